Source: an optimization exercise on an open RTL-to-GDS flow (aim: small area, a short achievable clock period and few clock cycles). Production flows keep margins and buffers that such runs may drop.
RTL that was checked went through simulation tests only; none was proved equivalent to the original.
Runs are listed by start time; runs that overlapped did not see each other's results, and the first one shown may already differ from the original design.
Not every run is shown, and edits may drop behaviour that the tests do not exercise.
Only the layout flow was run in runs 2, 3, 5 and 8 to 10; the RTL was not checked for function there.

==> flow/design.v <==
module fm_fp_lzc (
    input  wire [26:0] x,
    output reg  [4:0]  n
);
    integer i;
    always @(*) begin
        n = 5'd27;
        for (i = 0; i < 27; i = i + 1)
            if (x[i]) n = 5'd26 - i[4:0];
    end
endmodule
module fm_fp_pack (
    input  wire        sign,
    input  wire [11:0] exp,      
    input  wire [26:0] m,
    output wire [31:0] y
);
    wire signed [11:0] e = exp;
    wire        ovf  = (e >= 12'sd255);
    wire        sub  = (e <= 12'sd0);
    wire [11:0] shamt = 12'd1 - exp;            
    reg  [26:0] ms;
    reg  [53:0] tmp;
    always @(*) begin
        if (sub) begin
            if (shamt > 12'd26) begin
                ms = {26'd0, |m};
            end else begin
                tmp = {m, 27'd0} >> shamt[4:0];
                ms  = {tmp[53:28], tmp[27] | (|tmp[26:0])};
            end
        end else begin
            tmp = 54'd0;
            ms  = m;
        end
    end
    wire [7:0]  ef   = sub ? 8'd0 : e[7:0];
    wire        lsb  = ms[3];
    wire        g    = ms[2];
    wire        rs   = ms[1] | ms[0];
    wire        inc  = g & (rs | lsb);
    wire [30:0] mag  = {ef, ms[25:3]} + {30'd0, inc};
    assign y = ovf ? {sign, 8'hFF, 23'd0} : {sign, mag};
endmodule
module fm_fp_add (
    input  wire [31:0] a,
    input  wire [31:0] b_in,
    input  wire        sub,
    output reg  [31:0] y
);
    wire [31:0] b = {b_in[31] ^ sub, b_in[30:0]};
    wire a_nan  = (a[30:23] == 8'hFF) && (a[22:0] != 0);
    wire b_nan  = (b[30:23] == 8'hFF) && (b[22:0] != 0);
    wire a_inf  = (a[30:23] == 8'hFF) && (a[22:0] == 0);
    wire b_inf  = (b[30:23] == 8'hFF) && (b[22:0] == 0);
    wire a_zero = (a[30:0] == 0);
    wire b_zero = (b[30:0] == 0);
    wire        swap = (b[30:0] > a[30:0]);
    wire [31:0] x = swap ? b : a;
    wire [31:0] z = swap ? a : b;
    wire [7:0]  ex = (x[30:23] == 0) ? 8'd1 : x[30:23];
    wire [7:0]  ez = (z[30:23] == 0) ? 8'd1 : z[30:23];
    wire [23:0] mx = {x[30:23] != 0, x[22:0]};
    wire [23:0] mz = {z[30:23] != 0, z[22:0]};
    wire [7:0]  d  = ex - ez;
    reg  [26:0] mz_al;
    reg  [52:0] tmp;
    always @(*) begin
        tmp = {mz, 3'd0, 26'd0} >> d[4:0];
        if (d > 8'd26)
            mz_al = {26'd0, |mz};
        else
            mz_al = {tmp[52:27], tmp[26] | (|tmp[25:0])};
    end
    wire        eff_sub = x[31] ^ z[31];
    wire [27:0] sum  = {1'b0, mx, 3'd0} + {1'b0, mz_al};
    wire [26:0] diff = {mx, 3'd0} - mz_al;
    reg  [26:0] m_pre;
    reg  [11:0] e_pre;
    always @(*) begin
        if (!eff_sub) begin
            if (sum[27]) begin
                m_pre = {sum[27:2], sum[1] | sum[0]};
                e_pre = {4'd0, ex} + 12'd1;
            end else begin
                m_pre = sum[26:0];
                e_pre = {4'd0, ex};
            end
        end else begin
            m_pre = diff;
            e_pre = {4'd0, ex};
        end
    end
    wire [4:0]  lz;
    fm_fp_lzc u_lzc (.x(m_pre), .n(lz));
    wire [26:0] m_n = m_pre << lz;
    wire [11:0] e_n = e_pre - {7'd0, lz};
    wire [31:0] packed_y;
    fm_fp_pack u_pack (.sign(x[31]), .exp(e_n), .m(m_n), .y(packed_y));
    always @(*) begin
        if (a_nan || b_nan || (a_inf && b_inf && (a[31] != b[31])))
            y = 32'h7FC00000;
        else if (a_inf)
            y = a;
        else if (b_inf)
            y = b;
        else if (a_zero && b_zero)
            y = {a[31] & b[31], 31'd0};
        else if (b_zero)
            y = a;
        else if (a_zero)
            y = b;
        else if (m_pre == 27'd0)
            y = 32'h00000000;
        else
            y = packed_y;
    end
endmodule
module fm_fp_mul (
    input  wire [31:0] a,
    input  wire [31:0] b,
    output reg  [31:0] y
);
    wire a_nan  = (a[30:23] == 8'hFF) && (a[22:0] != 0);
    wire b_nan  = (b[30:23] == 8'hFF) && (b[22:0] != 0);
    wire a_inf  = (a[30:23] == 8'hFF) && (a[22:0] == 0);
    wire b_inf  = (b[30:23] == 8'hFF) && (b[22:0] == 0);
    wire a_zero = (a[30:0] == 0);
    wire b_zero = (b[30:0] == 0);
    wire sign   = a[31] ^ b[31];
    wire [4:0] lza, lzb;
    fm_fp_lzc u_lza (.x({a[30:23] != 0, a[22:0], 3'd0}), .n(lza));
    fm_fp_lzc u_lzb (.x({b[30:23] != 0, b[22:0], 3'd0}), .n(lzb));
    wire [23:0] ma = {a[30:23] != 0, a[22:0]} << lza;
    wire [23:0] mb = {b[30:23] != 0, b[22:0]} << lzb;
    wire [11:0] ea = ((a[30:23] == 0) ? 12'd1 : {4'd0, a[30:23]}) - {7'd0, lza};
    wire [11:0] eb = ((b[30:23] == 0) ? 12'd1 : {4'd0, b[30:23]}) - {7'd0, lzb};
    wire [47:0] p = ma * mb;
    reg  [26:0] m;
    reg  [11:0] e;
    always @(*) begin
        if (p[47]) begin
            m = {p[47:22], |p[21:0]};
            e = ea + eb - 12'd126;
        end else begin
            m = {p[46:21], |p[20:0]};
            e = ea + eb - 12'd127;
        end
    end
    wire [31:0] packed_y;
    fm_fp_pack u_pack (.sign(sign), .exp(e), .m(m), .y(packed_y));
    always @(*) begin
        if (a_nan || b_nan || (a_inf && b_zero) || (b_inf && a_zero))
            y = 32'h7FC00000;
        else if (a_inf || b_inf)
            y = {sign, 8'hFF, 23'd0};
        else if (a_zero || b_zero)
            y = {sign, 31'd0};
        else
            y = packed_y;
    end
endmodule
module fm_fp_div (
    input  wire        clk,
    input  wire        rst,
    input  wire        start,
    input  wire [31:0] a,
    input  wire [31:0] b,
    output reg         done,
    output reg  [31:0] y
);
    wire a_nan  = (a[30:23] == 8'hFF) && (a[22:0] != 0);
    wire b_nan  = (b[30:23] == 8'hFF) && (b[22:0] != 0);
    wire a_inf  = (a[30:23] == 8'hFF) && (a[22:0] == 0);
    wire b_inf  = (b[30:23] == 8'hFF) && (b[22:0] == 0);
    wire a_zero = (a[30:0] == 0);
    wire b_zero = (b[30:0] == 0);
    wire sign   = a[31] ^ b[31];
    wire [4:0] lza, lzb;
    fm_fp_lzc u_lza (.x({a[30:23] != 0, a[22:0], 3'd0}), .n(lza));
    fm_fp_lzc u_lzb (.x({b[30:23] != 0, b[22:0], 3'd0}), .n(lzb));
    wire [23:0] ma = {a[30:23] != 0, a[22:0]} << lza;
    wire [23:0] mb = {b[30:23] != 0, b[22:0]} << lzb;
    wire [11:0] ea = ((a[30:23] == 0) ? 12'd1 : {4'd0, a[30:23]}) - {7'd0, lza};
    wire [11:0] eb = ((b[30:23] == 0) ? 12'd1 : {4'd0, b[30:23]}) - {7'd0, lzb};
    wire        a_lt = (ma < mb);
    reg         busy;
    reg  [4:0]  cnt;
    reg  [25:0] rem;
    reg  [23:0] dvs;
    reg  [26:0] q;
    reg  [11:0] e_q;
    reg         s_q;
    wire [25:0] rem_sub = rem - {2'd0, dvs};
    wire        ge      = (rem >= {2'd0, dvs});
    wire [31:0] packed_y;
    fm_fp_pack u_pack (.sign(s_q), .exp(e_q), .m({q[26:1], q[0] | (rem != 26'd0)}), .y(packed_y));
    always @(posedge clk) begin
        if (rst) begin
            busy <= 1'b0;
            done <= 1'b0;
            cnt  <= 5'd0;
            rem  <= 26'd0;
            dvs  <= 24'd0;
            q    <= 27'd0;
            e_q  <= 12'd0;
            s_q  <= 1'b0;
            y    <= 32'd0;
        end else begin
            done <= 1'b0;
            if (start) begin
                if (a_nan || b_nan || (a_inf && b_inf) || (a_zero && b_zero)) begin
                    y    <= 32'h7FC00000;
                    done <= 1'b1;
                end else if (a_inf || b_zero) begin
                    y    <= {sign, 8'hFF, 23'd0};
                    done <= 1'b1;
                end else if (a_zero || b_inf) begin
                    y    <= {sign, 31'd0};
                    done <= 1'b1;
                end else begin
                    busy <= 1'b1;
                    cnt  <= 5'd27;
                    rem  <= a_lt ? {1'b0, ma, 1'b0} : {2'b0, ma};
                    dvs  <= mb;
                    q    <= 27'd0;
                    e_q  <= ea - eb + (a_lt ? 12'd126 : 12'd127);
                    s_q  <= sign;
                end
            end else if (busy) begin
                if (cnt != 5'd0) begin
                    q   <= {q[25:0], ge};
                    rem <= (ge ? rem_sub : rem) << 1;
                    cnt <= cnt - 5'd1;
                end else begin
                    busy <= 1'b0;
                    done <= 1'b1;
                    y    <= packed_y;
                end
            end
        end
    end
endmodule
module fm_fp_cmp (
    input  wire [31:0] a,
    input  wire [31:0] b,
    output wire        lt,
    output wire        eq,
    output wire        unord
);
    wire a_nan = (a[30:23] == 8'hFF) && (a[22:0] != 0);
    wire b_nan = (b[30:23] == 8'hFF) && (b[22:0] != 0);
    wire both_zero = (a[30:0] == 0) && (b[30:0] == 0);
    wire [31:0] ka = a[31] ? ~a : (a | 32'h80000000);
    wire [31:0] kb = b[31] ? ~b : (b | 32'h80000000);
    assign unord = a_nan | b_nan;
    assign eq    = !unord && (both_zero || (a == b));
    assign lt    = !unord && !both_zero && (ka < kb);
endmodule
module fm_sine_rom (
    input  wire [9:0] addr,
    output reg  [31:0] data
);
    always @(*) begin
        case (addr)
            10'd0: data = 32'h00000000;
            10'd1: data = 32'h3BC90F88;
            10'd2: data = 32'h3C490E90;
            10'd3: data = 32'h3C96C9B6;
            10'd4: data = 32'h3CC90AB0;
            10'd5: data = 32'h3CFB49BA;
            10'd6: data = 32'h3D16C32C;
            10'd7: data = 32'h3D2FE007;
            10'd8: data = 32'h3D48FB30;
            10'd9: data = 32'h3D621469;
            10'd10: data = 32'h3D7B2B74;
            10'd11: data = 32'h3D8A200A;
            10'd12: data = 32'h3D96A905;
            10'd13: data = 32'h3DA3308C;
            10'd14: data = 32'h3DAFB680;
            10'd15: data = 32'h3DBC3AC3;
            10'd16: data = 32'h3DC8BD36;
            10'd17: data = 32'h3DD53DB9;
            10'd18: data = 32'h3DE1BC2E;
            10'd19: data = 32'h3DEE3876;
            10'd20: data = 32'h3DFAB273;
            10'd21: data = 32'h3E039502;
            10'd22: data = 32'h3E09CF86;
            10'd23: data = 32'h3E1008B7;
            10'd24: data = 32'h3E164083;
            10'd25: data = 32'h3E1C76DE;
            10'd26: data = 32'h3E22ABB6;
            10'd27: data = 32'h3E28DEFC;
            10'd28: data = 32'h3E2F10A2;
            10'd29: data = 32'h3E354098;
            10'd30: data = 32'h3E3B6ECF;
            10'd31: data = 32'h3E419B37;
            10'd32: data = 32'h3E47C5C2;
            10'd33: data = 32'h3E4DEE60;
            10'd34: data = 32'h3E541501;
            10'd35: data = 32'h3E5A3997;
            10'd36: data = 32'h3E605C13;
            10'd37: data = 32'h3E667C66;
            10'd38: data = 32'h3E6C9A7F;
            10'd39: data = 32'h3E72B651;
            10'd40: data = 32'h3E78CFCC;
            10'd41: data = 32'h3E7EE6E1;
            10'd42: data = 32'h3E827DC0;
            10'd43: data = 32'h3E8586CE;
            10'd44: data = 32'h3E888E93;
            10'd45: data = 32'h3E8B9507;
            10'd46: data = 32'h3E8E9A22;
            10'd47: data = 32'h3E919DDD;
            10'd48: data = 32'h3E94A031;
            10'd49: data = 32'h3E97A117;
            10'd50: data = 32'h3E9AA086;
            10'd51: data = 32'h3E9D9E78;
            10'd52: data = 32'h3EA09AE5;
            10'd53: data = 32'h3EA395C5;
            10'd54: data = 32'h3EA68F12;
            10'd55: data = 32'h3EA986C4;
            10'd56: data = 32'h3EAC7CD4;
            10'd57: data = 32'h3EAF713A;
            10'd58: data = 32'h3EB263EF;
            10'd59: data = 32'h3EB554EC;
            10'd60: data = 32'h3EB8442A;
            10'd61: data = 32'h3EBB31A0;
            10'd62: data = 32'h3EBE1D4A;
            10'd63: data = 32'h3EC1071E;
            10'd64: data = 32'h3EC3EF15;
            10'd65: data = 32'h3EC6D529;
            10'd66: data = 32'h3EC9B953;
            10'd67: data = 32'h3ECC9B8B;
            10'd68: data = 32'h3ECF7BCA;
            10'd69: data = 32'h3ED25A09;
            10'd70: data = 32'h3ED53641;
            10'd71: data = 32'h3ED8106B;
            10'd72: data = 32'h3EDAE880;
            10'd73: data = 32'h3EDDBE79;
            10'd74: data = 32'h3EE0924F;
            10'd75: data = 32'h3EE363FA;
            10'd76: data = 32'h3EE63375;
            10'd77: data = 32'h3EE900B7;
            10'd78: data = 32'h3EEBCBBB;
            10'd79: data = 32'h3EEE9479;
            10'd80: data = 32'h3EF15AEA;
            10'd81: data = 32'h3EF41F07;
            10'd82: data = 32'h3EF6E0CB;
            10'd83: data = 32'h3EF9A02D;
            10'd84: data = 32'h3EFC5D27;
            10'd85: data = 32'h3EFF17B2;
            10'd86: data = 32'h3F00E7E4;
            10'd87: data = 32'h3F0242B1;
            10'd88: data = 32'h3F039C3D;
            10'd89: data = 32'h3F04F484;
            10'd90: data = 32'h3F064B82;
            10'd91: data = 32'h3F07A136;
            10'd92: data = 32'h3F08F59B;
            10'd93: data = 32'h3F0A48AD;
            10'd94: data = 32'h3F0B9A6B;
            10'd95: data = 32'h3F0CEAD0;
            10'd96: data = 32'h3F0E39DA;
            10'd97: data = 32'h3F0F8784;
            10'd98: data = 32'h3F10D3CD;
            10'd99: data = 32'h3F121EB0;
            10'd100: data = 32'h3F13682A;
            10'd101: data = 32'h3F14B039;
            10'd102: data = 32'h3F15F6D9;
            10'd103: data = 32'h3F173C07;
            10'd104: data = 32'h3F187FC0;
            10'd105: data = 32'h3F19C200;
            10'd106: data = 32'h3F1B02C6;
            10'd107: data = 32'h3F1C420C;
            10'd108: data = 32'h3F1D7FD1;
            10'd109: data = 32'h3F1EBC12;
            10'd110: data = 32'h3F1FF6CB;
            10'd111: data = 32'h3F212FF9;
            10'd112: data = 32'h3F226799;
            10'd113: data = 32'h3F239DA9;
            10'd114: data = 32'h3F24D225;
            10'd115: data = 32'h3F26050A;
            10'd116: data = 32'h3F273656;
            10'd117: data = 32'h3F286605;
            10'd118: data = 32'h3F299415;
            10'd119: data = 32'h3F2AC082;
            10'd120: data = 32'h3F2BEB4A;
            10'd121: data = 32'h3F2D1469;
            10'd122: data = 32'h3F2E3BDE;
            10'd123: data = 32'h3F2F61A5;
            10'd124: data = 32'h3F3085BB;
            10'd125: data = 32'h3F31A81D;
            10'd126: data = 32'h3F32C8C9;
            10'd127: data = 32'h3F33E7BC;
            10'd128: data = 32'h3F3504F3;
            10'd129: data = 32'h3F36206C;
            10'd130: data = 32'h3F373A23;
            10'd131: data = 32'h3F385216;
            10'd132: data = 32'h3F396842;
            10'd133: data = 32'h3F3A7CA4;
            10'd134: data = 32'h3F3B8F3B;
            10'd135: data = 32'h3F3CA003;
            10'd136: data = 32'h3F3DAEF9;
            10'd137: data = 32'h3F3EBC1B;
            10'd138: data = 32'h3F3FC767;
            10'd139: data = 32'h3F40D0DA;
            10'd140: data = 32'h3F41D870;
            10'd141: data = 32'h3F42DE29;
            10'd142: data = 32'h3F43E200;
            10'd143: data = 32'h3F44E3F5;
            10'd144: data = 32'h3F45E403;
            10'd145: data = 32'h3F46E22A;
            10'd146: data = 32'h3F47DE65;
            10'd147: data = 32'h3F48D8B3;
            10'd148: data = 32'h3F49D112;
            10'd149: data = 32'h3F4AC77F;
            10'd150: data = 32'h3F4BBBF8;
            10'd151: data = 32'h3F4CAE79;
            10'd152: data = 32'h3F4D9F02;
            10'd153: data = 32'h3F4E8D90;
            10'd154: data = 32'h3F4F7A1F;
            10'd155: data = 32'h3F5064AF;
            10'd156: data = 32'h3F514D3D;
            10'd157: data = 32'h3F5233C6;
            10'd158: data = 32'h3F531849;
            10'd159: data = 32'h3F53FAC3;
            10'd160: data = 32'h3F54DB31;
            10'd161: data = 32'h3F55B993;
            10'd162: data = 32'h3F5695E5;
            10'd163: data = 32'h3F577026;
            10'd164: data = 32'h3F584853;
            10'd165: data = 32'h3F591E6A;
            10'd166: data = 32'h3F59F26A;
            10'd167: data = 32'h3F5AC450;
            10'd168: data = 32'h3F5B941A;
            10'd169: data = 32'h3F5C61C7;
            10'd170: data = 32'h3F5D2D53;
            10'd171: data = 32'h3F5DF6BE;
            10'd172: data = 32'h3F5EBE05;
            10'd173: data = 32'h3F5F8327;
            10'd174: data = 32'h3F604621;
            10'd175: data = 32'h3F6106F2;
            10'd176: data = 32'h3F61C598;
            10'd177: data = 32'h3F628210;
            10'd178: data = 32'h3F633C5A;
            10'd179: data = 32'h3F63F473;
            10'd180: data = 32'h3F64AA59;
            10'd181: data = 32'h3F655E0B;
            10'd182: data = 32'h3F660F88;
            10'd183: data = 32'h3F66BECC;
            10'd184: data = 32'h3F676BD8;
            10'd185: data = 32'h3F6816A8;
            10'd186: data = 32'h3F68BF3C;
            10'd187: data = 32'h3F696591;
            10'd188: data = 32'h3F6A09A7;
            10'd189: data = 32'h3F6AAB7B;
            10'd190: data = 32'h3F6B4B0C;
            10'd191: data = 32'h3F6BE858;
            10'd192: data = 32'h3F6C835E;
            10'd193: data = 32'h3F6D1C1D;
            10'd194: data = 32'h3F6DB293;
            10'd195: data = 32'h3F6E46BE;
            10'd196: data = 32'h3F6ED89E;
            10'd197: data = 32'h3F6F6830;
            10'd198: data = 32'h3F6FF573;
            10'd199: data = 32'h3F708066;
            10'd200: data = 32'h3F710908;
            10'd201: data = 32'h3F718F57;
            10'd202: data = 32'h3F721352;
            10'd203: data = 32'h3F7294F8;
            10'd204: data = 32'h3F731447;
            10'd205: data = 32'h3F73913F;
            10'd206: data = 32'h3F740BDD;
            10'd207: data = 32'h3F748422;
            10'd208: data = 32'h3F74FA0B;
            10'd209: data = 32'h3F756D97;
            10'd210: data = 32'h3F75DEC6;
            10'd211: data = 32'h3F764D97;
            10'd212: data = 32'h3F76BA07;
            10'd213: data = 32'h3F772417;
            10'd214: data = 32'h3F778BC5;
            10'd215: data = 32'h3F77F110;
            10'd216: data = 32'h3F7853F8;
            10'd217: data = 32'h3F78B47B;
            10'd218: data = 32'h3F791298;
            10'd219: data = 32'h3F796E4E;
            10'd220: data = 32'h3F79C79D;
            10'd221: data = 32'h3F7A1E84;
            10'd222: data = 32'h3F7A7302;
            10'd223: data = 32'h3F7AC516;
            10'd224: data = 32'h3F7B14BE;
            10'd225: data = 32'h3F7B61FC;
            10'd226: data = 32'h3F7BACCD;
            10'd227: data = 32'h3F7BF531;
            10'd228: data = 32'h3F7C3B28;
            10'd229: data = 32'h3F7C7EB0;
            10'd230: data = 32'h3F7CBFC9;
            10'd231: data = 32'h3F7CFE73;
            10'd232: data = 32'h3F7D3AAC;
            10'd233: data = 32'h3F7D7474;
            10'd234: data = 32'h3F7DABCC;
            10'd235: data = 32'h3F7DE0B1;
            10'd236: data = 32'h3F7E1324;
            10'd237: data = 32'h3F7E4323;
            10'd238: data = 32'h3F7E70B0;
            10'd239: data = 32'h3F7E9BC9;
            10'd240: data = 32'h3F7EC46D;
            10'd241: data = 32'h3F7EEA9D;
            10'd242: data = 32'h3F7F0E58;
            10'd243: data = 32'h3F7F2F9D;
            10'd244: data = 32'h3F7F4E6D;
            10'd245: data = 32'h3F7F6AC7;
            10'd246: data = 32'h3F7F84AB;
            10'd247: data = 32'h3F7F9C18;
            10'd248: data = 32'h3F7FB10F;
            10'd249: data = 32'h3F7FC38F;
            10'd250: data = 32'h3F7FD397;
            10'd251: data = 32'h3F7FE129;
            10'd252: data = 32'h3F7FEC43;
            10'd253: data = 32'h3F7FF4E6;
            10'd254: data = 32'h3F7FFB11;
            10'd255: data = 32'h3F7FFEC4;
            10'd256: data = 32'h3F800000;
            10'd257: data = 32'h3F7FFEC4;
            10'd258: data = 32'h3F7FFB11;
            10'd259: data = 32'h3F7FF4E6;
            10'd260: data = 32'h3F7FEC43;
            10'd261: data = 32'h3F7FE129;
            10'd262: data = 32'h3F7FD397;
            10'd263: data = 32'h3F7FC38F;
            10'd264: data = 32'h3F7FB10F;
            10'd265: data = 32'h3F7F9C18;
            10'd266: data = 32'h3F7F84AB;
            10'd267: data = 32'h3F7F6AC7;
            10'd268: data = 32'h3F7F4E6D;
            10'd269: data = 32'h3F7F2F9D;
            10'd270: data = 32'h3F7F0E58;
            10'd271: data = 32'h3F7EEA9D;
            10'd272: data = 32'h3F7EC46D;
            10'd273: data = 32'h3F7E9BC9;
            10'd274: data = 32'h3F7E70B0;
            10'd275: data = 32'h3F7E4323;
            10'd276: data = 32'h3F7E1324;
            10'd277: data = 32'h3F7DE0B1;
            10'd278: data = 32'h3F7DABCC;
            10'd279: data = 32'h3F7D7474;
            10'd280: data = 32'h3F7D3AAC;
            10'd281: data = 32'h3F7CFE73;
            10'd282: data = 32'h3F7CBFC9;
            10'd283: data = 32'h3F7C7EB0;
            10'd284: data = 32'h3F7C3B28;
            10'd285: data = 32'h3F7BF531;
            10'd286: data = 32'h3F7BACCD;
            10'd287: data = 32'h3F7B61FC;
            10'd288: data = 32'h3F7B14BE;
            10'd289: data = 32'h3F7AC516;
            10'd290: data = 32'h3F7A7302;
            10'd291: data = 32'h3F7A1E84;
            10'd292: data = 32'h3F79C79D;
            10'd293: data = 32'h3F796E4E;
            10'd294: data = 32'h3F791298;
            10'd295: data = 32'h3F78B47B;
            10'd296: data = 32'h3F7853F8;
            10'd297: data = 32'h3F77F110;
            10'd298: data = 32'h3F778BC5;
            10'd299: data = 32'h3F772417;
            10'd300: data = 32'h3F76BA07;
            10'd301: data = 32'h3F764D97;
            10'd302: data = 32'h3F75DEC6;
            10'd303: data = 32'h3F756D97;
            10'd304: data = 32'h3F74FA0B;
            10'd305: data = 32'h3F748422;
            10'd306: data = 32'h3F740BDD;
            10'd307: data = 32'h3F73913F;
            10'd308: data = 32'h3F731447;
            10'd309: data = 32'h3F7294F8;
            10'd310: data = 32'h3F721352;
            10'd311: data = 32'h3F718F57;
            10'd312: data = 32'h3F710908;
            10'd313: data = 32'h3F708066;
            10'd314: data = 32'h3F6FF573;
            10'd315: data = 32'h3F6F6830;
            10'd316: data = 32'h3F6ED89E;
            10'd317: data = 32'h3F6E46BE;
            10'd318: data = 32'h3F6DB293;
            10'd319: data = 32'h3F6D1C1D;
            10'd320: data = 32'h3F6C835E;
            10'd321: data = 32'h3F6BE858;
            10'd322: data = 32'h3F6B4B0C;
            10'd323: data = 32'h3F6AAB7B;
            10'd324: data = 32'h3F6A09A7;
            10'd325: data = 32'h3F696591;
            10'd326: data = 32'h3F68BF3C;
            10'd327: data = 32'h3F6816A8;
            10'd328: data = 32'h3F676BD8;
            10'd329: data = 32'h3F66BECC;
            10'd330: data = 32'h3F660F88;
            10'd331: data = 32'h3F655E0B;
            10'd332: data = 32'h3F64AA59;
            10'd333: data = 32'h3F63F473;
            10'd334: data = 32'h3F633C5A;
            10'd335: data = 32'h3F628210;
            10'd336: data = 32'h3F61C598;
            10'd337: data = 32'h3F6106F2;
            10'd338: data = 32'h3F604621;
            10'd339: data = 32'h3F5F8327;
            10'd340: data = 32'h3F5EBE05;
            10'd341: data = 32'h3F5DF6BE;
            10'd342: data = 32'h3F5D2D53;
            10'd343: data = 32'h3F5C61C7;
            10'd344: data = 32'h3F5B941A;
            10'd345: data = 32'h3F5AC450;
            10'd346: data = 32'h3F59F26A;
            10'd347: data = 32'h3F591E6A;
            10'd348: data = 32'h3F584853;
            10'd349: data = 32'h3F577026;
            10'd350: data = 32'h3F5695E5;
            10'd351: data = 32'h3F55B993;
            10'd352: data = 32'h3F54DB31;
            10'd353: data = 32'h3F53FAC3;
            10'd354: data = 32'h3F531849;
            10'd355: data = 32'h3F5233C6;
            10'd356: data = 32'h3F514D3D;
            10'd357: data = 32'h3F5064AF;
            10'd358: data = 32'h3F4F7A1F;
            10'd359: data = 32'h3F4E8D90;
            10'd360: data = 32'h3F4D9F02;
            10'd361: data = 32'h3F4CAE79;
            10'd362: data = 32'h3F4BBBF8;
            10'd363: data = 32'h3F4AC77F;
            10'd364: data = 32'h3F49D112;
            10'd365: data = 32'h3F48D8B3;
            10'd366: data = 32'h3F47DE65;
            10'd367: data = 32'h3F46E22A;
            10'd368: data = 32'h3F45E403;
            10'd369: data = 32'h3F44E3F5;
            10'd370: data = 32'h3F43E200;
            10'd371: data = 32'h3F42DE29;
            10'd372: data = 32'h3F41D870;
            10'd373: data = 32'h3F40D0DA;
            10'd374: data = 32'h3F3FC767;
            10'd375: data = 32'h3F3EBC1B;
            10'd376: data = 32'h3F3DAEF9;
            10'd377: data = 32'h3F3CA003;
            10'd378: data = 32'h3F3B8F3B;
            10'd379: data = 32'h3F3A7CA4;
            10'd380: data = 32'h3F396842;
            10'd381: data = 32'h3F385216;
            10'd382: data = 32'h3F373A23;
            10'd383: data = 32'h3F36206C;
            10'd384: data = 32'h3F3504F3;
            10'd385: data = 32'h3F33E7BC;
            10'd386: data = 32'h3F32C8C9;
            10'd387: data = 32'h3F31A81D;
            10'd388: data = 32'h3F3085BB;
            10'd389: data = 32'h3F2F61A5;
            10'd390: data = 32'h3F2E3BDE;
            10'd391: data = 32'h3F2D1469;
            10'd392: data = 32'h3F2BEB4A;
            10'd393: data = 32'h3F2AC082;
            10'd394: data = 32'h3F299415;
            10'd395: data = 32'h3F286605;
            10'd396: data = 32'h3F273656;
            10'd397: data = 32'h3F26050A;
            10'd398: data = 32'h3F24D225;
            10'd399: data = 32'h3F239DA9;
            10'd400: data = 32'h3F226799;
            10'd401: data = 32'h3F212FF9;
            10'd402: data = 32'h3F1FF6CB;
            10'd403: data = 32'h3F1EBC12;
            10'd404: data = 32'h3F1D7FD1;
            10'd405: data = 32'h3F1C420C;
            10'd406: data = 32'h3F1B02C6;
            10'd407: data = 32'h3F19C200;
            10'd408: data = 32'h3F187FC0;
            10'd409: data = 32'h3F173C07;
            10'd410: data = 32'h3F15F6D9;
            10'd411: data = 32'h3F14B039;
            10'd412: data = 32'h3F13682A;
            10'd413: data = 32'h3F121EB0;
            10'd414: data = 32'h3F10D3CD;
            10'd415: data = 32'h3F0F8784;
            10'd416: data = 32'h3F0E39DA;
            10'd417: data = 32'h3F0CEAD0;
            10'd418: data = 32'h3F0B9A6B;
            10'd419: data = 32'h3F0A48AD;
            10'd420: data = 32'h3F08F59B;
            10'd421: data = 32'h3F07A136;
            10'd422: data = 32'h3F064B82;
            10'd423: data = 32'h3F04F484;
            10'd424: data = 32'h3F039C3D;
            10'd425: data = 32'h3F0242B1;
            10'd426: data = 32'h3F00E7E4;
            10'd427: data = 32'h3EFF17B2;
            10'd428: data = 32'h3EFC5D27;
            10'd429: data = 32'h3EF9A02D;
            10'd430: data = 32'h3EF6E0CB;
            10'd431: data = 32'h3EF41F07;
            10'd432: data = 32'h3EF15AEA;
            10'd433: data = 32'h3EEE9479;
            10'd434: data = 32'h3EEBCBBB;
            10'd435: data = 32'h3EE900B7;
            10'd436: data = 32'h3EE63375;
            10'd437: data = 32'h3EE363FA;
            10'd438: data = 32'h3EE0924F;
            10'd439: data = 32'h3EDDBE79;
            10'd440: data = 32'h3EDAE880;
            10'd441: data = 32'h3ED8106B;
            10'd442: data = 32'h3ED53641;
            10'd443: data = 32'h3ED25A09;
            10'd444: data = 32'h3ECF7BCA;
            10'd445: data = 32'h3ECC9B8B;
            10'd446: data = 32'h3EC9B953;
            10'd447: data = 32'h3EC6D529;
            10'd448: data = 32'h3EC3EF15;
            10'd449: data = 32'h3EC1071E;
            10'd450: data = 32'h3EBE1D4A;
            10'd451: data = 32'h3EBB31A0;
            10'd452: data = 32'h3EB8442A;
            10'd453: data = 32'h3EB554EC;
            10'd454: data = 32'h3EB263EF;
            10'd455: data = 32'h3EAF713A;
            10'd456: data = 32'h3EAC7CD4;
            10'd457: data = 32'h3EA986C4;
            10'd458: data = 32'h3EA68F12;
            10'd459: data = 32'h3EA395C5;
            10'd460: data = 32'h3EA09AE5;
            10'd461: data = 32'h3E9D9E78;
            10'd462: data = 32'h3E9AA086;
            10'd463: data = 32'h3E97A117;
            10'd464: data = 32'h3E94A031;
            10'd465: data = 32'h3E919DDD;
            10'd466: data = 32'h3E8E9A22;
            10'd467: data = 32'h3E8B9507;
            10'd468: data = 32'h3E888E93;
            10'd469: data = 32'h3E8586CE;
            10'd470: data = 32'h3E827DC0;
            10'd471: data = 32'h3E7EE6E1;
            10'd472: data = 32'h3E78CFCC;
            10'd473: data = 32'h3E72B651;
            10'd474: data = 32'h3E6C9A7F;
            10'd475: data = 32'h3E667C66;
            10'd476: data = 32'h3E605C13;
            10'd477: data = 32'h3E5A3997;
            10'd478: data = 32'h3E541501;
            10'd479: data = 32'h3E4DEE60;
            10'd480: data = 32'h3E47C5C2;
            10'd481: data = 32'h3E419B37;
            10'd482: data = 32'h3E3B6ECF;
            10'd483: data = 32'h3E354098;
            10'd484: data = 32'h3E2F10A2;
            10'd485: data = 32'h3E28DEFC;
            10'd486: data = 32'h3E22ABB6;
            10'd487: data = 32'h3E1C76DE;
            10'd488: data = 32'h3E164083;
            10'd489: data = 32'h3E1008B7;
            10'd490: data = 32'h3E09CF86;
            10'd491: data = 32'h3E039502;
            10'd492: data = 32'h3DFAB273;
            10'd493: data = 32'h3DEE3876;
            10'd494: data = 32'h3DE1BC2E;
            10'd495: data = 32'h3DD53DB9;
            10'd496: data = 32'h3DC8BD36;
            10'd497: data = 32'h3DBC3AC3;
            10'd498: data = 32'h3DAFB680;
            10'd499: data = 32'h3DA3308C;
            10'd500: data = 32'h3D96A905;
            10'd501: data = 32'h3D8A200A;
            10'd502: data = 32'h3D7B2B74;
            10'd503: data = 32'h3D621469;
            10'd504: data = 32'h3D48FB30;
            10'd505: data = 32'h3D2FE007;
            10'd506: data = 32'h3D16C32C;
            10'd507: data = 32'h3CFB49BA;
            10'd508: data = 32'h3CC90AB0;
            10'd509: data = 32'h3C96C9B6;
            10'd510: data = 32'h3C490E90;
            10'd511: data = 32'h3BC90F88;
            10'd512: data = 32'h00000000;
            10'd513: data = 32'hBBC90F88;
            10'd514: data = 32'hBC490E90;
            10'd515: data = 32'hBC96C9B6;
            10'd516: data = 32'hBCC90AB0;
            10'd517: data = 32'hBCFB49BA;
            10'd518: data = 32'hBD16C32C;
            10'd519: data = 32'hBD2FE007;
            10'd520: data = 32'hBD48FB30;
            10'd521: data = 32'hBD621469;
            10'd522: data = 32'hBD7B2B74;
            10'd523: data = 32'hBD8A200A;
            10'd524: data = 32'hBD96A905;
            10'd525: data = 32'hBDA3308C;
            10'd526: data = 32'hBDAFB680;
            10'd527: data = 32'hBDBC3AC3;
            10'd528: data = 32'hBDC8BD36;
            10'd529: data = 32'hBDD53DB9;
            10'd530: data = 32'hBDE1BC2E;
            10'd531: data = 32'hBDEE3876;
            10'd532: data = 32'hBDFAB273;
            10'd533: data = 32'hBE039502;
            10'd534: data = 32'hBE09CF86;
            10'd535: data = 32'hBE1008B7;
            10'd536: data = 32'hBE164083;
            10'd537: data = 32'hBE1C76DE;
            10'd538: data = 32'hBE22ABB6;
            10'd539: data = 32'hBE28DEFC;
            10'd540: data = 32'hBE2F10A2;
            10'd541: data = 32'hBE354098;
            10'd542: data = 32'hBE3B6ECF;
            10'd543: data = 32'hBE419B37;
            10'd544: data = 32'hBE47C5C2;
            10'd545: data = 32'hBE4DEE60;
            10'd546: data = 32'hBE541501;
            10'd547: data = 32'hBE5A3997;
            10'd548: data = 32'hBE605C13;
            10'd549: data = 32'hBE667C66;
            10'd550: data = 32'hBE6C9A7F;
            10'd551: data = 32'hBE72B651;
            10'd552: data = 32'hBE78CFCC;
            10'd553: data = 32'hBE7EE6E1;
            10'd554: data = 32'hBE827DC0;
            10'd555: data = 32'hBE8586CE;
            10'd556: data = 32'hBE888E93;
            10'd557: data = 32'hBE8B9507;
            10'd558: data = 32'hBE8E9A22;
            10'd559: data = 32'hBE919DDD;
            10'd560: data = 32'hBE94A031;
            10'd561: data = 32'hBE97A117;
            10'd562: data = 32'hBE9AA086;
            10'd563: data = 32'hBE9D9E78;
            10'd564: data = 32'hBEA09AE5;
            10'd565: data = 32'hBEA395C5;
            10'd566: data = 32'hBEA68F12;
            10'd567: data = 32'hBEA986C4;
            10'd568: data = 32'hBEAC7CD4;
            10'd569: data = 32'hBEAF713A;
            10'd570: data = 32'hBEB263EF;
            10'd571: data = 32'hBEB554EC;
            10'd572: data = 32'hBEB8442A;
            10'd573: data = 32'hBEBB31A0;
            10'd574: data = 32'hBEBE1D4A;
            10'd575: data = 32'hBEC1071E;
            10'd576: data = 32'hBEC3EF15;
            10'd577: data = 32'hBEC6D529;
            10'd578: data = 32'hBEC9B953;
            10'd579: data = 32'hBECC9B8B;
            10'd580: data = 32'hBECF7BCA;
            10'd581: data = 32'hBED25A09;
            10'd582: data = 32'hBED53641;
            10'd583: data = 32'hBED8106B;
            10'd584: data = 32'hBEDAE880;
            10'd585: data = 32'hBEDDBE79;
            10'd586: data = 32'hBEE0924F;
            10'd587: data = 32'hBEE363FA;
            10'd588: data = 32'hBEE63375;
            10'd589: data = 32'hBEE900B7;
            10'd590: data = 32'hBEEBCBBB;
            10'd591: data = 32'hBEEE9479;
            10'd592: data = 32'hBEF15AEA;
            10'd593: data = 32'hBEF41F07;
            10'd594: data = 32'hBEF6E0CB;
            10'd595: data = 32'hBEF9A02D;
            10'd596: data = 32'hBEFC5D27;
            10'd597: data = 32'hBEFF17B2;
            10'd598: data = 32'hBF00E7E4;
            10'd599: data = 32'hBF0242B1;
            10'd600: data = 32'hBF039C3D;
            10'd601: data = 32'hBF04F484;
            10'd602: data = 32'hBF064B82;
            10'd603: data = 32'hBF07A136;
            10'd604: data = 32'hBF08F59B;
            10'd605: data = 32'hBF0A48AD;
            10'd606: data = 32'hBF0B9A6B;
            10'd607: data = 32'hBF0CEAD0;
            10'd608: data = 32'hBF0E39DA;
            10'd609: data = 32'hBF0F8784;
            10'd610: data = 32'hBF10D3CD;
            10'd611: data = 32'hBF121EB0;
            10'd612: data = 32'hBF13682A;
            10'd613: data = 32'hBF14B039;
            10'd614: data = 32'hBF15F6D9;
            10'd615: data = 32'hBF173C07;
            10'd616: data = 32'hBF187FC0;
            10'd617: data = 32'hBF19C200;
            10'd618: data = 32'hBF1B02C6;
            10'd619: data = 32'hBF1C420C;
            10'd620: data = 32'hBF1D7FD1;
            10'd621: data = 32'hBF1EBC12;
            10'd622: data = 32'hBF1FF6CB;
            10'd623: data = 32'hBF212FF9;
            10'd624: data = 32'hBF226799;
            10'd625: data = 32'hBF239DA9;
            10'd626: data = 32'hBF24D225;
            10'd627: data = 32'hBF26050A;
            10'd628: data = 32'hBF273656;
            10'd629: data = 32'hBF286605;
            10'd630: data = 32'hBF299415;
            10'd631: data = 32'hBF2AC082;
            10'd632: data = 32'hBF2BEB4A;
            10'd633: data = 32'hBF2D1469;
            10'd634: data = 32'hBF2E3BDE;
            10'd635: data = 32'hBF2F61A5;
            10'd636: data = 32'hBF3085BB;
            10'd637: data = 32'hBF31A81D;
            10'd638: data = 32'hBF32C8C9;
            10'd639: data = 32'hBF33E7BC;
            10'd640: data = 32'hBF3504F3;
            10'd641: data = 32'hBF36206C;
            10'd642: data = 32'hBF373A23;
            10'd643: data = 32'hBF385216;
            10'd644: data = 32'hBF396842;
            10'd645: data = 32'hBF3A7CA4;
            10'd646: data = 32'hBF3B8F3B;
            10'd647: data = 32'hBF3CA003;
            10'd648: data = 32'hBF3DAEF9;
            10'd649: data = 32'hBF3EBC1B;
            10'd650: data = 32'hBF3FC767;
            10'd651: data = 32'hBF40D0DA;
            10'd652: data = 32'hBF41D870;
            10'd653: data = 32'hBF42DE29;
            10'd654: data = 32'hBF43E200;
            10'd655: data = 32'hBF44E3F5;
            10'd656: data = 32'hBF45E403;
            10'd657: data = 32'hBF46E22A;
            10'd658: data = 32'hBF47DE65;
            10'd659: data = 32'hBF48D8B3;
            10'd660: data = 32'hBF49D112;
            10'd661: data = 32'hBF4AC77F;
            10'd662: data = 32'hBF4BBBF8;
            10'd663: data = 32'hBF4CAE79;
            10'd664: data = 32'hBF4D9F02;
            10'd665: data = 32'hBF4E8D90;
            10'd666: data = 32'hBF4F7A1F;
            10'd667: data = 32'hBF5064AF;
            10'd668: data = 32'hBF514D3D;
            10'd669: data = 32'hBF5233C6;
            10'd670: data = 32'hBF531849;
            10'd671: data = 32'hBF53FAC3;
            10'd672: data = 32'hBF54DB31;
            10'd673: data = 32'hBF55B993;
            10'd674: data = 32'hBF5695E5;
            10'd675: data = 32'hBF577026;
            10'd676: data = 32'hBF584853;
            10'd677: data = 32'hBF591E6A;
            10'd678: data = 32'hBF59F26A;
            10'd679: data = 32'hBF5AC450;
            10'd680: data = 32'hBF5B941A;
            10'd681: data = 32'hBF5C61C7;
            10'd682: data = 32'hBF5D2D53;
            10'd683: data = 32'hBF5DF6BE;
            10'd684: data = 32'hBF5EBE05;
            10'd685: data = 32'hBF5F8327;
            10'd686: data = 32'hBF604621;
            10'd687: data = 32'hBF6106F2;
            10'd688: data = 32'hBF61C598;
            10'd689: data = 32'hBF628210;
            10'd690: data = 32'hBF633C5A;
            10'd691: data = 32'hBF63F473;
            10'd692: data = 32'hBF64AA59;
            10'd693: data = 32'hBF655E0B;
            10'd694: data = 32'hBF660F88;
            10'd695: data = 32'hBF66BECC;
            10'd696: data = 32'hBF676BD8;
            10'd697: data = 32'hBF6816A8;
            10'd698: data = 32'hBF68BF3C;
            10'd699: data = 32'hBF696591;
            10'd700: data = 32'hBF6A09A7;
            10'd701: data = 32'hBF6AAB7B;
            10'd702: data = 32'hBF6B4B0C;
            10'd703: data = 32'hBF6BE858;
            10'd704: data = 32'hBF6C835E;
            10'd705: data = 32'hBF6D1C1D;
            10'd706: data = 32'hBF6DB293;
            10'd707: data = 32'hBF6E46BE;
            10'd708: data = 32'hBF6ED89E;
            10'd709: data = 32'hBF6F6830;
            10'd710: data = 32'hBF6FF573;
            10'd711: data = 32'hBF708066;
            10'd712: data = 32'hBF710908;
            10'd713: data = 32'hBF718F57;
            10'd714: data = 32'hBF721352;
            10'd715: data = 32'hBF7294F8;
            10'd716: data = 32'hBF731447;
            10'd717: data = 32'hBF73913F;
            10'd718: data = 32'hBF740BDD;
            10'd719: data = 32'hBF748422;
            10'd720: data = 32'hBF74FA0B;
            10'd721: data = 32'hBF756D97;
            10'd722: data = 32'hBF75DEC6;
            10'd723: data = 32'hBF764D97;
            10'd724: data = 32'hBF76BA07;
            10'd725: data = 32'hBF772417;
            10'd726: data = 32'hBF778BC5;
            10'd727: data = 32'hBF77F110;
            10'd728: data = 32'hBF7853F8;
            10'd729: data = 32'hBF78B47B;
            10'd730: data = 32'hBF791298;
            10'd731: data = 32'hBF796E4E;
            10'd732: data = 32'hBF79C79D;
            10'd733: data = 32'hBF7A1E84;
            10'd734: data = 32'hBF7A7302;
            10'd735: data = 32'hBF7AC516;
            10'd736: data = 32'hBF7B14BE;
            10'd737: data = 32'hBF7B61FC;
            10'd738: data = 32'hBF7BACCD;
            10'd739: data = 32'hBF7BF531;
            10'd740: data = 32'hBF7C3B28;
            10'd741: data = 32'hBF7C7EB0;
            10'd742: data = 32'hBF7CBFC9;
            10'd743: data = 32'hBF7CFE73;
            10'd744: data = 32'hBF7D3AAC;
            10'd745: data = 32'hBF7D7474;
            10'd746: data = 32'hBF7DABCC;
            10'd747: data = 32'hBF7DE0B1;
            10'd748: data = 32'hBF7E1324;
            10'd749: data = 32'hBF7E4323;
            10'd750: data = 32'hBF7E70B0;
            10'd751: data = 32'hBF7E9BC9;
            10'd752: data = 32'hBF7EC46D;
            10'd753: data = 32'hBF7EEA9D;
            10'd754: data = 32'hBF7F0E58;
            10'd755: data = 32'hBF7F2F9D;
            10'd756: data = 32'hBF7F4E6D;
            10'd757: data = 32'hBF7F6AC7;
            10'd758: data = 32'hBF7F84AB;
            10'd759: data = 32'hBF7F9C18;
            10'd760: data = 32'hBF7FB10F;
            10'd761: data = 32'hBF7FC38F;
            10'd762: data = 32'hBF7FD397;
            10'd763: data = 32'hBF7FE129;
            10'd764: data = 32'hBF7FEC43;
            10'd765: data = 32'hBF7FF4E6;
            10'd766: data = 32'hBF7FFB11;
            10'd767: data = 32'hBF7FFEC4;
            10'd768: data = 32'hBF800000;
            10'd769: data = 32'hBF7FFEC4;
            10'd770: data = 32'hBF7FFB11;
            10'd771: data = 32'hBF7FF4E6;
            10'd772: data = 32'hBF7FEC43;
            10'd773: data = 32'hBF7FE129;
            10'd774: data = 32'hBF7FD397;
            10'd775: data = 32'hBF7FC38F;
            10'd776: data = 32'hBF7FB10F;
            10'd777: data = 32'hBF7F9C18;
            10'd778: data = 32'hBF7F84AB;
            10'd779: data = 32'hBF7F6AC7;
            10'd780: data = 32'hBF7F4E6D;
            10'd781: data = 32'hBF7F2F9D;
            10'd782: data = 32'hBF7F0E58;
            10'd783: data = 32'hBF7EEA9D;
            10'd784: data = 32'hBF7EC46D;
            10'd785: data = 32'hBF7E9BC9;
            10'd786: data = 32'hBF7E70B0;
            10'd787: data = 32'hBF7E4323;
            10'd788: data = 32'hBF7E1324;
            10'd789: data = 32'hBF7DE0B1;
            10'd790: data = 32'hBF7DABCC;
            10'd791: data = 32'hBF7D7474;
            10'd792: data = 32'hBF7D3AAC;
            10'd793: data = 32'hBF7CFE73;
            10'd794: data = 32'hBF7CBFC9;
            10'd795: data = 32'hBF7C7EB0;
            10'd796: data = 32'hBF7C3B28;
            10'd797: data = 32'hBF7BF531;
            10'd798: data = 32'hBF7BACCD;
            10'd799: data = 32'hBF7B61FC;
            10'd800: data = 32'hBF7B14BE;
            10'd801: data = 32'hBF7AC516;
            10'd802: data = 32'hBF7A7302;
            10'd803: data = 32'hBF7A1E84;
            10'd804: data = 32'hBF79C79D;
            10'd805: data = 32'hBF796E4E;
            10'd806: data = 32'hBF791298;
            10'd807: data = 32'hBF78B47B;
            10'd808: data = 32'hBF7853F8;
            10'd809: data = 32'hBF77F110;
            10'd810: data = 32'hBF778BC5;
            10'd811: data = 32'hBF772417;
            10'd812: data = 32'hBF76BA07;
            10'd813: data = 32'hBF764D97;
            10'd814: data = 32'hBF75DEC6;
            10'd815: data = 32'hBF756D97;
            10'd816: data = 32'hBF74FA0B;
            10'd817: data = 32'hBF748422;
            10'd818: data = 32'hBF740BDD;
            10'd819: data = 32'hBF73913F;
            10'd820: data = 32'hBF731447;
            10'd821: data = 32'hBF7294F8;
            10'd822: data = 32'hBF721352;
            10'd823: data = 32'hBF718F57;
            10'd824: data = 32'hBF710908;
            10'd825: data = 32'hBF708066;
            10'd826: data = 32'hBF6FF573;
            10'd827: data = 32'hBF6F6830;
            10'd828: data = 32'hBF6ED89E;
            10'd829: data = 32'hBF6E46BE;
            10'd830: data = 32'hBF6DB293;
            10'd831: data = 32'hBF6D1C1D;
            10'd832: data = 32'hBF6C835E;
            10'd833: data = 32'hBF6BE858;
            10'd834: data = 32'hBF6B4B0C;
            10'd835: data = 32'hBF6AAB7B;
            10'd836: data = 32'hBF6A09A7;
            10'd837: data = 32'hBF696591;
            10'd838: data = 32'hBF68BF3C;
            10'd839: data = 32'hBF6816A8;
            10'd840: data = 32'hBF676BD8;
            10'd841: data = 32'hBF66BECC;
            10'd842: data = 32'hBF660F88;
            10'd843: data = 32'hBF655E0B;
            10'd844: data = 32'hBF64AA59;
            10'd845: data = 32'hBF63F473;
            10'd846: data = 32'hBF633C5A;
            10'd847: data = 32'hBF628210;
            10'd848: data = 32'hBF61C598;
            10'd849: data = 32'hBF6106F2;
            10'd850: data = 32'hBF604621;
            10'd851: data = 32'hBF5F8327;
            10'd852: data = 32'hBF5EBE05;
            10'd853: data = 32'hBF5DF6BE;
            10'd854: data = 32'hBF5D2D53;
            10'd855: data = 32'hBF5C61C7;
            10'd856: data = 32'hBF5B941A;
            10'd857: data = 32'hBF5AC450;
            10'd858: data = 32'hBF59F26A;
            10'd859: data = 32'hBF591E6A;
            10'd860: data = 32'hBF584853;
            10'd861: data = 32'hBF577026;
            10'd862: data = 32'hBF5695E5;
            10'd863: data = 32'hBF55B993;
            10'd864: data = 32'hBF54DB31;
            10'd865: data = 32'hBF53FAC3;
            10'd866: data = 32'hBF531849;
            10'd867: data = 32'hBF5233C6;
            10'd868: data = 32'hBF514D3D;
            10'd869: data = 32'hBF5064AF;
            10'd870: data = 32'hBF4F7A1F;
            10'd871: data = 32'hBF4E8D90;
            10'd872: data = 32'hBF4D9F02;
            10'd873: data = 32'hBF4CAE79;
            10'd874: data = 32'hBF4BBBF8;
            10'd875: data = 32'hBF4AC77F;
            10'd876: data = 32'hBF49D112;
            10'd877: data = 32'hBF48D8B3;
            10'd878: data = 32'hBF47DE65;
            10'd879: data = 32'hBF46E22A;
            10'd880: data = 32'hBF45E403;
            10'd881: data = 32'hBF44E3F5;
            10'd882: data = 32'hBF43E200;
            10'd883: data = 32'hBF42DE29;
            10'd884: data = 32'hBF41D870;
            10'd885: data = 32'hBF40D0DA;
            10'd886: data = 32'hBF3FC767;
            10'd887: data = 32'hBF3EBC1B;
            10'd888: data = 32'hBF3DAEF9;
            10'd889: data = 32'hBF3CA003;
            10'd890: data = 32'hBF3B8F3B;
            10'd891: data = 32'hBF3A7CA4;
            10'd892: data = 32'hBF396842;
            10'd893: data = 32'hBF385216;
            10'd894: data = 32'hBF373A23;
            10'd895: data = 32'hBF36206C;
            10'd896: data = 32'hBF3504F3;
            10'd897: data = 32'hBF33E7BC;
            10'd898: data = 32'hBF32C8C9;
            10'd899: data = 32'hBF31A81D;
            10'd900: data = 32'hBF3085BB;
            10'd901: data = 32'hBF2F61A5;
            10'd902: data = 32'hBF2E3BDE;
            10'd903: data = 32'hBF2D1469;
            10'd904: data = 32'hBF2BEB4A;
            10'd905: data = 32'hBF2AC082;
            10'd906: data = 32'hBF299415;
            10'd907: data = 32'hBF286605;
            10'd908: data = 32'hBF273656;
            10'd909: data = 32'hBF26050A;
            10'd910: data = 32'hBF24D225;
            10'd911: data = 32'hBF239DA9;
            10'd912: data = 32'hBF226799;
            10'd913: data = 32'hBF212FF9;
            10'd914: data = 32'hBF1FF6CB;
            10'd915: data = 32'hBF1EBC12;
            10'd916: data = 32'hBF1D7FD1;
            10'd917: data = 32'hBF1C420C;
            10'd918: data = 32'hBF1B02C6;
            10'd919: data = 32'hBF19C200;
            10'd920: data = 32'hBF187FC0;
            10'd921: data = 32'hBF173C07;
            10'd922: data = 32'hBF15F6D9;
            10'd923: data = 32'hBF14B039;
            10'd924: data = 32'hBF13682A;
            10'd925: data = 32'hBF121EB0;
            10'd926: data = 32'hBF10D3CD;
            10'd927: data = 32'hBF0F8784;
            10'd928: data = 32'hBF0E39DA;
            10'd929: data = 32'hBF0CEAD0;
            10'd930: data = 32'hBF0B9A6B;
            10'd931: data = 32'hBF0A48AD;
            10'd932: data = 32'hBF08F59B;
            10'd933: data = 32'hBF07A136;
            10'd934: data = 32'hBF064B82;
            10'd935: data = 32'hBF04F484;
            10'd936: data = 32'hBF039C3D;
            10'd937: data = 32'hBF0242B1;
            10'd938: data = 32'hBF00E7E4;
            10'd939: data = 32'hBEFF17B2;
            10'd940: data = 32'hBEFC5D27;
            10'd941: data = 32'hBEF9A02D;
            10'd942: data = 32'hBEF6E0CB;
            10'd943: data = 32'hBEF41F07;
            10'd944: data = 32'hBEF15AEA;
            10'd945: data = 32'hBEEE9479;
            10'd946: data = 32'hBEEBCBBB;
            10'd947: data = 32'hBEE900B7;
            10'd948: data = 32'hBEE63375;
            10'd949: data = 32'hBEE363FA;
            10'd950: data = 32'hBEE0924F;
            10'd951: data = 32'hBEDDBE79;
            10'd952: data = 32'hBEDAE880;
            10'd953: data = 32'hBED8106B;
            10'd954: data = 32'hBED53641;
            10'd955: data = 32'hBED25A09;
            10'd956: data = 32'hBECF7BCA;
            10'd957: data = 32'hBECC9B8B;
            10'd958: data = 32'hBEC9B953;
            10'd959: data = 32'hBEC6D529;
            10'd960: data = 32'hBEC3EF15;
            10'd961: data = 32'hBEC1071E;
            10'd962: data = 32'hBEBE1D4A;
            10'd963: data = 32'hBEBB31A0;
            10'd964: data = 32'hBEB8442A;
            10'd965: data = 32'hBEB554EC;
            10'd966: data = 32'hBEB263EF;
            10'd967: data = 32'hBEAF713A;
            10'd968: data = 32'hBEAC7CD4;
            10'd969: data = 32'hBEA986C4;
            10'd970: data = 32'hBEA68F12;
            10'd971: data = 32'hBEA395C5;
            10'd972: data = 32'hBEA09AE5;
            10'd973: data = 32'hBE9D9E78;
            10'd974: data = 32'hBE9AA086;
            10'd975: data = 32'hBE97A117;
            10'd976: data = 32'hBE94A031;
            10'd977: data = 32'hBE919DDD;
            10'd978: data = 32'hBE8E9A22;
            10'd979: data = 32'hBE8B9507;
            10'd980: data = 32'hBE888E93;
            10'd981: data = 32'hBE8586CE;
            10'd982: data = 32'hBE827DC0;
            10'd983: data = 32'hBE7EE6E1;
            10'd984: data = 32'hBE78CFCC;
            10'd985: data = 32'hBE72B651;
            10'd986: data = 32'hBE6C9A7F;
            10'd987: data = 32'hBE667C66;
            10'd988: data = 32'hBE605C13;
            10'd989: data = 32'hBE5A3997;
            10'd990: data = 32'hBE541501;
            10'd991: data = 32'hBE4DEE60;
            10'd992: data = 32'hBE47C5C2;
            10'd993: data = 32'hBE419B37;
            10'd994: data = 32'hBE3B6ECF;
            10'd995: data = 32'hBE354098;
            10'd996: data = 32'hBE2F10A2;
            10'd997: data = 32'hBE28DEFC;
            10'd998: data = 32'hBE22ABB6;
            10'd999: data = 32'hBE1C76DE;
            10'd1000: data = 32'hBE164083;
            10'd1001: data = 32'hBE1008B7;
            10'd1002: data = 32'hBE09CF86;
            10'd1003: data = 32'hBE039502;
            10'd1004: data = 32'hBDFAB273;
            10'd1005: data = 32'hBDEE3876;
            10'd1006: data = 32'hBDE1BC2E;
            10'd1007: data = 32'hBDD53DB9;
            10'd1008: data = 32'hBDC8BD36;
            10'd1009: data = 32'hBDBC3AC3;
            10'd1010: data = 32'hBDAFB680;
            10'd1011: data = 32'hBDA3308C;
            10'd1012: data = 32'hBD96A905;
            10'd1013: data = 32'hBD8A200A;
            10'd1014: data = 32'hBD7B2B74;
            10'd1015: data = 32'hBD621469;
            10'd1016: data = 32'hBD48FB30;
            10'd1017: data = 32'hBD2FE007;
            10'd1018: data = 32'hBD16C32C;
            10'd1019: data = 32'hBCFB49BA;
            10'd1020: data = 32'hBCC90AB0;
            10'd1021: data = 32'hBC96C9B6;
            10'd1022: data = 32'hBC490E90;
            10'd1023: data = 32'hBBC90F88;
            default: data = 32'h00000000;
        endcase
    end
endmodule
module fm_sine (
    input  wire [31:0] p,
    output wire [31:0] y
);
    wire        finite = (p[30:23] != 8'hFF);
    wire [7:0]  e   = (p[30:23] == 0) ? 8'd1 : p[30:23];
    wire [23:0] m   = {p[30:23] != 0, p[22:0]};
    reg  [9:0]  idx_pos;    
    reg         frac_nz;    
    reg  [63:0] u;
    always @(*) begin
        u = 64'd0;
        if (e < 8'd117) begin
            idx_pos = 10'd0;
            frac_nz = (m != 24'd0);
        end else if (e > 8'd150) begin
            idx_pos = 10'd0;
            frac_nz = 1'b0;
        end else begin
            u = {m, 40'd0} >> (8'd150 - e);
            idx_pos = u[39:30];
            frac_nz = (u[29:0] != 30'd0);
        end
    end
    wire [9:0] idx = p[31] ? (10'd0 - idx_pos - {9'd0, frac_nz}) : idx_pos;
    wire [31:0] rom_y;
    fm_sine_rom u_rom (.addr(idx), .data(rom_y));
    assign y = finite ? rom_y : 32'h00000000;
endmodule
module fm_note_rom (
    input  wire [6:0] addr,
    output reg  [31:0] data
);
    always @(*) begin
        case (addr)
            7'd0: data = 32'h4102D013;
            7'd1: data = 32'h410A9760;
            7'd2: data = 32'h4112D517;
            7'd3: data = 32'h411B9041;
            7'd4: data = 32'h4124D054;
            7'd5: data = 32'h412E9D37;
            7'd6: data = 32'h4138FF49;
            7'd7: data = 32'h4143FF6A;
            7'd8: data = 32'h414FA700;
            7'd9: data = 32'h415C0000;
            7'd10: data = 32'h416914F6;
            7'd11: data = 32'h4176F110;
            7'd12: data = 32'h4182D013;
            7'd13: data = 32'h418A9760;
            7'd14: data = 32'h4192D517;
            7'd15: data = 32'h419B9041;
            7'd16: data = 32'h41A4D054;
            7'd17: data = 32'h41AE9D37;
            7'd18: data = 32'h41B8FF49;
            7'd19: data = 32'h41C3FF6A;
            7'd20: data = 32'h41CFA700;
            7'd21: data = 32'h41DC0000;
            7'd22: data = 32'h41E914F6;
            7'd23: data = 32'h41F6F110;
            7'd24: data = 32'h4202D013;
            7'd25: data = 32'h420A9760;
            7'd26: data = 32'h4212D517;
            7'd27: data = 32'h421B9041;
            7'd28: data = 32'h4224D054;
            7'd29: data = 32'h422E9D37;
            7'd30: data = 32'h4238FF49;
            7'd31: data = 32'h4243FF6A;
            7'd32: data = 32'h424FA700;
            7'd33: data = 32'h425C0000;
            7'd34: data = 32'h426914F6;
            7'd35: data = 32'h4276F110;
            7'd36: data = 32'h4282D013;
            7'd37: data = 32'h428A9760;
            7'd38: data = 32'h4292D517;
            7'd39: data = 32'h429B9041;
            7'd40: data = 32'h42A4D054;
            7'd41: data = 32'h42AE9D37;
            7'd42: data = 32'h42B8FF49;
            7'd43: data = 32'h42C3FF6A;
            7'd44: data = 32'h42CFA700;
            7'd45: data = 32'h42DC0000;
            7'd46: data = 32'h42E914F6;
            7'd47: data = 32'h42F6F110;
            7'd48: data = 32'h4302D013;
            7'd49: data = 32'h430A9760;
            7'd50: data = 32'h4312D517;
            7'd51: data = 32'h431B9041;
            7'd52: data = 32'h4324D054;
            7'd53: data = 32'h432E9D37;
            7'd54: data = 32'h4338FF49;
            7'd55: data = 32'h4343FF6A;
            7'd56: data = 32'h434FA700;
            7'd57: data = 32'h435C0000;
            7'd58: data = 32'h436914F6;
            7'd59: data = 32'h4376F110;
            7'd60: data = 32'h4382D013;
            7'd61: data = 32'h438A9760;
            7'd62: data = 32'h4392D517;
            7'd63: data = 32'h439B9041;
            7'd64: data = 32'h43A4D054;
            7'd65: data = 32'h43AE9D37;
            7'd66: data = 32'h43B8FF49;
            7'd67: data = 32'h43C3FF6A;
            7'd68: data = 32'h43CFA700;
            7'd69: data = 32'h43DC0000;
            7'd70: data = 32'h43E914F6;
            7'd71: data = 32'h43F6F110;
            7'd72: data = 32'h4402D013;
            7'd73: data = 32'h440A9760;
            7'd74: data = 32'h4412D517;
            7'd75: data = 32'h441B9041;
            7'd76: data = 32'h4424D054;
            7'd77: data = 32'h442E9D37;
            7'd78: data = 32'h4438FF49;
            7'd79: data = 32'h4443FF6A;
            7'd80: data = 32'h444FA700;
            7'd81: data = 32'h445C0000;
            7'd82: data = 32'h446914F6;
            7'd83: data = 32'h4476F110;
            7'd84: data = 32'h4482D013;
            7'd85: data = 32'h448A9760;
            7'd86: data = 32'h4492D517;
            7'd87: data = 32'h449B9041;
            7'd88: data = 32'h44A4D054;
            7'd89: data = 32'h44AE9D37;
            7'd90: data = 32'h44B8FF49;
            7'd91: data = 32'h44C3FF6A;
            7'd92: data = 32'h44CFA700;
            7'd93: data = 32'h44DC0000;
            7'd94: data = 32'h44E914F6;
            7'd95: data = 32'h44F6F110;
            7'd96: data = 32'h4502D013;
            7'd97: data = 32'h450A9760;
            7'd98: data = 32'h4512D517;
            7'd99: data = 32'h451B9041;
            7'd100: data = 32'h4524D054;
            7'd101: data = 32'h452E9D37;
            7'd102: data = 32'h4538FF49;
            7'd103: data = 32'h4543FF6A;
            7'd104: data = 32'h454FA700;
            7'd105: data = 32'h455C0000;
            7'd106: data = 32'h456914F6;
            7'd107: data = 32'h4576F110;
            7'd108: data = 32'h4582D013;
            7'd109: data = 32'h458A9760;
            7'd110: data = 32'h4592D517;
            7'd111: data = 32'h459B9041;
            7'd112: data = 32'h45A4D054;
            7'd113: data = 32'h45AE9D37;
            7'd114: data = 32'h45B8FF49;
            7'd115: data = 32'h45C3FF6A;
            7'd116: data = 32'h45CFA700;
            7'd117: data = 32'h45DC0000;
            7'd118: data = 32'h45E914F6;
            7'd119: data = 32'h45F6F110;
            7'd120: data = 32'h4602D013;
            7'd121: data = 32'h460A9760;
            7'd122: data = 32'h4612D517;
            7'd123: data = 32'h461B9041;
            7'd124: data = 32'h4624D054;
            7'd125: data = 32'h462E9D37;
            7'd126: data = 32'h4638FF49;
            7'd127: data = 32'h4643FF6A;
            default: data = 32'h00000000;
        endcase
    end
endmodule
module phase_accumulator_oscillator (
    input  wire        clk,
    input  wire        rst,
    input  wire        cmd_valid,
    output wire        cmd_ready,
    input  wire [31:0] cmd_word,
    output wire        rsp_valid,
    input  wire        rsp_ready,
    output reg  [31:0] rsp_word,
    output reg  [31:0] ch_out,
    output reg         ch_valid
);
    localparam [2:0] STG_ATTACK  = 3'd0;
    localparam [2:0] STG_DECAY   = 3'd1;
    localparam [2:0] STG_SUSTAIN = 3'd2;
    localparam [2:0] STG_RELEASE = 3'd3;
    localparam [2:0] STG_IDLE    = 3'd4;
    localparam [3:0] RC_OK      = 4'd0;
    localparam [3:0] RC_ILLEGAL = 4'd1;
    localparam [3:0] RC_BADRATE = 4'd2;
    localparam [3:0] RC_NORATE  = 4'd3;
    localparam [31:0] F_ZERO = 32'h00000000;
    localparam [31:0] F_ONE  = 32'h3F800000;
    localparam [31:0] T_MIN  = 32'h35800000;    
    localparam [4:0] S_RECV     = 5'd0,
                     S_DECODE   = 5'd1,
                     S_RSP0     = 5'd2,
                     S_RSP1     = 5'd3,
                     S_V_START  = 5'd4,
                     S_ENV_DIV  = 5'd5,
                     S_ENV_WAIT = 5'd6,
                     S_ENV_ADD  = 5'd7,
                     S_FM       = 5'd8,
                     S_MINC     = 5'd9,
                     S_MWAIT    = 5'd10,
                     S_MADD     = 5'd11,
                     S_MWRAP    = 5'd12,
                     S_DEV1     = 5'd13,
                     S_DEV2     = 5'd14,
                     S_CF       = 5'd15,
                     S_CINC     = 5'd16,
                     S_CWAIT    = 5'd17,
                     S_CADD     = 5'd18,
                     S_CWRAP    = 5'd19,
                     S_OUT      = 5'd20,
                     S_ACC      = 5'd21,
                     S_V_NEXT   = 5'd22,
                     S_GAIN     = 5'd23;
    reg [4:0]   state;
    reg [2:0]   wcnt;
    reg [31:0]  w0, w1, w2, w3, w4, w5, w6, w7;    
    reg [63:0]  cph, mph, lvl, nfreq;
    reg [5:0]   stg;
    reg [1:0]   nvb;
    reg [13:0]  note;
    reg [31:0]  sr;
    reg         srv;
    reg         nf;
    reg         vi;           
    reg [31:0]  tmp;
    reg [31:0]  fm;
    reg [31:0]  snd;          
    reg [31:0]  acc;
    reg [3:0]   rcode;
    reg [31:0]  rsample;
    wire [3:0] opc    = w0[31:28];
    wire [3:0] rsv    = w0[27:24];
    wire [7:0] nnum   = w0[7:0];
    wire       illegal = (opc == 4'd0) || (opc > 4'd5) || (rsv != 4'd0) ||
                         (((opc == 4'd1) || (opc == 4'd2) || (opc == 4'd5)) && (w0[23:0] != 24'd0));
    wire [31:0] gain    = w1;
    wire [31:0] ratio   = w2;
    wire [31:0] depth   = w3;
    wire [31:0] attack_t  = w4;
    wire [31:0] decay_t   = w5;
    wire [31:0] sustain = w6;
    wire [31:0] release_t = w7;
    wire [31:0] v_cph   = vi ? cph[63:32]   : cph[31:0];
    wire [31:0] v_mph   = vi ? mph[63:32]   : mph[31:0];
    wire [31:0] v_lvl   = vi ? lvl[63:32]   : lvl[31:0];
    wire [31:0] v_nfreq = vi ? nfreq[63:32] : nfreq[31:0];
    wire [2:0]  v_stg   = vi ? stg[5:3]     : stg[2:0];
    wire match1 = nvb[0] && (note[6:0]  == nnum[6:0]);
    wire match2 = nvb[1] && (note[13:7] == nnum[6:0]);
    wire free1  = (stg[2:0] == STG_IDLE);
    wire free2  = (stg[5:3] == STG_IDLE);
    wire sel2   = !(free1 || match1) && (free2 || match2);
    wire [31:0] note_freq;
    fm_note_rom u_note_rom (.addr(nnum[6:0]), .data(note_freq));
    reg  [31:0] add_a, add_b, mul_a, mul_b, div_a, div_b, sin_p;
    reg         add_sub, div_start;
    wire [31:0] add_y, mul_y, div_y, sin_y;
    wire        div_done;
    fm_fp_add u_add (.a(add_a), .b_in(add_b), .sub(add_sub), .y(add_y));
    fm_fp_mul u_mul (.a(mul_a), .b(mul_b), .y(mul_y));
    fm_fp_div u_div (.clk(clk), .rst(rst), .start(div_start), .a(div_a), .b(div_b),
                     .done(div_done), .y(div_y));
    fm_sine   u_sine (.p(sin_p), .y(sin_y));
    wire [31:0] t_sel = (v_stg == STG_ATTACK) ? attack_t :
                        (v_stg == STG_DECAY)  ? decay_t  : release_t;
    wire        t_lt, t_eq, t_un;
    fm_fp_cmp u_cmp_t (.a(t_sel), .b(T_MIN), .lt(t_lt), .eq(t_eq), .unord(t_un));
    wire        t_gt  = !t_un && !t_lt && !t_eq;
    wire [31:0] t_clamped = t_gt ? t_sel : T_MIN;
    wire        l1_lt, l1_eq, l1_un;
    fm_fp_cmp u_cmp_l1 (.a(add_y), .b(F_ONE), .lt(l1_lt), .eq(l1_eq), .unord(l1_un));
    wire        l_ge_one = !l1_un && !l1_lt;
    wire        ls_lt, ls_eq, ls_un;
    fm_fp_cmp u_cmp_ls (.a(add_y), .b(sustain), .lt(ls_lt), .eq(ls_eq), .unord(ls_un));
    wire        l_le_sus = !ls_un && (ls_lt || ls_eq);
    wire        l0_lt, l0_eq, l0_un;
    fm_fp_cmp u_cmp_l0 (.a(add_y), .b(F_ZERO), .lt(l0_lt), .eq(l0_eq), .unord(l0_un));
    wire        l_le_zero = !l0_un && (l0_lt || l0_eq);
    wire        p_lt, p_eq, p_un;
    fm_fp_cmp u_cmp_p (.a(tmp), .b(F_ONE), .lt(p_lt), .eq(p_eq), .unord(p_un));
    wire        p_ge_one = !p_un && !p_lt;
    wire        r_lt, r_eq, r_un;
    fm_fp_cmp u_cmp_r (.a(w1), .b(F_ZERO), .lt(r_lt), .eq(r_eq), .unord(r_un));
    wire        rate_ok = !r_un && !r_lt && !r_eq;
    wire        s_finite = (mul_y[30:23] != 8'hFF);
    always @(*) begin
        add_a = v_lvl;  add_b = 32'd0;  add_sub = 1'b0;
        mul_a = t_clamped; mul_b = sr;
        div_a = F_ONE;  div_b = tmp;  div_start = 1'b0;
        sin_p = v_mph;
        case (state)
            S_ENV_DIV:  begin div_a = F_ONE; div_b = tmp; div_start = 1'b1; end
            S_ENV_ADD:  begin add_a = v_lvl; add_b = div_y; add_sub = (v_stg != STG_ATTACK); end
            S_FM:       begin mul_a = v_nfreq; mul_b = ratio; end
            S_MINC:     begin div_a = fm; div_b = sr; div_start = 1'b1; end
            S_MADD:     begin add_a = v_mph; add_b = div_y; sin_p = v_mph; end
            S_MWRAP:    begin add_a = tmp; add_b = F_ONE; add_sub = 1'b1; end
            S_DEV1:     begin mul_a = snd; mul_b = depth; end
            S_DEV2:     begin mul_a = tmp; mul_b = v_nfreq; end
            S_CF:       begin add_a = fm; add_b = tmp; end
            S_CINC:     begin div_a = tmp; div_b = sr; div_start = 1'b1; end
            S_CADD:     begin add_a = v_cph; add_b = div_y; sin_p = v_cph; end
            S_CWRAP:    begin add_a = tmp; add_b = F_ONE; add_sub = 1'b1; end
            S_OUT:      begin mul_a = snd; mul_b = v_lvl; end
            S_ACC:      begin add_a = acc; add_b = tmp; end
            S_GAIN:     begin mul_a = acc; mul_b = gain; end
            default: ;
        endcase
    end
    assign cmd_ready = (state == S_RECV);
    assign rsp_valid = (state == S_RSP0) || (state == S_RSP1);
    always @(*) begin
        if (state == S_RSP1)
            rsp_word = rsample;
        else
            rsp_word = {26'd0, nf, srv, rcode};
    end
    always @(posedge clk) begin
        if (rst) begin
            state    <= S_RECV;
            wcnt     <= 3'd0;
            w0 <= 32'd0; w1 <= 32'd0; w2 <= 32'd0; w3 <= 32'd0;
            w4 <= 32'd0; w5 <= 32'd0; w6 <= 32'd0; w7 <= 32'd0;
            cph      <= 64'd0;
            mph      <= 64'd0;
            lvl      <= 64'd0;
            nfreq    <= 64'd0;
            stg      <= {STG_IDLE, STG_IDLE};
            nvb      <= 2'b00;
            note     <= 14'd0;
            sr       <= 32'd0;
            srv      <= 1'b0;
            nf       <= 1'b0;
            vi       <= 1'b0;
            tmp      <= 32'd0;
            fm       <= 32'd0;
            snd      <= 32'd0;
            acc      <= 32'd0;
            rcode    <= 4'd0;
            rsample  <= 32'd0;
            ch_out   <= 32'd0;
            ch_valid <= 1'b0;
        end else begin
            ch_valid <= 1'b0;
            case (state)
                S_RECV: begin
                    if (cmd_valid) begin
                        case (wcnt)
                            3'd0: w0 <= cmd_word;
                            3'd1: w1 <= cmd_word;
                            3'd2: w2 <= cmd_word;
                            3'd3: w3 <= cmd_word;
                            3'd4: w4 <= cmd_word;
                            3'd5: w5 <= cmd_word;
                            3'd6: w6 <= cmd_word;
                            default: w7 <= cmd_word;
                        endcase
                        wcnt <= wcnt + 3'd1;
                        if (wcnt == 3'd7)
                            state <= S_DECODE;
                    end
                end
                S_DECODE: begin
                    rcode   <= RC_OK;
                    rsample <= F_ZERO;
                    state   <= S_RSP0;
                    if (illegal) begin
                        rcode <= RC_ILLEGAL;
                    end else begin
                        case (opc)
                            4'd1: begin    
                                cph   <= 64'd0;
                                mph   <= 64'd0;
                                lvl   <= 64'd0;
                                nfreq <= 64'd0;
                                stg   <= {STG_IDLE, STG_IDLE};
                                nvb   <= 2'b00;
                                note  <= 14'd0;
                                nf    <= 1'b0;
                            end
                            4'd2: begin    
                                if (rate_ok) begin
                                    sr  <= w1;
                                    srv <= 1'b1;
                                end else begin
                                    rcode <= RC_BADRATE;
                                end
                            end
                            4'd3: begin    
                                if (!nnum[7]) begin
                                    if (sel2) begin
                                        nvb[1]         <= 1'b1;
                                        note[13:7]     <= nnum[6:0];
                                        nfreq[63:32]   <= note_freq;
                                        stg[5:3]       <= STG_ATTACK;
                                    end else begin
                                        nvb[0]         <= 1'b1;
                                        note[6:0]      <= nnum[6:0];
                                        nfreq[31:0]    <= note_freq;
                                        stg[2:0]       <= STG_ATTACK;
                                    end
                                end
                            end
                            4'd4: begin    
                                if (!nnum[7]) begin
                                    if (match1 && !free1) stg[2:0] <= STG_RELEASE;
                                    if (match2 && !free2) stg[5:3] <= STG_RELEASE;
                                end
                            end
                            default: begin    
                                if (!srv) begin
                                    rcode <= RC_NORATE;
                                end else begin
                                    vi    <= 1'b0;
                                    acc   <= F_ZERO;
                                    state <= S_V_START;
                                end
                            end
                        endcase
                    end
                end
                S_RSP0: if (rsp_ready) state <= S_RSP1;
                S_RSP1: if (rsp_ready) state <= S_RECV;
                S_V_START: begin
                    if (v_stg == STG_IDLE) begin
                        state <= S_V_NEXT;
                    end else if (v_stg == STG_SUSTAIN) begin
                        if (vi) lvl[63:32] <= sustain; else lvl[31:0] <= sustain;
                        state <= S_FM;
                    end else begin
                        tmp   <= mul_y;               
                        state <= S_ENV_DIV;
                    end
                end
                S_ENV_DIV:  state <= S_ENV_WAIT;      
                S_ENV_WAIT: if (div_done) state <= S_ENV_ADD;
                S_ENV_ADD: begin
                    case (v_stg)
                        STG_ATTACK: begin
                            if (l_ge_one) begin
                                if (vi) begin lvl[63:32] <= F_ONE; stg[5:3] <= STG_DECAY; end
                                else    begin lvl[31:0]  <= F_ONE; stg[2:0] <= STG_DECAY; end
                            end else begin
                                if (vi) lvl[63:32] <= add_y; else lvl[31:0] <= add_y;
                            end
                        end
                        STG_DECAY: begin
                            if (l_le_sus) begin
                                if (vi) begin lvl[63:32] <= sustain; stg[5:3] <= STG_SUSTAIN; end
                                else    begin lvl[31:0]  <= sustain; stg[2:0] <= STG_SUSTAIN; end
                            end else begin
                                if (vi) lvl[63:32] <= add_y; else lvl[31:0] <= add_y;
                            end
                        end
                        default: begin    
                            if (l_le_zero) begin
                                if (vi) begin lvl[63:32] <= F_ZERO; stg[5:3] <= STG_IDLE; end
                                else    begin lvl[31:0]  <= F_ZERO; stg[2:0] <= STG_IDLE; end
                            end else begin
                                if (vi) lvl[63:32] <= add_y; else lvl[31:0] <= add_y;
                            end
                        end
                    endcase
                    state <= S_FM;
                end
                S_FM: begin
                    fm    <= mul_y;                   
                    state <= S_MINC;
                end
                S_MINC:  state <= S_MWAIT;            
                S_MWAIT: if (div_done) state <= S_MADD;
                S_MADD: begin
                    tmp   <= add_y;                   
                    snd   <= sin_y;                   
                    state <= S_MWRAP;
                end
                S_MWRAP: begin
                    if (vi) mph[63:32] <= p_ge_one ? add_y : tmp;
                    else    mph[31:0]  <= p_ge_one ? add_y : tmp;
                    state <= S_DEV1;
                end
                S_DEV1: begin
                    tmp   <= mul_y;                   
                    state <= S_DEV2;
                end
                S_DEV2: begin
                    tmp   <= mul_y;                   
                    state <= S_CF;
                end
                S_CF: begin
                    tmp   <= add_y;                   
                    state <= S_CINC;
                end
                S_CINC:  state <= S_CWAIT;            
                S_CWAIT: if (div_done) state <= S_CADD;
                S_CADD: begin
                    tmp   <= add_y;                   
                    snd   <= sin_y;                   
                    state <= S_CWRAP;
                end
                S_CWRAP: begin
                    if (vi) cph[63:32] <= p_ge_one ? add_y : tmp;
                    else    cph[31:0]  <= p_ge_one ? add_y : tmp;
                    state <= S_OUT;
                end
                S_OUT: begin
                    tmp   <= mul_y;                   
                    state <= S_ACC;
                end
                S_ACC: begin
                    acc   <= add_y;
                    state <= S_V_NEXT;
                end
                S_V_NEXT: begin
                    if (!vi) begin
                        vi    <= 1'b1;
                        state <= S_V_START;
                    end else begin
                        state <= S_GAIN;
                    end
                end
                S_GAIN: begin
                    if (s_finite) begin
                        rsample <= mul_y;
                        ch_out  <= mul_y;
                    end else begin
                        rsample <= F_ZERO;
                        ch_out  <= F_ZERO;
                        nf      <= 1'b1;
                    end
                    ch_valid <= 1'b1;
                    rcode    <= RC_OK;
                    state    <= S_RSP0;
                end
                default: state <= S_RECV;
            endcase
        end
    end
endmodule
==> flow/run.sh <==
#!/bin/bash
# synth_recipe.tcl (not shown) runs the flow's synth.tcl, then flattens the netlist and writes it again
# the make line also repeats each setting of config.mk as NAME=value (left out here)
make -C /OpenROAD-flow-scripts/flow DESIGN_CONFIG=/design/flow/config.mk WORK_HOME=/design/flow/orfs CLKGATE_MAP_FILE= SYNTH_SCRIPT=/design/flow/synth_recipe.tcl finish
==> flow/config.mk <==
export PLATFORM = sky130hd
export DESIGN_NAME = phase_accumulator_oscillator
export DESIGN_NICKNAME = phase_accumulator_oscillator
export VERILOG_FILES = /design/flow/design.v
export SDC_FILE = /design/flow/constraint.sdc
export NUM_CORES = 8
export LEC_CHECK = 0
export CAP_MARGIN = 35
export CORE_MARGIN = 2
export CORE_UTILIZATION = 40
export SLEW_MARGIN = 35
export SYNTH_MEMORY_MAX_BITS = 65536
==> flow/constraint.sdc <==
create_clock -name core_clock -period 20.0 [get_ports {clk}]
set_input_delay 4.0000 -clock core_clock [delete_from_list [all_inputs] [get_ports {clk}]]
set_output_delay 4.0000 -clock core_clock [all_outputs]
set_load 0.01 [all_outputs]
==> out/qor.log, run 1 <==
INFO  die            row_count=193
INFO  route          wire_per_inst=33.20um
INFO  critical_path  timing.critical_path.to_type=flip-flop
INFO  placement      numPlacedInstances=20010
INFO  sta            worstMarginPinSlew=1.148ns
INFO  placement      total_half_perimeter_wirelength_after_legalization_and_detailed_placement=519200um
INFO  logic_synthesis synthFlopType=sky130_fd_sc_hd__dfxtp_1
INFO  logic_synthesis synth-async-reset-ratio=0%
INFO  logic_synthesis yosys.cell_types.count=140
INFO  logic_synthesis total_of_flip_flops_plus_latches_after_synthesis=915
INFO  sta            achievable-frequency=51.50MHz
INFO  critical_path  start_kind=flip-flop
INFO  logic_synthesis post_syn_area_per_cell=7.036um2
INFO  die            die_y=530.0um
INFO  route          dr_wl_met3=101100um
INFO  sta            report.final.slew_viol_count=0
INFO  critical_path  crit_fanout=19
INFO  critical_path  critical_path_class=reg -> reg
INFO  placement      place.gp.congestion=1.142
INFO  sta            slew-limit-headroom=23.49%
INFO  route          top_layer_used_by_detailed_routing=met5
INFO  logic_synthesis synth_edf_count=0
INFO  global_routing grt_overflow_total=0
INFO  flow_run       drv_cap=0
INFO  critical_path  cp_slowest_stage_delay=0.57ns
INFO  placement      count_of_buffers_from_port_buffering=102
INFO  logic_synthesis syn_nets=16710
INFO  clocking       cts.path.max_buffers=3
INFO  clocking       worst_skew_pair.late_latency=0.81ns
INFO  sta            final_hold_violation_count=0
INFO  clocking       cts_tree=built
INFO  global_routing grt_antenna_before_repair=72
INFO  sta            timing.clock.skew=0.1037ns
INFO  clocking       h_tree_level_count=3
INFO  route          wl_met2=256700um
INFO  die            core=0.2758mm2
INFO  run_status     run_status=no timing/DRC/antenna violations
INFO  global_routing first_global_vias=122400
INFO  clocking       cts.sink_count=915
INFO  logic_synthesis sequential_fraction_of_the_synthesis_area=16.55%
INFO  route          vias_per_cell=6.680
INFO  final_layout   final_net_count=17420
INFO  logic_synthesis yosys_warnings=9
INFO  sta            min_period_over_period=97.09%
INFO  route          totalWireLength=672900um
INFO  final_layout   post_route_non_filler_standard_cell_count=20270
INFO  global_routing total_routing_usage_reported_by_global_routing=45.74%
INFO  global_routing grt_max_degree=156
INFO  die            start_util=40.12%
INFO  global_routing grt_pass1_wl=933000um
INFO  worst_hold_path hold_class=reg -> reg
INFO  final_layout   area_growth=18.21%
INFO  final_layout   fraction_of_final_layout_cells_with_drive_strength_greater_than_1=16.11%
INFO  sta            setup_viol_count_final=0
INFO  critical_path  critPathRequiredTime=20.70ns
INFO  route          drc_errors=0
INFO  logic_synthesis syn-instance-count=15730
INFO  route          routed-via-count=135400
INFO  clocking       cts_root_buffer=sky130_fd_sc_hd__clkbuf_16
INFO  critical_path  crit_path_max_delay_cell_type=sky130_fd_sc_hd__or4b_4
INFO  route          detailedRoute.firstPassIterationCount=10
INFO  clocking       worst_path_clk_slew=0.07ns
INFO  route          postRouteAntennaNets=0
INFO  critical_path  critPathArrivalTime=20.11ns
INFO  critical_path  critical-path-top-cell-by-count=sky130_fd_sc_hd__buf_4
INFO  sta            period_needed=19.42ns
INFO  final_layout   utilization_after_layout=47.43%
INFO  die            ioPinCount=103
INFO  route          met1_length=271200um
INFO  clocking       cts.hold.buffers_added=0
INFO  die            die_footprint=0.2809mm2
INFO  die            die_width=530.0um
INFO  clocking       cts_made_buffers=103
INFO  logic_synthesis synth_area=0.1107mm2
INFO  route          drtIter0Drc=22140
final timing paths:
check	start	endpoint	slack, ns	cells after the start
min reg2reg	ch_out[28]$_SDFFE_PP0P_	ch_out[28]$_SDFFE_PP0P_	0.43	2
min	ch_out[28]$_SDFFE_PP0P_	ch_out[28]$_SDFFE_PP0P_	0.43	2
max	state[0]$_SDFFE_PP0P_	lvl[37]$_SDFFE_PP0P_	0.58	103
max reg2reg	state[0]$_SDFFE_PP0P_	lvl[37]$_SDFFE_PP0P_	0.58	103
kinds of logic (layout without fill, tap and decap cells):
| logic type | count (synthesis) | after routing | synth area share, % |
|---|---|---|---|
| flops | 915 | 915 | 16.55 |
| fa+ha+maj | 949 | 949 | 14.18 |
| simple gates | 6006 | 6006 | 24.16 |
| other cells | 0 | 38 | 0 |
| buf+inv | 2161 | 2959 | 7.606 |
| mux | 682 | 682 | 6.729 |
| compound gates | 4710 | 4711 | 28.35 |
| xor+xnor | 303 | 303 | 2.423 |
cells in the final DEF, fill, tap and decap left out, drive strengths merged, types with 123 or more instances in the layout:
master	instances
nand2	2645
buf	1779
nor2	1594
a21oi	1381
dfxtp	915
inv	884
o21ai	878
mux2i	524
fa	509
ha	440
nand3	360
nor3	322
a22oi	264
a211oi	213
xnor2	207
o211ai	196
and2	164
a31oi	164
o22ai	153
nor4	153
and3	137
clkbuf	136
a21o	134
nand4	129
a221oi	123
per-layer routing:
layer / GRT usage (%) / vias up
met2: 61.17 / 9909
met4: 23.02 / 86
met1: 61.21 / 65510
met5: 1.248 / -
met3: 20.06 / 2143
li1: - / 57750
flip-flops by register name, summed over array words and instances, names as in the netlist, 55 cells and up:
signal and count:
lvl 64, mph 64, nfreq 55, cph 64
cell type report:
type	instances	area, um2
Tap cell	3705	4636
Clock inverter	58	857.1
Multi-Input combinational cell	12650	85730
Inverter	885	3326
Antenna cell	38	95.09
Sequential cell	915	18340
Clock buffer	133	2890
Fill cell	28420	145000
Timing Repair Buffer	1883	14920
per-stage QoR:
| stage | hold WS (ns) | instance area [um2] | setup WS, ns | TNS, ns |
|---|---|---|---|---|
| floorplan | 0.4153 | 110800 | 0.008338 | 0 |
| global placement | 0.4243 | 125400 | -0.9389 | -54.99 |
| detailed placement | 0.4286 | 125700 | -0.2999 | -11.13 |
| CTS | 0.4373 | 129500 | 0.06276 | 0 |
| global route | 0.4529 | 130700 | -0.1851 | -3.292 |
| finish | 0.4345 | 130800 | 0.5829 | 0 |
synthesized netlist by cell type, types with 71 or more instances:
library cell / number / area [um2]
sky130_fd_sc_hd__mux2i_1: 522 / 5225
sky130_fd_sc_hd__a22oi_1: 264 / 1982
sky130_fd_sc_hd__a31oi_1: 162 / 1013
sky130_fd_sc_hd__a311oi_1: 102 / 893.4
sky130_fd_sc_hd__a221o_1: 71 / 710.7
sky130_fd_sc_hd__o221ai_1: 109 / 954.7
sky130_fd_sc_hd__mux2_2: 121 / 1363
sky130_fd_sc_hd__nand4_1: 128 / 800.8
sky130_fd_sc_hd__a21oi_1: 1377 / 6892
sky130_fd_sc_hd__nor4_1: 141 / 882.1
sky130_fd_sc_hd__nor2_1: 1587 / 5957
sky130_fd_sc_hd__nand2b_1: 110 / 688.2
sky130_fd_sc_hd__o211ai_1: 192 / 1441
sky130_fd_sc_hd__a221oi_1: 120 / 1051
sky130_fd_sc_hd__a22o_1: 116 / 1016
sky130_fd_sc_hd__and2_1: 158 / 988.5
sky130_fd_sc_hd__o21ai_0: 827 / 4139
sky130_fd_sc_hd__clkbuf_1: 1026 / 3851
sky130_fd_sc_hd__xnor2_1: 207 / 1813
sky130_fd_sc_hd__nand3_1: 356 / 1782
sky130_fd_sc_hd__buf_1: 123 / 461.7
sky130_fd_sc_hd__a21o_1: 134 / 1006
sky130_fd_sc_hd__nor2b_1: 92 / 575.6
sky130_fd_sc_hd__a211oi_1: 207 / 1554
sky130_fd_sc_hd__xor2_1: 94 / 823.3
sky130_fd_sc_hd__and3_1: 136 / 850.8
sky130_fd_sc_hd__nand2_1: 2641 / 9913
sky130_fd_sc_hd__o31ai_1: 74 / 555.5
sky130_fd_sc_hd__nor3_1: 319 / 1597
sky130_fd_sc_hd__inv_1: 860 / 3228
sky130_fd_sc_hd__fa_1: 509 / 10190
sky130_fd_sc_hd__o22ai_1: 153 / 957.2
sky130_fd_sc_hd__dfxtp_1: 915 / 18320
sky130_fd_sc_hd__ha_1: 440 / 5505
worst max-delay path: cells and delay by family, from the launching register on:
kind | cells | cell delay [ns]
fa+ha+maj | 6 | 1.67
mux | 2 | 0.59
compound gates | 38 | 6.94
buf+inv | 26 | 3.94
flops | 1 | 0.38
xor+xnor | 1 | 0.24
simple gates | 30 | 5.54
timing repair:
| item | in CTS | in global routing |
|---|---|---|
| endpoints found under the setup margin | 68 | 183 |
| resized for setup | 11 | 159 |
| pin swaps | 1 | 34 |
| gates cloned | 0 | 3 |
| setup buffers | 2 | 16 |
Testbench counts, summed over its fixed seeds: cycles 1,078,549.
Power of run 1 is left out: the tool's default activity adds up to more than one toggle a clock period on the data nets, which glitch-free logic cannot reach.
==> inputs of run 2 (changes only) <==
==> flow/design.v (replaced) <==
module fm_fp_lzc (
    input  wire [26:0] x,
    output reg  [4:0]  n
);
    integer i;
    always @(*) begin
        n = 5'd27;
        for (i = 0; i < 27; i = i + 1)
            if (x[i]) n = 5'd26 - i[4:0];
    end
endmodule
module fm_fp_pack (
    input  wire        sign,
    input  wire [11:0] exp,      
    input  wire [26:0] m,
    output wire [31:0] y
);
    wire signed [11:0] e = exp;
    wire        ovf  = (e >= 12'sd255);
    wire        sub  = (e <= 12'sd0);
    wire [11:0] shamt = 12'd1 - exp;            
    reg  [26:0] ms;
    reg  [53:0] tmp;
    always @(*) begin
        if (sub) begin
            if (shamt > 12'd26) begin
                ms = {26'd0, |m};
                tmp = 54'd0;
            end else begin
                tmp = {m, 27'd0} >> shamt[4:0];
                ms  = {tmp[53:28], tmp[27] | (|tmp[26:0])};
            end
        end else begin
            tmp = 54'd0;
            ms  = m;
        end
    end
    wire [7:0]  ef   = sub ? 8'd0 : e[7:0];
    wire        lsb  = ms[3];
    wire        g    = ms[2];
    wire        rs   = ms[1] | ms[0];
    wire        inc  = g & (rs | lsb);
    wire [30:0] mag  = {ef, ms[25:3]} + {30'd0, inc};
    assign y = ovf ? {sign, 8'hFF, 23'd0} : {sign, mag};
endmodule
module fm_fp_add #(parameter LAT = 3) (
    input  wire        clk,
    input  wire [31:0] a,
    input  wire [31:0] b,
    output wire [31:0] y
);
    wire a_nan  = (a[30:23] == 8'hFF) && (a[22:0] != 0);
    wire b_nan  = (b[30:23] == 8'hFF) && (b[22:0] != 0);
    wire a_inf  = (a[30:23] == 8'hFF) && (a[22:0] == 0);
    wire b_inf  = (b[30:23] == 8'hFF) && (b[22:0] == 0);
    wire a_zero = (a[30:0] == 0);
    wire b_zero = (b[30:0] == 0);
    wire        swap = (b[30:0] > a[30:0]);
    wire [31:0] x = swap ? b : a;
    wire [31:0] z = swap ? a : b;
    wire [7:0]  ex = (x[30:23] == 0) ? 8'd1 : x[30:23];
    wire [7:0]  ez = (z[30:23] == 0) ? 8'd1 : z[30:23];
    wire [23:0] mx = {x[30:23] != 0, x[22:0]};
    wire [23:0] mz = {z[30:23] != 0, z[22:0]};
    wire [7:0]  d  = ex - ez;
    reg  [26:0] mz_al;
    reg  [52:0] tmp;
    always @(*) begin
        tmp = {mz, 3'd0, 26'd0} >> d[4:0];
        if (d > 8'd26)
            mz_al = {26'd0, |mz};
        else
            mz_al = {tmp[52:27], tmp[26] | (|tmp[25:0])};
    end
    wire [1:0] spec = (a_nan || b_nan || (a_inf && b_inf && (a[31] != b[31]))) ? 2'd1 :
                      (a_inf || b_inf) ? 2'd2 :
                      (a_zero && b_zero) ? 2'd3 : 2'd0;
    reg         s1_sx, s1_sub, s1_zs;
    reg  [7:0]  s1_ex;
    reg  [23:0] s1_mx;
    reg  [26:0] s1_mz;
    reg  [1:0]  s1_spec;
    always @(posedge clk) begin
        s1_sx   <= x[31];
        s1_sub  <= x[31] ^ z[31];
        s1_zs   <= a[31] & b[31];
        s1_ex   <= ex;
        s1_mx   <= mx;
        s1_mz   <= mz_al;
        s1_spec <= spec;
    end
    wire [27:0] sum  = {1'b0, s1_mx, 3'd0} + {1'b0, s1_mz};
    wire [26:0] diff = {s1_mx, 3'd0} - s1_mz;
    wire [26:0] m_pre = s1_sub ? diff : (sum[27] ? {sum[27:2], sum[1] | sum[0]} : sum[26:0]);
    wire [8:0]  e_pre = {1'b0, s1_ex} + {8'd0, !s1_sub && sum[27]};
    wire [4:0]  lz;
    fm_fp_lzc u_lzc (.x(m_pre), .n(lz));
    wire [1:0]  spec1 = (s1_spec == 2'd0 && m_pre == 27'd0) ? 2'd3 : s1_spec;
    wire        zs1   = (s1_spec == 2'd3) & s1_zs;    
    wire [26:0] s2_m;
    wire [8:0]  s2_e;
    wire [4:0]  s2_lz;
    wire        s2_sx, s2_zs;
    wire [1:0]  s2_spec;
    generate if (LAT == 3) begin : g3
        reg  [26:0] r_m;
        reg  [8:0]  r_e;
        reg  [4:0]  r_lz;
        reg         r_sx, r_zs;
        reg  [1:0]  r_spec;
        always @(posedge clk) begin
            r_m    <= m_pre;
            r_e    <= e_pre;
            r_lz   <= lz;
            r_sx   <= s1_sx;
            r_zs   <= zs1;
            r_spec <= spec1;
        end
        assign s2_m = r_m; assign s2_e = r_e; assign s2_lz = r_lz; assign s2_sx = r_sx;
        assign s2_spec = r_spec; assign s2_zs = r_zs;
    end else begin : g2
        assign s2_m = m_pre; assign s2_e = e_pre; assign s2_lz = lz; assign s2_sx = s1_sx;
        assign s2_spec = spec1; assign s2_zs = zs1;
    end endgenerate
    wire        norm = ({4'd0, s2_lz} < s2_e);
    wire [4:0]  sh   = norm ? s2_lz : (s2_e[4:0] - 5'd1);
    wire [26:0] m_n  = s2_m << sh;
    wire [8:0]  ef   = norm ? (s2_e - {4'd0, s2_lz}) : 9'd0;
    wire        inc  = m_n[2] & (m_n[1] | m_n[0] | m_n[3]);
    wire [30:0] mag  = {ef[7:0], m_n[25:3]} + {30'd0, inc};
    wire [31:0] res  = (ef >= 9'd255) ? {s2_sx, 8'hFF, 23'd0} : {s2_sx, mag};
    reg  [31:0] y_r;
    always @(posedge clk) begin
        case (s2_spec)
            2'd1:    y_r <= 32'h7FC00000;
            2'd2:    y_r <= {s2_sx, 8'hFF, 23'd0};
            2'd3:    y_r <= {s2_zs, 31'd0};
            default: y_r <= res;
        endcase
    end
    assign y = y_r;
endmodule
module fm_fp_mul (
    input  wire        clk,
    input  wire [31:0] a,
    input  wire [31:0] b,
    output reg  [31:0] y
);
    wire a_nan  = (a[30:23] == 8'hFF) && (a[22:0] != 0);
    wire b_nan  = (b[30:23] == 8'hFF) && (b[22:0] != 0);
    wire a_inf  = (a[30:23] == 8'hFF) && (a[22:0] == 0);
    wire b_inf  = (b[30:23] == 8'hFF) && (b[22:0] == 0);
    wire a_zero = (a[30:0] == 0);
    wire b_zero = (b[30:0] == 0);
    wire sign   = a[31] ^ b[31];
    wire [23:0] ma = {a[30:23] != 0, a[22:0]};
    wire [23:0] mb = {b[30:23] != 0, b[22:0]};
    wire [4:0]  lza, lzb;
    fm_fp_lzc u_lza (.x({ma, 3'd0}), .n(lza));
    fm_fp_lzc u_lzb (.x({mb, 3'd0}), .n(lzb));
    reg  [35:0] s1_lo, s1_hi;
    reg  [9:0]  s1_e;         
    reg  [5:0]  s1_lz;
    reg         s1_sign;
    reg  [1:0]  s1_spec;      
    always @(posedge clk) begin
        s1_lo   <= ma * mb[11:0];
        s1_hi   <= ma * mb[23:12];
        s1_e    <= {2'd0, (a[30:23] == 0) ? 8'd1 : a[30:23]} +
                   {2'd0, (b[30:23] == 0) ? 8'd1 : b[30:23]};
        s1_lz   <= {1'b0, lza} + {1'b0, lzb};
        s1_sign <= sign;
        s1_spec <= (a_nan || b_nan || (a_inf && b_zero) || (b_inf && a_zero)) ? 2'd1 :
                   (a_inf || b_inf) ? 2'd2 :
                   (a_zero || b_zero) ? 2'd3 : 2'd0;
    end
    wire [47:0] p  = {12'd0, s1_lo} + {s1_hi, 12'd0};
    wire [47:0] pn = p << s1_lz;           
    reg  [26:0] s2_m;
    reg  [11:0] s2_e;
    reg         s2_sign;
    reg  [1:0]  s2_spec;
    always @(posedge clk) begin
        if (pn[47]) begin
            s2_m <= {pn[47:22], |pn[21:0]};
            s2_e <= {2'd0, s1_e} - 12'd126 - {6'd0, s1_lz};
        end else begin
            s2_m <= {pn[46:21], |pn[20:0]};
            s2_e <= {2'd0, s1_e} - 12'd127 - {6'd0, s1_lz};
        end
        s2_sign <= s1_sign;
        s2_spec <= s1_spec;
    end
    wire [31:0] packed_y;
    fm_fp_pack u_pack (.sign(s2_sign), .exp(s2_e), .m(s2_m), .y(packed_y));
    always @(posedge clk) begin
        case (s2_spec)
            2'd1:    y <= 32'h7FC00000;
            2'd2:    y <= {s2_sign, 8'hFF, 23'd0};
            2'd3:    y <= {s2_sign, 31'd0};
            default: y <= packed_y;
        endcase
    end
endmodule
module fm_fp_div (
    input  wire        clk,
    input  wire        rst,
    input  wire        start,
    input  wire [31:0] a,
    input  wire [31:0] b,
    output reg  [31:0] y
);
    wire a_nan  = (a[30:23] == 8'hFF) && (a[22:0] != 0);
    wire b_nan  = (b[30:23] == 8'hFF) && (b[22:0] != 0);
    wire a_inf  = (a[30:23] == 8'hFF) && (a[22:0] == 0);
    wire b_inf  = (b[30:23] == 8'hFF) && (b[22:0] == 0);
    wire a_zero = (a[30:0] == 0);
    wire b_zero = (b[30:0] == 0);
    wire sign   = a[31] ^ b[31];
    wire [4:0] lza, lzb;
    fm_fp_lzc u_lza (.x({a[30:23] != 0, a[22:0], 3'd0}), .n(lza));
    fm_fp_lzc u_lzb (.x({b[30:23] != 0, b[22:0], 3'd0}), .n(lzb));
    wire [23:0] ma = {a[30:23] != 0, a[22:0]} << lza;
    wire [23:0] mb = {b[30:23] != 0, b[22:0]} << lzb;
    wire [11:0] ea = ((a[30:23] == 0) ? 12'd1 : {4'd0, a[30:23]}) - {7'd0, lza};
    wire [11:0] eb = ((b[30:23] == 0) ? 12'd1 : {4'd0, b[30:23]}) - {7'd0, lzb};
    wire        a_lt = (ma < mb);
    wire [1:0]  spec = (a_nan || b_nan || (a_inf && b_inf) || (a_zero && b_zero)) ? 2'd1 :
                       (a_inf || b_zero) ? 2'd2 :
                       (a_zero || b_inf) ? 2'd3 : 2'd0;
    reg         busy;
    reg  [2:0]  cnt;
    reg  [25:0] rem;
    reg  [23:0] dvs;
    reg  [27:0] q;
    reg  [11:0] e_q;
    reg         s_q;
    reg  [1:0]  spec_q;
    reg  [25:0] r4;
    reg  [3:0]  qb;
    integer k;
    always @(*) begin
        r4 = rem;
        for (k = 3; k >= 0; k = k - 1) begin
            qb[k] = (r4 >= {2'd0, dvs});
            r4 = (qb[k] ? r4 - {2'd0, dvs} : r4) << 1;
        end
    end
    wire [31:0] packed_y;
    fm_fp_pack u_pack (.sign(s_q), .exp(e_q), .m({q[27:2], q[1] | q[0] | (rem != 26'd0)}),
                       .y(packed_y));
    always @(posedge clk) begin
        if (rst) begin
            busy <= 1'b0;
            cnt  <= 3'd0;
        end else begin
            if (start) begin
                busy <= 1'b1;
                cnt  <= 3'd7;
            end else if (busy) begin
                if (cnt != 3'd0) cnt <= cnt - 3'd1;
                else busy <= 1'b0;
            end
        end
    end
    always @(posedge clk) begin
        if (start) begin
            rem    <= a_lt ? {1'b0, ma, 1'b0} : {2'b0, ma};
            dvs    <= mb;
            q      <= 28'd0;
            e_q    <= ea - eb + (a_lt ? 12'd126 : 12'd127);
            s_q    <= sign;
            spec_q <= spec;
        end else if (busy && cnt != 3'd0) begin
            q   <= {q[23:0], qb};
            rem <= r4;
        end
        if (busy && cnt == 3'd0) begin
            case (spec_q)
                2'd1:    y <= 32'h7FC00000;
                2'd2:    y <= {s_q, 8'hFF, 23'd0};
                2'd3:    y <= {s_q, 31'd0};
                default: y <= packed_y;
            endcase
        end
    end
endmodule
module fm_fp_cmp (
    input  wire [31:0] a,
    input  wire [31:0] b,
    output wire        lt,
    output wire        eq,
    output wire        unord
);
    wire a_nan = (a[30:23] == 8'hFF) && (a[22:0] != 0);
    wire b_nan = (b[30:23] == 8'hFF) && (b[22:0] != 0);
    wire both_zero = (a[30:0] == 0) && (b[30:0] == 0);
    wire [31:0] ka = a[31] ? ~a : (a | 32'h80000000);
    wire [31:0] kb = b[31] ? ~b : (b | 32'h80000000);
    assign unord = a_nan | b_nan;
    assign eq    = !unord && (both_zero || (a == b));
    assign lt    = !unord && !both_zero && (ka < kb);
endmodule
module fm_fp_wrap (
    input  wire [31:0] p,
    output reg  [31:0] y
);
    wire [7:0]  e    = p[30:23];
    wire [22:0] f    = p[22:0];
    wire [23:0] sig  = {1'b1, f};
    wire        ge1  = !p[31] && (e >= 8'd127) && !((e == 8'hFF) && (f != 23'd0));
    wire [4:0]  lz;
    fm_fp_lzc u_lz (.x({f, 4'd0}), .n(lz));           
    wire [22:0] fn   = f << (lz + 5'd1);              
    wire [31:0] y127 = (f == 23'd0) ? 32'h00000000 : {1'b0, 8'd126 - {3'd0, lz}, fn};
    wire [7:0]  sh   = 8'd150 - e;
    wire [23:0] r    = sig - (24'd1 << sh[4:0]);
    wire [31:0] ymid = r[23] ? {1'b0, e, r[22:0]} : {1'b0, e - 8'd1, r[21:0], 1'b0};
    always @(*) begin
        if (!ge1)
            y = p;
        else if (e == 8'd127)
            y = y127;
        else if (e <= 8'd150)
            y = ymid;
        else if (e == 8'd151)
            y = (f == 23'd0) ? 32'h4B7FFFFF : (f[0] ? {1'b0, e, f - 23'd1} : p);
        else
            y = p;
    end
endmodule
module fm_sine_rom (
    input  wire [8:0]  addr,
    output reg  [30:0] data
);
    always @(*) begin
        case (addr)
            9'd0: data = 31'h00000000;
            9'd1: data = 31'h3BC90F88;
            9'd2: data = 31'h3C490E90;
            9'd3: data = 31'h3C96C9B6;
            9'd4: data = 31'h3CC90AB0;
            9'd5: data = 31'h3CFB49BA;
            9'd6: data = 31'h3D16C32C;
            9'd7: data = 31'h3D2FE007;
            9'd8: data = 31'h3D48FB30;
            9'd9: data = 31'h3D621469;
            9'd10: data = 31'h3D7B2B74;
            9'd11: data = 31'h3D8A200A;
            9'd12: data = 31'h3D96A905;
            9'd13: data = 31'h3DA3308C;
            9'd14: data = 31'h3DAFB680;
            9'd15: data = 31'h3DBC3AC3;
            9'd16: data = 31'h3DC8BD36;
            9'd17: data = 31'h3DD53DB9;
            9'd18: data = 31'h3DE1BC2E;
            9'd19: data = 31'h3DEE3876;
            9'd20: data = 31'h3DFAB273;
            9'd21: data = 31'h3E039502;
            9'd22: data = 31'h3E09CF86;
            9'd23: data = 31'h3E1008B7;
            9'd24: data = 31'h3E164083;
            9'd25: data = 31'h3E1C76DE;
            9'd26: data = 31'h3E22ABB6;
            9'd27: data = 31'h3E28DEFC;
            9'd28: data = 31'h3E2F10A2;
            9'd29: data = 31'h3E354098;
            9'd30: data = 31'h3E3B6ECF;
            9'd31: data = 31'h3E419B37;
            9'd32: data = 31'h3E47C5C2;
            9'd33: data = 31'h3E4DEE60;
            9'd34: data = 31'h3E541501;
            9'd35: data = 31'h3E5A3997;
            9'd36: data = 31'h3E605C13;
            9'd37: data = 31'h3E667C66;
            9'd38: data = 31'h3E6C9A7F;
            9'd39: data = 31'h3E72B651;
            9'd40: data = 31'h3E78CFCC;
            9'd41: data = 31'h3E7EE6E1;
            9'd42: data = 31'h3E827DC0;
            9'd43: data = 31'h3E8586CE;
            9'd44: data = 31'h3E888E93;
            9'd45: data = 31'h3E8B9507;
            9'd46: data = 31'h3E8E9A22;
            9'd47: data = 31'h3E919DDD;
            9'd48: data = 31'h3E94A031;
            9'd49: data = 31'h3E97A117;
            9'd50: data = 31'h3E9AA086;
            9'd51: data = 31'h3E9D9E78;
            9'd52: data = 31'h3EA09AE5;
            9'd53: data = 31'h3EA395C5;
            9'd54: data = 31'h3EA68F12;
            9'd55: data = 31'h3EA986C4;
            9'd56: data = 31'h3EAC7CD4;
            9'd57: data = 31'h3EAF713A;
            9'd58: data = 31'h3EB263EF;
            9'd59: data = 31'h3EB554EC;
            9'd60: data = 31'h3EB8442A;
            9'd61: data = 31'h3EBB31A0;
            9'd62: data = 31'h3EBE1D4A;
            9'd63: data = 31'h3EC1071E;
            9'd64: data = 31'h3EC3EF15;
            9'd65: data = 31'h3EC6D529;
            9'd66: data = 31'h3EC9B953;
            9'd67: data = 31'h3ECC9B8B;
            9'd68: data = 31'h3ECF7BCA;
            9'd69: data = 31'h3ED25A09;
            9'd70: data = 31'h3ED53641;
            9'd71: data = 31'h3ED8106B;
            9'd72: data = 31'h3EDAE880;
            9'd73: data = 31'h3EDDBE79;
            9'd74: data = 31'h3EE0924F;
            9'd75: data = 31'h3EE363FA;
            9'd76: data = 31'h3EE63375;
            9'd77: data = 31'h3EE900B7;
            9'd78: data = 31'h3EEBCBBB;
            9'd79: data = 31'h3EEE9479;
            9'd80: data = 31'h3EF15AEA;
            9'd81: data = 31'h3EF41F07;
            9'd82: data = 31'h3EF6E0CB;
            9'd83: data = 31'h3EF9A02D;
            9'd84: data = 31'h3EFC5D27;
            9'd85: data = 31'h3EFF17B2;
            9'd86: data = 31'h3F00E7E4;
            9'd87: data = 31'h3F0242B1;
            9'd88: data = 31'h3F039C3D;
            9'd89: data = 31'h3F04F484;
            9'd90: data = 31'h3F064B82;
            9'd91: data = 31'h3F07A136;
            9'd92: data = 31'h3F08F59B;
            9'd93: data = 31'h3F0A48AD;
            9'd94: data = 31'h3F0B9A6B;
            9'd95: data = 31'h3F0CEAD0;
            9'd96: data = 31'h3F0E39DA;
            9'd97: data = 31'h3F0F8784;
            9'd98: data = 31'h3F10D3CD;
            9'd99: data = 31'h3F121EB0;
            9'd100: data = 31'h3F13682A;
            9'd101: data = 31'h3F14B039;
            9'd102: data = 31'h3F15F6D9;
            9'd103: data = 31'h3F173C07;
            9'd104: data = 31'h3F187FC0;
            9'd105: data = 31'h3F19C200;
            9'd106: data = 31'h3F1B02C6;
            9'd107: data = 31'h3F1C420C;
            9'd108: data = 31'h3F1D7FD1;
            9'd109: data = 31'h3F1EBC12;
            9'd110: data = 31'h3F1FF6CB;
            9'd111: data = 31'h3F212FF9;
            9'd112: data = 31'h3F226799;
            9'd113: data = 31'h3F239DA9;
            9'd114: data = 31'h3F24D225;
            9'd115: data = 31'h3F26050A;
            9'd116: data = 31'h3F273656;
            9'd117: data = 31'h3F286605;
            9'd118: data = 31'h3F299415;
            9'd119: data = 31'h3F2AC082;
            9'd120: data = 31'h3F2BEB4A;
            9'd121: data = 31'h3F2D1469;
            9'd122: data = 31'h3F2E3BDE;
            9'd123: data = 31'h3F2F61A5;
            9'd124: data = 31'h3F3085BB;
            9'd125: data = 31'h3F31A81D;
            9'd126: data = 31'h3F32C8C9;
            9'd127: data = 31'h3F33E7BC;
            9'd128: data = 31'h3F3504F3;
            9'd129: data = 31'h3F36206C;
            9'd130: data = 31'h3F373A23;
            9'd131: data = 31'h3F385216;
            9'd132: data = 31'h3F396842;
            9'd133: data = 31'h3F3A7CA4;
            9'd134: data = 31'h3F3B8F3B;
            9'd135: data = 31'h3F3CA003;
            9'd136: data = 31'h3F3DAEF9;
            9'd137: data = 31'h3F3EBC1B;
            9'd138: data = 31'h3F3FC767;
            9'd139: data = 31'h3F40D0DA;
            9'd140: data = 31'h3F41D870;
            9'd141: data = 31'h3F42DE29;
            9'd142: data = 31'h3F43E200;
            9'd143: data = 31'h3F44E3F5;
            9'd144: data = 31'h3F45E403;
            9'd145: data = 31'h3F46E22A;
            9'd146: data = 31'h3F47DE65;
            9'd147: data = 31'h3F48D8B3;
            9'd148: data = 31'h3F49D112;
            9'd149: data = 31'h3F4AC77F;
            9'd150: data = 31'h3F4BBBF8;
            9'd151: data = 31'h3F4CAE79;
            9'd152: data = 31'h3F4D9F02;
            9'd153: data = 31'h3F4E8D90;
            9'd154: data = 31'h3F4F7A1F;
            9'd155: data = 31'h3F5064AF;
            9'd156: data = 31'h3F514D3D;
            9'd157: data = 31'h3F5233C6;
            9'd158: data = 31'h3F531849;
            9'd159: data = 31'h3F53FAC3;
            9'd160: data = 31'h3F54DB31;
            9'd161: data = 31'h3F55B993;
            9'd162: data = 31'h3F5695E5;
            9'd163: data = 31'h3F577026;
            9'd164: data = 31'h3F584853;
            9'd165: data = 31'h3F591E6A;
            9'd166: data = 31'h3F59F26A;
            9'd167: data = 31'h3F5AC450;
            9'd168: data = 31'h3F5B941A;
            9'd169: data = 31'h3F5C61C7;
            9'd170: data = 31'h3F5D2D53;
            9'd171: data = 31'h3F5DF6BE;
            9'd172: data = 31'h3F5EBE05;
            9'd173: data = 31'h3F5F8327;
            9'd174: data = 31'h3F604621;
            9'd175: data = 31'h3F6106F2;
            9'd176: data = 31'h3F61C598;
            9'd177: data = 31'h3F628210;
            9'd178: data = 31'h3F633C5A;
            9'd179: data = 31'h3F63F473;
            9'd180: data = 31'h3F64AA59;
            9'd181: data = 31'h3F655E0B;
            9'd182: data = 31'h3F660F88;
            9'd183: data = 31'h3F66BECC;
            9'd184: data = 31'h3F676BD8;
            9'd185: data = 31'h3F6816A8;
            9'd186: data = 31'h3F68BF3C;
            9'd187: data = 31'h3F696591;
            9'd188: data = 31'h3F6A09A7;
            9'd189: data = 31'h3F6AAB7B;
            9'd190: data = 31'h3F6B4B0C;
            9'd191: data = 31'h3F6BE858;
            9'd192: data = 31'h3F6C835E;
            9'd193: data = 31'h3F6D1C1D;
            9'd194: data = 31'h3F6DB293;
            9'd195: data = 31'h3F6E46BE;
            9'd196: data = 31'h3F6ED89E;
            9'd197: data = 31'h3F6F6830;
            9'd198: data = 31'h3F6FF573;
            9'd199: data = 31'h3F708066;
            9'd200: data = 31'h3F710908;
            9'd201: data = 31'h3F718F57;
            9'd202: data = 31'h3F721352;
            9'd203: data = 31'h3F7294F8;
            9'd204: data = 31'h3F731447;
            9'd205: data = 31'h3F73913F;
            9'd206: data = 31'h3F740BDD;
            9'd207: data = 31'h3F748422;
            9'd208: data = 31'h3F74FA0B;
            9'd209: data = 31'h3F756D97;
            9'd210: data = 31'h3F75DEC6;
            9'd211: data = 31'h3F764D97;
            9'd212: data = 31'h3F76BA07;
            9'd213: data = 31'h3F772417;
            9'd214: data = 31'h3F778BC5;
            9'd215: data = 31'h3F77F110;
            9'd216: data = 31'h3F7853F8;
            9'd217: data = 31'h3F78B47B;
            9'd218: data = 31'h3F791298;
            9'd219: data = 31'h3F796E4E;
            9'd220: data = 31'h3F79C79D;
            9'd221: data = 31'h3F7A1E84;
            9'd222: data = 31'h3F7A7302;
            9'd223: data = 31'h3F7AC516;
            9'd224: data = 31'h3F7B14BE;
            9'd225: data = 31'h3F7B61FC;
            9'd226: data = 31'h3F7BACCD;
            9'd227: data = 31'h3F7BF531;
            9'd228: data = 31'h3F7C3B28;
            9'd229: data = 31'h3F7C7EB0;
            9'd230: data = 31'h3F7CBFC9;
            9'd231: data = 31'h3F7CFE73;
            9'd232: data = 31'h3F7D3AAC;
            9'd233: data = 31'h3F7D7474;
            9'd234: data = 31'h3F7DABCC;
            9'd235: data = 31'h3F7DE0B1;
            9'd236: data = 31'h3F7E1324;
            9'd237: data = 31'h3F7E4323;
            9'd238: data = 31'h3F7E70B0;
            9'd239: data = 31'h3F7E9BC9;
            9'd240: data = 31'h3F7EC46D;
            9'd241: data = 31'h3F7EEA9D;
            9'd242: data = 31'h3F7F0E58;
            9'd243: data = 31'h3F7F2F9D;
            9'd244: data = 31'h3F7F4E6D;
            9'd245: data = 31'h3F7F6AC7;
            9'd246: data = 31'h3F7F84AB;
            9'd247: data = 31'h3F7F9C18;
            9'd248: data = 31'h3F7FB10F;
            9'd249: data = 31'h3F7FC38F;
            9'd250: data = 31'h3F7FD397;
            9'd251: data = 31'h3F7FE129;
            9'd252: data = 31'h3F7FEC43;
            9'd253: data = 31'h3F7FF4E6;
            9'd254: data = 31'h3F7FFB11;
            9'd255: data = 31'h3F7FFEC4;
            9'd256: data = 31'h3F800000;
            default: data = 31'h00000000;
        endcase
    end
endmodule
module fm_sine (
    input  wire [31:0] p,
    output wire [31:0] y
);
    wire        finite = (p[30:23] != 8'hFF);
    wire [7:0]  e   = (p[30:23] == 0) ? 8'd1 : p[30:23];
    wire [23:0] m   = {p[30:23] != 0, p[22:0]};
    reg  [9:0]  idx_pos;    
    reg         frac_nz;    
    reg  [63:0] u;
    always @(*) begin
        u = 64'd0;
        if (e < 8'd117) begin
            idx_pos = 10'd0;
            frac_nz = (m != 24'd0);
        end else if (e > 8'd150) begin
            idx_pos = 10'd0;
            frac_nz = 1'b0;
        end else begin
            u = {m, 40'd0} >> (8'd150 - e);
            idx_pos = u[39:30];
            frac_nz = (u[29:0] != 30'd0);
        end
    end
    wire [9:0] idx  = p[31] ? (10'd0 - idx_pos - {9'd0, frac_nz}) : idx_pos;
    wire [8:0] addr = idx[8] ? (9'd256 - {1'b0, idx[7:0]}) : {1'b0, idx[7:0]};
    wire [30:0] mag;
    fm_sine_rom u_rom (.addr(addr), .data(mag));
    wire neg = idx[9] && (addr != 9'd0);
    assign y = finite ? {neg, mag} : 32'h00000000;
endmodule
module fm_note_rom (
    input  wire [6:0]  addr,
    output wire [31:0] data
);
    wire [14:0] prod = addr * 8'd171;
    wire [3:0]  oct  = prod[14:11];           
    wire [6:0]  semi = addr - {oct, 3'd0} - {1'b0, oct, 2'd0};
    reg  [22:0] frac;
    always @(*) begin
        case (semi[3:0])
            4'd0:    frac = 23'h02D013;
            4'd1:    frac = 23'h0A9760;
            4'd2:    frac = 23'h12D517;
            4'd3:    frac = 23'h1B9041;
            4'd4:    frac = 23'h24D054;
            4'd5:    frac = 23'h2E9D37;
            4'd6:    frac = 23'h38FF49;
            4'd7:    frac = 23'h43FF6A;
            4'd8:    frac = 23'h4FA700;
            4'd9:    frac = 23'h5C0000;
            4'd10:   frac = 23'h6914F6;
            default: frac = 23'h76F110;
        endcase
    end
    assign data = {1'b0, 8'd130 + {4'd0, oct}, frac};
endmodule
module phase_accumulator_oscillator (
    input  wire        clk,
    input  wire        rst,
    input  wire        cmd_valid,
    output wire        cmd_ready,
    input  wire [31:0] cmd_word,
    output wire        rsp_valid,
    input  wire        rsp_ready,
    output reg  [31:0] rsp_word,
    output reg  [31:0] ch_out,
    output reg         ch_valid
);
    localparam [2:0] STG_ATTACK  = 3'd0;
    localparam [2:0] STG_DECAY   = 3'd1;
    localparam [2:0] STG_SUSTAIN = 3'd2;
    localparam [2:0] STG_RELEASE = 3'd3;
    localparam [2:0] STG_IDLE    = 3'd4;
    localparam [1:0] RC_OK      = 2'd0;
    localparam [1:0] RC_ILLEGAL = 2'd1;
    localparam [1:0] RC_BADRATE = 2'd2;
    localparam [1:0] RC_NORATE  = 2'd3;
    localparam [31:0] F_ZERO = 32'h00000000;
    localparam [31:0] F_ONE  = 32'h3F800000;
    localparam [31:0] T_MIN  = 32'h35800000;    
    localparam integer O_D1   = 0;     
    localparam integer O_F3   = 0;     
    localparam integer O_E3   = 1;     
    localparam integer O_D2   = 3;     
    localparam integer O_MPHW = 3;     
    localparam integer O_MODS = 4;     
    localparam integer O_LVLW = 4;     
    localparam integer O_C1   = 6;     
    localparam integer O_DIV  = 9;     
    localparam integer O_LVLC = 12;    
    localparam integer O_O1A  = 15;    
    localparam integer O_C3   = 18;    
    localparam integer O_O1B  = 18;    
    localparam integer O_O1H  = 18;    
    localparam integer O_ACC  = 21;    
    localparam integer O_CPHW = 21;    
    localparam integer O_CARS = 22;    
    localparam integer O_ACCH = 24;    
    localparam integer O_G    = 29;    
    localparam integer O_END  = 32;    
    localparam integer NQ     = 5;     
    reg         q0_v, q1_v;
    reg  [31:0] q0_w, q1_w;
    reg         cmd_ready_r;
    assign cmd_ready = cmd_ready_r;
    reg  [3:0]  wcnt;                  
    reg  [3:0]  h_opc;
    reg         h_rsv0, h_low0;
    reg  [7:0]  h_note;
    reg  [31:0] w1, w2, w3, w4, w5, w6, w7;
    wire        bank_full = wcnt[3];
    wire        h_render  = (h_opc == 4'd5) && h_rsv0 && h_low0;
    reg  [31:0] cph1, cph2, mph1, mph2, lvl1, lvl2, nfreq1, nfreq2;
    reg  [2:0]  stg1, stg2;
    reg         nv1, nv2;
    reg  [6:0]  note1, note2;
    reg  [31:0] sr;
    reg         srv, nf;
    reg  [31:0] fm1, fm2, minc1, minc2, dlt_a, dlt_d, dlt_r;
    reg         fmv1, fmv2, dva, dvd, dvr;
    reg  [31:0] mod1, mod2, car1, car2, lvlc1, lvlc2, o1h, acch;
    reg  [O_END:0] s;                  
    reg  [O_G:0]   rr;                 
    reg         f0_a1, f0_a2;          
    reg         f1_a1, f1_a2;          
    reg         f2_a1, f2_a2;          
    reg  [2:0]  spc;                   
    reg  [4:0]  rage;                  
    reg  [31:0] e_p1   [0:NQ-1];       
    reg  [1:0]  e_code [0:NQ-1];
    reg         e_isr  [0:NQ-1];
    reg         e_nf   [0:NQ-1];
    reg         e_srv  [0:NQ-1];
    reg  [2:0]  ap, cp, hp;            
    reg  [2:0]  qcnt;                  
    reg  [2:0]  ifl;                   
    reg  [2:0]  rcnt;                  
    reg         phase;                 
    reg         prep;
    reg  [4:0]  pc;
    reg         prep_fm, pn1, pn2;
    reg  [1:0]  px1, px2;              
    function [2:0] inc5(input [2:0] x);
        inc5 = (x == 3'd4) ? 3'd0 : x + 3'd1;
    endfunction
    wire [3:0] opc = h_opc;
    wire illegal = (opc == 4'd0) || (opc > 4'd5) || !h_rsv0 ||
                   (((opc == 4'd1) || (opc == 4'd2) || (opc == 4'd5)) && !h_low0);
    wire is_reset = !illegal && (opc == 4'd1);
    wire is_rate  = !illegal && (opc == 4'd2);
    wire is_non   = !illegal && (opc == 4'd3);
    wire is_noff  = !illegal && (opc == 4'd4);
    wire is_rnd   = !illegal && (opc == 4'd5);
    wire render_ok = is_rnd && srv;
    wire [6:0] nnum = h_note[6:0];
    wire act1 = (stg1 != STG_IDLE);
    wire act2 = (stg2 != STG_IDLE);
    wire env1 = (stg1 == STG_ATTACK) || (stg1 == STG_DECAY) || (stg1 == STG_RELEASE);
    wire env2 = (stg2 == STG_ATTACK) || (stg2 == STG_DECAY) || (stg2 == STG_RELEASE);
    wire [1:0] x1 = (stg1 == STG_ATTACK) ? 2'd0 : (stg1 == STG_DECAY) ? 2'd1 : 2'd2;
    wire [1:0] x2 = (stg2 == STG_ATTACK) ? 2'd0 : (stg2 == STG_DECAY) ? 2'd1 : 2'd2;
    wire dv1 = (x1 == 2'd0) ? dva : (x1 == 2'd1) ? dvd : dvr;
    wire dv2 = (x2 == 2'd0) ? dva : (x2 == 2'd1) ? dvd : dvr;
    wire nd1 = act1 && env1 && !dv1;
    wire nd2 = act2 && env2 && !dv2;
    wire nfm = (act1 && !fmv1) || (act2 && !fmv2);
    wire needprep = nfm || nd1 || nd2;
    wire drained  = (ifl == 3'd0);
    wire credit   = (qcnt < NQ);
    wire slot_ok  = bank_full && (spc == 3'd0) && credit && !prep;
    wire clash    = rr[10] | rr[11] | rr[13] | rr[14] | rr[16] | rr[17] | rr[18] |
                    rr[19] | rr[24] | rr[25] | rr[27] | rr[28];
    wire issue    = slot_ok &&
                    ((is_reset || is_rate) ? drained :
                     render_ok ? (!needprep && !clash) : 1'b1);
    wire prep_go  = slot_ok && render_ok && needprep && (rage >= 5'd30);
    wire match1 = nv1 && (note1 == nnum);
    wire match2 = nv2 && (note2 == nnum);
    wire free1  = (stg1 == STG_IDLE);
    wire free2  = (stg2 == STG_IDLE);
    wire sel2   = !(free1 || match1) && (free2 || match2);
    wire [31:0] note_freq;
    fm_note_rom u_note_rom (.addr(nnum), .data(note_freq));
    wire rate_ok = !w1[31] && (w1[30:0] != 31'd0) &&
                   !((w1[30:23] == 8'hFF) && (w1[22:0] != 23'd0));
    wire pop = q0_v && (!bank_full || issue);
    wire [3:0] widx = bank_full ? 4'd0 : wcnt;      
    wire [31:0] key = (widx == 4'd2) ? w2 : (widx == 4'd4) ? w4 :
                      (widx == 4'd5) ? w5 : w7;
    wire key_ne = (q0_w != key);
    always @(posedge clk) begin
        if (rst) begin
            q0_v <= 1'b0;
            q1_v <= 1'b0;
            cmd_ready_r <= 1'b1;
        end else begin : qblk
            reg n0_v, n1_v;
            reg [31:0] n0_w, n1_w;
            n0_v = q0_v; n0_w = q0_w; n1_v = q1_v; n1_w = q1_w;
            if (pop) begin
                n0_v = q1_v; n0_w = q1_w; n1_v = 1'b0;
            end
            if (cmd_valid && cmd_ready_r) begin
                if (!n0_v) begin n0_v = 1'b1; n0_w = cmd_word; end
                else begin n1_v = 1'b1; n1_w = cmd_word; end
            end
            q0_v <= n0_v; q0_w <= n0_w; q1_v <= n1_v; q1_w <= n1_w;
            cmd_ready_r <= !n1_v;
        end
    end
    reg  [31:0] mul_a, mul_b, ade_a, ade_b, adp_a, adp_b, d1_a, d1_b, d2_a, d2_b, sin_p;
    reg         d1_go, d2_go;
    wire [31:0] mul_y, ade_y, adp_y, d1_y, d2_y, sin_y, wrap_y;
    fm_fp_mul u_mul (.clk(clk), .a(mul_a), .b(mul_b), .y(mul_y));
    fm_fp_add #(.LAT(3)) u_ade (.clk(clk), .a(ade_a), .b(ade_b), .y(ade_y));
    fm_fp_add #(.LAT(3)) u_adp (.clk(clk), .a(adp_a), .b(adp_b), .y(adp_y));
    fm_fp_div u_div1 (.clk(clk), .rst(rst), .start(d1_go), .a(d1_a), .b(d1_b), .y(d1_y));
    fm_fp_div u_div2 (.clk(clk), .rst(rst), .start(d2_go), .a(d2_a), .b(d2_b), .y(d2_y));
    fm_sine   u_sine (.p(sin_p), .y(sin_y));
    fm_fp_wrap u_wrap (.p(adp_y), .y(wrap_y));
    wire r_d1a = rr[O_D1];
    wire r_d1b = rr[O_D1+1];
    wire r_f3a = rr[O_F3];
    wire r_f3b = rr[O_F3+1];
    wire r_e3a = rr[O_E3];
    wire r_e3b = rr[O_E3+1];
    wire r_d2a = rr[O_D2];
    wire r_d2b = rr[O_D2+1];
    wire r_mwa = rr[O_MPHW] && f0_a1;
    wire r_mwb = rr[O_MPHW+1] && f0_a2;
    wire r_msa = rr[O_MODS];
    wire r_msb = rr[O_MODS+1];
    wire r_lwa = rr[O_LVLW] && f0_a1;
    wire r_lwb = rr[O_LVLW+1] && f0_a2;
    wire r_c1a = rr[O_C1];
    wire r_c1b = rr[O_C1+1];
    wire r_dva = rr[O_DIV];
    wire r_dvb = rr[O_DIV+1];
    wire r_lca = rr[O_LVLC];
    wire r_lcb = rr[O_LVLC+1];
    wire r_o1a = rr[O_O1A];
    wire r_o1b = rr[O_O1B];
    wire r_o1h = rr[O_O1H];
    wire r_c3a = rr[O_C3];
    wire r_c3b = rr[O_C3+1];
    wire r_acc = rr[O_ACC];
    wire r_cwa = rr[O_CPHW] && f2_a1;
    wire r_cwb = rr[O_CPHW+1] && f2_a2;
    wire r_csa = rr[O_CARS];
    wire r_csb = rr[O_CARS+1];
    wire r_ach = rr[O_ACCH];
    wire r_g = rr[O_G];
    wire [31:0] t1 = (px1 == 2'd0) ? w4 : (px1 == 2'd1) ? w5 : w7;
    wire [31:0] t2 = (px2 == 2'd0) ? w4 : (px2 == 2'd1) ? w5 : w7;
    wire t1_gt = !t1[31] && (t1[30:0] > T_MIN[30:0]) && !((t1[30:23] == 8'hFF) && (t1[22:0] != 23'd0));
    wire t2_gt = !t2[31] && (t2[30:0] > T_MIN[30:0]) && !((t2[30:23] == 8'hFF) && (t2[22:0] != 23'd0));
    wire p_m0 = prep && (pc == 5'd0);
    wire p_m1 = prep && (pc == 5'd1);
    wire p_m8 = prep && (pc == 5'd8);
    wire p_m9 = prep && (pc == 5'd9);
    wire p_3  = prep && (pc == 5'd3);
    wire p_4  = prep && (pc == 5'd4);
    wire p_11 = prep && (pc == 5'd11);
    wire p_12 = prep && (pc == 5'd12);
    wire p_13 = prep && (pc == 5'd13);
    wire p_20 = prep && (pc == 5'd20);
    wire p_21 = prep && (pc == 5'd21);
    wire [31:0] dlt1 = (stg1 == STG_ATTACK) ? dlt_a : (stg1 == STG_DECAY) ? {~dlt_d[31], dlt_d[30:0]} :
                       {~dlt_r[31], dlt_r[30:0]};
    wire [31:0] dlt2 = (stg2 == STG_ATTACK) ? dlt_a : (stg2 == STG_DECAY) ? {~dlt_d[31], dlt_d[30:0]} :
                       {~dlt_r[31], dlt_r[30:0]};
    wire [2:0]  gidx = cp;
    always @(*) begin
        mul_a = mod1; mul_b = w3;
        if (r_d1b)       begin mul_a = mod2;  mul_b = w3; end
        else if (r_d2a)  begin mul_a = mul_y; mul_b = nfreq1; end
        else if (r_d2b)  begin mul_a = mul_y; mul_b = nfreq2; end
        else if (r_o1a)  begin mul_a = car1;  mul_b = lvlc1; end
        else if (r_o1b)  begin mul_a = car2;  mul_b = lvlc2; end
        else if (r_g)    begin mul_a = acch;  mul_b = e_p1[gidx]; end
        else if (p_m0)   begin mul_a = nfreq1; mul_b = w2; end
        else if (p_m1)   begin mul_a = nfreq2; mul_b = w2; end
        else if (p_m8)   begin mul_a = t1_gt ? t1 : T_MIN; mul_b = sr; end
        else if (p_m9)   begin mul_a = t2_gt ? t2 : T_MIN; mul_b = sr; end
        ade_a = lvl1; ade_b = dlt1;
        if (r_e3b)       begin ade_a = lvl2; ade_b = dlt2; end
        else if (r_c1a)  begin ade_a = fm1;  ade_b = mul_y; end
        else if (r_c1b)  begin ade_a = fm2;  ade_b = mul_y; end
        else if (r_acc)  begin ade_a = o1h;  ade_b = f2_a2 ? mul_y : F_ZERO; end
        adp_a = mph1; adp_b = minc1;
        if (r_f3b)       begin adp_a = mph2; adp_b = minc2; end
        else if (r_c3a)  begin adp_a = cph1; adp_b = d1_y; end
        else if (r_c3b)  begin adp_a = cph2; adp_b = d2_y; end
        d1_go = r_dva || p_3 || p_11;
        d2_go = r_dvb || p_4 || p_12;
        d1_a = ade_y; d1_b = sr;
        d2_a = ade_y; d2_b = sr;
        if (p_3)  begin d1_a = mul_y; d1_b = sr; end
        if (p_11) begin d1_a = F_ONE; d1_b = mul_y; end
        if (p_4)  begin d2_a = mul_y; d2_b = sr; end
        if (p_12) begin d2_a = F_ONE; d2_b = mul_y; end
        sin_p = mph1;
        if (r_msb)       sin_p = mph2;
        else if (r_csa)  sin_p = cph1;
        else if (r_csb)  sin_p = cph2;
    end
    wire        l_nan    = (ade_y[30:23] == 8'hFF) && (ade_y[22:0] != 23'd0);
    wire        l_ge_one = !ade_y[31] && (ade_y[30:0] >= F_ONE[30:0]) && !l_nan;
    wire        l_le_zero = !l_nan && (ade_y[31] || (ade_y[30:0] == 31'd0));
    wire        ls_lt, ls_eq, ls_un;
    fm_fp_cmp u_cmp_ls (.a(ade_y), .b(w6), .lt(ls_lt), .eq(ls_eq), .unord(ls_un));
    wire        l_le_sus = !ls_un && (ls_lt || ls_eq);
    function [34:0] env_next(input [2:0] st, input [31:0] l, input ge1, input lesus,
                             input lez, input [31:0] sus);
        case (st)
            STG_ATTACK:  env_next = ge1   ? {STG_DECAY,   F_ONE}  : {STG_ATTACK,  l};
            STG_DECAY:   env_next = lesus ? {STG_SUSTAIN, sus}    : {STG_DECAY,   l};
            STG_SUSTAIN: env_next = {STG_SUSTAIN, sus};
            default:     env_next = lez   ? {STG_IDLE,    F_ZERO} : {STG_RELEASE, l};
        endcase
    endfunction
    wire [34:0] env1_n = env_next(stg1, ade_y, l_ge_one, l_le_sus, l_le_zero, w6);
    wire [34:0] env2_n = env_next(stg2, ade_y, l_ge_one, l_le_sus, l_le_zero, w6);
    wire        s_finite = (mul_y[30:23] != 8'hFF);
    integer i;
    always @(posedge clk) begin
        if (rst) begin
            wcnt  <= 4'd0;
            cph1 <= F_ZERO; cph2 <= F_ZERO; mph1 <= F_ZERO; mph2 <= F_ZERO;
            lvl1 <= F_ZERO; lvl2 <= F_ZERO; nfreq1 <= F_ZERO; nfreq2 <= F_ZERO;
            stg1 <= STG_IDLE; stg2 <= STG_IDLE;
            nv1 <= 1'b0; nv2 <= 1'b0; note1 <= 7'd0; note2 <= 7'd0;
            sr <= F_ZERO; srv <= 1'b0; nf <= 1'b0;
            fmv1 <= 1'b0; fmv2 <= 1'b0; dva <= 1'b0; dvd <= 1'b0; dvr <= 1'b0;
            mod1 <= F_ZERO; mod2 <= F_ZERO; car1 <= F_ZERO; car2 <= F_ZERO;
            s <= {(O_END+1){1'b0}};
            rr <= {(O_G+1){1'b0}};
            spc <= 3'd0; rage <= 5'd31;
            ap <= 3'd0; cp <= 3'd0; hp <= 3'd0; qcnt <= 3'd0; phase <= 1'b0;
            ifl <= 3'd0; rcnt <= 3'd0;
            prep <= 1'b0; pc <= 5'd0;
            ch_out <= F_ZERO; ch_valid <= 1'b0;
        end else begin
            ch_valid <= 1'b0;
            if (pop) begin
                case (widx)
                    4'd0: begin
                        h_opc  <= q0_w[31:28];
                        h_rsv0 <= (q0_w[27:24] == 4'd0);
                        h_low0 <= (q0_w[23:0] == 24'd0);
                        h_note <= q0_w[7:0];
                    end
                    4'd1: w1 <= q0_w;
                    default: ;
                endcase
                if (h_render && widx != 4'd0) begin
                    case (widx)
                        4'd2: begin w2 <= q0_w; if (key_ne) begin fmv1 <= 1'b0; fmv2 <= 1'b0; end end
                        4'd3: w3 <= q0_w;
                        4'd4: begin w4 <= q0_w; if (key_ne) dva <= 1'b0; end
                        4'd5: begin w5 <= q0_w; if (key_ne) dvd <= 1'b0; end
                        4'd6: w6 <= q0_w;
                        4'd7: begin w7 <= q0_w; if (key_ne) dvr <= 1'b0; end
                        default: ;
                    endcase
                end
                wcnt <= widx + 4'd1;
            end else if (issue) begin
                wcnt <= 4'd0;
            end
            s <= {s[O_END-1:0], issue};
            rr <= {rr[O_G-1:0], issue && render_ok};
            if (issue) begin
                f0_a1 <= act1;
                f0_a2 <= act2;
                spc   <= 3'd7;
            end else if (spc != 3'd0) begin
                spc <= spc - 3'd1;
            end
            if (s[7])  begin f1_a1 <= f0_a1; f1_a2 <= f0_a2; end
            if (s[15]) begin f2_a1 <= f1_a1; f2_a2 <= f1_a2; end
            if (issue && render_ok) rage <= 5'd0;
            else if (rage != 5'd31) rage <= rage + 5'd1;
            if (issue) begin
                e_p1[ap]   <= render_ok ? w1 : F_ZERO;
                e_isr[ap]  <= render_ok;
                e_code[ap] <= illegal ? RC_ILLEGAL :
                              (is_rate && !rate_ok) ? RC_BADRATE :
                              (is_rnd && !srv) ? RC_NORATE : RC_OK;
                ap <= inc5(ap);
                if (is_reset) begin
                    cph1 <= F_ZERO; cph2 <= F_ZERO; mph1 <= F_ZERO; mph2 <= F_ZERO;
                    lvl1 <= F_ZERO; lvl2 <= F_ZERO; nfreq1 <= F_ZERO; nfreq2 <= F_ZERO;
                    stg1 <= STG_IDLE; stg2 <= STG_IDLE;
                    nv1 <= 1'b0; nv2 <= 1'b0; note1 <= 7'd0; note2 <= 7'd0;
                    nf <= 1'b0;
                    mod1 <= F_ZERO; mod2 <= F_ZERO; car1 <= F_ZERO; car2 <= F_ZERO;
                    fmv1 <= 1'b0; fmv2 <= 1'b0;
                end
                if (is_rate && rate_ok) begin
                    sr  <= w1;
                    srv <= 1'b1;
                    fmv1 <= 1'b0; fmv2 <= 1'b0; dva <= 1'b0; dvd <= 1'b0; dvr <= 1'b0;
                end
                if (is_non && !h_note[7]) begin
                    if (sel2) begin
                        nv2 <= 1'b1; note2 <= nnum; nfreq2 <= note_freq; stg2 <= STG_ATTACK;
                        if (note_freq != nfreq2) fmv2 <= 1'b0;
                    end else begin
                        nv1 <= 1'b1; note1 <= nnum; nfreq1 <= note_freq; stg1 <= STG_ATTACK;
                        if (note_freq != nfreq1) fmv1 <= 1'b0;
                    end
                end
                if (is_noff && !h_note[7]) begin
                    if (match1 && !free1) stg1 <= STG_RELEASE;
                    if (match2 && !free2) stg2 <= STG_RELEASE;
                end
            end
            if (prep_go) begin
                prep    <= 1'b1;
                prep_fm <= nfm;
                pc      <= nfm ? 5'd0 : 5'd8;
                pn1     <= act1 && env1;
                pn2     <= act2 && env2;
                px1     <= x1;
                px2     <= x2;
            end else if (prep) begin
                pc <= pc + 5'd1;
                if (pc == 5'd21) prep <= 1'b0;
            end
            if (p_3 && prep_fm)  fm1 <= mul_y;
            if (p_4 && prep_fm)  fm2 <= mul_y;
            if (p_12 && prep_fm) minc1 <= d1_y;
            if (p_13 && prep_fm) begin minc2 <= d2_y; fmv1 <= 1'b1; fmv2 <= 1'b1; end
            if (p_20 && pn1) begin
                case (px1)
                    2'd0: begin dlt_a <= d1_y; dva <= 1'b1; end
                    2'd1: begin dlt_d <= d1_y; dvd <= 1'b1; end
                    default: begin dlt_r <= d1_y; dvr <= 1'b1; end
                endcase
            end
            if (p_21 && pn2) begin
                case (px2)
                    2'd0: begin dlt_a <= d2_y; dva <= 1'b1; end
                    2'd1: begin dlt_d <= d2_y; dvd <= 1'b1; end
                    default: begin dlt_r <= d2_y; dvr <= 1'b1; end
                endcase
            end
            if (r_mwa) mph1 <= wrap_y;
            if (r_mwb) mph2 <= wrap_y;
            if (r_msa) mod1 <= sin_y;
            if (r_msb) mod2 <= sin_y;
            if (r_lwa) begin stg1 <= env1_n[34:32]; lvl1 <= env1_n[31:0]; end
            if (r_lwb) begin stg2 <= env2_n[34:32]; lvl2 <= env2_n[31:0]; end
            if (r_lca) lvlc1 <= lvl1;
            if (r_lcb) lvlc2 <= lvl2;
            if (r_o1h) o1h <= !f2_a1 ? F_ZERO :
                              (mul_y == 32'h80000000) ? F_ZERO : mul_y;
            if (r_cwa) cph1 <= wrap_y;
            if (r_cwb) cph2 <= wrap_y;
            if (r_csa) car1 <= sin_y;
            if (r_csb) car2 <= sin_y;
            if (r_ach) acch <= ade_y;
            if (s[O_END]) begin
                if (e_isr[cp]) begin
                    if (s_finite) begin
                        e_p1[cp] <= mul_y;
                        ch_out   <= mul_y;
                        e_nf[cp] <= nf;
                    end else begin
                        e_p1[cp] <= F_ZERO;
                        ch_out   <= F_ZERO;
                        nf       <= 1'b1;
                        e_nf[cp] <= 1'b1;
                    end
                    ch_valid <= 1'b1;
                end else begin
                    e_nf[cp] <= nf;
                end
                e_srv[cp] <= srv;
                cp <= inc5(cp);
            end
            if (rsp_valid && rsp_ready) begin
                phase <= !phase;
                if (phase) hp <= inc5(hp);
            end
            qcnt <= qcnt + {2'd0, issue} - {2'd0, rsp_valid && rsp_ready && phase};
            ifl  <= ifl + {2'd0, issue} - {2'd0, s[O_END]};
            rcnt <= rcnt + {2'd0, s[O_END]} - {2'd0, rsp_valid && rsp_ready && phase};
        end
    end
    assign rsp_valid = (rcnt != 3'd0);
    always @(*) begin
        if (phase)
            rsp_word = e_p1[hp];
        else
            rsp_word = {26'd0, e_nf[hp], e_srv[hp], 2'b00, e_code[hp]};
    end
endmodule
==> out/qor.log, run 2 <==
INFO  run_status     run_status=no timing/DRC/antenna violations
INFO  die            start_util=40.21% [+0.082 points]
INFO  sta            final_hold_violation_count=0 [unchanged]
INFO  logic_synthesis synthTopCellsByCount=2493 x sky130_fd_sc_hd__nand2_1, 1945 x sky130_fd_sc_hd__nor2_1, 1602 x sky130_fd_sc_hd__a21oi_1, 1350 x sky130_fd_sc_hd__o21ai_0, 1185 x sky130_fd_sc_hd__inv_1
INFO  worst_hold_path holdPathStages=1 [-1]
INFO  logic_synthesis syn_nets=22410 [+34%]
INFO  route          vias_per_cell=6.322 [-5.4%]
INFO  logic_synthesis yosys.cell_types.count=141 [+0.71%]
INFO  sta            rsz0062_at_grt=no
INFO  clocking       cts.sink_count=2129 [+130%]
INFO  die            core=0.4418mm2 [+60%]
INFO  critical_path  crit_path_max_delay_cell_type=sky130_fd_sc_hd__o311ai_0
INFO  worst_hold_path hold_class=reg -> reg
INFO  critical_path  critPathArrivalTime=18.37ns [-1.74 ns]
INFO  clocking       worst_skew_pair.late_latency=1.03ns [+0.22 ns]
INFO  sta            setup_viol_count_final=0 [unchanged]
INFO  global_routing total_routing_usage_reported_by_global_routing=32.63% [-13 points]
INFO  global_routing grt_antenna_before_repair=50 [-31%]
INFO  die            ioPinCount=103 [unchanged]
INFO  critical_path  timing.critical_path.to_type=flip-flop
INFO  global_routing grt_pass1_wl=1101000um [+18%]
INFO  critical_path  timing.reg2reg.worst_path_depth=62 [-40%]
INFO  critical_path  critical-path-top-cell-by-count=sky130_fd_sc_hd__a21o_1
INFO  clocking       cts_root_buffer=sky130_fd_sc_hd__clkbuf_16
INFO  die            row_count=244 [+26%]
INFO  logic_synthesis top_area_cell_type_share_of_the_netlist_area=17.68% [+1.1 points]
INFO  sta            achievable-frequency=56.49MHz [+9.7%]
INFO  route          drtIter0Drc=22530 [+1.8%]
INFO  logic_synthesis synthFlopType=sky130_fd_sc_hd__dfxtp_1
INFO  route          detailedRoute.firstPassIterationCount=9 [-1]
INFO  clocking       worst_path_clk_slew=0.07ns [about the same]
INFO  logic_synthesis synth_area=0.1776mm2 [+61%]
INFO  logic_synthesis post-synth-top-area-cell=sky130_fd_sc_hd__edfxtp_1
INFO  die            die_y=670.4um [+26%]
INFO  placement      count_of_buffers_from_port_buffering=102 [unchanged]
INFO  final_layout   layout.cells.most_common_list=2481 x sky130_fd_sc_hd__nand2_1, 1904 x sky130_fd_sc_hd__nor2_1, 1578 x sky130_fd_sc_hd__a21oi_1
INFO  logic_synthesis total_of_flip_flops_plus_latches_after_synthesis=2129 [+130%]
INFO  route          drc_errors=0 [unchanged]
INFO  placement      total_half_perimeter_wirelength_after_legalization_and_detailed_placement=564400um [+8.7%]
INFO  critical_path  path_delay_family=compound AO/OA/AOI/OAI gates
INFO  sta            slew-limit-headroom=27.23% [+3.7 points]
INFO  clocking       cts_tree=built
INFO  sta            setup_tns_final=0ns [unchanged]
INFO  final_layout   registers.top_by_ff_count=e_p1
INFO  die            die_footprint=0.4494mm2 [+60%]
INFO  critical_path  critical_path_class=reg -> reg
INFO  route          routed-via-count=168600 [+25%]
INFO  clocking       cts_made_buffers=262 [+150%]
INFO  final_layout   fraction_of_final_layout_cells_with_drive_strength_greater_than_1=9.144% [-7.0 points]
INFO  critical_path  critPathRequiredTime=20.67ns [-0.03 ns]
INFO  critical_path  critical_path.n_buffers_inverters=4 [-85%]
INFO  logic_synthesis yosys_warnings=10 [+1]
INFO  clocking       cts.path.max_buffers=4 [+1]
INFO  global_routing grt_overflow_total=0 [unchanged]
INFO  critical_path  cp_slowest_stage_delay=0.68ns [+0.11 ns]
INFO  final_layout   area_growth=9.713%
INFO  global_routing first_global_vias=157300 [+28%]
INFO  clocking       post_cts.resized_instances=0 [-11]
INFO  logic_synthesis synth-async-reset-ratio=0% [unchanged]
INFO  sta            period_needed=17.70ns [-1.714 ns]
INFO  logic_synthesis sequential_fraction_of_the_synthesis_area=29.89% [+13 points]
INFO  logic_synthesis synthTopCellsByArea=sky130_fd_sc_hd__edfxtp_1 18%, sky130_fd_sc_hd__dfxtp_1 12%, sky130_fd_sc_hd__mux2i_1 6.1%
INFO  logic_synthesis synth.most_common_cell=sky130_fd_sc_hd__nand2_1
INFO  global_routing grt_max_degree=118 [-24%]
INFO  sta            timing.clock.skew=0.1656ns [+0.06194 ns]
INFO  sta            report.final.slew_viol_count=0 [unchanged]
INFO  flow_run       drv_cap=0 [unchanged]
INFO  logic_synthesis post_syn_area_per_cell=8.446um2 [+20%]
INFO  final_layout   mostFrequentLayoutCell=sky130_fd_sc_hd__nand2_1
INFO  route          wire_per_inst=28.72um [-13%]
INFO  clocking       h_tree_level_count=5 [+2]
INFO  clocking       cts.hold.buffers_added=0 [unchanged]
INFO  final_layout   reg.largest.list=e_p1 (160), u_mul.s1_hi (36), u_mul.s1_lo (36)
INFO  logic_synthesis syn-instance-count=21030 [+34%]
INFO  critical_path  start_kind=flip-flop
INFO  critical_path  number_of_gates_on_the_worst_path_with_buffers_counted=62 [-40%]
INFO  clocking       post_cts.repair.setup_buffers=0 [-2]
INFO  route          postRouteAntennaNets=0 [unchanged]
INFO  final_layout   final_net_count=21900 [+26%]
INFO  sta            worstMarginPinSlew=1.061ns [-0.08645 ns]
INFO  sta            min_period_over_period=88.51% [-8.6 points]
INFO  final_layout   largest_register_ff_count=160
INFO  logic_synthesis synth_edf_count=1046 [+1046]
INFO  route          totalWireLength=765900um [+14%]
INFO  critical_path  crit_fanout=16 [-3]
INFO  placement      place.gp.congestion=1.058 [-7.4%]
INFO  die            die_width=670.4um [+26%]
-- run 2: worst paths after layout --
check	from	to	slack [ns]
setup / recovery	u_div2.dvs[0]$_DFFE_PN_	u_div2.rem[18]$_DFFE_PP_	2.30
hold / removal	s[19]$_SDFF_PP0_	s[20]$_SDFF_PP0_	0.32
setup reg to reg	u_div2.dvs[0]$_DFFE_PN_	u_div2.rem[18]$_DFFE_PP_	2.30
hold reg to reg	s[19]$_SDFF_PP0_	s[20]$_SDFF_PP0_	0.32
-- run 2: final cells by class --
| type | instances | area [um2] |
|---|---|---|
| repair buffers | 644 | 5264 |
| flip-flops and latches | 2129 | 53140 |
| inverters | 1214 | 4571 |
| multi-input cells | 16270 | 115600 |
| clock buffers | 347 | 7346 |
| well taps | 5904 | 7387 |
| fillers | 43670 | 246900 |
| diodes | 28 | 70.07 |
| clock inverters | 130 | 1470 |
-- run 2: metrics by stage --
| stage | hold WS [ns] | instance area (um2) | instances | utilization [%] | setup WS, ns |
|---|---|---|---|---|---|
| final | 0.3225 | 194900 | 26670 | 44.11 | 2.297 |
| after global routing | 0.3425 | 194800 | 26640 | 44.10 | 1.157 |
| after CTS | 0.3330 | 194600 | 26640 | 44.04 | 2.380 |
| after detailed placement | 0.3193 | 185700 | 26160 | 42.05 | 2.456 |
| after global placement | 0.3130 | 185400 | 26150 | 41.96 | 2.495 |
| after floorplan | 0.3096 | 177600 | 21030 | - | 5.263 |
-- run 2: cell families (layout without fill, tap and decap cells) --
group,count (synthesis),after routing,share of synthesized area [%]
compound gates,5672,5672,20.54
xor+xnor,733,733,3.629
fa+ha+maj,1343,1343,11.54
buf+inv,2629,2335,5.730
flops,2129,2129,29.89
mux,1562,1562,10.77
other cells,0,28,0
simple gates,6962,6962,17.91
-- run 2: metal layers --
| layer | GRT usage (%) | wire length (um) |
|---|---|---|
| met1 | 42.29 | 300500 |
| met2 | 48.75 | 323200 |
| met3 | 8.387 | 86040 |
| met4 | 19.64 | 55670 |
| met5 | 0.3720 | 491 |
-- run 2: worst register-to-register path, delay by kind of cell, from the launching register on --
kind                       cells  cell delay (ns)
and+or+nand+nor                5             1.60
DFF                            1             0.57
adders and majority gates      5             1.74
muxes                          3             1.09
buffers and inverters          4             0.85
AOI/OAI and AO/OA             45            11.60
Power of run 2 is not shown: the default activity estimate is doubtful for this run.
==> inputs of run 3 (changes only) <==
--- a/flow/design.v
+++ b/flow/design.v
@@ -56,12 +56,20 @@
     wire a_zero = (a[30:0] == 0);
     wire b_zero = (b[30:0] == 0);
-    wire        swap = (b[30:0] > a[30:0]);
-    wire [31:0] x = swap ? b : a;
-    wire [31:0] z = swap ? a : b;
-    wire [7:0]  ex = (x[30:23] == 0) ? 8'd1 : x[30:23];
-    wire [7:0]  ez = (z[30:23] == 0) ? 8'd1 : z[30:23];
-    wire [23:0] mx = {x[30:23] != 0, x[22:0]};
-    wire [23:0] mz = {z[30:23] != 0, z[22:0]};
-    wire [7:0]  d  = ex - ez;
+    wire [7:0]  ea1 = (a[30:23] == 0) ? 8'd1 : a[30:23];
+    wire [7:0]  eb1 = (b[30:23] == 0) ? 8'd1 : b[30:23];
+    wire [23:0] ma  = {a[30:23] != 0, a[22:0]};
+    wire [23:0] mb  = {b[30:23] != 0, b[22:0]};
+    wire        e_agt = (ea1 > eb1);
+    wire        e_eq  = (ea1 == eb1);
+    wire        m_ge  = (ma >= mb);
+    wire        swap  = e_eq ? !m_ge : !e_agt;
+    wire [7:0]  dab   = ea1 - eb1;
+    wire [7:0]  dba   = eb1 - ea1;
+    wire [31:0] x  = swap ? b : a;
+    wire [31:0] z  = swap ? a : b;
+    wire [7:0]  ex = swap ? eb1 : ea1;
+    wire [23:0] mx = swap ? mb : ma;
+    wire [23:0] mz = e_eq ? (swap ? ma : mb) : (e_agt ? mb : ma);
+    wire [7:0]  d  = e_eq ? 8'd0 : (e_agt ? dab : dba);
     reg  [26:0] mz_al;
     reg  [52:0] tmp;
@@ -159,5 +167,7 @@
     fm_fp_lzc u_lza (.x({ma, 3'd0}), .n(lza));
     fm_fp_lzc u_lzb (.x({mb, 3'd0}), .n(lzb));
-    reg  [35:0] s1_lo, s1_hi;
+    wire [47:0] ps, pcy;
+    fm_booth24 u_booth (.x(ma), .y(mb), .ps(ps), .pc(pcy));
+    reg  [47:0] s1_lo, s1_hi;
     reg  [9:0]  s1_e;         
     reg  [5:0]  s1_lz;
@@ -165,6 +175,6 @@
     reg  [1:0]  s1_spec;      
     always @(posedge clk) begin
-        s1_lo   <= ma * mb[11:0];
-        s1_hi   <= ma * mb[23:12];
+        s1_lo   <= ps;
+        s1_hi   <= pcy;
         s1_e    <= {2'd0, (a[30:23] == 0) ? 8'd1 : a[30:23]} +
                    {2'd0, (b[30:23] == 0) ? 8'd1 : b[30:23]};
@@ -175,5 +185,5 @@
                    (a_zero || b_zero) ? 2'd3 : 2'd0;
     end
-    wire [47:0] p  = {12'd0, s1_lo} + {s1_hi, 12'd0};
+    wire [47:0] p  = s1_lo + s1_hi;
     wire [47:0] pn = p << s1_lz;           
     reg  [26:0] s2_m;
@@ -181,11 +191,13 @@
     reg         s2_sign;
     reg  [1:0]  s2_spec;
+    wire [11:0] e_hi = {2'd0, s1_e} - 12'd126 - {6'd0, s1_lz};
+    wire [11:0] e_lo = {2'd0, s1_e} - 12'd127 - {6'd0, s1_lz};
     always @(posedge clk) begin
         if (pn[47]) begin
             s2_m <= {pn[47:22], |pn[21:0]};
-            s2_e <= {2'd0, s1_e} - 12'd126 - {6'd0, s1_lz};
+            s2_e <= e_hi;
         end else begin
             s2_m <= {pn[46:21], |pn[20:0]};
-            s2_e <= {2'd0, s1_e} - 12'd127 - {6'd0, s1_lz};
+            s2_e <= e_lo;
         end
         s2_sign <= s1_sign;
@@ -203,4 +215,677 @@
     end
 endmodule
+module fm_booth24 (
+    input  wire [23:0] x,
+    input  wire [23:0] y,
+    output wire [47:0] ps,
+    output wire [47:0] pc
+);
+    wire [25:0] ye = {2'b00, y};
+    wire one0 = ye[0] ^ 1'b0;
+    wire two0 = (ye[1] & ~ye[0] & ~1'b0) | (~ye[1] & ye[0] & 1'b0);
+    wire neg0 = ye[1];
+    wire [24:0] m0 = ({25{one0}} & {1'b0, x}) | ({25{two0}} & {x, 1'b0});
+    wire [24:0] b0 = m0 ^ {25{neg0}};
+    wire one1 = ye[2] ^ ye[1];
+    wire two1 = (ye[3] & ~ye[2] & ~ye[1]) | (~ye[3] & ye[2] & ye[1]);
+    wire neg1 = ye[3];
+    wire [24:0] m1 = ({25{one1}} & {1'b0, x}) | ({25{two1}} & {x, 1'b0});
+    wire [24:0] b1 = m1 ^ {25{neg1}};
+    wire one2 = ye[4] ^ ye[3];
+    wire two2 = (ye[5] & ~ye[4] & ~ye[3]) | (~ye[5] & ye[4] & ye[3]);
+    wire neg2 = ye[5];
+    wire [24:0] m2 = ({25{one2}} & {1'b0, x}) | ({25{two2}} & {x, 1'b0});
+    wire [24:0] b2 = m2 ^ {25{neg2}};
+    wire one3 = ye[6] ^ ye[5];
+    wire two3 = (ye[7] & ~ye[6] & ~ye[5]) | (~ye[7] & ye[6] & ye[5]);
+    wire neg3 = ye[7];
+    wire [24:0] m3 = ({25{one3}} & {1'b0, x}) | ({25{two3}} & {x, 1'b0});
+    wire [24:0] b3 = m3 ^ {25{neg3}};
+    wire one4 = ye[8] ^ ye[7];
+    wire two4 = (ye[9] & ~ye[8] & ~ye[7]) | (~ye[9] & ye[8] & ye[7]);
+    wire neg4 = ye[9];
+    wire [24:0] m4 = ({25{one4}} & {1'b0, x}) | ({25{two4}} & {x, 1'b0});
+    wire [24:0] b4 = m4 ^ {25{neg4}};
+    wire one5 = ye[10] ^ ye[9];
+    wire two5 = (ye[11] & ~ye[10] & ~ye[9]) | (~ye[11] & ye[10] & ye[9]);
+    wire neg5 = ye[11];
+    wire [24:0] m5 = ({25{one5}} & {1'b0, x}) | ({25{two5}} & {x, 1'b0});
+    wire [24:0] b5 = m5 ^ {25{neg5}};
+    wire one6 = ye[12] ^ ye[11];
+    wire two6 = (ye[13] & ~ye[12] & ~ye[11]) | (~ye[13] & ye[12] & ye[11]);
+    wire neg6 = ye[13];
+    wire [24:0] m6 = ({25{one6}} & {1'b0, x}) | ({25{two6}} & {x, 1'b0});
+    wire [24:0] b6 = m6 ^ {25{neg6}};
+    wire one7 = ye[14] ^ ye[13];
+    wire two7 = (ye[15] & ~ye[14] & ~ye[13]) | (~ye[15] & ye[14] & ye[13]);
+    wire neg7 = ye[15];
+    wire [24:0] m7 = ({25{one7}} & {1'b0, x}) | ({25{two7}} & {x, 1'b0});
+    wire [24:0] b7 = m7 ^ {25{neg7}};
+    wire one8 = ye[16] ^ ye[15];
+    wire two8 = (ye[17] & ~ye[16] & ~ye[15]) | (~ye[17] & ye[16] & ye[15]);
+    wire neg8 = ye[17];
+    wire [24:0] m8 = ({25{one8}} & {1'b0, x}) | ({25{two8}} & {x, 1'b0});
+    wire [24:0] b8 = m8 ^ {25{neg8}};
+    wire one9 = ye[18] ^ ye[17];
+    wire two9 = (ye[19] & ~ye[18] & ~ye[17]) | (~ye[19] & ye[18] & ye[17]);
+    wire neg9 = ye[19];
+    wire [24:0] m9 = ({25{one9}} & {1'b0, x}) | ({25{two9}} & {x, 1'b0});
+    wire [24:0] b9 = m9 ^ {25{neg9}};
+    wire one10 = ye[20] ^ ye[19];
+    wire two10 = (ye[21] & ~ye[20] & ~ye[19]) | (~ye[21] & ye[20] & ye[19]);
+    wire neg10 = ye[21];
+    wire [24:0] m10 = ({25{one10}} & {1'b0, x}) | ({25{two10}} & {x, 1'b0});
+    wire [24:0] b10 = m10 ^ {25{neg10}};
+    wire one11 = ye[22] ^ ye[21];
+    wire two11 = (ye[23] & ~ye[22] & ~ye[21]) | (~ye[23] & ye[22] & ye[21]);
+    wire neg11 = ye[23];
+    wire [24:0] m11 = ({25{one11}} & {1'b0, x}) | ({25{two11}} & {x, 1'b0});
+    wire [24:0] b11 = m11 ^ {25{neg11}};
+    wire one12 = ye[24] ^ ye[23];
+    wire two12 = (ye[25] & ~ye[24] & ~ye[23]) | (~ye[25] & ye[24] & ye[23]);
+    wire neg12 = ye[25];
+    wire [24:0] m12 = ({25{one12}} & {1'b0, x}) | ({25{two12}} & {x, 1'b0});
+    wire [24:0] b12 = m12 ^ {25{neg12}};
+    wire t1 = b0[24] ^ b1[22];
+    wire t2 = b0[24] & b1[22];
+    wire t3 = ~neg0 ^ b1[23] ^ b2[21];
+    wire t4 = (~neg0 & b1[23]) | (~neg0 & b2[21]) | (b1[23] & b2[21]);
+    wire t5 = b1[24] ^ b2[22];
+    wire t6 = b1[24] & b2[22];
+    wire t7 = b0[16] ^ b1[14];
+    wire t8 = b0[16] & b1[14];
+    wire t9 = b0[17] ^ b1[15];
+    wire t10 = b0[17] & b1[15];
+    wire t11 = b0[18] ^ b1[16] ^ b2[14];
+    wire t12 = (b0[18] & b1[16]) | (b0[18] & b2[14]) | (b1[16] & b2[14]);
+    wire t13 = b3[12] ^ b4[10];
+    wire t14 = b3[12] & b4[10];
+    wire t15 = b0[19] ^ b1[17] ^ b2[15];
+    wire t16 = (b0[19] & b1[17]) | (b0[19] & b2[15]) | (b1[17] & b2[15]);
+    wire t17 = b3[13] ^ b4[11];
+    wire t18 = b3[13] & b4[11];
+    wire t19 = b0[20] ^ b1[18] ^ b2[16];
+    wire t20 = (b0[20] & b1[18]) | (b0[20] & b2[16]) | (b1[18] & b2[16]);
+    wire t21 = b3[14] ^ b4[12] ^ b5[10];
+    wire t22 = (b3[14] & b4[12]) | (b3[14] & b5[10]) | (b4[12] & b5[10]);
+    wire t23 = b6[8] ^ b7[6];
+    wire t24 = b6[8] & b7[6];
+    wire t25 = b0[21] ^ b1[19] ^ b2[17];
+    wire t26 = (b0[21] & b1[19]) | (b0[21] & b2[17]) | (b1[19] & b2[17]);
+    wire t27 = b3[15] ^ b4[13] ^ b5[11];
+    wire t28 = (b3[15] & b4[13]) | (b3[15] & b5[11]) | (b4[13] & b5[11]);
+    wire t29 = b6[9] ^ b7[7];
+    wire t30 = b6[9] & b7[7];
+    wire t31 = b0[22] ^ b1[20] ^ b2[18];
+    wire t32 = (b0[22] & b1[20]) | (b0[22] & b2[18]) | (b1[20] & b2[18]);
+    wire t33 = b3[16] ^ b4[14] ^ b5[12];
+    wire t34 = (b3[16] & b4[14]) | (b3[16] & b5[12]) | (b4[14] & b5[12]);
+    wire t35 = b6[10] ^ b7[8] ^ b8[6];
+    wire t36 = (b6[10] & b7[8]) | (b6[10] & b8[6]) | (b7[8] & b8[6]);
+    wire t37 = b9[4] ^ b10[2];
+    wire t38 = b9[4] & b10[2];
+    wire t39 = b0[23] ^ b1[21] ^ b2[19];
+    wire t40 = (b0[23] & b1[21]) | (b0[23] & b2[19]) | (b1[21] & b2[19]);
+    wire t41 = b3[17] ^ b4[15] ^ b5[13];
+    wire t42 = (b3[17] & b4[15]) | (b3[17] & b5[13]) | (b4[15] & b5[13]);
+    wire t43 = b6[11] ^ b7[9] ^ b8[7];
+    wire t44 = (b6[11] & b7[9]) | (b6[11] & b8[7]) | (b7[9] & b8[7]);
+    wire t45 = b9[5] ^ b10[3];
+    wire t46 = b9[5] & b10[3];
+    wire t47 = t1 ^ b2[20] ^ b3[18];
+    wire t48 = (t1 & b2[20]) | (t1 & b3[18]) | (b2[20] & b3[18]);
+    wire t49 = b4[16] ^ b5[14] ^ b6[12];
+    wire t50 = (b4[16] & b5[14]) | (b4[16] & b6[12]) | (b5[14] & b6[12]);
+    wire t51 = b7[10] ^ b8[8] ^ b9[6];
+    wire t52 = (b7[10] & b8[8]) | (b7[10] & b9[6]) | (b8[8] & b9[6]);
+    wire t53 = b10[4] ^ b11[2] ^ b12[0];
+    wire t54 = (b10[4] & b11[2]) | (b10[4] & b12[0]) | (b11[2] & b12[0]);
+    wire t55 = t3 ^ b3[19] ^ b4[17];
+    wire t56 = (t3 & b3[19]) | (t3 & b4[17]) | (b3[19] & b4[17]);
+    wire t57 = b5[15] ^ b6[13] ^ b7[11];
+    wire t58 = (b5[15] & b6[13]) | (b5[15] & b7[11]) | (b6[13] & b7[11]);
+    wire t59 = b8[9] ^ b9[7] ^ b10[5];
+    wire t60 = (b8[9] & b9[7]) | (b8[9] & b10[5]) | (b9[7] & b10[5]);
+    wire t61 = b11[3] ^ b12[1] ^ 1'b1;
+    wire t62 = (b11[3] & b12[1]) | (b11[3] & 1'b1) | (b12[1] & 1'b1);
+    wire t63 = t5 ^ b3[20] ^ b4[18];
+    wire t64 = (t5 & b3[20]) | (t5 & b4[18]) | (b3[20] & b4[18]);
+    wire t65 = b5[16] ^ b6[14] ^ b7[12];
+    wire t66 = (b5[16] & b6[14]) | (b5[16] & b7[12]) | (b6[14] & b7[12]);
+    wire t67 = b8[10] ^ b9[8] ^ b10[6];
+    wire t68 = (b8[10] & b9[8]) | (b8[10] & b10[6]) | (b9[8] & b10[6]);
+    wire t69 = b11[4] ^ b12[2] ^ 1'b1;
+    wire t70 = (b11[4] & b12[2]) | (b11[4] & 1'b1) | (b12[2] & 1'b1);
+    wire t71 = ~neg1 ^ b2[23] ^ b3[21];
+    wire t72 = (~neg1 & b2[23]) | (~neg1 & b3[21]) | (b2[23] & b3[21]);
+    wire t73 = b4[19] ^ b5[17] ^ b6[15];
+    wire t74 = (b4[19] & b5[17]) | (b4[19] & b6[15]) | (b5[17] & b6[15]);
+    wire t75 = b7[13] ^ b8[11] ^ b9[9];
+    wire t76 = (b7[13] & b8[11]) | (b7[13] & b9[9]) | (b8[11] & b9[9]);
+    wire t77 = b10[7] ^ b11[5] ^ b12[3];
+    wire t78 = (b10[7] & b11[5]) | (b10[7] & b12[3]) | (b11[5] & b12[3]);
+    wire t79 = b2[24] ^ b3[22] ^ b4[20];
+    wire t80 = (b2[24] & b3[22]) | (b2[24] & b4[20]) | (b3[22] & b4[20]);
+    wire t81 = b5[18] ^ b6[16] ^ b7[14];
+    wire t82 = (b5[18] & b6[16]) | (b5[18] & b7[14]) | (b6[16] & b7[14]);
+    wire t83 = b8[12] ^ b9[10] ^ b10[8];
+    wire t84 = (b8[12] & b9[10]) | (b8[12] & b10[8]) | (b9[10] & b10[8]);
+    wire t85 = b11[6] ^ b12[4];
+    wire t86 = b11[6] & b12[4];
+    wire t87 = ~neg2 ^ b3[23] ^ b4[21];
+    wire t88 = (~neg2 & b3[23]) | (~neg2 & b4[21]) | (b3[23] & b4[21]);
+    wire t89 = b5[19] ^ b6[17] ^ b7[15];
+    wire t90 = (b5[19] & b6[17]) | (b5[19] & b7[15]) | (b6[17] & b7[15]);
+    wire t91 = b8[13] ^ b9[11] ^ b10[9];
+    wire t92 = (b8[13] & b9[11]) | (b8[13] & b10[9]) | (b9[11] & b10[9]);
+    wire t93 = b3[24] ^ b4[22] ^ b5[20];
+    wire t94 = (b3[24] & b4[22]) | (b3[24] & b5[20]) | (b4[22] & b5[20]);
+    wire t95 = b6[18] ^ b7[16] ^ b8[14];
+    wire t96 = (b6[18] & b7[16]) | (b6[18] & b8[14]) | (b7[16] & b8[14]);
+    wire t97 = b9[12] ^ b10[10];
+    wire t98 = b9[12] & b10[10];
+    wire t99 = ~neg3 ^ b4[23] ^ b5[21];
+    wire t100 = (~neg3 & b4[23]) | (~neg3 & b5[21]) | (b4[23] & b5[21]);
+    wire t101 = b6[19] ^ b7[17] ^ b8[15];
+    wire t102 = (b6[19] & b7[17]) | (b6[19] & b8[15]) | (b7[17] & b8[15]);
+    wire t103 = b4[24] ^ b5[22] ^ b6[20];
+    wire t104 = (b4[24] & b5[22]) | (b4[24] & b6[20]) | (b5[22] & b6[20]);
+    wire t105 = b7[18] ^ b8[16];
+    wire t106 = b7[18] & b8[16];
+    wire t107 = ~neg4 ^ b5[23] ^ b6[21];
+    wire t108 = (~neg4 & b5[23]) | (~neg4 & b6[21]) | (b5[23] & b6[21]);
+    wire t109 = b5[24] ^ b6[22];
+    wire t110 = b5[24] & b6[22];
+    wire t111 = b0[10] ^ b1[8];
+    wire t112 = b0[10] & b1[8];
+    wire t113 = b0[11] ^ b1[9];
+    wire t114 = b0[11] & b1[9];
+    wire t115 = b0[12] ^ b1[10] ^ b2[8];
+    wire t116 = (b0[12] & b1[10]) | (b0[12] & b2[8]) | (b1[10] & b2[8]);
+    wire t117 = b3[6] ^ b4[4];
+    wire t118 = b3[6] & b4[4];
+    wire t119 = b0[13] ^ b1[11] ^ b2[9];
+    wire t120 = (b0[13] & b1[11]) | (b0[13] & b2[9]) | (b1[11] & b2[9]);
+    wire t121 = b3[7] ^ b4[5];
+    wire t122 = b3[7] & b4[5];
+    wire t123 = b0[14] ^ b1[12] ^ b2[10];
+    wire t124 = (b0[14] & b1[12]) | (b0[14] & b2[10]) | (b1[12] & b2[10]);
+    wire t125 = b3[8] ^ b4[6] ^ b5[4];
+    wire t126 = (b3[8] & b4[6]) | (b3[8] & b5[4]) | (b4[6] & b5[4]);
+    wire t127 = b6[2] ^ b7[0];
+    wire t128 = b6[2] & b7[0];
+    wire t129 = b0[15] ^ b1[13] ^ b2[11];
+    wire t130 = (b0[15] & b1[13]) | (b0[15] & b2[11]) | (b1[13] & b2[11]);
+    wire t131 = b3[9] ^ b4[7] ^ b5[5];
+    wire t132 = (b3[9] & b4[7]) | (b3[9] & b5[5]) | (b4[7] & b5[5]);
+    wire t133 = b6[3] ^ b7[1];
+    wire t134 = b6[3] & b7[1];
+    wire t135 = t7 ^ b2[12] ^ b3[10];
+    wire t136 = (t7 & b2[12]) | (t7 & b3[10]) | (b2[12] & b3[10]);
+    wire t137 = b4[8] ^ b5[6] ^ b6[4];
+    wire t138 = (b4[8] & b5[6]) | (b4[8] & b6[4]) | (b5[6] & b6[4]);
+    wire t139 = b7[2] ^ b8[0] ^ neg8;
+    wire t140 = (b7[2] & b8[0]) | (b7[2] & neg8) | (b8[0] & neg8);
+    wire t141 = t9 ^ b2[13] ^ b3[11];
+    wire t142 = (t9 & b2[13]) | (t9 & b3[11]) | (b2[13] & b3[11]);
+    wire t143 = b4[9] ^ b5[7] ^ b6[5];
+    wire t144 = (b4[9] & b5[7]) | (b4[9] & b6[5]) | (b5[7] & b6[5]);
+    wire t145 = b7[3] ^ b8[1] ^ t8;
+    wire t146 = (b7[3] & b8[1]) | (b7[3] & t8) | (b8[1] & t8);
+    wire t147 = t11 ^ t13 ^ b5[8];
+    wire t148 = (t11 & t13) | (t11 & b5[8]) | (t13 & b5[8]);
+    wire t149 = b6[6] ^ b7[4] ^ b8[2];
+    wire t150 = (b6[6] & b7[4]) | (b6[6] & b8[2]) | (b7[4] & b8[2]);
+    wire t151 = b9[0] ^ neg9 ^ t10;
+    wire t152 = (b9[0] & neg9) | (b9[0] & t10) | (neg9 & t10);
+    wire t153 = t15 ^ t17 ^ b5[9];
+    wire t154 = (t15 & t17) | (t15 & b5[9]) | (t17 & b5[9]);
+    wire t155 = b6[7] ^ b7[5] ^ b8[3];
+    wire t156 = (b6[7] & b7[5]) | (b6[7] & b8[3]) | (b7[5] & b8[3]);
+    wire t157 = b9[1] ^ t12 ^ t14;
+    wire t158 = (b9[1] & t12) | (b9[1] & t14) | (t12 & t14);
+    wire t159 = t19 ^ t21 ^ t23;
+    wire t160 = (t19 & t21) | (t19 & t23) | (t21 & t23);
+    wire t161 = b8[4] ^ b9[2] ^ b10[0];
+    wire t162 = (b8[4] & b9[2]) | (b8[4] & b10[0]) | (b9[2] & b10[0]);
+    wire t163 = neg10 ^ t16 ^ t18;
+    wire t164 = (neg10 & t16) | (neg10 & t18) | (t16 & t18);
+    wire t165 = t25 ^ t27 ^ t29;
+    wire t166 = (t25 & t27) | (t25 & t29) | (t27 & t29);
+    wire t167 = b8[5] ^ b9[3] ^ b10[1];
+    wire t168 = (b8[5] & b9[3]) | (b8[5] & b10[1]) | (b9[3] & b10[1]);
+    wire t169 = t20 ^ t22 ^ t24;
+    wire t170 = (t20 & t22) | (t20 & t24) | (t22 & t24);
+    wire t171 = t31 ^ t33 ^ t35;
+    wire t172 = (t31 & t33) | (t31 & t35) | (t33 & t35);
+    wire t173 = t37 ^ b11[0] ^ neg11;
+    wire t174 = (t37 & b11[0]) | (t37 & neg11) | (b11[0] & neg11);
+    wire t175 = t26 ^ t28 ^ t30;
+    wire t176 = (t26 & t28) | (t26 & t30) | (t28 & t30);
+    wire t177 = t39 ^ t41 ^ t43;
+    wire t178 = (t39 & t41) | (t39 & t43) | (t41 & t43);
+    wire t179 = t45 ^ b11[1] ^ t32;
+    wire t180 = (t45 & b11[1]) | (t45 & t32) | (b11[1] & t32);
+    wire t181 = t34 ^ t36 ^ t38;
+    wire t182 = (t34 & t36) | (t34 & t38) | (t36 & t38);
+    wire t183 = t47 ^ t49 ^ t51;
+    wire t184 = (t47 & t49) | (t47 & t51) | (t49 & t51);
+    wire t185 = t53 ^ neg12 ^ t40;
+    wire t186 = (t53 & neg12) | (t53 & t40) | (neg12 & t40);
+    wire t187 = t42 ^ t44 ^ t46;
+    wire t188 = (t42 & t44) | (t42 & t46) | (t44 & t46);
+    wire t189 = t55 ^ t57 ^ t59;
+    wire t190 = (t55 & t57) | (t55 & t59) | (t57 & t59);
+    wire t191 = t61 ^ t2 ^ t48;
+    wire t192 = (t61 & t2) | (t61 & t48) | (t2 & t48);
+    wire t193 = t50 ^ t52 ^ t54;
+    wire t194 = (t50 & t52) | (t50 & t54) | (t52 & t54);
+    wire t195 = t63 ^ t65 ^ t67;
+    wire t196 = (t63 & t65) | (t63 & t67) | (t65 & t67);
+    wire t197 = t69 ^ t4 ^ t56;
+    wire t198 = (t69 & t4) | (t69 & t56) | (t4 & t56);
+    wire t199 = t58 ^ t60 ^ t62;
+    wire t200 = (t58 & t60) | (t58 & t62) | (t60 & t62);
+    wire t201 = t71 ^ t73 ^ t75;
+    wire t202 = (t71 & t73) | (t71 & t75) | (t73 & t75);
+    wire t203 = t77 ^ t6 ^ t64;
+    wire t204 = (t77 & t6) | (t77 & t64) | (t6 & t64);
+    wire t205 = t66 ^ t68 ^ t70;
+    wire t206 = (t66 & t68) | (t66 & t70) | (t68 & t70);
+    wire t207 = t79 ^ t81 ^ t83;
+    wire t208 = (t79 & t81) | (t79 & t83) | (t81 & t83);
+    wire t209 = t85 ^ 1'b1 ^ t72;
+    wire t210 = (t85 & 1'b1) | (t85 & t72) | (1'b1 & t72);
+    wire t211 = t74 ^ t76 ^ t78;
+    wire t212 = (t74 & t76) | (t74 & t78) | (t76 & t78);
+    wire t213 = t87 ^ t89 ^ t91;
+    wire t214 = (t87 & t89) | (t87 & t91) | (t89 & t91);
+    wire t215 = b11[7] ^ b12[5] ^ t80;
+    wire t216 = (b11[7] & b12[5]) | (b11[7] & t80) | (b12[5] & t80);
+    wire t217 = t82 ^ t84 ^ t86;
+    wire t218 = (t82 & t84) | (t82 & t86) | (t84 & t86);
+    wire t219 = t93 ^ t95 ^ t97;
+    wire t220 = (t93 & t95) | (t93 & t97) | (t95 & t97);
+    wire t221 = b11[8] ^ b12[6] ^ 1'b1;
+    wire t222 = (b11[8] & b12[6]) | (b11[8] & 1'b1) | (b12[6] & 1'b1);
+    wire t223 = t88 ^ t90 ^ t92;
+    wire t224 = (t88 & t90) | (t88 & t92) | (t90 & t92);
+    wire t225 = t99 ^ t101 ^ b9[13];
+    wire t226 = (t99 & t101) | (t99 & b9[13]) | (t101 & b9[13]);
+    wire t227 = b10[11] ^ b11[9] ^ b12[7];
+    wire t228 = (b10[11] & b11[9]) | (b10[11] & b12[7]) | (b11[9] & b12[7]);
+    wire t229 = t94 ^ t96 ^ t98;
+    wire t230 = (t94 & t96) | (t94 & t98) | (t96 & t98);
+    wire t231 = t103 ^ t105 ^ b9[14];
+    wire t232 = (t103 & t105) | (t103 & b9[14]) | (t105 & b9[14]);
+    wire t233 = b10[12] ^ b11[10] ^ b12[8];
+    wire t234 = (b10[12] & b11[10]) | (b10[12] & b12[8]) | (b11[10] & b12[8]);
+    wire t235 = 1'b1 ^ t100 ^ t102;
+    wire t236 = (1'b1 & t100) | (1'b1 & t102) | (t100 & t102);
+    wire t237 = t107 ^ b7[19] ^ b8[17];
+    wire t238 = (t107 & b7[19]) | (t107 & b8[17]) | (b7[19] & b8[17]);
+    wire t239 = b9[15] ^ b10[13] ^ b11[11];
+    wire t240 = (b9[15] & b10[13]) | (b9[15] & b11[11]) | (b10[13] & b11[11]);
+    wire t241 = b12[9] ^ t104 ^ t106;
+    wire t242 = (b12[9] & t104) | (b12[9] & t106) | (t104 & t106);
+    wire t243 = t109 ^ b7[20] ^ b8[18];
+    wire t244 = (t109 & b7[20]) | (t109 & b8[18]) | (b7[20] & b8[18]);
+    wire t245 = b9[16] ^ b10[14] ^ b11[12];
+    wire t246 = (b9[16] & b10[14]) | (b9[16] & b11[12]) | (b10[14] & b11[12]);
+    wire t247 = b12[10] ^ 1'b1 ^ t108;
+    wire t248 = (b12[10] & 1'b1) | (b12[10] & t108) | (1'b1 & t108);
+    wire t249 = ~neg5 ^ b6[23] ^ b7[21];
+    wire t250 = (~neg5 & b6[23]) | (~neg5 & b7[21]) | (b6[23] & b7[21]);
+    wire t251 = b8[19] ^ b9[17] ^ b10[15];
+    wire t252 = (b8[19] & b9[17]) | (b8[19] & b10[15]) | (b9[17] & b10[15]);
+    wire t253 = b11[13] ^ b12[11] ^ t110;
+    wire t254 = (b11[13] & b12[11]) | (b11[13] & t110) | (b12[11] & t110);
+    wire t255 = b6[24] ^ b7[22] ^ b8[20];
+    wire t256 = (b6[24] & b7[22]) | (b6[24] & b8[20]) | (b7[22] & b8[20]);
+    wire t257 = b9[18] ^ b10[16] ^ b11[14];
+    wire t258 = (b9[18] & b10[16]) | (b9[18] & b11[14]) | (b10[16] & b11[14]);
+    wire t259 = b12[12] ^ 1'b1;
+    wire t260 = b12[12] & 1'b1;
+    wire t261 = ~neg6 ^ b7[23] ^ b8[21];
+    wire t262 = (~neg6 & b7[23]) | (~neg6 & b8[21]) | (b7[23] & b8[21]);
+    wire t263 = b9[19] ^ b10[17] ^ b11[15];
+    wire t264 = (b9[19] & b10[17]) | (b9[19] & b11[15]) | (b10[17] & b11[15]);
+    wire t265 = b7[24] ^ b8[22] ^ b9[20];
+    wire t266 = (b7[24] & b8[22]) | (b7[24] & b9[20]) | (b8[22] & b9[20]);
+    wire t267 = b10[18] ^ b11[16];
+    wire t268 = b10[18] & b11[16];
+    wire t269 = ~neg7 ^ b8[23] ^ b9[21];
+    wire t270 = (~neg7 & b8[23]) | (~neg7 & b9[21]) | (b8[23] & b9[21]);
+    wire t271 = b8[24] ^ b9[22];
+    wire t272 = b8[24] & b9[22];
+    wire t273 = b0[6] ^ b1[4];
+    wire t274 = b0[6] & b1[4];
+    wire t275 = b0[7] ^ b1[5];
+    wire t276 = b0[7] & b1[5];
+    wire t277 = b0[8] ^ b1[6] ^ b2[4];
+    wire t278 = (b0[8] & b1[6]) | (b0[8] & b2[4]) | (b1[6] & b2[4]);
+    wire t279 = b3[2] ^ b4[0];
+    wire t280 = b3[2] & b4[0];
+    wire t281 = b0[9] ^ b1[7] ^ b2[5];
+    wire t282 = (b0[9] & b1[7]) | (b0[9] & b2[5]) | (b1[7] & b2[5]);
+    wire t283 = b3[3] ^ b4[1];
+    wire t284 = b3[3] & b4[1];
+    wire t285 = t111 ^ b2[6] ^ b3[4];
+    wire t286 = (t111 & b2[6]) | (t111 & b3[4]) | (b2[6] & b3[4]);
+    wire t287 = b4[2] ^ b5[0] ^ neg5;
+    wire t288 = (b4[2] & b5[0]) | (b4[2] & neg5) | (b5[0] & neg5);
+    wire t289 = t113 ^ b2[7] ^ b3[5];
+    wire t290 = (t113 & b2[7]) | (t113 & b3[5]) | (b2[7] & b3[5]);
+    wire t291 = b4[3] ^ b5[1] ^ t112;
+    wire t292 = (b4[3] & b5[1]) | (b4[3] & t112) | (b5[1] & t112);
+    wire t293 = t115 ^ t117 ^ b5[2];
+    wire t294 = (t115 & t117) | (t115 & b5[2]) | (t117 & b5[2]);
+    wire t295 = b6[0] ^ neg6 ^ t114;
+    wire t296 = (b6[0] & neg6) | (b6[0] & t114) | (neg6 & t114);
+    wire t297 = t119 ^ t121 ^ b5[3];
+    wire t298 = (t119 & t121) | (t119 & b5[3]) | (t121 & b5[3]);
+    wire t299 = b6[1] ^ t116 ^ t118;
+    wire t300 = (b6[1] & t116) | (b6[1] & t118) | (t116 & t118);
+    wire t301 = t123 ^ t125 ^ t127;
+    wire t302 = (t123 & t125) | (t123 & t127) | (t125 & t127);
+    wire t303 = neg7 ^ t120 ^ t122;
+    wire t304 = (neg7 & t120) | (neg7 & t122) | (t120 & t122);
+    wire t305 = t129 ^ t131 ^ t133;
+    wire t306 = (t129 & t131) | (t129 & t133) | (t131 & t133);
+    wire t307 = t124 ^ t126 ^ t128;
+    wire t308 = (t124 & t126) | (t124 & t128) | (t126 & t128);
+    wire t309 = t135 ^ t137 ^ t139;
+    wire t310 = (t135 & t137) | (t135 & t139) | (t137 & t139);
+    wire t311 = t130 ^ t132 ^ t134;
+    wire t312 = (t130 & t132) | (t130 & t134) | (t132 & t134);
+    wire t313 = t141 ^ t143 ^ t145;
+    wire t314 = (t141 & t143) | (t141 & t145) | (t143 & t145);
+    wire t315 = t136 ^ t138 ^ t140;
+    wire t316 = (t136 & t138) | (t136 & t140) | (t138 & t140);
+    wire t317 = t147 ^ t149 ^ t151;
+    wire t318 = (t147 & t149) | (t147 & t151) | (t149 & t151);
+    wire t319 = t142 ^ t144 ^ t146;
+    wire t320 = (t142 & t144) | (t142 & t146) | (t144 & t146);
+    wire t321 = t153 ^ t155 ^ t157;
+    wire t322 = (t153 & t155) | (t153 & t157) | (t155 & t157);
+    wire t323 = t148 ^ t150 ^ t152;
+    wire t324 = (t148 & t150) | (t148 & t152) | (t150 & t152);
+    wire t325 = t159 ^ t161 ^ t163;
+    wire t326 = (t159 & t161) | (t159 & t163) | (t161 & t163);
+    wire t327 = t154 ^ t156 ^ t158;
+    wire t328 = (t154 & t156) | (t154 & t158) | (t156 & t158);
+    wire t329 = t165 ^ t167 ^ t169;
+    wire t330 = (t165 & t167) | (t165 & t169) | (t167 & t169);
+    wire t331 = t160 ^ t162 ^ t164;
+    wire t332 = (t160 & t162) | (t160 & t164) | (t162 & t164);
+    wire t333 = t171 ^ t173 ^ t175;
+    wire t334 = (t171 & t173) | (t171 & t175) | (t173 & t175);
+    wire t335 = t166 ^ t168 ^ t170;
+    wire t336 = (t166 & t168) | (t166 & t170) | (t168 & t170);
+    wire t337 = t177 ^ t179 ^ t181;
+    wire t338 = (t177 & t179) | (t177 & t181) | (t179 & t181);
+    wire t339 = t172 ^ t174 ^ t176;
+    wire t340 = (t172 & t174) | (t172 & t176) | (t174 & t176);
+    wire t341 = t183 ^ t185 ^ t187;
+    wire t342 = (t183 & t185) | (t183 & t187) | (t185 & t187);
+    wire t343 = t178 ^ t180 ^ t182;
+    wire t344 = (t178 & t180) | (t178 & t182) | (t180 & t182);
+    wire t345 = t189 ^ t191 ^ t193;
+    wire t346 = (t189 & t191) | (t189 & t193) | (t191 & t193);
+    wire t347 = t184 ^ t186 ^ t188;
+    wire t348 = (t184 & t186) | (t184 & t188) | (t186 & t188);
+    wire t349 = t195 ^ t197 ^ t199;
+    wire t350 = (t195 & t197) | (t195 & t199) | (t197 & t199);
+    wire t351 = t190 ^ t192 ^ t194;
+    wire t352 = (t190 & t192) | (t190 & t194) | (t192 & t194);
+    wire t353 = t201 ^ t203 ^ t205;
+    wire t354 = (t201 & t203) | (t201 & t205) | (t203 & t205);
+    wire t355 = t196 ^ t198 ^ t200;
+    wire t356 = (t196 & t198) | (t196 & t200) | (t198 & t200);
+    wire t357 = t207 ^ t209 ^ t211;
+    wire t358 = (t207 & t209) | (t207 & t211) | (t209 & t211);
+    wire t359 = t202 ^ t204 ^ t206;
+    wire t360 = (t202 & t204) | (t202 & t206) | (t204 & t206);
+    wire t361 = t213 ^ t215 ^ t217;
+    wire t362 = (t213 & t215) | (t213 & t217) | (t215 & t217);
+    wire t363 = t208 ^ t210 ^ t212;
+    wire t364 = (t208 & t210) | (t208 & t212) | (t210 & t212);
+    wire t365 = t219 ^ t221 ^ t223;
+    wire t366 = (t219 & t221) | (t219 & t223) | (t221 & t223);
+    wire t367 = t214 ^ t216 ^ t218;
+    wire t368 = (t214 & t216) | (t214 & t218) | (t216 & t218);
+    wire t369 = t225 ^ t227 ^ t229;
+    wire t370 = (t225 & t227) | (t225 & t229) | (t227 & t229);
+    wire t371 = t220 ^ t222 ^ t224;
+    wire t372 = (t220 & t222) | (t220 & t224) | (t222 & t224);
+    wire t373 = t231 ^ t233 ^ t235;
+    wire t374 = (t231 & t233) | (t231 & t235) | (t233 & t235);
+    wire t375 = t226 ^ t228 ^ t230;
+    wire t376 = (t226 & t228) | (t226 & t230) | (t228 & t230);
+    wire t377 = t237 ^ t239 ^ t241;
+    wire t378 = (t237 & t239) | (t237 & t241) | (t239 & t241);
+    wire t379 = t232 ^ t234 ^ t236;
+    wire t380 = (t232 & t234) | (t232 & t236) | (t234 & t236);
+    wire t381 = t243 ^ t245 ^ t247;
+    wire t382 = (t243 & t245) | (t243 & t247) | (t245 & t247);
+    wire t383 = t238 ^ t240 ^ t242;
+    wire t384 = (t238 & t240) | (t238 & t242) | (t240 & t242);
+    wire t385 = t249 ^ t251 ^ t253;
+    wire t386 = (t249 & t251) | (t249 & t253) | (t251 & t253);
+    wire t387 = t244 ^ t246 ^ t248;
+    wire t388 = (t244 & t246) | (t244 & t248) | (t246 & t248);
+    wire t389 = t255 ^ t257 ^ t259;
+    wire t390 = (t255 & t257) | (t255 & t259) | (t257 & t259);
+    wire t391 = t250 ^ t252 ^ t254;
+    wire t392 = (t250 & t252) | (t250 & t254) | (t252 & t254);
+    wire t393 = t261 ^ t263 ^ b12[13];
+    wire t394 = (t261 & t263) | (t261 & b12[13]) | (t263 & b12[13]);
+    wire t395 = t256 ^ t258 ^ t260;
+    wire t396 = (t256 & t258) | (t256 & t260) | (t258 & t260);
+    wire t397 = t265 ^ t267 ^ b12[14];
+    wire t398 = (t265 & t267) | (t265 & b12[14]) | (t267 & b12[14]);
+    wire t399 = 1'b1 ^ t262 ^ t264;
+    wire t400 = (1'b1 & t262) | (1'b1 & t264) | (t262 & t264);
+    wire t401 = t269 ^ b10[19] ^ b11[17];
+    wire t402 = (t269 & b10[19]) | (t269 & b11[17]) | (b10[19] & b11[17]);
+    wire t403 = b12[15] ^ t266 ^ t268;
+    wire t404 = (b12[15] & t266) | (b12[15] & t268) | (t266 & t268);
+    wire t405 = t271 ^ b10[20] ^ b11[18];
+    wire t406 = (t271 & b10[20]) | (t271 & b11[18]) | (b10[20] & b11[18]);
+    wire t407 = b12[16] ^ 1'b1 ^ t270;
+    wire t408 = (b12[16] & 1'b1) | (b12[16] & t270) | (1'b1 & t270);
+    wire t409 = ~neg8 ^ b9[23] ^ b10[21];
+    wire t410 = (~neg8 & b9[23]) | (~neg8 & b10[21]) | (b9[23] & b10[21]);
+    wire t411 = b11[19] ^ b12[17] ^ t272;
+    wire t412 = (b11[19] & b12[17]) | (b11[19] & t272) | (b12[17] & t272);
+    wire t413 = b9[24] ^ b10[22] ^ b11[20];
+    wire t414 = (b9[24] & b10[22]) | (b9[24] & b11[20]) | (b10[22] & b11[20]);
+    wire t415 = b12[18] ^ 1'b1;
+    wire t416 = b12[18] & 1'b1;
+    wire t417 = ~neg9 ^ b10[23] ^ b11[21];
+    wire t418 = (~neg9 & b10[23]) | (~neg9 & b11[21]) | (b10[23] & b11[21]);
+    wire t419 = b10[24] ^ b11[22];
+    wire t420 = b10[24] & b11[22];
+    wire t421 = b0[4] ^ b1[2];
+    wire t422 = b0[4] & b1[2];
+    wire t423 = b0[5] ^ b1[3];
+    wire t424 = b0[5] & b1[3];
+    wire t425 = t273 ^ b2[2] ^ b3[0];
+    wire t426 = (t273 & b2[2]) | (t273 & b3[0]) | (b2[2] & b3[0]);
+    wire t427 = t275 ^ b2[3] ^ b3[1];
+    wire t428 = (t275 & b2[3]) | (t275 & b3[1]) | (b2[3] & b3[1]);
+    wire t429 = t277 ^ t279 ^ neg4;
+    wire t430 = (t277 & t279) | (t277 & neg4) | (t279 & neg4);
+    wire t431 = t281 ^ t283 ^ t278;
+    wire t432 = (t281 & t283) | (t281 & t278) | (t283 & t278);
+    wire t433 = t285 ^ t287 ^ t282;
+    wire t434 = (t285 & t287) | (t285 & t282) | (t287 & t282);
+    wire t435 = t289 ^ t291 ^ t286;
+    wire t436 = (t289 & t291) | (t289 & t286) | (t291 & t286);
+    wire t437 = t293 ^ t295 ^ t290;
+    wire t438 = (t293 & t295) | (t293 & t290) | (t295 & t290);
+    wire t439 = t297 ^ t299 ^ t294;
+    wire t440 = (t297 & t299) | (t297 & t294) | (t299 & t294);
+    wire t441 = t301 ^ t303 ^ t298;
+    wire t442 = (t301 & t303) | (t301 & t298) | (t303 & t298);
+    wire t443 = t305 ^ t307 ^ t302;
+    wire t444 = (t305 & t307) | (t305 & t302) | (t307 & t302);
+    wire t445 = t309 ^ t311 ^ t306;
+    wire t446 = (t309 & t311) | (t309 & t306) | (t311 & t306);
+    wire t447 = t313 ^ t315 ^ t310;
+    wire t448 = (t313 & t315) | (t313 & t310) | (t315 & t310);
+    wire t449 = t317 ^ t319 ^ t314;
+    wire t450 = (t317 & t319) | (t317 & t314) | (t319 & t314);
+    wire t451 = t321 ^ t323 ^ t318;
+    wire t452 = (t321 & t323) | (t321 & t318) | (t323 & t318);
+    wire t453 = t325 ^ t327 ^ t322;
+    wire t454 = (t325 & t327) | (t325 & t322) | (t327 & t322);
+    wire t455 = t329 ^ t331 ^ t326;
+    wire t456 = (t329 & t331) | (t329 & t326) | (t331 & t326);
+    wire t457 = t333 ^ t335 ^ t330;
+    wire t458 = (t333 & t335) | (t333 & t330) | (t335 & t330);
+    wire t459 = t337 ^ t339 ^ t334;
+    wire t460 = (t337 & t339) | (t337 & t334) | (t339 & t334);
+    wire t461 = t341 ^ t343 ^ t338;
+    wire t462 = (t341 & t343) | (t341 & t338) | (t343 & t338);
+    wire t463 = t345 ^ t347 ^ t342;
+    wire t464 = (t345 & t347) | (t345 & t342) | (t347 & t342);
+    wire t465 = t349 ^ t351 ^ t346;
+    wire t466 = (t349 & t351) | (t349 & t346) | (t351 & t346);
+    wire t467 = t353 ^ t355 ^ t350;
+    wire t468 = (t353 & t355) | (t353 & t350) | (t355 & t350);
+    wire t469 = t357 ^ t359 ^ t354;
+    wire t470 = (t357 & t359) | (t357 & t354) | (t359 & t354);
+    wire t471 = t361 ^ t363 ^ t358;
+    wire t472 = (t361 & t363) | (t361 & t358) | (t363 & t358);
+    wire t473 = t365 ^ t367 ^ t362;
+    wire t474 = (t365 & t367) | (t365 & t362) | (t367 & t362);
+    wire t475 = t369 ^ t371 ^ t366;
+    wire t476 = (t369 & t371) | (t369 & t366) | (t371 & t366);
+    wire t477 = t373 ^ t375 ^ t370;
+    wire t478 = (t373 & t375) | (t373 & t370) | (t375 & t370);
+    wire t479 = t377 ^ t379 ^ t374;
+    wire t480 = (t377 & t379) | (t377 & t374) | (t379 & t374);
+    wire t481 = t381 ^ t383 ^ t378;
+    wire t482 = (t381 & t383) | (t381 & t378) | (t383 & t378);
+    wire t483 = t385 ^ t387 ^ t382;
+    wire t484 = (t385 & t387) | (t385 & t382) | (t387 & t382);
+    wire t485 = t389 ^ t391 ^ t386;
+    wire t486 = (t389 & t391) | (t389 & t386) | (t391 & t386);
+    wire t487 = t393 ^ t395 ^ t390;
+    wire t488 = (t393 & t395) | (t393 & t390) | (t395 & t390);
+    wire t489 = t397 ^ t399 ^ t394;
+    wire t490 = (t397 & t399) | (t397 & t394) | (t399 & t394);
+    wire t491 = t401 ^ t403 ^ t398;
+    wire t492 = (t401 & t403) | (t401 & t398) | (t403 & t398);
+    wire t493 = t405 ^ t407 ^ t402;
+    wire t494 = (t405 & t407) | (t405 & t402) | (t407 & t402);
+    wire t495 = t409 ^ t411 ^ t406;
+    wire t496 = (t409 & t411) | (t409 & t406) | (t411 & t406);
+    wire t497 = t413 ^ t415 ^ t410;
+    wire t498 = (t413 & t415) | (t413 & t410) | (t415 & t410);
+    wire t499 = t417 ^ b12[19] ^ t414;
+    wire t500 = (t417 & b12[19]) | (t417 & t414) | (b12[19] & t414);
+    wire t501 = t419 ^ b12[20] ^ 1'b1;
+    wire t502 = (t419 & b12[20]) | (t419 & 1'b1) | (b12[20] & 1'b1);
+    wire t503 = ~neg10 ^ b11[23] ^ b12[21];
+    wire t504 = (~neg10 & b11[23]) | (~neg10 & b12[21]) | (b11[23] & b12[21]);
+    wire t505 = b11[24] ^ b12[22];
+    wire t506 = b11[24] & b12[22];
+    wire t507 = b0[2] ^ b1[0];
+    wire t508 = b0[2] & b1[0];
+    wire t509 = b0[3] ^ b1[1];
+    wire t510 = b0[3] & b1[1];
+    wire t511 = t421 ^ b2[0] ^ neg2;
+    wire t512 = (t421 & b2[0]) | (t421 & neg2) | (b2[0] & neg2);
+    wire t513 = t423 ^ b2[1] ^ t422;
+    wire t514 = (t423 & b2[1]) | (t423 & t422) | (b2[1] & t422);
+    wire t515 = t425 ^ neg3 ^ t424;
+    wire t516 = (t425 & neg3) | (t425 & t424) | (neg3 & t424);
+    wire t517 = t427 ^ t274 ^ t426;
+    wire t518 = (t427 & t274) | (t427 & t426) | (t274 & t426);
+    wire t519 = t429 ^ t276 ^ t428;
+    wire t520 = (t429 & t276) | (t429 & t428) | (t276 & t428);
+    wire t521 = t431 ^ t280 ^ t430;
+    wire t522 = (t431 & t280) | (t431 & t430) | (t280 & t430);
+    wire t523 = t433 ^ t284 ^ t432;
+    wire t524 = (t433 & t284) | (t433 & t432) | (t284 & t432);
+    wire t525 = t435 ^ t288 ^ t434;
+    wire t526 = (t435 & t288) | (t435 & t434) | (t288 & t434);
+    wire t527 = t437 ^ t292 ^ t436;
+    wire t528 = (t437 & t292) | (t437 & t436) | (t292 & t436);
+    wire t529 = t439 ^ t296 ^ t438;
+    wire t530 = (t439 & t296) | (t439 & t438) | (t296 & t438);
+    wire t531 = t441 ^ t300 ^ t440;
+    wire t532 = (t441 & t300) | (t441 & t440) | (t300 & t440);
+    wire t533 = t443 ^ t304 ^ t442;
+    wire t534 = (t443 & t304) | (t443 & t442) | (t304 & t442);
+    wire t535 = t445 ^ t308 ^ t444;
+    wire t536 = (t445 & t308) | (t445 & t444) | (t308 & t444);
+    wire t537 = t447 ^ t312 ^ t446;
+    wire t538 = (t447 & t312) | (t447 & t446) | (t312 & t446);
+    wire t539 = t449 ^ t316 ^ t448;
+    wire t540 = (t449 & t316) | (t449 & t448) | (t316 & t448);
+    wire t541 = t451 ^ t320 ^ t450;
+    wire t542 = (t451 & t320) | (t451 & t450) | (t320 & t450);
+    wire t543 = t453 ^ t324 ^ t452;
+    wire t544 = (t453 & t324) | (t453 & t452) | (t324 & t452);
+    wire t545 = t455 ^ t328 ^ t454;
+    wire t546 = (t455 & t328) | (t455 & t454) | (t328 & t454);
+    wire t547 = t457 ^ t332 ^ t456;
+    wire t548 = (t457 & t332) | (t457 & t456) | (t332 & t456);
+    wire t549 = t459 ^ t336 ^ t458;
+    wire t550 = (t459 & t336) | (t459 & t458) | (t336 & t458);
+    wire t551 = t461 ^ t340 ^ t460;
+    wire t552 = (t461 & t340) | (t461 & t460) | (t340 & t460);
+    wire t553 = t463 ^ t344 ^ t462;
+    wire t554 = (t463 & t344) | (t463 & t462) | (t344 & t462);
+    wire t555 = t465 ^ t348 ^ t464;
+    wire t556 = (t465 & t348) | (t465 & t464) | (t348 & t464);
+    wire t557 = t467 ^ t352 ^ t466;
+    wire t558 = (t467 & t352) | (t467 & t466) | (t352 & t466);
+    wire t559 = t469 ^ t356 ^ t468;
+    wire t560 = (t469 & t356) | (t469 & t468) | (t356 & t468);
+    wire t561 = t471 ^ t360 ^ t470;
+    wire t562 = (t471 & t360) | (t471 & t470) | (t360 & t470);
+    wire t563 = t473 ^ t364 ^ t472;
+    wire t564 = (t473 & t364) | (t473 & t472) | (t364 & t472);
+    wire t565 = t475 ^ t368 ^ t474;
+    wire t566 = (t475 & t368) | (t475 & t474) | (t368 & t474);
+    wire t567 = t477 ^ t372 ^ t476;
+    wire t568 = (t477 & t372) | (t477 & t476) | (t372 & t476);
+    wire t569 = t479 ^ t376 ^ t478;
+    wire t570 = (t479 & t376) | (t479 & t478) | (t376 & t478);
+    wire t571 = t481 ^ t380 ^ t480;
+    wire t572 = (t481 & t380) | (t481 & t480) | (t380 & t480);
+    wire t573 = t483 ^ t384 ^ t482;
+    wire t574 = (t483 & t384) | (t483 & t482) | (t384 & t482);
+    wire t575 = t485 ^ t388 ^ t484;
+    wire t576 = (t485 & t388) | (t485 & t484) | (t388 & t484);
+    wire t577 = t487 ^ t392 ^ t486;
+    wire t578 = (t487 & t392) | (t487 & t486) | (t392 & t486);
+    wire t579 = t489 ^ t396 ^ t488;
+    wire t580 = (t489 & t396) | (t489 & t488) | (t396 & t488);
+    wire t581 = t491 ^ t400 ^ t490;
+    wire t582 = (t491 & t400) | (t491 & t490) | (t400 & t490);
+    wire t583 = t493 ^ t404 ^ t492;
+    wire t584 = (t493 & t404) | (t493 & t492) | (t404 & t492);
+    wire t585 = t495 ^ t408 ^ t494;
+    wire t586 = (t495 & t408) | (t495 & t494) | (t408 & t494);
+    wire t587 = t497 ^ t412 ^ t496;
+    wire t588 = (t497 & t412) | (t497 & t496) | (t412 & t496);
+    wire t589 = t499 ^ t416 ^ t498;
+    wire t590 = (t499 & t416) | (t499 & t498) | (t416 & t498);
+    wire t591 = t501 ^ t418 ^ t500;
+    wire t592 = (t501 & t418) | (t501 & t500) | (t418 & t500);
+    wire t593 = t503 ^ t420 ^ t502;
+    wire t594 = (t503 & t420) | (t503 & t502) | (t420 & t502);
+    wire t595 = t505 ^ 1'b1 ^ t504;
+    wire t596 = (t505 & 1'b1) | (t505 & t504) | (1'b1 & t504);
+    wire t597 = ~neg11 ^ b12[23] ^ t506;
+    wire t598 = (~neg11 & b12[23]) | (~neg11 & t506) | (b12[23] & t506);
+    assign ps = {t597, t595, t593, t591, t589, t587, t585, t583, t581, t579, t577, t575, t573, t571, t569, t567, t565, t563, t561, t559, t557, t555, t553, t551, t549, t547, t545, t543, t541, t539, t537, t535, t533, t531, t529, t527, t525, t523, t521, t519, t517, t515, t513, t511, t509, t507, b0[1], b0[0]};
+    assign pc = {t596, t594, t592, t590, t588, t586, t584, t582, t580, t578, t576, t574, t572, t570, t568, t566, t564, t562, t560, t558, t556, t554, t552, t550, t548, t546, t544, t542, t540, t538, t536, t534, t532, t530, t528, t526, t524, t522, t520, t518, t516, t514, t512, t510, t508, neg1, 1'b0, neg0};
+endmodule
 module fm_fp_div (
     input  wire        clk,
@@ -221,39 +906,108 @@
     fm_fp_lzc u_lza (.x({a[30:23] != 0, a[22:0], 3'd0}), .n(lza));
     fm_fp_lzc u_lzb (.x({b[30:23] != 0, b[22:0], 3'd0}), .n(lzb));
-    wire [23:0] ma = {a[30:23] != 0, a[22:0]} << lza;
-    wire [23:0] mb = {b[30:23] != 0, b[22:0]} << lzb;
-    wire [11:0] ea = ((a[30:23] == 0) ? 12'd1 : {4'd0, a[30:23]}) - {7'd0, lza};
-    wire [11:0] eb = ((b[30:23] == 0) ? 12'd1 : {4'd0, b[30:23]}) - {7'd0, lzb};
-    wire        a_lt = (ma < mb);
     wire [1:0]  spec = (a_nan || b_nan || (a_inf && b_inf) || (a_zero && b_zero)) ? 2'd1 :
                        (a_inf || b_zero) ? 2'd2 :
                        (a_zero || b_inf) ? 2'd3 : 2'd0;
-    reg         busy;
+    reg  [23:0] n_ma, n_mb;
+    reg  [11:0] n_e;
+    reg         n_s;
+    reg  [1:0]  n_spec;
+    always @(posedge clk) begin
+        if (start) begin
+            n_ma   <= {a[30:23] != 0, a[22:0]} << lza;
+            n_mb   <= {b[30:23] != 0, b[22:0]} << lzb;
+            n_e    <= (((a[30:23] == 0) ? 12'd1 : {4'd0, a[30:23]}) - {7'd0, lza}) -
+                      (((b[30:23] == 0) ? 12'd1 : {4'd0, b[30:23]}) - {7'd0, lzb});
+            n_s    <= sign;
+            n_spec <= spec;
+        end
+    end
+    reg         go2;
+    wire        a_lt = (n_ma < n_mb);
+    reg  [24:0] u_x;
+    reg  [23:0] u_d;
+    reg  [11:0] u_e;
+    reg         u_s;
+    reg  [1:0]  u_spec;
+    always @(posedge clk) begin
+        if (go2) begin
+            u_x    <= a_lt ? {n_ma, 1'b0} : {1'b0, n_ma};
+            u_d    <= n_mb;
+            u_e    <= n_e + (a_lt ? 12'd126 : 12'd127);
+            u_s    <= n_s;
+            u_spec <= n_spec;
+        end
+    end
+    reg         busy, first;
     reg  [2:0]  cnt;
-    reg  [25:0] rem;
+    reg  [27:0] ws, wc;
+    reg  [3:0]  v;
+    reg  [24:0] q, qm;
     reg  [23:0] dvs;
-    reg  [27:0] q;
     reg  [11:0] e_q;
     reg         s_q;
     reg  [1:0]  spec_q;
-    reg  [25:0] r4;
-    reg  [3:0]  qb;
+    wire [27:0] ws_f = {2'd0, u_x, 1'b1};
+    wire [27:0] wc_f = ~{3'd0, u_d, 1'b0};
+    wire [3:0]  v_f  = ws_f[26:23] + wc_f[26:23];
+    wire [27:0] ws_i = first ? ws_f : ws;
+    wire [27:0] wc_i = first ? wc_f : wc;
+    wire [3:0]  v_i  = first ? v_f : v;
+    wire [24:0] q_i  = first ? 25'd1 : q;
+    wire [24:0] qm_i = first ? 25'd0 : qm;
+    wire [23:0] d_i  = first ? u_d : dvs;
+    wire [27:0] d28  = {3'd0, d_i, 1'b0};
+    wire [27:0] nd28 = ~d28;
+    reg  [27:0] s_n, c_n, s2, c2, sP, cP, sZ, cZ, sM, cM;
+    reg  [3:0]  v_n, vP, vZ, vM;
+    reg  [24:0] q_n, qm_n;
     integer k;
     always @(*) begin
-        r4 = rem;
-        for (k = 3; k >= 0; k = k - 1) begin
-            qb[k] = (r4 >= {2'd0, dvs});
-            r4 = (qb[k] ? r4 - {2'd0, dvs} : r4) << 1;
+        s_n = ws_i; c_n = wc_i; v_n = v_i; q_n = q_i; qm_n = qm_i;
+        for (k = 0; k < 3; k = k + 1) begin
+            s2 = {s_n[26:0], 1'b0};
+            c2 = {c_n[26:0], 1'b0};
+            sP = s2 ^ {c2[27:1], 1'b1} ^ nd28;
+            cP = {((s2 & {c2[27:1], 1'b1}) | (s2 & nd28) | ({c2[27:1], 1'b1} & nd28)), 1'b0};
+            sZ = s2 ^ c2;
+            cZ = {(s2 & c2), 1'b0};
+            sM = s2 ^ c2 ^ d28;
+            cM = {((s2 & c2) | (s2 & d28) | (c2 & d28)), 1'b0};
+            vP = sP[26:23] + cP[26:23];
+            vZ = sZ[26:23] + cZ[26:23];
+            vM = sM[26:23] + cM[26:23];
+            if (!v_n[3]) begin                         
+                s_n = sP; c_n = cP; v_n = vP;
+                qm_n = {q_n[23:0], 1'b0};  q_n = {q_n[23:0], 1'b1};
+            end else if (v_n == 4'hF) begin            
+                s_n = sZ; c_n = cZ; v_n = vZ;
+                q_n = {q_n[23:0], 1'b0};   qm_n = {qm_n[23:0], 1'b1};
+            end else begin                             
+                s_n = sM; c_n = cM; v_n = vM;
+                q_n = {qm_n[23:0], 1'b1};  qm_n = {qm_n[23:0], 1'b0};
+            end
         end
     end
+    reg  [24:0] f_q;
+    reg         f_st, f_s, f_go;
+    reg  [11:0] f_e;
+    reg  [1:0]  f_spec;
+    wire [27:0] dd28  = {3'd0, dvs, 1'b0};
+    wire [27:0] w_fin = ws + wc;
+    wire [27:0] w_cor = ws + wc + dd28;          
     wire [31:0] packed_y;
-    fm_fp_pack u_pack (.sign(s_q), .exp(e_q), .m({q[27:2], q[1] | q[0] | (rem != 26'd0)}),
-                       .y(packed_y));
+    fm_fp_pack u_pack (.sign(f_s), .exp(f_e), .m({f_q, f_st, 1'b0}), .y(packed_y));
     always @(posedge clk) begin
         if (rst) begin
-            busy <= 1'b0;
-            cnt  <= 3'd0;
+            busy  <= 1'b0;
+            go2   <= 1'b0;
+            first <= 1'b0;
+            cnt   <= 3'd0;
+            f_go  <= 1'b0;
         end else begin
-            if (start) begin
+            go2   <= start;
+            first <= go2;
+            f_go  <= busy && (cnt == 3'd0);
+            if (first) begin
                 busy <= 1'b1;
                 cnt  <= 3'd7;
@@ -265,20 +1019,25 @@
     end
     always @(posedge clk) begin
-        if (start) begin
-            rem    <= a_lt ? {1'b0, ma, 1'b0} : {2'b0, ma};
-            dvs    <= mb;
-            q      <= 28'd0;
-            e_q    <= ea - eb + (a_lt ? 12'd126 : 12'd127);
-            s_q    <= sign;
-            spec_q <= spec;
-        end else if (busy && cnt != 3'd0) begin
-            q   <= {q[23:0], qb};
-            rem <= r4;
+        if (first || (busy && cnt != 3'd0)) begin
+            ws <= s_n; wc <= c_n; v <= v_n; q <= q_n; qm <= qm_n;
+        end
+        if (first) begin
+            dvs    <= u_d;
+            e_q    <= u_e;
+            s_q    <= u_s;
+            spec_q <= u_spec;
         end
         if (busy && cnt == 3'd0) begin
-            case (spec_q)
+            f_q    <= w_fin[27] ? qm : q;
+            f_st   <= w_fin[27] ? (w_cor != 28'd0) : (w_fin != 28'd0);
+            f_e    <= e_q;
+            f_s    <= s_q;
+            f_spec <= spec_q;
+        end
+        if (f_go) begin
+            case (f_spec)
                 2'd1:    y <= 32'h7FC00000;
-                2'd2:    y <= {s_q, 8'hFF, 23'd0};
-                2'd3:    y <= {s_q, 31'd0};
+                2'd2:    y <= {f_s, 8'hFF, 23'd0};
+                2'd3:    y <= {f_s, 31'd0};
                 default: y <= packed_y;
             endcase
@@ -598,4 +1357,5 @@
 endmodule
 module fm_sine (
+    input  wire        clk,
     input  wire [31:0] p,
     output wire [31:0] y
@@ -621,10 +1381,16 @@
         end
     end
-    wire [9:0] idx  = p[31] ? (10'd0 - idx_pos - {9'd0, frac_nz}) : idx_pos;
+    wire [9:0] idx_c = p[31] ? (10'd0 - idx_pos - {9'd0, frac_nz}) : idx_pos;
+    reg  [9:0] idx;
+    reg        fin;
+    always @(posedge clk) begin
+        idx <= idx_c;
+        fin <= finite;
+    end
     wire [8:0] addr = idx[8] ? (9'd256 - {1'b0, idx[7:0]}) : {1'b0, idx[7:0]};
     wire [30:0] mag;
     fm_sine_rom u_rom (.addr(addr), .data(mag));
     wire neg = idx[9] && (addr != 9'd0);
-    assign y = finite ? {neg, mag} : 32'h00000000;
+    assign y = fin ? {neg, mag} : 32'h00000000;
 endmodule
 module fm_note_rom (
@@ -660,5 +1426,5 @@
     output wire        cmd_ready,
     input  wire [31:0] cmd_word,
-    output wire        rsp_valid,
+    output reg         rsp_valid,
     input  wire        rsp_ready,
     output reg  [31:0] rsp_word,
@@ -680,22 +1446,22 @@
     localparam integer O_D1   = 0;     
     localparam integer O_F3   = 0;     
-    localparam integer O_E3   = 1;     
     localparam integer O_D2   = 3;     
     localparam integer O_MPHW = 3;     
+    localparam integer O_E3   = 2;     
     localparam integer O_MODS = 4;     
-    localparam integer O_LVLW = 4;     
+    localparam integer O_LVLW = 5;     
     localparam integer O_C1   = 6;     
     localparam integer O_DIV  = 9;     
-    localparam integer O_LVLC = 12;    
-    localparam integer O_O1A  = 15;    
-    localparam integer O_C3   = 18;    
-    localparam integer O_O1B  = 18;    
-    localparam integer O_O1H  = 18;    
-    localparam integer O_ACC  = 21;    
-    localparam integer O_CPHW = 21;    
-    localparam integer O_CARS = 22;    
-    localparam integer O_ACCH = 24;    
-    localparam integer O_G    = 29;    
-    localparam integer O_END  = 32;    
+    localparam integer O_LVLC = 13;    
+    localparam integer O_C3   = 21;    
+    localparam integer O_O1A  = 21;    
+    localparam integer O_O1B  = 22;    
+    localparam integer O_O1H  = 24;    
+    localparam integer O_CPHW = 24;    
+    localparam integer O_ACC  = 25;    
+    localparam integer O_CARS = 25;    
+    localparam integer O_ACCH = 28;    
+    localparam integer O_G    = 31;    
+    localparam integer O_END  = 34;    
     localparam integer NQ     = 5;     
     reg         q0_v, q1_v;
@@ -719,4 +1485,6 @@
     reg         fmv1, fmv2, dva, dvd, dvr;
     reg  [31:0] mod1, mod2, car1, car2, lvlc1, lvlc2, o1h, acch;
+    reg  [31:0] sus;                   
+    reg  [31:0] pm_a, pm_b;            
     reg  [O_END:0] s;                  
     reg  [O_G:0]   rr;                 
@@ -724,6 +1492,6 @@
     reg         f1_a1, f1_a2;          
     reg         f2_a1, f2_a2;          
+    reg         f3_a1, f3_a2;          
     reg  [2:0]  spc;                   
-    reg  [4:0]  rage;                  
     reg  [31:0] e_p1   [0:NQ-1];       
     reg  [1:0]  e_code [0:NQ-1];
@@ -735,4 +1503,5 @@
     reg  [2:0]  ifl;                   
     reg  [2:0]  rcnt;                  
+    reg         cdel;                  
     reg         phase;                 
     reg         prep;
@@ -768,10 +1537,10 @@
     wire credit   = (qcnt < NQ);
     wire slot_ok  = bank_full && (spc == 3'd0) && credit && !prep;
-    wire clash    = rr[10] | rr[11] | rr[13] | rr[14] | rr[16] | rr[17] | rr[18] |
-                    rr[19] | rr[24] | rr[25] | rr[27] | rr[28];
+    wire clash    = rr[8] | rr[9] | (|rr[22:16]) | rr[26] | rr[27] | rr[29] | rr[30];
     wire issue    = slot_ok &&
                     ((is_reset || is_rate) ? drained :
                      render_ok ? (!needprep && !clash) : 1'b1);
-    wire prep_go  = slot_ok && render_ok && needprep && (rage >= 5'd30);
+    wire prep_clash = (|rr[13:0]) | (|rr[22:19]) | rr[29] | rr[30];
+    wire prep_go  = slot_ok && render_ok && needprep && !prep_clash;
     wire match1 = nv1 && (note1 == nnum);
     wire match2 = nv2 && (note2 == nnum);
@@ -816,5 +1585,5 @@
     fm_fp_div u_div1 (.clk(clk), .rst(rst), .start(d1_go), .a(d1_a), .b(d1_b), .y(d1_y));
     fm_fp_div u_div2 (.clk(clk), .rst(rst), .start(d2_go), .a(d2_a), .b(d2_b), .y(d2_y));
-    fm_sine   u_sine (.p(sin_p), .y(sin_y));
+    fm_sine   u_sine (.clk(clk), .p(sin_p), .y(sin_y));
     fm_fp_wrap u_wrap (.p(adp_y), .y(wrap_y));
     wire r_d1a = rr[O_D1];
@@ -844,10 +1613,12 @@
     wire r_c3b = rr[O_C3+1];
     wire r_acc = rr[O_ACC];
-    wire r_cwa = rr[O_CPHW] && f2_a1;
-    wire r_cwb = rr[O_CPHW+1] && f2_a2;
+    wire r_cwa = rr[O_CPHW] && f3_a1;
+    wire r_cwb = rr[O_CPHW+1] && f3_a2;
     wire r_csa = rr[O_CARS];
     wire r_csb = rr[O_CARS+1];
     wire r_ach = rr[O_ACCH];
     wire r_g = rr[O_G];
+    wire [31:0] t0 = (x1 == 2'd0) ? w4 : (x1 == 2'd1) ? w5 : w7;
+    wire t0_gt = !t0[31] && (t0[30:0] > T_MIN[30:0]) && !((t0[30:23] == 8'hFF) && (t0[22:0] != 23'd0));
     wire [31:0] t1 = (px1 == 2'd0) ? w4 : (px1 == 2'd1) ? w5 : w7;
     wire [31:0] t2 = (px2 == 2'd0) ? w4 : (px2 == 2'd1) ? w5 : w7;
@@ -862,7 +1633,8 @@
     wire p_11 = prep && (pc == 5'd11);
     wire p_12 = prep && (pc == 5'd12);
-    wire p_13 = prep && (pc == 5'd13);
-    wire p_20 = prep && (pc == 5'd20);
-    wire p_21 = prep && (pc == 5'd21);
+    wire p_15 = prep && (pc == 5'd15);
+    wire p_16 = prep && (pc == 5'd16);
+    wire p_23 = prep && (pc == 5'd23);
+    wire p_24 = prep && (pc == 5'd24);
     wire [31:0] dlt1 = (stg1 == STG_ATTACK) ? dlt_a : (stg1 == STG_DECAY) ? {~dlt_d[31], dlt_d[30:0]} :
                        {~dlt_r[31], dlt_r[30:0]};
@@ -878,13 +1650,10 @@
         else if (r_o1b)  begin mul_a = car2;  mul_b = lvlc2; end
         else if (r_g)    begin mul_a = acch;  mul_b = e_p1[gidx]; end
-        else if (p_m0)   begin mul_a = nfreq1; mul_b = w2; end
-        else if (p_m1)   begin mul_a = nfreq2; mul_b = w2; end
-        else if (p_m8)   begin mul_a = t1_gt ? t1 : T_MIN; mul_b = sr; end
-        else if (p_m9)   begin mul_a = t2_gt ? t2 : T_MIN; mul_b = sr; end
+        else if (p_m0 || p_m1 || p_m8 || p_m9) begin mul_a = pm_a; mul_b = pm_b; end
         ade_a = lvl1; ade_b = dlt1;
         if (r_e3b)       begin ade_a = lvl2; ade_b = dlt2; end
         else if (r_c1a)  begin ade_a = fm1;  ade_b = mul_y; end
         else if (r_c1b)  begin ade_a = fm2;  ade_b = mul_y; end
-        else if (r_acc)  begin ade_a = o1h;  ade_b = f2_a2 ? mul_y : F_ZERO; end
+        else if (r_acc)  begin ade_a = o1h;  ade_b = f3_a2 ? mul_y : F_ZERO; end
         adp_a = mph1; adp_b = minc1;
         if (r_f3b)       begin adp_a = mph2; adp_b = minc2; end
@@ -908,5 +1677,5 @@
     wire        l_le_zero = !l_nan && (ade_y[31] || (ade_y[30:0] == 31'd0));
     wire        ls_lt, ls_eq, ls_un;
-    fm_fp_cmp u_cmp_ls (.a(ade_y), .b(w6), .lt(ls_lt), .eq(ls_eq), .unord(ls_un));
+    fm_fp_cmp u_cmp_ls (.a(ade_y), .b(sus), .lt(ls_lt), .eq(ls_eq), .unord(ls_un));
     wire        l_le_sus = !ls_un && (ls_lt || ls_eq);
     function [34:0] env_next(input [2:0] st, input [31:0] l, input ge1, input lesus,
@@ -919,6 +1688,6 @@
         endcase
     endfunction
-    wire [34:0] env1_n = env_next(stg1, ade_y, l_ge_one, l_le_sus, l_le_zero, w6);
-    wire [34:0] env2_n = env_next(stg2, ade_y, l_ge_one, l_le_sus, l_le_zero, w6);
+    wire [34:0] env1_n = env_next(stg1, ade_y, l_ge_one, l_le_sus, l_le_zero, sus);
+    wire [34:0] env2_n = env_next(stg2, ade_y, l_ge_one, l_le_sus, l_le_zero, sus);
     wire        s_finite = (mul_y[30:23] != 8'hFF);
     integer i;
@@ -935,7 +1704,8 @@
             s <= {(O_END+1){1'b0}};
             rr <= {(O_G+1){1'b0}};
-            spc <= 3'd0; rage <= 5'd31;
+            spc <= 3'd0;
             ap <= 3'd0; cp <= 3'd0; hp <= 3'd0; qcnt <= 3'd0; phase <= 1'b0;
-            ifl <= 3'd0; rcnt <= 3'd0;
+            ifl <= 3'd0; rcnt <= 3'd0; cdel <= 1'b0;
+            rsp_valid <= 1'b0;
             prep <= 1'b0; pc <= 5'd0;
             ch_out <= F_ZERO; ch_valid <= 1'b0;
@@ -979,8 +1749,8 @@
             if (s[7])  begin f1_a1 <= f0_a1; f1_a2 <= f0_a2; end
             if (s[15]) begin f2_a1 <= f1_a1; f2_a2 <= f1_a2; end
-            if (issue && render_ok) rage <= 5'd0;
-            else if (rage != 5'd31) rage <= rage + 5'd1;
+            if (s[23]) begin f3_a1 <= f2_a1; f3_a2 <= f2_a2; end
             if (issue) begin
                 e_p1[ap]   <= render_ok ? w1 : F_ZERO;
+                sus        <= w6;
                 e_isr[ap]  <= render_ok;
                 e_code[ap] <= illegal ? RC_ILLEGAL :
@@ -1017,4 +1787,15 @@
             end
             if (prep_go) begin
+                pm_a <= nfm ? nfreq1 : (t0_gt ? t0 : T_MIN);
+                pm_b <= nfm ? w2 : sr;
+            end else if (prep && pc == 5'd0) begin
+                pm_a <= nfreq2;
+            end else if (prep && pc == 5'd7) begin
+                pm_a <= t1_gt ? t1 : T_MIN;
+                pm_b <= sr;
+            end else if (prep && pc == 5'd8) begin
+                pm_a <= t2_gt ? t2 : T_MIN;
+            end
+            if (prep_go) begin
                 prep    <= 1'b1;
                 prep_fm <= nfm;
@@ -1026,11 +1807,11 @@
             end else if (prep) begin
                 pc <= pc + 5'd1;
-                if (pc == 5'd21) prep <= 1'b0;
+                if (pc == 5'd24 || (pc == 5'd16 && !pn1 && !pn2)) prep <= 1'b0;
             end
             if (p_3 && prep_fm)  fm1 <= mul_y;
             if (p_4 && prep_fm)  fm2 <= mul_y;
-            if (p_12 && prep_fm) minc1 <= d1_y;
-            if (p_13 && prep_fm) begin minc2 <= d2_y; fmv1 <= 1'b1; fmv2 <= 1'b1; end
-            if (p_20 && pn1) begin
+            if (p_15 && prep_fm) minc1 <= d1_y;
+            if (p_16 && prep_fm) begin minc2 <= d2_y; fmv1 <= 1'b1; fmv2 <= 1'b1; end
+            if (p_23 && pn1) begin
                 case (px1)
                     2'd0: begin dlt_a <= d1_y; dva <= 1'b1; end
@@ -1039,5 +1820,5 @@
                 endcase
             end
-            if (p_21 && pn2) begin
+            if (p_24 && pn2) begin
                 case (px2)
                     2'd0: begin dlt_a <= d2_y; dva <= 1'b1; end
@@ -1048,16 +1829,16 @@
             if (r_mwa) mph1 <= wrap_y;
             if (r_mwb) mph2 <= wrap_y;
-            if (r_msa) mod1 <= sin_y;
-            if (r_msb) mod2 <= sin_y;
+            if (rr[O_MODS+1]) mod1 <= sin_y;
+            if (rr[O_MODS+2]) mod2 <= sin_y;
             if (r_lwa) begin stg1 <= env1_n[34:32]; lvl1 <= env1_n[31:0]; end
             if (r_lwb) begin stg2 <= env2_n[34:32]; lvl2 <= env2_n[31:0]; end
             if (r_lca) lvlc1 <= lvl1;
             if (r_lcb) lvlc2 <= lvl2;
-            if (r_o1h) o1h <= !f2_a1 ? F_ZERO :
+            if (r_o1h) o1h <= !f3_a1 ? F_ZERO :
                               (mul_y == 32'h80000000) ? F_ZERO : mul_y;
             if (r_cwa) cph1 <= wrap_y;
             if (r_cwb) cph2 <= wrap_y;
-            if (r_csa) car1 <= sin_y;
-            if (r_csb) car2 <= sin_y;
+            if (rr[O_CARS+1]) car1 <= sin_y;
+            if (rr[O_CARS+2]) car2 <= sin_y;
             if (r_ach) acch <= ade_y;
             if (s[O_END]) begin
@@ -1080,19 +1861,22 @@
                 cp <= inc5(cp);
             end
-            if (rsp_valid && rsp_ready) begin
-                phase <= !phase;
-                if (phase) hp <= inc5(hp);
+            begin : rsp
+                reg       tk, ph_n;
+                reg [2:0] hp_n, rc_n;
+                tk   = rsp_valid && rsp_ready;
+                ph_n = tk ? !phase : phase;
+                hp_n = (tk && phase) ? inc5(hp) : hp;
+                rc_n = rcnt + {2'd0, cdel} - {2'd0, tk && phase};
+                phase <= ph_n;
+                hp    <= hp_n;
+                rcnt  <= rc_n;
+                rsp_valid <= (rc_n != 3'd0);
+                rsp_word  <= ph_n ? e_p1[hp_n] :
+                             {26'd0, e_nf[hp_n], e_srv[hp_n], 2'b00, e_code[hp_n]};
+                qcnt <= qcnt + {2'd0, issue} - {2'd0, tk && phase};
             end
-            qcnt <= qcnt + {2'd0, issue} - {2'd0, rsp_valid && rsp_ready && phase};
+            cdel <= s[O_END];
             ifl  <= ifl + {2'd0, issue} - {2'd0, s[O_END]};
-            rcnt <= rcnt + {2'd0, s[O_END]} - {2'd0, rsp_valid && rsp_ready && phase};
         end
     end
-    assign rsp_valid = (rcnt != 3'd0);
-    always @(*) begin
-        if (phase)
-            rsp_word = e_p1[hp];
-        else
-            rsp_word = {26'd0, e_nf[hp], e_srv[hp], 2'b00, e_code[hp]};
-    end
 endmodule
--- a/flow/config.mk
+++ b/flow/config.mk
@@ -8,5 +8,5 @@
 export CAP_MARGIN = 35
 export CORE_MARGIN = 2
-export CORE_UTILIZATION = 40
+export CORE_UTILIZATION = 60
 export SLEW_MARGIN = 35
 export SYNTH_MEMORY_MAX_BITS = 65536
==> out/qor.log, run 3 <==
INFO  run_status     run_status=no timing/DRC/antenna violations
INFO  route          drc_errors=0 [unchanged]
INFO  logic_synthesis synthTopCellsByArea=sky130_fd_sc_hd__edfxtp_1 23%, sky130_fd_sc_hd__dfxtp_1 11%, sky130_fd_sc_hd__mux2i_1 6.1%
INFO  logic_synthesis synth.most_common_cell=sky130_fd_sc_hd__nand2_1
INFO  clocking       cts.hold.buffers_added=0 [unchanged]
INFO  flow_run       drv_cap=0 [unchanged]
INFO  final_layout   largest_register_ff_count=160 [unchanged]
INFO  route          postRouteAntennaNets=0 [unchanged]
INFO  die            start_util=60.32% [+20 points]
INFO  final_layout   reg.largest.list=e_p1 (160), u_mul.s1_lo (48), u_mul.s1_hi (47)
INFO  sta            setup_tns_final=0ns [unchanged]
INFO  placement      count_of_buffers_from_port_buffering=102 [unchanged]
INFO  logic_synthesis compound_gate_portion_of_the_synthesized_area=21.20% [+0.66 points]
INFO  logic_synthesis synth.area.mux_share=9.539% [-1.2 points]
INFO  critical_path  crit_fanout=109 [+93]
INFO  clocking       cts_made_buffers=306 [+17%]
INFO  clocking       cts.sink_count=2739 [+29%]
INFO  sta            min_period_over_period=44.24% [-44 points]
INFO  critical_path  reg2reg_slack=11.15ns [+8.85 ns]
INFO  global_routing grt_max_degree=113 [-4.2%]
INFO  logic_synthesis yosys.cell_types.count=112 [-21%]
INFO  route          wire_per_inst=30.68um [+6.8%]
INFO  logic_synthesis synth-xor-area-share=3.066% [-0.56 points]
INFO  sta            worstMarginPinSlew=1.149ns [+0.08775 ns]
INFO  die            ioPinCount=103 [unchanged]
INFO  sta            slew-limit-headroom=23.41% [-3.8 points]
INFO  route          routed-via-count=202600 [+20%]
INFO  final_layout   registers.top_by_ff_count=e_p1
INFO  final_layout   multiInputGateArea=0.1293mm2 [+12%]
INFO  global_routing total_routing_usage_reported_by_global_routing=47.49% [+15 points]
INFO  clocking       post_cts.repair.setup_buffers=0 [unchanged]
INFO  placement      place.gp.congestion=1.103 [+4.3%]
INFO  die            die_y=596.7um [-11%]
INFO  clocking       post_cts.resized_instances=0 [unchanged]
INFO  critical_path  crit_path_max_delay_cell_type=sky130_fd_sc_hd__dfxtp_4
INFO  critical_path  timing.reg2reg.worst_path_depth=30 [-52%]
INFO  critical_path  start_kind=flip-flop
INFO  logic_synthesis synth_comb_area_leader=compound AO/OA/AOI/OAI gates
INFO  clocking       cts.path.max_buffers=4 [unchanged]
INFO  logic_synthesis syn_nets=26030 [+16%]
INFO  worst_hold_path holdPathStages=0 [-1]
INFO  critical_path  timing.critical_path.to_type=flip-flop
INFO  clocking       worst_skew_pair.late_latency=1.04ns [about the same]
INFO  critical_path  cp_slowest_stage_delay=0.85ns [+0.17 ns]
INFO  sta            setup_viol_count_final=0 [unchanged]
INFO  sta            report.final.slew_viol_count=0 [unchanged]
INFO  logic_synthesis synth-async-reset-ratio=0% [unchanged]
INFO  clocking       worst_path_clk_slew=0.06ns [about the same]
INFO  logic_synthesis synthTopCellsByCount=2734 x sky130_fd_sc_hd__nand2_1, 2255 x sky130_fd_sc_hd__nor2_1, 2041 x sky130_fd_sc_hd__a21oi_1, 1894 x sky130_fd_sc_hd__o21ai_0, 1626 x sky130_fd_sc_hd__edfxtp_1
INFO  logic_synthesis total_of_flip_flops_plus_latches_after_synthesis=2739 [+29%]
INFO  final_layout   seq_area=0.07117mm2 [+34%]
INFO  die            row_count=217 [-11%]
INFO  clocking       cts_tree=built
INFO  global_routing first_global_vias=187000 [+19%]
INFO  route          totalWireLength=877200um [+15%]
INFO  route          drtIter0Drc=33240 [+47%]
INFO  logic_synthesis synth_area=0.2108mm2 [+19%]
INFO  die            die_footprint=0.3561mm2 [-21%]
INFO  clocking       h_tree_level_count=5 [unchanged]
INFO  sta            timing.clock.skew=0.1320ns [-0.03362 ns]
INFO  final_layout   area_growth=7.957%
INFO  sta            rsz0062_at_grt=no
INFO  final_layout   filler_cell_count=28740 [-34%]
INFO  die            die_width=596.7um [-11%]
INFO  clocking       cts_root_buffer=sky130_fd_sc_hd__clkbuf_16
INFO  global_routing grt_antenna_before_repair=102 [+100%]
INFO  logic_synthesis yosys_warnings=10 [unchanged]
INFO  logic_synthesis top_area_cell_type_share_of_the_netlist_area=23.16% [+5.5 points]
INFO  logic_synthesis post-synth-top-area-cell=sky130_fd_sc_hd__edfxtp_1
INFO  route          detailedRoute.firstPassIterationCount=12 [+3]
INFO  logic_synthesis syn-instance-count=24520 [+17%]
INFO  final_layout   final_net_count=25180 [+15%]
INFO  global_routing grt_overflow_total=0 [unchanged]
INFO  logic_synthesis synth_edf_count=1626 [+55%]
INFO  placement      total_half_perimeter_wirelength_after_legalization_and_detailed_placement=625100um [+11%]
INFO  die            core=0.3494mm2 [-21%]
INFO  sta            period_needed=8.849ns [-8.854 ns]
INFO  sta            achievable-frequency=113.0MHz [+100%]
INFO  critical_path  critPathArrivalTime=9.65ns [-8.72 ns]
INFO  logic_synthesis sequential_fraction_of_the_synthesis_area=33.73% [+3.8 points]
INFO  logic_synthesis post_syn_area_per_cell=8.597um2 [+1.8%]
INFO  global_routing grt_pass1_wl=1265000um [+15%]
INFO  critical_path  critPathRequiredTime=20.81ns [+0.14 ns]
INFO  final_layout   layout.cells.most_common_list=2723 x sky130_fd_sc_hd__nand2_1, 2208 x sky130_fd_sc_hd__nor2_1, 2005 x sky130_fd_sc_hd__a21oi_1
INFO  route          vias_per_cell=7.086 [+12%]
INFO  logic_synthesis simple_gate_area_share_of_the_yosys_netlist=15.96% [-1.9 points]
INFO  final_layout   fraction_of_final_layout_cells_with_drive_strength_greater_than_1=8.583% [-0.56 points]
INFO  final_layout   mostFrequentLayoutCell=sky130_fd_sc_hd__nand2_1
INFO  sta            final_hold_violation_count=0 [unchanged]
INFO  logic_synthesis synthFlopType=sky130_fd_sc_hd__edfxtp_1
INFO  logic_synthesis synth_adder_area_share=10.80% [-0.74 points]
INFO  critical_path  critical_path_class=reg -> reg
INFO  worst_hold_path hold_class=reg -> reg
run 3: cell count changes in the layout (fill, tap and decap cells not counted), sizes merged, moves of 85 or more:
cell / previous run / this run
nor2: 1954 / 2256
mux2i: 1076 / 1291
o21ai: 1422 / 1960
edfxtp: 1046 / 1626
a31oi: 193 / 278
a22oi: 144 / 271
nand2: 2496 / 2736
a21oi: 1609 / 2041
o22ai: 121 / 317
run 3: area by class of cell:
type                    instances  share of cell area [%]
well taps                    4599                   2.529
clock buffers                 403                   3.762
diodes                         64                 0.07038
multi-input cells           18610                   56.83
clock inverters               161                  0.7714
inverters                    1293                   2.137
repair buffers                728                   2.622
flip-flops and latches       2739                   31.27
run 3: worst paths after layout:
kind,from,end
max,rr[21]$_SDFF_PP0_,u_adp.s1_mz[0]$_DFF_P_
min,u_adp.s1_sx$_DFF_P_,u_adp.g3.r_sx$_DFF_P_
max reg2reg,rr[21]$_SDFF_PP0_,u_adp.s1_mz[0]$_DFF_P_
min reg2reg,u_adp.s1_sx$_DFF_P_,u_adp.g3.r_sx$_DFF_P_
run 3: kinds of logic after synthesis:
logic type / Yosys count
flip-flops: 2739
XOR/XNOR: 738
adder cells (fa/ha/maj): 1476
AND/OR/NAND/NOR: 7521
multiplexers: 1742
buffers and inverters: 3172
AO/OA/AOI/OAI: 7130
run 3: critical path, delay by kind of cell (launching register included):
family	cells	cell delay, ns
compound gates	11	2.33
simple gates	10	2.28
buf+inv	6	1.94
flops	1	0.85
fa+ha+maj	2	0.57
mux	1	0.40
run 3: routing by layer:
layer / GRT usage [%] / vias up / routed length [um]
li1: - / 87370 / -
met1: 58.63 / 95890 / 309400
met2: 69.00 / 15430 / 361900
met3: 16.00 / 3861 / 124600
met4: 34.97 / 50 / 80900
met5: 0.2975 / - / 372
run 3: metrics by stage:
step | std cells | worst slack, ns | utilization [%] | hold slack, ns | area (um2)
6_report | 28590 | 11.15 | 65.12 | 0.3261 | 227600
4_1_cts | 28520 | 11.46 | 64.98 | 0.3223 | 227100
2_1_floorplan | 24520 | 9.520 | - | 0.3096 | 210800
3_3_place_gp | 27950 | 11.56 | 61.91 | 0.3121 | 216300
3_5_place_dp | 27960 | 11.53 | 62.03 | 0.3121 | 216700
5_1_grt | 28540 | 10.69 | 65.08 | 0.3280 | 227400
Power of run 3 is not shown: the default activity estimate is doubtful for this run.
==> inputs of run 4 (changes only) <==
--- a/flow/design.v
+++ b/flow/design.v
@@ -191,13 +191,11 @@
     reg         s2_sign;
     reg  [1:0]  s2_spec;
-    wire [11:0] e_hi = {2'd0, s1_e} - 12'd126 - {6'd0, s1_lz};
-    wire [11:0] e_lo = {2'd0, s1_e} - 12'd127 - {6'd0, s1_lz};
     always @(posedge clk) begin
         if (pn[47]) begin
             s2_m <= {pn[47:22], |pn[21:0]};
-            s2_e <= e_hi;
+            s2_e <= {2'd0, s1_e} - 12'd126 - {6'd0, s1_lz};
         end else begin
             s2_m <= {pn[46:21], |pn[20:0]};
-            s2_e <= e_lo;
+            s2_e <= {2'd0, s1_e} - 12'd127 - {6'd0, s1_lz};
         end
         s2_sign <= s1_sign;
@@ -906,24 +904,14 @@
     fm_fp_lzc u_lza (.x({a[30:23] != 0, a[22:0], 3'd0}), .n(lza));
     fm_fp_lzc u_lzb (.x({b[30:23] != 0, b[22:0], 3'd0}), .n(lzb));
+    wire [23:0] ma = {a[30:23] != 0, a[22:0]} << lza;
+    wire [23:0] mb = {b[30:23] != 0, b[22:0]} << lzb;
+    wire [11:0] ea = ((a[30:23] == 0) ? 12'd1 : {4'd0, a[30:23]}) - {7'd0, lza};
+    wire [11:0] eb = ((b[30:23] == 0) ? 12'd1 : {4'd0, b[30:23]}) - {7'd0, lzb};
+    wire        a_lt = (ma < mb);
     wire [1:0]  spec = (a_nan || b_nan || (a_inf && b_inf) || (a_zero && b_zero)) ? 2'd1 :
                        (a_inf || b_zero) ? 2'd2 :
                        (a_zero || b_inf) ? 2'd3 : 2'd0;
-    reg  [23:0] n_ma, n_mb;
-    reg  [11:0] n_e;
-    reg         n_s;
-    reg  [1:0]  n_spec;
-    always @(posedge clk) begin
-        if (start) begin
-            n_ma   <= {a[30:23] != 0, a[22:0]} << lza;
-            n_mb   <= {b[30:23] != 0, b[22:0]} << lzb;
-            n_e    <= (((a[30:23] == 0) ? 12'd1 : {4'd0, a[30:23]}) - {7'd0, lza}) -
-                      (((b[30:23] == 0) ? 12'd1 : {4'd0, b[30:23]}) - {7'd0, lzb});
-            n_s    <= sign;
-            n_spec <= spec;
-        end
-    end
-    reg         go2;
-    wire        a_lt = (n_ma < n_mb);
-    reg  [24:0] u_x;
+    wire [24:0] xr = (a_lt ? {ma, 1'b0} : {1'b0, ma}) - {1'b0, mb};
+    reg  [24:0] u_r;
     reg  [23:0] u_d;
     reg  [11:0] u_e;
@@ -931,10 +919,10 @@
     reg  [1:0]  u_spec;
     always @(posedge clk) begin
-        if (go2) begin
-            u_x    <= a_lt ? {n_ma, 1'b0} : {1'b0, n_ma};
-            u_d    <= n_mb;
-            u_e    <= n_e + (a_lt ? 12'd126 : 12'd127);
-            u_s    <= n_s;
-            u_spec <= n_spec;
+        if (start) begin
+            u_r    <= xr;
+            u_d    <= mb;
+            u_e    <= ea - eb + (a_lt ? 12'd126 : 12'd127);
+            u_s    <= sign;
+            u_spec <= spec;
         end
     end
@@ -948,10 +936,7 @@
     reg         s_q;
     reg  [1:0]  spec_q;
-    wire [27:0] ws_f = {2'd0, u_x, 1'b1};
-    wire [27:0] wc_f = ~{3'd0, u_d, 1'b0};
-    wire [3:0]  v_f  = ws_f[26:23] + wc_f[26:23];
-    wire [27:0] ws_i = first ? ws_f : ws;
-    wire [27:0] wc_i = first ? wc_f : wc;
-    wire [3:0]  v_i  = first ? v_f : v;
+    wire [27:0] ws_i = first ? {2'd0, u_r, 1'b0} : ws;
+    wire [27:0] wc_i = first ? 28'd0 : wc;
+    wire [3:0]  v_i  = first ? {1'b0, u_r[24:22]} : v;      
     wire [24:0] q_i  = first ? 25'd1 : q;
     wire [24:0] qm_i = first ? 25'd0 : qm;
@@ -1001,11 +986,9 @@
         if (rst) begin
             busy  <= 1'b0;
-            go2   <= 1'b0;
             first <= 1'b0;
             cnt   <= 3'd0;
             f_go  <= 1'b0;
         end else begin
-            go2   <= start;
-            first <= go2;
+            first <= start;
             f_go  <= busy && (cnt == 3'd0);
             if (first) begin
@@ -1446,22 +1429,22 @@
     localparam integer O_D1   = 0;     
     localparam integer O_F3   = 0;     
+    localparam integer O_E3   = 1;     
     localparam integer O_D2   = 3;     
     localparam integer O_MPHW = 3;     
-    localparam integer O_E3   = 2;     
     localparam integer O_MODS = 4;     
-    localparam integer O_LVLW = 5;     
+    localparam integer O_LVLW = 4;     
     localparam integer O_C1   = 6;     
     localparam integer O_DIV  = 9;     
-    localparam integer O_LVLC = 13;    
-    localparam integer O_C3   = 21;    
-    localparam integer O_O1A  = 21;    
-    localparam integer O_O1B  = 22;    
-    localparam integer O_O1H  = 24;    
-    localparam integer O_CPHW = 24;    
-    localparam integer O_ACC  = 25;    
-    localparam integer O_CARS = 25;    
-    localparam integer O_ACCH = 28;    
-    localparam integer O_G    = 31;    
-    localparam integer O_END  = 34;    
+    localparam integer O_LVLC = 12;    
+    localparam integer O_O1A  = 18;    
+    localparam integer O_C3   = 20;    
+    localparam integer O_O1B  = 21;    
+    localparam integer O_O1H  = 21;    
+    localparam integer O_CPHW = 23;    
+    localparam integer O_ACC  = 24;    
+    localparam integer O_CARS = 24;    
+    localparam integer O_ACCH = 27;    
+    localparam integer O_G    = 30;    
+    localparam integer O_END  = 33;    
     localparam integer NQ     = 5;     
     reg         q0_v, q1_v;
@@ -1485,6 +1468,4 @@
     reg         fmv1, fmv2, dva, dvd, dvr;
     reg  [31:0] mod1, mod2, car1, car2, lvlc1, lvlc2, o1h, acch;
-    reg  [31:0] sus;                   
-    reg  [31:0] pm_a, pm_b;            
     reg  [O_END:0] s;                  
     reg  [O_G:0]   rr;                 
@@ -1537,9 +1518,10 @@
     wire credit   = (qcnt < NQ);
     wire slot_ok  = bank_full && (spc == 3'd0) && credit && !prep;
-    wire clash    = rr[8] | rr[9] | (|rr[22:16]) | rr[26] | rr[27] | rr[29] | rr[30];
+    wire clash    = rr[8] | rr[11] | rr[13] | rr[14] | (|rr[22:16]) |
+                    rr[25] | rr[26] | rr[28] | rr[29];
     wire issue    = slot_ok &&
                     ((is_reset || is_rate) ? drained :
                      render_ok ? (!needprep && !clash) : 1'b1);
-    wire prep_clash = (|rr[13:0]) | (|rr[22:19]) | rr[29] | rr[30];
+    wire prep_clash = (|rr[12:0]) | rr[16] | rr[17] | (|rr[21:19]) | rr[28] | rr[29];
     wire prep_go  = slot_ok && render_ok && needprep && !prep_clash;
     wire match1 = nv1 && (note1 == nnum);
@@ -1613,5 +1595,5 @@
     wire r_c3b = rr[O_C3+1];
     wire r_acc = rr[O_ACC];
-    wire r_cwa = rr[O_CPHW] && f3_a1;
+    wire r_cwa = rr[O_CPHW] && f2_a1;
     wire r_cwb = rr[O_CPHW+1] && f3_a2;
     wire r_csa = rr[O_CARS];
@@ -1619,6 +1601,4 @@
     wire r_ach = rr[O_ACCH];
     wire r_g = rr[O_G];
-    wire [31:0] t0 = (x1 == 2'd0) ? w4 : (x1 == 2'd1) ? w5 : w7;
-    wire t0_gt = !t0[31] && (t0[30:0] > T_MIN[30:0]) && !((t0[30:23] == 8'hFF) && (t0[22:0] != 23'd0));
     wire [31:0] t1 = (px1 == 2'd0) ? w4 : (px1 == 2'd1) ? w5 : w7;
     wire [31:0] t2 = (px2 == 2'd0) ? w4 : (px2 == 2'd1) ? w5 : w7;
@@ -1633,8 +1613,8 @@
     wire p_11 = prep && (pc == 5'd11);
     wire p_12 = prep && (pc == 5'd12);
+    wire p_14 = prep && (pc == 5'd14);
     wire p_15 = prep && (pc == 5'd15);
-    wire p_16 = prep && (pc == 5'd16);
+    wire p_22 = prep && (pc == 5'd22);
     wire p_23 = prep && (pc == 5'd23);
-    wire p_24 = prep && (pc == 5'd24);
     wire [31:0] dlt1 = (stg1 == STG_ATTACK) ? dlt_a : (stg1 == STG_DECAY) ? {~dlt_d[31], dlt_d[30:0]} :
                        {~dlt_r[31], dlt_r[30:0]};
@@ -1650,5 +1630,8 @@
         else if (r_o1b)  begin mul_a = car2;  mul_b = lvlc2; end
         else if (r_g)    begin mul_a = acch;  mul_b = e_p1[gidx]; end
-        else if (p_m0 || p_m1 || p_m8 || p_m9) begin mul_a = pm_a; mul_b = pm_b; end
+        else if (p_m0)   begin mul_a = nfreq1; mul_b = w2; end
+        else if (p_m1)   begin mul_a = nfreq2; mul_b = w2; end
+        else if (p_m8)   begin mul_a = t1_gt ? t1 : T_MIN; mul_b = sr; end
+        else if (p_m9)   begin mul_a = t2_gt ? t2 : T_MIN; mul_b = sr; end
         ade_a = lvl1; ade_b = dlt1;
         if (r_e3b)       begin ade_a = lvl2; ade_b = dlt2; end
@@ -1677,5 +1660,5 @@
     wire        l_le_zero = !l_nan && (ade_y[31] || (ade_y[30:0] == 31'd0));
     wire        ls_lt, ls_eq, ls_un;
-    fm_fp_cmp u_cmp_ls (.a(ade_y), .b(sus), .lt(ls_lt), .eq(ls_eq), .unord(ls_un));
+    fm_fp_cmp u_cmp_ls (.a(ade_y), .b(w6), .lt(ls_lt), .eq(ls_eq), .unord(ls_un));
     wire        l_le_sus = !ls_un && (ls_lt || ls_eq);
     function [34:0] env_next(input [2:0] st, input [31:0] l, input ge1, input lesus,
@@ -1688,6 +1671,6 @@
         endcase
     endfunction
-    wire [34:0] env1_n = env_next(stg1, ade_y, l_ge_one, l_le_sus, l_le_zero, sus);
-    wire [34:0] env2_n = env_next(stg2, ade_y, l_ge_one, l_le_sus, l_le_zero, sus);
+    wire [34:0] env1_n = env_next(stg1, ade_y, l_ge_one, l_le_sus, l_le_zero, w6);
+    wire [34:0] env2_n = env_next(stg2, ade_y, l_ge_one, l_le_sus, l_le_zero, w6);
     wire        s_finite = (mul_y[30:23] != 8'hFF);
     integer i;
@@ -1752,5 +1735,4 @@
             if (issue) begin
                 e_p1[ap]   <= render_ok ? w1 : F_ZERO;
-                sus        <= w6;
                 e_isr[ap]  <= render_ok;
                 e_code[ap] <= illegal ? RC_ILLEGAL :
@@ -1787,15 +1769,4 @@
             end
             if (prep_go) begin
-                pm_a <= nfm ? nfreq1 : (t0_gt ? t0 : T_MIN);
-                pm_b <= nfm ? w2 : sr;
-            end else if (prep && pc == 5'd0) begin
-                pm_a <= nfreq2;
-            end else if (prep && pc == 5'd7) begin
-                pm_a <= t1_gt ? t1 : T_MIN;
-                pm_b <= sr;
-            end else if (prep && pc == 5'd8) begin
-                pm_a <= t2_gt ? t2 : T_MIN;
-            end
-            if (prep_go) begin
                 prep    <= 1'b1;
                 prep_fm <= nfm;
@@ -1807,11 +1778,11 @@
             end else if (prep) begin
                 pc <= pc + 5'd1;
-                if (pc == 5'd24 || (pc == 5'd16 && !pn1 && !pn2)) prep <= 1'b0;
+                if (pc == 5'd23 || (pc == 5'd15 && !pn1 && !pn2)) prep <= 1'b0;
             end
             if (p_3 && prep_fm)  fm1 <= mul_y;
             if (p_4 && prep_fm)  fm2 <= mul_y;
-            if (p_15 && prep_fm) minc1 <= d1_y;
-            if (p_16 && prep_fm) begin minc2 <= d2_y; fmv1 <= 1'b1; fmv2 <= 1'b1; end
-            if (p_23 && pn1) begin
+            if (p_14 && prep_fm) minc1 <= d1_y;
+            if (p_15 && prep_fm) begin minc2 <= d2_y; fmv1 <= 1'b1; fmv2 <= 1'b1; end
+            if (p_22 && pn1) begin
                 case (px1)
                     2'd0: begin dlt_a <= d1_y; dva <= 1'b1; end
@@ -1820,5 +1791,5 @@
                 endcase
             end
-            if (p_24 && pn2) begin
+            if (p_23 && pn2) begin
                 case (px2)
                     2'd0: begin dlt_a <= d2_y; dva <= 1'b1; end
@@ -1835,5 +1806,5 @@
             if (r_lca) lvlc1 <= lvl1;
             if (r_lcb) lvlc2 <= lvl2;
-            if (r_o1h) o1h <= !f3_a1 ? F_ZERO :
+            if (r_o1h) o1h <= !f2_a1 ? F_ZERO :
                               (mul_y == 32'h80000000) ? F_ZERO : mul_y;
             if (r_cwa) cph1 <= wrap_y;
--- a/flow/config.mk
+++ b/flow/config.mk
@@ -8,5 +8,5 @@
 export CAP_MARGIN = 35
 export CORE_MARGIN = 2
-export CORE_UTILIZATION = 60
+export CORE_UTILIZATION = 40
 export SLEW_MARGIN = 35
 export SYNTH_MEMORY_MAX_BITS = 65536
==> out/qor.log, run 4 <==
INFO  logic_synthesis syn_nets=25500 [-2.0%]
INFO  global_routing first_global_vias=176700 [-5.5%]
INFO  global_routing grt_overflow_total=0 [unchanged]
INFO  final_layout   filler_cell_count=49030 [+71%]
INFO  global_routing grt_antenna_before_repair=65 [-36%]
INFO  sta            setup_tns_final=0ns [unchanged]
INFO  final_layout   largest_register_ff_count=160 [unchanged]
INFO  critical_path  timing.reg2reg.worst_path_depth=48 [+60%]
INFO  critical_path  r2r-start=prep$_SDFF_PP0_
INFO  logic_synthesis post_syn_area_per_cell=8.431um2 [-1.9%]
INFO  die            die_y=714.5um [+20%]
INFO  die            row_count=260 [+20%]
INFO  final_layout   finalInstanceArea=0.2209mm2 [-2.9%]
INFO  worst_hold_path hold_class=reg -> reg
INFO  placement      count_of_buffers_from_port_buffering=102 [unchanged]
INFO  logic_synthesis synthFlopType=sky130_fd_sc_hd__edfxtp_1
INFO  critical_path  crit_fanout=66 [-39%]
INFO  clocking       cts_made_buffers=303 [-0.98%]
INFO  critical_path  regToRegEndpoint=u_div1.u_r[24]$_DFFE_PP_
INFO  run_status     run_status=no timing/DRC/antenna violations
INFO  worst_hold_path worstHoldStart=u_adp.s1_sx$_DFF_P_
INFO  placement      numPlacedInstances=29500 [+5.5%]
INFO  clocking       worst_path_clk_slew=0.06ns [about the same]
INFO  clocking       post_cts.repair.setup_buffers=0 [unchanged]
INFO  die            start_util=40.23% [-20 points]
INFO  global_routing grt_util_met3=8.657% [-7.3 points]
INFO  sta            min_period_over_period=62.36% [+18 points]
INFO  final_layout   mostFrequentLayoutCell=sky130_fd_sc_hd__nand2_1
INFO  die            die_width=714.5um [+20%]
INFO  critical_path  start_kind=flip-flop
INFO  logic_synthesis synth.most_common_cell=sky130_fd_sc_hd__nand2_1
INFO  placement      total_half_perimeter_wirelength_after_legalization_and_detailed_placement=615400um [-1.6%]
INFO  route          detailedRoute.firstPassIterationCount=11 [-1]
INFO  clocking       worst_skew_pair.late_latency=1.02ns [-0.02 ns]
INFO  final_layout   registers.top_by_ff_count=e_p1
INFO  critical_path  timing.critical_path.to_type=flip-flop
INFO  final_layout   area_growth=9.388%
INFO  global_routing grt_max_degree=134 [+19%]
INFO  clocking       post_cts.resized_instances=0 [unchanged]
INFO  critical_path  critPathArrivalTime=13.17ns [+3.52 ns]
INFO  logic_synthesis synth-async-reset-ratio=0% [unchanged]
INFO  final_layout   final_net_count=24680 [-2.0%]
INFO  global_routing grt_busiest_layer=met2
INFO  sta            report.final.slew_viol_count=0 [unchanged]
INFO  sta            worstMarginPinSlew=1.145ns [-0.003955 ns]
INFO  final_layout   fraction_of_final_layout_cells_with_drive_strength_greater_than_1=8.383% [-0.20 points]
INFO  clocking       cts_tree=built
INFO  placement      post_dp_cell_area=0.2104mm2 [-2.9%]
INFO  sta            setup_viol_count_final=0 [unchanged]
INFO  sta            achievable-frequency=80.17MHz [-29%]
INFO  critical_path  critPathRequiredTime=20.70ns [-0.11 ns]
INFO  clocking       h_tree_level_count=5 [unchanged]
INFO  logic_synthesis sequential_fraction_of_the_synthesis_area=31.86% [-1.9 points]
INFO  global_routing grt_pass1_wl=1235000um [-2.3%]
INFO  logic_synthesis total_of_flip_flops_plus_latches_after_synthesis=2512 [-8.3%]
INFO  route          wire_per_inst=28.36um [-7.6%]
INFO  route          vias_per_cell=6.347 [-10%]
INFO  logic_synthesis top_area_cell_type_share_of_the_netlist_area=20.86% [-2.3 points]
INFO  sta            final_hold_violation_count=0 [unchanged]
INFO  die            ioPinCount=103 [unchanged]
INFO  sta            timing.clock.skew=0.1150ns [-0.01706 ns]
INFO  route          postRouteAntennaNets=0 [unchanged]
INFO  logic_synthesis yosys.cell_types.count=122 [+8.9%]
INFO  logic_synthesis synthTopCellsByArea=sky130_fd_sc_hd__edfxtp_1 21%, sky130_fd_sc_hd__dfxtp_1 11%, sky130_fd_sc_hd__ha_1 5.8%
INFO  die            die_footprint=0.5106mm2 [+43%]
INFO  logic_synthesis synthTopCellsByCount=2564 x sky130_fd_sc_hd__nand2_1, 2142 x sky130_fd_sc_hd__nor2_1, 2126 x sky130_fd_sc_hd__a21oi_1, 1864 x sky130_fd_sc_hd__o21ai_0, 1487 x sky130_fd_sc_hd__clkbuf_1
INFO  sta            rsz0062_at_grt=no
INFO  logic_synthesis post-synth-top-area-cell=sky130_fd_sc_hd__edfxtp_1
INFO  route          drc_errors=0 [unchanged]
INFO  sta            period_needed=12.47ns [+3.624 ns]
INFO  worst_hold_path min_to=u_adp.g3.r_sx$_DFF_P_
INFO  route          totalWireLength=853400um [-2.7%]
INFO  clocking       cts_root_buffer=sky130_fd_sc_hd__clkbuf_16
INFO  placement      place.gp.congestion=1.066 [-3.4%]
INFO  sta            slew-limit-headroom=23.02% [-0.39 points]
INFO  worst_hold_path holdPathStages=0 [unchanged]
INFO  global_routing total_routing_usage_reported_by_global_routing=32.06% [-15 points]
INFO  die            core=0.5020mm2 [+44%]
INFO  critical_path  critical_path_class=reg -> reg
INFO  sta            tightest_hold_margin=0.3271ns [+0.001062 ns]
INFO  flow_run       drv_cap=0 [unchanged]
INFO  logic_synthesis yosys_warnings=10 [unchanged]
INFO  route          routed-via-count=191000 [-5.7%]
INFO  clocking       cts.sink_count=2512 [-8.3%]
INFO  route          drtIter0Drc=26410 [-21%]
INFO  logic_synthesis synth_edf_count=1403 [-14%]
INFO  global_routing groute.layer.met1.usage=43.05% [-16 points]
INFO  logic_synthesis synth_area=0.2019mm2 [-4.2%]
INFO  critical_path  critical-path-top-cell-by-count=sky130_fd_sc_hd__o21ai_0
INFO  critical_path  crit_path_max_delay_cell_type=sky130_fd_sc_hd__or4_2
INFO  critical_path  reg2reg_slack=7.53ns [-3.62 ns]
INFO  critical_path  cp_slowest_stage_delay=1.01ns [+0.16 ns]
INFO  global_routing met2_usage=47.70% [-21 points]
INFO  clocking       cts.hold.buffers_added=0 [unchanged]
INFO  final_layout   post_route_non_filler_standard_cell_count=30090 [+5.2%]
INFO  final_layout   reg.largest.list=e_p1 (160), u_mul.s1_lo (48), u_mul.s1_hi (47)
INFO  clocking       cts.path.max_buffers=4 [unchanged]
INFO  final_layout   layout.cells.most_common_list=2549 x sky130_fd_sc_hd__nand2_1, 2115 x sky130_fd_sc_hd__nor2_1, 2111 x sky130_fd_sc_hd__a21oi_1
INFO  logic_synthesis syn-instance-count=23950 [-2.3%]
## run 4: cell types whose count changed in the layout (fill, tap and decap cells not counted), sizes merged, moves of 66 or more
cell / delta
nor2: -113
nand2: -172
a221o: -69
edfxtp: -223
a21oi: +87
nor3: +66
mux2i: -151
## run 4: kinds of logic after synthesis
group | synth area share (%)
flip-flops | 31.86
multiplexers | 9.050
XOR/XNOR | 3.247
AO/OA/AOI/OAI | 22.02
adder cells (fa/ha/maj) | 11.54
buffers and inverters | 5.775
AND/OR/NAND/NOR | 16.51
## run 4: worst max path at each step
stage	start	endpoint	slack (ns)	cells after the start
detailed placement	prep$_SDFF_PP0_	u_div1.u_r[24]$_DFFE_PP_	7.80	48
finish	prep$_SDFF_PP0_	u_div1.u_r[24]$_DFFE_PP_	7.53	48
CTS	prep$_SDFF_PP0_	u_div1.u_r[24]$_DFFE_PP_	7.71	48
global placement	prep$_SDFF_PP0_	u_div1.u_r[24]$_DFFE_PP_	7.29	48
global route	prep$_SDFF_PP0_	u_div1.u_r[24]$_DFFE_PP_	6.63	48
floorplan	rst	fm2[0]$_DFFE_PP_	7.81	6
## run 4: metal layers
metal,share of wire [%],vias to the layer above
li1,-,85300
met1,41,92450
met2,42,10910
met3,11,2272
met4,5.9,62
met5,0.045,-
## run 4: layout make-up
type                    count  area (um2)  area share, %
clock inverters           158        1708         0.7732
repair buffers            703        5762          2.608
well taps                6681        8359          3.784
diodes                     31       77.57        0.03512
clock buffers             401        8446          3.823
inverters                1237        4652          2.106
multi-input cells       18370      127500          57.71
flip-flops and latches   2512       64410          29.16
## run 4: critical path, delay by kind of cell (launching register included)
family | cells | cell delay (ns)
compound gates | 26 | 5.21
xor+xnor | 1 | 0.16
fa+ha+maj | 3 | 0.95
buf+inv | 3 | 0.84
flops | 1 | 0.76
mux | 3 | 1.11
simple gates | 12 | 3.07
## run 4: metrics by stage
step                      setup WS [ns]  util (%)
after CTS                         7.713     43.94
final                             7.527     44.01
after detailed placement          7.797     41.92
after floorplan                   7.809         -
after global placement            7.290     41.85
after global routing              6.628     43.99
Testbench counts for the RTL of run 4, summed over its fixed seeds: cycles 53,684.
Power of run 4 is not shown: the default activity estimate is doubtful for this run.
==> inputs of run 5 (changes only) <==
--- a/flow/design.v
+++ b/flow/design.v
@@ -191,11 +191,13 @@
     reg         s2_sign;
     reg  [1:0]  s2_spec;
+    wire [11:0] e_hi = {2'd0, s1_e} - 12'd126 - {6'd0, s1_lz};
+    wire [11:0] e_lo = {2'd0, s1_e} - 12'd127 - {6'd0, s1_lz};
     always @(posedge clk) begin
         if (pn[47]) begin
             s2_m <= {pn[47:22], |pn[21:0]};
-            s2_e <= {2'd0, s1_e} - 12'd126 - {6'd0, s1_lz};
+            s2_e <= e_hi;
         end else begin
             s2_m <= {pn[46:21], |pn[20:0]};
-            s2_e <= {2'd0, s1_e} - 12'd127 - {6'd0, s1_lz};
+            s2_e <= e_lo;
         end
         s2_sign <= s1_sign;
@@ -904,25 +906,38 @@
     fm_fp_lzc u_lza (.x({a[30:23] != 0, a[22:0], 3'd0}), .n(lza));
     fm_fp_lzc u_lzb (.x({b[30:23] != 0, b[22:0], 3'd0}), .n(lzb));
-    wire [23:0] ma = {a[30:23] != 0, a[22:0]} << lza;
-    wire [23:0] mb = {b[30:23] != 0, b[22:0]} << lzb;
-    wire [11:0] ea = ((a[30:23] == 0) ? 12'd1 : {4'd0, a[30:23]}) - {7'd0, lza};
-    wire [11:0] eb = ((b[30:23] == 0) ? 12'd1 : {4'd0, b[30:23]}) - {7'd0, lzb};
-    wire        a_lt = (ma < mb);
     wire [1:0]  spec = (a_nan || b_nan || (a_inf && b_inf) || (a_zero && b_zero)) ? 2'd1 :
                        (a_inf || b_zero) ? 2'd2 :
                        (a_zero || b_inf) ? 2'd3 : 2'd0;
-    wire [24:0] xr = (a_lt ? {ma, 1'b0} : {1'b0, ma}) - {1'b0, mb};
-    reg  [24:0] u_r;
-    reg  [23:0] u_d;
+    reg  [23:0] n_ma, n_mb;
+    reg  [11:0] n_e;
+    reg         n_s;
+    reg  [1:0]  n_spec;
+    always @(posedge clk) begin
+        if (start) begin
+            n_ma   <= {a[30:23] != 0, a[22:0]} << lza;
+            n_mb   <= {b[30:23] != 0, b[22:0]} << lzb;
+            n_e    <= (((a[30:23] == 0) ? 12'd1 : {4'd0, a[30:23]}) - {7'd0, lza}) -
+                      (((b[30:23] == 0) ? 12'd1 : {4'd0, b[30:23]}) - {7'd0, lzb});
+            n_s    <= sign;
+            n_spec <= spec;
+        end
+    end
+    reg         go2;
+    wire        a_lt = (n_ma < n_mb);
+    reg  [24:0] u_x;
+    reg  [3:0]  u_v;
+    wire [24:0] xx  = a_lt ? {n_ma, 1'b0} : {1'b0, n_ma};
+    wire [27:0] wsx = {2'd0, xx, 1'b1};
+    wire [27:0] wcx = ~{3'd0, n_mb, 1'b0};
     reg  [11:0] u_e;
     reg         u_s;
     reg  [1:0]  u_spec;
     always @(posedge clk) begin
-        if (start) begin
-            u_r    <= xr;
-            u_d    <= mb;
-            u_e    <= ea - eb + (a_lt ? 12'd126 : 12'd127);
-            u_s    <= sign;
-            u_spec <= spec;
+        if (go2) begin
+            u_x    <= xx;
+            u_v    <= wsx[26:23] + wcx[26:23];
+            u_e    <= n_e + (a_lt ? 12'd126 : 12'd127);
+            u_s    <= n_s;
+            u_spec <= n_spec;
         end
     end
@@ -936,10 +951,12 @@
     reg         s_q;
     reg  [1:0]  spec_q;
-    wire [27:0] ws_i = first ? {2'd0, u_r, 1'b0} : ws;
-    wire [27:0] wc_i = first ? 28'd0 : wc;
-    wire [3:0]  v_i  = first ? {1'b0, u_r[24:22]} : v;      
+    wire [27:0] ws_f = {2'd0, u_x, 1'b1};
+    wire [27:0] wc_f = ~{3'd0, n_mb, 1'b0};    
+    wire [27:0] ws_i = first ? ws_f : ws;
+    wire [27:0] wc_i = first ? wc_f : wc;
+    wire [3:0]  v_i  = first ? u_v : v;
     wire [24:0] q_i  = first ? 25'd1 : q;
     wire [24:0] qm_i = first ? 25'd0 : qm;
-    wire [23:0] d_i  = first ? u_d : dvs;
+    wire [23:0] d_i  = first ? n_mb : dvs;
     wire [27:0] d28  = {3'd0, d_i, 1'b0};
     wire [27:0] nd28 = ~d28;
@@ -986,9 +1003,11 @@
         if (rst) begin
             busy  <= 1'b0;
+            go2   <= 1'b0;
             first <= 1'b0;
             cnt   <= 3'd0;
             f_go  <= 1'b0;
         end else begin
-            first <= start;
+            go2   <= start;
+            first <= go2;
             f_go  <= busy && (cnt == 3'd0);
             if (first) begin
@@ -1006,5 +1025,5 @@
         end
         if (first) begin
-            dvs    <= u_d;
+            dvs    <= n_mb;
             e_q    <= u_e;
             s_q    <= u_s;
@@ -1429,22 +1448,22 @@
     localparam integer O_D1   = 0;     
     localparam integer O_F3   = 0;     
-    localparam integer O_E3   = 1;     
     localparam integer O_D2   = 3;     
     localparam integer O_MPHW = 3;     
+    localparam integer O_E3   = 2;     
     localparam integer O_MODS = 4;     
-    localparam integer O_LVLW = 4;     
+    localparam integer O_LVLW = 5;     
     localparam integer O_C1   = 6;     
     localparam integer O_DIV  = 9;     
-    localparam integer O_LVLC = 12;    
-    localparam integer O_O1A  = 18;    
-    localparam integer O_C3   = 20;    
-    localparam integer O_O1B  = 21;    
-    localparam integer O_O1H  = 21;    
-    localparam integer O_CPHW = 23;    
-    localparam integer O_ACC  = 24;    
-    localparam integer O_CARS = 24;    
-    localparam integer O_ACCH = 27;    
-    localparam integer O_G    = 30;    
-    localparam integer O_END  = 33;    
+    localparam integer O_LVLC = 13;    
+    localparam integer O_C3   = 21;    
+    localparam integer O_O1A  = 21;    
+    localparam integer O_O1B  = 22;    
+    localparam integer O_O1H  = 24;    
+    localparam integer O_CPHW = 24;    
+    localparam integer O_ACC  = 25;    
+    localparam integer O_CARS = 25;    
+    localparam integer O_ACCH = 28;    
+    localparam integer O_G    = 31;    
+    localparam integer O_END  = 34;    
     localparam integer NQ     = 5;     
     reg         q0_v, q1_v;
@@ -1468,4 +1487,7 @@
     reg         fmv1, fmv2, dva, dvd, dvr;
     reg  [31:0] mod1, mod2, car1, car2, lvlc1, lvlc2, o1h, acch;
+    reg  [31:0] sus;                   
+    reg  [31:0] pm_a, pm_b;            
+    reg  [31:0] gl;                    
     reg  [O_END:0] s;                  
     reg  [O_G:0]   rr;                 
@@ -1518,10 +1540,9 @@
     wire credit   = (qcnt < NQ);
     wire slot_ok  = bank_full && (spc == 3'd0) && credit && !prep;
-    wire clash    = rr[8] | rr[11] | rr[13] | rr[14] | (|rr[22:16]) |
-                    rr[25] | rr[26] | rr[28] | rr[29];
+    wire clash    = rr[8] | rr[9] | (|rr[22:16]) | rr[26] | rr[27] | rr[29] | rr[30];
     wire issue    = slot_ok &&
                     ((is_reset || is_rate) ? drained :
                      render_ok ? (!needprep && !clash) : 1'b1);
-    wire prep_clash = (|rr[12:0]) | rr[16] | rr[17] | (|rr[21:19]) | rr[28] | rr[29];
+    wire prep_clash = (|rr[13:0]) | (|rr[22:19]) | rr[29] | rr[30];
     wire prep_go  = slot_ok && render_ok && needprep && !prep_clash;
     wire match1 = nv1 && (note1 == nnum);
@@ -1595,5 +1616,5 @@
     wire r_c3b = rr[O_C3+1];
     wire r_acc = rr[O_ACC];
-    wire r_cwa = rr[O_CPHW] && f2_a1;
+    wire r_cwa = rr[O_CPHW] && f3_a1;
     wire r_cwb = rr[O_CPHW+1] && f3_a2;
     wire r_csa = rr[O_CARS];
@@ -1601,4 +1622,6 @@
     wire r_ach = rr[O_ACCH];
     wire r_g = rr[O_G];
+    wire [31:0] t0 = (x1 == 2'd0) ? w4 : (x1 == 2'd1) ? w5 : w7;
+    wire t0_gt = !t0[31] && (t0[30:0] > T_MIN[30:0]) && !((t0[30:23] == 8'hFF) && (t0[22:0] != 23'd0));
     wire [31:0] t1 = (px1 == 2'd0) ? w4 : (px1 == 2'd1) ? w5 : w7;
     wire [31:0] t2 = (px2 == 2'd0) ? w4 : (px2 == 2'd1) ? w5 : w7;
@@ -1613,46 +1636,79 @@
     wire p_11 = prep && (pc == 5'd11);
     wire p_12 = prep && (pc == 5'd12);
-    wire p_14 = prep && (pc == 5'd14);
     wire p_15 = prep && (pc == 5'd15);
-    wire p_22 = prep && (pc == 5'd22);
+    wire p_16 = prep && (pc == 5'd16);
     wire p_23 = prep && (pc == 5'd23);
+    wire p_24 = prep && (pc == 5'd24);
     wire [31:0] dlt1 = (stg1 == STG_ATTACK) ? dlt_a : (stg1 == STG_DECAY) ? {~dlt_d[31], dlt_d[30:0]} :
                        {~dlt_r[31], dlt_r[30:0]};
     wire [31:0] dlt2 = (stg2 == STG_ATTACK) ? dlt_a : (stg2 == STG_DECAY) ? {~dlt_d[31], dlt_d[30:0]} :
                        {~dlt_r[31], dlt_r[30:0]};
-    wire [2:0]  gidx = cp;
+    reg  [2:0]  msel, esel;
+    reg  [1:0]  psel, ssel, dsel1, dsel2;
+    wire        iss_r = issue && render_ok;
+    always @(posedge clk) begin
+        msel <= iss_r                  ? 3'd0 :
+                rr[O_D1]               ? 3'd1 :
+                rr[O_D2-1]             ? 3'd2 :
+                rr[O_D2]               ? 3'd3 :
+                rr[O_O1A-1]            ? 3'd4 :
+                rr[O_O1B-1]            ? 3'd5 :
+                rr[O_G-1]              ? 3'd6 : 3'd7;
+        esel <= rr[O_E3-1]             ? 3'd0 :
+                rr[O_E3]               ? 3'd1 :
+                rr[O_C1-1]             ? 3'd2 :
+                rr[O_C1]               ? 3'd3 : 3'd4;
+        psel <= iss_r                  ? 2'd0 :
+                rr[O_F3]               ? 2'd1 :
+                rr[O_C3-1]             ? 2'd2 : 2'd3;
+        ssel <= rr[O_MODS-1]           ? 2'd0 :
+                rr[O_MODS]             ? 2'd1 :
+                rr[O_CARS-1]           ? 2'd2 : 2'd3;
+        dsel1 <= (prep && pc == 5'd2)  ? 2'd1 : (prep && pc == 5'd10) ? 2'd2 : 2'd0;
+        dsel2 <= (prep && pc == 5'd3)  ? 2'd1 : (prep && pc == 5'd11) ? 2'd2 : 2'd0;
+        if (rr[O_G-1]) gl <= e_p1[cp];
+    end
     always @(*) begin
-        mul_a = mod1; mul_b = w3;
-        if (r_d1b)       begin mul_a = mod2;  mul_b = w3; end
-        else if (r_d2a)  begin mul_a = mul_y; mul_b = nfreq1; end
-        else if (r_d2b)  begin mul_a = mul_y; mul_b = nfreq2; end
-        else if (r_o1a)  begin mul_a = car1;  mul_b = lvlc1; end
-        else if (r_o1b)  begin mul_a = car2;  mul_b = lvlc2; end
-        else if (r_g)    begin mul_a = acch;  mul_b = e_p1[gidx]; end
-        else if (p_m0)   begin mul_a = nfreq1; mul_b = w2; end
-        else if (p_m1)   begin mul_a = nfreq2; mul_b = w2; end
-        else if (p_m8)   begin mul_a = t1_gt ? t1 : T_MIN; mul_b = sr; end
-        else if (p_m9)   begin mul_a = t2_gt ? t2 : T_MIN; mul_b = sr; end
-        ade_a = lvl1; ade_b = dlt1;
-        if (r_e3b)       begin ade_a = lvl2; ade_b = dlt2; end
-        else if (r_c1a)  begin ade_a = fm1;  ade_b = mul_y; end
-        else if (r_c1b)  begin ade_a = fm2;  ade_b = mul_y; end
-        else if (r_acc)  begin ade_a = o1h;  ade_b = f3_a2 ? mul_y : F_ZERO; end
-        adp_a = mph1; adp_b = minc1;
-        if (r_f3b)       begin adp_a = mph2; adp_b = minc2; end
-        else if (r_c3a)  begin adp_a = cph1; adp_b = d1_y; end
-        else if (r_c3b)  begin adp_a = cph2; adp_b = d2_y; end
+        case (msel)
+            3'd0:    begin mul_a = mod1;  mul_b = w3; end
+            3'd1:    begin mul_a = mod2;  mul_b = w3; end
+            3'd2:    begin mul_a = mul_y; mul_b = nfreq1; end
+            3'd3:    begin mul_a = mul_y; mul_b = nfreq2; end
+            3'd4:    begin mul_a = car1;  mul_b = lvlc1; end
+            3'd5:    begin mul_a = car2;  mul_b = lvlc2; end
+            3'd6:    begin mul_a = acch;  mul_b = gl; end
+            default: begin mul_a = pm_a;  mul_b = pm_b; end
+        endcase
+        case (esel)
+            3'd0:    begin ade_a = lvl1; ade_b = dlt1; end
+            3'd1:    begin ade_a = lvl2; ade_b = dlt2; end
+            3'd2:    begin ade_a = fm1;  ade_b = mul_y; end
+            3'd3:    begin ade_a = fm2;  ade_b = mul_y; end
+            default: begin ade_a = o1h;  ade_b = f3_a2 ? mul_y : F_ZERO; end
+        endcase
+        case (psel)
+            2'd0:    begin adp_a = mph1; adp_b = minc1; end
+            2'd1:    begin adp_a = mph2; adp_b = minc2; end
+            2'd2:    begin adp_a = cph1; adp_b = d1_y; end
+            default: begin adp_a = cph2; adp_b = d2_y; end
+        endcase
         d1_go = r_dva || p_3 || p_11;
         d2_go = r_dvb || p_4 || p_12;
-        d1_a = ade_y; d1_b = sr;
-        d2_a = ade_y; d2_b = sr;
-        if (p_3)  begin d1_a = mul_y; d1_b = sr; end
-        if (p_11) begin d1_a = F_ONE; d1_b = mul_y; end
-        if (p_4)  begin d2_a = mul_y; d2_b = sr; end
-        if (p_12) begin d2_a = F_ONE; d2_b = mul_y; end
-        sin_p = mph1;
-        if (r_msb)       sin_p = mph2;
-        else if (r_csa)  sin_p = cph1;
-        else if (r_csb)  sin_p = cph2;
+        case (dsel1)
+            2'd1:    begin d1_a = mul_y; d1_b = sr; end
+            2'd2:    begin d1_a = F_ONE; d1_b = mul_y; end
+            default: begin d1_a = ade_y; d1_b = sr; end
+        endcase
+        case (dsel2)
+            2'd1:    begin d2_a = mul_y; d2_b = sr; end
+            2'd2:    begin d2_a = F_ONE; d2_b = mul_y; end
+            default: begin d2_a = ade_y; d2_b = sr; end
+        endcase
+        case (ssel)
+            2'd0:    sin_p = mph1;
+            2'd1:    sin_p = mph2;
+            2'd2:    sin_p = cph1;
+            default: sin_p = cph2;
+        endcase
     end
     wire        l_nan    = (ade_y[30:23] == 8'hFF) && (ade_y[22:0] != 23'd0);
@@ -1660,5 +1716,5 @@
     wire        l_le_zero = !l_nan && (ade_y[31] || (ade_y[30:0] == 31'd0));
     wire        ls_lt, ls_eq, ls_un;
-    fm_fp_cmp u_cmp_ls (.a(ade_y), .b(w6), .lt(ls_lt), .eq(ls_eq), .unord(ls_un));
+    fm_fp_cmp u_cmp_ls (.a(ade_y), .b(sus), .lt(ls_lt), .eq(ls_eq), .unord(ls_un));
     wire        l_le_sus = !ls_un && (ls_lt || ls_eq);
     function [34:0] env_next(input [2:0] st, input [31:0] l, input ge1, input lesus,
@@ -1671,6 +1727,6 @@
         endcase
     endfunction
-    wire [34:0] env1_n = env_next(stg1, ade_y, l_ge_one, l_le_sus, l_le_zero, w6);
-    wire [34:0] env2_n = env_next(stg2, ade_y, l_ge_one, l_le_sus, l_le_zero, w6);
+    wire [34:0] env1_n = env_next(stg1, ade_y, l_ge_one, l_le_sus, l_le_zero, sus);
+    wire [34:0] env2_n = env_next(stg2, ade_y, l_ge_one, l_le_sus, l_le_zero, sus);
     wire        s_finite = (mul_y[30:23] != 8'hFF);
     integer i;
@@ -1735,4 +1791,5 @@
             if (issue) begin
                 e_p1[ap]   <= render_ok ? w1 : F_ZERO;
+                sus        <= w6;
                 e_isr[ap]  <= render_ok;
                 e_code[ap] <= illegal ? RC_ILLEGAL :
@@ -1757,8 +1814,8 @@
                     if (sel2) begin
                         nv2 <= 1'b1; note2 <= nnum; nfreq2 <= note_freq; stg2 <= STG_ATTACK;
-                        if (note_freq != nfreq2) fmv2 <= 1'b0;
+                        fmv2 <= 1'b0;
                     end else begin
                         nv1 <= 1'b1; note1 <= nnum; nfreq1 <= note_freq; stg1 <= STG_ATTACK;
-                        if (note_freq != nfreq1) fmv1 <= 1'b0;
+                        fmv1 <= 1'b0;
                     end
                 end
@@ -1769,4 +1826,15 @@
             end
             if (prep_go) begin
+                pm_a <= nfm ? nfreq1 : (t0_gt ? t0 : T_MIN);
+                pm_b <= nfm ? w2 : sr;
+            end else if (prep && pc == 5'd0) begin
+                pm_a <= nfreq2;
+            end else if (prep && pc == 5'd7) begin
+                pm_a <= t1_gt ? t1 : T_MIN;
+                pm_b <= sr;
+            end else if (prep && pc == 5'd8) begin
+                pm_a <= t2_gt ? t2 : T_MIN;
+            end
+            if (prep_go) begin
                 prep    <= 1'b1;
                 prep_fm <= nfm;
@@ -1778,11 +1846,11 @@
             end else if (prep) begin
                 pc <= pc + 5'd1;
-                if (pc == 5'd23 || (pc == 5'd15 && !pn1 && !pn2)) prep <= 1'b0;
+                if (pc == 5'd24 || (pc == 5'd16 && !pn1 && !pn2)) prep <= 1'b0;
             end
             if (p_3 && prep_fm)  fm1 <= mul_y;
             if (p_4 && prep_fm)  fm2 <= mul_y;
-            if (p_14 && prep_fm) minc1 <= d1_y;
-            if (p_15 && prep_fm) begin minc2 <= d2_y; fmv1 <= 1'b1; fmv2 <= 1'b1; end
-            if (p_22 && pn1) begin
+            if (p_15 && prep_fm) minc1 <= d1_y;
+            if (p_16 && prep_fm) begin minc2 <= d2_y; fmv1 <= 1'b1; fmv2 <= 1'b1; end
+            if (p_23 && pn1) begin
                 case (px1)
                     2'd0: begin dlt_a <= d1_y; dva <= 1'b1; end
@@ -1791,5 +1859,5 @@
                 endcase
             end
-            if (p_23 && pn2) begin
+            if (p_24 && pn2) begin
                 case (px2)
                     2'd0: begin dlt_a <= d2_y; dva <= 1'b1; end
@@ -1806,5 +1874,5 @@
             if (r_lca) lvlc1 <= lvl1;
             if (r_lcb) lvlc2 <= lvl2;
-            if (r_o1h) o1h <= !f2_a1 ? F_ZERO :
+            if (r_o1h) o1h <= !f3_a1 ? F_ZERO :
                               (mul_y == 32'h80000000) ? F_ZERO : mul_y;
             if (r_cwa) cph1 <= wrap_y;
--- a/flow/config.mk
+++ b/flow/config.mk
@@ -8,5 +8,5 @@
 export CAP_MARGIN = 35
 export CORE_MARGIN = 2
-export CORE_UTILIZATION = 40
+export CORE_UTILIZATION = 60
 export SLEW_MARGIN = 35
 export SYNTH_MEMORY_MAX_BITS = 65536
==> out/qor.log, run 5 <==
INFO  worst_hold_path worstHoldStart=u_adp.s1_sx$_DFF_P_
INFO  critical_path  critical_path_class=reg -> reg
INFO  run_status     run_status=no timing/DRC/antenna violations
INFO  critical_path  critPathRequiredTime=20.83ns [+0.13 ns]
INFO  global_routing grt_max_degree=140 [+4.5%]
INFO  critical_path  crit_path_max_delay_cell_type=sky130_fd_sc_hd__buf_4
INFO  clocking       cts.path.max_buffers=4 [unchanged]
INFO  placement      place.gp.congestion=1.083 [+1.6%]
INFO  route          postRouteAntennaNets=0 [unchanged]
INFO  logic_synthesis synthFlopType=sky130_fd_sc_hd__edfxtp_1
INFO  critical_path  timing.reg2reg.worst_path_depth=28 [-42%]
INFO  final_layout   layout.cells.most_common_list=2296 x sky130_fd_sc_hd__nand2_1, 2068 x sky130_fd_sc_hd__o21ai_0, 1767 x sky130_fd_sc_hd__nor2_1
INFO  logic_synthesis yosys_warnings=10 [unchanged]
INFO  die            core=0.3494mm2 [-30%]
INFO  logic_synthesis syn_nets=25240 [-1.0%]
INFO  critical_path  regToRegEndpoint=u_ade.s1_mz[0]$_DFF_P_
INFO  logic_synthesis top_area_cell_type_share_of_the_netlist_area=23.07% [+2.2 points]
INFO  logic_synthesis synth.most_common_cell=sky130_fd_sc_hd__nand2_1
INFO  final_layout   final_net_count=24300 [-1.5%]
INFO  final_layout   registers.top_by_ff_count=e_p1
INFO  critical_path  start_kind=flip-flop
INFO  die            die_width=596.5um [-17%]
INFO  clocking       cts_root_buffer=sky130_fd_sc_hd__clkbuf_16
INFO  final_layout   reg.largest.list=e_p1 (160), u_mul.s1_lo (48), u_mul.s1_hi (47)
INFO  logic_synthesis synth-async-reset-ratio=0% [unchanged]
INFO  critical_path  crit_fanout=65 [-1.5%]
INFO  die            die_y=596.5um [-17%]
INFO  logic_synthesis total_of_flip_flops_plus_latches_after_synthesis=2744 [+9.2%]
INFO  route          routed-via-count=195200 [+2.2%]
INFO  critical_path  cp_slowest_stage_delay=0.60ns [-0.41 ns]
INFO  die            ioPinCount=103 [unchanged]
INFO  placement      total_half_perimeter_wirelength_after_legalization_and_detailed_placement=585400um [-4.9%]
INFO  critical_path  r2r-start=stg1[2]$_SDFFE_PP1P_
INFO  final_layout   fraction_of_final_layout_cells_with_drive_strength_greater_than_1=9.951% [+1.6 points]
INFO  final_layout   mostFrequentLayoutCell=sky130_fd_sc_hd__nand2_1
INFO  route          vias_per_cell=7.042 [+11%]
INFO  logic_synthesis synthTopCellsByArea=sky130_fd_sc_hd__edfxtp_1 23%, sky130_fd_sc_hd__dfxtp_1 11%, sky130_fd_sc_hd__fa_1 5.4%
INFO  route          totalWireLength=820500um [-3.9%]
INFO  final_layout   area_growth=7.870%
INFO  sta            min_period_over_period=44.48% [-18 points]
INFO  final_layout   largest_register_ff_count=160 [unchanged]
INFO  sta            final_hold_violation_count=0 [unchanged]
INFO  sta            rsz0062_at_grt=no
INFO  flow_run       drv_cap=0 [unchanged]
INFO  logic_synthesis sequential_fraction_of_the_synthesis_area=33.77% [+1.9 points]
INFO  sta            setup_tns_final=0ns [unchanged]
INFO  critical_path  reg2reg_slack=11.10ns [+3.58 ns]
INFO  route          wire_per_inst=29.60um [+4.4%]
INFO  route          drtIter0Drc=29590 [+12%]
INFO  global_routing grt_overflow_total=0 [unchanged]
INFO  logic_synthesis yosys.cell_types.count=119 [-2.5%]
INFO  logic_synthesis post-synth-top-area-cell=sky130_fd_sc_hd__edfxtp_1
INFO  sta            slew-limit-headroom=19.76% [-3.3 points]
INFO  worst_hold_path hold_class=reg -> reg
INFO  sta            period_needed=8.896ns [-3.577 ns]
INFO  critical_path  critical-path-top-cell-by-count=sky130_fd_sc_hd__buf_4
INFO  route          drc_errors=0 [unchanged]
INFO  clocking       cts.sink_count=2744 [+9.2%]
INFO  clocking       h_tree_level_count=5 [unchanged]
INFO  sta            worstMarginPinSlew=1.196ns [+0.05064 ns]
INFO  clocking       post_cts.resized_instances=0 [unchanged]
INFO  route          detailedRoute.firstPassIterationCount=10 [-1]
INFO  worst_hold_path holdPathStages=0 [unchanged]
INFO  clocking       cts_made_buffers=307 [+1.3%]
INFO  logic_synthesis syn-instance-count=23720 [-0.95%]
INFO  clocking       cts.hold.buffers_added=0 [unchanged]
INFO  sta            timing.clock.skew=0.08323ns [-0.03172 ns]
INFO  clocking       worst_skew_pair.late_latency=0.99ns [-0.03 ns]
INFO  sta            setup_viol_count_final=0 [unchanged]
INFO  global_routing grt_antenna_before_repair=90 [+38%]
INFO  global_routing grt_pass1_wl=1195000um [-3.2%]
INFO  die            row_count=217 [-17%]
INFO  clocking       post_cts.repair.setup_buffers=0 [unchanged]
INFO  sta            achievable-frequency=112.4MHz [+40%]
INFO  clocking       cts_tree=built
INFO  global_routing first_global_vias=179000 [+1.3%]
INFO  clocking       worst_path_clk_slew=0.07ns [about the same]
INFO  die            start_util=60.27% [+20 points]
INFO  die            die_footprint=0.3558mm2 [-30%]
INFO  worst_hold_path min_to=u_adp.g3.r_sx$_DFF_P_
INFO  logic_synthesis synth_edf_count=1618 [+15%]
INFO  logic_synthesis post_syn_area_per_cell=8.877um2 [+5.3%]
INFO  sta            report.final.slew_viol_count=0 [unchanged]
INFO  critical_path  critPathArrivalTime=9.73ns [-3.44 ns]
INFO  global_routing total_routing_usage_reported_by_global_routing=44.55% [+12 points]
INFO  logic_synthesis synthTopCellsByCount=2308 x sky130_fd_sc_hd__nand2_1, 2088 x sky130_fd_sc_hd__o21ai_0, 1799 x sky130_fd_sc_hd__nor2_1, 1703 x sky130_fd_sc_hd__a21oi_1, 1618 x sky130_fd_sc_hd__edfxtp_1
INFO  final_layout   utilization_after_layout=65.01% [+21 points]
INFO  logic_synthesis synth_area=0.2106mm2 [+4.3%]
INFO  critical_path  timing.critical_path.to_type=flip-flop
INFO  placement      count_of_buffers_from_port_buffering=102 [unchanged]
==> run 5: cell count changes in the layout (fill, tap and decap cells not counted), moves of 200 or more <==
cell                       before   now
sky130_fd_sc_hd__mux2_2       240   440
sky130_fd_sc_hd__nor2_1      2115  1767
sky130_fd_sc_hd__edfxtp_1    1403  1618
sky130_fd_sc_hd__nand2_1     2549  2296
sky130_fd_sc_hd__a21oi_1     2111  1675
sky130_fd_sc_hd__o21ai_0     1827  2068
==> run 5: critical path, delay by kind of cell, from the launching register on <==
| family | cells | cell delay [ns] |
|---|---|---|
| compound gates | 9 | 2.54 |
| fa+ha+maj | 2 | 0.60 |
| buf+inv | 7 | 2.21 |
| flops | 1 | 0.30 |
| mux | 1 | 0.40 |
| simple gates | 9 | 2.60 |
==> run 5: cell type report <==
class,count,area [um2]
Multi-Input combinational cell,17830,129100
Fill cell,29070,122300
Sequential cell,2744,71200
Clock buffer,379,8563
Tap cell,4599,5754
Timing Repair Buffer,633,5335
Inverter,1262,4753
Clock inverter,190,2237
Antenna cell,81,202.7
==> run 5: how the worst max path moves through the flow <==
stage	slack (ns)	start	endpoint	cells after the start
after floorplan	9.74	rst	stg2[2]$_SDFFE_PP1P_	5
after global placement	10.99	ssel[1]$_SDFF_PP0_	u_sine.idx[9]$_DFF_P_	31
after detailed placement	11.05	ssel[1]$_SDFF_PP0_	u_sine.idx[9]$_DFF_P_	31
after CTS	11.03	ssel[1]$_SDFF_PP0_	u_sine.idx[9]$_DFF_P_	31
after global routing	10.63	stg1[2]$_SDFFE_PP1P_	u_ade.s1_mz[0]$_DFF_P_	28
final	11.10	stg1[2]$_SDFFE_PP1P_	u_ade.s1_mz[0]$_DFF_P_	28
==> run 5: logic make-up after synthesis <==
logic type / count (synthesis) / share of synthesized area [%]
AOI/OAI and AO/OA: 7023 / 21.03
xor gates and xnor gates: 657 / 2.756
adders and majority gates: 1496 / 10.91
buffers and inverters: 3146 / 5.662
DFF: 2744 / 33.77
muxes: 1847 / 11.11
and+or+nand+nor: 6811 / 14.76
==> run 5: metrics by stage <==
step                worst slack, ns  instances  cell area, um2  hold WS (ns)
global route                  10.63      27660          227000        0.3461
detailed placement            11.05      27070          215800        0.3158
global placement              10.99      27060          215400        0.3123
finish                        11.10      27720          227200        0.3255
CTS                           11.03      27640          226600        0.3294
floorplan                     9.740      23720          210600        0.3096
==> run 5: metal layers <==
metal | part of all wire, % | track usage, % | vias to the layer above
met2 | 42 | 64.69 | 13270
met5 | 0.053 | 0.06761 | -
met4 | 7.9 | 29.00 | 56
li1 | - | - | 85430
met3 | 13 | 13.42 | 3012
met1 | 37 | 57.66 | 93450
Power of run 5 is not shown: the default activity estimate is doubtful for this run.
==> inputs of run 6 (changes only) <==
--- a/flow/design.v
+++ b/flow/design.v
@@ -888,11 +888,14 @@
     assign pc = {t596, t594, t592, t590, t588, t586, t584, t582, t580, t578, t576, t574, t572, t570, t568, t566, t564, t562, t560, t558, t556, t554, t552, t550, t548, t546, t544, t542, t540, t538, t536, t534, t532, t530, t528, t526, t524, t522, t520, t518, t516, t514, t512, t510, t508, neg1, 1'b0, neg0};
 endmodule
-module fm_fp_div (
+module fm_fp_divpre (
     input  wire        clk,
-    input  wire        rst,
-    input  wire        start,
     input  wire [31:0] a,
     input  wire [31:0] b,
-    output reg  [31:0] y
+    output reg  [24:0] u_x,
+    output reg  [23:0] u_d,
+    output reg  [3:0]  u_v,
+    output reg  [11:0] u_e,
+    output reg         u_s,
+    output reg  [1:0]  u_spec
 );
     wire a_nan  = (a[30:23] == 8'hFF) && (a[22:0] != 0);
@@ -914,5 +917,5 @@
     reg  [1:0]  n_spec;
     always @(posedge clk) begin
-        if (start) begin
+        begin
             n_ma   <= {a[30:23] != 0, a[22:0]} << lza;
             n_mb   <= {b[30:23] != 0, b[22:0]} << lzb;
@@ -923,17 +926,12 @@
         end
     end
-    reg         go2;
     wire        a_lt = (n_ma < n_mb);
-    reg  [24:0] u_x;
-    reg  [3:0]  u_v;
     wire [24:0] xx  = a_lt ? {n_ma, 1'b0} : {1'b0, n_ma};
     wire [27:0] wsx = {2'd0, xx, 1'b1};
     wire [27:0] wcx = ~{3'd0, n_mb, 1'b0};
-    reg  [11:0] u_e;
-    reg         u_s;
-    reg  [1:0]  u_spec;
     always @(posedge clk) begin
-        if (go2) begin
+        begin
             u_x    <= xx;
+            u_d    <= n_mb;
             u_v    <= wsx[26:23] + wcx[26:23];
             u_e    <= n_e + (a_lt ? 12'd126 : 12'd127);
@@ -942,5 +940,18 @@
         end
     end
-    reg         busy, first;
+endmodule
+module fm_fp_divcore (
+    input  wire        clk,
+    input  wire        rst,
+    input  wire        first,
+    input  wire [24:0] u_x,
+    input  wire [23:0] u_d,
+    input  wire [3:0]  u_v,
+    input  wire [11:0] u_e,
+    input  wire        u_s,
+    input  wire [1:0]  u_spec,
+    output reg  [31:0] y
+);
+    reg         busy;
     reg  [2:0]  cnt;
     reg  [27:0] ws, wc;
@@ -952,11 +963,11 @@
     reg  [1:0]  spec_q;
     wire [27:0] ws_f = {2'd0, u_x, 1'b1};
-    wire [27:0] wc_f = ~{3'd0, n_mb, 1'b0};    
+    wire [27:0] wc_f = ~{3'd0, u_d, 1'b0};
     wire [27:0] ws_i = first ? ws_f : ws;
     wire [27:0] wc_i = first ? wc_f : wc;
     wire [3:0]  v_i  = first ? u_v : v;
-    wire [24:0] q_i  = first ? 25'd1 : q;
-    wire [24:0] qm_i = first ? 25'd0 : qm;
-    wire [23:0] d_i  = first ? n_mb : dvs;
+    wire [24:0] q_i  = {q[24:1], first | q[0]};
+    wire [24:0] qm_i = {qm[24:1], !first & qm[0]};
+    wire [23:0] d_i  = first ? u_d : dvs;
     wire [27:0] d28  = {3'd0, d_i, 1'b0};
     wire [27:0] nd28 = ~d28;
@@ -1003,11 +1014,7 @@
         if (rst) begin
             busy  <= 1'b0;
-            go2   <= 1'b0;
-            first <= 1'b0;
             cnt   <= 3'd0;
             f_go  <= 1'b0;
         end else begin
-            go2   <= start;
-            first <= go2;
             f_go  <= busy && (cnt == 3'd0);
             if (first) begin
@@ -1025,5 +1032,5 @@
         end
         if (first) begin
-            dvs    <= n_mb;
+            dvs    <= u_d;
             e_q    <= u_e;
             s_q    <= u_s;
@@ -1047,4 +1054,25 @@
     end
 endmodule
+module fm_fp_div (
+    input  wire        clk,
+    input  wire        rst,
+    input  wire        start,
+    input  wire [31:0] a,
+    input  wire [31:0] b,
+    output wire [31:0] y
+);
+    wire [24:0] u_x;
+    wire [23:0] u_d;
+    wire [3:0]  u_v;
+    wire [11:0] u_e;
+    wire        u_s;
+    wire [1:0]  u_spec;
+    reg  [1:0]  st;
+    always @(posedge clk) st <= rst ? 2'd0 : {st[0], start};
+    fm_fp_divpre u_pre (.clk(clk), .a(a), .b(b), .u_x(u_x), .u_d(u_d),
+                        .u_v(u_v), .u_e(u_e), .u_s(u_s), .u_spec(u_spec));
+    fm_fp_divcore u_core (.clk(clk), .rst(rst), .first(st[1]), .u_x(u_x), .u_d(u_d),
+                          .u_v(u_v), .u_e(u_e), .u_s(u_s), .u_spec(u_spec), .y(y));
+endmodule
 module fm_fp_cmp (
     input  wire [31:0] a,
@@ -1383,11 +1411,13 @@
         end
     end
-    wire [9:0] idx_c = p[31] ? (10'd0 - idx_pos - {9'd0, frac_nz}) : idx_pos;
-    reg  [9:0] idx;
-    reg        fin;
+    reg  [9:0] ip;
+    reg        fz, sg, fin;
     always @(posedge clk) begin
-        idx <= idx_c;
+        ip  <= idx_pos;
+        fz  <= frac_nz;
+        sg  <= p[31];
         fin <= finite;
     end
+    wire [9:0] idx = sg ? (10'd0 - ip - {9'd0, fz}) : ip;
     wire [8:0] addr = idx[8] ? (9'd256 - {1'b0, idx[7:0]}) : {1'b0, idx[7:0]};
     wire [30:0] mag;
@@ -1488,5 +1518,6 @@
     reg  [31:0] mod1, mod2, car1, car2, lvlc1, lvlc2, o1h, acch;
     reg  [31:0] sus;                   
-    reg  [31:0] pm_a, pm_b;            
+    reg  [31:0] pm_a;                  
+    reg         pm_w2;                 
     reg  [31:0] gl;                    
     reg  [O_END:0] s;                  
@@ -1580,12 +1611,32 @@
         end
     end
-    reg  [31:0] mul_a, mul_b, ade_a, ade_b, adp_a, adp_b, d1_a, d1_b, d2_a, d2_b, sin_p;
+    reg  [31:0] mul_a, mul_b, ade_a, ade_b, adp_a, adp_b, dv_a, dv_b, sin_p;
     reg         d1_go, d2_go;
+    reg  [1:0]  d1_st, d2_st;          
+    wire [24:0] u_x;
+    wire [23:0] u_d;
+    wire [3:0]  u_v;
+    wire [11:0] u_e;
+    wire        u_s;
+    wire [1:0]  u_spec;
     wire [31:0] mul_y, ade_y, adp_y, d1_y, d2_y, sin_y, wrap_y;
     fm_fp_mul u_mul (.clk(clk), .a(mul_a), .b(mul_b), .y(mul_y));
     fm_fp_add #(.LAT(3)) u_ade (.clk(clk), .a(ade_a), .b(ade_b), .y(ade_y));
     fm_fp_add #(.LAT(3)) u_adp (.clk(clk), .a(adp_a), .b(adp_b), .y(adp_y));
-    fm_fp_div u_div1 (.clk(clk), .rst(rst), .start(d1_go), .a(d1_a), .b(d1_b), .y(d1_y));
-    fm_fp_div u_div2 (.clk(clk), .rst(rst), .start(d2_go), .a(d2_a), .b(d2_b), .y(d2_y));
+    fm_fp_divpre  u_dpre (.clk(clk), .a(dv_a), .b(dv_b), .u_x(u_x), .u_d(u_d), .u_v(u_v),
+                          .u_e(u_e), .u_s(u_s), .u_spec(u_spec));
+    fm_fp_divcore u_div1 (.clk(clk), .rst(rst), .first(d1_st[1]), .u_x(u_x), .u_d(u_d),
+                          .u_v(u_v), .u_e(u_e), .u_s(u_s), .u_spec(u_spec), .y(d1_y));
+    fm_fp_divcore u_div2 (.clk(clk), .rst(rst), .first(d2_st[1]), .u_x(u_x), .u_d(u_d),
+                          .u_v(u_v), .u_e(u_e), .u_s(u_s), .u_spec(u_spec), .y(d2_y));
+    always @(posedge clk) begin
+        if (rst) begin
+            d1_st <= 2'd0;
+            d2_st <= 2'd0;
+        end else begin
+            d1_st <= {d1_st[0], d1_go};
+            d2_st <= {d2_st[0], d2_go};
+        end
+    end
     fm_sine   u_sine (.clk(clk), .p(sin_p), .y(sin_y));
     fm_fp_wrap u_wrap (.p(adp_y), .y(wrap_y));
@@ -1640,10 +1691,6 @@
     wire p_23 = prep && (pc == 5'd23);
     wire p_24 = prep && (pc == 5'd24);
-    wire [31:0] dlt1 = (stg1 == STG_ATTACK) ? dlt_a : (stg1 == STG_DECAY) ? {~dlt_d[31], dlt_d[30:0]} :
-                       {~dlt_r[31], dlt_r[30:0]};
-    wire [31:0] dlt2 = (stg2 == STG_ATTACK) ? dlt_a : (stg2 == STG_DECAY) ? {~dlt_d[31], dlt_d[30:0]} :
-                       {~dlt_r[31], dlt_r[30:0]};
-    reg  [2:0]  msel, esel;
-    reg  [1:0]  psel, ssel, dsel1, dsel2;
+    reg  [2:0]  msel, esel, bsel;
+    reg  [1:0]  psel, ssel, dsel;
     wire        iss_r = issue && render_ok;
     always @(posedge clk) begin
@@ -1659,4 +1706,7 @@
                 rr[O_C1-1]             ? 3'd2 :
                 rr[O_C1]               ? 3'd3 : 3'd4;
+        bsel <= rr[O_E3-1]             ? {1'b0, x1} :
+                rr[O_E3]               ? {1'b0, x2} :
+                (rr[O_C1-1] || rr[O_C1] || (rr[O_ACC-1] && f3_a2)) ? 3'd3 : 3'd4;
         psel <= iss_r                  ? 2'd0 :
                 rr[O_F3]               ? 2'd1 :
@@ -1665,6 +1715,6 @@
                 rr[O_MODS]             ? 2'd1 :
                 rr[O_CARS-1]           ? 2'd2 : 2'd3;
-        dsel1 <= (prep && pc == 5'd2)  ? 2'd1 : (prep && pc == 5'd10) ? 2'd2 : 2'd0;
-        dsel2 <= (prep && pc == 5'd3)  ? 2'd1 : (prep && pc == 5'd11) ? 2'd2 : 2'd0;
+        dsel <= (prep && (pc == 5'd2 || pc == 5'd3))   ? 2'd1 :
+                (prep && (pc == 5'd10 || pc == 5'd11)) ? 2'd2 : 2'd0;
         if (rr[O_G-1]) gl <= e_p1[cp];
     end
@@ -1678,12 +1728,19 @@
             3'd5:    begin mul_a = car2;  mul_b = lvlc2; end
             3'd6:    begin mul_a = acch;  mul_b = gl; end
-            default: begin mul_a = pm_a;  mul_b = pm_b; end
+            default: begin mul_a = pm_a;  mul_b = pm_w2 ? w2 : sr; end
         endcase
         case (esel)
-            3'd0:    begin ade_a = lvl1; ade_b = dlt1; end
-            3'd1:    begin ade_a = lvl2; ade_b = dlt2; end
-            3'd2:    begin ade_a = fm1;  ade_b = mul_y; end
-            3'd3:    begin ade_a = fm2;  ade_b = mul_y; end
-            default: begin ade_a = o1h;  ade_b = f3_a2 ? mul_y : F_ZERO; end
+            3'd0:    ade_a = lvl1;
+            3'd1:    ade_a = lvl2;
+            3'd2:    ade_a = fm1;
+            3'd3:    ade_a = fm2;
+            default: ade_a = o1h;
+        endcase
+        case (bsel)
+            3'd0:    ade_b = dlt_a;
+            3'd1:    ade_b = {~dlt_d[31], dlt_d[30:0]};
+            3'd2:    ade_b = {~dlt_r[31], dlt_r[30:0]};
+            3'd3:    ade_b = mul_y;
+            default: ade_b = F_ZERO;
         endcase
         case (psel)
@@ -1695,13 +1752,8 @@
         d1_go = r_dva || p_3 || p_11;
         d2_go = r_dvb || p_4 || p_12;
-        case (dsel1)
-            2'd1:    begin d1_a = mul_y; d1_b = sr; end
-            2'd2:    begin d1_a = F_ONE; d1_b = mul_y; end
-            default: begin d1_a = ade_y; d1_b = sr; end
-        endcase
-        case (dsel2)
-            2'd1:    begin d2_a = mul_y; d2_b = sr; end
-            2'd2:    begin d2_a = F_ONE; d2_b = mul_y; end
-            default: begin d2_a = ade_y; d2_b = sr; end
+        case (dsel)
+            2'd1:    begin dv_a = mul_y; dv_b = sr; end
+            2'd2:    begin dv_a = F_ONE; dv_b = mul_y; end
+            default: begin dv_a = ade_y; dv_b = sr; end
         endcase
         case (ssel)
@@ -1827,10 +1879,10 @@
             if (prep_go) begin
                 pm_a <= nfm ? nfreq1 : (t0_gt ? t0 : T_MIN);
-                pm_b <= nfm ? w2 : sr;
+                pm_w2 <= nfm;
             end else if (prep && pc == 5'd0) begin
                 pm_a <= nfreq2;
             end else if (prep && pc == 5'd7) begin
                 pm_a <= t1_gt ? t1 : T_MIN;
-                pm_b <= sr;
+                pm_w2 <= 1'b0;
             end else if (prep && pc == 5'd8) begin
                 pm_a <= t2_gt ? t2 : T_MIN;
@@ -1840,6 +1892,6 @@
                 prep_fm <= nfm;
                 pc      <= nfm ? 5'd0 : 5'd8;
-                pn1     <= act1 && env1;
-                pn2     <= act2 && env2;
+                pn1     <= nd1;
+                pn2     <= nd2;
                 px1     <= x1;
                 px2     <= x2;
==> out/qor.log, run 6 <==
INFO  clocking       cts.path.max_buffers=4 [unchanged]
INFO  sta            setup_tns_final=0ns [unchanged]
INFO  final_layout   registers.top_by_ff_count=e_p1
INFO  route          detailedRoute.firstPassIterationCount=12 [+2]
INFO  critical_path  critical_path_class=reg -> reg
INFO  final_layout   post_route_non_filler_standard_cell_count=25890 [-6.6%]
INFO  logic_synthesis synthTopCellsByCount=2061 x sky130_fd_sc_hd__nand2_1, 1744 x sky130_fd_sc_hd__o21ai_0, 1649 x sky130_fd_sc_hd__nor2_1, 1527 x sky130_fd_sc_hd__a21oi_1, 1373 x sky130_fd_sc_hd__edfxtp_1
INFO  route          drtIter0Drc=28030 [-5.2%]
INFO  placement      count_of_buffers_from_port_buffering=102 [unchanged]
INFO  route          routed-via-count=182600 [-6.4%]
INFO  critical_path  critPathArrivalTime=10.22ns [+0.49 ns]
INFO  logic_synthesis synth-async-reset-ratio=0% [unchanged]
INFO  placement      place.gp.congestion=1.079 [-0.40%]
INFO  global_routing grt_pass1_wl=1135000um [-5.1%]
INFO  clocking       post_cts.resized_instances=0 [unchanged]
INFO  final_layout   fraction_of_final_layout_cells_with_drive_strength_greater_than_1=10.67% [+0.72 points]
INFO  die            row_count=210 [-3.2%]
INFO  clocking       worst_path_clk_slew=0.07ns [about the same]
INFO  critical_path  critical_path.n_buffers_inverters=4 [-3]
INFO  sta            worstMarginPinSlew=1.145ns [-0.05095 ns]
INFO  sta            min_period_over_period=46.72% [+2.2 points]
INFO  clocking       cts_made_buffers=295 [-3.9%]
INFO  critical_path  critical_path.cell_chain=buf_4 -> mux4_2 -> or4_1 -> nor2_1 -> nor2_1 -> ha_1 -> buf_4 -> inv_4 -> or4_1 -> nand3_1 -> o31ai_1 -> a31oi_4 -> buf_4 -> mux2_2 -> a22oi_1 -> o221ai_1 -> o2bb2a_1 -> or4b_1 -> nor4_1 -> a31oi_1 -> o31a_1
INFO  critical_path  critical-path-top-cell-by-count=sky130_fd_sc_hd__buf_4
INFO  die            core=0.3279mm2 [-6.2%]
INFO  sta            final_hold_violation_count=0 [unchanged]
INFO  die            start_util=60.39% [+0.12 points]
INFO  sta            rsz0062_at_grt=no
INFO  logic_synthesis synth_edf_count=1373 [-15%]
INFO  logic_synthesis post-synth-top-area-cell=sky130_fd_sc_hd__edfxtp_1
INFO  final_layout   filler_cell_count=26870 [-7.6%]
INFO  final_layout   mostFrequentLayoutCell=sky130_fd_sc_hd__nand2_1
INFO  worst_hold_path hold_class=reg -> reg
INFO  final_layout   final_net_count=22700 [-6.6%]
INFO  placement      total_half_perimeter_wirelength_after_legalization_and_detailed_placement=563400um [-3.7%]
INFO  route          vias_per_cell=7.054 [+0.17%]
INFO  logic_synthesis top_area_cell_type_share_of_the_netlist_area=20.82% [-2.3 points]
INFO  route          postRouteAntennaNets=0 [unchanged]
INFO  clocking       cts_tree=built
INFO  die            ioPinCount=103 [unchanged]
INFO  placement      numPlacedInstances=25240 [-6.8%]
INFO  critical_path  path_delay_family=simple AND/OR/NAND/NOR gates
INFO  logic_synthesis synthFlopType=sky130_fd_sc_hd__edfxtp_1
INFO  route          wire_per_inst=30.41um [+2.7%]
INFO  sta            report.final.slew_viol_count=0 [unchanged]
INFO  sta            tightest_hold_margin=0.3269ns [+0.001353 ns]
INFO  die            die_y=578.5um [-3.0%]
INFO  run_status     run_status=no timing/DRC/antenna violations
INFO  logic_synthesis synth.most_common_cell=sky130_fd_sc_hd__nand2_1
INFO  logic_synthesis yosys.cell_types.count=123 [+3.4%]
INFO  final_layout   largest_register_ff_count=160 [unchanged]
INFO  logic_synthesis syn-instance-count=21930 [-7.6%]
INFO  logic_synthesis total_of_flip_flops_plus_latches_after_synthesis=2633 [-4.0%]
INFO  clocking       cts.sink_count=2633 [-4.0%]
INFO  clocking       worst_skew_pair.late_latency=1.02ns [+0.03 ns]
INFO  logic_synthesis sequential_fraction_of_the_synthesis_area=33.56% [-0.22 points]
INFO  critical_path  crit_fanout=67 [+3.1%]
INFO  sta            period_needed=9.344ns [+0.4480 ns]
INFO  critical_path  cp_slowest_stage_delay=0.78ns [+0.18 ns]
INFO  route          drc_errors=0 [unchanged]
INFO  global_routing first_global_vias=166800 [-6.8%]
INFO  critical_path  start_kind=flip-flop
INFO  critical_path  timing.critical_path.to_type=flip-flop
INFO  final_layout   layout.cells.most_common_list=2048 x sky130_fd_sc_hd__nand2_1, 1718 x sky130_fd_sc_hd__o21ai_0, 1611 x sky130_fd_sc_hd__nor2_1
INFO  clocking       h_tree_level_count=5 [unchanged]
INFO  logic_synthesis synth_area=0.1980mm2 [-6.0%]
INFO  flow_run       drv_cap=0 [unchanged]
INFO  final_layout   area_growth=8.054%
INFO  global_routing grt_max_degree=146 [+4.3%]
INFO  critical_path  critPathRequiredTime=20.87ns [+0.04 ns]
INFO  die            die_footprint=0.3347mm2 [-5.9%]
INFO  global_routing total_routing_usage_reported_by_global_routing=45.57% [+1.0 points]
INFO  sta            slew-limit-headroom=23.23% [+3.5 points]
INFO  logic_synthesis yosys_warnings=11 [+1]
INFO  global_routing grt_overflow_total=0 [unchanged]
INFO  final_layout   reg.largest.list=e_p1 (160), u_mul.s1_lo (48), u_mul.s1_hi (47)
INFO  route          totalWireLength=787300um [-4.1%]
INFO  clocking       cts.hold.buffers_added=0 [unchanged]
INFO  critical_path  crit_path_max_delay_cell_type=sky130_fd_sc_hd__buf_4
INFO  logic_synthesis synthTopCellsByArea=sky130_fd_sc_hd__edfxtp_1 21%, sky130_fd_sc_hd__dfxtp_1 13%, sky130_fd_sc_hd__fa_1 6.1%
INFO  clocking       post_cts.repair.setup_buffers=0 [unchanged]
INFO  global_routing grt_antenna_before_repair=80 [-11%]
INFO  die            die_width=578.5um [-3.0%]
INFO  sta            setup_viol_count_final=0 [unchanged]
INFO  clocking       cts_root_buffer=sky130_fd_sc_hd__clkbuf_16
INFO  logic_synthesis post_syn_area_per_cell=9.030um2 [+1.7%]
INFO  logic_synthesis syn_nets=23430 [-7.2%]
INFO  sta            achievable-frequency=107.0MHz [-4.8%]
INFO  sta            timing.clock.skew=0.1201ns [+0.03691 ns]
-- run 6: cell count changes in the layout (fill, tap and decap cells not counted), sizes merged, moves of 135 or more --
cell    previous run  this run
a22oi            326       166
o21ai           2126      1781
edfxtp          1618      1373
a21oi           1707      1531
nand2           2309      2062
nor2            1802      1654
nor3             556       421
-- run 6: final timing paths --
check	start	end	slack, ns	cells past startpoint
worst min register to register	u_mul.s1_sign$_DFF_P_	u_mul.s2_sign$_DFF_P_	0.33	0
worst min-delay path	u_mul.s1_sign$_DFF_P_	u_mul.s2_sign$_DFF_P_	0.33	0
worst max register to register	psel[0]$_SDFF_PP0_	u_adp.s1_mz[0]$_DFF_P_	10.66	21
worst max-delay path	psel[0]$_SDFF_PP0_	u_adp.s1_mz[0]$_DFF_P_	10.66	21
-- run 6: per-layer routing --
layer | vias to the layer above | global-route usage, % | share of wire (%)
li1 | 78780 | - | -
met2 | 13320 | 64.69 | 41
met4 | 54 | 29.01 | 7.3
met5 | - | 0.4112 | 0.082
met1 | 87650 | 58.43 | 37
met3 | 2835 | 16.90 | 14
-- run 6: cells by family after synthesis --
kind of cell	Yosys count	synth area share (%)
adder cells (fa/ha/maj)	1466	11.54
buffers and inverters	2963	5.722
AND/OR/NAND/NOR	6148	14.26
flip-flops	2633	33.56
multiplexers	1934	12.36
AO/OA/AOI/OAI	6112	19.57
XOR/XNOR	676	2.990
-- run 6: layout make-up --
type                    instances  area [um2]  area share, %
well taps                    4346        5438          2.541
multi-input cells           16340      121700          56.88
clock buffers                 384        8148          3.808
repair buffers                634        5310          2.481
diodes                         95       237.7         0.1111
clock inverters               160        1737         0.8116
flip-flops and latches       2633       66510          31.08
inverters                    1302        4901          2.290
-- run 6: per-stage QoR --
step / setup WS [ns] / cell area (um2) / utilization (%)
2_1_floorplan: 9.273 / 198000 / -
3_3_place_gp: 10.71 / 203000 / 61.91
3_5_place_dp: 10.73 / 203600 / 62.07
4_1_cts: 10.75 / 213400 / 65.09
5_1_grt: 10.25 / 213800 / 65.20
6_report: 10.66 / 214000 / 65.26
Testbench counts for the RTL of run 6, summed over its fixed seeds: cycles 53,443.
Power of run 6 is not shown: the default activity estimate is doubtful for this run.
==> inputs of run 7 (changes only) <==
==> flow/flow/run.sh (new file) <==
#!/bin/bash
cp standard.sh standard_sh_copy.log
export SETUP_SLACK_MARGIN=12.5
bash standard.sh > standard.log 2>&1
==> flow/standard.sh (new file) <==
#!/bin/bash
# synth_recipe.tcl (not shown) runs the flow's synth.tcl, then flattens the netlist and writes it again
# the make line also repeats each setting of config.mk as NAME=value (left out here)
make -C /OpenROAD-flow-scripts/flow DESIGN_CONFIG=/design/flow/config.mk WORK_HOME=/design/flow/orfs CLKGATE_MAP_FILE= SYNTH_SCRIPT=/design/flow/synth_recipe.tcl "${@:-finish}"
removed: flow/run.sh
==> out/qor.log, run 7 <==
INFO  critical_path  timing.critical_path.to_type=flip-flop
INFO  logic_synthesis synth_edf_count=1373 [unchanged]
INFO  logic_synthesis synth-async-reset-ratio=0% [unchanged]
INFO  logic_synthesis total_of_flip_flops_plus_latches_after_synthesis=2633 [unchanged]
INFO  logic_synthesis synthFlopType=sky130_fd_sc_hd__edfxtp_1
INFO  sta            min_period_over_period=36.34% [-10 points]
INFO  sta            setup_viol_count_final=0 [unchanged]
INFO  global_routing grt_max_degree=122 [-16%]
INFO  logic_synthesis synthTopCellsByCount=2061 x sky130_fd_sc_hd__nand2_1, 1744 x sky130_fd_sc_hd__o21ai_0, 1649 x sky130_fd_sc_hd__nor2_1, 1527 x sky130_fd_sc_hd__a21oi_1, 1373 x sky130_fd_sc_hd__edfxtp_1
INFO  route          vias_per_cell=7.005 [-0.70%]
INFO  logic_synthesis top_area_cell_type_share_of_the_netlist_area=20.82% [unchanged]
INFO  final_layout   registers.top_by_ff_count=e_p1
INFO  sta            final_hold_violation_count=0 [unchanged]
INFO  critical_path  critPathRequiredTime=20.81ns [-0.06 ns]
INFO  final_layout   layout.cells.most_common_list=2045 x sky130_fd_sc_hd__nand2_1, 1722 x sky130_fd_sc_hd__o21ai_0, 1607 x sky130_fd_sc_hd__nor2_1
INFO  critical_path  reg2reg_slack=12.73ns [+2.08 ns]
INFO  logic_synthesis post-synth-top-area-cell=sky130_fd_sc_hd__edfxtp_1
INFO  die            core=0.3279mm2 [unchanged]
INFO  clocking       cts.path.max_buffers=4 [unchanged]
INFO  route          drtIter0Drc=27220 [-2.9%]
INFO  die            start_util=60.39% [unchanged]
INFO  critical_path  crit_fanout=48 [-28%]
INFO  global_routing grt_pass1_wl=1108000um [-2.4%]
INFO  clocking       worst_skew_pair.late_latency=1.00ns [-0.02 ns]
INFO  sta            slew-limit-headroom=28.12% [+4.9 points]
INFO  final_layout   final_net_count=22720 [+0.057%]
INFO  clocking       h_tree_level_count=5 [unchanged]
INFO  logic_synthesis sequential_fraction_of_the_synthesis_area=33.56% [unchanged]
INFO  global_routing grt_antenna_before_repair=72 [-10%]
INFO  route          drc_errors=0 [unchanged]
INFO  clocking       cts.sink_count=2633 [unchanged]
INFO  final_layout   reg.largest.list=e_p1 (160), u_mul.s1_lo (48), u_mul.s1_hi (47)
INFO  clocking       cts_made_buffers=295 [unchanged]
INFO  flow_run       drv_cap=0 [unchanged]
INFO  die            row_count=210 [unchanged]
INFO  critical_path  critPathArrivalTime=8.07ns [-2.15 ns]
INFO  logic_synthesis synthTopCellsByArea=sky130_fd_sc_hd__edfxtp_1 21%, sky130_fd_sc_hd__dfxtp_1 13%, sky130_fd_sc_hd__fa_1 6.1%
INFO  clocking       cts_root_buffer=sky130_fd_sc_hd__clkbuf_16
INFO  worst_hold_path hold_class=reg -> reg
INFO  critical_path  start_kind=flip-flop
INFO  sta            report.final.slew_viol_count=0 [unchanged]
INFO  die            die_width=578.5um [unchanged]
INFO  route          detailedRoute.firstPassIterationCount=9 [-3]
INFO  route          totalWireLength=761600um [-3.3%]
INFO  logic_synthesis synth_area=0.1980mm2 [unchanged]
INFO  clocking       worst_path_clk_slew=0.06ns [about the same]
INFO  logic_synthesis synth.most_common_cell=sky130_fd_sc_hd__nand2_1
INFO  final_layout   mostFrequentLayoutCell=sky130_fd_sc_hd__nand2_1
INFO  logic_synthesis yosys_warnings=11 [unchanged]
INFO  logic_synthesis syn_nets=23430 [unchanged]
INFO  placement      count_of_buffers_from_port_buffering=102 [unchanged]
INFO  sta            worstMarginPinSlew=1.067ns [-0.07769 ns]
INFO  logic_synthesis syn-instance-count=21930 [unchanged]
INFO  die            ioPinCount=103 [unchanged]
INFO  sta            setup_tns_final=0ns [unchanged]
INFO  die            die_y=578.5um [unchanged]
INFO  route          postRouteAntennaNets=0 [unchanged]
INFO  placement      place.gp.congestion=1.061 [-1.6%]
INFO  die            die_footprint=0.3347mm2 [unchanged]
INFO  global_routing first_global_vias=166200 [-0.31%]
INFO  critical_path  critical_path_class=reg -> reg
INFO  clocking       cts_tree=built
INFO  worst_hold_path worstHoldStart=u_mul.s1_sign$_DFF_P_
INFO  route          wire_per_inst=29.45um [-3.2%]
INFO  placement      total_half_perimeter_wirelength_after_legalization_and_detailed_placement=543800um [-3.5%]
INFO  final_layout   fraction_of_final_layout_cells_with_drive_strength_greater_than_1=10.82% [+0.15 points]
INFO  sta            rsz0062_at_grt=no
INFO  route          routed-via-count=181200 [-0.79%]
INFO  sta            timing.clock.skew=0.07520ns [-0.04494 ns]
INFO  final_layout   area_growth=8.191%
INFO  sta            achievable-frequency=137.6MHz [+29%]
INFO  critical_path  timing.reg2reg.worst_path_depth=19 [-9.5%]
INFO  final_layout   largest_register_ff_count=160 [unchanged]
INFO  critical_path  regToRegEndpoint=u_mul.s1_lo[25]$_DFF_P_
INFO  logic_synthesis yosys.cell_types.count=123 [unchanged]
INFO  global_routing grt_overflow_total=0 [unchanged]
INFO  sta            period_needed=7.268ns [-2.076 ns]
INFO  run_status     run_status=no timing/DRC/antenna violations
INFO  worst_hold_path min_to=u_mul.s2_sign$_DFF_P_
INFO  logic_synthesis post_syn_area_per_cell=9.030um2 [unchanged]
INFO  critical_path  r2r-start=msel[0]$_SDFF_PP0_
INFO  worst_hold_path holdPathStages=0 [unchanged]
INFO  global_routing total_routing_usage_reported_by_global_routing=44.09% [-1.5 points]
## run 7: changes by cell type in the layout (fill, tap and decap cells not counted), moves of 5 or more
cell,previous run,this run
sky130_fd_sc_hd__inv_6,14,19
sky130_fd_sc_hd__bufinv_16,19,26
sky130_fd_sc_hd__clkinvlp_4,22,12
sky130_fd_sc_hd__clkinv_4,5,16
sky130_fd_sc_hd__buf_8,6,15
sky130_fd_sc_hd__buf_4,502,497
sky130_fd_sc_hd__diode_2,95,60
sky130_fd_sc_hd__inv_4,9,4
sky130_fd_sc_hd__o21ai_1,31,26
sky130_fd_sc_hd__o21ai_4,19,11
sky130_fd_sc_hd__o21ai_2,13,22
## run 7: stage by stage
step / instances / hold slack [ns] / area (um2) / util, % / setup WS (ns)
after floorplan: 21930 / 0.3096 / 198100 / - / 12.55
after global placement: 25230 / 0.3109 / 203000 / 61.91 / 10.68
after detailed placement: 25240 / 0.3121 / 203500 / 62.06 / 10.70
after CTS: 25790 / 0.3252 / 213700 / 65.16 / 12.42
after global routing: 25810 / 0.3230 / 214100 / 65.30 / 12.49
final: 25870 / 0.3281 / 214300 / 65.34 / 12.73
## run 7: cells by family after synthesis
group | synth area share, %
and+or+nand+nor | 14.26
AOI/OAI and AO/OA | 19.57
buffers and inverters | 5.722
DFF | 33.56
muxes | 12.36
adders and majority gates | 11.54
xor gates and xnor gates | 2.990
## run 7: layout make-up
class                      instances  area [um2]
antenna                           60       150.1
tap                             4346        5438
timing repair buffer             646        5518
sequential                      2633       66510
timing repair inverter             1       5.005
clock buffer                     381        8109
multi-input combinational      16340      121800
fill                           27300      113700
clock inverter                   161        1831
inverter                        1302        4912
## run 7: repair_timing
item | CTS | global route
resized for setup | 30 | 51
setup buffers | 3 | 7
pin swaps | 0 | 1
hold buffers | 0 | 0
endpoints found under the setup margin | 64 | 142
gates cloned | 2 | 1
## run 7: critical path, stage by stage (launching register included)
cell and delay [ns]:
sky130_fd_sc_hd__dfxtp_4 0.69, sky130_fd_sc_hd__buf_8 0.40, sky130_fd_sc_hd__buf_8 0.38, sky130_fd_sc_hd__mux2i_1 0.24, sky130_fd_sc_hd__a21oi_1 0.12, sky130_fd_sc_hd__o221ai_4 0.21, sky130_fd_sc_hd__buf_6 0.34, sky130_fd_sc_hd__clkinvlp_4 0.37
sky130_fd_sc_hd__ha_4 0.56, sky130_fd_sc_hd__o22ai_1 0.16, sky130_fd_sc_hd__xnor2_1 0.24, sky130_fd_sc_hd__fa_1 0.52, sky130_fd_sc_hd__fa_1 0.56, sky130_fd_sc_hd__inv_1 0.06, sky130_fd_sc_hd__fa_1 0.53, sky130_fd_sc_hd__inv_1 0.05
sky130_fd_sc_hd__fa_1 0.52, sky130_fd_sc_hd__inv_1 0.05, sky130_fd_sc_hd__fa_1 0.50, sky130_fd_sc_hd__fa_1 0.48
## run 7: worst max-delay path by stage
stage               slack (ns)                 from  depth (start not counted)                       to
floorplan                12.55  d2_st[1]$_SDFF_PP0_                         28    u_div2.v[3]$_DFFE_PP_
global placement         10.68   psel[0]$_SDFF_PP0_                         22   u_adp.s1_mz[0]$_DFF_P_
detailed placement       10.70   psel[0]$_SDFF_PP0_                         22   u_adp.s1_mz[0]$_DFF_P_
CTS                      12.42   psel[1]$_SDFF_PP0_                         21   u_adp.s1_mz[0]$_DFF_P_
global route             12.49   msel[0]$_SDFF_PP0_                         19  u_mul.s1_lo[25]$_DFF_P_
finish                   12.73   msel[0]$_SDFF_PP0_                         19  u_mul.s1_lo[25]$_DFF_P_
## run 7: layer usage
metal	global-route usage, %	vias up	share of wire (%)
li1	-	78800	-
met5	0.5956	-	0.097
met1	58.18	86770	37
met3	14.22	2802	14
met4	25.76	69	7.2
met2	63.35	12740	41
Power of run 7 is not shown: the default activity estimate is doubtful for this run.
==> inputs of run 8 (changes only) <==
--- a/flow/design.v
+++ b/flow/design.v
@@ -1518,7 +1518,4 @@
     reg  [31:0] mod1, mod2, car1, car2, lvlc1, lvlc2, o1h, acch;
     reg  [31:0] sus;                   
-    reg  [31:0] pm_a;                  
-    reg         pm_w2;                 
-    reg  [31:0] gl;                    
     reg  [O_END:0] s;                  
     reg  [O_G:0]   rr;                 
@@ -1691,25 +1688,50 @@
     wire p_23 = prep && (pc == 5'd23);
     wire p_24 = prep && (pc == 5'd24);
-    reg  [2:0]  msel, esel, bsel;
-    reg  [1:0]  psel, ssel, dsel;
+    reg  [31:0] ma_pre, mb_pre;        
+    reg  [31:0] ea_pre, eb_pre;        
+    reg  [31:0] pa_pre, pb_pre;        
+    reg         m_dir;                 
+    reg         e_dir;                 
+    reg  [1:0]  eb_dir;                
+    reg  [1:0]  p_dir;                 
+    reg  [1:0]  ssel, dsel;
     wire        iss_r = issue && render_ok;
+    wire [2:0]  msel_n = iss_r                  ? 3'd0 :
+                         rr[O_D1]               ? 3'd1 :
+                         rr[O_D2-1]             ? 3'd2 :
+                         rr[O_D2]               ? 3'd3 :
+                         rr[O_O1A-1]            ? 3'd4 :
+                         rr[O_O1B-1]            ? 3'd5 :
+                         rr[O_G-1]              ? 3'd6 : 3'd7;
+    wire [31:0] pa_val = prep_go ? (nfm ? nfreq1 : (t0_gt ? t0 : T_MIN)) :
+                         (pc == 5'd0) ? nfreq2 :
+                         (pc == 5'd7) ? (t1_gt ? t1 : T_MIN) : (t2_gt ? t2 : T_MIN);
+    wire [31:0] pb_val = prep_go ? (nfm ? w2 : sr) : (pc == 5'd0) ? w2 : sr;
     always @(posedge clk) begin
-        msel <= iss_r                  ? 3'd0 :
-                rr[O_D1]               ? 3'd1 :
-                rr[O_D2-1]             ? 3'd2 :
-                rr[O_D2]               ? 3'd3 :
-                rr[O_O1A-1]            ? 3'd4 :
-                rr[O_O1B-1]            ? 3'd5 :
-                rr[O_G-1]              ? 3'd6 : 3'd7;
-        esel <= rr[O_E3-1]             ? 3'd0 :
-                rr[O_E3]               ? 3'd1 :
-                rr[O_C1-1]             ? 3'd2 :
-                rr[O_C1]               ? 3'd3 : 3'd4;
-        bsel <= rr[O_E3-1]             ? {1'b0, x1} :
-                rr[O_E3]               ? {1'b0, x2} :
-                (rr[O_C1-1] || rr[O_C1] || (rr[O_ACC-1] && f3_a2)) ? 3'd3 : 3'd4;
-        psel <= iss_r                  ? 2'd0 :
-                rr[O_F3]               ? 2'd1 :
-                rr[O_C3-1]             ? 2'd2 : 2'd3;
+        case (msel_n)
+            3'd0:    begin ma_pre <= mod1;   mb_pre <= w3; end
+            3'd1:    begin ma_pre <= mod2;   mb_pre <= w3; end
+            3'd2:    begin                   mb_pre <= nfreq1; end
+            3'd3:    begin                   mb_pre <= nfreq2; end
+            3'd4:    begin ma_pre <= car1;   mb_pre <= lvlc1; end
+            3'd5:    begin ma_pre <= car2;   mb_pre <= lvlc2; end
+            3'd6:    begin ma_pre <= acch;   mb_pre <= e_p1[cp]; end
+            default: begin ma_pre <= pa_val; mb_pre <= pb_val; end
+        endcase
+        m_dir <= (msel_n == 3'd2) || (msel_n == 3'd3);
+        if (rr[O_E3-1])      begin ea_pre <= lvl1; eb_pre <= (x1 == 2'd0) ? dlt_a :
+                                     (x1 == 2'd1) ? {~dlt_d[31], dlt_d[30:0]} : {~dlt_r[31], dlt_r[30:0]}; end
+        else if (rr[O_E3])   begin ea_pre <= lvl2; eb_pre <= (x2 == 2'd0) ? dlt_a :
+                                     (x2 == 2'd1) ? {~dlt_d[31], dlt_d[30:0]} : {~dlt_r[31], dlt_r[30:0]}; end
+        else if (rr[O_C1-1]) ea_pre <= fm1;
+        else if (rr[O_C1])   ea_pre <= fm2;
+        e_dir  <= !(rr[O_E3-1] || rr[O_E3] || rr[O_C1-1] || rr[O_C1]);
+        eb_dir <= (rr[O_E3-1] || rr[O_E3]) ? 2'd0 :
+                  (rr[O_C1-1] || rr[O_C1] || (rr[O_ACC-1] && f3_a2)) ? 2'd1 : 2'd2;
+        if (iss_r)             begin pa_pre <= mph1; pb_pre <= minc1; end
+        else if (rr[O_F3])     begin pa_pre <= mph2; pb_pre <= minc2; end
+        else if (rr[O_C3-1])   pa_pre <= cph1;
+        else                   pa_pre <= cph2;
+        p_dir <= (iss_r || rr[O_F3]) ? 2'd0 : rr[O_C3-1] ? 2'd1 : 2'd2;
         ssel <= rr[O_MODS-1]           ? 2'd0 :
                 rr[O_MODS]             ? 2'd1 :
@@ -1717,37 +1739,12 @@
         dsel <= (prep && (pc == 5'd2 || pc == 5'd3))   ? 2'd1 :
                 (prep && (pc == 5'd10 || pc == 5'd11)) ? 2'd2 : 2'd0;
-        if (rr[O_G-1]) gl <= e_p1[cp];
     end
     always @(*) begin
-        case (msel)
-            3'd0:    begin mul_a = mod1;  mul_b = w3; end
-            3'd1:    begin mul_a = mod2;  mul_b = w3; end
-            3'd2:    begin mul_a = mul_y; mul_b = nfreq1; end
-            3'd3:    begin mul_a = mul_y; mul_b = nfreq2; end
-            3'd4:    begin mul_a = car1;  mul_b = lvlc1; end
-            3'd5:    begin mul_a = car2;  mul_b = lvlc2; end
-            3'd6:    begin mul_a = acch;  mul_b = gl; end
-            default: begin mul_a = pm_a;  mul_b = pm_w2 ? w2 : sr; end
-        endcase
-        case (esel)
-            3'd0:    ade_a = lvl1;
-            3'd1:    ade_a = lvl2;
-            3'd2:    ade_a = fm1;
-            3'd3:    ade_a = fm2;
-            default: ade_a = o1h;
-        endcase
-        case (bsel)
-            3'd0:    ade_b = dlt_a;
-            3'd1:    ade_b = {~dlt_d[31], dlt_d[30:0]};
-            3'd2:    ade_b = {~dlt_r[31], dlt_r[30:0]};
-            3'd3:    ade_b = mul_y;
-            default: ade_b = F_ZERO;
-        endcase
-        case (psel)
-            2'd0:    begin adp_a = mph1; adp_b = minc1; end
-            2'd1:    begin adp_a = mph2; adp_b = minc2; end
-            2'd2:    begin adp_a = cph1; adp_b = d1_y; end
-            default: begin adp_a = cph2; adp_b = d2_y; end
-        endcase
+        mul_a = m_dir ? mul_y : ma_pre;
+        mul_b = mb_pre;
+        ade_a = e_dir ? o1h : ea_pre;
+        ade_b = (eb_dir == 2'd0) ? eb_pre : (eb_dir == 2'd1) ? mul_y : F_ZERO;
+        adp_a = pa_pre;
+        adp_b = (p_dir == 2'd0) ? pb_pre : (p_dir == 2'd1) ? d1_y : d2_y;
         d1_go = r_dva || p_3 || p_11;
         d2_go = r_dvb || p_4 || p_12;
@@ -1878,15 +1875,4 @@
             end
             if (prep_go) begin
-                pm_a <= nfm ? nfreq1 : (t0_gt ? t0 : T_MIN);
-                pm_w2 <= nfm;
-            end else if (prep && pc == 5'd0) begin
-                pm_a <= nfreq2;
-            end else if (prep && pc == 5'd7) begin
-                pm_a <= t1_gt ? t1 : T_MIN;
-                pm_w2 <= 1'b0;
-            end else if (prep && pc == 5'd8) begin
-                pm_a <= t2_gt ? t2 : T_MIN;
-            end
-            if (prep_go) begin
                 prep    <= 1'b1;
                 prep_fm <= nfm;
==> flow/flow/run.sh (replaced) <==
#!/bin/bash
cp standard.sh standard_sh_copy.log
export SETUP_SLACK_MARGIN=13.5
bash standard.sh > standard.log 2>&1
==> out/qor.log, run 8 <==
INFO  route          totalWireLength=831800um [+9.2%]
INFO  logic_synthesis synthTopCellsByArea=sky130_fd_sc_hd__edfxtp_1 21%, sky130_fd_sc_hd__dfxtp_1 13%, sky130_fd_sc_hd__mux2i_1 5.9%
INFO  clocking       worst_path_clk_slew=0.06ns [about the same]
INFO  logic_synthesis synth_area=0.2072mm2 [+4.6%]
INFO  sta            final_hold_violation_count=0 [unchanged]
INFO  clocking       cts_tree=built
INFO  sta            setup_viol_count_final=0 [unchanged]
INFO  clocking       cts_root_buffer=sky130_fd_sc_hd__clkbuf_16
INFO  sta            worstMarginPinSlew=1.138ns [+0.07097 ns]
INFO  global_routing grt_max_degree=127 [+4.1%]
INFO  final_layout   layout.cells.most_common_list=2387 x sky130_fd_sc_hd__nand2_1, 1846 x sky130_fd_sc_hd__o21ai_0, 1754 x sky130_fd_sc_hd__a21oi_1
INFO  route          wire_per_inst=29.89um [+1.5%]
INFO  logic_synthesis post_syn_area_per_cell=8.708um2 [-3.6%]
INFO  route          detailedRoute.firstPassIterationCount=13 [+4]
INFO  die            die_width=591.7um [+2.3%]
INFO  global_routing total_routing_usage_reported_by_global_routing=45.75% [+1.7 points]
INFO  route          drtIter0Drc=32000 [+18%]
INFO  logic_synthesis total_of_flip_flops_plus_latches_after_synthesis=2755 [+4.6%]
INFO  final_layout   fraction_of_final_layout_cells_with_drive_strength_greater_than_1=10.53% [-0.29 points]
INFO  sta            achievable-frequency=152.9MHz [+11%]
INFO  placement      place.gp.congestion=1.094 [+3.0%]
INFO  logic_synthesis sequential_fraction_of_the_synthesis_area=33.55% [about the same]
INFO  sta            timing.clock.skew=0.06756ns [-0.007643 ns]
INFO  global_routing grt_overflow_total=0 [unchanged]
INFO  logic_synthesis yosys.cell_types.count=116 [-5.7%]
INFO  global_routing first_global_vias=176500 [+6.2%]
INFO  clocking       cts.path.max_buffers=4 [unchanged]
INFO  final_layout   reg.largest.list=e_p1 (160), u_mul.s1_lo (48), u_mul.s1_hi (47)
INFO  sta            report.final.slew_viol_count=0 [unchanged]
INFO  die            core=0.3435mm2 [+4.8%]
INFO  run_status     run_status=no timing/DRC/antenna violations
INFO  sta            period_needed=6.540ns [-0.7277 ns]
INFO  die            die_footprint=0.3501mm2 [+4.6%]
INFO  final_layout   mostFrequentLayoutCell=sky130_fd_sc_hd__nand2_1
INFO  logic_synthesis synthTopCellsByCount=2411 x sky130_fd_sc_hd__nand2_1, 1891 x sky130_fd_sc_hd__o21ai_0, 1807 x sky130_fd_sc_hd__a21oi_1, 1755 x sky130_fd_sc_hd__nor2_1, 1610 x sky130_fd_sc_hd__clkbuf_1
INFO  route          routed-via-count=194300 [+7.2%]
INFO  placement      total_half_perimeter_wirelength_after_legalization_and_detailed_placement=589900um [+8.5%]
INFO  final_layout   registers.top_by_ff_count=e_p1
INFO  route          postRouteAntennaNets=0 [unchanged]
INFO  flow_run       drv_cap=0 [unchanged]
INFO  final_layout   area_growth=8.773%
INFO  logic_synthesis post-synth-top-area-cell=sky130_fd_sc_hd__edfxtp_1
INFO  clocking       worst_skew_pair.late_latency=1.00ns [about the same]
INFO  clocking       cts_made_buffers=308 [+4.4%]
INFO  die            die_y=591.7um [+2.3%]
INFO  critical_path  start_kind=flip-flop
INFO  logic_synthesis synth_edf_count=1436 [+4.6%]
INFO  logic_synthesis synth.most_common_cell=sky130_fd_sc_hd__nand2_1
INFO  critical_path  crit_path_max_delay_cell_type=sky130_fd_sc_hd__dfxtp_1
INFO  die            row_count=215 [+2.4%]
INFO  logic_synthesis synthFlopType=sky130_fd_sc_hd__edfxtp_1
INFO  critical_path  timing.critical_path.to_type=flip-flop
INFO  logic_synthesis syn_nets=25300 [+8.0%]
INFO  worst_hold_path hold_class=reg -> reg
INFO  die            ioPinCount=103 [unchanged]
INFO  route          vias_per_cell=6.981 [-0.34%]
INFO  critical_path  critical_path.cell_chain=and2_1 -> o22a_1 -> inv_1 -> or3_1 -> o41ai_1 -> o311a_1 -> inv_2 -> nor2_4 -> clkbuf_8 -> nor2_4 -> clkinv_1 -> buf_6 -> nor3_1 -> o21ai_4 -> buf_8 -> o22ai_1 -> a211oi_2 -> a31oi_1
INFO  final_layout   final_net_count=24470 [+7.7%]
INFO  final_layout   largest_register_ff_count=160 [unchanged]
INFO  sta            rsz0062_at_grt=yes
INFO  clocking       h_tree_level_count=5 [unchanged]
INFO  logic_synthesis synth-async-reset-ratio=0% [unchanged]
INFO  global_routing grt_antenna_before_repair=64 [-11%]
INFO  logic_synthesis yosys_warnings=11 [unchanged]
INFO  sta            setup_tns_final=0ns [unchanged]
INFO  global_routing grt_pass1_wl=1200000um [+8.3%]
INFO  critical_path  critPathRequiredTime=20.65ns [-0.16 ns]
INFO  die            start_util=60.33% [-0.064 points]
INFO  sta            min_period_over_period=32.70% [-3.6 points]
INFO  clocking       cts.hold.buffers_added=0 [unchanged]
INFO  critical_path  crit_fanout=56 [+17%]
INFO  critical_path  critical_path_class=reg -> reg
INFO  sta            slew-limit-headroom=24.06% [-4.1 points]
INFO  clocking       cts.sink_count=2755 [+4.6%]
INFO  critical_path  critical-path-top-cell-by-count=sky130_fd_sc_hd__nor2_4
INFO  critical_path  cp_slowest_stage_delay=0.67ns [-0.02 ns]
INFO  placement      count_of_buffers_from_port_buffering=102 [unchanged]
INFO  logic_synthesis syn-instance-count=23800 [+8.5%]
INFO  route          drc_errors=0 [unchanged]
INFO  logic_synthesis top_area_cell_type_share_of_the_netlist_area=20.81% [about the same]
INFO  critical_path  critPathArrivalTime=7.19ns [-0.88 ns]
[run 8: cell types whose count changed in the layout (fill, tap and decap cells not counted), sizes merged, moves of 87 or more]
cell,delta
a21oi,+277
nor2,+104
o31ai,+182
o211ai,+198
mux4,-146
o221ai,-112
nand3,+138
nand2,+350
nor3,+322
o22ai,-199
buf,+97
o21ai,+143
mux2i,+141
a31oi,+87
[run 8: final timing paths]
kind                              from  depth (start not counted)  slack, ns               endpoint
setup / recovery  stg1[2]$_SDFFE_PP1P_                         18      13.46   ma_pre[26]$_DFFE_PN_
hold / removal     u_ade.s1_sx$_DFF_P_                          0       0.33  u_ade.g3.r_sx$_DFF_P_
setup reg to reg  stg1[2]$_SDFFE_PP1P_                         18      13.46   ma_pre[26]$_DFFE_PN_
hold reg to reg    u_ade.s1_sx$_DFF_P_                          0       0.33  u_ade.g3.r_sx$_DFF_P_
[run 8: timing repair]
item                                    CTS  global route
gates cloned                              1             4
gates resized for setup                  83           194
pin swaps                                 6            20
setup buffers                             4            35
endpoints found under the setup margin  344           468
[run 8: area by class of cell]
cell class                      instances  area [um2]
Multi-Input combinational cell      17850      128000
Fill cell                           28110      118100
Sequential cell                      2755       69640
Clock buffer                          401        8558
Timing Repair Buffer                  747        6469
Tap cell                             4557        5702
Inverter                             1308        4946
Clock inverter                        167        2021
Antenna cell                           42       105.1
[run 8: critical path: cells and delay by family, from the launching register on]
| kind | cells | cell delay [ns] |
|---|---|---|
| AO/OA/AOI/OAI | 7 | 2.58 |
| flip-flops | 1 | 0.67 |
| AND/OR/NAND/NOR | 5 | 1.14 |
| buffers and inverters | 6 | 1.77 |
[run 8: cells by family after synthesis]
group                      after synthesis  share of synthesized area [%]
adders and majority gates             1539                          11.38
buffers and inverters                 3199                          5.838
AOI/OAI and AO/OA                     6616                          20.00
DFF                                   2755                          33.55
muxes                                 1872                          10.59
and+or+nand+nor                       7151                          15.80
xor gates and xnor gates               669                          2.838
[run 8: per-stage QoR]
stage | setup slack [ns] | util, % | cells | hold slack, ns | instance area, um2
6_report | 13.46 | 65.62 | 27830 | 0.3266 | 225400
5_1_grt | 13.18 | 65.59 | 27790 | 0.3312 | 225300
4_1_cts | 13.24 | 65.17 | 27740 | 0.3256 | 223900
3_5_place_dp | 11.89 | 61.98 | 27170 | 0.3121 | 212900
3_3_place_gp | 11.95 | 61.87 | 27160 | 0.3146 | 212500
2_1_floorplan | 12.71 | - | 23800 | 0.3096 | 207300
[run 8: layer usage]
| metal | vias to the layer above | track usage [%] | part of all wire [%] |
|---|---|---|---|
| li1 | 84840 | - | - |
| met1 | 92610 | 60.47 | 38 |
| met2 | 13860 | 64.32 | 40 |
| met3 | 2896 | 16.39 | 15 |
| met4 | 42 | 26.68 | 7.2 |
| met5 | - | 0.1488 | 0.054 |
Power of run 8 is not shown: the default activity estimate is doubtful for this run.
==> inputs of run 9 (changes only) <==
--- a/flow/design.v
+++ b/flow/design.v
@@ -1565,4 +1565,10 @@
     wire nfm = (act1 && !fmv1) || (act2 && !fmv2);
     wire needprep = nfm || nd1 || nd2;
+    wire [2:0] inv  = {!dvr, !dvd, !dva};
+    wire       sp1  = nd1 || nd2;
+    wire [1:0] sx1  = nd1 ? x1 : x2;
+    wire [2:0] rem  = inv & ~(3'd1 << sx1);
+    wire [1:0] sx2  = (nd2 && (x2 != sx1)) ? x2 : rem[0] ? 2'd0 : rem[1] ? 2'd1 : 2'd2;
+    wire       sp2  = sp1 && (rem != 3'd0);
     wire drained  = (ifl == 3'd0);
     wire credit   = (qcnt < NQ);
@@ -1670,5 +1676,5 @@
     wire r_ach = rr[O_ACCH];
     wire r_g = rr[O_G];
-    wire [31:0] t0 = (x1 == 2'd0) ? w4 : (x1 == 2'd1) ? w5 : w7;
+    wire [31:0] t0 = (sx1 == 2'd0) ? w4 : (sx1 == 2'd1) ? w5 : w7;
     wire t0_gt = !t0[31] && (t0[30:0] > T_MIN[30:0]) && !((t0[30:23] == 8'hFF) && (t0[22:0] != 23'd0));
     wire [31:0] t1 = (px1 == 2'd0) ? w4 : (px1 == 2'd1) ? w5 : w7;
@@ -1878,8 +1884,8 @@
                 prep_fm <= nfm;
                 pc      <= nfm ? 5'd0 : 5'd8;
-                pn1     <= nd1;
-                pn2     <= nd2;
-                px1     <= x1;
-                px2     <= x2;
+                pn1     <= sp1;
+                pn2     <= sp2;
+                px1     <= sx1;
+                px2     <= sx2;
             end else if (prep) begin
                 pc <= pc + 5'd1;
@@ -1939,16 +1945,18 @@
             end
             begin : rsp
-                reg       tk, ph_n;
-                reg [2:0] hp_n, rc_n;
+                reg       tk;
+                reg [2:0] hp_a, rc_s, rc_a;
+                reg [31:0] w_s, w_a;
                 tk   = rsp_valid && rsp_ready;
-                ph_n = tk ? !phase : phase;
-                hp_n = (tk && phase) ? inc5(hp) : hp;
-                rc_n = rcnt + {2'd0, cdel} - {2'd0, tk && phase};
-                phase <= ph_n;
-                hp    <= hp_n;
-                rcnt  <= rc_n;
-                rsp_valid <= (rc_n != 3'd0);
-                rsp_word  <= ph_n ? e_p1[hp_n] :
-                             {26'd0, e_nf[hp_n], e_srv[hp_n], 2'b00, e_code[hp_n]};
+                hp_a = phase ? inc5(hp) : hp;
+                rc_s = rcnt + {2'd0, cdel};
+                rc_a = rc_s - {2'd0, phase};
+                w_s  = phase ? e_p1[hp] : {26'd0, e_nf[hp], e_srv[hp], 2'b00, e_code[hp]};
+                w_a  = !phase ? e_p1[hp] : {26'd0, e_nf[hp_a], e_srv[hp_a], 2'b00, e_code[hp_a]};
+                phase <= tk ? !phase : phase;
+                hp    <= tk ? hp_a : hp;
+                rcnt  <= tk ? rc_a : rc_s;
+                rsp_valid <= tk ? (rc_a != 3'd0) : (rc_s != 3'd0);
+                rsp_word  <= tk ? w_a : w_s;
                 qcnt <= qcnt + {2'd0, issue} - {2'd0, tk && phase};
             end
==> flow/flow/run.sh (replaced) <==
#!/bin/bash
cp standard.sh standard_sh_copy.log
export SETUP_SLACK_MARGIN=14
bash standard.sh > standard.log 2>&1
==> out/qor.log, run 9 <==
INFO  die            die_width=588.1um [-0.61%]
INFO  critical_path  path_delay_family=compound AO/OA/AOI/OAI gates
INFO  run_status     run_status=no timing/DRC/antenna violations
INFO  final_layout   area_growth=9.767%
INFO  critical_path  start_kind=flip-flop
INFO  flow_run       drv_cap=0 [unchanged]
INFO  logic_synthesis synthTopCellsByArea=sky130_fd_sc_hd__edfxtp_1 21%, sky130_fd_sc_hd__dfxtp_1 13%, sky130_fd_sc_hd__mux2i_1 6.2%
INFO  die            die_footprint=0.3459mm2 [-1.2%]
INFO  critical_path  reg2reg_slack=13.84ns [+0.38 ns]
INFO  logic_synthesis post-synth-top-area-cell=sky130_fd_sc_hd__edfxtp_1
INFO  global_routing first_global_vias=172500 [-2.3%]
INFO  critical_path  timing.critical_path.to_type=flip-flop
INFO  logic_synthesis synthTopCellsByCount=2054 x sky130_fd_sc_hd__nand2_1, 1888 x sky130_fd_sc_hd__o21ai_0, 1741 x sky130_fd_sc_hd__nor2_1, 1649 x sky130_fd_sc_hd__a21oi_1, 1578 x sky130_fd_sc_hd__clkbuf_1
INFO  route          vias_per_cell=6.939 [-0.60%]
INFO  clocking       cts.hold.buffers_added=0 [unchanged]
INFO  die            start_util=60.25% [-0.083 points]
INFO  sta            worstMarginPinSlew=1.080ns [-0.05817 ns]
INFO  route          postRouteAntennaNets=0 [unchanged]
INFO  final_layout   mostFrequentLayoutCell=sky130_fd_sc_hd__nand2_1
INFO  critical_path  crit_path_max_delay_cell_type=sky130_fd_sc_hd__edfxtp_1
INFO  logic_synthesis yosys.cell_types.count=110 [-5.2%]
INFO  route          wire_per_inst=29.28um [-2.0%]
INFO  logic_synthesis total_of_flip_flops_plus_latches_after_synthesis=2758 [+0.11%]
INFO  logic_synthesis syn_nets=24520 [-3.1%]
INFO  die            die_y=588.1um [-0.61%]
INFO  logic_synthesis syn-instance-count=23020 [-3.3%]
INFO  clocking       worst_path_clk_slew=0.06ns [about the same]
INFO  critical_path  critical-path-top-cell-by-count=sky130_fd_sc_hd__a21oi_2
INFO  route          routed-via-count=188200 [-3.1%]
INFO  die            core=0.3398mm2 [-1.1%]
INFO  clocking       h_tree_level_count=5 [unchanged]
INFO  die            ioPinCount=103 [unchanged]
INFO  global_routing total_routing_usage_reported_by_global_routing=44.08% [-1.7 points]
INFO  critical_path  critPathRequiredTime=20.66ns [about the same]
INFO  sta            setup_tns_final=0ns [unchanged]
INFO  final_layout   layout.cells.most_common_list=2032 x sky130_fd_sc_hd__nand2_1, 1817 x sky130_fd_sc_hd__o21ai_0, 1698 x sky130_fd_sc_hd__nor2_1
INFO  route          detailedRoute.firstPassIterationCount=9 [-4]
INFO  global_routing grt_antenna_before_repair=94 [+47%]
INFO  final_layout   post_route_non_filler_standard_cell_count=27130 [-2.5%]
INFO  sta            timing.clock.skew=0.1263ns [+0.05874 ns]
INFO  logic_synthesis post_syn_area_per_cell=8.893um2 [+2.1%]
INFO  sta            rsz0062_at_grt=yes
INFO  worst_hold_path hold_class=reg -> reg
INFO  logic_synthesis yosys_warnings=11 [unchanged]
INFO  sta            final_hold_violation_count=0 [unchanged]
INFO  sta            report.final.slew_viol_count=0 [unchanged]
INFO  placement      numPlacedInstances=26340 [-3.0%]
INFO  global_routing grt_overflow_total=0 [unchanged]
INFO  route          drtIter0Drc=27580 [-14%]
INFO  placement      count_of_buffers_from_port_buffering=102 [unchanged]
INFO  global_routing grt_pass1_wl=1152000um [-4.0%]
INFO  route          totalWireLength=794500um [-4.5%]
INFO  logic_synthesis synth.most_common_cell=sky130_fd_sc_hd__nand2_1
INFO  placement      place.gp.congestion=1.092 [-0.13%]
INFO  critical_path  crit_fanout=3 [-95%]
INFO  sta            slew-limit-headroom=27.54% [+3.5 points]
INFO  global_routing grt_max_degree=125 [-1.6%]
INFO  critical_path  cp_slowest_stage_delay=0.45ns [-0.22 ns]
INFO  logic_synthesis sequential_fraction_of_the_synthesis_area=33.99% [+0.45 points]
INFO  sta            period_needed=6.159ns [-0.3815 ns]
INFO  sta            achievable-frequency=162.4MHz [+6.2%]
INFO  logic_synthesis top_area_cell_type_share_of_the_netlist_area=21.06% [+0.26 points]
INFO  sta            setup_viol_count_final=0 [unchanged]
INFO  clocking       cts.path.max_buffers=4 [unchanged]
INFO  clocking       worst_skew_pair.late_latency=1.01ns [about the same]
INFO  critical_path  critical_path_class=reg -> reg
INFO  placement      total_half_perimeter_wirelength_after_legalization_and_detailed_placement=554400um [-6.0%]
INFO  die            row_count=214 [-0.47%]
INFO  logic_synthesis synth_edf_count=1436 [unchanged]
INFO  final_layout   largest_register_ff_count=160 [unchanged]
INFO  logic_synthesis synthFlopType=sky130_fd_sc_hd__edfxtp_1
INFO  final_layout   reg.largest.list=e_p1 (160), u_mul.s1_lo (48), u_mul.s1_hi (47)
INFO  clocking       cts_made_buffers=303 [-1.6%]
INFO  route          drc_errors=0 [unchanged]
INFO  clocking       cts_root_buffer=sky130_fd_sc_hd__clkbuf_16
INFO  sta            min_period_over_period=30.79% [-1.9 points]
INFO  final_layout   fraction_of_final_layout_cells_with_drive_strength_greater_than_1=11.53% [+1.0 points]
INFO  clocking       cts_tree=built
INFO  final_layout   registers.top_by_ff_count=e_p1
INFO  logic_synthesis synth-async-reset-ratio=0% [unchanged]
INFO  logic_synthesis synth_area=0.2047mm2 [-1.2%]
INFO  critical_path  critical_path.n_buffers_inverters=0 [-6]
INFO  critical_path  critPathArrivalTime=6.82ns [-0.37 ns]
INFO  final_layout   final_net_count=23790 [-2.8%]
INFO  clocking       cts.sink_count=2758 [+0.11%]
==> run 9: changes by cell type after synthesis, sizes merged, moves of 40 or more <==
cell,before,now
a21o,179,241
mux2i,1218,1258
nand2,2412,2054
nor3,743,600
a22oi,147,203
a31oi,282,221
o211ai,394,328
a221oi,49,114
o21a,95,138
o31ai,252,177
a222oi,49,8
nand3,865,764
a21oi,1808,1651
==> run 9: cell families after synthesis <==
logic type / Yosys count / share of synthesized area, %
XOR/XNOR: 667 / 2.857
AO/OA/AOI/OAI: 6468 / 19.93
flip-flops: 2758 / 33.99
buffers and inverters: 3132 / 5.780
adder cells (fa/ha/maj): 1540 / 11.52
multiplexers: 1938 / 11.22
AND/OR/NAND/NOR: 6516 / 14.69
==> run 9: what timing repair did <==
action,CTS,global route
cloned,20,5
pin swaps,26,96
gates resized for setup,223,341
setup buffers,39,103
endpoints found under the setup margin,931,921
==> run 9: per-stage QoR <==
stage | worst slack [ns] | util (%) | area [um2] | hold slack, ns
2_1_floorplan | 13.43 | - | 205000 | 0.3096
3_3_place_gp | 11.83 | 61.66 | 209500 | 0.3130
3_5_place_dp | 11.85 | 61.79 | 209900 | 0.3121
4_1_cts | 13.88 | 65.32 | 221900 | 0.3252
5_1_grt | 13.60 | 66.10 | 224600 | 0.3297
6_report | 13.84 | 66.13 | 224700 | 0.3249
==> run 9: area by class of cell <==
cell class | instances | area (um2)
Sequential cell | 2758 | 69710
Multi-Input combinational cell | 17140 | 126600
Inverter | 1295 | 4925
Antenna cell | 60 | 150.1
Timing Repair Buffer | 784 | 7226
Tap cell | 4536 | 5675
Clock buffer | 409 | 8722
Clock inverter | 144 | 1737
Timing Repair inverter | 1 | 5.005
Fill cell | 27640 | 115100
==> run 9: layer usage <==
layer  track usage, %  up-vias  share of wire, %
met5          0.06842        -             0.083
met4            25.02       36               7.0
met3            14.53     2827                14
met2            63.37    12790                41
met1            58.23    90210                38
li1                 -    82380                 -
==> run 9: worst paths after layout <==
path | depth (start not counted) | startpoint | to
max | 26 | u_div2.wc[3]$_DFFE_PP_ | u_div2.f_st$_DFFE_PP_
min | 0 | u_mul.s1_spec[0]$_SDFF_PP1_ | u_mul.s2_spec[0]$_DFF_P_
min reg2reg | 0 | u_mul.s1_spec[0]$_SDFF_PP1_ | u_mul.s2_spec[0]$_DFF_P_
max reg2reg | 26 | u_div2.wc[3]$_DFFE_PP_ | u_div2.f_st$_DFFE_PP_
Power of run 9 is not shown: the default activity estimate is doubtful for this run.
==> inputs of run 10 (changes only) <==
--- a/flow/design.v
+++ b/flow/design.v
@@ -953,6 +953,4 @@
     output reg  [31:0] y
 );
-    reg         busy;
-    reg  [2:0]  cnt;
     reg  [27:0] ws, wc;
     reg  [3:0]  v;
@@ -1003,5 +1001,5 @@
     end
     reg  [24:0] f_q;
-    reg         f_st, f_s, f_go;
+    reg         f_st, f_s;
     reg  [11:0] f_e;
     reg  [1:0]  f_spec;
@@ -1012,23 +1010,5 @@
     fm_fp_pack u_pack (.sign(f_s), .exp(f_e), .m({f_q, f_st, 1'b0}), .y(packed_y));
     always @(posedge clk) begin
-        if (rst) begin
-            busy  <= 1'b0;
-            cnt   <= 3'd0;
-            f_go  <= 1'b0;
-        end else begin
-            f_go  <= busy && (cnt == 3'd0);
-            if (first) begin
-                busy <= 1'b1;
-                cnt  <= 3'd7;
-            end else if (busy) begin
-                if (cnt != 3'd0) cnt <= cnt - 3'd1;
-                else busy <= 1'b0;
-            end
-        end
-    end
-    always @(posedge clk) begin
-        if (first || (busy && cnt != 3'd0)) begin
-            ws <= s_n; wc <= c_n; v <= v_n; q <= q_n; qm <= qm_n;
-        end
+        ws <= s_n; wc <= c_n; v <= v_n; q <= q_n; qm <= qm_n;
         if (first) begin
             dvs    <= u_d;
@@ -1037,19 +1017,15 @@
             spec_q <= u_spec;
         end
-        if (busy && cnt == 3'd0) begin
-            f_q    <= w_fin[27] ? qm : q;
-            f_st   <= w_fin[27] ? (w_cor != 28'd0) : (w_fin != 28'd0);
-            f_e    <= e_q;
-            f_s    <= s_q;
-            f_spec <= spec_q;
-        end
-        if (f_go) begin
-            case (f_spec)
-                2'd1:    y <= 32'h7FC00000;
-                2'd2:    y <= {f_s, 8'hFF, 23'd0};
-                2'd3:    y <= {f_s, 31'd0};
-                default: y <= packed_y;
-            endcase
-        end
+        f_q    <= w_fin[27] ? qm : q;
+        f_st   <= w_fin[27] ? (w_cor != 28'd0) : (w_fin != 28'd0);
+        f_e    <= e_q;
+        f_s    <= s_q;
+        f_spec <= spec_q;
+        case (f_spec)
+            2'd1:    y <= 32'h7FC00000;
+            2'd2:    y <= {f_s, 8'hFF, 23'd0};
+            2'd3:    y <= {f_s, 31'd0};
+            default: y <= packed_y;
+        endcase
     end
 endmodule
@@ -1718,6 +1694,6 @@
             3'd0:    begin ma_pre <= mod1;   mb_pre <= w3; end
             3'd1:    begin ma_pre <= mod2;   mb_pre <= w3; end
-            3'd2:    begin                   mb_pre <= nfreq1; end
-            3'd3:    begin                   mb_pre <= nfreq2; end
+            3'd2:    begin ma_pre <= mod1;   mb_pre <= nfreq1; end    
+            3'd3:    begin ma_pre <= mod1;   mb_pre <= nfreq2; end
             3'd4:    begin ma_pre <= car1;   mb_pre <= lvlc1; end
             3'd5:    begin ma_pre <= car2;   mb_pre <= lvlc2; end
@@ -1730,6 +1706,6 @@
         else if (rr[O_E3])   begin ea_pre <= lvl2; eb_pre <= (x2 == 2'd0) ? dlt_a :
                                      (x2 == 2'd1) ? {~dlt_d[31], dlt_d[30:0]} : {~dlt_r[31], dlt_r[30:0]}; end
-        else if (rr[O_C1-1]) ea_pre <= fm1;
-        else if (rr[O_C1])   ea_pre <= fm2;
+        else if (rr[O_C1-1]) begin ea_pre <= fm1;  eb_pre <= dlt_a; end    
+        else                 begin ea_pre <= fm2;  eb_pre <= dlt_a; end
         e_dir  <= !(rr[O_E3-1] || rr[O_E3] || rr[O_C1-1] || rr[O_C1]);
         eb_dir <= (rr[O_E3-1] || rr[O_E3]) ? 2'd0 :
@@ -1737,6 +1713,6 @@
         if (iss_r)             begin pa_pre <= mph1; pb_pre <= minc1; end
         else if (rr[O_F3])     begin pa_pre <= mph2; pb_pre <= minc2; end
-        else if (rr[O_C3-1])   pa_pre <= cph1;
-        else                   pa_pre <= cph2;
+        else if (rr[O_C3-1])   begin pa_pre <= cph1; pb_pre <= minc1; end    
+        else                   begin pa_pre <= cph2; pb_pre <= minc1; end
         p_dir <= (iss_r || rr[O_F3]) ? 2'd0 : rr[O_C3-1] ? 2'd1 : 2'd2;
         ssel <= rr[O_MODS-1]           ? 2'd0 :
@@ -1918,5 +1894,5 @@
             if (r_lca) lvlc1 <= lvl1;
             if (r_lcb) lvlc2 <= lvl2;
-            if (r_o1h) o1h <= !f3_a1 ? F_ZERO :
+            o1h <= !f3_a1 ? F_ZERO :            
                               (mul_y == 32'h80000000) ? F_ZERO : mul_y;
             if (r_cwa) cph1 <= wrap_y;
==> flow/flow/run.sh (replaced) <==
#!/bin/bash
cp standard.sh standard_sh_copy.log
export SETUP_SLACK_MARGIN=15
bash standard.sh > standard.log 2>&1
==> out/qor.log, run 10 <==
INFO  final_layout   largest_register_ff_count=160 [unchanged]
INFO  critical_path  start_kind=flip-flop
INFO  final_layout   registers.top_by_ff_count=e_p1
INFO  critical_path  critPathRequiredTime=20.82ns [+0.16 ns]
INFO  route          postRouteAntennaNets=0 [unchanged]
INFO  clocking       h_tree_level_count=5 [unchanged]
INFO  logic_synthesis post_syn_area_per_cell=8.636um2 [-2.9%]
INFO  critical_path  timing.critical_path.to_type=flip-flop
INFO  sta            timing.final.ws_setup=14.31ns [+0.4639 ns]
INFO  route          wire_per_inst=29.73um [+1.5%]
INFO  logic_synthesis top_area_cell_type_share_of_the_netlist_area=18.04% [-3.0 points]
INFO  die            row_count=211 [-1.4%]
INFO  final_layout   filler_cell_count=25320 [-8.4%]
INFO  clocking       cts_tree=built
INFO  logic_synthesis syn_nets=24630 [+0.45%]
INFO  flow_run       drv_cap=0 [unchanged]
INFO  sta            report.final.slew_viol_count=0 [unchanged]
INFO  clocking       cts_made_buffers=300 [-0.99%]
INFO  route          drc_errors=0 [unchanged]
INFO  sta            worstMarginPinSlew=1.215ns [+0.1353 ns]
INFO  critical_path  reg2reg_slack=14.31ns [+0.46 ns]
INFO  sta            achievable-frequency=175.6MHz [+8.1%]
INFO  global_routing grt_overflow_total=0 [unchanged]
INFO  worst_hold_path min_to=u_mul.s2_spec[1]$_DFF_P_
INFO  placement      numPlacedInstances=26300 [-0.17%]
INFO  die            die_y=581.1um [-1.2%]
INFO  clocking       cts.sink_count=2748 [-0.36%]
INFO  clocking       cts_root_buffer=sky130_fd_sc_hd__clkbuf_16
INFO  die            start_util=60.40% [+0.15 points]
INFO  die            core=0.3308mm2 [-2.6%]
INFO  final_layout   seq_area=0.06475mm2 [-7.1%]
INFO  logic_synthesis synth_edf_count=948 [-34%]
INFO  logic_synthesis synthTopCellsByArea=sky130_fd_sc_hd__dfxtp_1 18%, sky130_fd_sc_hd__edfxtp_1 14%, sky130_fd_sc_hd__fa_1 6.0%
INFO  final_layout   final_net_count=24610 [+3.5%]
INFO  route          drtIter0Drc=30010 [+8.8%]
INFO  clocking       cts.hold.buffers_added=0 [unchanged]
INFO  route          routed-via-count=194100 [+3.1%]
INFO  final_layout   post_route_non_filler_standard_cell_count=27790 [+2.4%]
INFO  logic_synthesis post-synth-top-area-cell=sky130_fd_sc_hd__dfxtp_1
INFO  clocking       worst_skew_pair.late_latency=1.04ns [+0.03 ns]
INFO  logic_synthesis synth-async-reset-ratio=0% [unchanged]
INFO  global_routing grt_antenna_before_repair=81 [-14%]
INFO  logic_synthesis yosys_warnings=11 [unchanged]
INFO  clocking       worst_path_clk_slew=0.06ns [about the same]
INFO  logic_synthesis synthTopCellsByCount=2504 x sky130_fd_sc_hd__nand2_1, 1800 x sky130_fd_sc_hd__dfxtp_1, 1791 x sky130_fd_sc_hd__o21ai_0, 1774 x sky130_fd_sc_hd__nor2_1
INFO  sta            rsz0062_at_grt=yes
INFO  route          vias_per_cell=6.984 [+0.65%]
INFO  clocking       cts.path.max_buffers=4 [unchanged]
INFO  final_layout   multiInputGateArea=0.1334mm2 [+5.4%]
INFO  logic_synthesis synth_area=0.1998mm2 [-2.4%]
INFO  critical_path  critical_path_class=reg -> reg
INFO  worst_hold_path holdPathStages=0 [unchanged]
INFO  logic_synthesis synth.most_common_cell=sky130_fd_sc_hd__nand2_1
INFO  global_routing total_routing_usage_reported_by_global_routing=45.91% [+1.8 points]
INFO  placement      total_half_perimeter_wirelength_after_legalization_and_detailed_placement=543500um [-2.0%]
INFO  critical_path  regToRegEndpoint=u_div2.f_st$_DFF_P_
INFO  die            ioPinCount=103 [unchanged]
INFO  logic_synthesis yosys.cell_types.count=110 [unchanged]
INFO  die            die_footprint=0.3376mm2 [-2.4%]
INFO  logic_synthesis sequential_fraction_of_the_synthesis_area=32.28% [-1.7 points]
INFO  logic_synthesis synthFlopType=sky130_fd_sc_hd__dfxtp_1
INFO  placement      count_of_buffers_from_port_buffering=102 [unchanged]
INFO  sta            setup_viol_count_final=0 [unchanged]
INFO  critical_path  r2r-start=u_div2.ws[1]$_DFF_P_
INFO  critical_path  crit_fanout=4 [+1]
INFO  critical_path  critPathArrivalTime=6.52ns [-0.30 ns]
INFO  worst_hold_path worstHoldStart=u_mul.s1_spec[1]$_SDFF_PP0_
INFO  route          totalWireLength=826100um [+4.0%]
INFO  sta            timing.clock.skew=0.1278ns [+0.001452 ns]
INFO  run_status     run_status=no timing/DRC/antenna violations
INFO  sta            min_period_over_period=28.47% [-2.3 points]
INFO  final_layout   fraction_of_final_layout_cells_with_drive_strength_greater_than_1=18.63% [+7.1 points]
INFO  placement      preCtsSetupSlack=12.39ns [+0.5356 ns]
INFO  logic_synthesis total_of_flip_flops_plus_latches_after_synthesis=2748 [-0.36%]
INFO  final_layout   reg.largest.list=e_p1 (160), u_mul.s1_lo (48), u_mul.s1_hi (47)
INFO  global_routing grt_pass1_wl=1175000um [+1.9%]
INFO  worst_hold_path hold_class=reg -> reg
INFO  sta            slew-limit-headroom=18.45% [-9.1 points]
INFO  sta            final_hold_violation_count=0 [unchanged]
INFO  final_layout   layout.cells.most_common_list=2431 x sky130_fd_sc_hd__nand2_1, 1678 x sky130_fd_sc_hd__dfxtp_1, 1670 x sky130_fd_sc_hd__nor2_1
INFO  final_layout   mostFrequentLayoutCell=sky130_fd_sc_hd__nand2_1
INFO  die            die_width=581.1um [-1.2%]
INFO  final_layout   area_growth=17.07%
INFO  sta            period_needed=5.695ns [-0.4639 ns]
INFO  global_routing first_global_vias=176300 [+2.2%]
INFO  critical_path  timing.reg2reg.worst_path_depth=24 [-7.7%]
INFO  sta            setup_tns_final=0ns [unchanged]
INFO  logic_synthesis syn-instance-count=23140 [+0.51%]
INFO  route          detailedRoute.firstPassIterationCount=15 [+6]
INFO  placement      place.gp.congestion=1.094 [+0.18%]
INFO  global_routing grt_max_degree=98 [-22%]
run 10: repair_timing:
item / 4_1_cts / 5_1_grt
endpoints found under the setup margin: 1714 / 1154
gates cloned: 86 / 32
pin swaps: 349 / 429
gates resized for setup: 1385 / 1127
setup buffers: 431 / 324
run 10: cell families (layout without fill, tap and decap cells):
group                    count (synthesis)  in the layout  share of synthesized area (%)
AND/OR/NAND/NOR                       6859           6883                          15.51
adder cells (fa/ha/maj)               1593           1593                          12.06
multiplexers                          1848           1853                          11.17
XOR/XNOR                               657            658                          2.884
other                                    0             57                              0
flip-flops                            2748           2748                          32.28
AO/OA/AOI/OAI                         6330           6344                          20.22
buffers and inverters                 3101           3288                          5.867
run 10: layout make-up:
| cell class | instances | share of cell area, % |
|---|---|---|
| sequential | 2748 | 27.68 |
| inverter | 1280 | 2.123 |
| clock inverter | 128 | 0.7142 |
| antenna | 57 | 0.06098 |
| clock buffer | 427 | 3.721 |
| multi-input combinational | 17330 | 57.03 |
| timing repair buffer | 1447 | 6.308 |
| tap | 4366 | 2.336 |
| timing repair inverter | 6 | 0.02140 |
run 10: worst max-delay path by stage:
stage	start	endpoint	slack (ns)	cells after the start
6_report	u_div2.ws[1]$_DFF_P_	u_div2.f_st$_DFF_P_	14.31	24
5_1_grt	u_div2.ws[1]$_DFF_P_	u_div2.f_st$_DFF_P_	14.05	23
4_1_cts	u_div2.ws[1]$_DFF_P_	u_div2.f_st$_DFF_P_	14.28	25
3_5_place_dp	rst	e_p1[4][21]$_DFFE_PP_	12.39	6
3_3_place_gp	d2_st[1]$_SDFF_PP0_	u_div2.q[19]$_DFF_P_	12.48	19
2_1_floorplan	rst	fm2[0]$_DFFE_PP_	13.63	5
run 10: critical path, cell delays in order (launching register included):
cell and delay, ns:
sky130_fd_sc_hd__dfxtp_4 0.35, sky130_fd_sc_hd__ha_4 0.17, sky130_fd_sc_hd__ha_4 0.15, sky130_fd_sc_hd__a21o_1 0.19, sky130_fd_sc_hd__a21oi_2 0.20, sky130_fd_sc_hd__o21bai_1 0.12, sky130_fd_sc_hd__a21oi_2 0.21, sky130_fd_sc_hd__o21bai_2 0.10
sky130_fd_sc_hd__a211oi_2 0.31, sky130_fd_sc_hd__nor3_2 0.12, sky130_fd_sc_hd__or3_4 0.43, sky130_fd_sc_hd__and3_4 0.18, sky130_fd_sc_hd__nor3_4 0.14, sky130_fd_sc_hd__xnor2_2 0.11, sky130_fd_sc_hd__ha_4 0.31, sky130_fd_sc_hd__mux2i_1 0.29
sky130_fd_sc_hd__o31ai_1 0.12, sky130_fd_sc_hd__nor4_1 0.23, sky130_fd_sc_hd__nand4_1 0.19, sky130_fd_sc_hd__nor4_2 0.19, sky130_fd_sc_hd__nand4_1 0.16, sky130_fd_sc_hd__nor4_2 0.25, sky130_fd_sc_hd__o2111ai_2 0.20, sky130_fd_sc_hd__or4_4 0.48
sky130_fd_sc_hd__o31a_1 0.32
run 10: per-layer routing:
metal	GRT usage, %	part of all wire (%)
met1	59.53	37
met2	64.96	41
met3	16.37	14
met4	28.49	7.9
met5	0.5953	0.090
run 10: metrics by stage:
stage	util, %	cell area [um2]	hold WS, ns
floorplan	-	201900	0.3096
global placement	62.02	205200	0.3121
detailed placement	62.16	205600	0.3161
CTS	68.20	225600	0.3303
global route	70.67	233800	0.3328
finish	70.71	233900	0.3257
Power of run 10 is not shown: the default activity estimate is doubtful for this run.
==> inputs of run 11 (changes only) <==
--- a/flow/design.v
+++ b/flow/design.v
@@ -187,21 +187,19 @@
     wire [47:0] p  = s1_lo + s1_hi;
     wire [47:0] pn = p << s1_lz;           
-    reg  [26:0] s2_m;
-    reg  [11:0] s2_e;
     reg         s2_sign;
     reg  [1:0]  s2_spec;
-    wire [11:0] e_hi = {2'd0, s1_e} - 12'd126 - {6'd0, s1_lz};
-    wire [11:0] e_lo = {2'd0, s1_e} - 12'd127 - {6'd0, s1_lz};
+    reg  [27:0] s2_p;                      
+    reg         s2_st;                     
+    reg  [11:0] s2_ehi, s2_elo;
     always @(posedge clk) begin
-        if (pn[47]) begin
-            s2_m <= {pn[47:22], |pn[21:0]};
-            s2_e <= e_hi;
-        end else begin
-            s2_m <= {pn[46:21], |pn[20:0]};
-            s2_e <= e_lo;
-        end
+        s2_p    <= pn[47:20];
+        s2_st   <= |pn[19:0];
+        s2_ehi  <= {2'd0, s1_e} - 12'd126 - {6'd0, s1_lz};
+        s2_elo  <= {2'd0, s1_e} - 12'd127 - {6'd0, s1_lz};
         s2_sign <= s1_sign;
         s2_spec <= s1_spec;
     end
+    wire [26:0] s2_m = s2_p[27] ? {s2_p[27:2], s2_p[1] | s2_p[0] | s2_st} : {s2_p[26:1], s2_p[0] | s2_st};
+    wire [11:0] s2_e = s2_p[27] ? s2_ehi : s2_elo;
     wire [31:0] packed_y;
     fm_fp_pack u_pack (.sign(s2_sign), .exp(s2_e), .m(s2_m), .y(packed_y));
@@ -1005,6 +1003,9 @@
     reg  [1:0]  f_spec;
     wire [27:0] dd28  = {3'd0, dvs, 1'b0};
-    wire [27:0] w_fin = ws + wc;
-    wire [27:0] w_cor = ws + wc + dd28;          
+    wire [27:0] w_fin = ws + wc;                 
+    wire [27:0] k_s   = ws ^ wc ^ dd28;          
+    wire [27:0] k_c   = {((ws & wc) | (ws & dd28) | (wc & dd28)), 1'b0};
+    wire        z_fin = ((ws ^ wc) == {(ws[26:0] | wc[26:0]), 1'b0});
+    wire        z_cor = ((k_s ^ k_c) == {(k_s[26:0] | k_c[26:0]), 1'b0});
     wire [31:0] packed_y;
     fm_fp_pack u_pack (.sign(f_s), .exp(f_e), .m({f_q, f_st, 1'b0}), .y(packed_y));
@@ -1018,5 +1019,5 @@
         end
         f_q    <= w_fin[27] ? qm : q;
-        f_st   <= w_fin[27] ? (w_cor != 28'd0) : (w_fin != 28'd0);
+        f_st   <= w_fin[27] ? !z_cor : !z_fin;   
         f_e    <= e_q;
         f_s    <= s_q;
@@ -1761,4 +1762,12 @@
     wire [34:0] env2_n = env_next(stg2, ade_y, l_ge_one, l_le_sus, l_le_zero, sus);
     wire        s_finite = (mul_y[30:23] != 8'hFF);
+    wire [2:0]  hp_nx = phase ? inc5(hp) : hp;
+    wire [31:0] rw_s  = phase ? e_p1[hp] : {26'd0, e_nf[hp], e_srv[hp], 2'b00, e_code[hp]};
+    wire [31:0] rw_a  = !phase ? e_p1[hp] :
+                        {26'd0, e_nf[hp_nx], e_srv[hp_nx], 2'b00, e_code[hp_nx]};
+    always @(posedge clk) begin
+        o1h <= !f3_a1 ? F_ZERO : (mul_y == 32'h80000000) ? F_ZERO : mul_y;
+        rsp_word <= (rsp_valid && rsp_ready) ? rw_a : rw_s;
+    end
     integer i;
     always @(posedge clk) begin
@@ -1894,6 +1903,4 @@
             if (r_lca) lvlc1 <= lvl1;
             if (r_lcb) lvlc2 <= lvl2;
-            o1h <= !f3_a1 ? F_ZERO :            
-                              (mul_y == 32'h80000000) ? F_ZERO : mul_y;
             if (r_cwa) cph1 <= wrap_y;
             if (r_cwb) cph2 <= wrap_y;
@@ -1923,16 +1930,12 @@
                 reg       tk;
                 reg [2:0] hp_a, rc_s, rc_a;
-                reg [31:0] w_s, w_a;
                 tk   = rsp_valid && rsp_ready;
                 hp_a = phase ? inc5(hp) : hp;
                 rc_s = rcnt + {2'd0, cdel};
                 rc_a = rc_s - {2'd0, phase};
-                w_s  = phase ? e_p1[hp] : {26'd0, e_nf[hp], e_srv[hp], 2'b00, e_code[hp]};
-                w_a  = !phase ? e_p1[hp] : {26'd0, e_nf[hp_a], e_srv[hp_a], 2'b00, e_code[hp_a]};
                 phase <= tk ? !phase : phase;
                 hp    <= tk ? hp_a : hp;
                 rcnt  <= tk ? rc_a : rc_s;
                 rsp_valid <= tk ? (rc_a != 3'd0) : (rc_s != 3'd0);
-                rsp_word  <= tk ? w_a : w_s;
                 qcnt <= qcnt + {2'd0, issue} - {2'd0, tk && phase};
             end
==> flow/flow/run.sh (replaced) <==
#!/bin/bash
cp standard.sh standard_sh_copy.log
export SETUP_SLACK_MARGIN=14
bash standard.sh > standard.log 2>&1
==> out/qor.log, run 11 <==
INFO  global_routing grt_overflow_total=0 [unchanged]
INFO  final_layout   fraction_of_final_layout_cells_with_drive_strength_greater_than_1=10.62% [-8.0 points]
INFO  clocking       cts_tree=built
INFO  critical_path  critPathArrivalTime=6.87ns [+0.35 ns]
INFO  route          detailedRoute.firstPassIterationCount=14 [-1]
INFO  logic_synthesis compound_gate_portion_of_the_synthesized_area=21.01% [+0.78 points]
INFO  sta            worstMarginPinSlew=1.196ns [-0.01876 ns]
INFO  global_routing grt_max_degree=111 [+13%]
INFO  critical_path  cp_slowest_stage_delay=0.59ns [+0.11 ns]
INFO  flow_run       drv_cap=0 [unchanged]
INFO  clocking       cts_made_buffers=305 [+1.7%]
INFO  sta            period_needed=6.157ns [+0.4625 ns]
INFO  worst_hold_path hold_class=reg -> reg
INFO  critical_path  critical_path_class=reg -> reg
INFO  logic_synthesis synth.area.mux_share=11.16% [about the same]
INFO  critical_path  r2r-start=stg2[0]$_SDFFE_PP0P_
INFO  clocking       h_tree_level_count=5 [unchanged]
INFO  die            ioPinCount=103 [unchanged]
INFO  die            die_footprint=0.3437mm2 [+1.8%]
INFO  final_layout   filler_cell_count=27940 [+10%]
INFO  placement      count_of_buffers_from_port_buffering=102 [unchanged]
INFO  die            die_y=586.3um [+0.90%]
INFO  critical_path  cp-startpoint=stg2[0]$_SDFFE_PP0P_
INFO  route          postRouteAntennaNets=0 [unchanged]
INFO  logic_synthesis sequential_fraction_of_the_synthesis_area=31.53% [-0.75 points]
INFO  route          routed-via-count=191500 [-1.3%]
INFO  final_layout   largest_register_ff_count=160 [unchanged]
INFO  logic_synthesis syn_nets=24970 [+1.4%]
INFO  sta            min_period_over_period=30.79% [+2.3 points]
INFO  logic_synthesis synth_comb_area_leader=compound AO/OA/AOI/OAI gates
INFO  run_status     run_status=no timing/DRC/antenna violations
INFO  global_routing met2_usage=64.82% [-0.14 points]
INFO  placement      preCtsSetupSlack=12.37ns [-0.01650 ns]
INFO  logic_synthesis synthTopCellsByCount=1964 x sky130_fd_sc_hd__nand2_1, 1878 x sky130_fd_sc_hd__dfxtp_1, 1806 x sky130_fd_sc_hd__o21ai_0, 1653 x sky130_fd_sc_hd__a21oi_1, 1597 x sky130_fd_sc_hd__clkbuf_1
INFO  logic_synthesis post-synth-top-area-cell=sky130_fd_sc_hd__dfxtp_1
INFO  placement      place.gp.congestion=1.108 [+1.3%]
INFO  worst_hold_path worstHoldStart=u_adp.s1_sx$_DFF_P_
INFO  final_layout   layout.cells.most_common_list=1946 x sky130_fd_sc_hd__nand2_1, 1806 x sky130_fd_sc_hd__dfxtp_1, 1763 x sky130_fd_sc_hd__o21ai_0
INFO  critical_path  crit_path_max_delay_cell_type=sky130_fd_sc_hd__dfxtp_1
INFO  critical_path  critPathRequiredTime=20.71ns [-0.11 ns]
INFO  clocking       cts.path.max_buffers=4 [unchanged]
INFO  logic_synthesis total_of_flip_flops_plus_latches_after_synthesis=2762 [+0.51%]
INFO  critical_path  timing.critical_path.to_type=flip-flop
INFO  final_layout   mostFrequentLayoutCell=sky130_fd_sc_hd__nand2_1
INFO  final_layout   area_growth=8.857%
INFO  die            start_util=60.34% [about the same]
INFO  global_routing grt_util_met3=14.50% [-1.9 points]
INFO  sta            achievable-frequency=162.4MHz [-7.5%]
INFO  global_routing grt_antenna_before_repair=78 [-3.7%]
INFO  logic_synthesis synthFlopType=sky130_fd_sc_hd__dfxtp_1
INFO  route          totalWireLength=813300um [-1.5%]
INFO  clocking       cts_root_buffer=sky130_fd_sc_hd__clkbuf_16
INFO  final_layout   reg.largest.list=e_p1 (160), u_mul.s1_lo (48), u_mul.s1_hi (47)
INFO  clocking       worst_skew_pair.late_latency=1.00ns [-0.04 ns]
INFO  global_routing groute.layer.met1.usage=58.98% [-0.55 points]
INFO  placement      total_half_perimeter_wirelength_after_legalization_and_detailed_placement=569800um [+4.8%]
INFO  critical_path  critical_path.cell_chain=nor2_4 -> and2_1 -> o22a_1 -> inv_1 -> or3_1 -> nand4b_1 -> a2111oi_2 -> buf_12 -> or2_2 -> buf_6 -> nor2_1 -> a221oi_1 -> o21ai_0 -> a211oi_1 -> a31oi_1
INFO  logic_synthesis yosys_warnings=11 [unchanged]
INFO  clocking       worst_path_clk_slew=0.07ns [about the same]
INFO  die            die_width=586.3um [+0.90%]
INFO  sta            timing.clock.skew=0.08324ns [-0.04451 ns]
INFO  global_routing first_global_vias=176700 [+0.21%]
INFO  final_layout   multiInputGateArea=0.1291mm2 [-3.2%]
INFO  route          vias_per_cell=6.993 [+0.13%]
INFO  sta            setup_viol_count_final=0 [unchanged]
INFO  global_routing grt_busiest_layer=met2
INFO  final_layout   seq_area=0.06430mm2 [-0.69%]
INFO  sta            final_hold_violation_count=0 [unchanged]
INFO  logic_synthesis syn-instance-count=23370 [+1.0%]
INFO  global_routing grt_pass1_wl=1178000um [+0.27%]
INFO  logic_synthesis synth-xor-area-share=3.078% [+0.19 points]
INFO  die            core=0.3371mm2 [+1.9%]
INFO  logic_synthesis synth_area=0.2034mm2 [+1.8%]
INFO  sta            slew-limit-headroom=20.25% [+1.8 points]
INFO  logic_synthesis post_syn_area_per_cell=8.705um2 [+0.80%]
INFO  sta            rsz0062_at_grt=no
INFO  logic_synthesis top_area_cell_type_share_of_the_netlist_area=18.48% [+0.45 points]
INFO  critical_path  start_kind=flip-flop
INFO  sta            timing.final.ws_setup=13.84ns [-0.4625 ns]
INFO  die            row_count=213 [+0.95%]
INFO  logic_synthesis synth.most_common_cell=sky130_fd_sc_hd__nand2_1
INFO  logic_synthesis synth-async-reset-ratio=0% [unchanged]
INFO  final_layout   registers.top_by_ff_count=e_p1
INFO  clocking       cts.sink_count=2762 [+0.51%]
INFO  global_routing total_routing_usage_reported_by_global_routing=45.46% [-0.45 points]
INFO  critical_path  crit_fanout=67 [+63]
INFO  sta            setup_tns_final=0ns [unchanged]
INFO  route          drc_errors=0 [unchanged]
INFO  route          wire_per_inst=29.70um [about the same]
INFO  logic_synthesis simple_gate_area_share_of_the_yosys_netlist=14.75% [-0.76 points]
INFO  logic_synthesis synthTopCellsByArea=sky130_fd_sc_hd__dfxtp_1 18%, sky130_fd_sc_hd__edfxtp_1 13%, sky130_fd_sc_hd__fa_1 6.4%
INFO  route          drtIter0Drc=28380 [-5.4%]
INFO  logic_synthesis synth_adder_area_share=12.34% [+0.28 points]
INFO  logic_synthesis synth_edf_count=884 [-6.8%]
INFO  logic_synthesis yosys.cell_types.count=114 [+3.6%]
INFO  final_layout   final_net_count=24150 [-1.8%]
INFO  sta            report.final.slew_viol_count=0 [unchanged]
-- run 11: cell count changes after synthesis, sizes merged, moves of 89 or more --
cell | before | now
a22o | 135 | 224
nor2 | 1774 | 1587
inv | 1266 | 1406
mux2i | 1093 | 1258
a221o | 37 | 154
nand2 | 2505 | 1964
nor3 | 477 | 704
-- run 11: critical path: cells and delay by family (launching register included) --
family          cells  cell delay, ns
compound gates      6            2.15
simple gates        6            2.02
buf+inv             3            1.04
flops               1            0.59
-- run 11: metrics by stage --
stage	hold WS (ns)	instance area [um2]	utilization, %	std cells
6_report	0.3251	221500	65.69	27380
5_1_grt	0.3333	221300	65.66	27340
4_1_cts	0.3283	220000	65.24	27280
3_5_place_dp	0.3128	208800	61.92	26680
3_3_place_gp	0.3121	208400	61.80	26670
2_1_floorplan	0.3096	203600	-	23370
-- run 11: cell type report --
cell class              count  share of cell area (%)
flip-flops and latches   2762                   29.04
diodes                     56                 0.06328
multi-input cells       17340                   58.32
clock buffers             419                   3.880
well taps                4515                   2.551
repair inverters            1                0.002260
inverters                1427                   2.450
repair buffers            724                   2.936
clock inverters           144                  0.7650
-- run 11: what timing repair did --
action,in CTS,in global routing
pin swaps,15,18
endpoints found under the setup margin,733,495
hold buffers,0,0
cloned,13,14
resized for setup,147,173
setup buffers,21,28
-- run 11: final timing paths --
check	cells after the start	slack, ns	to
setup / recovery	15	13.84	mb_pre[21]$_DFF_P_
hold / removal	0	0.33	u_adp.g3.r_sx$_DFF_P_
setup reg to reg	15	13.84	mb_pre[21]$_DFF_P_
hold reg to reg	0	0.33	u_adp.g3.r_sx$_DFF_P_
-- run 11: cells by family after synthesis --
| family | count (synthesis) |
|---|---|
| DFF | 2762 |
| adders and majority gates | 1632 |
| xor gates and xnor gates | 714 |
| AOI/OAI and AO/OA | 6616 |
| and+or+nand+nor | 6423 |
| muxes | 1937 |
| buffers and inverters | 3286 |
-- run 11: metal layers --
metal  share of wire, %  vias up  wire length, um
li1                   -    83480                -
met1                 38    91350           306000
met2                 41    13410           329500
met3                 14     3210           110500
met4                8.2       46            66920
met5              0.049        -              399
Testbench counts for the RTL of run 11, summed over its fixed seeds: cycles 52,901.
Power of run 11 is not shown: the default activity estimate is doubtful for this run.
==> inputs of run 12 (changes only) <==
--- a/flow/config.mk
+++ b/flow/config.mk
@@ -6,4 +6,5 @@
 export NUM_CORES = 8
 export LEC_CHECK = 0
+export ABC_AREA = 1
 export CAP_MARGIN = 35
 export CORE_MARGIN = 2
==> out/qor.log, run 12 <==
INFO  critical_path  timing.critical_path.to_type=primary output
INFO  critical_path  path_delay_family=buffers and inverters
INFO  critical_path  number_of_gates_on_the_worst_path_with_buffers_counted=1 [-14]
INFO  critical_path  cp_slowest_stage_delay=0.66ns [+0.07 ns]
INFO  die            die_footprint=0.3237mm2 [-5.8%]
INFO  critical_path  critPathArrivalTime=2.04ns [-4.83 ns]
INFO  placement      place.gp.congestion=1.141 [+2.9%]
INFO  clocking       cts.hold.buffers_added=0 [unchanged]
INFO  clocking       cts_root_buffer=sky130_fd_sc_hd__clkbuf_16
INFO  final_layout   registers.top_by_ff_count=e_p1
INFO  final_layout   fraction_of_final_layout_cells_with_drive_strength_greater_than_1=6.324% [-4.3 points]
INFO  logic_synthesis sequential_fraction_of_the_synthesis_area=33.49% [+2.0 points]
INFO  route          drc_errors=0 [unchanged]
INFO  critical_path  regToRegEndpoint=mb_pre[21]$_DFF_P_
INFO  critical_path  reg2reg_slack=13.99ns [+0.15 ns]
INFO  logic_synthesis synthTopCellsByArea=sky130_fd_sc_hd__dfxtp_1 20%, sky130_fd_sc_hd__edfxtp_1 14%, sky130_fd_sc_hd__nand2_1 11%
INFO  die            ioPinCount=103 [unchanged]
INFO  logic_synthesis syn-instance-count=25960 [+11%]
INFO  sta            tightest_hold_margin=0.3297ns [+0.004668 ns]
INFO  die            die_width=568.9um [-3.0%]
INFO  sta            report.final.slew_viol_count=0 [unchanged]
INFO  route          postRouteAntennaNets=0 [unchanged]
INFO  final_layout   reg.largest.list=e_p1 (160), u_mul.s1_lo (48), u_mul.s1_hi (47)
INFO  sta            achievable-frequency=165.6MHz [+2.0%]
INFO  route          detailedRoute.firstPassIterationCount=15 [+1]
INFO  sta            setup_viol_count_final=0 [unchanged]
INFO  logic_synthesis post_syn_area_per_cell=7.376um2 [-15%]
INFO  final_layout   final_net_count=27100 [+12%]
INFO  logic_synthesis synthFlopType=sky130_fd_sc_hd__dfxtp_1
INFO  critical_path  critical_path.cell_chain=clkdlybuf4s50_1
INFO  die            core=0.3178mm2 [-5.7%]
INFO  sta            rsz0062_at_grt=yes
INFO  critical_path  r2r-start=h_opc[3]$_DFFE_PP_
INFO  placement      total_half_perimeter_wirelength_after_legalization_and_detailed_placement=557400um [-2.2%]
INFO  route          drtIter0Drc=30320 [+6.8%]
INFO  placement      count_of_buffers_from_port_buffering=102 [unchanged]
INFO  global_routing total_routing_usage_reported_by_global_routing=46.14% [+0.68 points]
INFO  clocking       cts_tree=built
INFO  route          vias_per_cell=6.415 [-8.3%]
INFO  logic_synthesis top_area_cell_type_share_of_the_netlist_area=19.63% [+1.2 points]
INFO  final_layout   largest_register_ff_count=160 [unchanged]
INFO  critical_path  crit_fanout=1 [-99%]
INFO  sta            timing.clock.skew=0.1632ns [+0.07993 ns]
INFO  logic_synthesis synth-async-reset-ratio=0% [unchanged]
INFO  sta            final_hold_violation_count=0 [unchanged]
INFO  logic_synthesis total_of_flip_flops_plus_latches_after_synthesis=2762 [unchanged]
INFO  global_routing grt_overflow_total=0 [unchanged]
INFO  critical_path  timing.reg2reg.worst_path_depth=19 [+4]
INFO  critical_path  cp-endpoint=rsp_word[14]
INFO  logic_synthesis synth_area=0.1915mm2 [-5.9%]
INFO  logic_synthesis yosys.cell_types.count=98 [-14%]
INFO  clocking       cts.sink_count=2762 [unchanged]
INFO  die            row_count=207 [-2.8%]
INFO  logic_synthesis synth.most_common_cell=sky130_fd_sc_hd__nand2_1
INFO  final_layout   area_growth=9.103%
INFO  clocking       cts.path.max_buffers=4 [unchanged]
INFO  clocking       worst_path_clk_slew=0.07ns [about the same]
INFO  logic_synthesis synthTopCellsByCount=5824 x sky130_fd_sc_hd__nand2_1, 3222 x sky130_fd_sc_hd__inv_1, 2623 x sky130_fd_sc_hd__o21ai_0, 1878 x sky130_fd_sc_hd__dfxtp_1, 1811 x sky130_fd_sc_hd__nor2_1
INFO  global_routing first_global_vias=175100 [-0.90%]
INFO  die            start_util=60.26% [-0.084 points]
INFO  run_status     run_status=no timing/DRC/antenna violations
INFO  global_routing grt_max_degree=110 [-0.90%]
INFO  logic_synthesis synth_edf_count=884 [unchanged]
INFO  critical_path  critical_path.n_buffers_inverters=1 [-2]
INFO  final_layout   layout.cells.most_common_list=5784 x sky130_fd_sc_hd__nand2_1, 3173 x sky130_fd_sc_hd__inv_1, 2560 x sky130_fd_sc_hd__o21ai_0
INFO  logic_synthesis post-synth-top-area-cell=sky130_fd_sc_hd__dfxtp_1
INFO  route          routed-via-count=192300 [+0.41%]
INFO  flow_run       drv_cap=0 [unchanged]
INFO  logic_synthesis yosys_warnings=11 [unchanged]
INFO  critical_path  critical_path_class=reg -> out
INFO  worst_hold_path hold_class=reg -> reg
INFO  route          totalWireLength=777600um [-4.4%]
INFO  critical_path  cp-startpoint=rsp_word[14]$_DFF_P_
INFO  global_routing grt_pass1_wl=1131000um [-3.9%]
INFO  clocking       worst_skew_pair.late_latency=1.05ns [+0.05 ns]
INFO  critical_path  critPathRequiredTime=16.00ns [-4.71 ns]
INFO  route          wire_per_inst=25.94um [-13%]
INFO  sta            period_needed=6.038ns [-0.1188 ns]
INFO  critical_path  crit_path_max_delay_cell_type=sky130_fd_sc_hd__clkdlybuf4s50_1
INFO  logic_synthesis syn_nets=27560 [+10%]
INFO  sta            slew-limit-headroom=22.63% [+2.4 points]
INFO  clocking       cts_made_buffers=305 [unchanged]
INFO  final_layout   mostFrequentLayoutCell=sky130_fd_sc_hd__nand2_1
INFO  global_routing grt_antenna_before_repair=72 [-7.7%]
INFO  sta            min_period_over_period=30.19% [-0.59 points]
INFO  sta            worstMarginPinSlew=1.146ns [-0.05033 ns]
INFO  critical_path  start_kind=flip-flop
INFO  die            die_y=568.9um [-3.0%]
INFO  clocking       h_tree_level_count=5 [unchanged]
INFO  sta            setup_tns_final=0ns [unchanged]
## run 12: changes by cell type in the layout (fill, tap and decap cells not counted), sizes merged, moves of 405 or more
| cell | before | now |
|---|---|---|
| nand2 | 1964 | 5846 |
| nor3 | 704 | 224 |
| o21ai | 1843 | 2880 |
| o22ai | 172 | 577 |
| nand3 | 741 | 1342 |
| mux2i | 1258 | 170 |
| inv | 1428 | 3270 |
| mux2 | 465 | 3 |
## run 12: through the flow
stage	setup WS [ns]	util, %	std cells	cell area (um2)
6_report	13.96	65.74	29970	208900
5_1_grt	13.80	65.72	29940	208800
4_1_cts	14.00	65.30	29870	207500
3_5_place_dp	12.22	61.77	29280	196300
3_3_place_gp	11.75	61.68	29270	196000
2_1_floorplan	13.60	-	25960	191700
## run 12: area by class of cell
class	instances	area [um2]
multi-input combinational	18530	110800
fill	27780	108900
sequential	2762	64210
inverter	3318	12610
clock buffer	392	8514
timing repair buffer	586	5390
tap	4180	5230
clock inverter	168	2013
antenna	35	87.58
timing repair inverter	6	41.29
## run 12: how the worst min path moves through the flow
stage / startpoint / endpoint / slack, ns / cells after the start
after floorplan: u_ade.s1_sx$_DFF_P_ / u_ade.g3.r_sx$_DFF_P_ / 0.31 / 0
after global placement: u_ade.s1_sx$_DFF_P_ / u_ade.g3.r_sx$_DFF_P_ / 0.31 / 0
after detailed placement: u_ade.s1_sx$_DFF_P_ / u_ade.g3.r_sx$_DFF_P_ / 0.32 / 0
after CTS: u_dpre.n_spec[1]$_SDFF_PP0_ / u_dpre.u_spec[1]$_DFF_P_ / 0.33 / 0
after global routing: u_dpre.n_spec[1]$_SDFF_PP0_ / u_dpre.u_spec[1]$_DFF_P_ / 0.33 / 0
final: u_ade.s1_sx$_DFF_P_ / u_ade.g3.r_sx$_DFF_P_ / 0.33 / 0
## run 12: cells by family (layout without fill, tap and decap cells)
logic type,count (synthesis),after routing,synth area share (%)
other cells,0,35,0
fa+ha+maj,1562,1562,12.74
mux,173,173,0.9082
xor+xnor,780,780,3.589
compound gates,6119,6119,18.50
buf+inv,4678,4470,9.354
simple gates,9889,9892,21.42
flops,2762,2762,33.49
## run 12: layer usage
| metal | track usage, % | part of all wire [%] | up-vias |
|---|---|---|---|
| met4 | 25.18 | 6.8 | 44 |
| met3 | 18.02 | 16 | 2908 |
| met1 | 61.91 | 38 | 89350 |
| li1 | - | - | 85760 |
| met2 | 63.16 | 39 | 14210 |
| met5 | 0 | 0.066 | - |
## run 12: repair_timing
item / 4_1_cts / 5_1_grt
resized for setup: 133 / 169
pin swaps: 6 / 13
endpoints found under the setup margin: 364 / 390
setup buffers: 20 / 47
cloned: 7 / 9
Power of run 12 is not shown: the default activity estimate is doubtful for this run.
==> inputs of run 13 (changes only) <==
==> flow/flow/run.sh (replaced) <==
#!/bin/bash
cp standard.sh standard_sh_copy.log
export SETUP_SLACK_MARGIN=15
bash standard.sh > standard.log 2>&1
==> out/qor.log, run 13 <==
INFO  run_status     run_status=no timing/DRC/antenna violations
INFO  clocking       worst_path_clk_slew=0.06ns [about the same]
INFO  route          drc_errors=0 [unchanged]
INFO  die            row_count=207 [unchanged]
INFO  logic_synthesis synth_area=0.1915mm2 [unchanged]
INFO  logic_synthesis compound_gate_portion_of_the_synthesized_area=18.50% [unchanged]
INFO  logic_synthesis sequential_fraction_of_the_synthesis_area=33.49% [unchanged]
INFO  sta            period_needed=5.518ns [-0.5205 ns]
INFO  sta            achievable-frequency=181.2MHz [+9.4%]
INFO  clocking       cts.sink_count=2762 [unchanged]
INFO  clocking       cts.hold.buffers_added=0 [unchanged]
INFO  logic_synthesis syn_nets=27560 [unchanged]
INFO  global_routing grt_overflow_total=0 [unchanged]
INFO  placement      total_half_perimeter_wirelength_after_legalization_and_detailed_placement=570000um [+2.3%]
INFO  logic_synthesis synth_adder_area_share=12.74% [unchanged]
INFO  logic_synthesis synth_edf_count=884 [unchanged]
INFO  final_layout   seq_area=0.06439mm2 [+0.27%]
INFO  final_layout   largest_register_ff_count=160 [unchanged]
INFO  critical_path  timing.critical_path.to_type=primary output
INFO  logic_synthesis synthTopCellsByCount=5824 x sky130_fd_sc_hd__nand2_1, 3222 x sky130_fd_sc_hd__inv_1, 2623 x sky130_fd_sc_hd__o21ai_0, 1878 x sky130_fd_sc_hd__dfxtp_1, 1811 x sky130_fd_sc_hd__nor2_1
INFO  critical_path  critical_path.n_buffers_inverters=1 [unchanged]
INFO  sta            worstMarginPinSlew=1.255ns [+0.1089 ns]
INFO  final_layout   mostFrequentLayoutCell=sky130_fd_sc_hd__nand2_1
INFO  global_routing first_global_vias=180500 [+3.1%]
INFO  sta            final_hold_violation_count=0 [unchanged]
INFO  final_layout   filler_cell_count=26040 [-6.3%]
INFO  route          detailedRoute.firstPassIterationCount=14 [-1]
INFO  sta            timing.clock.skew=0.1248ns [-0.03835 ns]
INFO  worst_hold_path hold_class=reg -> reg
INFO  placement      place.gp.congestion=1.121 [-1.7%]
INFO  route          wire_per_inst=27.19um [+4.8%]
INFO  die            core=0.3178mm2 [unchanged]
INFO  logic_synthesis syn-instance-count=25960 [unchanged]
INFO  route          routed-via-count=198800 [+3.4%]
INFO  final_layout   fraction_of_final_layout_cells_with_drive_strength_greater_than_1=11.31% [+5.0 points]
INFO  critical_path  start_kind=flip-flop
INFO  global_routing total_routing_usage_reported_by_global_routing=48.32% [+2.2 points]
INFO  logic_synthesis synth-xor-area-share=3.589% [unchanged]
INFO  clocking       worst_skew_pair.late_latency=1.04ns [about the same]
INFO  critical_path  critPathRequiredTime=16.00ns [about the same]
INFO  final_layout   layout.cells.most_common_list=5695 x sky130_fd_sc_hd__nand2_1, 3053 x sky130_fd_sc_hd__inv_1, 2245 x sky130_fd_sc_hd__o21ai_0
INFO  route          postRouteAntennaNets=0 [unchanged]
INFO  final_layout   final_net_count=27590 [+1.8%]
INFO  clocking       cts_made_buffers=309 [+1.3%]
INFO  clocking       cts_tree=built
INFO  clocking       cts.path.max_buffers=4 [unchanged]
INFO  logic_synthesis top_area_cell_type_share_of_the_netlist_area=19.63% [unchanged]
INFO  die            die_width=568.9um [unchanged]
INFO  global_routing grt_antenna_before_repair=78 [+8.3%]
INFO  sta            min_period_over_period=27.59% [-2.6 points]
INFO  route          drtIter0Drc=31440 [+3.7%]
INFO  die            ioPinCount=103 [unchanged]
INFO  route          vias_per_cell=6.517 [+1.6%]
INFO  final_layout   multiInputGateArea=0.1149mm2 [+3.7%]
INFO  die            die_y=568.9um [unchanged]
INFO  critical_path  crit_path_max_delay_cell_type=sky130_fd_sc_hd__dfxtp_4
INFO  logic_synthesis synthFlopType=sky130_fd_sc_hd__dfxtp_1
INFO  logic_synthesis synthTopCellsByArea=sky130_fd_sc_hd__dfxtp_1 20%, sky130_fd_sc_hd__edfxtp_1 14%, sky130_fd_sc_hd__nand2_1 11%
INFO  clocking       h_tree_level_count=5 [unchanged]
INFO  final_layout   reg.largest.list=e_p1 (160), u_mul.s1_lo (48), u_mul.s1_hi (47)
INFO  critical_path  critical_path.cell_chain=buf_6
INFO  global_routing grt_max_degree=93 [-15%]
INFO  final_layout   area_growth=14.75%
INFO  logic_synthesis synth-async-reset-ratio=0% [unchanged]
INFO  sta            setup_viol_count_final=0 [unchanged]
INFO  sta            report.final.slew_viol_count=0 [unchanged]
INFO  sta            tightest_hold_margin=0.3119ns [-0.01783 ns]
INFO  logic_synthesis synth.most_common_cell=sky130_fd_sc_hd__nand2_1
INFO  clocking       cts_root_buffer=sky130_fd_sc_hd__clkbuf_16
INFO  final_layout   registers.top_by_ff_count=e_p1
INFO  sta            setup_tns_final=0ns [unchanged]
INFO  critical_path  crit_fanout=2 [+1]
INFO  logic_synthesis total_of_flip_flops_plus_latches_after_synthesis=2762 [unchanged]
INFO  global_routing grt_pass1_wl=1175000um [+3.9%]
INFO  logic_synthesis simple_gate_area_share_of_the_yosys_netlist=21.42% [unchanged]
INFO  logic_synthesis yosys_warnings=11 [unchanged]
INFO  logic_synthesis synth_comb_area_leader=simple AND/OR/NAND/NOR gates
INFO  route          totalWireLength=829300um [+6.7%]
INFO  logic_synthesis post-synth-top-area-cell=sky130_fd_sc_hd__dfxtp_1
INFO  critical_path  critical_path_class=reg -> out
INFO  logic_synthesis yosys.cell_types.count=98 [unchanged]
INFO  flow_run       drv_cap=0 [unchanged]
INFO  sta            rsz0062_at_grt=yes
INFO  die            die_footprint=0.3237mm2 [unchanged]
INFO  logic_synthesis post_syn_area_per_cell=7.376um2 [unchanged]
INFO  critical_path  critPathArrivalTime=1.52ns [-0.52 ns]
INFO  die            start_util=60.26% [unchanged]
INFO  critical_path  cp_slowest_stage_delay=0.39ns [-0.27 ns]
INFO  sta            slew-limit-headroom=16.21% [-6.4 points]
INFO  critical_path  path_delay_family=flip-flops
INFO  logic_synthesis synth.area.mux_share=0.9082% [unchanged]
INFO  placement      count_of_buffers_from_port_buffering=102 [unchanged]
[run 13: cell counts after synthesis]
No cell type changed its count.
[run 13: cell families (layout without fill, tap and decap cells)]
kind of cell	Yosys count	in the layout
compound gates	6119	6121
xor+xnor	780	781
fa+ha+maj	1562	1562
buf+inv	4678	4944
flops	2762	2762
mux	173	173
other cells	0	77
simple gates	9889	9902
[run 13: routing by layer]
metal,track usage [%],up-vias,part of all wire (%)
li1,-,86920,-
met1,60.01,91990,35
met2,68.50,15740,40
met3,18.85,4081,16
met4,33.41,64,9.0
met5,1.666,-,0.13
[run 13: final timing paths]
check,end,from,slack (ns),cells after the start
setup reg to reg,nfreq2[5]$_SDFFE_PP0P_,h_note[4]$_DFFE_PP_,14.89,28
setup / recovery,ch_out[1],ch_out[1]$_SDFFE_PP0P_,14.48,1
hold / removal,u_mul.s2_spec[1]$_DFF_P_,u_mul.s1_spec[1]$_SDFF_PP0_,0.31,0
hold reg to reg,u_mul.s2_spec[1]$_DFF_P_,u_mul.s1_spec[1]$_SDFF_PP0_,0.31,0
[run 13: area by class of cell]
class,count,area share [%]
Sequential cell,2762,29.30
Multi-Input combinational cell,18540,52.31
Timing Repair inverter,30,0.1053
Clock buffer,414,3.981
Timing Repair Buffer,1028,5.029
Antenna cell,77,0.08769
Clock inverter,154,0.8956
Tap cell,4180,2.380
Inverter,3318,5.911
[run 13: what timing repair did]
item,CTS,global route
resized for setup,1048,917
setup buffers,166,256
pin swaps,79,207
cloned,61,53
hold endpoints to repair,0,0
endpoints found under the setup margin,1757,1205
[run 13: stage by stage]
| stage | utilization, % | setup WS, ns | cell area (um2) | instances |
|---|---|---|---|---|
| floorplan | - | 13.97 | 192800 | 25960 |
| global placement | 61.88 | 12.61 | 196600 | 29290 |
| detailed placement | 62.07 | 12.60 | 197300 | 29310 |
| CTS | 66.98 | 14.48 | 212800 | 30110 |
| global route | 69.11 | 14.50 | 219600 | 30450 |
| finish | 69.15 | 14.48 | 219700 | 30500 |
Power of run 13 is not shown: the default activity estimate is doubtful for this run.
==> inputs of run 14 (changes only) <==
--- a/flow/config.mk
+++ b/flow/config.mk
@@ -9,5 +9,5 @@
 export CAP_MARGIN = 35
 export CORE_MARGIN = 2
-export CORE_UTILIZATION = 60
+export CORE_UTILIZATION = 52
 export SLEW_MARGIN = 35
 export SYNTH_MEMORY_MAX_BITS = 65536
==> out/qor.log, run 14 <==
INFO  global_routing grt_overflow_total=0 [unchanged]
INFO  die            die_width=610.8um [+7.4%]
INFO  die            die_y=610.8um [+7.4%]
INFO  logic_synthesis post_syn_area_per_cell=7.376um2 [unchanged]
INFO  critical_path  r2r-start=d2_st[1]$_SDFF_PP0_
INFO  sta            rsz0062_at_grt=yes
INFO  die            ioPinCount=103 [unchanged]
INFO  logic_synthesis top_area_cell_type_share_of_the_netlist_area=19.63% [unchanged]
INFO  worst_hold_path holdPathStages=0 [unchanged]
INFO  sta            min_period_over_period=27.76% [+0.18 points]
INFO  global_routing grt_pass1_wl=1192000um [+1.4%]
INFO  placement      count_of_buffers_from_port_buffering=102 [unchanged]
INFO  clocking       cts_root_buffer=sky130_fd_sc_hd__clkbuf_16
INFO  route          drc_errors=0 [unchanged]
INFO  logic_synthesis synth-xor-area-share=3.589% [unchanged]
INFO  critical_path  critical_path_class=reg -> out
INFO  logic_synthesis yosys.cell_types.count=98 [unchanged]
INFO  critical_path  regToRegEndpoint=u_div2.v[1]$_DFF_P_
INFO  sta            setup_viol_count_final=0 [unchanged]
INFO  route          vias_per_cell=6.222 [-4.5%]
INFO  global_routing total_routing_usage_reported_by_global_routing=42.82% [-5.5 points]
INFO  route          totalWireLength=839500um [+1.2%]
INFO  critical_path  crit_fanout=2 [unchanged]
INFO  logic_synthesis synthTopCellsByArea=sky130_fd_sc_hd__dfxtp_1 20%, sky130_fd_sc_hd__edfxtp_1 14%, sky130_fd_sc_hd__nand2_1 11%
INFO  critical_path  critical_path.n_buffers_inverters=1 [unchanged]
INFO  global_routing grt_max_degree=75 [-19%]
INFO  critical_path  crit_path_max_delay_cell_type=sky130_fd_sc_hd__dfxtp_4
INFO  logic_synthesis sequential_fraction_of_the_synthesis_area=33.49% [unchanged]
INFO  worst_hold_path worstHoldStart=u_mul.s1_spec[1]$_SDFF_PP0_
INFO  final_layout   filler_cell_count=33440 [+28%]
INFO  critical_path  start_kind=flip-flop
INFO  logic_synthesis compound_gate_portion_of_the_synthesized_area=18.50% [unchanged]
INFO  worst_hold_path min_to=u_mul.s2_spec[1]$_DFF_P_
INFO  clocking       cts.hold.buffers_added=0 [unchanged]
INFO  final_layout   area_growth=15.02%
INFO  sta            final_hold_violation_count=0 [unchanged]
INFO  critical_path  critPathRequiredTime=16.00ns [about the same]
INFO  logic_synthesis synth_comb_area_leader=simple AND/OR/NAND/NOR gates
INFO  logic_synthesis synth_edf_count=884 [unchanged]
INFO  sta            timing.clock.skew=0.08953ns [-0.03528 ns]
INFO  route          routed-via-count=193600 [-2.6%]
INFO  sta            timing.final.ws_setup=14.45ns [-0.03500 ns]
INFO  global_routing first_global_vias=176200 [-2.4%]
INFO  placement      total_half_perimeter_wirelength_after_legalization_and_detailed_placement=589500um [+3.4%]
INFO  logic_synthesis post-synth-top-area-cell=sky130_fd_sc_hd__dfxtp_1
INFO  flow_run       drv_cap=0 [unchanged]
INFO  clocking       cts.path.max_buffers=4 [unchanged]
INFO  die            row_count=222 [+7.2%]
INFO  critical_path  reg2reg_slack=14.79ns [-0.10 ns]
INFO  die            core=0.3661mm2 [+15%]
INFO  clocking       cts.sink_count=2762 [unchanged]
INFO  sta            slew-limit-headroom=28.42% [+12 points]
INFO  logic_synthesis yosys_warnings=11 [unchanged]
INFO  logic_synthesis synthTopCellsByCount=5824 x sky130_fd_sc_hd__nand2_1, 3222 x sky130_fd_sc_hd__inv_1, 2623 x sky130_fd_sc_hd__o21ai_0, 1878 x sky130_fd_sc_hd__dfxtp_1, 1811 x sky130_fd_sc_hd__nor2_1
INFO  logic_synthesis synth.area.mux_share=0.9082% [unchanged]
INFO  placement      preCtsSetupSlack=11.80ns [-0.8007 ns]
INFO  critical_path  timing.reg2reg.worst_path_depth=24 [-14%]
INFO  critical_path  path_delay_family=flip-flops
INFO  clocking       cts_made_buffers=312 [+0.97%]
INFO  clocking       cts_tree=built
INFO  logic_synthesis synth-async-reset-ratio=0% [unchanged]
INFO  sta            worstMarginPinSlew=1.070ns [-0.1851 ns]
INFO  route          postRouteAntennaNets=0 [unchanged]
INFO  route          wire_per_inst=26.98um [-0.76%]
INFO  final_layout   mostFrequentLayoutCell=sky130_fd_sc_hd__nand2_1
INFO  die            die_footprint=0.3731mm2 [+15%]
INFO  logic_synthesis synth_adder_area_share=12.74% [unchanged]
INFO  critical_path  critical_path.cell_chain=buf_6
INFO  critical_path  cp_slowest_stage_delay=0.43ns [+0.04 ns]
INFO  logic_synthesis synth_area=0.1915mm2 [unchanged]
INFO  clocking       h_tree_level_count=5 [unchanged]
INFO  logic_synthesis syn-instance-count=25960 [unchanged]
INFO  sta            period_needed=5.553ns [+0.03500 ns]
INFO  clocking       worst_skew_pair.late_latency=1.01ns [-0.03 ns]
INFO  final_layout   reg.largest.list=e_p1 (160), u_mul.s1_lo (48), u_mul.s1_hi (47)
INFO  final_layout   final_net_count=27590 [+0.022%]
INFO  critical_path  critPathArrivalTime=1.55ns [+0.03 ns]
INFO  sta            setup_tns_final=0ns [unchanged]
INFO  die            start_util=52.31% [-8.0 points]
INFO  logic_synthesis total_of_flip_flops_plus_latches_after_synthesis=2762 [unchanged]
INFO  placement      numPlacedInstances=29960 [+2.2%]
INFO  placement      place.gp.congestion=1.039 [-7.3%]
INFO  run_status     run_status=no timing/DRC/antenna violations
INFO  logic_synthesis synthFlopType=sky130_fd_sc_hd__dfxtp_1
INFO  final_layout   registers.top_by_ff_count=e_p1
INFO  logic_synthesis syn_nets=27560 [unchanged]
INFO  logic_synthesis synth.most_common_cell=sky130_fd_sc_hd__nand2_1
INFO  final_layout   largest_register_ff_count=160 [unchanged]
INFO  clocking       worst_path_clk_slew=0.06ns [about the same]
INFO  route          detailedRoute.firstPassIterationCount=9 [-5]
INFO  sta            report.final.slew_viol_count=0 [unchanged]
INFO  global_routing grt_antenna_before_repair=69 [-12%]
INFO  final_layout   post_route_non_filler_standard_cell_count=31120 [+2.0%]
INFO  sta            achievable-frequency=180.1MHz [-0.63%]
INFO  critical_path  timing.critical_path.to_type=primary output
INFO  route          drtIter0Drc=27470 [-13%]
INFO  final_layout   layout.cells.most_common_list=5706 x sky130_fd_sc_hd__nand2_1, 3071 x sky130_fd_sc_hd__inv_1, 2279 x sky130_fd_sc_hd__o21ai_0
INFO  final_layout   fraction_of_final_layout_cells_with_drive_strength_greater_than_1=10.98% [-0.32 points]
INFO  logic_synthesis simple_gate_area_share_of_the_yosys_netlist=21.42% [unchanged]
INFO  worst_hold_path hold_class=reg -> reg
[run 14: cell count changes in the layout (fill, tap and decap cells not counted), sizes merged]
cell / previous run / this run
a21oi: 1361 / 1362
buf: 930 / 948
bufinv: 29 / 23
clkbuf: 452 / 450
clkinv: 124 / 125
clkinvlp: 102 / 95
diode: 77 / 49
inv: 3247 / 3253
nand2: 5855 / 5852
nor2: 1849 / 1847
xnor2: 175 / 174
[run 14: cell families (layout without fill, tap and decap cells)]
kind of cell             after synthesis  in the layout
other                                  0             49
AND/OR/NAND/NOR                     9889           9897
XOR/XNOR                             780            780
adder cells (fa/ha/maj)             1562           1562
AO/OA/AOI/OAI                       6119           6122
flip-flops                          2762           2762
buffers and inverters               4678           4954
multiplexers                         173            173
[run 14: timing repair]
item                       in CTS  in global routing
pin swaps                      90                186
gates resized for setup      1235                769
setup buffers                 219                220
setup endpoints to repair    1471                942
cloned                         61                 38
[run 14: cell type report]
cell class                 count  area [um2]  share of cell area, %
inverter                    3318       13000                  5.901
sequential                  2762       64430                  29.25
clock inverter               148        1722                 0.7817
timing repair buffer        1036       11350                  5.151
tap                         4816        6026                  2.736
clock buffer                 422        8828                  4.008
timing repair inverter        30       232.7                 0.1057
antenna                       49       122.6                0.05567
multi-input combinational  18530      114600                  52.01
[run 14: worst max path at each step]
stage	slack (ns)	cells after the start	end	startpoint
final	14.45	1	ch_out[14]	ch_out[14]$_SDFFE_PP0P_
after global routing	14.46	1	ch_out[14]	ch_out[14]$_SDFFE_PP0P_
after CTS	14.44	1	ch_valid	ch_valid$_SDFF_PP0_
after detailed placement	11.80	26	u_div2.v[1]$_DFF_P_	d2_st[1]$_SDFF_PP0_
after global placement	11.54	28	u_div2.v[3]$_DFF_P_	d2_st[1]$_SDFF_PP0_
after floorplan	13.97	4	e_p1[0][0]$_DFFE_PP_	rst
[run 14: per-stage QoR]
stage / hold slack [ns] / instance area, um2 / utilization (%)
floorplan: 0.3096 / 192800 / -
global placement: 0.3123 / 197500 / 53.94
detailed placement: 0.3121 / 198200 / 54.14
CTS: 0.3220 / 214800 / 58.68
global route: 0.3338 / 220100 / 60.13
finish: 0.3257 / 220300 / 60.16
[run 14: layer usage]
metal / track usage [%] / share of wire, %
met5: 0.4133 / 0.048
met4: 27.94 / 8.0
met3: 11.60 / 13
met2: 61.35 / 41
met1: 56.61 / 39
Power of run 14 is not shown: the default activity estimate is doubtful for this run.

static timing again, ports no longer ideal:
The results above use ideal ports. As a check the final layouts listed here were re-extracted and re-timed, cells and wires unchanged.
Step 1: set_driving_cell puts a clkbuf_16 on clk and a buf_2 on each other input, an assumption about the parent block.
Step 2, shift: input delay + t, output delay - t, t = (earliest + latest rising clock arrival at the registers) / 2. This alone moves slack from input paths to output paths.
Three values: ideal ports, drivers, drivers and shift; two values: the first two.
run	t, ns	setup WS [ns]	hold slack, ns	worst setup path at the end	worst slew at a driven data input, ns
run 1	0.836	0.583 / 0.583 / 0.583	0.435 / 0.435 / 0.435	register to register	0.07
run 2	1.083	2.297 / 2.297 / 2.297	0.323 / 0.323 / 0.323	register to register	0.06
run 3	1.106	11.152 / 11.152 / 11.152	0.326 / 0.326 / 0.326	register to register	0.09
run 4	1.099	7.527 / 7.527 / 7.527	0.327 / 0.327 / 0.327	register to register	0.22
run 5	1.079	11.104 / 11.104 / 11.104	0.326 / 0.326 / 0.326	register to register	0.07
run 6	1.077	10.656 / 10.656 / 10.656	0.327 / 0.327 / 0.327	register to register	0.07
run 7	1.085	12.732 / 12.732 / 12.513	0.328 / 0.328 / 0.328	input to register	0.06
run 8	1.088	13.460 / 13.460 / 12.596	0.327 / 0.327 / 0.327	input to register	0.18
run 9	1.067	13.841 / 13.841 / 13.016	0.325 / 0.325 / 0.325	input to register	0.16
run 10	1.080	14.305 / 14.234 / 13.744	0.326 / 0.326 / 0.326	input to register	0.38
run 11	1.073	13.843 / 13.843 / 13.135	0.325 / 0.325 / 0.325	input to register	0.06
run 12	1.087	13.962 / 13.846 / 12.973	0.330 / 0.330 / 0.330	input to register	0.08
run 13	1.097	14.482 / 14.360 / 13.739	0.312 / 0.312 / 0.312	input to register	0.32
run 14	1.091	14.447 / 14.318 / 13.909	0.326 / 0.326 / 0.326	input to register	0.08
After both steps every run listed still meets setup and hold. For run 12, which loses most, drivers alone change the setup slack by -0.116 ns; drivers and shift together by -0.989 ns.
